Source: an optimization exercise on an open RTL-to-GDS flow (aim: a short achievable clock period and few clock cycles). Production flows keep margins and buffers that such runs may drop. At most, simulation tests tie the RTL to the original design; equivalence was not proved. Order is by start time. A run may have started before the one above it ended, and the first run may already hold edits. The series may have gaps, and a smaller design here may also do less where the tests do not look. Function not checked in runs 1 to 7, 10 to 13, 16, 17 and 23: the RTL went through the layout flow alone. The clock cells of runs 8, 10 and 12 to 23 come from the design's own scripts or RTL, not from TritonCTS. The clock input has no modelled driver; a real chip could not lean on it and would need a root buffer or a full tree. Power and IR drop assume default switching activity.

### flow/config.mk
export PLATFORM = sky130hd
export DESIGN_NAME = line_rasterizer
export DESIGN_NICKNAME = line_rasterizer
export VERILOG_FILES = /design/flow/design.v
export SDC_FILE = /design/flow/constraint.sdc
export NUM_CORES = 4
export LEC_CHECK = 0
export CAP_MARGIN = 20
export CORE_MARGIN = 2
export CORE_UTILIZATION = 40
export PLACE_DENSITY = 0.6
export SLEW_MARGIN = 20
### flow/constraint.sdc
create_clock -name core_clock -period 4.0 [get_ports {clk}]
set_input_delay 0.8000 -clock core_clock [delete_from_list [all_inputs] [get_ports {clk}]]
set_output_delay 0.8000 -clock core_clock [all_outputs]
set_load 0.01 [all_outputs]
### flow/design.v
module line_rasterizer (
    input  wire       clk,
    input  wire       rst,      
    input  wire       start,
    input  wire [7:0] x0,
    input  wire [7:0] y0,
    input  wire [7:0] x1,
    input  wire [7:0] y1,
    output wire       ready,
    output reg        write,
    output reg  [7:0] x,
    output reg  [7:0] y,
    output reg        done
);
    localparam [1:0] S_WAIT        = 2'd0,
                     S_UPDATE      = 2'd1,
                     S_UPDATE_NEXT = 2'd2,
                     S_DRAW        = 2'd3;
    reg        [1:0]  state;
    reg        [7:0]  ex, ey;      
    reg        [7:0]  dx;          
    reg signed [8:0]  dy;          
    reg signed [1:0]  sx, sy;      
    reg signed [10:0] err;         
    assign ready = (state == S_WAIT);
    wire signed [8:0] diff_x = $signed({1'b0, ex}) - $signed({1'b0, x});
    wire signed [8:0] diff_y = $signed({1'b0, ey}) - $signed({1'b0, y});
    wire signed [11:0] err2 = {err, 1'b0};
    wire signed [11:0] dx_w = $signed({4'b0, dx});
    wire signed [11:0] dy_w = {{3{dy[8]}}, dy};
    wire c1       = (err2 >= dy_w);
    wire c2       = (err2 <= dx_w);
    wire at_end   = (x == ex) && (y == ey);
    wire x_at_end = (x == ex);
    wire y_at_end = (y == ey);
    wire [7:0] x_step = x + {{6{sx[1]}}, sx};
    wire [7:0] y_step = y + {{6{sy[1]}}, sy};
    wire signed [10:0] dx_e = $signed({3'b0, dx});
    wire signed [10:0] dy_e = {{2{dy[8]}}, dy};
    reg finish;
    always @(*) begin
        finish = 1'b0;
        if (at_end)
            finish = 1'b1;
        else if (c1 && !c2 && x_at_end)
            finish = 1'b1;
        else if (!c1 && y_at_end)
            finish = 1'b1;
    end
    always @(posedge clk) begin
        if (rst) begin
            state <= S_WAIT;
            x     <= 8'd0;
            y     <= 8'd0;
            ex    <= 8'd0;
            ey    <= 8'd0;
            dx    <= 8'd0;
            dy    <= 9'sd0;
            sx    <= 2'sd0;
            sy    <= 2'sd0;
            err   <= 11'sd0;
            write <= 1'b0;
            done  <= 1'b0;
        end else begin
            case (state)
                S_WAIT: begin
                    done <= 1'b0;
                    if (start) begin
                        x     <= x0;
                        y     <= y0;
                        ex    <= x1;
                        ey    <= y1;
                        state <= S_UPDATE;
                    end
                end
                S_UPDATE: begin
                    dx    <= diff_x[8] ? -diff_x[7:0] : diff_x[7:0];
                    dy    <= diff_y[8] ? diff_y : -diff_y;
                    sx    <= diff_x[8] ? -2'sd1 : (diff_x == 9'sd0 ? 2'sd0 : 2'sd1);
                    sy    <= diff_y[8] ? -2'sd1 : (diff_y == 9'sd0 ? 2'sd0 : 2'sd1);
                    state <= S_UPDATE_NEXT;
                end
                S_UPDATE_NEXT: begin
                    err   <= dx_e + dy_e;
                    write <= 1'b1;
                    state <= S_DRAW;
                end
                S_DRAW: begin
                    if (finish) begin
                        write <= 1'b0;
                        done  <= 1'b1;
                        state <= S_WAIT;
                    end else if (c1 && c2) begin
                        x   <= x_step;
                        y   <= y_step;
                        err <= err + dx_e + dy_e;
                    end else if (c1) begin
                        x   <= x_step;
                        err <= err + dy_e;
                    end else begin
                        y   <= y_step;
                        err <= err + dx_e;
                    end
                end
            endcase
        end
    end
endmodule
### flow/run.sh
#!/bin/bash
# synth_recipe.tcl (not shown) runs the flow's synth.tcl, then flattens the netlist and writes it again
# the make line also repeats each setting of config.mk as NAME=value (left out here)
make -C /OpenROAD-flow-scripts/flow DESIGN_CONFIG=/design/flow/config.mk WORK_HOME=/design/flow/orfs CLKGATE_MAP_FILE= SYNTH_SCRIPT=/design/flow/synth_recipe.tcl finish
==> results of run 1 <==
## cell families (layout without fill, tap and decap cells)
kind of cell / after synthesis / after routing / synth area share, %
adders and majority gates: 99 / 99 / 20.2
and+or+nand+nor: 243 / 243 / 17.5
xor gates and xnor gates: 62 / 62 / 8.43
buffers and inverters: 88 / 141 / 5.54
muxes: 15 / 15 / 2.33
DFF: 67 / 67 / 20.8
AOI/OAI and AO/OA: 233 / 233 / 25.2
## cells in the final DEF (no fill, tap or decap), types with 5 or more instances in the layout
cell type        instances
a211oi_1                34
a21o_1                  16
a21oi_1                 63
a311oi_1                 8
a31oi_1                  6
buf_4                   13
clkbuf_16                9
clkdlybuf4s50_1         52
dfxtp_1                 67
fa_1                     8
ha_1                    91
inv_1                   57
mux2i_1                 15
nand2_1                 75
nand3_1                 15
nand4_1                  6
nor2_1                  76
nor2b_1                 13
nor3_1                  16
nor4_1                   6
o211ai_1                 8
o21a_1                   9
o21ai_0                 34
o21bai_1                 7
o221a_2                  6
o31ai_1                  6
or2_2                    5
or3_1                   10
xnor2_1                 41
xor2_1                  21
## area by class of cell
cell class / count / share of cell area [%]
Clock buffer: 15 / 3.70
Clock inverter: 1 / 0.400
Inverter: 59 / 2.95
Multi-Input combinational cell: 652 / 63.2
Sequential cell: 67 / 17.9
Tap cell: 216 / 3.60
Timing Repair Buffer: 66 / 8.29
## worst paths after layout
path	from	end	slack, ps	cells past startpoint
setup reg to reg	err[0]$_SDFFE_PP0P_	err[10]$_SDFFE_PP0P_	320	14
hold reg to reg	ey[0]$_SDFFE_PP0P_	ey[0]$_SDFFE_PP0P_	450	2
hold / removal	ey[0]$_SDFFE_PP0P_	ey[0]$_SDFFE_PP0P_	450	2
setup / recovery	err[0]$_SDFFE_PP0P_	err[10]$_SDFFE_PP0P_	320	14
## where the power goes
| group | total, mW | switching, mW | leakage (nW) | internal [mW] |
|---|---|---|---|---|
| logic | 4.39 | 2.53 | 2.47 | 1.85 |
| clock network | 0.846 | 0.311 | 0.150 | 0.535 |
| registers | 1.13 | 0.260 | 0.551 | 0.872 |
| total | 6.37 | 3.11 | 3.17 | 3.26 |
## flip-flops by register name (all words and copies together) (netlist names)
| signal | flops |
|---|---|
| done | 1 |
| dx | 8 |
| dy | 9 |
| err | 11 |
| ex | 8 |
| ey | 8 |
| state | 2 |
| sx | 2 |
| sy | 1 |
| write | 1 |
| x | 8 |
| y | 8 |
## through the flow
step	hold WS [ps]	worst slack, ps	power [mW]	utilization, %
floorplan	436	589	4.40	-
global placement	443	248	5.50	45.5
detailed placement	448	150	5.51	45.5
CTS	456	128	6.39	47.4
global route	474	36.4	6.99	47.5
finish	455	316	6.37	47.5
## synth_stat cells (3+ instances only)
library cell / number / area share, %
or4_1: 3 / 0.35
inv_1: 57 / 3.3
xor2_1: 21 / 2.9
a31oi_1: 6 / 0.58
clkbuf_1: 19 / 1.1
xnor2_1: 41 / 5.6
nand2b_1: 4 / 0.39
o221a_2: 6 / 1.0
o31a_1: 4 / 0.54
o211ai_1: 8 / 0.93
o41ai_1: 5 / 0.68
o21bai_1: 7 / 0.82
a211oi_1: 34 / 4.0
nor2_1: 76 / 4.4
nor4_1: 6 / 0.58
o21a_1: 9 / 1.0
buf_2: 3 / 0.23
o21ai_0: 34 / 2.6
buf_1: 3 / 0.17
o32ai_1: 3 / 0.41
nand3_1: 15 / 1.2
nor2b_1: 13 / 1.3
a21oi_1: 63 / 4.9
and3_1: 3 / 0.29
o31ai_1: 6 / 0.70
a311oi_1: 8 / 1.1
fa_1: 8 / 2.5
nand4_1: 6 / 0.58
or2_2: 5 / 0.49
dfxtp_1: 67 / 21
a21o_1: 16 / 1.9
mux2i_1: 15 / 2.3
ha_1: 91 / 18
nand2_1: 75 / 4.4
nor3_1: 16 / 1.2
and2_1: 4 / 0.39
or3_1: 10 / 0.97
## worst register-to-register path, cell delays in order, from the launching register on
cell	delay, ps
dfxtp_1	360
ha_1	240
fa_1	410
a21o_1	210
a221o_1	350
o41ai_2	290
xnor2_1	170
ha_1	360
nor4_1	70
a21oi_1	110
o311ai_0	130
o21ai_0	310
o31ai_1	130
a311oi_1	290
o32ai_1	130
## per-layer routing
metal	vias up	global-route usage [%]
li1	3026	-
met1	2644	28.3
met2	102	32.9
met3	20	2.04
met4	0	6.57
met5	-	0
==> results.txt, run 1 <==
status no timing/DRC/antenna violations; via count around 5.8k; Fin Setup TNS 0 ps; synthesized area roughly 6400 um^2; clock tree from TritonCTS built; Total Wirelength ~17 mm; critical path's slowest cell fa_1; first-pass GRT wire length roughly 27 mm; post-DR wirelength/cell about 15 um; library cells used by synthesis 67; wl on met1 around 8.3 mm; grt total ovfl 0; multi-input logic area 4750 um^2; DIE HEIGHT 131 um; Max-cap violations 0; placed inst area 7200 um^2; Post-synth EDFFs 0; CTS Sinks 67; PostCTS Resize Cnt 0; Bufs and invs on worst path 0; Fin. Hold Viols 0; Die Area between 15000 and 20000 um^2; CTS clk-pin slew, worst paths roughly 60 ps; Top delay family on crit path compound AO/OA/AOI/OAI gates; HPWL after DPL 12.9 mm; # fillers about 1.6k; fin nets around 1000; initial antenna violation count 0; critical path arrival slightly below 4000 ps; final std cells w/o fill between 1k and 1.5k; Initial Util between 40% and 50%; # DRC 0; routed wl met3 around 500 um; vias in the first global route about 5.4k; post-route antenna net violation count 0; layout cell share with drive strength beyond 1 5.81%; postcts setup bufs 0; CP startpoint kind flop; Synth Area per Inst about 8 um^2; PwrDens ~850 nW/um^2; CTS H-Tree Depth 3; Iteration-0 DRC Markers approximately 360; sequential element share of the synthesized area a little over a fifth; Critical Path, Cell by Cell ha_1 > fa_1 > a21o_1 > a221o_1 > o41ai_2 > xnor2_1 > ha_1 > nor4_1 > a21oi_1 > o311ai_0 > o21ai_0 > o31ai_1 > a311oi_1 > o32ai_1; Async SR Flop Fraction 0%; clk latency of the worst-skew pair ~340 ps; worst hold path type flop to flop; CP endpoint kind flop; Area growth, synth to finish 16.7%; Pins Over Slew Limit 0; ys flop type dfxtp_1; synth warn 1; setup violators final 0; final period utilization between 90% and 100%; CP most frequent cell ha_1; Worst slew margin a little over a third; largest net degree at the start of global routing 38; final instance area approximately 7500 um^2; gr usage total 20.3%; CTS buffer count 9; CP max FO 5; RSZ-0062 raised after global routing false; Worst Max-Slew Pin Slew about 970 ps; DR top layer met4; worst endpoint required time between 4000 and 5000 ps; # port buffers 53; ANT cells 0; Final Critical Period roughly 3700 ps; Core Region 15800 um^2; vias per inst about 5.4; FF+latch area roughly 1300 um^2; CP max stage delay 410 ps; placed cells around 1.1k; Syn Nets between 900 and 1k; Core Rows 46; Max Fclk between 200 and 300 MHz; Setup Crit Path Kind flop to flop; DRT Pass-1 Iters 5; Root Driver clkbuf_16; Met2 Wirelength between 7 and 8 mm; chip width between 100 and 150 um; Layout Skew 6.26 ps; post-cts hold buffer count 0; IR drop worst, VDD 341 uV; RePlAce Congestion slightly above 0.9; Lkg Pwr 3.17 nW; Ports 54; Max clock buf depth 2; post-synthesis register bit count 67; Mapped Cells roughly 810
==> run 2, diff against run 1 <==
==> flow/design.v (replaced) <==
module line_rasterizer (
    input  wire       clk,
    input  wire       rst,      
    input  wire       start,
    input  wire [7:0] x0,
    input  wire [7:0] y0,
    input  wire [7:0] x1,
    input  wire [7:0] y1,
    output wire       ready,
    output reg        write,
    output reg  [7:0] x,
    output reg  [7:0] y,
    output reg        done
);
    reg        a_v;
    reg  [7:0] a_x0, a_y0, a_x1, a_y1;
    reg        rdy;
    assign ready = rdy;
    reg        b_v;
    reg  [7:0] b_x0, b_y0;
    reg  [7:0] b_adx, b_ady;
    reg        b_sxn, b_syn;       
    reg        c_v;
    reg  [7:0] c_x0, c_y0;
    reg        c_sxn, c_syn, c_xm;
    reg  [7:0] c_m;                
    reg        c_last;             
    reg  signed [8:0] c_k;         
    reg  signed [8:0] c_ka;        
    reg  [7:0] c_kb;               
    reg        sxn, syn, xm;
    reg  [7:0] r;                  
    reg  signed [8:0] k;
    reg  signed [8:0] ka;
    reg  [7:0] kb;
    wire d_free = !write || done;           
    wire c_free = !c_v || d_free;
    wire b_free = !b_v || c_free;
    wire a_free = !a_v || b_free;
    wire take   = c_v && d_free;
    wire accept = start && rdy;
    wire [8:0] ddx = {1'b0, a_x1} - {1'b0, a_x0};
    wire [8:0] ddy = {1'b0, a_y1} - {1'b0, a_y0};
    wire [7:0] ndx = a_x0 - a_x1;
    wire [7:0] ndy = a_y0 - a_y1;
    wire [8:0] dmn  = {1'b0, b_adx} - {1'b0, b_ady};    
    wire       xmaj = !dmn[8];                          
    wire [8:0] nmd  = {1'b0, b_ady} - {1'b0, b_adx};    
    wire signed [8:0] kx = $signed({1'b0, b_ady}) - $signed({1'b0, b_adx[7:1]}) - $signed({8'd0, b_adx[0]});
    wire signed [8:0] ky = $signed({1'b0, b_adx}) - $signed({1'b0, b_ady[7:1]}) - $signed({8'd0, b_ady[0]});
    wire       st     = !k[8];                  
    wire       stepx  = xm || st;
    wire       stepy  = !xm || st;
    wire [7:0] x_nx   = sxn ? x - 8'd1 : x + 8'd1;
    wire [7:0] y_nx   = syn ? y - 8'd1 : y + 8'd1;
    wire signed [8:0] k_a = k + ka;
    wire signed [8:0] k_b = k + $signed({1'b0, kb});
    reg a_vn, b_vn, c_vn, w_n, dn_n;
    always @(*) begin
        if (take) begin
            w_n  = 1'b1;
            dn_n = c_last;
        end else if (write && !done) begin
            w_n  = 1'b1;
            dn_n = (r == 8'd1);
        end else begin
            w_n  = 1'b0;
            dn_n = 1'b0;
        end
        c_vn = b_v || (c_v && !d_free);
        b_vn = a_v || (b_v && !c_free);
        a_vn = rdy || (a_v && !b_free);     
    end
    always @(posedge clk) begin
        if (rst) begin
            a_v   <= 1'b0;
            b_v   <= 1'b0;
            c_v   <= 1'b0;
            write <= 1'b0;
            done  <= 1'b0;
            rdy   <= 1'b1;
        end else begin
            a_v   <= accept || (a_v && !b_free);
            b_v   <= b_vn;
            c_v   <= c_vn;
            write <= w_n;
            done  <= dn_n;
            rdy   <= !a_vn || !b_vn || !c_vn || !w_n || dn_n;
        end
        if (rdy) begin
            a_x0 <= x0;
            a_y0 <= y0;
            a_x1 <= x1;
            a_y1 <= y1;
        end
        if (b_free) begin
            b_x0  <= a_x0;
            b_y0  <= a_y0;
            b_adx <= ddx[8] ? ndx : ddx[7:0];
            b_ady <= ddy[8] ? ndy : ddy[7:0];
            b_sxn <= ddx[8];
            b_syn <= ddy[8];
        end
        if (c_free) begin
            c_x0   <= b_x0;
            c_y0   <= b_y0;
            c_sxn  <= b_sxn;
            c_syn  <= b_syn;
            c_xm   <= xmaj;
            c_m    <= xmaj ? b_adx : b_ady;
            c_last <= (b_adx == 8'd0) && (b_ady == 8'd0);
            c_k    <= xmaj ? kx : ky;
            c_ka   <= xmaj ? nmd : dmn;
            c_kb   <= xmaj ? b_ady : b_adx;
        end
        if (take) begin
            x   <= c_x0;
            y   <= c_y0;
            sxn <= c_sxn;
            syn <= c_syn;
            xm  <= c_xm;
            r   <= c_m;
            k   <= c_k;
            ka  <= c_ka;
            kb  <= c_kb;
        end else if (write && !done) begin
            r <= r - 8'd1;
            if (stepx) x <= x_nx;
            if (stepy) y <= y_nx;
            k <= st ? k_a : k_b;
        end
    end
endmodule
==> run 2 against run 1 <==
  * Critical endpoint is now k[6]$_DFFE_PN_
  * Die area is 52% higher
  * Cell count grew 15%
  * Sequential power is 140% higher
==> results.txt, run 2 <==
CP Capture Point k[6]$_DFFE_PN_ (was err[10]$_SDFFE_PP0P_); Reg2Reg Capture Point k[6]$_DFFE_PN_ (was err[10]$_SDFFE_PP0P_); first-pass GRT wire length 31.1 mm (was 27.1 mm); vias per inst 4.94 (was 5.38); CTS H-Tree Depth 4 (was 3); R2R cell count 9 (was 14); Fin. Hold Viols 0 (unchanged); CP max FO 11 (was 5); final period utilization 73.3% (was 92.1%); status no timing/DRC/antenna violations (unchanged); post-synthesis register bit count 179 (was 67); Lkg Pwr 4.68 nW (was 3.17 nW); DIE HEIGHT 161 um (was 131 um); Yosys top cell area share 52.4% (was 20.8%); Core Region 24300 um^2 (was 15800 um^2); RePlAce Congestion 0.850 (was 0.912); postcts setup bufs 0 (unchanged); largest net degree at the start of global routing 54 (was 38); ys flop type edfxtp_1 (was dfxtp_1); Area growth, synth to finish 14.7% (was 16.7%); CP startpoint kind flop (unchanged); gr usage total 15.3% (was 20.3%); final core utilization 46.8% (was 47.5%); Post-synth top cells 173 x edfxtp_1, 96 x ha_1, 94 x inv_1, 60 x nand2_1, 60 x o21ai_0 (was 91 x ha_1, 76 x nor2_1, 75 x nand2_1, 67 x dfxtp_1, 63 x a21oi_1); clock tree from TritonCTS built (unchanged); fin nets 1044 (was 989); IR drop worst, VDD 322 uV (was 341 uV); critical path arrival 3110 ps (was 3890 ps); clk latency of the worst-skew pair 430 ps (was 340 ps); Post-synth EDFFs 173 (was 0); vias in the first global route 5826 (was 5407); # port buffers 53 (unchanged); top post-synthesis cells by area edfxtp_1 52%, ha_1 12%, inv_1 3.6% (was dfxtp_1 21%, ha_1 18%, xnor2_1 5.6%); DRT Pass-1 Iters 5 (unchanged); CP max stage delay 610 ps (was 410 ps); ANT cells 0 (unchanged); Pins Over Slew Limit 0 (unchanged); Initial Util 40.8% (was 40.7%); Layout Skew 12.8 ps (was 6.26 ps); # DRC 0 (unchanged); Total Wirelength 19.2 mm (was 16.5 mm); worst endpoint required time 4180 ps (was 4210 ps); RSZ-0062 raised after global routing false (unchanged); layout cell share with drive strength beyond 1 6.02% (was 5.81%); hold path start c_kb[3]$_DFFE_PP_ (was ey[0]$_SDFFE_PP0P_); Root Driver clkbuf_16 (unchanged); Final Power 6.38 mW (was 6.37 mW); r2r setup slk 1070 ps (was 320 ps); post-layout worst setup margin 1070 ps (was 316 ps); Synth Area per Inst 11.8 um^2 (was 7.98 um^2); Setup Crit Path Kind flop to flop (unchanged); Final Critical Period 2930 ps (was 3680 ps); Worst slew margin 27.5% (was 35.4%); chip width 161 um (was 131 um); commonest non-fill, non-tap cells in the layout 173 x edfxtp_1, 96 x ha_1, 94 x inv_1 (was 91 x ha_1, 76 x nor2_1, 75 x nand2_1); most common cell after layout, fill and taps aside edfxtp_1 (was ha_1); Iteration-0 DRC Markers 358 (was 355); critical path's slowest cell edfxtp_1 (was fa_1); # fillers 2214 (was 1602); HPWL after DPL 14.3 mm (was 12.9 mm); Ports 54 (unchanged); synthesized area 9910 um^2 (was 6440 um^2); Max-cap violations 0 (unchanged); worst r2r src k[8]$_DFFE_PN_ (was err[0]$_SDFFE_PP0P_); post-cts hold buffer count 0 (unchanged); post-DR wirelength/cell 15.5 um (was 15.4 um); Core Rows 57 (was 46); library cells used by synthesis 54 (was 67); CTS buffer count 17 (was 9); Fin Setup TNS 0 ps (unchanged); setup violators final 0 (unchanged); Worst Setup SP k[8]$_DFFE_PN_ (was err[0]$_SDFFE_PP0P_); Max Fclk 341 MHz (was 271 MHz); dpl ws 1100 ps (was 150 ps); post-route antenna net violation count 0 (unchanged); post-synth top area cell edfxtp_1 (was dfxtp_1); CTS Sinks 179 (was 67); sequential element share of the synthesized area 53.6% (was 20.8%); final instance area 11400 um^2 (was 7510 um^2); synth warn 1 (unchanged); placed inst area 10800 um^2 (was 7200 um^2); Async SR Flop Fraction 0% (unchanged); PwrDens 561 nW/um^2 (was 847 nW/um^2); Max clock buf depth 2 (unchanged); Die Area 26100 um^2 (was 17100 um^2); Syn Nets 986 (was 941); CTS clk-pin slew, worst paths 70 ps (was 60 ps); initial antenna violation count 1 (was 0); CP endpoint kind flop (unchanged); grt total ovfl 0 (unchanged); Worst Max-Slew Pin Slew 1080 ps (was 969 ps); PostCTS Resize Cnt 0 (unchanged); worst hold path type flop to flop (unchanged); Mapped Cells 842 (was 807); Critical Path, Cell by Cell mux2_2 > ha_1 > fa_1 > a21o_1 > a21oi_1 > o21bai_1 > a21oi_1 > xnor2_1 > mux2_2 (was ha_1 > fa_1 > a21o_1 > a221o_1 > o41ai_2 > xnor2_1 > ha_1 > nor4_1 > a21oi_1 > o311ai_0 > o21ai_0 > o31ai_1 > a311oi_1 > o32ai_1); most common cell in the netlist edfxtp_1 (was ha_1); via count 6108 (was 5792)
run 2: critical path, delay by kind of cell (launching register included):
family / cells / cell delay, ps
DFF: 1 / 610
adders and majority gates: 2 / 620
xor gates and xnor gates: 1 / 80
AOI/OAI and AO/OA: 4 / 740
muxes: 2 / 640
run 2: cells by family after synthesis:
| kind of cell | count (synthesis) | synth area share (%) |
|---|---|---|
| compound gates | 198 | 12.1 |
| xor+xnor | 52 | 4.59 |
| fa+ha+maj | 110 | 14.8 |
| buf+inv | 116 | 4.71 |
| flops | 179 | 53.6 |
| mux | 24 | 2.55 |
| simple gates | 163 | 7.57 |
run 2: how the worst min path moves through the flow:
stage	endpoint	slack, ps	cells after the start
after floorplan	c_sxn$_DFFE_PP_	400	0
after global placement	c_x0[1]$_DFFE_PP_	400	0
final	kb[3]$_DFFE_PP_	410	0
after CTS	kb[3]$_DFFE_PP_	410	0
after global routing	kb[3]$_DFFE_PP_	420	0
after detailed placement	c_y0[5]$_DFFE_PP_	400	0
run 2: where the power goes:
group,switching (mW),leakage (nW),total (mW),internal [mW]
clock,0.728,0.276,1.60,0.869
sequential,0.203,1.81,2.73,2.52
combinational,1.16,2.60,2.06,0.894
run 2: area by class of cell:
type	instances	area, um^2	area share, %
flip-flops and latches	179	5320	46.8
multi-input cells	547	4140	36.4
clock buffers	19	433	3.81
repair buffers	59	588	5.17
well taps	324	405	3.57
inverters	96	363	3.19
clock inverters	13	125	1.10
run 2: metal layers:
| layer | GRT usage (%) | vias to the layer above | share of wire, % |
|---|---|---|---|
| li1 | - | 3118 | - |
| met2 | 23.8 | 75 | 46 |
| met4 | 4.02 | 0 | 0.98 |
| met3 | 2.62 | 16 | 2.7 |
| met1 | 22.4 | 2899 | 50 |
| met5 | 0 | - | 0 |
run 2: per-stage QoR:
| stage | hold WS [ps] | instances |
|---|---|---|
| floorplan | 400 | 842 |
| global placement | 403 | 1205 |
| detailed placement | 405 | 1205 |
| CTS | 413 | 1237 |
| global route | 420 | 1237 |
| finish | 410 | 1237 |
==> run 3, diff against run 2 <==
--- a/flow/config.mk
+++ b/flow/config.mk
@@ -5,8 +5,10 @@
 export SDC_FILE = /design/flow/constraint.sdc
 export NUM_CORES = 4
 export LEC_CHECK = 0
+export ABC_CLOCK_PERIOD_IN_PS = 1500
 export CAP_MARGIN = 20
 export CORE_MARGIN = 2
 export CORE_UTILIZATION = 40
 export PLACE_DENSITY = 0.6
+export SETUP_SLACK_MARGIN = 2.5
 export SLEW_MARGIN = 20
==> run 3 against run 2 <==
  * Highest routed layer unchanged
  * Die area unchanged
  * Still clean on timing, DRC and antenna
  * Routed wire length increased by 35%
  * Critical path type unchanged
  * Sequential cell count unchanged
==> results.txt, run 3 <==
fin nets 1223 (was 1044); Worst Max-Slew Pin Slew 416 ps (was 1080 ps); largest family of logic cells by synthesized area adder cells (unchanged); Yosys top cell area share 52.4% (unchanged); Max-cap violations 0 (unchanged); largest net degree at the start of global routing 36 (was 54); CTS clk-pin slew, worst paths 70 ps (about the same); post-route antenna net violation count 0 (unchanged); RSZ-0062 raised after global routing true (was false); post-cts hold buffer count 0 (unchanged); Post-synth top cells 173 x edfxtp_1, 96 x ha_1, 94 x inv_1, 60 x nand2_1, 60 x o21ai_0 (unchanged); gr usage total 19.0% (was 15.3%); Clock Power Share 18.8% (was 25.0%); Core Region 24300 um^2 (unchanged); vias in the first global route 7169 (was 5826); clock tree from TritonCTS built (unchanged); via count 7293 (was 6108); Syn Nets 986 (unchanged); placed inst area 11100 um^2 (was 10800 um^2); RePlAce Congestion 0.854 (was 0.850); post-synthesis register bit count 179 (unchanged); Area growth, synth to finish 45.9% (was 14.7%); Ports 54 (unchanged); final instance area 14500 um^2 (was 11400 um^2); most common cell after layout, fill and taps aside edfxtp_1 (unchanged); # DRC 0 (unchanged); setup violators final 0 (unchanged); post-synthesis adder-cell area fraction 14.8% (unchanged); layout cell share with drive strength beyond 1 43.0% (was 6.02%); Fin. Hold Viols 0 (unchanged); most common cell in the netlist edfxtp_1 (unchanged); first-pass GRT wire length 38.2 mm (was 31.1 mm); PwrDens 595 nW/um^2 (was 561 nW/um^2); Combinational Power Share 49.6% (was 32.2%); Max Fclk 396 MHz (was 341 MHz); final std cells w/o fill 1416 (was 1237); Initial Util 40.8% (unchanged); post-synthesis mux area share 2.55% (unchanged); Final Power 8.61 mW (was 6.38 mW); synth warn 1 (unchanged); library cells used by synthesis 54 (unchanged); Post-synth EDFFs 173 (unchanged); initial antenna violation count 0 (was 1); top post-synthesis cells by area edfxtp_1 52%, ha_1 12%, inv_1 3.6% (unchanged); Fin Setup TNS 0 ps (unchanged); DRT Pass-1 Iters 5 (unchanged); HPWL after DPL 14.2 mm (was 14.3 mm); CTS Sinks 179 (unchanged); Layout Skew 19.1 ps (was 12.8 ps); switching share of power 35.7% (was 32.8%); # fillers 1841 (was 2214); grt total ovfl 0 (unchanged); Int Pwr 5.53 mW (was 4.29 mW); ANT cells 0 (unchanged); Mapped Cells 842 (unchanged); Total Wirelength 25.9 mm (was 19.2 mm); IR drop worst, VDD 384 uV (was 322 uV); critical path arrival 2700 ps (was 3110 ps); post-synth top area cell edfxtp_1 (unchanged); final period utilization 63.1% (was 73.3%); DIE HEIGHT 161 um (unchanged); Worst slew margin 72.0% (was 27.5%); P_sw 3.08 mW (was 2.09 mW); Setup Crit Path Kind flop to flop (unchanged); XOR/XNOR Fraction of Synth Area 4.59% (unchanged); commonest non-fill, non-tap cells in the layout 173 x edfxtp_1, 114 x buf_4, 70 x inv_1 (was 173 x edfxtp_1, 96 x ha_1, 94 x inv_1); CP endpoint kind flop (unchanged); CP max FO 4 (was 11); Async SR Flop Fraction 0% (unchanged); post-layout worst setup margin 1480 ps (was 1070 ps); Synth Area per Inst 11.8 um^2 (unchanged); CTS buffer count 17 (unchanged); clk latency of the worst-skew pair 440 ps (was 430 ps); CP startpoint kind flop (unchanged); Die Area 26100 um^2 (unchanged); # port buffers 53 (unchanged); worst endpoint required time 4180 ps (about the same); dpl ws 1140 ps (was 1100 ps); placed cells 1204 (was 1205); Root Driver clkbuf_16 (unchanged); Final Critical Period 2520 ps (was 2930 ps); Max clock buf depth 2 (unchanged); worst hold path type flop to flop (unchanged); vias per inst 5.15 (was 4.94); sequential element share of the synthesized area 53.6% (unchanged); Flop pwr share 31.6% (was 42.7%); Iteration-0 DRC Markers 456 (was 358); post-DR wirelength/cell 18.3 um (was 15.5 um); Core Rows 57 (unchanged); status no timing/DRC/antenna violations (unchanged); post-synthesis compound-gate area fraction 12.1% (unchanged); Pins Over Slew Limit 0 (unchanged); Lkg Pwr 5.88 nW (was 4.68 nW); synthesized area 9910 um^2 (unchanged); chip width 161 um (unchanged); Hold WS 416 ps (was 410 ps); fraction of the mapped netlist area in simple logic gates 7.57% (unchanged); final core utilization 59.5% (was 46.8%); CTS H-Tree Depth 4 (unchanged); ys flop type edfxtp_1 (unchanged)
## run 3: changes by cell type in the layout (fill, tap and decap cells not counted), moves of 20 or more
cell     before  now
ha_4          0   31
o21ai_0      60   13
a21oi_1      58   36
inv_2         0   20
nand2_1      59   35
o21ai_2       0   23
buf_6         0   49
inv_1        94   70
o21ai_1       0   21
ha_1         96   52
buf_4         5  114
## run 3: worst paths after layout
check                  startpoint             end  cells after the start  slack [ps]
hold reg to reg   c_sxn$_DFFE_PP_   sxn$_DFFE_PP_                      0         420
setup reg to reg   k[8]$_DFFE_PN_  k[8]$_DFFE_PN_                      9        1480
hold / removal    c_sxn$_DFFE_PP_   sxn$_DFFE_PP_                      0         420
setup / recovery   k[8]$_DFFE_PN_  k[8]$_DFFE_PN_                      9        1480
## run 3: per-layer routing
metal | up-vias | track usage, % | part of all wire (%)
li1 | 3488 | - | -
met2 | 194 | 31.4 | 50
met5 | - | 0 | 0
met3 | 38 | 3.34 | 5.1
met4 | 0 | 5.56 | 1.9
met1 | 3573 | 25.6 | 43
## run 3: power groups by stage
stage                     clock (mW)  combinational (mW)  sequential (mW)
final                           1.62                4.27             2.72
after floorplan                    0                1.82             2.67
after CTS                       1.64                3.31             2.71
after global routing            1.72                4.54             2.75
after global placement             0                2.21             2.78
after detailed placement           0                2.22             2.78
## run 3: worst max-delay path, cell delays in order, from the launching register on
cell	delay [ps]
edfxtp_1	490
buf_4	180
buf_4	120
buf_6	120
mux2_4	310
ha_4	170
or3_4	390
o31ai_2	250
xnor2_1	150
a21oi_1	80
## run 3: what timing repair did
action                                  CTS  global route
gates cloned                              8             1
gates resized for setup                 243           143
hold endpoints to repair                  0             0
setup buffers                           116            55
endpoints found under the setup margin  237           171
pin swaps                                71            93
## run 3: cells by family after synthesis
family,count (synthesis)
buffers and inverters,116
adder cells (fa/ha/maj),110
AO/OA/AOI/OAI,198
flip-flops,179
AND/OR/NAND/NOR,163
XOR/XNOR,52
multiplexers,24
## run 3: cell type report
class                           count  area [um^2]  area share, %
Multi-Input combinational cell    550         5520           38.1
Sequential cell                   179         5330           36.8
Timing Repair Buffer              232         2230           15.4
Clock buffer                       20          437           3.02
Tap cell                          324          405           2.80
Inverter                           96          398           2.75
Clock inverter                     12          120          0.830
Timing Repair inverter              3         35.0          0.242
==> run 4, diff against run 3 <==
==> flow/design.v (replaced) <==
module lr_add #(parameter W = 9) (
    input  wire [W-1:0] a,
    input  wire [W-1:0] b,
    input  wire         ci,
    output wire [W-1:0] s
);
    reg [W-1:0] g, p, gn, pn, c;
    integer i, d;
    always @(*) begin
        p = a ^ b;
        g = a & b;
        g[0] = g[0] | (p[0] & ci);
        for (d = 1; d < W; d = d * 2) begin
            gn = g;
            pn = p;
            for (i = d; i < W; i = i + 1) begin
                gn[i] = g[i] | (p[i] & g[i-d]);
                pn[i] = p[i] & p[i-d];
            end
            g = gn;
            p = pn;
        end
        c = {g[W-2:0], ci};
    end
    assign s = a ^ b ^ c;
endmodule
module line_rasterizer (
    input  wire       clk,
    input  wire       rst,      
    input  wire       start,
    input  wire [7:0] x0,
    input  wire [7:0] y0,
    input  wire [7:0] x1,
    input  wire [7:0] y1,
    output wire       ready,
    output reg        write,
    output reg  [7:0] x,
    output reg  [7:0] y,
    output reg        done
);
    reg        a_v;
    reg  [7:0] a_x0, a_y0, a_x1, a_y1;
    reg        rdy;
    assign ready = rdy;
    reg        b_v;
    reg  [7:0] b_x0, b_y0;
    reg  [7:0] b_adx, b_ady;
    reg        b_sxn, b_syn;       
    reg        c_v;
    reg  [7:0] c_x0, c_y0;
    reg        c_sxn, c_syn, c_xm;
    reg  [7:0] c_m;                
    reg        c_last;             
    reg  [8:0] c_k;                
    reg  [8:0] c_ka;               
    reg  [7:0] c_kb;               
    reg        sxn, syn, xm;
    reg  [7:0] r;                  
    reg  [8:0] k;
    reg  [8:0] ka;
    reg  [7:0] kb;
    wire d_free = !write || done;           
    wire c_free = !c_v || d_free;
    wire b_free = !b_v || c_free;
    wire take   = c_v && d_free;
    wire accept = start && rdy;
    wire run    = write && !done;           
    wire [8:0] ddx, ndx, ddy, ndy;
    lr_add #(9) u_ddx (.a({1'b0, a_x1}), .b(~{1'b0, a_x0}), .ci(1'b1), .s(ddx));
    lr_add #(9) u_ndx (.a({1'b0, a_x0}), .b(~{1'b0, a_x1}), .ci(1'b1), .s(ndx));
    lr_add #(9) u_ddy (.a({1'b0, a_y1}), .b(~{1'b0, a_y0}), .ci(1'b1), .s(ddy));
    lr_add #(9) u_ndy (.a({1'b0, a_y0}), .b(~{1'b0, a_y1}), .ci(1'b1), .s(ndy));
    wire [8:0] dmn, nmd, kx, ky;
    lr_add #(9) u_dmn (.a({1'b0, b_adx}), .b(~{1'b0, b_ady}), .ci(1'b1), .s(dmn));
    lr_add #(9) u_nmd (.a({1'b0, b_ady}), .b(~{1'b0, b_adx}), .ci(1'b1), .s(nmd));
    lr_add #(9) u_kx (.a({1'b0, b_ady}), .b(~{2'b0, b_adx[7:1]}), .ci(!b_adx[0]), .s(kx));
    lr_add #(9) u_ky (.a({1'b0, b_adx}), .b(~{2'b0, b_ady[7:1]}), .ci(!b_ady[0]), .s(ky));
    wire xmaj = !dmn[8];                    
    wire       st = !k[8];                  
    wire [8:0] k_a, k_b;
    lr_add #(9) u_ka (.a(k), .b(ka), .ci(1'b0), .s(k_a));
    lr_add #(9) u_kb (.a(k), .b({1'b0, kb}), .ci(1'b0), .s(k_b));
    wire mvx  = run && (xm || st);
    wire mvy  = run && (!xm || st);
    reg  [7:0] x_nx, y_nx, r_nx;
    integer i;
    always @(*) begin
        for (i = 0; i < 8; i = i + 1) begin
            x_nx[i] = x[i] ^ (mvx && (sxn ? ~|(x & ((8'd1 << i) - 8'd1)) : &(x | ~((8'd1 << i) - 8'd1))));
            y_nx[i] = y[i] ^ (mvy && (syn ? ~|(y & ((8'd1 << i) - 8'd1)) : &(y | ~((8'd1 << i) - 8'd1))));
            r_nx[i] = r[i] ^ ~|(r & ((8'd1 << i) - 8'd1));
        end
    end
    always @(posedge clk) begin
        if (rst) begin
            a_v   <= 1'b0;
            b_v   <= 1'b0;
            c_v   <= 1'b0;
            write <= 1'b0;
            done  <= 1'b0;
            rdy   <= 1'b1;
        end else begin
            a_v   <= accept || (a_v && !b_free);
            b_v   <= a_v || (b_v && !c_free);
            c_v   <= b_v || (c_v && !d_free);
            write <= take || run;
            done  <= take ? c_last : (run && r == 8'd1);
            rdy   <= !(rdy || (a_v && !b_free)) ||
                     !(a_v || (b_v && !c_free)) ||
                     !(b_v || (c_v && !d_free)) ||
                     !(take || run) ||
                     (take ? c_last : (run && r == 8'd1));
        end
        if (rdy) begin
            a_x0 <= x0;
            a_y0 <= y0;
            a_x1 <= x1;
            a_y1 <= y1;
        end
        if (b_free) begin
            b_x0  <= a_x0;
            b_y0  <= a_y0;
            b_adx <= ddx[8] ? ndx[7:0] : ddx[7:0];
            b_ady <= ddy[8] ? ndy[7:0] : ddy[7:0];
            b_sxn <= ddx[8];
            b_syn <= ddy[8];
        end
        if (c_free) begin
            c_x0   <= b_x0;
            c_y0   <= b_y0;
            c_sxn  <= b_sxn;
            c_syn  <= b_syn;
            c_xm   <= xmaj;
            c_m    <= xmaj ? b_adx : b_ady;
            c_last <= (b_adx == 8'd0) && (b_ady == 8'd0);
            c_k    <= xmaj ? kx : ky;
            c_ka   <= xmaj ? nmd : dmn;
            c_kb   <= xmaj ? b_ady : b_adx;
        end
        x <= take ? c_x0 : x_nx;
        y <= take ? c_y0 : y_nx;
        k <= take ? c_k  : (st ? k_a : k_b);
        r <= take ? c_m  : r_nx;
        if (take) begin
            sxn <= c_sxn;
            syn <= c_syn;
            xm  <= c_xm;
            ka  <= c_ka;
            kb  <= c_kb;
        end
    end
endmodule
--- a/flow/config.mk
+++ b/flow/config.mk
@@ -5,10 +5,10 @@
 export SDC_FILE = /design/flow/constraint.sdc
 export NUM_CORES = 4
 export LEC_CHECK = 0
-export ABC_CLOCK_PERIOD_IN_PS = 1500
+export ABC_CLOCK_PERIOD_IN_PS = 1200
 export CAP_MARGIN = 20
 export CORE_MARGIN = 2
 export CORE_UTILIZATION = 40
 export PLACE_DENSITY = 0.6
-export SETUP_SLACK_MARGIN = 2.5
+export SETUP_SLACK_MARGIN = 2.6
 export SLEW_MARGIN = 20
==> run 4 against run 3 <==
  * Routed wire length decreased by 3.2%
  * Count of clock-buffer cells in the layout decreased by 2
  * Sequential share of layout area decreased by 0.55 points
  * Clock power increased by 3%
  * Critical endpoint is now c_ka[5]$_DFFE_PP_
  * Cell count decreased by 0.28%
  * Critical path depth increased by 2
  * Combinational power increased by 5.9%
  * Cell area decreased by 3.7%
  * Sequential power increased by 8.1%
  * Register-to-register slack got worse by 80 ps
==> results.txt, run 4 <==
post-DR wirelength/cell 17.7 um (was 18.3 um); Core Rows 56 (was 57); Fin Setup TNS 0 ps (unchanged); Post-synth top cells 140 x edfxtp_1, 83 x inv_1, 78 x ha_1, 70 x nand2_1, 60 x a21oi_1 (was 173 x edfxtp_1, 96 x ha_1, 94 x inv_1, 60 x nand2_1, 60 x o21ai_0); multi-input logic area 5380 um^2 (was 5520 um^2); Max-cap violations 0 (unchanged); post-synth top area cell edfxtp_1 (unchanged); initial antenna violation count 0 (unchanged); clock tree from TritonCTS built (unchanged); Iteration-0 DRC Markers 484 (was 456); Async SR Flop Fraction 0% (unchanged); worst endpoint required time 4170 ps (was 4180 ps); DIE HEIGHT 159 um (was 161 um); post-route antenna net violation count 0 (unchanged); Fin. Hold Viols 0 (unchanged); first-pass GRT wire length 37.1 mm (was 38.2 mm); Int Pwr 5.83 mW (was 5.53 mW); Yosys top cell area share 43.7% (was 52.4%); worst hold path type flop to flop (unchanged); RePlAce Congestion 0.856 (was 0.854); final period utilization 65.0% (was 63.1%); status no timing/DRC/antenna violations (unchanged); ys flop type edfxtp_1 (unchanged); FF+latch area 5050 um^2 (was 5330 um^2); chip width 159 um (was 161 um); R2R cell count 11 (was 9); CTS H-Tree Depth 4 (unchanged); Clock Power Share 18.3% (was 18.8%); sequential element share of the synthesized area 51.8% (was 53.6%); RSZ-0062 raised after global routing true (unchanged); synthesized area 9620 um^2 (was 9910 um^2); Max Fclk 384 MHz (was 396 MHz); ANT cells 0 (unchanged); Setup Crit Path Kind flop to flop (unchanged); Mapped Cells 869 (was 842); library cells used by synthesis 70 (was 54); Max clock buf depth 2 (unchanged); synth warn 2 (was 1); Final Critical Period 2600 ps (was 2520 ps); top post-synthesis cells by area edfxtp_1 44%, ha_1 10%, dfxtp_1 8.1% (was edfxtp_1 52%, ha_1 12%, inv_1 3.6%); final instance area 13900 um^2 (was 14500 um^2); CP Capture Point c_ka[5]$_DFFE_PP_ (was k[8]$_DFFE_PN_); # fillers 1900 (was 1841); Die Area 25300 um^2 (was 26100 um^2); most common cell after layout, fill and taps aside edfxtp_1 (unchanged); CP endpoint kind flop (unchanged); worst r2r src b_adx[0]$_DFFE_PP_ (was k[8]$_DFFE_PN_); r2r setup slk 1400 ps (was 1480 ps); Ports 54 (unchanged); Core Region 23500 um^2 (was 24300 um^2); Worst Max-Slew Pin Slew 653 ps (was 416 ps); fin nets 1205 (was 1223); Final Power 9.12 mW (was 8.61 mW); commonest non-fill, non-tap cells in the layout 140 x edfxtp_1, 94 x buf_4, 70 x inv_1 (was 173 x edfxtp_1, 114 x buf_4, 70 x inv_1); Total Wirelength 25.0 mm (was 25.9 mm); PwrDens 655 nW/um^2 (was 595 nW/um^2); CP startpoint kind flop (unchanged); setup violators final 0 (unchanged); CTS buffer count 17 (unchanged); Critical Path, Cell by Cell buf_6 > inv_6 > ha_4 > fa_2 > o21ai_4 > a41oi_4 > buf_6 > buf_12 > or2_1 > a31oi_1 > xnor2_1 (was buf_4 > buf_4 > buf_6 > mux2_4 > ha_4 > or3_4 > o31ai_2 > xnor2_1 > a21oi_1); largest net degree at the start of global routing 38 (was 36); Worst Setup SP b_adx[0]$_DFFE_PP_ (was k[8]$_DFFE_PN_); post-synthesis register bit count 179 (unchanged); Root Driver clkbuf_16 (unchanged); HPWL after DPL 14.4 mm (was 14.2 mm); Reg2Reg Capture Point c_ka[5]$_DFFE_PP_ (was k[8]$_DFFE_PN_); # DRC 0 (unchanged); P_sw 3.29 mW (was 3.08 mW); Top delay family on crit path compound AO/OA/AOI/OAI gates (was flip-flops); IR drop worst, VDD 382 uV (was 384 uV); vias per inst 5.14 (was 5.15); most common cell in the netlist edfxtp_1 (unchanged); Combinational Power Share 49.5% (was 49.6%); CTS Sinks 179 (unchanged); Layout Skew 11.2 ps (was 19.1 ps); Initial Util 40.8% (about the same); # port buffers 53 (unchanged); CP most frequent cell buf_6 (was buf_4); CP max stage delay 430 ps (was 490 ps); clk latency of the worst-skew pair 440 ps (about the same); switching share of power 36.0% (was 35.7%); Worst slew margin 56.5% (was 72.0%); Pins Over Slew Limit 0 (unchanged); DRT Pass-1 Iters 7 (was 5); Post-synth EDFFs 140 (was 173); Area growth, synth to finish 44.9% (was 45.9%); CP max FO 5 (was 4); Synth Area per Inst 11.1 um^2 (was 11.8 um^2); layout cell share with drive strength beyond 1 37.8% (was 43.0%); Bufs and invs on worst path 4 (was 3); via count 7257 (was 7293); CP Depth 11 (was 9); Flop pwr share 32.2% (was 31.6%); CTS clk-pin slew, worst paths 70 ps (about the same); Lkg Pwr 5.64 nW (was 5.88 nW); critical path arrival 2780 ps (was 2700 ps); placed inst area 10800 um^2 (was 11100 um^2); final core utilization 59.2% (was 59.5%); grt total ovfl 0 (unchanged); gr usage total 18.7% (was 19.0%); Syn Nets 994 (was 986); vias in the first global route 6921 (was 7169); Hold WS 419 ps (was 416 ps); critical path's slowest cell edfxtp_1 (unchanged)
-- run 4: stage by stage --
stage	std cells	setup slack, ps
2_1_floorplan	869	1610
3_3_place_gp	1222	1100
3_5_place_dp	1222	1080
4_1_cts	1354	1490
5_1_grt	1412	1310
6_report	1412	1400
-- run 4: area by class of cell --
class	instances	area share (%)
flip-flops and latches	179	36.3
clock buffers	18	3.08
inverters	86	2.48
repair inverters	1	0.0539
clock inverters	14	1.10
multi-input cells	588	38.6
well taps	319	2.86
repair buffers	207	15.6
-- run 4: metal layers --
layer  global-route usage, %  vias up  part of all wire [%]
li1                        -     3542                     -
met1                    23.9     3503                    44
met2                    32.7      174                    51
met3                    3.10       38                   3.2
met4                    5.17        0                   2.3
met5                       0        -                     0
-- run 4: power groups by stage --
stage	sequential (mW)	clock, mW	combinational (mW)
floorplan	2.91	0	2.12
global placement	3.00	0	2.72
detailed placement	3.01	0	2.75
CTS	2.94	1.71	3.70
global route	2.98	1.80	4.84
finish	2.94	1.67	4.52
-- run 4: how the worst min path moves through the flow --
stage | cells after the start | slack (ps) | endpoint | startpoint
finish | 0 | 420 | ka[6]$_DFFE_PP_ | c_ka[6]$_DFFE_PP_
global route | 0 | 430 | kb[5]$_DFFE_PP_ | c_kb[5]$_DFFE_PP_
CTS | 0 | 420 | syn$_DFFE_PP_ | c_syn$_DFFE_PP_
detailed placement | 0 | 400 | c_sxn$_DFFE_PP_ | b_sxn$_DFFE_PP_
global placement | 0 | 400 | c_x0[2]$_DFFE_PP_ | b_x0[2]$_DFFE_PP_
floorplan | 0 | 400 | c_sxn$_DFFE_PP_ | b_sxn$_DFFE_PP_
-- run 4: repair_timing --
item | 4_1_cts | 5_1_grt
gates resized for setup | 251 | 132
endpoints found under the setup margin | 206 | 192
pin swaps | 41 | 78
hold buffers | 0 | 0
setup buffers | 90 | 53
cloned | 10 | 5
-- run 4: cell families (layout without fill, tap and decap cells) --
group	count (synthesis)	after routing	share of synthesized area, %
XOR/XNOR	59	59	5.37
AO/OA/AOI/OAI	211	213	13.5
adder cells (fa/ha/maj)	91	91	12.8
flip-flops	179	179	51.8
AND/OR/NAND/NOR	198	203	9.62
multiplexers	22	22	2.38
buffers and inverters	109	326	4.50
==> run 5, diff against run 4 <==
--- a/flow/config.mk
+++ b/flow/config.mk
@@ -9,6 +9,8 @@
 export CAP_MARGIN = 20
 export CORE_MARGIN = 2
 export CORE_UTILIZATION = 40
+export CTS_CLUSTER_DIAMETER = 150
+export CTS_CLUSTER_SIZE = 60
 export PLACE_DENSITY = 0.6
 export SETUP_SLACK_MARGIN = 2.6
 export SLEW_MARGIN = 20
==> run 5 against run 4 <==
  * Synthesized area unchanged
  * Total power is the same
  * Sequential share of layout area unchanged
  * Routed wire length did not move
  * Sequential power about the same
  * Critical path depth did not move
  * First-iteration DRC count did not move
  * Synthesized cell count stayed put
  * Count of clock-buffer cells in the layout did not move
  * Fmax stayed put
  * Core utilization unchanged
  * Largest power group unchanged
==> results.txt, run 5 <==
Reg2Reg Capture Point c_ka[5]$_DFFE_PP_ (unchanged); status no timing/DRC/antenna violations (unchanged); HPWL after DPL 14.4 mm (unchanged); CTS Sinks 179 (unchanged); largest net degree at the start of global routing 38 (unchanged); final std cells w/o fill 1412 (unchanged); r2r setup slk 1400 ps (about the same); Syn Nets 994 (unchanged); FF+latch area 5050 um^2 (unchanged); setup violators final 0 (unchanged); final instance area 13900 um^2 (unchanged); worst r2r src b_adx[0]$_DFFE_PP_ (unchanged); Async SR Flop Fraction 0% (unchanged); synthesized area 9620 um^2 (unchanged); top post-synthesis cells by area edfxtp_1 44%, ha_1 10%, dfxtp_1 8.1% (unchanged); Fin. Hold Viols 0 (unchanged); chip width 159 um (unchanged); dpl ws 1080 ps (unchanged); met1 Use GR 23.9% (unchanged); RePlAce Congestion 0.856 (unchanged); Lkg Pwr 5.64 nW (unchanged); Yosys top cell area share 43.7% (unchanged); CTS H-Tree Depth 4 (unchanged); library cells used by synthesis 70 (unchanged); multi-input logic area 5380 um^2 (unchanged); worst hold path type flop to flop (unchanged); Post-synth top cells 140 x edfxtp_1, 83 x inv_1, 78 x ha_1, 70 x nand2_1, 60 x a21oi_1 (unchanged); via count 7257 (unchanged); post-synthesis register bit count 179 (unchanged); initial antenna violation count 0 (unchanged); post-DR wirelength/cell 17.7 um (unchanged); vias per inst 5.14 (unchanged); Mapped Cells 869 (unchanged); placed inst area 10800 um^2 (unchanged); Core Rows 56 (unchanged); DRT Pass-1 Iters 7 (unchanged); Setup Crit Path Kind flop to flop (unchanged); layout cell share with drive strength beyond 1 37.8% (unchanged); # port buffers 53 (unchanged); Total Wirelength 25.0 mm (unchanged); critical path arrival 2780 ps (about the same); Max Fclk 384 MHz (unchanged); final period utilization 65.0% (unchanged); Ports 54 (unchanged); Final Critical Period 2600 ps (unchanged); Area growth, synth to finish 44.9% (unchanged); Layout Skew 11.2 ps (unchanged); IR drop worst, VDD 382 uV (unchanged); clk latency of the worst-skew pair 440 ps (about the same); # DRC 0 (unchanged); post-synth top area cell edfxtp_1 (unchanged); vias in the first global route 6921 (unchanged); Core Region 23500 um^2 (unchanged); post-cts hold buffer count 0 (unchanged); Hold Path End ka[6]$_DFFE_PP_ (unchanged); Worst Hold Depth 0 (unchanged); PwrDens 655 nW/um^2 (unchanged); gr usage total 18.7% (unchanged); post-layout worst setup margin 1400 ps (unchanged); ANT cells 0 (unchanged); grt total ovfl 0 (unchanged); Die Area 25300 um^2 (unchanged); Iteration-0 DRC Markers 484 (unchanged); ys flop type edfxtp_1 (unchanged); Root Driver clkbuf_16 (unchanged); CTS clk-pin slew, worst paths 70 ps (about the same); CP startpoint kind flop (unchanged); met2 Usage GRT 32.7% (unchanged); first-pass GRT wire length 37.1 mm (unchanged); Max-cap violations 0 (unchanged); post-route antenna net violation count 0 (unchanged); CP max FO 5 (unchanged); Initial Util 40.8% (unchanged); R2R cell count 11 (unchanged); fin nets 1205 (unchanged); commonest non-fill, non-tap cells in the layout 140 x edfxtp_1, 94 x buf_4, 70 x inv_1 (unchanged); most common cell after layout, fill and taps aside edfxtp_1 (unchanged); placed cells 1222 (unchanged); Worst Max-Slew Pin Slew 653 ps (unchanged); Synth Area per Inst 11.1 um^2 (unchanged); sequential element share of the synthesized area 51.8% (unchanged); CP endpoint kind flop (unchanged); Pins Over Slew Limit 0 (unchanged); worst endpoint required time 4170 ps (about the same); Worst slew margin 56.5% (unchanged); Post-synth EDFFs 140 (unchanged); synth warn 2 (unchanged); met3 Use GR 3.10% (unchanged); # fillers 1900 (unchanged); RSZ-0062 raised after global routing true (unchanged); Max clock buf depth 2 (unchanged); hold path start c_ka[6]$_DFFE_PP_ (unchanged); Fin Setup TNS 0 ps (unchanged); clock tree from TritonCTS built (unchanged); CTS buffer count 17 (unchanged); most common cell in the netlist edfxtp_1 (unchanged); Most Crowded Layer GR met2 (unchanged); DIE HEIGHT 159 um (unchanged); final core utilization 59.2% (unchanged)
-- run 5: cell counts after synthesis --
Identical to the previous run, type by type.
-- run 5: critical path, cell delays in order (launching register included) --
cell and delay [ps]:
edfxtp_1 430, buf_6 140, inv_6 40, ha_4 150, fa_2 370, o21ai_4 200, a41oi_4 180, buf_6 180
buf_12 120, or2_1 200, a31oi_1 220, xnor2_1 110
-- run 5: layer usage --
metal,up-vias,share of wire [%]
met4,0,2.3
met5,-,0
met2,174,51
met1,3503,44
met3,38,3.2
li1,3542,-
-- run 5: timing repair --
action	4_1_cts	5_1_grt
hold endpoints to repair	0	0
pin swaps	41	78
gates resized for setup	251	132
endpoints found under the setup margin	206	192
cloned	10	5
setup buffers	90	53
-- run 5: cells by family (layout without fill, tap and decap cells) --
logic type,Yosys count,in the layout,share of synthesized area [%]
buffers and inverters,109,326,4.50
flip-flops,179,179,51.8
XOR/XNOR,59,59,5.37
adder cells (fa/ha/maj),91,91,12.8
AO/OA/AOI/OAI,211,213,13.5
multiplexers,22,22,2.38
AND/OR/NAND/NOR,198,203,9.62
-- run 5: how the worst max path moves through the flow --
stage / from / end / cells past startpoint
after floorplan: b_adx[5]$_DFFE_PP_ / c_ka[6]$_DFFE_PP_ / 9
final: b_adx[0]$_DFFE_PP_ / c_ka[5]$_DFFE_PP_ / 11
after CTS: b_ady[1]$_DFFE_PP_ / c_k[8]$_DFFE_PP_ / 9
after detailed placement: b_ady[1]$_DFFE_PP_ / c_k[8]$_DFFE_PP_ / 9
after global routing: b_adx[0]$_DFFE_PP_ / c_ka[5]$_DFFE_PP_ / 11
after global placement: b_ady[1]$_DFFE_PP_ / c_k[8]$_DFFE_PP_ / 9
-- run 5: per-stage QoR --
stage	power (mW)	hold slack (ps)
5_1_grt	9.62	429
2_1_floorplan	5.03	400
6_report	9.12	419
4_1_cts	8.35	416
3_5_place_dp	5.77	405
3_3_place_gp	5.72	401
-- run 5: power breakdown --
group / internal, mW / switching (mW)
clock: 0.927 / 0.742
sequential: 2.64 / 0.298
combinational: 2.27 / 2.25
-- run 5: layout make-up --
type	count	share of cell area, %
timing repair buffer	207	15.6
clock inverter	14	1.10
timing repair inverter	1	0.0539
clock buffer	18	3.08
multi-input combinational	588	38.6
inverter	86	2.48
tap	319	2.86
sequential	179	36.3
==> run 6, diff against run 5 <==
==> flow/design.v (replaced) <==
module lr_add #(parameter W = 9) (
    input  wire [W-1:0] a,
    input  wire [W-1:0] b,
    input  wire         ci,
    output wire [W-1:0] s,
    output wire         co
);
    reg [W-1:0] g, p, gn, pn, c;
    integer i, d;
    always @(*) begin
        p = a ^ b;
        g = a & b;
        g[0] = g[0] | (p[0] & ci);
        for (d = 1; d < W; d = d * 2) begin
            gn = g;
            pn = p;
            for (i = d; i < W; i = i + 1) begin
                gn[i] = g[i] | (p[i] & g[i-d]);
                pn[i] = p[i] & p[i-d];
            end
            g = gn;
            p = pn;
        end
        c = {g[W-2:0], ci};
    end
    assign s  = a ^ b ^ c;
    assign co = g[W-1];
endmodule
module line_rasterizer (
    input  wire       clk,
    input  wire       rst,      
    input  wire       start,
    input  wire [7:0] x0,
    input  wire [7:0] y0,
    input  wire [7:0] x1,
    input  wire [7:0] y1,
    output wire       ready,
    output reg        write,
    output reg  [7:0] x,
    output reg  [7:0] y,
    output reg        done
);
    reg        a_v;
    reg  [7:0] a_x0, a_y0, a_x1, a_y1;
    reg        rdy;
    assign ready = rdy;
    reg        b_v;
    reg  [7:0] b_x0, b_y0;
    reg  [8:0] b_dx, b_dy;         
    reg  [7:0] b_nx, b_ny;         
    reg        c_v;
    reg  [7:0] c_x0, c_y0;
    reg  [7:0] c_adx, c_ady;
    reg        c_sxn, c_syn;       
    reg        d_v;
    reg  [7:0] d_x0, d_y0;
    reg  [7:0] d_adx, d_ady;
    reg        d_sxn, d_syn;
    reg        d_xm;               
    reg  [8:0] d_kax, d_kay;       
    reg  [8:0] d_kx, d_ky;         
    reg        d_zero;             
    reg        e_v;
    reg  [7:0] e_x0, e_y0;
    reg        e_sxn, e_syn, e_xm;
    reg  [7:0] e_m;                
    reg        e_last;             
    reg  [8:0] e_k;                
    reg  [8:0] e_ka;               
    reg  [7:0] e_kb;               
    reg        sxn, syn, xm;
    reg  [7:0] r;                  
    reg  [4:0] kl, kh;
    reg        kc;
    reg  [4:0] kal, kah, kbl, kbh;
    reg  f_free, e_free, d_free, c_free, b_free;
    wire take   = e_v && f_free;                
    wire accept = start && rdy;
    wire run    = write && !done;               
    wire [8:0] ddx, ddy, ndx, ndy;
    wire       unused_co0, unused_co1, unused_co2, unused_co3;
    lr_add #(9) u_ddx (.a({1'b0, a_x1}), .b(~{1'b0, a_x0}), .ci(1'b1), .s(ddx), .co(unused_co0));
    lr_add #(9) u_ddy (.a({1'b0, a_y1}), .b(~{1'b0, a_y0}), .ci(1'b1), .s(ddy), .co(unused_co1));
    lr_add #(9) u_ndx (.a({1'b0, a_x0}), .b(~{1'b0, a_x1}), .ci(1'b1), .s(ndx), .co(unused_co2));
    lr_add #(9) u_ndy (.a({1'b0, a_y0}), .b(~{1'b0, a_y1}), .ci(1'b1), .s(ndy), .co(unused_co3));
    wire [8:0] dmn, nmd, kx, ky;
    wire       unused_co4, unused_co5, unused_co6, unused_co7;
    lr_add #(9) u_dmn (.a({1'b0, c_adx}), .b(~{1'b0, c_ady}), .ci(1'b1), .s(dmn), .co(unused_co4));
    lr_add #(9) u_nmd (.a({1'b0, c_ady}), .b(~{1'b0, c_adx}), .ci(1'b1), .s(nmd), .co(unused_co5));
    lr_add #(9) u_kx (.a({1'b0, c_ady}), .b(~{2'b0, c_adx[7:1]}), .ci(!c_adx[0]), .s(kx), .co(unused_co6));
    lr_add #(9) u_ky (.a({1'b0, c_adx}), .b(~{2'b0, c_ady[7:1]}), .ci(!c_ady[0]), .s(ky), .co(unused_co7));
    wire       st = !(kh[4] && !(kc && (&kh)));
    wire [4:0] kl_a, kl_b, kh_a, kh_b;
    wire       kc_a, kc_b, unused_co8, unused_co9;
    lr_add #(5) u_kla (.a(kl), .b(kal), .ci(1'b0), .s(kl_a), .co(kc_a));
    lr_add #(5) u_klb (.a(kl), .b(kbl), .ci(1'b0), .s(kl_b), .co(kc_b));
    lr_add #(5) u_kha (.a(kh), .b(kah), .ci(kc),   .s(kh_a), .co(unused_co8));
    lr_add #(5) u_khb (.a(kh), .b(kbh), .ci(kc),   .s(kh_b), .co(unused_co9));
    wire mvx = run && (xm || st);
    wire mvy = run && (!xm || st);
    reg  [7:0] x_st, y_st, r_nx;
    integer i;
    always @(*) begin
        for (i = 0; i < 8; i = i + 1) begin
            x_st[i] = x[i] ^ (mvx && (sxn ? ~|(x & ((8'd1 << i) - 8'd1)) : &(x | ~((8'd1 << i) - 8'd1))));
            y_st[i] = y[i] ^ (mvy && (syn ? ~|(y & ((8'd1 << i) - 8'd1)) : &(y | ~((8'd1 << i) - 8'd1))));
            r_nx[i] = r[i] ^ ~|(r & ((8'd1 << i) - 8'd1));
        end
    end
    wire a_vn  = accept || (a_v && !b_free);
    wire b_vn  = a_v || !b_free;
    wire c_vn  = b_v || !c_free;
    wire d_vn  = c_v || !d_free;
    wire e_vn  = d_v || !e_free;
    wire w_n   = take || run;
    wire dn_n  = take ? e_last : (run && r == 8'd1);
    wire f_fn  = !w_n || dn_n;
    wire e_fn  = !e_vn || f_fn;
    wire d_fn  = !d_vn || e_fn;
    wire c_fn  = !c_vn || d_fn;
    wire b_fn  = !b_vn || c_fn;
    wire rdy_n = !(rdy || (a_v && !b_free)) || b_fn;
    always @(posedge clk) begin
        if (rst) begin
            a_v    <= 1'b0;
            b_v    <= 1'b0;
            c_v    <= 1'b0;
            d_v    <= 1'b0;
            e_v    <= 1'b0;
            write  <= 1'b0;
            done   <= 1'b0;
            rdy    <= 1'b1;
            f_free <= 1'b1;
            e_free <= 1'b1;
            d_free <= 1'b1;
            c_free <= 1'b1;
            b_free <= 1'b1;
        end else begin
            a_v    <= a_vn;
            b_v    <= b_vn;
            c_v    <= c_vn;
            d_v    <= d_vn;
            e_v    <= e_vn;
            write  <= w_n;
            done   <= dn_n;
            rdy    <= rdy_n;
            f_free <= f_fn;
            e_free <= e_fn;
            d_free <= d_fn;
            c_free <= c_fn;
            b_free <= b_fn;
        end
        a_x0 <= ((rdy) ? (x0) : (a_x0));
        a_y0 <= ((rdy) ? (y0) : (a_y0));
        a_x1 <= ((rdy) ? (x1) : (a_x1));
        a_y1 <= ((rdy) ? (y1) : (a_y1));
        b_x0 <= ((b_free) ? (a_x0) : (b_x0));
        b_y0 <= ((b_free) ? (a_y0) : (b_y0));
        b_dx <= ((b_free) ? (ddx) : (b_dx));
        b_dy <= ((b_free) ? (ddy) : (b_dy));
        b_nx <= ((b_free) ? (ndx[7:0]) : (b_nx));
        b_ny <= ((b_free) ? (ndy[7:0]) : (b_ny));
        c_x0  <= ((c_free) ? (b_x0) : (c_x0));
        c_y0  <= ((c_free) ? (b_y0) : (c_y0));
        c_adx <= ((c_free) ? ((b_dx[8] ? b_nx : b_dx[7:0])) : (c_adx));
        c_ady <= ((c_free) ? ((b_dy[8] ? b_ny : b_dy[7:0])) : (c_ady));
        c_sxn <= ((c_free) ? (b_dx[8]) : (c_sxn));
        c_syn <= ((c_free) ? (b_dy[8]) : (c_syn));
        d_x0   <= ((d_free) ? (c_x0) : (d_x0));
        d_y0   <= ((d_free) ? (c_y0) : (d_y0));
        d_adx  <= ((d_free) ? (c_adx) : (d_adx));
        d_ady  <= ((d_free) ? (c_ady) : (d_ady));
        d_sxn  <= ((d_free) ? (c_sxn) : (d_sxn));
        d_syn  <= ((d_free) ? (c_syn) : (d_syn));
        d_xm   <= ((d_free) ? (!dmn[8]) : (d_xm));
        d_kax  <= ((d_free) ? (nmd) : (d_kax));
        d_kay  <= ((d_free) ? (dmn) : (d_kay));
        d_kx   <= ((d_free) ? (kx) : (d_kx));
        d_ky   <= ((d_free) ? (ky) : (d_ky));
        d_zero <= ((d_free) ? (((c_adx == 8'd0) && (c_ady == 8'd0))) : (d_zero));
        e_x0   <= ((e_free) ? (d_x0) : (e_x0));
        e_y0   <= ((e_free) ? (d_y0) : (e_y0));
        e_sxn  <= ((e_free) ? (d_sxn) : (e_sxn));
        e_syn  <= ((e_free) ? (d_syn) : (e_syn));
        e_xm   <= ((e_free) ? (d_xm) : (e_xm));
        e_m    <= ((e_free) ? ((d_xm ? d_adx : d_ady)) : (e_m));
        e_last <= ((e_free) ? (d_zero) : (e_last));
        e_k    <= ((e_free) ? ((d_xm ? d_kx : d_ky)) : (e_k));
        e_ka   <= ((e_free) ? ((d_xm ? d_kax : d_kay)) : (e_ka));
        e_kb   <= ((e_free) ? ((d_xm ? d_ady : d_adx)) : (e_kb));
        x  <= take ? e_x0 : x_st;
        y  <= take ? e_y0 : y_st;
        r  <= take ? e_m  : r_nx;
        kl <= take ? e_k[4:0] : (st ? kl_a : kl_b);
        kh <= take ? {e_k[8], e_k[8:5]} : (st ? kh_a : kh_b);
        kc <= take ? 1'b0 : (st ? kc_a : kc_b);
        sxn <= ((take) ? (e_sxn) : (sxn));
        syn <= ((take) ? (e_syn) : (syn));
        xm  <= ((take) ? (e_xm) : (xm));
        kal <= ((take) ? (e_ka[4:0]) : (kal));
        kah <= ((take) ? ({e_ka[8], e_ka[8:5]}) : (kah));
        kbl <= ((take) ? (e_kb[4:0]) : (kbl));
        kbh <= ((take) ? ({2'b00, e_kb[7:5]}) : (kbh));
    end
endmodule
==> flow/config.mk (replaced) <==
export PLATFORM = sky130hd
export DESIGN_NAME = line_rasterizer
export DESIGN_NICKNAME = line_rasterizer
export VERILOG_FILES = /design/flow/design.v
export SDC_FILE = /design/flow/constraint.sdc
export NUM_CORES = 4
export LEC_CHECK = 0
export CAP_MARGIN = 20
export CORE_MARGIN = 2
export CORE_UTILIZATION = 40
export PLACE_DENSITY = 0.6
export SETUP_SLACK_MARGIN = 2.5
export SLEW_MARGIN = 20
==> run 6 against run 5 <==
  * Via count rose by 15%
  * Critical path type unchanged
  * Die area up 43%
  * Sequential share of layout area grew 12 points
  * Largest power group is now sequential cells
  * Combinational power shrank 14%
==> results.txt, run 6 <==
Max Fclk 440 MHz (was 384 MHz); top post-synthesis cells by area edfxtp_1 56%, ha_1 6.9%, dfxtp_1 6.9% (was edfxtp_1 44%, ha_1 10%, dfxtp_1 8.1%); Core Region 34400 um^2 (was 23500 um^2); worst endpoint required time 4260 ps (was 4170 ps); Clock Power Share 27.3% (was 18.3%); Mapped Cells 1041 (was 869); library cells used by synthesis 57 (was 70); via count 8353 (was 7257); final core utilization 53.0% (was 59.2%); Critical Path, Cell by Cell inv_2 > fa_2 > fa_2 > a21o_1 > a21oi_2 > nand2b_4 > a21oi_2 > xor2_1 (was buf_6 > inv_6 > ha_4 > fa_2 > o21ai_4 > a41oi_4 > buf_6 > buf_12 > or2_1 > a31oi_1 > xnor2_1); CP startpoint kind flop (unchanged); fin nets 1358 (was 1205); vias per inst 4.88 (was 5.14); layout cell share with drive strength beyond 1 36.6% (was 37.8%); switching share of power 29.1% (was 36.0%); post-synth top area cell edfxtp_1 (unchanged); multi-input logic area 5550 um^2 (was 5380 um^2); Final Power 12.0 mW (was 9.12 mW); worst hold path type flop to flop (unchanged); sequential element share of the synthesized area 62.9% (was 51.8%); Fin Setup TNS 0 ps (unchanged); FF+latch area 8820 um^2 (was 5050 um^2); critical path arrival 2540 ps (was 2780 ps); largest net degree at the start of global routing 51 (was 38); Iteration-0 DRC Markers 455 (was 484); CP max FO 5 (unchanged); P_sw 3.51 mW (was 3.29 mW); CTS buffer count 34 (was 17); Async SR Flop Fraction 0% (unchanged); Lkg Pwr 7.17 nW (was 5.64 nW); # DRC 0 (unchanged); Die Area 36200 um^2 (was 25300 um^2); Int Pwr 8.54 mW (was 5.83 mW); synthesized area 13900 um^2 (was 9620 um^2); Worst slew margin 64.9% (was 56.5%); Syn Nets 1169 (was 994); Layout Skew 17.8 ps (was 11.2 ps); most common cell in the netlist edfxtp_1 (unchanged); clock tree from TritonCTS built (unchanged); CP max stage delay 480 ps (was 430 ps); initial antenna violation count 0 (unchanged); Root Driver clkbuf_16 (unchanged); Total Wirelength 28.2 mm (was 25.0 mm); first-pass GRT wire length 43.5 mm (was 37.1 mm); Initial Util 40.4% (was 40.8%); RSZ-0062 raised after global routing true (unchanged); clk latency of the worst-skew pair 520 ps (was 440 ps); DIE HEIGHT 190 um (was 159 um); Synth Area per Inst 13.3 um^2 (was 11.1 um^2); ys flop type edfxtp_1 (unchanged); CTS H-Tree Depth 2 (was 4); post-synthesis register bit count 307 (was 179); Yosys top cell area share 56.0% (was 43.7%); most common cell after layout, fill and taps aside edfxtp_1 (unchanged); HPWL after DPL 17.6 mm (was 14.4 mm); Max-cap violations 0 (unchanged); final period utilization 56.8% (was 65.0%); post-DR wirelength/cell 16.5 um (was 17.7 um); post-route antenna net violation count 0 (unchanged); CTS clk-pin slew, worst paths 60 ps (was 70 ps); ANT cells 0 (unchanged); Top delay family on crit path adder cells (was compound AO/OA/AOI/OAI gates); grt total ovfl 0 (unchanged); status no timing/DRC/antenna violations (unchanged); # fillers 2832 (was 1900); Flop pwr share 40.5% (was 32.2%); CP endpoint kind flop (unchanged); critical path's slowest cell edfxtp_1 (unchanged); Bufs and invs on worst path 1 (was 4); commonest non-fill, non-tap cells in the layout 259 x edfxtp_1, 80 x buf_4, 76 x inv_1 (was 140 x edfxtp_1, 94 x buf_4, 70 x inv_1); Combinational Power Share 32.3% (was 49.5%); Max clock buf depth 3 (was 2); Setup Crit Path Kind flop to flop (unchanged); Core Rows 68 (was 56); CTS Sinks 307 (was 179); Post-synth EDFFs 259 (was 140); DRT Pass-1 Iters 5 (was 7); # port buffers 53 (unchanged); vias in the first global route 8216 (was 6921); Pins Over Slew Limit 0 (unchanged); setup violators final 0 (unchanged); gr usage total 15.3% (was 18.7%); RePlAce Congestion 0.832 (was 0.856); IR drop worst, VDD 348 uV (was 382 uV); Final Critical Period 2270 ps (was 2600 ps); Area growth, synth to finish 31.3% (was 44.9%); Worst Max-Slew Pin Slew 527 ps (was 653 ps); Ports 54 (unchanged); PwrDens 661 nW/um^2 (was 655 nW/um^2); chip width 190 um (was 159 um); Post-synth top cells 259 x edfxtp_1, 96 x inv_1, 77 x ha_1, 72 x nor2_1, 57 x nand2_1 (was 140 x edfxtp_1, 83 x inv_1, 78 x ha_1, 70 x nand2_1, 60 x a21oi_1); Fin. Hold Viols 0 (unchanged); synth warn 3 (was 2)
-- run 6: layout make-up --
class,count,area share (%)
inverter,96,2.05
sequential,307,48.4
clock inverter,20,1.43
clock buffer,41,5.16
timing repair buffer,179,9.41
tap,455,3.12
multi-input combinational,612,30.4
-- run 6: logic make-up after synthesis --
| kind of cell | share of synthesized area, % |
|---|---|
| AOI/OAI and AO/OA | 7.44 |
| muxes | 4.92 |
| DFF | 62.9 |
| adders and majority gates | 9.32 |
| xor gates and xnor gates | 3.72 |
| buffers and inverters | 3.38 |
| and+or+nand+nor | 8.28 |
-- run 6: metrics by stage --
| stage | worst slack, ps | area (um^2) | hold WS [ps] | std cells |
|---|---|---|---|---|
| 3_5_place_dp | 1620 | 15100 | 405 | 1529 |
| 3_3_place_gp | 1660 | 15100 | 400 | 1529 |
| 5_1_grt | 1660 | 18200 | 417 | 1710 |
| 2_1_floorplan | 1760 | 14100 | 400 | 1041 |
| 6_report | 1730 | 18200 | 415 | 1710 |
| 4_1_cts | 1770 | 17500 | 416 | 1671 |
-- run 6: worst paths after layout --
check                     start                 to  slack [ps]  depth (start not counted)
max          c_adx[0]$_DFFE_PP_  d_kx[6]$_DFFE_PP_        1730                          8
min           d_x0[6]$_DFFE_PP_  e_x0[6]$_DFFE_PP_         410                          0
max reg2reg  c_adx[0]$_DFFE_PP_  d_kx[6]$_DFFE_PP_        1730                          8
min reg2reg   d_x0[6]$_DFFE_PP_  e_x0[6]$_DFFE_PP_         410                          0
-- run 6: power groups by stage --
stage | logic (mW) | registers [mW] | clock network [mW]
after floorplan | 2.09 | 4.81 | 0
after global placement | 2.73 | 4.96 | 0
after detailed placement | 2.76 | 4.99 | 0
after CTS | 3.45 | 4.87 | 3.36
after global routing | 4.26 | 4.96 | 3.49
final | 3.89 | 4.88 | 3.29
-- run 6: metal layers --
layer / routed length (um) / GRT usage [%] / up-vias
li1: - / - / 4134
met1: 13200 / 20.9 / 4016
met2: 13300 / 24.7 / 153
met3: 1040 / 2.71 / 50
met4: 642 / 4.68 / 0
met5: 0 / 0 / -
-- run 6: worst reg2reg max path, delay by kind of cell, from the launching register on --
family | cells | cell delay, ps
AND/OR/NAND/NOR | 1 | 150
AO/OA/AOI/OAI | 3 | 390
XOR/XNOR | 1 | 140
flip-flops | 1 | 480
adder cells (fa/ha/maj) | 2 | 780
buffers and inverters | 1 | 100
-- run 6: repair_timing --
item | in CTS | in global routing
setup buffers | 81 | 39
setup endpoints to repair | 103 | 103
pin swaps | 63 | 71
gates resized for setup | 223 | 117
hold buffers | 0 | 0
==> run 7, diff against run 6 <==
--- a/flow/design.v
+++ b/flow/design.v
@@ -5,13 +5,23 @@
     output wire [W-1:0] s,
     output wire         co
 );
-    reg [W-1:0] g, p, gn, pn, c;
+    reg [W-1:0] g, p, gn, pn, c, px;
     integer i, d;
     always @(*) begin
-        p = a ^ b;
-        g = a & b;
-        g[0] = g[0] | (p[0] & ci);
-        for (d = 1; d < W; d = d * 2) begin
+        px = a ^ b;
+        p  = a | b;
+        gn[0] = (a[0] & b[0]) | (p[0] & ci);
+        pn[0] = p[0];
+        for (i = 1; i < W; i = i + 1) begin
+            if (i == 1)
+                gn[i] = (a[1] & b[1]) | ((p[1] & a[0]) & b[0]) | ((p[1] & p[0]) & ci);
+            else
+                gn[i] = (a[i] & b[i]) | ((p[i] & a[i-1]) & b[i-1]);
+            pn[i] = p[i] & p[i-1];
+        end
+        g = gn;
+        p = pn;
+        for (d = 2; d < W; d = d * 2) begin
             gn = g;
             pn = p;
             for (i = d; i < W; i = i + 1) begin
@@ -23,7 +33,7 @@
         end
         c = {g[W-2:0], ci};
     end
-    assign s  = a ^ b ^ c;
+    assign s  = px ^ c;
     assign co = g[W-1];
 endmodule
 module line_rasterizer (
==> run 7 against run 6 <==
  * Core utilization is 2.2 points higher
  * Total power is 4.0% higher
  * Die area is 6.2% higher
  * Global-route usage is 1.7 points higher
  * Fmax is 10% higher
  * Register-to-register slack better by 210 ps
  * Synthesized cell count is 12% higher
  * Synthesized area is 6.4% higher
  * Setup slack better by 210 ps
  * Sequential cell count stayed put
  * Clock skew hardly changed
  * Non-clock buffer count is 51 higher
  * Largest power group unchanged
==> results.txt, run 7 <==
Hold Path End c_y0[1]$_DFFE_PP_ (was e_x0[6]$_DFFE_PP_); # fillers 2883 (was 2832); Combinational Power Share 34.0% (was 32.3%); largest net degree at the start of global routing 50 (was 51); CTS buffer count 35 (was 34); Total Wirelength 33.7 mm (was 28.2 mm); HPWL after DPL 20.8 mm (was 17.6 mm); Setup Crit Path Kind flop to flop (unchanged); Final Power 12.5 mW (was 12.0 mW); Reg2Reg Capture Point d_kx[5]$_DFFE_PP_ (was d_kx[6]$_DFFE_PP_); gr usage total 17.0% (was 15.3%); P_sw 3.80 mW (was 3.51 mW); critical path arrival 2310 ps (was 2540 ps); Int Pwr 8.73 mW (was 8.54 mW); Clock Power Share 26.4% (was 27.3%); post-route antenna net violation count 0 (unchanged); Worst Hold Depth 0 (unchanged); Area growth, synth to finish 36.6% (was 31.3%); Bufs and invs on worst path 1 (unchanged); PwrDens 621 nW/um^2 (was 661 nW/um^2); post-synthesis register bit count 307 (unchanged); RePlAce Congestion 0.853 (was 0.832); Top delay family on crit path flip-flops (was adder cells); CP max FO 4 (was 5); Syn Nets 1315 (was 1169); Flop pwr share 39.6% (was 40.5%); R2R cell count 7 (was 8); Core Region 36500 um^2 (was 34400 um^2); top post-synthesis cells by area edfxtp_1 53%, ha_1 9.4%, dfxtp_1 6.5% (was edfxtp_1 56%, ha_1 6.9%, dfxtp_1 6.9%); CP startpoint kind flop (unchanged); vias in the first global route 9553 (was 8216); IR drop worst, VDD 506 uV (was 348 uV); Pins Over Slew Limit 0 (unchanged); most common cell after layout, fill and taps aside edfxtp_1 (unchanged); CTS Sinks 307 (unchanged); Mapped Cells 1165 (was 1041); status no timing/DRC/antenna violations (unchanged); # port buffers 53 (unchanged); library cells used by synthesis 64 (was 57); clk latency of the worst-skew pair 510 ps (was 520 ps); worst hold path type flop to flop (unchanged); DRT Pass-1 Iters 5 (unchanged); sequential element share of the synthesized area 59.2% (was 62.9%); first-pass GRT wire length 51.6 mm (was 43.5 mm); # DRC 0 (unchanged); grt total ovfl 0 (unchanged); layout cell share with drive strength beyond 1 39.0% (was 36.6%); hold path start b_y0[1]$_DFFE_PP_ (was d_x0[6]$_DFFE_PP_); post-synth top area cell edfxtp_1 (unchanged); final period utilization 51.6% (was 56.8%); CP max stage delay 490 ps (was 480 ps); Post-synth EDFFs 259 (unchanged); worst endpoint required time 4250 ps (was 4260 ps); ANT cells 0 (unchanged); synthesized area 14800 um^2 (was 13900 um^2); CTS clk-pin slew, worst paths 60 ps (about the same); Die Area 38500 um^2 (was 36200 um^2); Fin. Hold Viols 0 (unchanged); Synth Area per Inst 12.7 um^2 (was 13.3 um^2); initial antenna violation count 0 (unchanged); Worst slew margin 57.2% (was 64.9%); CTS H-Tree Depth 2 (unchanged); Yosys top cell area share 52.7% (was 56.0%); CP endpoint kind flop (unchanged); Async SR Flop Fraction 0% (unchanged); Max Fclk 484 MHz (was 440 MHz); worst r2r src c_adx[0]$_DFFE_PP_ (unchanged); Iteration-0 DRC Markers 562 (was 455); Root Driver clkbuf_16 (unchanged); chip width 196 um (was 190 um); vias per inst 5.08 (was 4.88); Worst Max-Slew Pin Slew 643 ps (was 527 ps); RSZ-0062 raised after global routing true (unchanged); commonest non-fill, non-tap cells in the layout 259 x edfxtp_1, 132 x buf_4, 77 x inv_1 (was 259 x edfxtp_1, 80 x buf_4, 76 x inv_1); most common cell in the netlist edfxtp_1 (unchanged); Critical Path, Cell by Cell buf_4 > fa_2 > nor2_4 > o21bai_4 > a221oi_4 > nor2_1 > xnor2_1 (was inv_2 > fa_2 > fa_2 > a21o_1 > a21oi_2 > nand2b_4 > a21oi_2 > xor2_1); Core Rows 70 (was 68); post-cts hold buffer count 0 (unchanged); fin nets 1557 (was 1358); Final Critical Period 2060 ps (was 2270 ps); r2r setup slk 1940 ps (was 1730 ps); DIE HEIGHT 196 um (was 190 um); Worst Setup SP c_adx[0]$_DFFE_PP_ (unchanged); setup violators final 0 (unchanged); Post-synth top cells 259 x edfxtp_1, 111 x ha_1, 103 x inv_1, 87 x nor2_1, 64 x nand2_1 (was 259 x edfxtp_1, 96 x inv_1, 77 x ha_1, 72 x nor2_1, 57 x nand2_1); switching share of power 30.3% (was 29.1%); Ports 54 (unchanged); Max-cap violations 0 (unchanged); Fin Setup TNS 0 ps (unchanged); Max clock buf depth 3 (unchanged); critical path's slowest cell edfxtp_1 (unchanged); Layout Skew 17.4 ps (was 17.8 ps); Initial Util 40.4% (about the same); Lkg Pwr 7.88 nW (was 7.17 nW); final core utilization 55.2% (was 53.0%); synth warn 3 (unchanged); ys flop type edfxtp_1 (unchanged); post-DR wirelength/cell 17.7 um (was 16.5 um); via count 9668 (was 8353); clock tree from TritonCTS built (unchanged)
[run 7: power groups by stage]
stage,sequential [mW],combinational (mW),clock [mW]
final,4.96,4.26,3.31
after global routing,5.05,4.64,3.52
after CTS,4.95,3.70,3.38
after detailed placement,5.09,2.96,0
after global placement,5.06,2.93,0
after floorplan,4.88,2.27,0
[run 7: metrics by stage]
step / area [um^2] / setup WS [ps] / cells / hold slack, ps
after floorplan: 15100 / 2120 / 1165 / 400
after global placement: 16100 / 1840 / 1667 / 401
after detailed placement: 16100 / 1800 / 1667 / 405
after CTS: 19100 / 1960 / 1849 / 416
after global routing: 20200 / 1890 / 1902 / 414
final: 20200 / 1940 / 1902 / 415
[run 7: worst max-delay path by stage]
stage	endpoint	slack, ps	cells past startpoint
3_3_place_gp	x[7]$_DFF_P_	1840	6
5_1_grt	d_kx[5]$_DFFE_PP_	1890	7
2_1_floorplan	d_ky[7]$_DFFE_PP_	2120	7
6_report	d_kx[5]$_DFFE_PP_	1940	7
3_5_place_dp	x[7]$_DFF_P_	1800	6
4_1_cts	d_kx[7]$_DFFE_PP_	1960	6
[run 7: cells by family (layout without fill, tap and decap cells)]
logic type / Yosys count / after routing / share of synthesized area [%]
DFF: 307 / 307 / 59.2
and+or+nand+nor: 289 / 290 / 9.91
xor gates and xnor gates: 83 / 83 / 4.92
AOI/OAI and AO/OA: 184 / 184 / 8.32
buffers and inverters: 132 / 400 / 3.58
adders and majority gates: 116 / 116 / 10.0
muxes: 54 / 54 / 4.07
[run 7: worst register-to-register path: stages (launching register included)]
cell and delay (ps):
edfxtp_1 490, buf_4 190, fa_2 370, nor2_4 150, o21bai_4 80, a221oi_4 280, nor2_1 100, xnor2_1 150
[run 7: area by class of cell]
| class | instances | area, um^2 | share of cell area [%] |
|---|---|---|---|
| Sequential cell | 307 | 8830 | 43.8 |
| Multi-Input combinational cell | 727 | 7070 | 35.0 |
| Timing Repair Buffer | 230 | 2060 | 10.2 |
| Clock buffer | 47 | 973 | 4.82 |
| Tap cell | 468 | 586 | 2.90 |
| Inverter | 106 | 422 | 2.09 |
| Clock inverter | 17 | 231 | 1.15 |
[run 7: what timing repair did]
item	CTS	global route
pin swaps	77	87
gates resized for setup	279	145
setup buffers	117	53
endpoints found under the setup margin	151	104
cloned	1	0
[run 7: per-layer routing]
metal  share of wire (%)  vias up  global-route usage (%)
met2                  50      181                    28.9
met1                  44     4705                    22.7
met3                 3.4       56                    2.42
met4                 2.5        0                    4.83
li1                    -     4726                       -
met5                   0        -                       0
==> run 8, diff against run 7 <==
==> flow/design.v (replaced) <==
module lr_add #(parameter W = 9) (
    input  wire [W-1:0] a,
    input  wire [W-1:0] b,
    input  wire         ci,
    output wire [W-1:0] s,
    output wire         co
);
    reg [W-1:0] g, p, gn, pn, c, px;
    integer i, d;
    always @(*) begin
        px = a ^ b;
        p  = a | b;
        gn[0] = (a[0] & b[0]) | (p[0] & ci);
        pn[0] = p[0];
        for (i = 1; i < W; i = i + 1) begin
            if (i == 1)
                gn[i] = (a[1] & b[1]) | ((p[1] & a[0]) & b[0]) | ((p[1] & p[0]) & ci);
            else
                gn[i] = (a[i] & b[i]) | ((p[i] & a[i-1]) & b[i-1]);
            pn[i] = p[i] & p[i-1];
        end
        g = gn;
        p = pn;
        for (d = 2; d < W; d = d * 2) begin
            gn = g;
            pn = p;
            for (i = d; i < W; i = i + 1) begin
                gn[i] = g[i] | (p[i] & g[i-d]);
                pn[i] = p[i] & p[i-d];
            end
            g = gn;
            p = pn;
        end
        c = {g[W-2:0], ci};
    end
    assign s  = px ^ c;
    assign co = g[W-1];
endmodule
module line_rasterizer (
    input  wire       clk,
    input  wire       rst,      
    input  wire       start,
    input  wire [7:0] x0,
    input  wire [7:0] y0,
    input  wire [7:0] x1,
    input  wire [7:0] y1,
    output wire       ready,
    output wire       write,
    output wire [7:0] x,
    output wire [7:0] y,
    output wire       done
);
    reg        a_v;
    reg  [7:0] a_x0, a_y0, a_x1, a_y1;
    reg        rdy_n_q;            
    wire       rdy = !rdy_n_q;
    reg        rdy_o;              
    assign ready = rdy_o;
    reg        b_v;
    reg  [7:0] b_x0, b_y0;
    reg  [3:0] b_x1h, b_y1h;
    reg  [4:0] b_dxl, b_nxl, b_dyl, b_nyl;
    reg        c_v;
    reg  [7:0] c_x0, c_y0;
    reg  [8:0] c_dx, c_nx, c_dy, c_ny;
    reg        d_v;
    reg  [7:0] d_x0, d_y0;
    reg  [7:0] d_adx, d_ady;
    reg        d_sxn, d_syn;       
    reg        e_v;
    reg  [7:0] e_x0, e_y0;
    reg  [7:0] e_adx, e_ady;
    reg        e_sxn, e_syn;
    reg  [4:0] e_dmnl, e_nmdl, e_kxl, e_kyl;
    reg        e_zero;             
    reg        f_v;
    reg  [7:0] f_x0, f_y0;
    reg  [7:0] f_adx, f_ady;
    reg        f_sxn, f_syn;
    reg  [8:0] f_dmn, f_nmd, f_kx, f_ky;
    reg        f_zero;
    reg        g_v;
    reg  [7:0] g_x0, g_y0;
    reg        g_sxn, g_syn, g_xm;
    reg  [7:0] g_m;                
    reg        g_last;             
    reg  [8:0] g_k;                
    reg  [8:0] g_ka;               
    reg  [7:0] g_kb;               
    reg        h_v;
    reg  [7:0] h_x0, h_y0, h_ux, h_uy;
    reg        h_sxn, h_syn, h_xm;
    reg  [7:0] h_m;
    reg        h_z1, h_z2, h_last;
    reg        h_st;
    reg  [4:0] h_pl, h_ql, h_kal, h_kbl;
    reg  [5:0] h_ph, h_qh, h_kah, h_kbh;
    reg        h_pc, h_qc;
    reg        wr_n_q, dn_n_q;     
    wire       wr = !wr_n_q;
    wire       dn = !dn_n_q;
    reg        wr_o, dn_o;         
    reg  [7:0] xo, yo;             
    reg  [7:0] xq_n, yq_n;         
    wire [7:0] xq = ~xq_n;
    wire [7:0] yq = ~yq_n;
    reg  [7:0] ux, uy;             
    reg        sxn, syn, xm;
    reg  [7:0] r;                  
    reg        z1, z2;             
    reg        st;                 
    reg  [4:0] pl, ql, kal, kbl;
    reg  [5:0] ph, qh, kah, kbh;
    reg        pc, qc;
    assign write = wr_o;
    assign done  = dn_o;
    assign x     = xo;
    assign y     = yo;
    reg  q_free, h_free, g_free, f_free, e_free, d_free, c_free, b_free;
    wire take   = h_v && q_free;                
    wire accept = start && rdy;
    wire run    = wr && !dn;                    
    wire [4:0] dxl, nxl, dyl, nyl;
    wire [3:0] unused_co;
    lr_add #(5) u_dxl (.a({1'b0, a_x1[3:0]}), .b({1'b0, ~a_x0[3:0]}), .ci(1'b1), .s(dxl), .co(unused_co[0]));
    lr_add #(5) u_nxl (.a({1'b0, a_x0[3:0]}), .b({1'b0, ~a_x1[3:0]}), .ci(1'b1), .s(nxl), .co(unused_co[1]));
    lr_add #(5) u_dyl (.a({1'b0, a_y1[3:0]}), .b({1'b0, ~a_y0[3:0]}), .ci(1'b1), .s(dyl), .co(unused_co[2]));
    lr_add #(5) u_nyl (.a({1'b0, a_y0[3:0]}), .b({1'b0, ~a_y1[3:0]}), .ci(1'b1), .s(nyl), .co(unused_co[3]));
    wire [4:0] dxh, nxh, dyh, nyh;
    wire [3:0] unused_co2;
    lr_add #(5) u_dxh (.a({1'b0, b_x1h}), .b({1'b1, ~b_x0[7:4]}), .ci(b_dxl[4]), .s(dxh), .co(unused_co2[0]));
    lr_add #(5) u_nxh (.a({1'b0, b_x0[7:4]}), .b({1'b1, ~b_x1h}), .ci(b_nxl[4]), .s(nxh), .co(unused_co2[1]));
    lr_add #(5) u_dyh (.a({1'b0, b_y1h}), .b({1'b1, ~b_y0[7:4]}), .ci(b_dyl[4]), .s(dyh), .co(unused_co2[2]));
    lr_add #(5) u_nyh (.a({1'b0, b_y0[7:4]}), .b({1'b1, ~b_y1h}), .ci(b_nyl[4]), .s(nyh), .co(unused_co2[3]));
    wire [8:0] op_dmn_a = {1'b0, d_adx}, op_dmn_b = ~{1'b0, d_ady};
    wire [8:0] op_nmd_a = {1'b0, d_ady}, op_nmd_b = ~{1'b0, d_adx};
    wire [8:0] op_kx_a  = {1'b0, d_ady}, op_kx_b  = ~{2'b0, d_adx[7:1]};
    wire [8:0] op_ky_a  = {1'b0, d_adx}, op_ky_b  = ~{2'b0, d_ady[7:1]};
    wire [4:0] dmnl, nmdl, kxl, kyl;
    wire [3:0] unused_co3;
    lr_add #(5) u_dmnl (.a({1'b0, op_dmn_a[3:0]}), .b({1'b0, op_dmn_b[3:0]}), .ci(1'b1),        .s(dmnl), .co(unused_co3[0]));
    lr_add #(5) u_nmdl (.a({1'b0, op_nmd_a[3:0]}), .b({1'b0, op_nmd_b[3:0]}), .ci(1'b1),        .s(nmdl), .co(unused_co3[1]));
    lr_add #(5) u_kxl  (.a({1'b0, op_kx_a[3:0]}),  .b({1'b0, op_kx_b[3:0]}),  .ci(!d_adx[0]),  .s(kxl),  .co(unused_co3[2]));
    lr_add #(5) u_kyl  (.a({1'b0, op_ky_a[3:0]}),  .b({1'b0, op_ky_b[3:0]}),  .ci(!d_ady[0]),  .s(kyl),  .co(unused_co3[3]));
    wire [8:0] fe_dmn_a = {1'b0, e_adx}, fe_dmn_b = ~{1'b0, e_ady};
    wire [8:0] fe_nmd_a = {1'b0, e_ady}, fe_nmd_b = ~{1'b0, e_adx};
    wire [8:0] fe_kx_a  = {1'b0, e_ady}, fe_kx_b  = ~{2'b0, e_adx[7:1]};
    wire [8:0] fe_ky_a  = {1'b0, e_adx}, fe_ky_b  = ~{2'b0, e_ady[7:1]};
    wire [4:0] dmnh, nmdh, kxh, kyh;
    wire [3:0] unused_co4;
    lr_add #(5) u_dmnh (.a(fe_dmn_a[8:4]), .b(fe_dmn_b[8:4]), .ci(e_dmnl[4]), .s(dmnh), .co(unused_co4[0]));
    lr_add #(5) u_nmdh (.a(fe_nmd_a[8:4]), .b(fe_nmd_b[8:4]), .ci(e_nmdl[4]), .s(nmdh), .co(unused_co4[1]));
    lr_add #(5) u_kxh  (.a(fe_kx_a[8:4]),  .b(fe_kx_b[8:4]),  .ci(e_kxl[4]),  .s(kxh),  .co(unused_co4[2]));
    lr_add #(5) u_kyh  (.a(fe_ky_a[8:4]),  .b(fe_ky_b[8:4]),  .ci(e_kyl[4]),  .s(kyh),  .co(unused_co4[3]));
    wire [4:0] i_pl, i_ql;
    wire [5:0] i_ph, i_qh, i_kah, i_kbh;
    wire       i_pc, i_qc, unused_co5, unused_co6;
    wire [5:0] g_kh = {g_k[8], g_k[8], g_k[8:5]};
    assign i_kah = {g_ka[8], g_ka[8], g_ka[8:5]};
    assign i_kbh = {3'b000, g_kb[7:5]};
    lr_add #(5) u_ipl (.a(g_k[4:0]), .b(g_ka[4:0]), .ci(1'b0), .s(i_pl), .co(i_pc));
    lr_add #(5) u_iql (.a(g_k[4:0]), .b(g_kb[4:0]), .ci(1'b0), .s(i_ql), .co(i_qc));
    lr_add #(6) u_iph (.a(g_kh), .b(i_kah), .ci(1'b0), .s(i_ph), .co(unused_co5));
    lr_add #(6) u_iqh (.a(g_kh), .b(i_kbh), .ci(1'b0), .s(i_qh), .co(unused_co6));
    reg  [7:0] i_ux, i_uy;
    integer i;
    always @(*) begin
        for (i = 0; i < 8; i = i + 1) begin
            i_ux[i] = &((g_x0 ^ {8{g_sxn}}) | ~((8'd1 << i) - 8'd1));
            i_uy[i] = &((g_y0 ^ {8{g_syn}}) | ~((8'd1 << i) - 8'd1));
        end
    end
    wire [4:0] pal, qal, pbl, qbl;
    wire [5:0] pah, qah, pbh, qbh;
    wire       pac, qac, pbc, qbc;
    wire [3:0] unused_co7;
    lr_add #(5) u_pal (.a(pl), .b(kal), .ci(1'b0), .s(pal), .co(pac));
    lr_add #(5) u_qal (.a(ql), .b(kal), .ci(1'b0), .s(qal), .co(qac));
    lr_add #(5) u_pbl (.a(pl), .b(kbl), .ci(1'b0), .s(pbl), .co(pbc));
    lr_add #(5) u_qbl (.a(ql), .b(kbl), .ci(1'b0), .s(qbl), .co(qbc));
    lr_add #(6) u_pah (.a(ph), .b(kah), .ci(pc), .s(pah), .co(unused_co7[0]));
    lr_add #(6) u_qah (.a(qh), .b(kah), .ci(qc), .s(qah), .co(unused_co7[1]));
    lr_add #(6) u_pbh (.a(ph), .b(kbh), .ci(pc), .s(pbh), .co(unused_co7[2]));
    lr_add #(6) u_qbh (.a(qh), .b(kbh), .ci(qc), .s(qbh), .co(unused_co7[3]));
    wire p_ge = !(ph[5] && !(pc && (&ph)));
    wire q_ge = !(qh[5] && !(qc && (&qh)));
    wire mvx = xm || st;
    wire mvy = !xm || st;
    wire [7:0] x_st = xq ^ ux;
    wire [7:0] y_st = yq ^ uy;
    reg  [7:0] ux_st, uy_st, r_nx;
    always @(*) begin
        for (i = 0; i < 8; i = i + 1) begin
            ux_st[i] = &((x_st ^ {8{sxn}}) | ~((8'd1 << i) - 8'd1));
            uy_st[i] = &((y_st ^ {8{syn}}) | ~((8'd1 << i) - 8'd1));
            r_nx[i]  = r[i] ^ ~|(r & ((8'd1 << i) - 8'd1));
        end
    end
    wire a_vn  = accept || (a_v && !b_free);
    wire b_vn  = a_v || !b_free;
    wire c_vn  = b_v || !c_free;
    wire d_vn  = c_v || !d_free;
    wire e_vn  = d_v || !e_free;
    wire f_vn  = e_v || !f_free;
    wire g_vn  = f_v || !g_free;
    wire h_vn  = g_v || !h_free;
    wire w_n   = take || run;
    wire dn_n  = take ? h_last : (run && z1);
    wire q_fn  = !w_n || dn_n;
    wire h_fn  = !h_vn || q_fn;
    wire g_fn  = !g_vn || h_fn;
    wire f_fn  = !f_vn || g_fn;
    wire e_fn  = !e_vn || f_fn;
    wire d_fn  = !d_vn || e_fn;
    wire c_fn  = !c_vn || d_fn;
    wire b_fn  = !b_vn || c_fn;
    wire rdy_n = !(rdy || (a_v && !b_free)) || b_fn;
    always @(posedge clk) begin
        if (rst) begin
            a_v    <= 1'b0;
            b_v    <= 1'b0;
            c_v    <= 1'b0;
            d_v    <= 1'b0;
            e_v    <= 1'b0;
            f_v    <= 1'b0;
            g_v    <= 1'b0;
            h_v    <= 1'b0;
            wr_n_q <= 1'b1;
            dn_n_q <= 1'b1;
            wr_o   <= 1'b0;
            dn_o   <= 1'b0;
            rdy_n_q <= 1'b0;
            rdy_o  <= 1'b1;
            q_free <= 1'b1;
            h_free <= 1'b1;
            g_free <= 1'b1;
            f_free <= 1'b1;
            e_free <= 1'b1;
            d_free <= 1'b1;
            c_free <= 1'b1;
            b_free <= 1'b1;
        end else begin
            a_v    <= a_vn;
            b_v    <= b_vn;
            c_v    <= c_vn;
            d_v    <= d_vn;
            e_v    <= e_vn;
            f_v    <= f_vn;
            g_v    <= g_vn;
            h_v    <= h_vn;
            wr_n_q <= !w_n;
            dn_n_q <= !dn_n;
            wr_o   <= w_n;
            dn_o   <= dn_n;
            rdy_n_q <= !rdy_n;
            rdy_o  <= rdy_n;
            q_free <= q_fn;
            h_free <= h_fn;
            g_free <= g_fn;
            f_free <= f_fn;
            e_free <= e_fn;
            d_free <= d_fn;
            c_free <= c_fn;
            b_free <= b_fn;
        end
        if (rdy) begin
            a_x0 <= x0;
            a_y0 <= y0;
            a_x1 <= x1;
            a_y1 <= y1;
        end
        if (b_free) begin
            b_x0  <= a_x0;
            b_y0  <= a_y0;
            b_x1h <= a_x1[7:4];
            b_y1h <= a_y1[7:4];
            b_dxl <= dxl;
            b_nxl <= nxl;
            b_dyl <= dyl;
            b_nyl <= nyl;
        end
        if (c_free) begin
            c_x0 <= b_x0;
            c_y0 <= b_y0;
            c_dx <= {dxh, b_dxl[3:0]};
            c_nx <= {nxh, b_nxl[3:0]};
            c_dy <= {dyh, b_dyl[3:0]};
            c_ny <= {nyh, b_nyl[3:0]};
        end
        if (d_free) begin
            d_x0  <= c_x0;
            d_y0  <= c_y0;
            d_adx <= c_dx[8] ? c_nx[7:0] : c_dx[7:0];
            d_ady <= c_dy[8] ? c_ny[7:0] : c_dy[7:0];
            d_sxn <= c_dx[8];
            d_syn <= c_dy[8];
        end
        if (e_free) begin
            e_x0   <= d_x0;
            e_y0   <= d_y0;
            e_adx  <= d_adx;
            e_ady  <= d_ady;
            e_sxn  <= d_sxn;
            e_syn  <= d_syn;
            e_dmnl <= dmnl;
            e_nmdl <= nmdl;
            e_kxl  <= kxl;
            e_kyl  <= kyl;
            e_zero <= (d_adx == 8'd0) && (d_ady == 8'd0);
        end
        if (f_free) begin
            f_x0   <= e_x0;
            f_y0   <= e_y0;
            f_adx  <= e_adx;
            f_ady  <= e_ady;
            f_sxn  <= e_sxn;
            f_syn  <= e_syn;
            f_dmn  <= {dmnh, e_dmnl[3:0]};
            f_nmd  <= {nmdh, e_nmdl[3:0]};
            f_kx   <= {kxh, e_kxl[3:0]};
            f_ky   <= {kyh, e_kyl[3:0]};
            f_zero <= e_zero;
        end
        if (g_free) begin
            g_x0   <= f_x0;
            g_y0   <= f_y0;
            g_sxn  <= f_sxn;
            g_syn  <= f_syn;
            g_xm   <= !f_dmn[8];
            g_m    <= f_dmn[8] ? f_ady : f_adx;
            g_last <= f_zero;
            g_k    <= f_dmn[8] ? f_ky : f_kx;
            g_ka   <= f_dmn[8] ? f_dmn : f_nmd;
            g_kb   <= f_dmn[8] ? f_adx : f_ady;
        end
        if (h_free) begin
            h_x0   <= g_x0;
            h_y0   <= g_y0;
            h_ux   <= i_ux;
            h_uy   <= i_uy;
            h_sxn  <= g_sxn;
            h_syn  <= g_syn;
            h_xm   <= g_xm;
            h_m    <= g_m;
            h_z1   <= g_m == 8'd1;
            h_z2   <= g_m == 8'd2;
            h_last <= g_last;
            h_st   <= !g_k[8];
            h_pl   <= i_pl;
            h_pc   <= i_pc;
            h_ph   <= i_ph;
            h_ql   <= i_ql;
            h_qc   <= i_qc;
            h_qh   <= i_qh;
            h_kal  <= g_ka[4:0];
            h_kah  <= i_kah;
            h_kbl  <= g_kb[4:0];
            h_kbh  <= i_kbh;
        end
        xo <= take ? h_x0 : ((run && mvx) ? x_st : xq);
        yo <= take ? h_y0 : ((run && mvy) ? y_st : yq);
        xq_n <= ~(take ? h_x0 : ((run && mvx) ? x_st : xq));
        yq_n <= ~(take ? h_y0 : ((run && mvy) ? y_st : yq));
        ux <= take ? h_ux : ((run && mvx) ? ux_st : ux);
        uy <= take ? h_uy : ((run && mvy) ? uy_st : uy);
        r  <= take ? h_m  : r_nx;
        z1 <= take ? h_z1 : z2;
        z2 <= take ? h_z2 : (r == 8'd3);
        st <= take ? h_st : (st ? p_ge : q_ge);
        pl <= take ? h_pl : (st ? pal : qal);
        pc <= take ? h_pc : (st ? pac : qac);
        ph <= take ? h_ph : (st ? pah : qah);
        ql <= take ? h_ql : (st ? pbl : qbl);
        qc <= take ? h_qc : (st ? pbc : qbc);
        qh <= take ? h_qh : (st ? pbh : qbh);
        if (take) begin
            sxn <= h_sxn;
            syn <= h_syn;
            xm  <= h_xm;
            kal <= h_kal;
            kah <= h_kah;
            kbl <= h_kbl;
            kbh <= h_kbh;
        end
    end
endmodule
==> flow/flow/run.sh (new file) <==
#!/bin/bash
# Layout: the standard ORFS flow (standard.sh: standard synthesis,
# floorplan, placement, routing), except that the clock tree is built by
# flow/cts_hook.tcl (two levels of clkbuf_16 from the clock port) in place of
# TritonCTS. The make output goes to standard_flow.log; every tool's own log
# is under orfs/logs/.
set -euo pipefail
here=$(pwd)
bash standard.sh PRE_CTS_TCL="$here/flow/cts_hook.tcl" finish > "$here/standard_flow.log" 2>&1
==> flow/flow/cts_hook.tcl (new file) <==
# Clock tree of two levels: the clock port drives a few clkbuf_16 buffers, each
# driving several clkbuf_16 leaf buffers; each leaf buffer drives a cluster of
# about FLAT_CTS_LEAF flip-flops. Clusters come from a size-balanced k-means on
# placed positions and buffers sit at their cluster's centre, so every
# register sees the same two buffer stages. Replaces TritonCTS, whose deeper
# tree has a larger insertion delay for this small design.

# points: list of {id x y}; returns {assignment centres sizes}
proc flat_cts_cluster { points nk } {
  set n [llength $points]
  set sx 0; set sy 0
  foreach s $points { set sx [expr {$sx + [lindex $s 1]}]; set sy [expr {$sy + [lindex $s 2]}] }
  set mx [expr {double($sx) / $n}]; set my [expr {double($sy) / $n}]
  set ang {}
  foreach s $points { lappend ang [list [expr {atan2([lindex $s 2] - $my, [lindex $s 1] - $mx)}] $s] }
  set ang [lsort -real -index 0 $ang]
  set cent {}
  for {set k 0} {$k < $nk} {incr k} {
    set s [lindex [lindex $ang [expr {int(($k + 0.5) * $n / $nk)}]] 1]
    lappend cent [list [expr {double([lindex $s 1])}] [expr {double([lindex $s 2])}]]
  }
  set cap [expr {int(ceil(double($n) / $nk))}]
  for {set iter 0} {$iter < 40} {incr iter} {
    set pairs {}
    set i 0
    foreach s $points {
      for {set k 0} {$k < $nk} {incr k} {
        set c [lindex $cent $k]
        set d [expr {abs([lindex $s 1] - [lindex $c 0]) + abs([lindex $s 2] - [lindex $c 1])}]
        lappend pairs [list $d $i $k]
      }
      incr i
    }
    set pairs [lsort -real -index 0 $pairs]
    set asg [lrepeat $n -1]
    set cnt [lrepeat $nk 0]
    foreach p $pairs {
      lassign $p d i k
      if {[lindex $asg $i] >= 0} continue
      if {[lindex $cnt $k] >= $cap} continue
      lset asg $i $k
      lset cnt $k [expr {[lindex $cnt $k] + 1}]
    }
    set newc {}
    for {set k 0} {$k < $nk} {incr k} { lappend newc [list 0.0 0.0 0] }
    set i 0
    foreach s $points {
      set k [lindex $asg $i]
      lassign [lindex $newc $k] ax ay ac
      lset newc $k [list [expr {$ax + [lindex $s 1]}] [expr {$ay + [lindex $s 2]}] [expr {$ac + 1}]]
      incr i
    }
    set cent {}
    foreach c $newc {
      lassign $c ax ay ac
      if {$ac == 0} { set ac 1 }
      lappend cent [list [expr {$ax / $ac}] [expr {$ay / $ac}]]
    }
  }
  return [list $asg $cent $cnt]
}

proc flat_cts_buffer { block master name cx cy innet } {
  set inst [odb::dbInst_create $block $master $name]
  set net [odb::dbNet_create $block "net_$name"]
  $net setSigType CLOCK
  set w [$master getWidth]; set h [$master getHeight]
  $inst setLocation [expr {int($cx - $w / 2)}] [expr {int($cy - $h / 2)}]
  $inst setPlacementStatus PLACED
  [$inst findITerm A] connect $innet
  [$inst findITerm X] connect $net
  return $net
}

proc clock_tree_synthesis { args } {
  set leafsize 30
  if { [info exists ::env(FLAT_CTS_LEAF)] } { set leafsize $::env(FLAT_CTS_LEAF) }
  set ntop 4
  if { [info exists ::env(FLAT_CTS_TOP)] } { set ntop $::env(FLAT_CTS_TOP) }
  set block [ord::get_db_block]
  set db [ord::get_db]
  set clknet [$block findNet clk]
  set master [$db findMaster sky130_fd_sc_hd__clkbuf_16]
  set sinks {}
  set its {}
  set i 0
  foreach it [$clknet getITerms] {
    set bx [[$it getInst] getBBox]
    lappend sinks [list $i [expr {([$bx xMin] + [$bx xMax]) / 2.0}] [expr {([$bx yMin] + [$bx yMax]) / 2.0}]]
    lappend its $it
    incr i
  }
  set n [llength $sinks]
  set nleaf [expr {int(ceil(double($n) / $leafsize))}]
  if {$nleaf < $ntop} { set ntop $nleaf }
  puts "flat CTS: $n sinks, $nleaf leaf buffers, $ntop top buffers"
  lassign [flat_cts_cluster $sinks $nleaf] lasg lcent lcnt
  puts "flat CTS: leaf cluster sizes $lcnt"
  set leaves {}
  set k 0
  foreach c $lcent { lappend leaves [list $k [lindex $c 0] [lindex $c 1]]; incr k }
  lassign [flat_cts_cluster $leaves $ntop] tasg tcent tcnt
  puts "flat CTS: top cluster sizes $tcnt"
  set topnets {}
  for {set t 0} {$t < $ntop} {incr t} {
    lassign [lindex $tcent $t] cx cy
    lappend topnets [flat_cts_buffer $block $master "clkbuf_top_$t" $cx $cy $clknet]
  }
  set leafnets {}
  for {set k 0} {$k < $nleaf} {incr k} {
    lassign [lindex $lcent $k] cx cy
    lappend leafnets [flat_cts_buffer $block $master "clkbuf_leaf_$k" $cx $cy [lindex $topnets [lindex $tasg $k]]]
  }
  set i 0
  foreach it $its {
    $it disconnect
    $it connect [lindex $leafnets [lindex $lasg $i]]
    incr i
  }
  set_propagated_clock [all_clocks]
}
==> flow/standard.sh (new file) <==
#!/bin/bash
# synth_recipe.tcl (not shown) runs the flow's synth.tcl, then flattens the netlist and writes it again
# the make line also repeats each setting of config.mk as NAME=value (left out here)
make -C /OpenROAD-flow-scripts/flow DESIGN_CONFIG=/design/flow/config.mk WORK_HOME=/design/flow/orfs CLKGATE_MAP_FILE= SYNTH_SCRIPT=/design/flow/synth_recipe.tcl "${@:-finish}"
removed: flow/run.sh
==> run 8 against run 7 <==
  * Largest power group unchanged
  * Hold slack got worse by 6.0 ps
  * Via count rose by 31%
  * Total power is 37% higher
==> results.txt, run 8 <==
R2R cell count 7 (unchanged); post-synthesis compound-gate area fraction 6.84% (was 8.32%); HPWL after DPL 26.8 mm (was 20.8 mm); Worst Max-Slew Pin Slew 703 ps (was 643 ps); Reg2Reg Capture Point qh[4]$_DFF_P_ (was d_kx[5]$_DFFE_PP_); Yosys top cell area share 57.9% (was 52.7%); Worst slew margin 53.2% (was 57.2%); post-synthesis adder-cell area fraction 10.6% (was 10.0%); switching share of power 29.7% (was 30.3%); top post-synthesis cells by area edfxtp_1 58%, ha_1 9.4%, dfxtp_1 7.6% (was edfxtp_1 53%, ha_1 9.4%, dfxtp_1 6.5%); layout cell share with drive strength beyond 1 33.5% (was 39.0%); DIE HEIGHT 247 um (was 196 um); chip width 247 um (was 196 um); Initial Util 40.7% (was 40.4%); most common cell in the netlist edfxtp_1 (unchanged); synth warn 3 (unchanged); Lkg Pwr 11.4 nW (was 7.88 nW); Fin Setup TNS 0 ps (unchanged); fin nets 2108 (was 1557); post-DR wirelength/cell 16.1 um (was 17.7 um); grt total ovfl 0 (unchanged); final core utilization 50.3% (was 55.2%); first-pass GRT wire length 67.1 mm (was 51.6 mm); synthesized area 23500 um^2 (was 14800 um^2); Max-cap violations 0 (unchanged); worst endpoint required time 4260 ps (was 4250 ps); IR drop worst, VDD 455 uV (was 506 uV); Mapped Cells 1636 (was 1165); Setup Crit Path Kind flop to flop (unchanged); setup violators final 0 (unchanged); Ports 54 (unchanged); fraction of the mapped netlist area in simple logic gates 4.51% (was 9.91%); Flop pwr share 50.8% (was 39.6%); Layout Skew 45.0 ps (was 17.4 ps); critical path arrival 2050 ps (was 2310 ps); Critical Path, Cell by Cell inv_2 > ha_4 > nand2b_4 > a21oi_4 > o311a_1 > xnor2_1 > o211ai_1 (was buf_4 > fa_2 > nor2_4 > o21bai_4 > a221oi_4 > nor2_1 > xnor2_1); r2r setup slk 2220 ps (was 1940 ps); Hold WS 409 ps (was 415 ps); worst r2r src kbh[0]$_DFFE_PP_ (was c_adx[0]$_DFFE_PP_); met1 Use GR 18.2% (was 22.7%); post-synthesis mux area share 3.98% (was 4.07%); RSZ-0062 raised after global routing true (unchanged); Syn Nets 1861 (was 1315); most common cell after layout, fill and taps aside edfxtp_1 (unchanged); Clock Power Share 15.2% (was 26.4%); RePlAce Congestion 0.817 (was 0.853); CTS clk-pin slew, worst paths 110 ps (was 60 ps); CP startpoint kind flop (unchanged); DRT Pass-1 Iters 5 (unchanged); post-synthesis register bit count 543 (was 307); ANT cells 0 (unchanged); gr usage total 13.4% (was 17.0%); CP max stage delay 550 ps (was 490 ps); ys flop type edfxtp_1 (unchanged); XOR/XNOR Fraction of Synth Area 5.06% (was 4.92%); Final Critical Period 1780 ps (was 2060 ps); P_sw 5.09 mW (was 3.80 mW); Bufs and invs on worst path 1 (unchanged); initial antenna violation count 0 (unchanged); worst hold path type flop to flop (unchanged); Area growth, synth to finish 23.8% (was 36.6%); Worst Setup SP kbh[0]$_DFFE_PP_ (was c_adx[0]$_DFFE_PP_); clk latency of the worst-skew pair 370 ps (was 510 ps); Core Region 57900 um^2 (was 36500 um^2); post-synth top area cell edfxtp_1 (unchanged); Post-synth EDFFs 454 (was 259); Async SR Flop Fraction 0% (unchanged); largest net degree at the start of global routing 55 (was 50); multi-input logic area 9040 um^2 (was 7070 um^2); # fillers 4817 (was 2883); library cells used by synthesis 63 (was 64); commonest non-fill, non-tap cells in the layout 454 x edfxtp_1, 144 x inv_1, 132 x buf_4 (was 259 x edfxtp_1, 132 x buf_4, 77 x inv_1); critical path's slowest cell edfxtp_1 (unchanged); PwrDens 588 nW/um^2 (was 621 nW/um^2); vias in the first global route 13.1k (was 9553); CP endpoint kind flop (unchanged); Total Wirelength 42.6 mm (was 33.7 mm); CP Depth 7 (unchanged); Most Crowded Layer GR met2 (unchanged); Top delay family on crit path flip-flops (unchanged); final period utilization 44.6% (was 51.6%); hold path start h_kah[0]$_DFFE_PP_ (was b_y0[1]$_DFFE_PP_); vias per inst 4.80 (was 5.08); Combinational Power Share 34.0% (about the same); FF+latch area 15500 um^2 (was 8830 um^2); post-cts hold buffer count 0 (unchanged); Int Pwr 12.0 mW (was 8.73 mW); Die Area 60800 um^2 (was 38500 um^2); met3 Use GR 1.02% (was 2.42%); via count 12.7k (was 9668); Synth Area per Inst 14.4 um^2 (was 12.7 um^2); Core Rows 88 (was 70); Iteration-0 DRC Markers 666 (was 562); sequential element share of the synthesized area 65.5% (was 59.2%); Max Fclk 560 MHz (was 484 MHz); Fin. Hold Viols 0 (unchanged); # port buffers 53 (unchanged); largest family of logic cells by synthesized area adder cells (unchanged); status no timing/DRC/antenna violations (unchanged); # DRC 0 (unchanged); Pins Over Slew Limit 0 (unchanged); met2 Usage GRT 23.4% (was 28.9%); post-route antenna net violation count 0 (unchanged); Post-synth top cells 454 x edfxtp_1, 187 x inv_1, 176 x ha_1, 89 x dfxtp_1, 81 x nand2_1 (was 259 x edfxtp_1, 111 x ha_1, 103 x inv_1, 87 x nor2_1, 64 x nand2_1); CP Capture Point qh[4]$_DFF_P_ (was d_kx[5]$_DFFE_PP_); CP max FO 5 (was 4)
run 8: changes by cell type in the layout (fill, tap and decap cells not counted), sizes merged, moves of 23 or more:
cell and change:
xor2 +23, edfxtp +195, clkbuf -23, ha +65
nor2 -35, inv +80, dfxtp +41, xnor2 +30
run 8: worst min path at each step:
stage	depth (start not counted)	to	slack (ps)
after floorplan	2	z1$_DFF_P_	400
after global placement	0	b_x1h[0]$_DFFE_PP_	400
after detailed placement	0	b_x0[6]$_DFFE_PP_	400
after CTS	0	kah[0]$_DFFE_PP_	400
after global routing	0	e_y0[5]$_DFFE_PP_	420
final	0	kah[0]$_DFFE_PP_	410
run 8: routing by layer:
| layer | up-vias | share of wire, % | wire length [um] |
|---|---|---|---|
| met5 | - | 0 | 0 |
| met4 | 0 | 2.4 | 1030 |
| met3 | 57 | 2.7 | 1150 |
| met2 | 172 | 50 | 21100 |
| met1 | 6191 | 45 | 19300 |
| li1 | 6277 | - | - |
run 8: worst register-to-register path: stages, from the launching register on:
cell and delay [ps]:
edfxtp_1 550, inv_2 170, ha_4 140, nand2b_4 120
a21oi_4 60, o311a_1 320, xnor2_1 230, o211ai_1 110
run 8: area by class of cell:
type | instances | share of cell area (%)
multi-input combinational | 876 | 31.0
buffer | 23 | 1.97
inverter | 189 | 2.66
timing repair inverter | 1 | 0.0300
sequential | 543 | 53.1
timing repair buffer | 249 | 7.91
tap | 765 | 3.28
run 8: repair_timing:
| item | in CTS | in global routing |
|---|---|---|
| setup buffers | 127 | 59 |
| pin swaps | 104 | 122 |
| setup endpoints to repair | 214 | 168 |
| resized for setup | 339 | 188 |
| gates cloned | 1 | 1 |
run 8: through the flow:
stage               cells  setup WS, ps  total power [mW]  cell area [um^2]
floorplan            1636          2290              11.6             23700
global route         2646          2130              18.2             29100
finish               2646          2220              17.1             29100
detailed placement   2435          1610              12.7             25200
global placement     2435          1690              12.6             25200
CTS                  2586          2260              16.5             27800
run 8: cell families after synthesis:
family | after synthesis
muxes | 86
buffers and inverters | 218
AOI/OAI and AO/OA | 244
DFF | 543
adders and majority gates | 191
xor gates and xnor gates | 136
and+or+nand+nor | 218
run 8: power groups by stage:
stage | combinational (mW) | sequential, mW | clock [mW]
final | 5.83 | 8.70 | 2.60
after global routing | 6.41 | 8.87 | 2.88
after CTS | 5.13 | 8.68 | 2.69
after detailed placement | 3.91 | 8.83 | 0
after global placement | 3.84 | 8.76 | 0
after floorplan | 3.09 | 8.48 | 0
Testbench counts for the RTL of run 8, summed over its fixed seeds: cycles 65,679.
==> run 9, diff against run 8 <==
==> flow/run.sh (new file) <==
#!/bin/bash
# synth_recipe.tcl (not shown) runs the flow's synth.tcl, then flattens the netlist and writes it again
# the make line also repeats each setting of config.mk as NAME=value (left out here)
make -C /OpenROAD-flow-scripts/flow DESIGN_CONFIG=/design/flow/config.mk WORK_HOME=/design/flow/orfs CLKGATE_MAP_FILE= SYNTH_SCRIPT=/design/flow/synth_recipe.tcl finish
removed: flow/flow/run.sh
removed: flow/flow/cts_hook.tcl
removed: flow/standard.sh
==> run 9 against run 8 <==
  * Critical path depth down 6
  * Global-route usage increased by 0.59 points
  * Routed wire length is 2.0% higher
  * Fmax shrank 3.5%
  * Synthesized cell count is the same
  * Clock power rose by 100%
  * Clock skew decreased by 30 ps
  * Largest cell class unchanged
  * Largest power group unchanged
  * Setup slack got worse by 65 ps
  * Total power increased by 15%
  * Cell area grew 3.7%
==> results.txt, run 9 <==
Total Wirelength 43.4 mm (was 42.6 mm); Setup Crit Path Kind flop to primary output (was flop to flop); chip width 247 um (unchanged); met2 Usage GRT 23.2% (was 23.4%); met3 Use GR 2.52% (was 1.02%); Core Rows 88 (unchanged); most common cell in the netlist edfxtp_1 (unchanged); PwrDens 650 nW/um^2 (was 588 nW/um^2); IR drop worst, VDD 384 uV (was 455 uV); Yosys top cell area share 57.9% (unchanged); HPWL after DPL 26.8 mm (unchanged); worst endpoint required time 3200 ps (was 4260 ps); CP max FO 1 (was 5); Ports 54 (unchanged); Die Area 60800 um^2 (unchanged); Post-synth EDFFs 454 (unchanged); RePlAce Congestion 0.817 (unchanged); top post-synthesis cells by area edfxtp_1 58%, ha_1 9.4%, dfxtp_1 7.6% (unchanged); Max Fclk 541 MHz (was 560 MHz); CP endpoint kind primary output (was flop); critical path arrival 1050 ps (was 2050 ps); CP max stage delay 340 ps (was 550 ps); # fillers 4745 (was 4817); clk latency of the worst-skew pair 600 ps (was 370 ps); initial antenna violation count 0 (unchanged); Root Driver clkbuf_16; RSZ-0062 raised after global routing true (unchanged); ANT cells 0 (unchanged); Async SR Flop Fraction 0% (unchanged); placed cells 2435 (unchanged); DRT Pass-1 Iters 7 (was 5); DIE HEIGHT 247 um (unchanged); # DRC 0 (unchanged); vias in the first global route 13.2k (was 13.1k); Fin. Hold Viols 0 (unchanged); Final Critical Period 1850 ps (was 1780 ps); post-route antenna net violation count 0 (unchanged); Max-cap violations 0 (unchanged); post-DR wirelength/cell 16.0 um (was 16.1 um); library cells used by synthesis 63 (unchanged); gr usage total 13.9% (was 13.4%); final std cells w/o fill 2721 (was 2646); Initial Util 40.7% (unchanged); setup violators final 0 (unchanged); grt total ovfl 0 (unchanged); Hold Path End e_x0[1]$_DFFE_PP_ (was kah[0]$_DFFE_PP_); most common cell after layout, fill and taps aside edfxtp_1 (unchanged); Iteration-0 DRC Markers 573 (was 666); Lkg Pwr 12.0 nW (was 11.4 nW); Syn Nets 1861 (unchanged); Area growth, synth to finish 28.4% (was 23.8%); Worst Hold Depth 0 (unchanged); vias per inst 4.77 (was 4.80); Worst slew margin 53.5% (was 53.2%); Layout Skew 14.9 ps (was 45.0 ps); ys flop type edfxtp_1 (unchanged); layout cell share with drive strength beyond 1 33.8% (was 33.5%); Reg2Reg Capture Point f_dmn[7]$_DFFE_PP_ (was qh[4]$_DFF_P_); sequential element share of the synthesized area 65.5% (unchanged); CTS H-Tree Depth 2; Fin Setup TNS 0 ps (unchanged); met1 Use GR 18.4% (was 18.2%); largest net degree at the start of global routing 55 (unchanged); CTS Sinks 543; Pins Over Slew Limit 0 (unchanged); Post-synth top cells 454 x edfxtp_1, 187 x inv_1, 176 x ha_1, 89 x dfxtp_1, 81 x nand2_1 (unchanged); Worst Max-Slew Pin Slew 698 ps (was 703 ps); post-cts hold buffer count 0 (unchanged); Most Crowded Layer GR met2 (unchanged); critical path's slowest cell dfxtp_2 (was edfxtp_1); # port buffers 53 (unchanged); post-synth top area cell edfxtp_1 (unchanged); Bufs and invs on worst path 1 (unchanged); synthesized area 23500 um^2 (unchanged); r2r setup slk 2200 ps (was 2220 ps); fin nets 2132 (was 2108); worst r2r src e_adx[4]$_DFFE_PP_ (was kbh[0]$_DFFE_PP_); hold path start d_x0[1]$_DFFE_PP_ (was h_kah[0]$_DFFE_PP_); clock tree from TritonCTS built; Mapped Cells 1636 (unchanged); CTS buffer count 58; Top delay family on crit path flip-flops (unchanged); final period utilization 46.2% (was 44.6%); Critical Path, Cell by Cell buf_6 (was inv_2 > ha_4 > nand2b_4 > a21oi_4 > o311a_1 > xnor2_1 > o211ai_1); Synth Area per Inst 14.4 um^2 (unchanged); Core Region 57900 um^2 (unchanged); CP startpoint kind flop (unchanged); post-synthesis register bit count 543 (unchanged); via count 13.0k (was 12.7k); worst hold path type flop to flop (unchanged); status no timing/DRC/antenna violations (unchanged); R2R cell count 5 (was 7); first-pass GRT wire length 68.3 mm (was 67.1 mm); CTS clk-pin slew, worst paths 60 ps (was 110 ps); Max clock buf depth 3; synth warn 3 (unchanged); commonest non-fill, non-tap cells in the layout 454 x edfxtp_1, 145 x inv_1, 129 x buf_4 (was 454 x edfxtp_1, 144 x inv_1, 132 x buf_4)
-- run 9: worst max path at each step --
stage	startpoint	end	slack [ps]	depth (start not counted)
after floorplan	rst	d_free$_SDFF_PP1_	2290	4
after global placement	rst	d_free$_SDFF_PP1_	1690	4
after detailed placement	rst	d_free$_SDFF_PP1_	1610	4
after CTS	yo[3]$_DFF_P_	y[3]	2110	1
after global routing	yo[3]$_DFF_P_	y[3]	2100	1
final	yo[3]$_DFF_P_	y[3]	2150	1
-- run 9: per-stage QoR --
step           setup slack, ps  area (um^2)  util, %  total power, mW  hold WS (ps)
2_1_floorplan             2290        23700        -             11.6           399
3_3_place_gp              1690        25200     43.5             12.6           403
3_5_place_dp              1610        25200     43.5             12.7           405
4_1_cts                   2110        28900     49.8             19.0           413
5_1_grt                   2100        30200     52.2             20.8           405
6_report                  2150        30200     52.2             19.7           415
-- run 9: power by group --
part           internal [mW]  leakage (nW)  switching, mW
registers               7.86          5.52          0.839
clock network           3.09         0.911           2.12
logic                   3.07          5.54           2.67
-- run 9: layer usage --
metal  vias to the layer above  part of all wire, %
li1                       6404                    -
met1                      6289                   45
met2                       197                   49
met3                        79                  3.2
met4                         0                  2.6
met5                         -                    0
-- run 9: cell type report --
cell class,count,area [um^2],share of cell area [%]
clock inverters,36,348,1.15
repair buffers,238,2190,7.25
clock buffers,73,1530,5.05
multi-input cells,876,8950,29.6
repair inverters,1,8.76,0.0290
inverters,189,779,2.58
flip-flops and latches,543,15500,51.2
well taps,765,957,3.17
-- run 9: cells by family after synthesis --
kind of cell / share of synthesized area, %
xor+xnor: 5.06
flops: 65.5
buf+inv: 3.57
compound gates: 6.84
fa+ha+maj: 10.6
simple gates: 4.51
mux: 3.98
-- run 9: what timing repair did --
item | 4_1_cts | 5_1_grt
endpoints found under the setup margin | 233 | 143
pin swaps | 107 | 118
setup buffers | 100 | 75
resized for setup | 327 | 172
cloned | 1 | 1
==> run 10, diff against run 9 <==
--- a/flow/design.v
+++ b/flow/design.v
@@ -50,12 +50,10 @@
     output wire [7:0] y,
     output wire       done
 );
+    localparam integer QD = 4;         
+    localparam integer QW = 2;         
     reg        a_v;
     reg  [7:0] a_x0, a_y0, a_x1, a_y1;
-    reg        rdy_n_q;            
-    wire       rdy = !rdy_n_q;
-    reg        rdy_o;              
-    assign ready = rdy_o;
     reg        b_v;
     reg  [7:0] b_x0, b_y0;
     reg  [3:0] b_x1h, b_y1h;
@@ -96,6 +94,29 @@
     reg  [4:0] h_pl, h_ql, h_kal, h_kbl;
     reg  [5:0] h_ph, h_qh, h_kah, h_kbh;
     reg        h_pc, h_qc;
+    reg  [7:0] q_x0 [0:QD-1];
+    reg  [7:0] q_y0 [0:QD-1];
+    reg  [7:0] q_ux [0:QD-1];
+    reg  [7:0] q_uy [0:QD-1];
+    reg  [7:0] q_m  [0:QD-1];
+    reg  [4:0] q_pl [0:QD-1];
+    reg  [4:0] q_ql [0:QD-1];
+    reg  [4:0] q_kal [0:QD-1];
+    reg  [4:0] q_kbl [0:QD-1];
+    reg  [5:0] q_ph [0:QD-1];
+    reg  [5:0] q_qh [0:QD-1];
+    reg  [5:0] q_kah [0:QD-1];
+    reg  [5:0] q_kbh [0:QD-1];
+    reg  [QD-1:0] q_sxn, q_syn, q_xm, q_z1, q_z2, q_last, q_st, q_pc, q_qc;
+    reg  [QW-1:0] q_wp, q_rp;      
+    reg  [QD-1:0] q_we;            
+    reg  [QW:0]   q_n;             
+    reg           q_ne;            
+    reg  [QW:0]   n_acc;           
+    reg           rdy_n_q;         
+    reg           rdy_o;           
+    wire          rdy = !rdy_n_q;
+    assign ready = rdy_o;
     reg        wr_n_q, dn_n_q;     
     wire       wr = !wr_n_q;
     wire       dn = !dn_n_q;
@@ -116,10 +137,10 @@
     assign done  = dn_o;
     assign x     = xo;
     assign y     = yo;
-    reg  q_free, h_free, g_free, f_free, e_free, d_free, c_free, b_free;
-    wire take   = h_v && q_free;                
     wire accept = start && rdy;
+    integer qi;
     wire run    = wr && !dn;                    
+    wire take   = q_ne && (!wr || dn);          
     wire [4:0] dxl, nxl, dyl, nyl;
     wire [3:0] unused_co;
     lr_add #(5) u_dxl (.a({1'b0, a_x1[3:0]}), .b({1'b0, ~a_x0[3:0]}), .ci(1'b1), .s(dxl), .co(unused_co[0]));
@@ -196,191 +217,184 @@
             r_nx[i]  = r[i] ^ ~|(r & ((8'd1 << i) - 8'd1));
         end
     end
-    wire a_vn  = accept || (a_v && !b_free);
-    wire b_vn  = a_v || !b_free;
-    wire c_vn  = b_v || !c_free;
-    wire d_vn  = c_v || !d_free;
-    wire e_vn  = d_v || !e_free;
-    wire f_vn  = e_v || !f_free;
-    wire g_vn  = f_v || !g_free;
-    wire h_vn  = g_v || !h_free;
-    wire w_n   = take || run;
-    wire dn_n  = take ? h_last : (run && z1);
-    wire q_fn  = !w_n || dn_n;
-    wire h_fn  = !h_vn || q_fn;
-    wire g_fn  = !g_vn || h_fn;
-    wire f_fn  = !f_vn || g_fn;
-    wire e_fn  = !e_vn || f_fn;
-    wire d_fn  = !d_vn || e_fn;
-    wire c_fn  = !c_vn || d_fn;
-    wire b_fn  = !b_vn || c_fn;
-    wire rdy_n = !(rdy || (a_v && !b_free)) || b_fn;
+    wire [QW:0] q_n_nx   = q_n + h_v - take;
+    wire [QW:0] n_acc_nx = n_acc + accept - take;
+    wire [QW:0] n_acc_cons = n_acc + rdy - take;
+    wire        rdy_nx   = n_acc_cons < QD;
+    wire        w_n      = take || run;
+    wire        dn_nx    = take ? q_last[q_rp] : (run && z1);
     always @(posedge clk) begin
         if (rst) begin
-            a_v    <= 1'b0;
-            b_v    <= 1'b0;
-            c_v    <= 1'b0;
-            d_v    <= 1'b0;
-            e_v    <= 1'b0;
-            f_v    <= 1'b0;
-            g_v    <= 1'b0;
-            h_v    <= 1'b0;
-            wr_n_q <= 1'b1;
-            dn_n_q <= 1'b1;
-            wr_o   <= 1'b0;
-            dn_o   <= 1'b0;
+            a_v     <= 1'b0;
+            b_v     <= 1'b0;
+            c_v     <= 1'b0;
+            d_v     <= 1'b0;
+            e_v     <= 1'b0;
+            f_v     <= 1'b0;
+            g_v     <= 1'b0;
+            h_v     <= 1'b0;
+            q_wp    <= {QW{1'b0}};
+            q_we    <= {QD{1'b0}};
+            q_rp    <= {QW{1'b0}};
+            q_n     <= {(QW+1){1'b0}};
+            q_ne    <= 1'b0;
+            n_acc   <= {(QW+1){1'b0}};
             rdy_n_q <= 1'b0;
-            rdy_o  <= 1'b1;
-            q_free <= 1'b1;
-            h_free <= 1'b1;
-            g_free <= 1'b1;
-            f_free <= 1'b1;
-            e_free <= 1'b1;
-            d_free <= 1'b1;
-            c_free <= 1'b1;
-            b_free <= 1'b1;
+            rdy_o   <= 1'b1;
+            wr_n_q  <= 1'b1;
+            dn_n_q  <= 1'b1;
+            wr_o    <= 1'b0;
+            dn_o    <= 1'b0;
         end else begin
-            a_v    <= a_vn;
-            b_v    <= b_vn;
-            c_v    <= c_vn;
-            d_v    <= d_vn;
-            e_v    <= e_vn;
-            f_v    <= f_vn;
-            g_v    <= g_vn;
-            h_v    <= h_vn;
-            wr_n_q <= !w_n;
-            dn_n_q <= !dn_n;
-            wr_o   <= w_n;
-            dn_o   <= dn_n;
-            rdy_n_q <= !rdy_n;
-            rdy_o  <= rdy_n;
-            q_free <= q_fn;
-            h_free <= h_fn;
-            g_free <= g_fn;
-            f_free <= f_fn;
-            e_free <= e_fn;
-            d_free <= d_fn;
-            c_free <= c_fn;
-            b_free <= b_fn;
-        end
-        if (rdy) begin
-            a_x0 <= x0;
-            a_y0 <= y0;
-            a_x1 <= x1;
-            a_y1 <= y1;
-        end
-        if (b_free) begin
-            b_x0  <= a_x0;
-            b_y0  <= a_y0;
-            b_x1h <= a_x1[7:4];
-            b_y1h <= a_y1[7:4];
-            b_dxl <= dxl;
-            b_nxl <= nxl;
-            b_dyl <= dyl;
-            b_nyl <= nyl;
-        end
-        if (c_free) begin
-            c_x0 <= b_x0;
-            c_y0 <= b_y0;
-            c_dx <= {dxh, b_dxl[3:0]};
-            c_nx <= {nxh, b_nxl[3:0]};
-            c_dy <= {dyh, b_dyl[3:0]};
-            c_ny <= {nyh, b_nyl[3:0]};
-        end
-        if (d_free) begin
-            d_x0  <= c_x0;
-            d_y0  <= c_y0;
-            d_adx <= c_dx[8] ? c_nx[7:0] : c_dx[7:0];
-            d_ady <= c_dy[8] ? c_ny[7:0] : c_dy[7:0];
-            d_sxn <= c_dx[8];
-            d_syn <= c_dy[8];
-        end
-        if (e_free) begin
-            e_x0   <= d_x0;
-            e_y0   <= d_y0;
-            e_adx  <= d_adx;
-            e_ady  <= d_ady;
-            e_sxn  <= d_sxn;
-            e_syn  <= d_syn;
-            e_dmnl <= dmnl;
-            e_nmdl <= nmdl;
-            e_kxl  <= kxl;
-            e_kyl  <= kyl;
-            e_zero <= (d_adx == 8'd0) && (d_ady == 8'd0);
-        end
-        if (f_free) begin
-            f_x0   <= e_x0;
-            f_y0   <= e_y0;
-            f_adx  <= e_adx;
-            f_ady  <= e_ady;
-            f_sxn  <= e_sxn;
-            f_syn  <= e_syn;
-            f_dmn  <= {dmnh, e_dmnl[3:0]};
-            f_nmd  <= {nmdh, e_nmdl[3:0]};
-            f_kx   <= {kxh, e_kxl[3:0]};
-            f_ky   <= {kyh, e_kyl[3:0]};
-            f_zero <= e_zero;
-        end
-        if (g_free) begin
-            g_x0   <= f_x0;
-            g_y0   <= f_y0;
-            g_sxn  <= f_sxn;
-            g_syn  <= f_syn;
-            g_xm   <= !f_dmn[8];
-            g_m    <= f_dmn[8] ? f_ady : f_adx;
-            g_last <= f_zero;
-            g_k    <= f_dmn[8] ? f_ky : f_kx;
-            g_ka   <= f_dmn[8] ? f_dmn : f_nmd;
-            g_kb   <= f_dmn[8] ? f_adx : f_ady;
-        end
-        if (h_free) begin
-            h_x0   <= g_x0;
-            h_y0   <= g_y0;
-            h_ux   <= i_ux;
-            h_uy   <= i_uy;
-            h_sxn  <= g_sxn;
-            h_syn  <= g_syn;
-            h_xm   <= g_xm;
-            h_m    <= g_m;
-            h_z1   <= g_m == 8'd1;
-            h_z2   <= g_m == 8'd2;
-            h_last <= g_last;
-            h_st   <= !g_k[8];
-            h_pl   <= i_pl;
-            h_pc   <= i_pc;
-            h_ph   <= i_ph;
-            h_ql   <= i_ql;
-            h_qc   <= i_qc;
-            h_qh   <= i_qh;
-            h_kal  <= g_ka[4:0];
-            h_kah  <= i_kah;
-            h_kbl  <= g_kb[4:0];
-            h_kbh  <= i_kbh;
-        end
-        xo <= take ? h_x0 : ((run && mvx) ? x_st : xq);
-        yo <= take ? h_y0 : ((run && mvy) ? y_st : yq);
-        xq_n <= ~(take ? h_x0 : ((run && mvx) ? x_st : xq));
-        yq_n <= ~(take ? h_y0 : ((run && mvy) ? y_st : yq));
-        ux <= take ? h_ux : ((run && mvx) ? ux_st : ux);
-        uy <= take ? h_uy : ((run && mvy) ? uy_st : uy);
-        r  <= take ? h_m  : r_nx;
-        z1 <= take ? h_z1 : z2;
-        z2 <= take ? h_z2 : (r == 8'd3);
-        st <= take ? h_st : (st ? p_ge : q_ge);
-        pl <= take ? h_pl : (st ? pal : qal);
-        pc <= take ? h_pc : (st ? pac : qac);
-        ph <= take ? h_ph : (st ? pah : qah);
-        ql <= take ? h_ql : (st ? pbl : qbl);
-        qc <= take ? h_qc : (st ? pbc : qbc);
-        qh <= take ? h_qh : (st ? pbh : qbh);
+            a_v     <= accept;
+            b_v     <= a_v;
+            c_v     <= b_v;
+            d_v     <= c_v;
+            e_v     <= d_v;
+            f_v     <= e_v;
+            g_v     <= f_v;
+            h_v     <= g_v;
+            q_wp    <= q_wp + h_v;
+            q_we    <= {{(QD-1){1'b0}}, g_v} << (q_wp + h_v);
+            q_rp    <= q_rp + take;
+            q_n     <= q_n_nx;
+            q_ne    <= q_n_nx != 0;
+            n_acc   <= n_acc_nx;
+            rdy_n_q <= !rdy_nx;
+            rdy_o   <= rdy_nx;
+            wr_n_q  <= !w_n;
+            dn_n_q  <= !dn_nx;
+            wr_o    <= w_n;
+            dn_o    <= dn_nx;
+        end
+        a_x0 <= x0;
+        a_y0 <= y0;
+        a_x1 <= x1;
+        a_y1 <= y1;
+        b_x0  <= a_x0;
+        b_y0  <= a_y0;
+        b_x1h <= a_x1[7:4];
+        b_y1h <= a_y1[7:4];
+        b_dxl <= dxl;
+        b_nxl <= nxl;
+        b_dyl <= dyl;
+        b_nyl <= nyl;
+        c_x0 <= b_x0;
+        c_y0 <= b_y0;
+        c_dx <= {dxh, b_dxl[3:0]};
+        c_nx <= {nxh, b_nxl[3:0]};
+        c_dy <= {dyh, b_dyl[3:0]};
+        c_ny <= {nyh, b_nyl[3:0]};
+        d_x0  <= c_x0;
+        d_y0  <= c_y0;
+        d_adx <= c_dx[8] ? c_nx[7:0] : c_dx[7:0];
+        d_ady <= c_dy[8] ? c_ny[7:0] : c_dy[7:0];
+        d_sxn <= c_dx[8];
+        d_syn <= c_dy[8];
+        e_x0   <= d_x0;
+        e_y0   <= d_y0;
+        e_adx  <= d_adx;
+        e_ady  <= d_ady;
+        e_sxn  <= d_sxn;
+        e_syn  <= d_syn;
+        e_dmnl <= dmnl;
+        e_nmdl <= nmdl;
+        e_kxl  <= kxl;
+        e_kyl  <= kyl;
+        e_zero <= (d_adx == 8'd0) && (d_ady == 8'd0);
+        f_x0   <= e_x0;
+        f_y0   <= e_y0;
+        f_adx  <= e_adx;
+        f_ady  <= e_ady;
+        f_sxn  <= e_sxn;
+        f_syn  <= e_syn;
+        f_dmn  <= {dmnh, e_dmnl[3:0]};
+        f_nmd  <= {nmdh, e_nmdl[3:0]};
+        f_kx   <= {kxh, e_kxl[3:0]};
+        f_ky   <= {kyh, e_kyl[3:0]};
+        f_zero <= e_zero;
+        g_x0   <= f_x0;
+        g_y0   <= f_y0;
+        g_sxn  <= f_sxn;
+        g_syn  <= f_syn;
+        g_xm   <= !f_dmn[8];
+        g_m    <= f_dmn[8] ? f_ady : f_adx;
+        g_last <= f_zero;
+        g_k    <= f_dmn[8] ? f_ky : f_kx;
+        g_ka   <= f_dmn[8] ? f_dmn : f_nmd;
+        g_kb   <= f_dmn[8] ? f_adx : f_ady;
+        h_x0   <= g_x0;
+        h_y0   <= g_y0;
+        h_ux   <= i_ux;
+        h_uy   <= i_uy;
+        h_sxn  <= g_sxn;
+        h_syn  <= g_syn;
+        h_xm   <= g_xm;
+        h_m    <= g_m;
+        h_z1   <= g_m == 8'd1;
+        h_z2   <= g_m == 8'd2;
+        h_last <= g_last;
+        h_st   <= !g_k[8];
+        h_pl   <= i_pl;
+        h_pc   <= i_pc;
+        h_ph   <= i_ph;
+        h_ql   <= i_ql;
+        h_qc   <= i_qc;
+        h_qh   <= i_qh;
+        h_kal  <= g_ka[4:0];
+        h_kah  <= i_kah;
+        h_kbl  <= g_kb[4:0];
+        h_kbh  <= i_kbh;
+        for (qi = 0; qi < QD; qi = qi + 1) begin
+            if (q_we[qi]) begin
+                q_x0[qi]   <= h_x0;
+                q_y0[qi]   <= h_y0;
+                q_ux[qi]   <= h_ux;
+                q_uy[qi]   <= h_uy;
+                q_m[qi]    <= h_m;
+                q_pl[qi]   <= h_pl;
+                q_ql[qi]   <= h_ql;
+                q_kal[qi]  <= h_kal;
+                q_kbl[qi]  <= h_kbl;
+                q_ph[qi]   <= h_ph;
+                q_qh[qi]   <= h_qh;
+                q_kah[qi]  <= h_kah;
+                q_kbh[qi]  <= h_kbh;
+                q_sxn[qi]  <= h_sxn;
+                q_syn[qi]  <= h_syn;
+                q_xm[qi]   <= h_xm;
+                q_z1[qi]   <= h_z1;
+                q_z2[qi]   <= h_z2;
+                q_last[qi] <= h_last;
+                q_st[qi]   <= h_st;
+                q_pc[qi]   <= h_pc;
+                q_qc[qi]   <= h_qc;
+            end
+        end
+        xo   <= take ? q_x0[q_rp] : ((run && mvx) ? x_st : xq);
+        yo   <= take ? q_y0[q_rp] : ((run && mvy) ? y_st : yq);
+        xq_n <= ~(take ? q_x0[q_rp] : ((run && mvx) ? x_st : xq));
+        yq_n <= ~(take ? q_y0[q_rp] : ((run && mvy) ? y_st : yq));
+        ux <= take ? q_ux[q_rp] : ((run && mvx) ? ux_st : ux);
+        uy <= take ? q_uy[q_rp] : ((run && mvy) ? uy_st : uy);
+        r  <= take ? q_m[q_rp]  : r_nx;
+        z1 <= take ? q_z1[q_rp] : z2;
+        z2 <= take ? q_z2[q_rp] : (r == 8'd3);
+        st <= take ? q_st[q_rp] : (st ? p_ge : q_ge);
+        pl <= take ? q_pl[q_rp] : (st ? pal : qal);
+        pc <= take ? q_pc[q_rp] : (st ? pac : qac);
+        ph <= take ? q_ph[q_rp] : (st ? pah : qah);
+        ql <= take ? q_ql[q_rp] : (st ? pbl : qbl);
+        qc <= take ? q_qc[q_rp] : (st ? pbc : qbc);
+        qh <= take ? q_qh[q_rp] : (st ? pbh : qbh);
         if (take) begin
-            sxn <= h_sxn;
-            syn <= h_syn;
-            xm  <= h_xm;
-            kal <= h_kal;
-            kah <= h_kah;
-            kbl <= h_kbl;
-            kbh <= h_kbh;
+            sxn <= q_sxn[q_rp];
+            syn <= q_syn[q_rp];
+            xm  <= q_xm[q_rp];
+            kal <= q_kal[q_rp];
+            kah <= q_kah[q_rp];
+            kbl <= q_kbl[q_rp];
+            kbh <= q_kbh[q_rp];
         end
     end
 endmodule
==> flow/flow/run.sh (new file) <==
#!/bin/bash
# Layout: the standard ORFS flow (standard.sh: standard synthesis,
# floorplan, placement, routing), except that the clock tree is built by
# flow/cts_hook.tcl (two levels of clkbuf_16 from the clock port) in place of
# TritonCTS. The make output goes to standard_flow.log; every tool's own log
# is under orfs/logs/.
set -euo pipefail
here=$(pwd)
FLAT_CTS_LEAF=24 bash standard.sh PRE_CTS_TCL="$here/flow/cts_hook.tcl" finish > "$here/standard_flow.log" 2>&1
==> flow/flow/cts_hook.tcl: back to that of run 8 <==
==> flow/standard.sh (new file) <==
#!/bin/bash
# synth_recipe.tcl (not shown) runs the flow's synth.tcl, then flattens the netlist and writes it again
# the make line also repeats each setting of config.mk as NAME=value (left out here)
make -C /OpenROAD-flow-scripts/flow DESIGN_CONFIG=/design/flow/config.mk WORK_HOME=/design/flow/orfs CLKGATE_MAP_FILE= SYNTH_SCRIPT=/design/flow/synth_recipe.tcl "${@:-finish}"
removed: flow/run.sh
==> run 10 against run 9 <==
  * Still clean
  * Synthesized cell count is 34% higher
  * Fmax is 5.2% lower
  * Synthesized area rose by 36%
  * Clock skew rose by 47 ps
  * Sequential cell count up 351
  * Hold slack worse by 120 ps
  * First-iteration DRC count increased by 74%
  * Critical endpoint is now n_acc[1]$_SDFF_PP0_
  * Largest cell class unchanged
==> results.txt, run 10 <==
status no timing/DRC/antenna violations (unchanged); synthesized area 32100 um^2 (was 23500 um^2); Final Power 28.1 mW (was 19.7 mW); RSZ-0062 raised after global routing true (unchanged); Fin Setup TNS 0 ps (unchanged); wl on met1 28.9 mm (was 19.6 mm); critical path's slowest cell fa_2 (was dfxtp_2); critical path arrival 2310 ps (was 1050 ps); Async SR Flop Fraction 0% (unchanged); # port buffers 53 (unchanged); worst hold path type flop to flop (unchanged); CP max stage delay 510 ps (was 340 ps); Final Critical Period 1950 ps (was 1850 ps); r2r setup slk 2050 ps (was 2200 ps); Max-cap violations 0 (unchanged); via count 16.6k (was 13.0k); post-DR wirelength/cell 19.0 um (was 16.0 um); PwrDens 735 nW/um^2 (was 650 nW/um^2); CTS clk-pin slew, worst paths 100 ps (was 60 ps); Post-synth top cells 516 x dfxtp_1, 378 x edfxtp_1, 198 x inv_1, 184 x ha_1, 110 x xnor2_1 (was 454 x edfxtp_1, 187 x inv_1, 176 x ha_1, 89 x dfxtp_1, 81 x nand2_1); commonest non-fill, non-tap cells in the layout 456 x dfxtp_1, 378 x edfxtp_1, 169 x inv_1 (was 454 x edfxtp_1, 145 x inv_1, 129 x buf_4); final std cells w/o fill 3442 (was 2721); post-cts hold buffer count 0 (unchanged); top post-synthesis cells by area edfxtp_1 35%, dfxtp_1 32%, ha_1 7.2% (was edfxtp_1 58%, ha_1 9.4%, dfxtp_1 7.6%); placed cells 3256 (was 2435); ys flop type dfxtp_1 (was edfxtp_1); Top delay family on crit path adder cells (was flip-flops); synth warn 16 (was 3); Post-synth EDFFs 378 (was 454); Met2 Wirelength 32.8 mm (was 21.3 mm); Bufs and invs on worst path 4 (was 1); grt total ovfl 0 (unchanged); Area growth, synth to finish 18.9% (was 28.4%); Worst slew margin 71.5% (was 53.5%); Setup Crit Path Kind flop to flop (was flop to primary output); clk latency of the worst-skew pair 430 ps (was 600 ps); post-synth top area cell edfxtp_1 (unchanged); initial antenna violation count 1 (was 0); first-pass GRT wire length 97.0 mm (was 68.3 mm); DRT Pass-1 Iters 5 (was 7); vias in the first global route 17.0k (was 13.2k); post-synthesis register bit count 894 (was 543); Iteration-0 DRC Markers 999 (was 573); ANT cells 0 (unchanged); CP max FO 3 (was 1); Worst Hold Depth 0 (unchanged); # DRC 0 (unchanged); routed wl met3 1.90 mm (was 1.40 mm); layout cell share with drive strength beyond 1 26.0% (was 33.8%); vias per inst 4.84 (was 4.77); CP Depth 10 (was 1); DIE HEIGHT 287 um (was 247 um); Core Rows 103 (was 88); Layout Skew 61.7 ps (was 14.9 ps); Lkg Pwr 14.5 nW (was 12.0 nW); Ports 54 (unchanged); final core utilization 48.2% (was 52.2%); Synth Area per Inst 14.7 um^2 (was 14.4 um^2); Syn Nets 2423 (was 1861); CP startpoint kind flop (unchanged); sequential element share of the synthesized area 67.5% (was 65.5%); Die Area 82600 um^2 (was 60800 um^2); post-route antenna net violation count 0 (unchanged); fin nets 2629 (was 2132); Pins Over Slew Limit 0 (unchanged); Critical Path, Cell by Cell nand2b_4 > nand2_8 > inv_8 > buf_4 > buf_8 > ha_4 > inv_2 > ha_4 > fa_2 > nor2b_1 (was buf_6); Yosys top cell area share 35.3% (was 57.9%); chip width 287 um (was 247 um); Initial Util 40.5% (was 40.7%); biggest regs q_m (32), q_x0 (32), q_y0 (32); most common cell in the netlist dfxtp_1 (was edfxtp_1); largest net degree at the start of global routing 64 (was 55); library cells used by synthesis 58 (was 63); most common cell after layout, fill and taps aside dfxtp_1 (was edfxtp_1); R2R cell count 10 (was 5); RePlAce Congestion 0.777 (was 0.817); CP Capture Point n_acc[1]$_SDFF_PP0_ (was y[3]); DR top layer met4 (unchanged); Reg2Reg Capture Point n_acc[1]$_SDFF_PP0_ (was f_dmn[7]$_DFFE_PP_); CP most frequent cell ha_4; final period utilization 48.8% (was 46.2%); Worst Setup SP wr_n_q$_SDFF_PP1_ (was yo[3]$_DFF_P_); setup violators final 0 (unchanged); IR drop worst, VDD 330 uV (was 384 uV); Fin. Hold Viols 0 (unchanged); Mapped Cells 2188 (was 1636); worst endpoint required time 4360 ps (was 3200 ps); gr usage total 14.9% (was 13.9%); Total Wirelength 65.3 mm (was 43.4 mm); CP endpoint kind flop (was primary output); Worst Max-Slew Pin Slew 426 ps (was 698 ps); Core Region 79300 um^2 (was 57900 um^2); Max Fclk 513 MHz (was 541 MHz); worst r2r src wr_n_q$_SDFF_PP1_ (was e_adx[4]$_DFFE_PP_); HPWL after DPL 36.7 mm (was 26.8 mm)
## run 10: cell count changes after synthesis, sizes merged, moves of 10 or more
cell,previous run,this run
nor2,52,89
inv,189,200
buf,21,38
nand2,82,105
o21ai,40,52
mux4,0,86
o21a,2,18
mux2,61,47
mux2i,25,15
a21oi,69,95
xnor2,78,110
xor2,58,33
edfxtp,454,378
dfxtp,89,516
## run 10: routing by layer
metal | global-route usage, % | up-vias
met1 | 19.9 | 8335
met2 | 26.4 | 219
met3 | 1.13 | 82
li1 | - | 8008
met5 | 0 | -
met4 | 3.67 | 0
## run 10: logic make-up after synthesis
group | share of synthesized area [%]
flip-flops | 67.5
AND/OR/NAND/NOR | 4.07
AO/OA/AOI/OAI | 4.92
buffers and inverters | 3.34
adder cells (fa/ha/maj) | 8.16
multiplexers | 8.14
XOR/XNOR | 3.90
## run 10: area by class of cell
class | instances | area [um^2]
timing repair buffer | 211 | 2720
inverter | 200 | 777
tap | 1050 | 1310
buffer | 42 | 1050
multi-input combinational | 1045 | 10500
fill | 6731 | 41000
sequential | 894 | 21800
## run 10: where the power goes
| part | internal, mW | leakage [nW] | switching [mW] |
|---|---|---|---|
| Sequential | 11.7 | 7.77 | 1.42 |
| Clock | 1.88 | 0.518 | 2.56 |
| Combinational | 5.44 | 6.16 | 5.09 |
## run 10: repair_timing
action	CTS	global route
endpoints found under the setup margin	361	164
pin swaps	56	104
setup buffers	77	44
gates cloned	16	7
resized for setup	312	175
hold endpoints to repair	0	0
## run 10: worst min path at each step
stage | startpoint | end
2_1_floorplan | c_nx[0]$_DFF_P_ | d_adx[0]$_DFF_P_
3_3_place_gp | f_syn$_DFF_P_ | g_syn$_DFF_P_
3_5_place_dp | a_y1[6]$_DFF_P_ | b_y1h[2]$_DFF_P_
4_1_cts | e_kyl[3]$_DFF_P_ | f_ky[3]$_DFF_P_
5_1_grt | e_kyl[3]$_DFF_P_ | f_ky[3]$_DFF_P_
6_report | e_kyl[3]$_DFF_P_ | f_ky[3]$_DFF_P_
## run 10: through the flow
| step | hold WS (ps) | setup slack [ps] | instance area (um^2) |
|---|---|---|---|
| floorplan | 310 | 1950 | 32300 |
| global placement | 310 | 1380 | 33900 |
| detailed placement | 312 | 1390 | 33900 |
| CTS | 285 | 2050 | 37000 |
| global route | 312 | 1970 | 38200 |
| finish | 297 | 2050 | 38200 |
==> run 11, diff against run 10 <==
==> flow/run.sh (new file) <==
#!/bin/bash
# synth_recipe.tcl (not shown) runs the flow's synth.tcl, then flattens the netlist and writes it again
# the make line also repeats each setting of config.mk as NAME=value (left out here)
make -C /OpenROAD-flow-scripts/flow DESIGN_CONFIG=/design/flow/config.mk WORK_HOME=/design/flow/orfs CLKGATE_MAP_FILE= SYNTH_SCRIPT=/design/flow/synth_recipe.tcl finish
removed: flow/flow/run.sh
removed: flow/flow/cts_hook.tcl
removed: flow/standard.sh
==> run 11 against run 10 <==
  * Sequential share of layout area down 2.6 points
  * Sequential cell count unchanged
  * Routed wire length is 1.5% higher
  * Core utilization up 2.3 points
  * Die area is the same
  * Cell count up 3.3%
  * Clock skew down 11 ps
  * Clock power rose by about 90%
  * Global-route usage rose by 0.55 points
  * Hold slack improved by 19 ps
  * Still clean on timing, DRC and antenna
==> results.txt, run 11 <==
status no timing/DRC/antenna violations (unchanged); worst r2r src wr_n_q$_SDFF_PP1_ (unchanged); grt total ovfl 0 (unchanged); Syn Nets 2423 (unchanged); Max clock buf depth 3; Setup Crit Path Kind flop to flop (unchanged); worst endpoint required time 4510 ps (was 4360 ps); via count 17.1k (was 16.6k); post-synth top area cell edfxtp_1 (unchanged); CP startpoint kind flop (unchanged); Final Power 32.0 mW (was 28.1 mW); ANT cells 0 (unchanged); Worst Max-Slew Pin Slew 455 ps (was 426 ps); Iteration-0 DRC Markers 939 (was 999); multi-input logic area 10500 um^2 (about the same); synth warn 16 (unchanged); Core Region 79300 um^2 (unchanged); Reg2Reg Capture Point q_ne$_SDFF_PP0_ (was n_acc[1]$_SDFF_PP0_); worst hold path type flop to flop (unchanged); largest net degree at the start of global routing 64 (unchanged); r2r setup slk 2030 ps (was 2050 ps); post-synthesis register bit count 894 (unchanged); Total Wirelength 66.3 mm (was 65.3 mm); CP max FO 2 (was 3); Yosys top cell area share 35.3% (unchanged); Post-synth EDFFs 378 (unchanged); Die Area 82600 um^2 (unchanged); setup violators final 0 (unchanged); top post-synthesis cells by area edfxtp_1 35%, dfxtp_1 32%, ha_1 7.2% (unchanged); Worst slew margin 69.7% (was 71.5%); # fillers 6563 (was 6731); FF+latch area 21800 um^2 (about the same); CTS H-Tree Depth 3; Post-synth top cells 516 x dfxtp_1, 378 x edfxtp_1, 198 x inv_1, 184 x ha_1, 110 x xnor2_1 (unchanged); critical path arrival 2480 ps (was 2310 ps); Final Critical Period 1970 ps (was 1950 ps); Fin Setup TNS 0 ps (unchanged); most common cell in the netlist dfxtp_1 (unchanged); Critical Path, Cell by Cell nand2b_4 > nand2_8 > inv_8 > ha_4 > inv_2 > ha_4 > inv_2 > fa_2 > xor2_2 > xnor2_2 > a31oi_1 (was nand2b_4 > nand2_8 > inv_8 > buf_4 > buf_8 > ha_4 > inv_2 > ha_4 > fa_2 > nor2b_1); synthesized area 32100 um^2 (unchanged); ys flop type dfxtp_1 (unchanged); CP endpoint kind flop (unchanged); chip width 287 um (unchanged); DIE HEIGHT 287 um (unchanged); initial antenna violation count 0 (was 1); Bufs and invs on worst path 3 (was 4); CTS Sinks 894; Max Fclk 508 MHz (was 513 MHz); fin nets 2662 (was 2629); PwrDens 799 nW/um^2 (was 735 nW/um^2); Top delay family on crit path adder cells (unchanged); Async SR Flop Fraction 0% (unchanged); clock tree from TritonCTS built; RePlAce Congestion 0.777 (unchanged); Core Rows 103 (unchanged); Lkg Pwr 15.3 nW (was 14.5 nW); # port buffers 53 (unchanged); Fin. Hold Viols 0 (unchanged); critical path's slowest cell fa_2 (unchanged); vias in the first global route 17.5k (was 17.0k); gr usage total 15.5% (was 14.9%); commonest non-fill, non-tap cells in the layout 460 x dfxtp_1, 378 x edfxtp_1, 164 x inv_1 (was 456 x dfxtp_1, 378 x edfxtp_1, 169 x inv_1); Ports 54 (unchanged); # DRC 0 (unchanged); CP max stage delay 340 ps (was 510 ps); vias per inst 4.82 (was 4.84); library cells used by synthesis 58 (unchanged); CTS buffer count 90; sequential element share of the synthesized area 67.5% (unchanged); post-DR wirelength/cell 18.7 um (was 19.0 um); Area growth, synth to finish 24.6% (was 18.9%); HPWL after DPL 36.7 mm (unchanged); first-pass GRT wire length 98.5 mm (was 97.0 mm); RSZ-0062 raised after global routing true (unchanged); most common cell after layout, fill and taps aside dfxtp_1 (unchanged); IR drop worst, VDD 364 uV (was 330 uV); Worst Hold Depth 0 (unchanged); Hold Path End e_y0[4]$_DFF_P_ (was f_ky[3]$_DFF_P_); Mapped Cells 2188 (unchanged); R2R cell count 11 (was 10); Root Driver clkbuf_16; biggest regs q_m (32), q_x0 (32), q_y0 (32) (unchanged); Pins Over Slew Limit 0 (unchanged); final period utilization 49.2% (was 48.8%); CTS clk-pin slew, worst paths 60 ps (was 100 ps); post-route antenna net violation count 0 (unchanged); Max-cap violations 0 (unchanged); layout cell share with drive strength beyond 1 28.9% (was 26.0%); Layout Skew 50.7 ps (was 61.7 ps); DRT Pass-1 Iters 5 (unchanged); hold path start d_y0[4]$_DFF_P_ (was e_kyl[3]$_DFF_P_); Initial Util 40.5% (unchanged); clk latency of the worst-skew pair 650 ps (was 430 ps); Synth Area per Inst 14.7 um^2 (unchanged)
==> run 11: cell counts after synthesis <==
No cell type changed its count.
==> run 11: kinds of logic (layout without fill, tap and decap cells) <==
logic type      count (synthesis)  after routing  share of synthesized area, %
flops                         894            894                          67.5
simple gates                  289            291                          4.07
compound gates                263            264                          4.92
buf+inv                       251            564                          3.34
fa+ha+maj                     200            200                          8.16
mux                           148            148                          8.14
xor+xnor                      143            143                          3.90
==> run 11: how the worst max path moves through the flow <==
| stage | start | endpoint | slack, ps | cells after the start |
|---|---|---|---|---|
| 2_1_floorplan | wr_n_q$_SDFF_PP1_ | q_ne$_SDFF_PP0_ | 1950 | 12 |
| 3_3_place_gp | start | n_acc[1]$_SDFF_PP0_ | 1380 | 7 |
| 3_5_place_dp | start | n_acc[1]$_SDFF_PP0_ | 1390 | 7 |
| 4_1_cts | wr_n_q$_SDFF_PP1_ | q_ne$_SDFF_PP0_ | 2010 | 11 |
| 5_1_grt | wr_n_q$_SDFF_PP1_ | q_ne$_SDFF_PP0_ | 1970 | 11 |
| 6_report | wr_n_q$_SDFF_PP1_ | q_ne$_SDFF_PP0_ | 2030 | 11 |
==> run 11: per-layer routing <==
layer | global-route usage, % | vias to the layer above | routed length, um
li1 | - | 8174 | -
met3 | 2.25 | 87 | 2630
met2 | 26.5 | 318 | 32900
met1 | 20.3 | 8568 | 29400
met5 | 0 | - | 0
met4 | 4.80 | 0 | 1330
==> run 11: power by group <==
part	internal [mW]	leakage, nW	switching, mW
combinational	5.31	5.99	5.13
sequential	11.7	7.77	1.41
clock	4.96	1.52	3.51
==> run 11: metrics by stage <==
step | area [um^2] | hold WS [ps] | setup WS (ps) | cells | util (%)
2_1_floorplan | 32300 | 310 | 1950 | 2188 | -
3_3_place_gp | 33900 | 310 | 1380 | 3256 | 42.8
3_5_place_dp | 33900 | 312 | 1390 | 3256 | 42.8
4_1_cts | 39000 | 320 | 2010 | 3521 | 49.3
5_1_grt | 40000 | 324 | 1970 | 3554 | 50.5
6_report | 40000 | 316 | 2030 | 3554 | 50.5
==> run 11: cell type report <==
cell class                      count  area share, %
Sequential cell                   894           54.5
Clock buffer                      117           6.29
Timing Repair Buffer              195           6.34
Multi-Input combinational cell   1046           26.2
Inverter                          200           1.96
Tap cell                         1050           3.28
Clock inverter                     52           1.44
==> run 11: timing repair <==
action	CTS	global route
endpoints found under the setup margin	343	163
pin swaps	57	73
resized for setup	307	165
setup buffers	80	26
hold buffers	0	0
gates cloned	16	7
==> run 12, diff against run 11 <==
--- a/flow/design.v
+++ b/flow/design.v
@@ -92,7 +92,7 @@
     reg        h_z1, h_z2, h_last;
     reg        h_st;
     reg  [4:0] h_pl, h_ql, h_kal, h_kbl;
-    reg  [5:0] h_ph, h_qh, h_kah, h_kbh;
+    reg  [5:0] h_ph, h_qh, h_kah, h_kbh, h_kah1, h_kbh1;
     reg        h_pc, h_qc;
     reg  [7:0] q_x0 [0:QD-1];
     reg  [7:0] q_y0 [0:QD-1];
@@ -107,12 +107,14 @@
     reg  [5:0] q_qh [0:QD-1];
     reg  [5:0] q_kah [0:QD-1];
     reg  [5:0] q_kbh [0:QD-1];
+    reg  [5:0] q_kah1 [0:QD-1];
+    reg  [5:0] q_kbh1 [0:QD-1];
     reg  [QD-1:0] q_sxn, q_syn, q_xm, q_z1, q_z2, q_last, q_st, q_pc, q_qc;
     reg  [QW-1:0] q_wp, q_rp;      
     reg  [QD-1:0] q_we;            
-    reg  [QW:0]   q_n;             
+    reg  [QD:0]   q_n;             
     reg           q_ne;            
-    reg  [QW:0]   n_acc;           
+    reg  [QD:0]   n_acc;           
     reg           rdy_n_q;         
     reg           rdy_o;           
     wire          rdy = !rdy_n_q;
@@ -132,6 +134,7 @@
     reg        st;                 
     reg  [4:0] pl, ql, kal, kbl;
     reg  [5:0] ph, qh, kah, kbh;
+    reg  [5:0] kah1, kbh1;         
     reg        pc, qc;
     assign write = wr_o;
     assign done  = dn_o;
@@ -183,6 +186,8 @@
     lr_add #(5) u_iql (.a(g_k[4:0]), .b(g_kb[4:0]), .ci(1'b0), .s(i_ql), .co(i_qc));
     lr_add #(6) u_iph (.a(g_kh), .b(i_kah), .ci(1'b0), .s(i_ph), .co(unused_co5));
     lr_add #(6) u_iqh (.a(g_kh), .b(i_kbh), .ci(1'b0), .s(i_qh), .co(unused_co6));
+    wire [5:0] i_kah1 = i_kah + 6'd1;
+    wire [5:0] i_kbh1 = i_kbh + 6'd1;
     reg  [7:0] i_ux, i_uy;
     integer i;
     always @(*) begin
@@ -199,10 +204,14 @@
     lr_add #(5) u_qal (.a(ql), .b(kal), .ci(1'b0), .s(qal), .co(qac));
     lr_add #(5) u_pbl (.a(pl), .b(kbl), .ci(1'b0), .s(pbl), .co(pbc));
     lr_add #(5) u_qbl (.a(ql), .b(kbl), .ci(1'b0), .s(qbl), .co(qbc));
-    lr_add #(6) u_pah (.a(ph), .b(kah), .ci(pc), .s(pah), .co(unused_co7[0]));
-    lr_add #(6) u_qah (.a(qh), .b(kah), .ci(qc), .s(qah), .co(unused_co7[1]));
-    lr_add #(6) u_pbh (.a(ph), .b(kbh), .ci(pc), .s(pbh), .co(unused_co7[2]));
-    lr_add #(6) u_qbh (.a(qh), .b(kbh), .ci(qc), .s(qbh), .co(unused_co7[3]));
+    wire [5:0] kpa = pc ? kah1 : kah;
+    wire [5:0] kqa = qc ? kah1 : kah;
+    wire [5:0] kpb = pc ? kbh1 : kbh;
+    wire [5:0] kqb = qc ? kbh1 : kbh;
+    lr_add #(6) u_pah (.a(ph), .b(kpa), .ci(1'b0), .s(pah), .co(unused_co7[0]));
+    lr_add #(6) u_qah (.a(qh), .b(kqa), .ci(1'b0), .s(qah), .co(unused_co7[1]));
+    lr_add #(6) u_pbh (.a(ph), .b(kpb), .ci(1'b0), .s(pbh), .co(unused_co7[2]));
+    lr_add #(6) u_qbh (.a(qh), .b(kqb), .ci(1'b0), .s(qbh), .co(unused_co7[3]));
     wire p_ge = !(ph[5] && !(pc && (&ph)));
     wire q_ge = !(qh[5] && !(qc && (&qh)));
     wire mvx = xm || st;
@@ -217,10 +226,12 @@
             r_nx[i]  = r[i] ^ ~|(r & ((8'd1 << i) - 8'd1));
         end
     end
-    wire [QW:0] q_n_nx   = q_n + h_v - take;
-    wire [QW:0] n_acc_nx = n_acc + accept - take;
-    wire [QW:0] n_acc_cons = n_acc + rdy - take;
-    wire        rdy_nx   = n_acc_cons < QD;
+    wire [QD:0] q_n_nx   = (h_v && !take) ? q_n << 1 :
+                           (take && !h_v) ? q_n >> 1 : q_n;
+    wire        q_ne_nx  = h_v || (|q_n[QD:2]) || (q_n[1] && !take);
+    wire [QD:0] n_acc_nx = (accept && !take) ? n_acc << 1 :
+                           (take && !accept) ? n_acc >> 1 : n_acc;
+    wire        rdy_nx   = take || (|n_acc[QD-2:0]) || (n_acc[QD-1] && !rdy);
     wire        w_n      = take || run;
     wire        dn_nx    = take ? q_last[q_rp] : (run && z1);
     always @(posedge clk) begin
@@ -236,9 +247,9 @@
             q_wp    <= {QW{1'b0}};
             q_we    <= {QD{1'b0}};
             q_rp    <= {QW{1'b0}};
-            q_n     <= {(QW+1){1'b0}};
+            q_n     <= {{QD{1'b0}}, 1'b1};
             q_ne    <= 1'b0;
-            n_acc   <= {(QW+1){1'b0}};
+            n_acc   <= {{QD{1'b0}}, 1'b1};
             rdy_n_q <= 1'b0;
             rdy_o   <= 1'b1;
             wr_n_q  <= 1'b1;
@@ -258,7 +269,7 @@
             q_we    <= {{(QD-1){1'b0}}, g_v} << (q_wp + h_v);
             q_rp    <= q_rp + take;
             q_n     <= q_n_nx;
-            q_ne    <= q_n_nx != 0;
+            q_ne    <= q_ne_nx;
             n_acc   <= n_acc_nx;
             rdy_n_q <= !rdy_nx;
             rdy_o   <= rdy_nx;
@@ -345,6 +356,8 @@
         h_kah  <= i_kah;
         h_kbl  <= g_kb[4:0];
         h_kbh  <= i_kbh;
+        h_kah1 <= i_kah1;
+        h_kbh1 <= i_kbh1;
         for (qi = 0; qi < QD; qi = qi + 1) begin
             if (q_we[qi]) begin
                 q_x0[qi]   <= h_x0;
@@ -360,6 +373,8 @@
                 q_qh[qi]   <= h_qh;
                 q_kah[qi]  <= h_kah;
                 q_kbh[qi]  <= h_kbh;
+                q_kah1[qi] <= h_kah1;
+                q_kbh1[qi] <= h_kbh1;
                 q_sxn[qi]  <= h_sxn;
                 q_syn[qi]  <= h_syn;
                 q_xm[qi]   <= h_xm;
@@ -395,6 +410,8 @@
             kah <= q_kah[q_rp];
             kbl <= q_kbl[q_rp];
             kbh <= q_kbh[q_rp];
+            kah1 <= q_kah1[q_rp];
+            kbh1 <= q_kbh1[q_rp];
         end
     end
 endmodule
==> flow/flow/run.sh (new file) <==
#!/bin/bash
# Layout: the standard ORFS flow (standard.sh: standard synthesis,
# floorplan, placement, routing), except that the clock tree is built by
# flow/cts_hook.tcl (two levels of clkbuf_16 from the clock port) in place of
# TritonCTS. The make output goes to standard_flow.log; every tool's own log
# is under orfs/logs/.
set -euo pipefail
here=$(pwd)
FLAT_CTS_LEAF=24 bash standard.sh PRE_CTS_TCL="$here/flow/cts_hook.tcl" finish > "$here/standard_flow.log" 2>&1
==> flow/flow/cts_hook.tcl: back to that of run 8 <==
==> flow/standard.sh (new file) <==
#!/bin/bash
# synth_recipe.tcl (not shown) runs the flow's synth.tcl, then flattens the netlist and writes it again
# the make line also repeats each setting of config.mk as NAME=value (left out here)
make -C /OpenROAD-flow-scripts/flow DESIGN_CONFIG=/design/flow/config.mk WORK_HOME=/design/flow/orfs CLKGATE_MAP_FILE= SYNTH_SCRIPT=/design/flow/synth_recipe.tcl "${@:-finish}"
removed: flow/run.sh
==> run 12 against run 11 <==
  * Still clean on timing, DRC and antenna
  * Synthesized area grew 6.0%
  * Global-route usage shrank 0.16 points
  * Sequential power is essentially flat
  * Total power shrank 25%
  * Hold slack lost 17 ps
  * Combinational power shrank 42%
  * Critical endpoint is now ph[5]$_DFF_P_
  * Highest routed layer unchanged
==> results.txt, run 12 <==
Max Fclk 499 MHz (was 508 MHz); post-synth top area cell edfxtp_1 (unchanged); Layout Skew 45.5 ps (was 50.7 ps); Async SR Flop Fraction 0% (unchanged); PwrDens 589 nW/um^2 (was 799 nW/um^2); worst hold path type flop to flop (unchanged); setup violators final 0 (unchanged); via count 17.6k (was 17.1k); biggest regs q_m (32), q_x0 (32), q_y0 (32) (unchanged); most common cell in the netlist dfxtp_1 (unchanged); Area growth, synth to finish 19.9% (was 24.6%); RePlAce Congestion 0.793 (was 0.777); Syn Nets 2494 (was 2423); Total Wirelength 69.2 mm (was 66.3 mm); Die Area 87500 um^2 (was 82600 um^2); R2R cell count 10 (was 11); Synth Area per Inst 15.0 um^2 (was 14.7 um^2); synth warn 18 (was 16); CTS clk-pin slew, worst paths 100 ps (was 60 ps); Mapped Cells 2263 (was 2188); post-cts hold buffer count 0 (unchanged); fin nets 2722 (was 2662); # DRC 0 (unchanged); DRT Pass-1 Iters 5 (unchanged); commonest non-fill, non-tap cells in the layout 469 x dfxtp_1, 423 x edfxtp_1, 158 x inv_1 (was 460 x dfxtp_1, 378 x edfxtp_1, 164 x inv_1); post-synthesis register bit count 952 (was 894); Lkg Pwr 15.2 nW (was 15.3 nW); # port buffers 53 (unchanged); post-route antenna net violation count 0 (unchanged); most common cell after layout, fill and taps aside dfxtp_1 (unchanged); Post-synth top cells 529 x dfxtp_1, 423 x edfxtp_1, 189 x inv_1, 186 x ha_1, 101 x nand2_1 (was 516 x dfxtp_1, 378 x edfxtp_1, 198 x inv_1, 184 x ha_1, 110 x xnor2_1); largest net degree at the start of global routing 53 (was 64); library cells used by synthesis 56 (was 58); critical path arrival 2370 ps (was 2480 ps); chip width 296 um (was 287 um); post-DR wirelength/cell 19.0 um (was 18.7 um); vias per inst 4.84 (was 4.82); worst endpoint required time 4370 ps (was 4510 ps); layout cell share with drive strength beyond 1 28.0% (was 28.9%); post-layout worst setup margin 2000 ps (was 2030 ps); Fin. Hold Viols 0 (unchanged); RSZ-0062 raised after global routing true (unchanged); IR drop worst, VDD 345 uV (was 364 uV); Setup Crit Path Kind flop to flop (unchanged); Core Region 84700 um^2 (was 79300 um^2); Final Critical Period 2000 ps (was 1970 ps); Worst Hold Depth 0 (unchanged); dpl ws 1550 ps (was 1390 ps); Worst Max-Slew Pin Slew 518 ps (was 455 ps); Yosys top cell area share 37.3% (was 35.3%); Post-synth EDFFs 423 (was 378); grt total ovfl 0 (unchanged); CP startpoint kind flop (unchanged); first-pass GRT wire length 105 mm (was 98.5 mm); Final Power 24.1 mW (was 32.0 mW); sequential element share of the synthesized area 68.4% (was 67.5%); Worst slew margin 65.5% (was 69.7%); ANT cells 0 (unchanged); final period utilization 50.1% (was 49.2%); ys flop type dfxtp_1 (unchanged); clk latency of the worst-skew pair 440 ps (was 650 ps); Initial Util 40.2% (was 40.5%); HPWL after DPL 40.4 mm (was 36.7 mm); final instance area 40800 um^2 (was 40000 um^2); synthesized area 34100 um^2 (was 32100 um^2); CP endpoint kind flop (unchanged); Core Rows 107 (was 103); Ports 54 (unchanged); Pins Over Slew Limit 0 (unchanged); initial antenna violation count 2 (was 0); top post-synthesis cells by area edfxtp_1 37%, dfxtp_1 31%, ha_1 6.8% (was edfxtp_1 35%, dfxtp_1 32%, ha_1 7.2%); DIE HEIGHT 296 um (was 287 um); status no timing/DRC/antenna violations (unchanged); gr usage total 15.3% (was 15.5%); vias in the first global route 18.2k (was 17.5k); Max-cap violations 0 (unchanged); Fin Setup TNS 0 ps (unchanged); placed inst area 36200 um^2 (was 33900 um^2); Iteration-0 DRC Markers 1170 (was 939); CP max FO 6 (was 2)
[run 12: cell count changes in the layout (fill, tap and decap cells not counted), moves of 17 or more]
| cell | change |
|---|---|
| clkbuf_16 | -52 |
| xnor2_1 | -21 |
| xor2_1 | +17 |
| buf_4 | +29 |
| edfxtp_1 | +45 |
| clkinv_2 | -22 |
[run 12: timing repair]
item,CTS,global route
cloned,18,2
setup buffers,79,71
setup endpoints to repair,435,216
pin swaps,66,95
gates resized for setup,350,197
[run 12: routing by layer]
layer / vias up / part of all wire [%] / wire [um] / global-route usage [%]
met5: - / 0 / 0 / 0
met4: 0 / 2.2 / 1520 / 3.05
met3: 89 / 4.1 / 2850 / 1.84
met2: 314 / 49 / 34100 / 27.1
met1: 8788 / 44 / 30700 / 20.2
li1: 8401 / - / - / -
[run 12: layout make-up]
type                       instances  area [um^2]
timing repair inverter             1         11.3
fill                            7093        43900
tap                             1144         1430
buffer                            44         1100
inverter                         190          772
timing repair buffer             238         3020
sequential                       952        23400
multi-input combinational       1064        11100
[run 12: worst max-delay path, cell delays in order (launching register included)]
cell	delay, ps
dfxtp_4	430
buf_8	150
buf_12	100
mux2i_4	270
ha_2	230
inv_1	40
a31oi_1	160
o31ai_1	110
xnor2_1	220
mux2i_1	100
o21ai_1	160
[run 12: stage by stage]
step	util [%]	instances	hold WS, ps
4_1_cts	46.6	3560	282
5_1_grt	48.2	3633	296
3_5_place_dp	42.7	3419	312
3_3_place_gp	42.7	3419	311
2_1_floorplan	-	2263	310
6_report	48.2	3633	299
[run 12: logic make-up (layout without fill, tap and decap cells)]
| logic type | after synthesis | after routing | share of synthesized area (%) |
|---|---|---|---|
| DFF | 952 | 952 | 68.4 |
| buffers and inverters | 248 | 473 | 2.89 |
| muxes | 174 | 174 | 8.89 |
| xor gates and xnor gates | 145 | 145 | 3.73 |
| AOI/OAI and AO/OA | 283 | 283 | 5.23 |
| adders and majority gates | 196 | 196 | 7.42 |
| and+or+nand+nor | 265 | 266 | 3.44 |
[run 12: worst paths after layout]
check / from / endpoint / slack (ps)
setup / recovery: qc$_DFF_P_ / ph[5]$_DFF_P_ / 2000
hold / removal: d_x0[6]$_DFF_P_ / e_x0[6]$_DFF_P_ / 300
setup reg to reg: qc$_DFF_P_ / ph[5]$_DFF_P_ / 2000
hold reg to reg: d_x0[6]$_DFF_P_ / e_x0[6]$_DFF_P_ / 300
[run 12: report_power, final]
group | switching (mW) | leakage [nW] | internal (mW)
clock network | 2.76 | 0.542 | 1.97
registers | 1.27 | 8.30 | 12.1
logic | 2.87 | 6.35 | 3.13
==> run 13, diff against run 12 <==
==> flow/design.v (replaced) <==
module lr_add #(parameter W = 9) (
    input  wire [W-1:0] a,
    input  wire [W-1:0] b,
    input  wire         ci,
    output wire [W-1:0] s,
    output wire         co
);
    reg [W-1:0] g, p, gn, pn, c, px;
    integer i, d;
    always @(*) begin
        px = a ^ b;
        p  = a | b;
        gn[0] = (a[0] & b[0]) | (p[0] & ci);
        pn[0] = p[0];
        for (i = 1; i < W; i = i + 1) begin
            if (i == 1)
                gn[i] = (a[1] & b[1]) | ((p[1] & a[0]) & b[0]) | ((p[1] & p[0]) & ci);
            else
                gn[i] = (a[i] & b[i]) | ((p[i] & a[i-1]) & b[i-1]);
            pn[i] = p[i] & p[i-1];
        end
        g = gn;
        p = pn;
        for (d = 2; d < W; d = d * 2) begin
            gn = g;
            pn = p;
            for (i = d; i < W; i = i + 1) begin
                gn[i] = g[i] | (p[i] & g[i-d]);
                pn[i] = p[i] & p[i-d];
            end
            g = gn;
            p = pn;
        end
        c = {g[W-2:0], ci};
    end
    assign s  = px ^ c;
    assign co = g[W-1];
endmodule
module line_rasterizer (
    input  wire       clk,
    input  wire       rst,      
    input  wire       start,
    input  wire [7:0] x0,
    input  wire [7:0] y0,
    input  wire [7:0] x1,
    input  wire [7:0] y1,
    output wire       ready,
    output wire       write,
    output wire [7:0] x,
    output wire [7:0] y,
    output wire       done
);
    reg        a_v;
    reg  [7:0] a_x0, a_y0, a_x1, a_y1;
    reg        rdy_n_q;            
    wire       rdy = !rdy_n_q;
    reg        rdy_o;              
    assign ready = rdy_o;
    reg        b_v;
    reg  [7:0] b_x0, b_y0;
    reg  [4:0] b_dxh0, b_dxh1, b_nxh0, b_nxh1;    
    reg  [4:0] b_dyh0, b_dyh1, b_nyh0, b_nyh1;
    reg  [4:0] b_dxl, b_nxl, b_dyl, b_nyl;
    reg        c_v;
    reg  [7:0] c_x0, c_y0;
    reg  [8:0] c_dx, c_nx, c_dy, c_ny;
    reg        d_v;
    reg  [7:0] d_x0, d_y0;
    reg  [7:0] d_adx, d_ady;
    reg        d_sxn, d_syn;       
    reg        e_v;
    reg  [7:0] e_x0, e_y0;
    reg  [7:0] e_adx, e_ady;
    reg        e_sxn, e_syn;
    reg  [4:0] e_dmnl, e_nmdl, e_kxl, e_kyl;
    reg  [4:0] e_dmnh0, e_dmnh1, e_nmdh0, e_nmdh1;   
    reg  [4:0] e_kxh0, e_kxh1, e_kyh0, e_kyh1;
    reg        e_zero;             
    reg        f_v;
    reg  [7:0] f_x0, f_y0;
    reg  [7:0] f_adx, f_ady;
    reg        f_sxn, f_syn;
    reg  [8:0] f_dmn, f_nmd, f_kx, f_ky;
    reg        f_zero;
    reg        g_v;
    reg  [7:0] g_x0, g_y0;
    reg        g_sxn, g_syn, g_xm;
    reg  [7:0] g_m;                
    reg        g_last;             
    reg  [8:0] g_k;                
    reg  [8:0] g_ka;               
    reg  [7:0] g_kb;               
    reg        h_v;
    reg  [7:0] h_x0, h_y0, h_ux, h_uy;
    reg        h_sxn, h_syn, h_xm;
    reg  [7:0] h_m;
    reg        h_z1, h_z2, h_last;
    reg        h_st;
    reg  [4:0] h_pl, h_ql, h_kal, h_kbl;
    reg  [5:0] h_ph, h_qh, h_kah, h_kbh, h_kah1, h_kbh1;
    reg        h_pc, h_qc;
    reg        wr_n_q, dn_n_q;     
    wire       wr = !wr_n_q;
    wire       dn = !dn_n_q;
    reg        wr_o, dn_o;         
    reg  [7:0] xo, yo;             
    reg  [7:0] xq_n, yq_n;         
    wire [7:0] xq = ~xq_n;
    wire [7:0] yq = ~yq_n;
    reg  [7:0] ux, uy;             
    reg        sxn, syn, xm;
    reg  [7:0] r;                  
    reg        z1, z2;             
    reg        st;                 
    reg  [4:0] pl, ql, kal, kbl;
    reg  [5:0] ph, qh, kah, kbh;
    reg  [5:0] kah1, kbh1;         
    reg        pc, qc;
    assign write = wr_o;
    assign done  = dn_o;
    assign x     = xo;
    assign y     = yo;
    reg  q_free, h_free, g_free, f_free, e_free, d_free, c_free, b_free;
    wire take   = h_v && q_free;                
    wire accept = start && rdy;
    wire run    = wr && !dn;                    
    wire [4:0] dxl, nxl, dyl, nyl;
    wire [3:0] unused_co;
    lr_add #(5) u_dxl (.a({1'b0, a_x1[3:0]}), .b({1'b0, ~a_x0[3:0]}), .ci(1'b1), .s(dxl), .co(unused_co[0]));
    lr_add #(5) u_nxl (.a({1'b0, a_x0[3:0]}), .b({1'b0, ~a_x1[3:0]}), .ci(1'b1), .s(nxl), .co(unused_co[1]));
    lr_add #(5) u_dyl (.a({1'b0, a_y1[3:0]}), .b({1'b0, ~a_y0[3:0]}), .ci(1'b1), .s(dyl), .co(unused_co[2]));
    lr_add #(5) u_nyl (.a({1'b0, a_y0[3:0]}), .b({1'b0, ~a_y1[3:0]}), .ci(1'b1), .s(nyl), .co(unused_co[3]));
    wire [4:0] dxh0, dxh1, nxh0, nxh1, dyh0, dyh1, nyh0, nyh1;
    wire [7:0] unused_co2;
    lr_add #(5) u_dxh0 (.a({1'b0, a_x1[7:4]}), .b({1'b1, ~a_x0[7:4]}), .ci(1'b0), .s(dxh0), .co(unused_co2[0]));
    lr_add #(5) u_dxh1 (.a({1'b0, a_x1[7:4]}), .b({1'b1, ~a_x0[7:4]}), .ci(1'b1), .s(dxh1), .co(unused_co2[1]));
    lr_add #(5) u_nxh0 (.a({1'b0, a_x0[7:4]}), .b({1'b1, ~a_x1[7:4]}), .ci(1'b0), .s(nxh0), .co(unused_co2[2]));
    lr_add #(5) u_nxh1 (.a({1'b0, a_x0[7:4]}), .b({1'b1, ~a_x1[7:4]}), .ci(1'b1), .s(nxh1), .co(unused_co2[3]));
    lr_add #(5) u_dyh0 (.a({1'b0, a_y1[7:4]}), .b({1'b1, ~a_y0[7:4]}), .ci(1'b0), .s(dyh0), .co(unused_co2[4]));
    lr_add #(5) u_dyh1 (.a({1'b0, a_y1[7:4]}), .b({1'b1, ~a_y0[7:4]}), .ci(1'b1), .s(dyh1), .co(unused_co2[5]));
    lr_add #(5) u_nyh0 (.a({1'b0, a_y0[7:4]}), .b({1'b1, ~a_y1[7:4]}), .ci(1'b0), .s(nyh0), .co(unused_co2[6]));
    lr_add #(5) u_nyh1 (.a({1'b0, a_y0[7:4]}), .b({1'b1, ~a_y1[7:4]}), .ci(1'b1), .s(nyh1), .co(unused_co2[7]));
    wire [8:0] op_dmn_a = {1'b0, d_adx}, op_dmn_b = ~{1'b0, d_ady};
    wire [8:0] op_nmd_a = {1'b0, d_ady}, op_nmd_b = ~{1'b0, d_adx};
    wire [8:0] op_kx_a  = {1'b0, d_ady}, op_kx_b  = ~{2'b0, d_adx[7:1]};
    wire [8:0] op_ky_a  = {1'b0, d_adx}, op_ky_b  = ~{2'b0, d_ady[7:1]};
    wire [4:0] dmnl, nmdl, kxl, kyl;
    wire [3:0] unused_co3;
    lr_add #(5) u_dmnl (.a({1'b0, op_dmn_a[3:0]}), .b({1'b0, op_dmn_b[3:0]}), .ci(1'b1),        .s(dmnl), .co(unused_co3[0]));
    lr_add #(5) u_nmdl (.a({1'b0, op_nmd_a[3:0]}), .b({1'b0, op_nmd_b[3:0]}), .ci(1'b1),        .s(nmdl), .co(unused_co3[1]));
    lr_add #(5) u_kxl  (.a({1'b0, op_kx_a[3:0]}),  .b({1'b0, op_kx_b[3:0]}),  .ci(!d_adx[0]),  .s(kxl),  .co(unused_co3[2]));
    lr_add #(5) u_kyl  (.a({1'b0, op_ky_a[3:0]}),  .b({1'b0, op_ky_b[3:0]}),  .ci(!d_ady[0]),  .s(kyl),  .co(unused_co3[3]));
    wire [4:0] dmnh0, dmnh1, nmdh0, nmdh1, kxh0, kxh1, kyh0, kyh1;
    wire [7:0] unused_co4;
    lr_add #(5) u_dmnh0 (.a(op_dmn_a[8:4]), .b(op_dmn_b[8:4]), .ci(1'b0), .s(dmnh0), .co(unused_co4[0]));
    lr_add #(5) u_dmnh1 (.a(op_dmn_a[8:4]), .b(op_dmn_b[8:4]), .ci(1'b1), .s(dmnh1), .co(unused_co4[1]));
    lr_add #(5) u_nmdh0 (.a(op_nmd_a[8:4]), .b(op_nmd_b[8:4]), .ci(1'b0), .s(nmdh0), .co(unused_co4[2]));
    lr_add #(5) u_nmdh1 (.a(op_nmd_a[8:4]), .b(op_nmd_b[8:4]), .ci(1'b1), .s(nmdh1), .co(unused_co4[3]));
    lr_add #(5) u_kxh0  (.a(op_kx_a[8:4]),  .b(op_kx_b[8:4]),  .ci(1'b0), .s(kxh0),  .co(unused_co4[4]));
    lr_add #(5) u_kxh1  (.a(op_kx_a[8:4]),  .b(op_kx_b[8:4]),  .ci(1'b1), .s(kxh1),  .co(unused_co4[5]));
    lr_add #(5) u_kyh0  (.a(op_ky_a[8:4]),  .b(op_ky_b[8:4]),  .ci(1'b0), .s(kyh0),  .co(unused_co4[6]));
    lr_add #(5) u_kyh1  (.a(op_ky_a[8:4]),  .b(op_ky_b[8:4]),  .ci(1'b1), .s(kyh1),  .co(unused_co4[7]));
    wire [4:0] i_pl, i_ql;
    wire [5:0] i_ph, i_qh, i_kah, i_kbh;
    wire       i_pc, i_qc, unused_co5, unused_co6;
    wire [5:0] g_kh = {g_k[8], g_k[8], g_k[8:5]};
    assign i_kah = {g_ka[8], g_ka[8], g_ka[8:5]};
    assign i_kbh = {3'b000, g_kb[7:5]};
    lr_add #(5) u_ipl (.a(g_k[4:0]), .b(g_ka[4:0]), .ci(1'b0), .s(i_pl), .co(i_pc));
    lr_add #(5) u_iql (.a(g_k[4:0]), .b(g_kb[4:0]), .ci(1'b0), .s(i_ql), .co(i_qc));
    lr_add #(6) u_iph (.a(g_kh), .b(i_kah), .ci(1'b0), .s(i_ph), .co(unused_co5));
    lr_add #(6) u_iqh (.a(g_kh), .b(i_kbh), .ci(1'b0), .s(i_qh), .co(unused_co6));
    wire [5:0] i_kah1 = i_kah + 6'd1;
    wire [5:0] i_kbh1 = i_kbh + 6'd1;
    reg  [7:0] i_ux, i_uy;
    integer i;
    always @(*) begin
        for (i = 0; i < 8; i = i + 1) begin
            i_ux[i] = &((g_x0 ^ {8{g_sxn}}) | ~((8'd1 << i) - 8'd1));
            i_uy[i] = &((g_y0 ^ {8{g_syn}}) | ~((8'd1 << i) - 8'd1));
        end
    end
    wire [4:0] pal, qal, pbl, qbl;
    wire [5:0] pah, qah, pbh, qbh;
    wire       pac, qac, pbc, qbc;
    wire [3:0] unused_co7;
    lr_add #(5) u_pal (.a(pl), .b(kal), .ci(1'b0), .s(pal), .co(pac));
    lr_add #(5) u_qal (.a(ql), .b(kal), .ci(1'b0), .s(qal), .co(qac));
    lr_add #(5) u_pbl (.a(pl), .b(kbl), .ci(1'b0), .s(pbl), .co(pbc));
    lr_add #(5) u_qbl (.a(ql), .b(kbl), .ci(1'b0), .s(qbl), .co(qbc));
    wire [5:0] kpa = pc ? kah1 : kah;
    wire [5:0] kqa = qc ? kah1 : kah;
    wire [5:0] kpb = pc ? kbh1 : kbh;
    wire [5:0] kqb = qc ? kbh1 : kbh;
    lr_add #(6) u_pah (.a(ph), .b(kpa), .ci(1'b0), .s(pah), .co(unused_co7[0]));
    lr_add #(6) u_qah (.a(qh), .b(kqa), .ci(1'b0), .s(qah), .co(unused_co7[1]));
    lr_add #(6) u_pbh (.a(ph), .b(kpb), .ci(1'b0), .s(pbh), .co(unused_co7[2]));
    lr_add #(6) u_qbh (.a(qh), .b(kqb), .ci(1'b0), .s(qbh), .co(unused_co7[3]));
    wire p_ge = !(ph[5] && !(pc && (&ph)));
    wire q_ge = !(qh[5] && !(qc && (&qh)));
    wire mvx = xm || st;
    wire mvy = !xm || st;
    wire [7:0] x_st = xq ^ ux;
    wire [7:0] y_st = yq ^ uy;
    reg  [7:0] ux_st, uy_st, r_nx;
    always @(*) begin
        for (i = 0; i < 8; i = i + 1) begin
            ux_st[i] = &((x_st ^ {8{sxn}}) | ~((8'd1 << i) - 8'd1));
            uy_st[i] = &((y_st ^ {8{syn}}) | ~((8'd1 << i) - 8'd1));
            r_nx[i]  = r[i] ^ ~|(r & ((8'd1 << i) - 8'd1));
        end
    end
    wire a_vn  = accept || (a_v && !b_free);
    wire b_vn  = a_v || !b_free;
    wire c_vn  = b_v || !c_free;
    wire d_vn  = c_v || !d_free;
    wire e_vn  = d_v || !e_free;
    wire f_vn  = e_v || !f_free;
    wire g_vn  = f_v || !g_free;
    wire h_vn  = g_v || !h_free;
    wire w_n   = take || run;
    wire dn_n  = take ? h_last : (run && z1);
    wire q_fn  = !w_n || dn_n;
    wire h_fn  = !h_vn || q_fn;
    wire g_fn  = !g_vn || h_fn;
    wire f_fn  = !f_vn || g_fn;
    wire e_fn  = !e_vn || f_fn;
    wire d_fn  = !d_vn || e_fn;
    wire c_fn  = !c_vn || d_fn;
    wire b_fn  = !b_vn || c_fn;
    wire rdy_n = !(rdy || (a_v && !b_free)) || b_fn;
    always @(posedge clk) begin
        if (rst) begin
            a_v    <= 1'b0;
            b_v    <= 1'b0;
            c_v    <= 1'b0;
            d_v    <= 1'b0;
            e_v    <= 1'b0;
            f_v    <= 1'b0;
            g_v    <= 1'b0;
            h_v    <= 1'b0;
            wr_n_q <= 1'b1;
            dn_n_q <= 1'b1;
            wr_o   <= 1'b0;
            dn_o   <= 1'b0;
            rdy_n_q <= 1'b0;
            rdy_o  <= 1'b1;
            q_free <= 1'b1;
            h_free <= 1'b1;
            g_free <= 1'b1;
            f_free <= 1'b1;
            e_free <= 1'b1;
            d_free <= 1'b1;
            c_free <= 1'b1;
            b_free <= 1'b1;
        end else begin
            a_v    <= a_vn;
            b_v    <= b_vn;
            c_v    <= c_vn;
            d_v    <= d_vn;
            e_v    <= e_vn;
            f_v    <= f_vn;
            g_v    <= g_vn;
            h_v    <= h_vn;
            wr_n_q <= !w_n;
            dn_n_q <= !dn_n;
            wr_o   <= w_n;
            dn_o   <= dn_n;
            rdy_n_q <= !rdy_n;
            rdy_o  <= rdy_n;
            q_free <= q_fn;
            h_free <= h_fn;
            g_free <= g_fn;
            f_free <= f_fn;
            e_free <= e_fn;
            d_free <= d_fn;
            c_free <= c_fn;
            b_free <= b_fn;
        end
        if (rdy) begin
            a_x0 <= x0;
            a_y0 <= y0;
            a_x1 <= x1;
            a_y1 <= y1;
        end
        if (b_free) begin
            b_x0  <= a_x0;
            b_y0  <= a_y0;
            b_dxh0 <= dxh0;
            b_dxh1 <= dxh1;
            b_nxh0 <= nxh0;
            b_nxh1 <= nxh1;
            b_dyh0 <= dyh0;
            b_dyh1 <= dyh1;
            b_nyh0 <= nyh0;
            b_nyh1 <= nyh1;
            b_dxl <= dxl;
            b_nxl <= nxl;
            b_dyl <= dyl;
            b_nyl <= nyl;
        end
        if (c_free) begin
            c_x0 <= b_x0;
            c_y0 <= b_y0;
            c_dx <= {(b_dxl[4] ? b_dxh1 : b_dxh0), b_dxl[3:0]};
            c_nx <= {(b_nxl[4] ? b_nxh1 : b_nxh0), b_nxl[3:0]};
            c_dy <= {(b_dyl[4] ? b_dyh1 : b_dyh0), b_dyl[3:0]};
            c_ny <= {(b_nyl[4] ? b_nyh1 : b_nyh0), b_nyl[3:0]};
        end
        if (d_free) begin
            d_x0  <= c_x0;
            d_y0  <= c_y0;
            d_adx <= c_dx[8] ? c_nx[7:0] : c_dx[7:0];
            d_ady <= c_dy[8] ? c_ny[7:0] : c_dy[7:0];
            d_sxn <= c_dx[8];
            d_syn <= c_dy[8];
        end
        if (e_free) begin
            e_x0   <= d_x0;
            e_y0   <= d_y0;
            e_adx  <= d_adx;
            e_ady  <= d_ady;
            e_sxn  <= d_sxn;
            e_syn  <= d_syn;
            e_dmnl <= dmnl;
            e_nmdl <= nmdl;
            e_kxl  <= kxl;
            e_kyl  <= kyl;
            e_dmnh0 <= dmnh0;
            e_dmnh1 <= dmnh1;
            e_nmdh0 <= nmdh0;
            e_nmdh1 <= nmdh1;
            e_kxh0  <= kxh0;
            e_kxh1  <= kxh1;
            e_kyh0  <= kyh0;
            e_kyh1  <= kyh1;
            e_zero <= (d_adx == 8'd0) && (d_ady == 8'd0);
        end
        if (f_free) begin
            f_x0   <= e_x0;
            f_y0   <= e_y0;
            f_adx  <= e_adx;
            f_ady  <= e_ady;
            f_sxn  <= e_sxn;
            f_syn  <= e_syn;
            f_dmn  <= {(e_dmnl[4] ? e_dmnh1 : e_dmnh0), e_dmnl[3:0]};
            f_nmd  <= {(e_nmdl[4] ? e_nmdh1 : e_nmdh0), e_nmdl[3:0]};
            f_kx   <= {(e_kxl[4] ? e_kxh1 : e_kxh0), e_kxl[3:0]};
            f_ky   <= {(e_kyl[4] ? e_kyh1 : e_kyh0), e_kyl[3:0]};
            f_zero <= e_zero;
        end
        if (g_free) begin
            g_x0   <= f_x0;
            g_y0   <= f_y0;
            g_sxn  <= f_sxn;
            g_syn  <= f_syn;
            g_xm   <= !f_dmn[8];
            g_m    <= f_dmn[8] ? f_ady : f_adx;
            g_last <= f_zero;
            g_k    <= f_dmn[8] ? f_ky : f_kx;
            g_ka   <= f_dmn[8] ? f_dmn : f_nmd;
            g_kb   <= f_dmn[8] ? f_adx : f_ady;
        end
        if (h_free) begin
            h_x0   <= g_x0;
            h_y0   <= g_y0;
            h_ux   <= i_ux;
            h_uy   <= i_uy;
            h_sxn  <= g_sxn;
            h_syn  <= g_syn;
            h_xm   <= g_xm;
            h_m    <= g_m;
            h_z1   <= g_m == 8'd1;
            h_z2   <= g_m == 8'd2;
            h_last <= g_last;
            h_st   <= !g_k[8];
            h_pl   <= i_pl;
            h_pc   <= i_pc;
            h_ph   <= i_ph;
            h_ql   <= i_ql;
            h_qc   <= i_qc;
            h_qh   <= i_qh;
            h_kal  <= g_ka[4:0];
            h_kah  <= i_kah;
            h_kbl  <= g_kb[4:0];
            h_kbh  <= i_kbh;
            h_kah1 <= i_kah1;
            h_kbh1 <= i_kbh1;
        end
        xo <= take ? h_x0 : ((run && mvx) ? x_st : xq);
        yo <= take ? h_y0 : ((run && mvy) ? y_st : yq);
        xq_n <= ~(take ? h_x0 : ((run && mvx) ? x_st : xq));
        yq_n <= ~(take ? h_y0 : ((run && mvy) ? y_st : yq));
        ux <= take ? h_ux : ((run && mvx) ? ux_st : ux);
        uy <= take ? h_uy : ((run && mvy) ? uy_st : uy);
        r  <= take ? h_m  : r_nx;
        z1 <= take ? h_z1 : z2;
        z2 <= take ? h_z2 : (r == 8'd3);
        st <= take ? h_st : (st ? p_ge : q_ge);
        pl <= take ? h_pl : (st ? pal : qal);
        pc <= take ? h_pc : (st ? pac : qac);
        ph <= take ? h_ph : (st ? pah : qah);
        ql <= take ? h_ql : (st ? pbl : qbl);
        qc <= take ? h_qc : (st ? pbc : qbc);
        qh <= take ? h_qh : (st ? pbh : qbh);
        if (take) begin
            sxn <= h_sxn;
            syn <= h_syn;
            xm  <= h_xm;
            kal <= h_kal;
            kah <= h_kah;
            kbl <= h_kbl;
            kbh <= h_kbh;
            kah1 <= h_kah1;
            kbh1 <= h_kbh1;
        end
    end
endmodule
--- a/flow/flow/run.sh
+++ b/flow/flow/run.sh
@@ -6,4 +6,4 @@
 # is under orfs/logs/.
 set -euo pipefail
 here=$(pwd)
-FLAT_CTS_LEAF=24 bash standard.sh PRE_CTS_TCL="$here/flow/cts_hook.tcl" finish > "$here/standard_flow.log" 2>&1
+bash standard.sh PRE_CTS_TCL="$here/flow/cts_hook.tcl" finish > "$here/standard_flow.log" 2>&1
==> run 13 against run 12 <==
  * Sequential cell count is 329 lower
  * First-iteration DRC count down 29%
  * Largest cell class unchanged
  * Critical endpoint is now qh[3]$_DFF_P_
  * Hold slack better by 110 ps
  * Via count decreased by 17%
  * Core utilization rose by 2.5 points
  * Combinational power increased by about 30%
  * Total power down 12%
  * Routed wire length fell by 25%
  * Still clean
  * Highest routed layer unchanged
  * Clock power shrank 38%
==> results.txt, run 13 <==
worst hold path type flop to flop (unchanged); post-layout worst setup margin 2030 ps (was 2000 ps); Setup Crit Path Kind flop to flop (unchanged); Pins Over Slew Limit 0 (unchanged); synth warn 3 (was 18); synthesized area 26700 um^2 (was 34100 um^2); Worst slew margin 51.7% (was 65.5%); ANT cells 0 (unchanged); initial antenna violation count 0 (was 2); wl on met1 23.0 mm (was 30.7 mm); Max-cap violations 0 (unchanged); vias per inst 4.82 (was 4.84); commonest non-fill, non-tap cells in the layout 534 x edfxtp_1, 155 x buf_4, 129 x inv_1 (was 469 x dfxtp_1, 423 x edfxtp_1, 158 x inv_1); IR drop worst, VDD 289 uV (was 345 uV); # DRC 0 (unchanged); Layout Skew 44.7 ps (was 45.5 ps); worst endpoint required time 4230 ps (was 4370 ps); Final Power 21.1 mW (was 24.1 mW); Die Area 68900 um^2 (was 87500 um^2); Area growth, synth to finish 25.3% (was 19.9%); Fin. Hold Viols 0 (unchanged); first-pass GRT wire length 79.7 mm (was 105 mm); critical path arrival 2200 ps (was 2370 ps); most common cell in the netlist edfxtp_1 (was dfxtp_1); DRT Pass-1 Iters 5 (unchanged); Core Region 66000 um^2 (was 84700 um^2); library cells used by synthesis 59 (was 56); RSZ-0062 raised after global routing true (unchanged); Syn Nets 2096 (was 2494); CP startpoint kind flop (unchanged); CP max FO 7 (was 6); status no timing/DRC/antenna violations (unchanged); DIE HEIGHT 262 um (was 296 um); via count 14.5k (was 17.6k); CP most frequent cell a21oi_1; final core utilization 50.7% (was 48.2%); Flop pwr share 49.1% (was 55.4%); Post-synth EDFFs 534 (was 423); # port buffers 53 (unchanged); routed wl met3 1.22 mm (was 2.85 mm); sequential element share of the synthesized area 66.7% (was 68.4%); largest net degree at the start of global routing 79 (was 53); chip width 262 um (was 296 um); Met2 Wirelength 26.4 mm (was 34.1 mm); Hold WS 408 ps (was 299 ps); Critical Path, Cell by Cell mux2_2 > ha_2 > a221oi_4 > xor2_1 > nor2_1 > a21oi_1 > a21oi_1 (was buf_8 > buf_12 > mux2i_4 > ha_2 > inv_1 > a31oi_1 > o31ai_1 > xnor2_1 > mux2i_1 > o21ai_1); P_sw 6.47 mW (was 6.91 mW); HPWL after DPL 30.4 mm (was 40.4 mm); CTS clk-pin slew, worst paths 120 ps (was 100 ps); Mapped Cells 1873 (was 2263); Yosys top cell area share 60.0% (was 37.3%); grt total ovfl 0 (unchanged); post-synth top area cell edfxtp_1 (unchanged); gr usage total 14.1% (was 15.3%); final period utilization 49.1% (was 50.1%); post-DR wirelength/cell 17.2 um (was 19.0 um); clk latency of the worst-skew pair 380 ps (was 440 ps); Clock Power Share 14.0% (was 19.7%); Fin Setup TNS 0 ps (unchanged); Int Pwr 14.6 mW (was 17.2 mW); Lkg Pwr 12.9 nW (was 15.2 nW); Worst Max-Slew Pin Slew 724 ps (was 518 ps); dpl ws 1460 ps (was 1550 ps); most common cell after layout, fill and taps aside edfxtp_1 (was dfxtp_1); critical path's slowest cell dfxtp_4 (unchanged); Initial Util 40.5% (was 40.2%); CP endpoint kind flop (unchanged); CP max stage delay 450 ps (was 430 ps); fin nets 2377 (was 2722); Post-synth top cells 534 x edfxtp_1, 186 x ha_1, 185 x inv_1, 137 x nor2_1, 92 x mux2_2 (was 529 x dfxtp_1, 423 x edfxtp_1, 189 x inv_1, 186 x ha_1, 101 x nand2_1); switching share of power 30.7% (was 28.7%); # fillers 5353 (was 7093); Total Wirelength 52.0 mm (was 69.2 mm); PwrDens 630 nW/um^2 (was 589 nW/um^2); Synth Area per Inst 14.3 um^2 (was 15.0 um^2); Final Critical Period 1970 ps (was 2000 ps); Ports 54 (unchanged); Iteration-0 DRC Markers 825 (was 1170); Combinational Power Share 36.9% (was 25.0%); post-synthesis register bit count 623 (was 952); post-route antenna net violation count 0 (unchanged); layout cell share with drive strength beyond 1 36.8% (was 28.0%); Core Rows 94 (was 107); Async SR Flop Fraction 0% (unchanged); vias in the first global route 14.8k (was 18.2k); DR top layer met4 (unchanged); setup violators final 0 (unchanged); Max Fclk 509 MHz (was 499 MHz); RePlAce Congestion 0.794 (was 0.793); top post-synthesis cells by area edfxtp_1 60%, ha_1 8.7%, dfxtp_1 6.7% (was edfxtp_1 37%, dfxtp_1 31%, ha_1 6.8%); ys flop type edfxtp_1 (was dfxtp_1)
==> run 13: cell types whose count changed after synthesis, moves of 19 or more <==
cell	before	now
mux4_2	95	0
mux2_2	53	92
buf_2	25	6
xor2_1	50	72
nor2_1	88	137
edfxtp_1	423	534
nand2_1	101	79
dfxtp_1	529	89
==> run 13: worst paths after layout <==
path	startpoint	to	slack, ps	cells past startpoint
setup / recovery	qc$_DFF_P_	qh[3]$_DFF_P_	2030	7
hold reg to reg	d_x0[0]$_DFFE_PP_	e_x0[0]$_DFFE_PP_	410	0
hold / removal	d_x0[0]$_DFFE_PP_	e_x0[0]$_DFFE_PP_	410	0
setup reg to reg	qc$_DFF_P_	qh[3]$_DFF_P_	2030	7
==> run 13: cell type report <==
type	instances	area (um^2)	share of cell area, %
Buffer	25	626	1.87
Inverter	188	758	2.27
Multi-Input combinational cell	1030	10500	31.3
Sequential cell	623	17900	53.5
Tap cell	864	1080	3.23
Timing Repair Buffer	284	2630	7.84
Timing Repair inverter	2	17.5	0.0523
==> run 13: what timing repair did <==
action                     4_1_cts  5_1_grt
setup buffers                  163       60
setup endpoints to repair      374      204
gates cloned                     3        0
resized for setup              396      257
hold buffers                     0        0
pin swaps                      133      173
==> run 13: per-layer routing <==
layer | vias to the layer above | track usage (%)
met5 | - | 0
met1 | 7116 | 18.9
met3 | 85 | 0.909
met4 | 0 | 3.32
li1 | 7154 | -
met2 | 190 | 25.3
==> run 13: power groups by stage <==
| stage | sequential, mW | clock (mW) | combinational, mW |
|---|---|---|---|
| floorplan | 10.1 | 0 | 4.22 |
| global placement | 10.5 | 0 | 5.15 |
| detailed placement | 10.6 | 0 | 5.28 |
| CTS | 10.3 | 3.03 | 6.87 |
| global route | 10.6 | 3.22 | 8.49 |
| finish | 10.4 | 2.94 | 7.79 |
==> run 13: logic make-up (layout without fill, tap and decap cells) <==
| family | Yosys count | in the layout | share of synthesized area (%) |
|---|---|---|---|
| flip-flops | 623 | 623 | 66.7 |
| adder cells (fa/ha/maj) | 189 | 189 | 8.90 |
| AO/OA/AOI/OAI | 264 | 265 | 6.28 |
| XOR/XNOR | 162 | 162 | 5.31 |
| buffers and inverters | 221 | 499 | 3.20 |
| AND/OR/NAND/NOR | 308 | 308 | 5.11 |
| multiplexers | 106 | 106 | 4.48 |
==> run 13: worst max-delay path: cells and delay by family (launching register included) <==
family	cells	cell delay, ps
xor gates and xnor gates	1	180
DFF	1	450
muxes	1	390
and+or+nand+nor	1	50
adders and majority gates	1	210
AOI/OAI and AO/OA	3	550
==> run 13: stage by stage <==
step	std cells	cell area, um^2
2_1_floorplan	1873	27100
3_3_place_gp	2765	28700
3_5_place_dp	2765	28700
4_1_cts	2956	31800
5_1_grt	3016	33500
6_report	3016	33500
==> run 14, diff against run 13 <==
==> flow/design.v: back to that of run 8 <==
==> flow/flow/run.sh (replaced) <==
#!/bin/bash
# Layout: the standard ORFS flow (standard.sh: standard synthesis,
# floorplan, placement, routing), except that the clock tree is built by
# flow/cts_hook.tcl (two levels of clkbuf_16 from the clock port, about
# FLAT_CTS_LEAF flip-flops per leaf buffer) in place of TritonCTS, and the
# timing repair may resize cells to other footprints. The make output goes
# to standard_flow.log; every tool's own log is under orfs/logs/.
set -euo pipefail
here=$(pwd)
FLAT_CTS_LEAF=20 bash standard.sh PRE_CTS_TCL="$here/flow/cts_hook.tcl" MATCH_CELL_FOOTPRINT=0 finish > "$here/standard_flow.log" 2>&1
==> run 14 against run 13 <==
  * Largest power group unchanged
  * Routed wire length fell by 20%
  * Hold slack better by 4.3 ps
  * Sequential power shrank 17%
==> results.txt, run 14 <==
Final Power 17.4 mW (was 21.1 mW); # port buffers 53 (unchanged); initial antenna violation count 0 (unchanged); IR drop worst, VDD 355 uV (was 289 uV); Total Wirelength 41.8 mm (was 52.0 mm); Mapped Cells 1636 (was 1873); HPWL after DPL 26.6 mm (was 30.4 mm); final instance area 29300 um^2 (was 33500 um^2); Hold WS 412 ps (was 408 ps); Yosys top cell area share 57.9% (was 60.0%); Final Critical Period 1790 ps (was 1970 ps); synth warn 3 (unchanged); fin nets 2115 (was 2377); # fillers 4822 (was 5353); hold path start h_kal[3]$_DFFE_PP_ (was d_x0[0]$_DFFE_PP_); Hold Path End kal[3]$_DFFE_PP_ (was e_x0[0]$_DFFE_PP_); synthesized area 23500 um^2 (was 26700 um^2); # DRC 0 (unchanged); Worst slew margin 55.1% (was 51.7%); most common cell in the netlist edfxtp_1 (unchanged); P_sw 5.07 mW (was 6.47 mW); r2r setup slk 2210 ps (was 2030 ps); Int Pwr 12.3 mW (was 14.6 mW); Area growth, synth to finish 24.4% (was 25.3%); grt total ovfl 0 (unchanged); Setup Crit Path Kind flop to flop (unchanged); post-route antenna net violation count 0 (unchanged); Flop pwr share 49.8% (was 49.1%); final period utilization 44.8% (was 49.1%); chip width 247 um (was 262 um); library cells used by synthesis 63 (was 59); vias per inst 4.73 (was 4.82); largest net degree at the start of global routing 55 (was 79); Fin. Hold Viols 0 (unchanged); final core utilization 50.6% (was 50.7%); Die Area 60800 um^2 (was 68900 um^2); Initial Util 40.7% (was 40.5%); Fin Setup TNS 0 ps (unchanged); Iteration-0 DRC Markers 489 (was 825); Post-synth EDFFs 454 (was 534); placed cells 2436 (was 2765); Layout Skew 17.2 ps (was 44.7 ps); worst r2r src kbh[0]$_DFFE_PP_ (was qc$_DFF_P_); R2R cell count 6 (was 7); post-synth top area cell edfxtp_1 (unchanged); most common cell after layout, fill and taps aside edfxtp_1 (unchanged); placed inst area 25200 um^2 (was 28700 um^2); Worst Hold Depth 0 (unchanged); worst hold path type flop to flop (unchanged); DIE HEIGHT 247 um (was 262 um); sequential element share of the synthesized area 65.5% (was 66.7%); dpl ws 1600 ps (was 1460 ps); switching share of power 29.1% (was 30.7%); Worst Max-Slew Pin Slew 674 ps (was 724 ps); Async SR Flop Fraction 0% (unchanged); CP startpoint kind flop (unchanged); PwrDens 595 nW/um^2 (was 630 nW/um^2); Core Rows 88 (was 94); post-synthesis register bit count 543 (was 623); DRT Pass-1 Iters 6 (was 5); via count 12.6k (was 14.5k); FF+latch area 15500 um^2 (was 17900 um^2); Post-synth top cells 454 x edfxtp_1, 187 x inv_1, 176 x ha_1, 89 x dfxtp_1, 81 x nand2_1 (was 534 x edfxtp_1, 186 x ha_1, 185 x inv_1, 137 x nor2_1, 92 x mux2_2); post-DR wirelength/cell 15.8 um (was 17.2 um); vias in the first global route 12.7k (was 14.8k); top post-synthesis cells by area edfxtp_1 58%, ha_1 9.4%, dfxtp_1 7.6% (was edfxtp_1 60%, ha_1 8.7%, dfxtp_1 6.7%); Worst Setup SP kbh[0]$_DFFE_PP_ (was qc$_DFF_P_); Lkg Pwr 11.5 nW (was 12.9 nW); multi-input logic area 8940 um^2 (was 10500 um^2); Clock Power Share 17.6% (was 14.0%); status no timing/DRC/antenna violations (unchanged); layout cell share with drive strength beyond 1 32.7% (was 36.8%); ys flop type edfxtp_1 (unchanged); RSZ-0062 raised after global routing true (unchanged); commonest non-fill, non-tap cells in the layout 454 x edfxtp_1, 143 x inv_1, 133 x buf_4 (was 534 x edfxtp_1, 155 x buf_4, 129 x inv_1); final std cells w/o fill 2654 (was 3016); Ports 54 (unchanged); worst endpoint required time 4240 ps (was 4230 ps); Pins Over Slew Limit 0 (unchanged); CP max FO 4 (was 7); post-cts hold buffer count 0 (unchanged); Syn Nets 1861 (was 2096); Max Fclk 558 MHz (was 509 MHz); CTS clk-pin slew, worst paths 80 ps (was 120 ps); critical path arrival 2030 ps (was 2200 ps); gr usage total 13.2% (was 14.1%); RePlAce Congestion 0.826 (was 0.794); Synth Area per Inst 14.4 um^2 (was 14.3 um^2); Combinational Power Share 32.6% (was 36.9%); post-layout worst setup margin 2210 ps (was 2030 ps); setup violators final 0 (unchanged); clk latency of the worst-skew pair 360 ps (was 380 ps); first-pass GRT wire length 66.0 mm (was 79.7 mm); Core Region 57900 um^2 (was 66000 um^2); Max-cap violations 0 (unchanged); Reg2Reg Capture Point qh[5]$_DFF_P_ (was qh[3]$_DFF_P_); CP endpoint kind flop (unchanged)
-- run 14: changes by cell type after synthesis, moves of 15 or more --
cell | before | now
edfxtp_1 | 534 | 454
nor2_1 | 137 | 51
mux2i_1 | 10 | 25
o22ai_1 | 10 | 30
mux2_2 | 92 | 61
a21oi_1 | 86 | 67
-- run 14: critical path, stage by stage, from the launching register on --
cell      delay [ps]
edfxtp_1         510
fa_2             440
nand2b_1         120
a21oi_2           70
o21bai_1         160
mux2i_1          260
o211ai_1         120
-- run 14: what timing repair did --
item / CTS / global route
setup buffers: 115 / 67
cloned: 3 / 0
setup endpoints to repair: 217 / 169
endpoints found under the hold margin: 0 / 0
resized for setup: 297 / 180
pin swaps: 99 / 126
-- run 14: final cells by class --
cell class                      instances  area share, %
Tap cell                              765           3.27
Multi-Input combinational cell        875           30.5
Timing Repair Buffer                  248           7.90
Sequential cell                       543           52.9
Buffer                                 32           2.73
Inverter                              189           2.64
Timing Repair inverter                  1         0.0299
Antenna cell                            1        0.00855
-- run 14: cell families (layout without fill, tap and decap cells) --
kind of cell    Yosys count  after routing  synth area share (%)
flops                   543            543                  65.5
compound gates          244            244                  6.84
simple gates            218            218                  4.51
buf+inv                 218            470                  3.57
fa+ha+maj               191            191                  10.6
xor+xnor                136            136                  5.06
mux                      86             86                  3.98
other cells               0              1                     0
-- run 14: power by group through the flow --
stage | sequential, mW | clock (mW) | combinational [mW]
detailed placement | 8.83 | 0 | 3.89
global route | 8.84 | 3.35 | 6.27
CTS | 8.67 | 3.16 | 4.99
finish | 8.68 | 3.06 | 5.68
global placement | 8.79 | 0 | 3.81
floorplan | 8.48 | 0 | 3.09
-- run 14: worst max-delay path by stage --
stage | endpoint | slack (ps) | depth (start not counted)
2_1_floorplan | d_free$_SDFF_PP1_ | 2290 | 4
3_3_place_gp | d_free$_SDFF_PP1_ | 1680 | 4
3_5_place_dp | d_free$_SDFF_PP1_ | 1600 | 4
4_1_cts | ph[3]$_DFF_P_ | 2260 | 7
5_1_grt | qh[5]$_DFF_P_ | 2110 | 6
6_report | qh[5]$_DFF_P_ | 2210 | 6
-- run 14: metal layers --
metal	global-route usage [%]	up-vias	share of wire (%)
li1	-	6311	-
met1	18.1	6046	46
met2	23.2	146	50
met3	1.06	57	2.6
met4	2.29	0	2.1
met5	0	-	0
Testbench counts for the RTL of run 14, summed over its fixed seeds: cycles 65,679.
==> run 15, diff against run 14 <==
--- a/flow/config.mk
+++ b/flow/config.mk
@@ -7,7 +7,7 @@
 export LEC_CHECK = 0
 export CAP_MARGIN = 20
 export CORE_MARGIN = 2
-export CORE_UTILIZATION = 40
-export PLACE_DENSITY = 0.6
+export CORE_UTILIZATION = 55
+export PLACE_DENSITY = 0.7
 export SETUP_SLACK_MARGIN = 2.5
 export SLEW_MARGIN = 20
==> run 15 against run 14 <==
  * Cell area down 0.61%
  * Total power up 1.1%
  * Register-to-register slack about the same
  * Combinational power up 4.2%
  * First-iteration DRC count up 40%
  * Clock power about the same
  * Critical path type unchanged
==> results.txt, run 15 <==
layout cell share with drive strength beyond 1 33.4% (was 32.7%); RSZ-0062 raised after global routing true (unchanged); Worst slew margin 56.4% (was 55.1%); grt total ovfl 0 (unchanged); synthesized area 23500 um^2 (unchanged); Mapped Cells 1636 (unchanged); Area growth, synth to finish 23.6% (was 24.4%); IR drop worst, VDD 312 uV (was 355 uV); PwrDens 605 nW/um^2 (was 595 nW/um^2); DRT Pass-1 Iters 5 (was 6); Worst Setup SP kah[0]$_DFFE_PP_ (was kbh[0]$_DFFE_PP_); fin nets 2125 (was 2115); Syn Nets 1861 (unchanged); sequential element share of the synthesized area 65.5% (unchanged); placed cells 2210 (was 2436); Synth Area per Inst 14.4 um^2 (unchanged); CTS clk-pin slew, worst paths 70 ps (was 80 ps); Setup Crit Path Kind flop to flop (unchanged); most common cell after layout, fill and taps aside edfxtp_1 (unchanged); setup violators final 0 (unchanged); Worst Max-Slew Pin Slew 654 ps (was 674 ps); r2r setup slk 2220 ps (was 2210 ps); critical path arrival 1990 ps (was 2030 ps); Max-cap violations 0 (unchanged); library cells used by synthesis 63 (unchanged); post-synth top area cell edfxtp_1 (unchanged); Max Fclk 560 MHz (was 558 MHz); DIE HEIGHT 211 um (was 247 um); Layout Skew 24.3 ps (was 17.2 ps); worst endpoint required time 4200 ps (was 4240 ps); gr usage total 18.5% (was 13.2%); Post-synth EDFFs 454 (unchanged); post-cts hold buffer count 0 (unchanged); post-route antenna net violation count 0 (unchanged); commonest non-fill, non-tap cells in the layout 454 x edfxtp_1, 143 x inv_1, 134 x buf_4 (was 454 x edfxtp_1, 143 x inv_1, 133 x buf_4); Reg2Reg Capture Point ph[4]$_DFF_P_ (was qh[5]$_DFF_P_); initial antenna violation count 0 (unchanged); status no timing/DRC/antenna violations (unchanged); Yosys top cell area share 57.9% (unchanged); Hold WS 414 ps (was 412 ps); vias per inst 5.24 (was 4.73); Fin Setup TNS 0 ps (unchanged); placed inst area 24900 um^2 (was 25200 um^2); chip width 211 um (was 247 um); final instance area 29100 um^2 (was 29300 um^2); post-DR wirelength/cell 17.8 um (was 15.8 um); Die Area 44500 um^2 (was 60800 um^2); most common cell in the netlist edfxtp_1 (unchanged); HPWL after DPL 26.1 mm (was 26.6 mm); final period utilization 44.6% (was 44.8%); Ports 54 (unchanged); vias in the first global route 13.1k (was 12.7k); via count 12.8k (was 12.6k); worst hold path type flop to flop (unchanged); top post-synthesis cells by area edfxtp_1 58%, ha_1 9.4%, dfxtp_1 7.6% (unchanged); CP Capture Point ph[4]$_DFF_P_ (was qh[5]$_DFF_P_); post-synthesis register bit count 543 (unchanged); Iteration-0 DRC Markers 683 (was 489); final std cells w/o fill 2437 (was 2654); Final Power 17.6 mW (was 17.4 mW); largest net degree at the start of global routing 53 (was 55); Final Critical Period 1780 ps (was 1790 ps); RePlAce Congestion 0.835 (was 0.826); worst r2r src kah[0]$_DFFE_PP_ (was kbh[0]$_DFFE_PP_); Pins Over Slew Limit 0 (unchanged); ys flop type edfxtp_1 (unchanged); synth warn 3 (unchanged); Post-synth top cells 454 x edfxtp_1, 187 x inv_1, 176 x ha_1, 89 x dfxtp_1, 81 x nand2_1 (unchanged); CP startpoint kind flop (unchanged); clk latency of the worst-skew pair 360 ps (about the same); R2R cell count 7 (was 6); Core Rows 75 (was 88); Core Region 42100 um^2 (was 57900 um^2); ANT cells 0 (was 1); CP endpoint kind flop (unchanged); first-pass GRT wire length 66.4 mm (was 66.0 mm); CP max FO 4 (unchanged); Fin. Hold Viols 0 (unchanged); # DRC 0 (unchanged); Initial Util 55.9% (was 40.7%); # port buffers 53 (unchanged); Async SR Flop Fraction 0% (unchanged); Lkg Pwr 11.6 nW (was 11.5 nW); Total Wirelength 43.4 mm (was 41.8 mm)
[run 15: cell counts after synthesis]
Identical to the previous run, type by type.
[run 15: area by class of cell]
cell class                 count  area (um^2)
buffer                        32          801
fill                        2706        13000
inverter                     189          764
multi-input combinational    875         8970
sequential                   543        15500
tap                          539          674
timing repair buffer         258         2400
timing repair inverter         1         8.76
[run 15: how the worst min path moves through the flow]
stage                        from                 end  slack [ps]  cells past startpoint
3_5_place_dp    a_x1[5]$_DFFE_PN_  b_x1h[1]$_DFFE_PP_         400                      0
2_1_floorplan          z2$_DFF_P_          z1$_DFF_P_         400                      2
5_1_grt        b_nyl[2]$_DFFE_PP_   c_ny[2]$_DFFE_PP_         430                      0
6_report        g_x0[7]$_DFFE_PP_   h_x0[7]$_DFFE_PP_         410                      0
3_3_place_gp    a_y0[5]$_DFFE_PN_   b_y0[5]$_DFFE_PP_         400                      0
4_1_cts        h_kal[4]$_DFFE_PP_    kal[4]$_DFFE_PP_         410                      0
[run 15: cell families after synthesis]
kind of cell,after synthesis,share of synthesized area (%)
flip-flops,543,65.5
AO/OA/AOI/OAI,244,6.84
buffers and inverters,218,3.57
AND/OR/NAND/NOR,218,4.51
adder cells (fa/ha/maj),191,10.6
XOR/XNOR,136,5.06
multiplexers,86,3.98
[run 15: power by group]
part / total (mW) / switching, mW / internal [mW]
Combinational: 5.92 / 2.76 / 3.16
Clock: 3.04 / 1.61 / 1.43
Sequential: 8.66 / 0.813 / 7.84
[run 15: metrics by stage]
step                      util, %  worst slack, ps
after floorplan                 -             2290
after global placement       59.0             1700
after detailed placement     59.0             1650
after CTS                    65.6             2230
after global routing         69.1             2140
final                        69.1             2220
[run 15: repair_timing]
| item | in CTS | in global routing |
|---|---|---|
| pin swaps | 93 | 128 |
| setup endpoints to repair | 202 | 130 |
| cloned | 3 | 0 |
| resized for setup | 301 | 192 |
| setup buffers | 123 | 69 |
[run 15: critical path, stage by stage (launching register included)]
cell	delay [ps]
edfxtp_1	430
inv_2	140
ha_1	160
nand2b_4	140
a2111oi_4	70
or4_4	490
a21oi_2	150
a211oi_1	60
[run 15: metal layers]
metal | part of all wire, % | vias to the layer above | wire length (um) | GRT usage, %
met5 | 0 | - | 0 | 0
met4 | 2.6 | 0 | 1140 | 4.20
met3 | 3.1 | 69 | 1360 | 1.77
met2 | 51 | 197 | 22200 | 32.9
met1 | 43 | 6181 | 18800 | 24.8
li1 | - | 6326 | - | -
==> run 16, diff against run 15 <==
--- a/flow/design.v
+++ b/flow/design.v
@@ -92,10 +92,16 @@
     reg        h_sxn, h_syn, h_xm;
     reg  [7:0] h_m;
     reg        h_z1, h_z2, h_last;
-    reg        h_st;
-    reg  [4:0] h_pl, h_ql, h_kal, h_kbl;
-    reg  [5:0] h_ph, h_qh, h_kah, h_kbh;
-    reg        h_pc, h_qc;
+    reg  [8:0] h_k0, h_ka;
+    reg  [7:0] h_kb;
+    reg  [4:0] h_sal, h_sah0, h_sah1, h_sbl, h_sbh0, h_sbh1, h_scl, h_sch0, h_sch1;
+    reg        i_v;
+    reg  [7:0] i_x0, i_y0, i_ux, i_uy;
+    reg        i_sxn, i_syn, i_xm;
+    reg  [7:0] i_m;
+    reg        i_z1, i_z2, i_last;
+    reg  [8:0] i_k0, i_k1;         
+    reg  [8:0] i_c0, i_c1, i_c2;   
     reg        wr_n_q, dn_n_q;     
     wire       wr = !wr_n_q;
     wire       dn = !dn_n_q;
@@ -108,16 +114,19 @@
     reg        sxn, syn, xm;
     reg  [7:0] r;                  
     reg        z1, z2;             
-    reg        st;                 
-    reg  [4:0] pl, ql, kal, kbl;
-    reg  [5:0] ph, qh, kah, kbh;
-    reg        pc, qc;
+    reg  [8:0] kk;                 
+    wire       st = !kk[8];        
+    reg        dp;                 
+    reg        first;              
+    reg  [8:0] k1h;                
+    reg  [8:0] c0, c1, c2;         
+    reg  [8:0] a0, a1, a2;         
     assign write = wr_o;
     assign done  = dn_o;
     assign x     = xo;
     assign y     = yo;
-    reg  q_free, h_free, g_free, f_free, e_free, d_free, c_free, b_free;
-    wire take   = h_v && q_free;                
+    reg  q_free, i_free, h_free, g_free, f_free, e_free, d_free, c_free, b_free;
+    wire take   = i_v && q_free;                
     wire accept = start && rdy;
     wire run    = wr && !dn;                    
     wire [4:0] dxl, nxl, dyl, nyl;
@@ -152,38 +161,34 @@
     lr_add #(5) u_nmdh (.a(fe_nmd_a[8:4]), .b(fe_nmd_b[8:4]), .ci(e_nmdl[4]), .s(nmdh), .co(unused_co4[1]));
     lr_add #(5) u_kxh  (.a(fe_kx_a[8:4]),  .b(fe_kx_b[8:4]),  .ci(e_kxl[4]),  .s(kxh),  .co(unused_co4[2]));
     lr_add #(5) u_kyh  (.a(fe_ky_a[8:4]),  .b(fe_ky_b[8:4]),  .ci(e_kyl[4]),  .s(kyh),  .co(unused_co4[3]));
-    wire [4:0] i_pl, i_ql;
-    wire [5:0] i_ph, i_qh, i_kah, i_kbh;
-    wire       i_pc, i_qc, unused_co5, unused_co6;
-    wire [5:0] g_kh = {g_k[8], g_k[8], g_k[8:5]};
-    assign i_kah = {g_ka[8], g_ka[8], g_ka[8:5]};
-    assign i_kbh = {3'b000, g_kb[7:5]};
-    lr_add #(5) u_ipl (.a(g_k[4:0]), .b(g_ka[4:0]), .ci(1'b0), .s(i_pl), .co(i_pc));
-    lr_add #(5) u_iql (.a(g_k[4:0]), .b(g_kb[4:0]), .ci(1'b0), .s(i_ql), .co(i_qc));
-    lr_add #(6) u_iph (.a(g_kh), .b(i_kah), .ci(1'b0), .s(i_ph), .co(unused_co5));
-    lr_add #(6) u_iqh (.a(g_kh), .b(i_kbh), .ci(1'b0), .s(i_qh), .co(unused_co6));
-    reg  [7:0] i_ux, i_uy;
+    wire [4:0] sal, sah0, sah1, sbl, sbh0, sbh1, scl, sch0, sch1;
+    wire [8:0] unused_co5;
+    lr_add #(5) u_sal  (.a({1'b0, g_k[3:0]}),  .b({1'b0, g_ka[3:0]}), .ci(1'b0), .s(sal),  .co(unused_co5[0]));
+    lr_add #(5) u_sah0 (.a(g_k[8:4]),          .b(g_ka[8:4]),         .ci(1'b0), .s(sah0), .co(unused_co5[1]));
+    lr_add #(5) u_sah1 (.a(g_k[8:4]),          .b(g_ka[8:4]),         .ci(1'b1), .s(sah1), .co(unused_co5[2]));
+    lr_add #(5) u_sbl  (.a({1'b0, g_k[3:0]}),  .b({1'b0, g_kb[3:0]}), .ci(1'b0), .s(sbl),  .co(unused_co5[3]));
+    lr_add #(5) u_sbh0 (.a(g_k[8:4]),          .b({1'b0, g_kb[7:4]}), .ci(1'b0), .s(sbh0), .co(unused_co5[4]));
+    lr_add #(5) u_sbh1 (.a(g_k[8:4]),          .b({1'b0, g_kb[7:4]}), .ci(1'b1), .s(sbh1), .co(unused_co5[5]));
+    lr_add #(5) u_scl  (.a({1'b0, g_ka[3:0]}), .b({1'b0, g_kb[3:0]}), .ci(1'b0), .s(scl),  .co(unused_co5[6]));
+    lr_add #(5) u_sch0 (.a(g_ka[8:4]),         .b({1'b0, g_kb[7:4]}), .ci(1'b0), .s(sch0), .co(unused_co5[7]));
+    lr_add #(5) u_sch1 (.a(g_ka[8:4]),         .b({1'b0, g_kb[7:4]}), .ci(1'b1), .s(sch1), .co(unused_co5[8]));
+    reg  [7:0] n_ux, n_uy;
     integer i;
     always @(*) begin
         for (i = 0; i < 8; i = i + 1) begin
-            i_ux[i] = &((g_x0 ^ {8{g_sxn}}) | ~((8'd1 << i) - 8'd1));
-            i_uy[i] = &((g_y0 ^ {8{g_syn}}) | ~((8'd1 << i) - 8'd1));
+            n_ux[i] = &((g_x0 ^ {8{g_sxn}}) | ~((8'd1 << i) - 8'd1));
+            n_uy[i] = &((g_y0 ^ {8{g_syn}}) | ~((8'd1 << i) - 8'd1));
         end
     end
-    wire [4:0] pal, qal, pbl, qbl;
-    wire [5:0] pah, qah, pbh, qbh;
-    wire       pac, qac, pbc, qbc;
-    wire [3:0] unused_co7;
-    lr_add #(5) u_pal (.a(pl), .b(kal), .ci(1'b0), .s(pal), .co(pac));
-    lr_add #(5) u_qal (.a(ql), .b(kal), .ci(1'b0), .s(qal), .co(qac));
-    lr_add #(5) u_pbl (.a(pl), .b(kbl), .ci(1'b0), .s(pbl), .co(pbc));
-    lr_add #(5) u_qbl (.a(ql), .b(kbl), .ci(1'b0), .s(qbl), .co(qbc));
-    lr_add #(6) u_pah (.a(ph), .b(kah), .ci(pc), .s(pah), .co(unused_co7[0]));
-    lr_add #(6) u_qah (.a(qh), .b(kah), .ci(qc), .s(qah), .co(unused_co7[1]));
-    lr_add #(6) u_pbh (.a(ph), .b(kbh), .ci(pc), .s(pbh), .co(unused_co7[2]));
-    lr_add #(6) u_qbh (.a(qh), .b(kbh), .ci(qc), .s(qbh), .co(unused_co7[3]));
-    wire p_ge = !(ph[5] && !(pc && (&ph)));
-    wire q_ge = !(qh[5] && !(qc && (&qh)));
+    wire [8:0] h_sa = {(h_sal[4] ? h_sah1 : h_sah0), h_sal[3:0]};    
+    wire [8:0] h_sb = {(h_sbl[4] ? h_sbh1 : h_sbh0), h_sbl[3:0]};    
+    wire [8:0] h_sc = {(h_scl[4] ? h_sch1 : h_sch0), h_scl[3:0]};    
+    wire [8:0] a0_n, a1_n, a2_n;
+    wire [2:0] unused_co7;
+    lr_add #(9) u_a0 (.a(kk), .b(c0), .ci(1'b0), .s(a0_n), .co(unused_co7[0]));
+    lr_add #(9) u_a1 (.a(kk), .b(c1), .ci(1'b0), .s(a1_n), .co(unused_co7[1]));
+    lr_add #(9) u_a2 (.a(kk), .b(c2), .ci(1'b0), .s(a2_n), .co(unused_co7[2]));
+    wire [8:0] kk_nx = (dp && st) ? a2 : ((dp || st) ? a1 : a0);
     wire mvx = xm || st;
     wire mvy = !xm || st;
     wire [7:0] x_st = xq ^ ux;
@@ -204,10 +209,12 @@
     wire f_vn  = e_v || !f_free;
     wire g_vn  = f_v || !g_free;
     wire h_vn  = g_v || !h_free;
+    wire i_vn  = h_v || !i_free;
     wire w_n   = take || run;
-    wire dn_n  = take ? h_last : (run && z1);
+    wire dn_n  = take ? i_last : (run && z1);
     wire q_fn  = !w_n || dn_n;
-    wire h_fn  = !h_vn || q_fn;
+    wire i_fn  = !i_vn || q_fn;
+    wire h_fn  = !h_vn || i_fn;
     wire g_fn  = !g_vn || h_fn;
     wire f_fn  = !f_vn || g_fn;
     wire e_fn  = !e_vn || f_fn;
@@ -225,6 +232,7 @@
             f_v    <= 1'b0;
             g_v    <= 1'b0;
             h_v    <= 1'b0;
+            i_v    <= 1'b0;
             wr_n_q <= 1'b1;
             dn_n_q <= 1'b1;
             wr_o   <= 1'b0;
@@ -233,6 +241,7 @@
             rdy_o  <= 1'b1;
             q_free <= 1'b1;
             h_free <= 1'b1;
+            i_free <= 1'b1;
             g_free <= 1'b1;
             f_free <= 1'b1;
             e_free <= 1'b1;
@@ -248,6 +257,7 @@
             f_v    <= f_vn;
             g_v    <= g_vn;
             h_v    <= h_vn;
+            i_v    <= i_vn;
             wr_n_q <= !w_n;
             dn_n_q <= !dn_n;
             wr_o   <= w_n;
@@ -256,6 +266,7 @@
             rdy_o  <= rdy_n;
             q_free <= q_fn;
             h_free <= h_fn;
+            i_free <= i_fn;
             g_free <= g_fn;
             f_free <= f_fn;
             e_free <= e_fn;
@@ -336,8 +347,8 @@
         if (h_free) begin
             h_x0   <= g_x0;
             h_y0   <= g_y0;
-            h_ux   <= i_ux;
-            h_uy   <= i_uy;
+            h_ux   <= n_ux;
+            h_uy   <= n_uy;
             h_sxn  <= g_sxn;
             h_syn  <= g_syn;
             h_xm   <= g_xm;
@@ -345,42 +356,60 @@
             h_z1   <= g_m == 8'd1;
             h_z2   <= g_m == 8'd2;
             h_last <= g_last;
-            h_st   <= !g_k[8];
-            h_pl   <= i_pl;
-            h_pc   <= i_pc;
-            h_ph   <= i_ph;
-            h_ql   <= i_ql;
-            h_qc   <= i_qc;
-            h_qh   <= i_qh;
-            h_kal  <= g_ka[4:0];
-            h_kah  <= i_kah;
-            h_kbl  <= g_kb[4:0];
-            h_kbh  <= i_kbh;
-        end
-        xo <= take ? h_x0 : ((run && mvx) ? x_st : xq);
-        yo <= take ? h_y0 : ((run && mvy) ? y_st : yq);
-        xq_n <= ~(take ? h_x0 : ((run && mvx) ? x_st : xq));
-        yq_n <= ~(take ? h_y0 : ((run && mvy) ? y_st : yq));
-        ux <= take ? h_ux : ((run && mvx) ? ux_st : ux);
-        uy <= take ? h_uy : ((run && mvy) ? uy_st : uy);
-        r  <= take ? h_m  : r_nx;
-        z1 <= take ? h_z1 : z2;
-        z2 <= take ? h_z2 : (r == 8'd3);
-        st <= take ? h_st : (st ? p_ge : q_ge);
-        pl <= take ? h_pl : (st ? pal : qal);
-        pc <= take ? h_pc : (st ? pac : qac);
-        ph <= take ? h_ph : (st ? pah : qah);
-        ql <= take ? h_ql : (st ? pbl : qbl);
-        qc <= take ? h_qc : (st ? pbc : qbc);
-        qh <= take ? h_qh : (st ? pbh : qbh);
+            h_k0   <= g_k;
+            h_ka   <= g_ka;
+            h_kb   <= g_kb;
+            h_sal  <= sal;
+            h_sah0 <= sah0;
+            h_sah1 <= sah1;
+            h_sbl  <= sbl;
+            h_sbh0 <= sbh0;
+            h_sbh1 <= sbh1;
+            h_scl  <= scl;
+            h_sch0 <= sch0;
+            h_sch1 <= sch1;
+        end
+        if (i_free) begin
+            i_x0   <= h_x0;
+            i_y0   <= h_y0;
+            i_ux   <= h_ux;
+            i_uy   <= h_uy;
+            i_sxn  <= h_sxn;
+            i_syn  <= h_syn;
+            i_xm   <= h_xm;
+            i_m    <= h_m;
+            i_z1   <= h_z1;
+            i_z2   <= h_z2;
+            i_last <= h_last;
+            i_k0   <= h_k0;
+            i_k1   <= h_k0[8] ? h_sb : h_sa;
+            i_c0   <= {h_kb, 1'b0};
+            i_c1   <= h_sc;
+            i_c2   <= {h_ka[7:0], 1'b0};
+        end
+        xo <= take ? i_x0 : ((run && mvx) ? x_st : xq);
+        yo <= take ? i_y0 : ((run && mvy) ? y_st : yq);
+        xq_n <= ~(take ? i_x0 : ((run && mvx) ? x_st : xq));
+        yq_n <= ~(take ? i_y0 : ((run && mvy) ? y_st : yq));
+        ux <= take ? i_ux : ((run && mvx) ? ux_st : ux);
+        uy <= take ? i_uy : ((run && mvy) ? uy_st : uy);
+        r  <= take ? i_m  : r_nx;
+        z1 <= take ? i_z1 : z2;
+        z2 <= take ? i_z2 : (r == 8'd3);
+        kk <= take ? i_k0 : (first ? k1h : kk_nx);
+        dp <= st;
+        first <= take;
+        k1h <= i_k1;
+        a0 <= a0_n;
+        a1 <= a1_n;
+        a2 <= a2_n;
         if (take) begin
-            sxn <= h_sxn;
-            syn <= h_syn;
-            xm  <= h_xm;
-            kal <= h_kal;
-            kah <= h_kah;
-            kbl <= h_kbl;
-            kbh <= h_kbh;
+            sxn <= i_sxn;
+            syn <= i_syn;
+            xm  <= i_xm;
+            c0  <= i_c0;
+            c1  <= i_c1;
+            c2  <= i_c2;
         end
     end
 endmodule
==> run 16 against run 15 <==
  * Synthesized cell count up 11%
  * Largest cell class unchanged
  * Still clean
  * Sequential power up 32%
  * Combinational power up 25%
  * Clock skew down 4.5 ps
  * Sequential share of layout area up 4.5 points
  * Critical path depth unchanged
  * Register-to-register slack worse by 50 ps
  * Critical endpoint is now h_sch0[4]$_DFFE_PP_
==> results.txt, run 16 <==
most common cell after layout, fill and taps aside edfxtp_1 (unchanged); vias per inst 5.27 (was 5.24); most common cell in the netlist edfxtp_1 (unchanged); Pins Over Slew Limit 0 (unchanged); Max-cap violations 0 (unchanged); Initial Util 55.5% (was 55.9%); Synth Area per Inst 15.4 um^2 (was 14.4 um^2); PwrDens 662 nW/um^2 (was 605 nW/um^2); final period utilization 46.0% (was 44.6%); worst endpoint required time 4120 ps (was 4200 ps); DRT Pass-1 Iters 5 (unchanged); CTS clk-pin slew, worst paths 80 ps (was 70 ps); fraction of the mapped netlist area in simple logic gates 3.75% (was 4.51%); Iteration-0 DRC Markers 755 (was 683); Setup Crit Path Kind flop to flop (unchanged); chip width 229 um (was 211 um); CP startpoint kind flop (unchanged); Area growth, synth to finish 22.4% (was 23.6%); Core Region 50100 um^2 (was 42100 um^2); Syn Nets 2024 (was 1861); IR drop worst, VDD 416 uV (was 312 uV); synthesized area 27800 um^2 (was 23500 um^2); Async SR Flop Fraction 0% (unchanged); Yosys top cell area share 62.3% (was 57.9%); grt total ovfl 0 (unchanged); Core Rows 82 (was 75); status no timing/DRC/antenna violations (unchanged); critical path arrival 1960 ps (was 1990 ps); commonest non-fill, non-tap cells in the layout 577 x edfxtp_1, 154 x buf_4, 134 x inv_1 (was 454 x edfxtp_1, 143 x inv_1, 134 x buf_4); Fin Setup TNS 0 ps (unchanged); ys flop type edfxtp_1 (unchanged); post-synthesis register bit count 689 (was 543); worst hold path type flop to flop (unchanged); largest net degree at the start of global routing 65 (was 53); Fin. Hold Viols 0 (unchanged); Final Critical Period 1840 ps (was 1780 ps); sequential element share of the synthesized area 70.4% (was 65.5%); vias in the first global route 14.8k (was 13.1k); final core utilization 68.0% (was 69.1%); setup violators final 0 (unchanged); CP max FO 3 (was 4); library cells used by synthesis 54 (was 63); HPWL after DPL 29.0 mm (was 26.1 mm); post-layout worst setup margin 2160 ps (was 2220 ps); # port buffers 53 (unchanged); Post-synth top cells 577 x edfxtp_1, 189 x inv_1, 171 x ha_1, 112 x dfxtp_1, 93 x xnor2_1 (was 454 x edfxtp_1, 187 x inv_1, 176 x ha_1, 89 x dfxtp_1, 81 x nand2_1); Mapped Cells 1808 (was 1636); clk latency of the worst-skew pair 390 ps (was 360 ps); post-cts hold buffer count 0 (unchanged); Max Fclk 544 MHz (was 560 MHz); ANT cells 0 (unchanged); Post-synth EDFFs 577 (was 454); Die Area 52400 um^2 (was 44500 um^2); Ports 54 (unchanged); gr usage total 17.7% (was 18.5%); RSZ-0062 raised after global routing true (unchanged); largest family of logic cells by synthesized area adder cells (unchanged); post-route antenna net violation count 0 (unchanged); synth warn 3 (unchanged); post-DR wirelength/cell 18.1 um (was 17.8 um); XOR/XNOR Fraction of Synth Area 4.57% (was 5.06%); via count 14.6k (was 12.8k); fin nets 2311 (was 2125); # DRC 0 (unchanged); dpl ws 1540 ps (was 1650 ps); first-pass GRT wire length 75.6 mm (was 66.4 mm); post-synth top area cell edfxtp_1 (unchanged); initial antenna violation count 0 (unchanged); Worst slew margin 62.0% (was 56.4%); post-synthesis compound-gate area fraction 5.90% (was 6.84%); Lkg Pwr 13.3 nW (was 11.6 nW); DIE HEIGHT 229 um (was 211 um); placed inst area 29300 um^2 (was 24900 um^2); layout cell share with drive strength beyond 1 32.2% (was 33.4%); RePlAce Congestion 0.795 (was 0.835); Worst Max-Slew Pin Slew 570 ps (was 654 ps); Total Wirelength 50.1 mm (was 43.4 mm); CP endpoint kind flop (unchanged); final instance area 34000 um^2 (was 29100 um^2); post-synthesis adder-cell area fraction 8.42% (was 10.6%); Layout Skew 19.8 ps (was 24.3 ps); # fillers 3296 (was 2706); top post-synthesis cells by area edfxtp_1 62%, dfxtp_1 8.1%, ha_1 7.7% (was edfxtp_1 58%, ha_1 9.4%, dfxtp_1 7.6%); post-synthesis mux area share 3.95% (was 3.98%)
==> run 16: changes by cell type after synthesis, sizes merged, moves of 8 or more <==
cell	before	now
nor2b	11	27
clkbuf	8	21
nand2b	22	13
dfxtp	89	112
buf	21	11
nor2	52	62
xnor2	78	93
mux2	61	69
nand2	82	64
edfxtp	454	577
a211oi	6	25
==> run 16: cells by family (layout without fill, tap and decap cells) <==
| kind of cell | after synthesis | after routing |
|---|---|---|
| flip-flops | 689 | 689 |
| AO/OA/AOI/OAI | 253 | 254 |
| buffers and inverters | 221 | 505 |
| AND/OR/NAND/NOR | 218 | 218 |
| adder cells (fa/ha/maj) | 181 | 181 |
| XOR/XNOR | 145 | 145 |
| multiplexers | 101 | 101 |
==> run 16: path summary, 6_finish.rpt <==
kind / from / end / slack (ps) / cells after the start
max: g_ka[5]$_DFFE_PP_ / h_sch0[4]$_DFFE_PP_ / 2160 / 7
min: i_k1[0]$_DFFE_PP_ / k1h[0]$_DFF_P_ / 340 / 0
max reg2reg: g_ka[5]$_DFFE_PP_ / h_sch0[4]$_DFFE_PP_ / 2160 / 7
min reg2reg: i_k1[0]$_DFFE_PP_ / k1h[0]$_DFF_P_ / 340 / 0
==> run 16: routing by layer <==
metal  share of wire (%)  global-route usage, %
met5                   0                      0
met4                 2.7                   4.97
met3                 3.2                   1.91
met2                  53                   32.9
met1                  41                   22.0
==> run 16: per-stage QoR <==
stage	total power [mW]	hold slack [ps]	instances
finish	22.5	340	2765
global route	23.7	354	2765
CTS	21.5	345	2687
detailed placement	16.4	329	2513
global placement	16.1	329	2513
floorplan	14.9	323	1808
==> run 16: cell type report <==
type	count	area (um^2)	share of cell area (%)
Multi-Input combinational cell	899	9250	27.2
Tap cell	672	841	2.47
Buffer	39	976	2.87
Timing Repair Buffer	277	2590	7.61
Sequential cell	689	19600	57.7
Inverter	189	742	2.18
==> run 16: timing repair <==
item | in CTS | in global routing
pin swaps | 92 | 103
cloned | 4 | 2
endpoints found under the hold margin | 0 | 0
resized for setup | 315 | 186
setup endpoints to repair | 300 | 220
setup buffers | 131 | 76
==> run 16: power breakdown <==
group / total [mW] / leakage [nW] / switching (mW) / internal [mW]
clock: 3.78 / 0.481 / 2.04 / 1.74
sequential: 11.4 / 7.04 / 1.02 / 10.3
combinational: 7.38 / 5.78 / 3.44 / 3.94
==> run 16: critical path: stages, from the launching register on <==
cell      delay [ps]
edfxtp_1         520
buf_6            170
buf_6            110
ha_4             160
a31oi_4          200
o22ai_1          100
a21oi_1          230
xnor2_1          100
==> run 17, diff against run 16 <==
--- a/flow/design.v
+++ b/flow/design.v
@@ -36,6 +36,22 @@
     assign s  = px ^ c;
     assign co = g[W-1];
 endmodule
+module lr_part9 (
+    input  wire [8:0]  a,
+    input  wire [8:0]  b,
+    input  wire        ci,
+    output wire [17:0] part        
+);
+    wire [3:0] l, m0, m1;
+    wire [2:0] h0, h1;
+    wire [4:0] unused_co;
+    lr_add #(4) u_l  (.a({1'b0, a[2:0]}), .b({1'b0, b[2:0]}), .ci(ci),   .s(l),  .co(unused_co[0]));
+    lr_add #(4) u_m0 (.a({1'b0, a[5:3]}), .b({1'b0, b[5:3]}), .ci(1'b0), .s(m0), .co(unused_co[1]));
+    lr_add #(4) u_m1 (.a({1'b0, a[5:3]}), .b({1'b0, b[5:3]}), .ci(1'b1), .s(m1), .co(unused_co[2]));
+    lr_add #(3) u_h0 (.a(a[8:6]), .b(b[8:6]), .ci(1'b0), .s(h0), .co(unused_co[3]));
+    lr_add #(3) u_h1 (.a(a[8:6]), .b(b[8:6]), .ci(1'b1), .s(h1), .co(unused_co[4]));
+    assign part = {h1, h0, m1, m0, l};
+endmodule
 module line_rasterizer (
     input  wire       clk,
     input  wire       rst,      
@@ -50,6 +66,14 @@
     output wire [7:0] y,
     output wire       done
 );
+    function [8:0] res9;
+        input [17:0] pt;
+        reg   [3:0]  m;
+        begin
+            m    = pt[3] ? pt[11:8] : pt[7:4];
+            res9 = {(m[3] ? pt[17:15] : pt[14:12]), m[2:0], pt[2:0]};
+        end
+    endfunction
     reg        a_v;
     reg  [7:0] a_x0, a_y0, a_x1, a_y1;
     reg        rdy_n_q;            
@@ -58,8 +82,7 @@
     assign ready = rdy_o;
     reg        b_v;
     reg  [7:0] b_x0, b_y0;
-    reg  [3:0] b_x1h, b_y1h;
-    reg  [4:0] b_dxl, b_nxl, b_dyl, b_nyl;
+    reg  [17:0] b_dx, b_nx, b_dy, b_ny;    
     reg        c_v;
     reg  [7:0] c_x0, c_y0;
     reg  [8:0] c_dx, c_nx, c_dy, c_ny;
@@ -71,7 +94,7 @@
     reg  [7:0] e_x0, e_y0;
     reg  [7:0] e_adx, e_ady;
     reg        e_sxn, e_syn;
-    reg  [4:0] e_dmnl, e_nmdl, e_kxl, e_kyl;
+    reg  [17:0] e_dmn, e_nmd, e_kx, e_ky;  
     reg        e_zero;             
     reg        f_v;
     reg  [7:0] f_x0, f_y0;
@@ -94,7 +117,7 @@
     reg        h_z1, h_z2, h_last;
     reg  [8:0] h_k0, h_ka;
     reg  [7:0] h_kb;
-    reg  [4:0] h_sal, h_sah0, h_sah1, h_sbl, h_sbh0, h_sbh1, h_scl, h_sch0, h_sch1;
+    reg  [17:0] h_sa, h_sb, h_sc;          
     reg        i_v;
     reg  [7:0] i_x0, i_y0, i_ux, i_uy;
     reg        i_sxn, i_syn, i_xm;
@@ -120,7 +143,9 @@
     reg        first;              
     reg  [8:0] k1h;                
     reg  [8:0] c0, c1, c2;         
-    reg  [8:0] a0, a1, a2;         
+    reg  [4:0] a0l, a1l, a2l;      
+    reg  [4:0] a0h0, a1h0, a2h0;   
+    reg  [4:0] a0h1, a1h1, a2h1;   
     assign write = wr_o;
     assign done  = dn_o;
     assign x     = xo;
@@ -129,49 +154,20 @@
     wire take   = i_v && q_free;                
     wire accept = start && rdy;
     wire run    = wr && !dn;                    
-    wire [4:0] dxl, nxl, dyl, nyl;
-    wire [3:0] unused_co;
-    lr_add #(5) u_dxl (.a({1'b0, a_x1[3:0]}), .b({1'b0, ~a_x0[3:0]}), .ci(1'b1), .s(dxl), .co(unused_co[0]));
-    lr_add #(5) u_nxl (.a({1'b0, a_x0[3:0]}), .b({1'b0, ~a_x1[3:0]}), .ci(1'b1), .s(nxl), .co(unused_co[1]));
-    lr_add #(5) u_dyl (.a({1'b0, a_y1[3:0]}), .b({1'b0, ~a_y0[3:0]}), .ci(1'b1), .s(dyl), .co(unused_co[2]));
-    lr_add #(5) u_nyl (.a({1'b0, a_y0[3:0]}), .b({1'b0, ~a_y1[3:0]}), .ci(1'b1), .s(nyl), .co(unused_co[3]));
-    wire [4:0] dxh, nxh, dyh, nyh;
-    wire [3:0] unused_co2;
-    lr_add #(5) u_dxh (.a({1'b0, b_x1h}), .b({1'b1, ~b_x0[7:4]}), .ci(b_dxl[4]), .s(dxh), .co(unused_co2[0]));
-    lr_add #(5) u_nxh (.a({1'b0, b_x0[7:4]}), .b({1'b1, ~b_x1h}), .ci(b_nxl[4]), .s(nxh), .co(unused_co2[1]));
-    lr_add #(5) u_dyh (.a({1'b0, b_y1h}), .b({1'b1, ~b_y0[7:4]}), .ci(b_dyl[4]), .s(dyh), .co(unused_co2[2]));
-    lr_add #(5) u_nyh (.a({1'b0, b_y0[7:4]}), .b({1'b1, ~b_y1h}), .ci(b_nyl[4]), .s(nyh), .co(unused_co2[3]));
-    wire [8:0] op_dmn_a = {1'b0, d_adx}, op_dmn_b = ~{1'b0, d_ady};
-    wire [8:0] op_nmd_a = {1'b0, d_ady}, op_nmd_b = ~{1'b0, d_adx};
-    wire [8:0] op_kx_a  = {1'b0, d_ady}, op_kx_b  = ~{2'b0, d_adx[7:1]};
-    wire [8:0] op_ky_a  = {1'b0, d_adx}, op_ky_b  = ~{2'b0, d_ady[7:1]};
-    wire [4:0] dmnl, nmdl, kxl, kyl;
-    wire [3:0] unused_co3;
-    lr_add #(5) u_dmnl (.a({1'b0, op_dmn_a[3:0]}), .b({1'b0, op_dmn_b[3:0]}), .ci(1'b1),        .s(dmnl), .co(unused_co3[0]));
-    lr_add #(5) u_nmdl (.a({1'b0, op_nmd_a[3:0]}), .b({1'b0, op_nmd_b[3:0]}), .ci(1'b1),        .s(nmdl), .co(unused_co3[1]));
-    lr_add #(5) u_kxl  (.a({1'b0, op_kx_a[3:0]}),  .b({1'b0, op_kx_b[3:0]}),  .ci(!d_adx[0]),  .s(kxl),  .co(unused_co3[2]));
-    lr_add #(5) u_kyl  (.a({1'b0, op_ky_a[3:0]}),  .b({1'b0, op_ky_b[3:0]}),  .ci(!d_ady[0]),  .s(kyl),  .co(unused_co3[3]));
-    wire [8:0] fe_dmn_a = {1'b0, e_adx}, fe_dmn_b = ~{1'b0, e_ady};
-    wire [8:0] fe_nmd_a = {1'b0, e_ady}, fe_nmd_b = ~{1'b0, e_adx};
-    wire [8:0] fe_kx_a  = {1'b0, e_ady}, fe_kx_b  = ~{2'b0, e_adx[7:1]};
-    wire [8:0] fe_ky_a  = {1'b0, e_adx}, fe_ky_b  = ~{2'b0, e_ady[7:1]};
-    wire [4:0] dmnh, nmdh, kxh, kyh;
-    wire [3:0] unused_co4;
-    lr_add #(5) u_dmnh (.a(fe_dmn_a[8:4]), .b(fe_dmn_b[8:4]), .ci(e_dmnl[4]), .s(dmnh), .co(unused_co4[0]));
-    lr_add #(5) u_nmdh (.a(fe_nmd_a[8:4]), .b(fe_nmd_b[8:4]), .ci(e_nmdl[4]), .s(nmdh), .co(unused_co4[1]));
-    lr_add #(5) u_kxh  (.a(fe_kx_a[8:4]),  .b(fe_kx_b[8:4]),  .ci(e_kxl[4]),  .s(kxh),  .co(unused_co4[2]));
-    lr_add #(5) u_kyh  (.a(fe_ky_a[8:4]),  .b(fe_ky_b[8:4]),  .ci(e_kyl[4]),  .s(kyh),  .co(unused_co4[3]));
-    wire [4:0] sal, sah0, sah1, sbl, sbh0, sbh1, scl, sch0, sch1;
-    wire [8:0] unused_co5;
-    lr_add #(5) u_sal  (.a({1'b0, g_k[3:0]}),  .b({1'b0, g_ka[3:0]}), .ci(1'b0), .s(sal),  .co(unused_co5[0]));
-    lr_add #(5) u_sah0 (.a(g_k[8:4]),          .b(g_ka[8:4]),         .ci(1'b0), .s(sah0), .co(unused_co5[1]));
-    lr_add #(5) u_sah1 (.a(g_k[8:4]),          .b(g_ka[8:4]),         .ci(1'b1), .s(sah1), .co(unused_co5[2]));
-    lr_add #(5) u_sbl  (.a({1'b0, g_k[3:0]}),  .b({1'b0, g_kb[3:0]}), .ci(1'b0), .s(sbl),  .co(unused_co5[3]));
-    lr_add #(5) u_sbh0 (.a(g_k[8:4]),          .b({1'b0, g_kb[7:4]}), .ci(1'b0), .s(sbh0), .co(unused_co5[4]));
-    lr_add #(5) u_sbh1 (.a(g_k[8:4]),          .b({1'b0, g_kb[7:4]}), .ci(1'b1), .s(sbh1), .co(unused_co5[5]));
-    lr_add #(5) u_scl  (.a({1'b0, g_ka[3:0]}), .b({1'b0, g_kb[3:0]}), .ci(1'b0), .s(scl),  .co(unused_co5[6]));
-    lr_add #(5) u_sch0 (.a(g_ka[8:4]),         .b({1'b0, g_kb[7:4]}), .ci(1'b0), .s(sch0), .co(unused_co5[7]));
-    lr_add #(5) u_sch1 (.a(g_ka[8:4]),         .b({1'b0, g_kb[7:4]}), .ci(1'b1), .s(sch1), .co(unused_co5[8]));
+    wire [17:0] dxp, nxp, dyp, nyp;
+    lr_part9 u_dx (.a({1'b0, a_x1}), .b(~{1'b0, a_x0}), .ci(1'b1), .part(dxp));
+    lr_part9 u_nx (.a({1'b0, a_x0}), .b(~{1'b0, a_x1}), .ci(1'b1), .part(nxp));
+    lr_part9 u_dy (.a({1'b0, a_y1}), .b(~{1'b0, a_y0}), .ci(1'b1), .part(dyp));
+    lr_part9 u_ny (.a({1'b0, a_y0}), .b(~{1'b0, a_y1}), .ci(1'b1), .part(nyp));
+    wire [17:0] dmnp, nmdp, kxp, kyp;
+    lr_part9 u_dmn (.a({1'b0, d_adx}), .b(~{1'b0, d_ady}),       .ci(1'b1),      .part(dmnp));
+    lr_part9 u_nmd (.a({1'b0, d_ady}), .b(~{1'b0, d_adx}),       .ci(1'b1),      .part(nmdp));
+    lr_part9 u_kx  (.a({1'b0, d_ady}), .b(~{2'b0, d_adx[7:1]}),  .ci(!d_adx[0]), .part(kxp));
+    lr_part9 u_ky  (.a({1'b0, d_adx}), .b(~{2'b0, d_ady[7:1]}),  .ci(!d_ady[0]), .part(kyp));
+    wire [17:0] sap, sbp, scp;
+    lr_part9 u_sa (.a(g_k),  .b(g_ka),          .ci(1'b0), .part(sap));
+    lr_part9 u_sb (.a(g_k),  .b({1'b0, g_kb}),  .ci(1'b0), .part(sbp));
+    lr_part9 u_sc (.a(g_ka), .b({1'b0, g_kb}),  .ci(1'b0), .part(scp));
     reg  [7:0] n_ux, n_uy;
     integer i;
     always @(*) begin
@@ -180,14 +176,20 @@
             n_uy[i] = &((g_y0 ^ {8{g_syn}}) | ~((8'd1 << i) - 8'd1));
         end
     end
-    wire [8:0] h_sa = {(h_sal[4] ? h_sah1 : h_sah0), h_sal[3:0]};    
-    wire [8:0] h_sb = {(h_sbl[4] ? h_sbh1 : h_sbh0), h_sbl[3:0]};    
-    wire [8:0] h_sc = {(h_scl[4] ? h_sch1 : h_sch0), h_scl[3:0]};    
-    wire [8:0] a0_n, a1_n, a2_n;
-    wire [2:0] unused_co7;
-    lr_add #(9) u_a0 (.a(kk), .b(c0), .ci(1'b0), .s(a0_n), .co(unused_co7[0]));
-    lr_add #(9) u_a1 (.a(kk), .b(c1), .ci(1'b0), .s(a1_n), .co(unused_co7[1]));
-    lr_add #(9) u_a2 (.a(kk), .b(c2), .ci(1'b0), .s(a2_n), .co(unused_co7[2]));
+    wire [4:0] a0l_n, a1l_n, a2l_n, a0h0_n, a1h0_n, a2h0_n, a0h1_n, a1h1_n, a2h1_n;
+    wire [8:0] unused_co7;
+    lr_add #(5) u_a0l  (.a({1'b0, kk[3:0]}), .b({1'b0, c0[3:0]}), .ci(1'b0), .s(a0l_n),  .co(unused_co7[0]));
+    lr_add #(5) u_a1l  (.a({1'b0, kk[3:0]}), .b({1'b0, c1[3:0]}), .ci(1'b0), .s(a1l_n),  .co(unused_co7[1]));
+    lr_add #(5) u_a2l  (.a({1'b0, kk[3:0]}), .b({1'b0, c2[3:0]}), .ci(1'b0), .s(a2l_n),  .co(unused_co7[2]));
+    lr_add #(5) u_a0h0 (.a(kk[8:4]), .b(c0[8:4]), .ci(1'b0), .s(a0h0_n), .co(unused_co7[3]));
+    lr_add #(5) u_a1h0 (.a(kk[8:4]), .b(c1[8:4]), .ci(1'b0), .s(a1h0_n), .co(unused_co7[4]));
+    lr_add #(5) u_a2h0 (.a(kk[8:4]), .b(c2[8:4]), .ci(1'b0), .s(a2h0_n), .co(unused_co7[5]));
+    lr_add #(5) u_a0h1 (.a(kk[8:4]), .b(c0[8:4]), .ci(1'b1), .s(a0h1_n), .co(unused_co7[6]));
+    lr_add #(5) u_a1h1 (.a(kk[8:4]), .b(c1[8:4]), .ci(1'b1), .s(a1h1_n), .co(unused_co7[7]));
+    lr_add #(5) u_a2h1 (.a(kk[8:4]), .b(c2[8:4]), .ci(1'b1), .s(a2h1_n), .co(unused_co7[8]));
+    wire [8:0] a0 = {(a0l[4] ? a0h1 : a0h0), a0l[3:0]};
+    wire [8:0] a1 = {(a1l[4] ? a1h1 : a1h0), a1l[3:0]};
+    wire [8:0] a2 = {(a2l[4] ? a2h1 : a2h0), a2l[3:0]};
     wire [8:0] kk_nx = (dp && st) ? a2 : ((dp || st) ? a1 : a0);
     wire mvx = xm || st;
     wire mvy = !xm || st;
@@ -283,20 +285,18 @@
         if (b_free) begin
             b_x0  <= a_x0;
             b_y0  <= a_y0;
-            b_x1h <= a_x1[7:4];
-            b_y1h <= a_y1[7:4];
-            b_dxl <= dxl;
-            b_nxl <= nxl;
-            b_dyl <= dyl;
-            b_nyl <= nyl;
+            b_dx  <= dxp;
+            b_nx  <= nxp;
+            b_dy  <= dyp;
+            b_ny  <= nyp;
         end
         if (c_free) begin
             c_x0 <= b_x0;
             c_y0 <= b_y0;
-            c_dx <= {dxh, b_dxl[3:0]};
-            c_nx <= {nxh, b_nxl[3:0]};
-            c_dy <= {dyh, b_dyl[3:0]};
-            c_ny <= {nyh, b_nyl[3:0]};
+            c_dx <= res9(b_dx);
+            c_nx <= res9(b_nx);
+            c_dy <= res9(b_dy);
+            c_ny <= res9(b_ny);
         end
         if (d_free) begin
             d_x0  <= c_x0;
@@ -313,10 +313,10 @@
             e_ady  <= d_ady;
             e_sxn  <= d_sxn;
             e_syn  <= d_syn;
-            e_dmnl <= dmnl;
-            e_nmdl <= nmdl;
-            e_kxl  <= kxl;
-            e_kyl  <= kyl;
+            e_dmn  <= dmnp;
+            e_nmd  <= nmdp;
+            e_kx   <= kxp;
+            e_ky   <= kyp;
             e_zero <= (d_adx == 8'd0) && (d_ady == 8'd0);
         end
         if (f_free) begin
@@ -326,10 +326,10 @@
             f_ady  <= e_ady;
             f_sxn  <= e_sxn;
             f_syn  <= e_syn;
-            f_dmn  <= {dmnh, e_dmnl[3:0]};
-            f_nmd  <= {nmdh, e_nmdl[3:0]};
-            f_kx   <= {kxh, e_kxl[3:0]};
-            f_ky   <= {kyh, e_kyl[3:0]};
+            f_dmn  <= res9(e_dmn);
+            f_nmd  <= res9(e_nmd);
+            f_kx   <= res9(e_kx);
+            f_ky   <= res9(e_ky);
             f_zero <= e_zero;
         end
         if (g_free) begin
@@ -359,15 +359,9 @@
             h_k0   <= g_k;
             h_ka   <= g_ka;
             h_kb   <= g_kb;
-            h_sal  <= sal;
-            h_sah0 <= sah0;
-            h_sah1 <= sah1;
-            h_sbl  <= sbl;
-            h_sbh0 <= sbh0;
-            h_sbh1 <= sbh1;
-            h_scl  <= scl;
-            h_sch0 <= sch0;
-            h_sch1 <= sch1;
+            h_sa   <= sap;
+            h_sb   <= sbp;
+            h_sc   <= scp;
         end
         if (i_free) begin
             i_x0   <= h_x0;
@@ -382,9 +376,9 @@
             i_z2   <= h_z2;
             i_last <= h_last;
             i_k0   <= h_k0;
-            i_k1   <= h_k0[8] ? h_sb : h_sa;
+            i_k1   <= h_k0[8] ? res9(h_sb) : res9(h_sa);
             i_c0   <= {h_kb, 1'b0};
-            i_c1   <= h_sc;
+            i_c1   <= res9(h_sc);
             i_c2   <= {h_ka[7:0], 1'b0};
         end
         xo <= take ? i_x0 : ((run && mvx) ? x_st : xq);
@@ -400,9 +394,15 @@
         dp <= st;
         first <= take;
         k1h <= i_k1;
-        a0 <= a0_n;
-        a1 <= a1_n;
-        a2 <= a2_n;
+        a0l  <= a0l_n;
+        a1l  <= a1l_n;
+        a2l  <= a2l_n;
+        a0h0 <= a0h0_n;
+        a1h0 <= a1h0_n;
+        a2h0 <= a2h0_n;
+        a0h1 <= a0h1_n;
+        a1h1 <= a1h1_n;
+        a2h1 <= a2h1_n;
         if (take) begin
             sxn <= i_sxn;
             syn <= i_syn;
==> run 17 against run 16 <==
  * Fmax rose by 4.9%
  * Synthesized cell count rose by 12%
  * Total power rose by 3.1%
  * Largest cell class unchanged
==> results.txt, run 17 <==
worst hold path type flop to flop (unchanged); ANT cells 0 (unchanged); layout cell share with drive strength beyond 1 19.9% (was 32.2%); Post-synth EDFFs 666 (was 577); synth warn 4 (was 3); final std cells w/o fill 2960 (was 2765); IR drop worst, VDD 358 uV (was 416 uV); gr usage total 16.3% (was 17.7%); top post-synthesis cells by area edfxtp_1 63%, dfxtp_1 8.2%, ha_1 7.4% (was edfxtp_1 62%, dfxtp_1 8.1%, ha_1 7.7%); Combinational Power Share 24.6% (was 32.8%); Final Critical Period 1750 ps (was 1840 ps); commonest non-fill, non-tap cells in the layout 666 x edfxtp_1, 168 x ha_1, 167 x inv_1 (was 577 x edfxtp_1, 154 x buf_4, 134 x inv_1); Worst Hold Depth 0 (unchanged); PwrDens 649 nW/um^2 (was 662 nW/um^2); # DRC 0 (unchanged); final period utilization 43.8% (was 46.0%); # port buffers 53 (unchanged); dpl ws 1420 ps (was 1540 ps); HPWL after DPL 32.2 mm (was 29.0 mm); fin nets 2421 (was 2311); first-pass GRT wire length 79.0 mm (was 75.6 mm); Layout Skew 28.1 ps (was 19.8 ps); library cells used by synthesis 49 (was 54); Core Rows 88 (was 82); r2r setup slk 2250 ps (was 2160 ps); DRT Pass-1 Iters 7 (was 5); CP max FO 3 (unchanged); vias per inst 5.16 (was 5.27); Lkg Pwr 14.2 nW (was 13.3 nW); CTS clk-pin slew, worst paths 80 ps (about the same); Worst slew margin 52.2% (was 62.0%); Pins Over Slew Limit 0 (unchanged); placed cells 2811 (was 2513); Int Pwr 17.0 mW (was 16.0 mW); Flop pwr share 56.9% (was 50.5%); Iteration-0 DRC Markers 746 (was 755); worst r2r src ux[2]$_DFFE_PP_ (was g_ka[5]$_DFFE_PP_); Mapped Cells 2018 (was 1808); post-DR wirelength/cell 17.1 um (was 18.1 um); post-synthesis register bit count 796 (was 689); Total Wirelength 50.8 mm (was 50.1 mm); Async SR Flop Fraction 0% (unchanged); R2R cell count 4 (was 7); P_sw 6.19 mW (was 6.50 mW); clk latency of the worst-skew pair 400 ps (was 390 ps); critical path arrival 2020 ps (was 1960 ps); hold path start i_k1[5]$_DFFE_PP_ (was i_k1[0]$_DFFE_PP_); Yosys top cell area share 63.0% (was 62.3%); vias in the first global route 15.3k (was 14.8k); Fin Setup TNS 0 ps (unchanged); worst endpoint required time 4270 ps (was 4120 ps); Post-synth top cells 666 x edfxtp_1, 187 x ha_1, 180 x inv_1, 130 x dfxtp_1, 121 x mux2_2 (was 577 x edfxtp_1, 189 x inv_1, 171 x ha_1, 112 x dfxtp_1, 93 x xnor2_1); DIE HEIGHT 244 um (was 229 um); largest net degree at the start of global routing 79 (was 65); ys flop type edfxtp_1 (unchanged); Setup Crit Path Kind flop to flop (unchanged); Ports 54 (unchanged); initial antenna violation count 0 (unchanged); via count 15.3k (was 14.6k); switching share of power 26.7% (was 28.9%); Syn Nets 2242 (was 2024); synthesized area 31700 um^2 (was 27800 um^2); post-synth top area cell edfxtp_1 (unchanged); CP endpoint kind flop (unchanged); Reg2Reg Capture Point ux[6]$_DFFE_PP_ (was h_sch0[4]$_DFFE_PP_); chip width 244 um (was 229 um); Clock Power Share 18.5% (was 16.8%); Die Area 59600 um^2 (was 52400 um^2); most common cell after layout, fill and taps aside edfxtp_1 (unchanged); Max-cap violations 0 (unchanged); post-layout worst setup margin 2250 ps (was 2160 ps); RePlAce Congestion 0.777 (was 0.795); final core utilization 62.4% (was 68.0%); status no timing/DRC/antenna violations (unchanged); sequential element share of the synthesized area 71.2% (was 70.4%); RSZ-0062 raised after global routing true (unchanged); Core Region 57400 um^2 (was 50100 um^2); Worst Max-Slew Pin Slew 716 ps (was 570 ps); setup violators final 0 (unchanged); Max Fclk 570 MHz (was 544 MHz); Hold Path End k1h[5]$_DFF_P_ (was k1h[0]$_DFF_P_); Fin. Hold Viols 0 (unchanged); Initial Util 55.3% (was 55.5%); Synth Area per Inst 15.7 um^2 (was 15.4 um^2); CP startpoint kind flop (unchanged); grt total ovfl 0 (unchanged); Area growth, synth to finish 12.9% (was 22.4%); post-route antenna net violation count 0 (unchanged); most common cell in the netlist edfxtp_1 (unchanged)
## run 17: final cells by class
type,instances,area (um^2)
flip-flops and latches,796,22700
fillers,4050,21600
multi-input cells,1005,8860
repair buffers,168,1540
plain buffers,44,1100
well taps,765,957
inverters,182,693
## run 17: worst max-delay path, stage by stage, from the launching register on
cell,delay (ps)
edfxtp_1,420
xor2_1,190
or4b_4,550
a221oi_4,310
a22o_1,160
## run 17: worst max-delay path by stage
| stage | startpoint | end | cells past startpoint |
|---|---|---|---|
| 2_1_floorplan | h_free$_SDFF_PP1_ | rdy_n_q$_SDFF_PP0_ | 5 |
| 3_3_place_gp | rst | rdy_n_q$_SDFF_PP0_ | 5 |
| 3_5_place_dp | rst | rdy_n_q$_SDFF_PP0_ | 5 |
| 4_1_cts | ux[2]$_DFFE_PP_ | ux[6]$_DFFE_PP_ | 4 |
| 5_1_grt | ux[2]$_DFFE_PP_ | ux[6]$_DFFE_PP_ | 4 |
| 6_report | ux[2]$_DFFE_PP_ | ux[6]$_DFFE_PP_ | 4 |
## run 17: logic make-up after synthesis
family / count (synthesis) / synth area share (%)
compound gates: 218 / 4.31
mux: 178 / 6.09
buf+inv: 218 / 2.60
flops: 796 / 71.2
simple gates: 261 / 3.88
xor+xnor: 158 / 4.36
fa+ha+maj: 189 / 7.50
## run 17: metal layers
| metal | wire, um | track usage, % | up-vias | share of wire [%] |
|---|---|---|---|---|
| met4 | 1660 | 4.23 | 0 | 3.3 |
| li1 | - | - | 7553 | - |
| met5 | 0 | 0 | - | 0 |
| met2 | 26000 | 29.5 | 200 | 51 |
| met3 | 1380 | 1.47 | 87 | 2.7 |
| met1 | 21700 | 21.1 | 7424 | 43 |
## run 17: power by group through the flow
stage	clock, mW	sequential, mW	combinational [mW]
after floorplan	0	12.9	3.87
after global placement	0	13.4	4.63
after detailed placement	0	13.5	4.76
after CTS	4.39	13.3	5.19
after global routing	4.65	13.5	6.34
final	4.30	13.2	5.71
## run 17: what timing repair did
action | 4_1_cts | 5_1_grt
pin swaps | 11 | 22
cloned | 1 | 0
gates resized for setup | 154 | 90
hold buffers | 0 | 0
endpoints found under the setup margin | 395 | 259
endpoints found under the hold margin | 0 | 0
setup buffers | 50 | 54
## run 17: through the flow
stage	instance area [um^2]	hold slack, ps	total power [mW]
final	35800	344	23.2
after global routing	35800	351	24.5
after CTS	35000	345	22.9
after detailed placement	33200	327	18.3
after global placement	33200	328	18.1
after floorplan	31800	323	16.8
==> run 18, diff against run 17 <==
--- a/flow/design.v
+++ b/flow/design.v
@@ -36,22 +36,6 @@
     assign s  = px ^ c;
     assign co = g[W-1];
 endmodule
-module lr_part9 (
-    input  wire [8:0]  a,
-    input  wire [8:0]  b,
-    input  wire        ci,
-    output wire [17:0] part        
-);
-    wire [3:0] l, m0, m1;
-    wire [2:0] h0, h1;
-    wire [4:0] unused_co;
-    lr_add #(4) u_l  (.a({1'b0, a[2:0]}), .b({1'b0, b[2:0]}), .ci(ci),   .s(l),  .co(unused_co[0]));
-    lr_add #(4) u_m0 (.a({1'b0, a[5:3]}), .b({1'b0, b[5:3]}), .ci(1'b0), .s(m0), .co(unused_co[1]));
-    lr_add #(4) u_m1 (.a({1'b0, a[5:3]}), .b({1'b0, b[5:3]}), .ci(1'b1), .s(m1), .co(unused_co[2]));
-    lr_add #(3) u_h0 (.a(a[8:6]), .b(b[8:6]), .ci(1'b0), .s(h0), .co(unused_co[3]));
-    lr_add #(3) u_h1 (.a(a[8:6]), .b(b[8:6]), .ci(1'b1), .s(h1), .co(unused_co[4]));
-    assign part = {h1, h0, m1, m0, l};
-endmodule
 module line_rasterizer (
     input  wire       clk,
     input  wire       rst,      
@@ -66,14 +50,6 @@
     output wire [7:0] y,
     output wire       done
 );
-    function [8:0] res9;
-        input [17:0] pt;
-        reg   [3:0]  m;
-        begin
-            m    = pt[3] ? pt[11:8] : pt[7:4];
-            res9 = {(m[3] ? pt[17:15] : pt[14:12]), m[2:0], pt[2:0]};
-        end
-    endfunction
     reg        a_v;
     reg  [7:0] a_x0, a_y0, a_x1, a_y1;
     reg        rdy_n_q;            
@@ -82,7 +58,9 @@
     assign ready = rdy_o;
     reg        b_v;
     reg  [7:0] b_x0, b_y0;
-    reg  [17:0] b_dx, b_nx, b_dy, b_ny;    
+    reg  [4:0] b_dxh0, b_dxh1, b_nxh0, b_nxh1;    
+    reg  [4:0] b_dyh0, b_dyh1, b_nyh0, b_nyh1;
+    reg  [4:0] b_dxl, b_nxl, b_dyl, b_nyl;
     reg        c_v;
     reg  [7:0] c_x0, c_y0;
     reg  [8:0] c_dx, c_nx, c_dy, c_ny;
@@ -94,7 +72,9 @@
     reg  [7:0] e_x0, e_y0;
     reg  [7:0] e_adx, e_ady;
     reg        e_sxn, e_syn;
-    reg  [17:0] e_dmn, e_nmd, e_kx, e_ky;  
+    reg  [4:0] e_dmnl, e_nmdl, e_kxl, e_kyl;
+    reg  [4:0] e_dmnh0, e_dmnh1, e_nmdh0, e_nmdh1;   
+    reg  [4:0] e_kxh0, e_kxh1, e_kyh0, e_kyh1;
     reg        e_zero;             
     reg        f_v;
     reg  [7:0] f_x0, f_y0;
@@ -117,7 +97,7 @@
     reg        h_z1, h_z2, h_last;
     reg  [8:0] h_k0, h_ka;
     reg  [7:0] h_kb;
-    reg  [17:0] h_sa, h_sb, h_sc;          
+    reg  [4:0] h_sal, h_sah0, h_sah1, h_sbl, h_sbh0, h_sbh1, h_scl, h_sch0, h_sch1;
     reg        i_v;
     reg  [7:0] i_x0, i_y0, i_ux, i_uy;
     reg        i_sxn, i_syn, i_xm;
@@ -154,20 +134,53 @@
     wire take   = i_v && q_free;                
     wire accept = start && rdy;
     wire run    = wr && !dn;                    
-    wire [17:0] dxp, nxp, dyp, nyp;
-    lr_part9 u_dx (.a({1'b0, a_x1}), .b(~{1'b0, a_x0}), .ci(1'b1), .part(dxp));
-    lr_part9 u_nx (.a({1'b0, a_x0}), .b(~{1'b0, a_x1}), .ci(1'b1), .part(nxp));
-    lr_part9 u_dy (.a({1'b0, a_y1}), .b(~{1'b0, a_y0}), .ci(1'b1), .part(dyp));
-    lr_part9 u_ny (.a({1'b0, a_y0}), .b(~{1'b0, a_y1}), .ci(1'b1), .part(nyp));
-    wire [17:0] dmnp, nmdp, kxp, kyp;
-    lr_part9 u_dmn (.a({1'b0, d_adx}), .b(~{1'b0, d_ady}),       .ci(1'b1),      .part(dmnp));
-    lr_part9 u_nmd (.a({1'b0, d_ady}), .b(~{1'b0, d_adx}),       .ci(1'b1),      .part(nmdp));
-    lr_part9 u_kx  (.a({1'b0, d_ady}), .b(~{2'b0, d_adx[7:1]}),  .ci(!d_adx[0]), .part(kxp));
-    lr_part9 u_ky  (.a({1'b0, d_adx}), .b(~{2'b0, d_ady[7:1]}),  .ci(!d_ady[0]), .part(kyp));
-    wire [17:0] sap, sbp, scp;
-    lr_part9 u_sa (.a(g_k),  .b(g_ka),          .ci(1'b0), .part(sap));
-    lr_part9 u_sb (.a(g_k),  .b({1'b0, g_kb}),  .ci(1'b0), .part(sbp));
-    lr_part9 u_sc (.a(g_ka), .b({1'b0, g_kb}),  .ci(1'b0), .part(scp));
+    wire [4:0] dxl, nxl, dyl, nyl;
+    wire [3:0] unused_co;
+    lr_add #(5) u_dxl (.a({1'b0, a_x1[3:0]}), .b({1'b0, ~a_x0[3:0]}), .ci(1'b1), .s(dxl), .co(unused_co[0]));
+    lr_add #(5) u_nxl (.a({1'b0, a_x0[3:0]}), .b({1'b0, ~a_x1[3:0]}), .ci(1'b1), .s(nxl), .co(unused_co[1]));
+    lr_add #(5) u_dyl (.a({1'b0, a_y1[3:0]}), .b({1'b0, ~a_y0[3:0]}), .ci(1'b1), .s(dyl), .co(unused_co[2]));
+    lr_add #(5) u_nyl (.a({1'b0, a_y0[3:0]}), .b({1'b0, ~a_y1[3:0]}), .ci(1'b1), .s(nyl), .co(unused_co[3]));
+    wire [4:0] dxh0, dxh1, nxh0, nxh1, dyh0, dyh1, nyh0, nyh1;
+    wire [7:0] unused_co2;
+    lr_add #(5) u_dxh0 (.a({1'b0, a_x1[7:4]}), .b({1'b1, ~a_x0[7:4]}), .ci(1'b0), .s(dxh0), .co(unused_co2[0]));
+    lr_add #(5) u_dxh1 (.a({1'b0, a_x1[7:4]}), .b({1'b1, ~a_x0[7:4]}), .ci(1'b1), .s(dxh1), .co(unused_co2[1]));
+    lr_add #(5) u_nxh0 (.a({1'b0, a_x0[7:4]}), .b({1'b1, ~a_x1[7:4]}), .ci(1'b0), .s(nxh0), .co(unused_co2[2]));
+    lr_add #(5) u_nxh1 (.a({1'b0, a_x0[7:4]}), .b({1'b1, ~a_x1[7:4]}), .ci(1'b1), .s(nxh1), .co(unused_co2[3]));
+    lr_add #(5) u_dyh0 (.a({1'b0, a_y1[7:4]}), .b({1'b1, ~a_y0[7:4]}), .ci(1'b0), .s(dyh0), .co(unused_co2[4]));
+    lr_add #(5) u_dyh1 (.a({1'b0, a_y1[7:4]}), .b({1'b1, ~a_y0[7:4]}), .ci(1'b1), .s(dyh1), .co(unused_co2[5]));
+    lr_add #(5) u_nyh0 (.a({1'b0, a_y0[7:4]}), .b({1'b1, ~a_y1[7:4]}), .ci(1'b0), .s(nyh0), .co(unused_co2[6]));
+    lr_add #(5) u_nyh1 (.a({1'b0, a_y0[7:4]}), .b({1'b1, ~a_y1[7:4]}), .ci(1'b1), .s(nyh1), .co(unused_co2[7]));
+    wire [8:0] op_dmn_a = {1'b0, d_adx}, op_dmn_b = ~{1'b0, d_ady};
+    wire [8:0] op_nmd_a = {1'b0, d_ady}, op_nmd_b = ~{1'b0, d_adx};
+    wire [8:0] op_kx_a  = {1'b0, d_ady}, op_kx_b  = ~{2'b0, d_adx[7:1]};
+    wire [8:0] op_ky_a  = {1'b0, d_adx}, op_ky_b  = ~{2'b0, d_ady[7:1]};
+    wire [4:0] dmnl, nmdl, kxl, kyl;
+    wire [3:0] unused_co3;
+    lr_add #(5) u_dmnl (.a({1'b0, op_dmn_a[3:0]}), .b({1'b0, op_dmn_b[3:0]}), .ci(1'b1),        .s(dmnl), .co(unused_co3[0]));
+    lr_add #(5) u_nmdl (.a({1'b0, op_nmd_a[3:0]}), .b({1'b0, op_nmd_b[3:0]}), .ci(1'b1),        .s(nmdl), .co(unused_co3[1]));
+    lr_add #(5) u_kxl  (.a({1'b0, op_kx_a[3:0]}),  .b({1'b0, op_kx_b[3:0]}),  .ci(!d_adx[0]),  .s(kxl),  .co(unused_co3[2]));
+    lr_add #(5) u_kyl  (.a({1'b0, op_ky_a[3:0]}),  .b({1'b0, op_ky_b[3:0]}),  .ci(!d_ady[0]),  .s(kyl),  .co(unused_co3[3]));
+    wire [4:0] dmnh0, dmnh1, nmdh0, nmdh1, kxh0, kxh1, kyh0, kyh1;
+    wire [7:0] unused_co4;
+    lr_add #(5) u_dmnh0 (.a(op_dmn_a[8:4]), .b(op_dmn_b[8:4]), .ci(1'b0), .s(dmnh0), .co(unused_co4[0]));
+    lr_add #(5) u_dmnh1 (.a(op_dmn_a[8:4]), .b(op_dmn_b[8:4]), .ci(1'b1), .s(dmnh1), .co(unused_co4[1]));
+    lr_add #(5) u_nmdh0 (.a(op_nmd_a[8:4]), .b(op_nmd_b[8:4]), .ci(1'b0), .s(nmdh0), .co(unused_co4[2]));
+    lr_add #(5) u_nmdh1 (.a(op_nmd_a[8:4]), .b(op_nmd_b[8:4]), .ci(1'b1), .s(nmdh1), .co(unused_co4[3]));
+    lr_add #(5) u_kxh0  (.a(op_kx_a[8:4]),  .b(op_kx_b[8:4]),  .ci(1'b0), .s(kxh0),  .co(unused_co4[4]));
+    lr_add #(5) u_kxh1  (.a(op_kx_a[8:4]),  .b(op_kx_b[8:4]),  .ci(1'b1), .s(kxh1),  .co(unused_co4[5]));
+    lr_add #(5) u_kyh0  (.a(op_ky_a[8:4]),  .b(op_ky_b[8:4]),  .ci(1'b0), .s(kyh0),  .co(unused_co4[6]));
+    lr_add #(5) u_kyh1  (.a(op_ky_a[8:4]),  .b(op_ky_b[8:4]),  .ci(1'b1), .s(kyh1),  .co(unused_co4[7]));
+    wire [4:0] sal, sah0, sah1, sbl, sbh0, sbh1, scl, sch0, sch1;
+    wire [8:0] unused_co5;
+    lr_add #(5) u_sal  (.a({1'b0, g_k[3:0]}),  .b({1'b0, g_ka[3:0]}), .ci(1'b0), .s(sal),  .co(unused_co5[0]));
+    lr_add #(5) u_sah0 (.a(g_k[8:4]),          .b(g_ka[8:4]),         .ci(1'b0), .s(sah0), .co(unused_co5[1]));
+    lr_add #(5) u_sah1 (.a(g_k[8:4]),          .b(g_ka[8:4]),         .ci(1'b1), .s(sah1), .co(unused_co5[2]));
+    lr_add #(5) u_sbl  (.a({1'b0, g_k[3:0]}),  .b({1'b0, g_kb[3:0]}), .ci(1'b0), .s(sbl),  .co(unused_co5[3]));
+    lr_add #(5) u_sbh0 (.a(g_k[8:4]),          .b({1'b0, g_kb[7:4]}), .ci(1'b0), .s(sbh0), .co(unused_co5[4]));
+    lr_add #(5) u_sbh1 (.a(g_k[8:4]),          .b({1'b0, g_kb[7:4]}), .ci(1'b1), .s(sbh1), .co(unused_co5[5]));
+    lr_add #(5) u_scl  (.a({1'b0, g_ka[3:0]}), .b({1'b0, g_kb[3:0]}), .ci(1'b0), .s(scl),  .co(unused_co5[6]));
+    lr_add #(5) u_sch0 (.a(g_ka[8:4]),         .b({1'b0, g_kb[7:4]}), .ci(1'b0), .s(sch0), .co(unused_co5[7]));
+    lr_add #(5) u_sch1 (.a(g_ka[8:4]),         .b({1'b0, g_kb[7:4]}), .ci(1'b1), .s(sch1), .co(unused_co5[8]));
     reg  [7:0] n_ux, n_uy;
     integer i;
     always @(*) begin
@@ -176,6 +189,9 @@
             n_uy[i] = &((g_y0 ^ {8{g_syn}}) | ~((8'd1 << i) - 8'd1));
         end
     end
+    wire [8:0] h_sa = {(h_sal[4] ? h_sah1 : h_sah0), h_sal[3:0]};    
+    wire [8:0] h_sb = {(h_sbl[4] ? h_sbh1 : h_sbh0), h_sbl[3:0]};    
+    wire [8:0] h_sc = {(h_scl[4] ? h_sch1 : h_sch0), h_scl[3:0]};    
     wire [4:0] a0l_n, a1l_n, a2l_n, a0h0_n, a1h0_n, a2h0_n, a0h1_n, a1h1_n, a2h1_n;
     wire [8:0] unused_co7;
     lr_add #(5) u_a0l  (.a({1'b0, kk[3:0]}), .b({1'b0, c0[3:0]}), .ci(1'b0), .s(a0l_n),  .co(unused_co7[0]));
@@ -285,18 +301,26 @@
         if (b_free) begin
             b_x0  <= a_x0;
             b_y0  <= a_y0;
-            b_dx  <= dxp;
-            b_nx  <= nxp;
-            b_dy  <= dyp;
-            b_ny  <= nyp;
+            b_dxh0 <= dxh0;
+            b_dxh1 <= dxh1;
+            b_nxh0 <= nxh0;
+            b_nxh1 <= nxh1;
+            b_dyh0 <= dyh0;
+            b_dyh1 <= dyh1;
+            b_nyh0 <= nyh0;
+            b_nyh1 <= nyh1;
+            b_dxl <= dxl;
+            b_nxl <= nxl;
+            b_dyl <= dyl;
+            b_nyl <= nyl;
         end
         if (c_free) begin
             c_x0 <= b_x0;
             c_y0 <= b_y0;
-            c_dx <= res9(b_dx);
-            c_nx <= res9(b_nx);
-            c_dy <= res9(b_dy);
-            c_ny <= res9(b_ny);
+            c_dx <= {(b_dxl[4] ? b_dxh1 : b_dxh0), b_dxl[3:0]};
+            c_nx <= {(b_nxl[4] ? b_nxh1 : b_nxh0), b_nxl[3:0]};
+            c_dy <= {(b_dyl[4] ? b_dyh1 : b_dyh0), b_dyl[3:0]};
+            c_ny <= {(b_nyl[4] ? b_nyh1 : b_nyh0), b_nyl[3:0]};
         end
         if (d_free) begin
             d_x0  <= c_x0;
@@ -313,10 +337,18 @@
             e_ady  <= d_ady;
             e_sxn  <= d_sxn;
             e_syn  <= d_syn;
-            e_dmn  <= dmnp;
-            e_nmd  <= nmdp;
-            e_kx   <= kxp;
-            e_ky   <= kyp;
+            e_dmnl <= dmnl;
+            e_nmdl <= nmdl;
+            e_kxl  <= kxl;
+            e_kyl  <= kyl;
+            e_dmnh0 <= dmnh0;
+            e_dmnh1 <= dmnh1;
+            e_nmdh0 <= nmdh0;
+            e_nmdh1 <= nmdh1;
+            e_kxh0  <= kxh0;
+            e_kxh1  <= kxh1;
+            e_kyh0  <= kyh0;
+            e_kyh1  <= kyh1;
             e_zero <= (d_adx == 8'd0) && (d_ady == 8'd0);
         end
         if (f_free) begin
@@ -326,10 +358,10 @@
             f_ady  <= e_ady;
             f_sxn  <= e_sxn;
             f_syn  <= e_syn;
-            f_dmn  <= res9(e_dmn);
-            f_nmd  <= res9(e_nmd);
-            f_kx   <= res9(e_kx);
-            f_ky   <= res9(e_ky);
+            f_dmn  <= {(e_dmnl[4] ? e_dmnh1 : e_dmnh0), e_dmnl[3:0]};
+            f_nmd  <= {(e_nmdl[4] ? e_nmdh1 : e_nmdh0), e_nmdl[3:0]};
+            f_kx   <= {(e_kxl[4] ? e_kxh1 : e_kxh0), e_kxl[3:0]};
+            f_ky   <= {(e_kyl[4] ? e_kyh1 : e_kyh0), e_kyl[3:0]};
             f_zero <= e_zero;
         end
         if (g_free) begin
@@ -359,9 +391,15 @@
             h_k0   <= g_k;
             h_ka   <= g_ka;
             h_kb   <= g_kb;
-            h_sa   <= sap;
-            h_sb   <= sbp;
-            h_sc   <= scp;
+            h_sal  <= sal;
+            h_sah0 <= sah0;
+            h_sah1 <= sah1;
+            h_sbl  <= sbl;
+            h_sbh0 <= sbh0;
+            h_sbh1 <= sbh1;
+            h_scl  <= scl;
+            h_sch0 <= sch0;
+            h_sch1 <= sch1;
         end
         if (i_free) begin
             i_x0   <= h_x0;
@@ -376,9 +414,9 @@
             i_z2   <= h_z2;
             i_last <= h_last;
             i_k0   <= h_k0;
-            i_k1   <= h_k0[8] ? res9(h_sb) : res9(h_sa);
+            i_k1   <= h_k0[8] ? h_sb : h_sa;
             i_c0   <= {h_kb, 1'b0};
-            i_c1   <= res9(h_sc);
+            i_c1   <= h_sc;
             i_c2   <= {h_ka[7:0], 1'b0};
         end
         xo <= take ? i_x0 : ((run && mvx) ? x_st : xq);
==> run 18 against run 17 <==
  * Clock power down 3%
  * Global-route usage up 1.5 points
  * Combinational power up 46%
  * Cell area up 4.4%
  * Cell count up 1.9%
  * Via count up 3.9%
  * Die area down 2.7%
  * First-iteration DRC count up 23%
  * Fmax down 1.5%
  * Routed wire length up 10%
  * Sequential power down 3%
  * Setup slack worse by 26 ps
  * Critical path type unchanged
==> results.txt, run 18 <==
Iteration-0 DRC Markers 920 (was 746); Core Region 55300 um^2 (was 57400 um^2); Setup Crit Path Kind flop to flop (unchanged); Max-cap violations 0 (unchanged); # DRC 0 (unchanged); Worst Setup SP g_kb[4]$_DFFE_PP_ (was ux[2]$_DFFE_PP_); CP startpoint kind flop (unchanged); RSZ-0062 raised after global routing true (unchanged); post-DR wirelength/cell 18.5 um (was 17.1 um); vias in the first global route 16.0k (was 15.3k); DRT Pass-1 Iters 5 (was 7); Ports 54 (unchanged); ANT cells 0 (unchanged); Synth Area per Inst 15.6 um^2 (was 15.7 um^2); Fin Setup TNS 0 ps (unchanged); post-route antenna net violation count 0 (unchanged); Total Wirelength 55.8 mm (was 50.8 mm); Mapped Cells 1978 (was 2018); synth warn 2 (was 4); Core Rows 86 (was 88); setup violators final 0 (unchanged); status no timing/DRC/antenna violations (unchanged); worst r2r src g_kb[4]$_DFFE_PP_ (was ux[2]$_DFFE_PP_); commonest non-fill, non-tap cells in the layout 639 x edfxtp_1, 160 x buf_4, 125 x inv_1 (was 666 x edfxtp_1, 168 x ha_1, 167 x inv_1); Final Critical Period 1780 ps (was 1750 ps); final period utilization 44.5% (was 43.8%); CP endpoint kind flop (unchanged); HPWL after DPL 31.4 mm (was 32.2 mm); Hold WS 345 ps (was 344 ps); Pins Over Slew Limit 0 (unchanged); multi-input logic area 10100 um^2 (was 8860 um^2); top post-synthesis cells by area edfxtp_1 62%, dfxtp_1 8.4%, ha_1 7.2% (was edfxtp_1 63%, dfxtp_1 8.2%, ha_1 7.4%); vias per inst 5.25 (was 5.16); sequential element share of the synthesized area 70.6% (was 71.2%); gr usage total 17.8% (was 16.3%); ys flop type edfxtp_1 (unchanged); post-synth top area cell edfxtp_1 (unchanged); hold path start i_k1[6]$_DFFE_PP_ (was i_k1[5]$_DFFE_PP_); Layout Skew 27.4 ps (was 28.1 ps); Async SR Flop Fraction 0% (unchanged); Yosys top cell area share 62.2% (was 63.0%); CP max FO 2 (was 3); first-pass GRT wire length 82.6 mm (was 79.0 mm); switching share of power 28.8% (was 26.7%); largest net degree at the start of global routing 70 (was 79); worst endpoint required time 4130 ps (was 4270 ps); grt total ovfl 0 (unchanged); RePlAce Congestion 0.836 (was 0.777); post-synthesis register bit count 769 (was 796); critical path arrival 1910 ps (was 2020 ps); DIE HEIGHT 241 um (was 244 um); Die Area 58000 um^2 (was 59600 um^2); Post-synth top cells 639 x edfxtp_1, 178 x ha_1, 169 x inv_1, 130 x dfxtp_1, 126 x xnor2_1 (was 666 x edfxtp_1, 187 x ha_1, 180 x inv_1, 130 x dfxtp_1, 121 x mux2_2); Area growth, synth to finish 21.2% (was 12.9%); FF+latch area 21900 um^2 (was 22700 um^2); layout cell share with drive strength beyond 1 32.4% (was 19.9%); chip width 241 um (was 244 um); Syn Nets 2193 (was 2242); worst hold path type flop to flop (unchanged); Clock Power Share 16.5% (was 18.5%); library cells used by synthesis 52 (was 49); Int Pwr 18.0 mW (was 17.0 mW); Worst Max-Slew Pin Slew 610 ps (was 716 ps); via count 15.9k (was 15.3k); fin nets 2486 (was 2421); initial antenna violation count 1 (was 0); # port buffers 53 (unchanged); Lkg Pwr 14.5 nW (was 14.2 nW); Flop pwr share 50.7% (was 56.9%); IR drop worst, VDD 401 uV (was 358 uV); P_sw 7.30 mW (was 6.19 mW); Combinational Power Share 32.8% (was 24.6%); CTS clk-pin slew, worst paths 80 ps (about the same); Max Fclk 562 MHz (was 570 MHz); most common cell in the netlist edfxtp_1 (unchanged); most common cell after layout, fill and taps aside edfxtp_1 (unchanged); Worst slew margin 59.3% (was 52.2%); Final Power 25.3 mW (was 23.2 mW); post-layout worst setup margin 2220 ps (was 2250 ps); # fillers 3616 (was 4050); Fin. Hold Viols 0 (unchanged); PwrDens 678 nW/um^2 (was 649 nW/um^2); Initial Util 55.8% (was 55.3%); dpl ws 1420 ps (about the same); clk latency of the worst-skew pair 410 ps (was 400 ps); synthesized area 30900 um^2 (was 31700 um^2); final core utilization 67.6% (was 62.4%); Post-synth EDFFs 639 (was 666); post-cts hold buffer count 0 (unchanged)
-- run 18: critical path, cell delays in order, from the launching register on --
cell and delay (ps):
edfxtp_1 450, inv_2 140, buf_12 110, ha_4 110, a21boi_2 170, o21ba_4 170
o22ai_2 70, a21oi_2 190, xnor2_1 110
-- run 18: power groups by stage --
stage | registers (mW) | logic (mW) | clock network [mW]
floorplan | 12.6 | 4.33 | 0
global placement | 13.1 | 5.15 | 0
detailed placement | 13.2 | 5.31 | 0
CTS | 12.8 | 6.73 | 4.26
global route | 13.1 | 8.97 | 4.56
finish | 12.8 | 8.31 | 4.19
-- run 18: area by class of cell --
class	instances	share of cell area, %
inverters	174	1.85
flip-flops and latches	769	58.5
well taps	748	2.50
plain buffers	43	2.88
multi-input cells	1000	27.1
repair buffers	283	7.16
-- run 18: cell families after synthesis --
group / share of synthesized area (%)
compound gates: 5.46
fa+ha+maj: 7.35
mux: 5.43
buf+inv: 2.60
flops: 70.6
xor+xnor: 4.97
simple gates: 3.57
-- run 18: through the flow --
| step | instances | instance area [um^2] |
|---|---|---|
| CTS | 2941 | 35600 |
| global route | 3017 | 37400 |
| detailed placement | 2751 | 32500 |
| global placement | 2751 | 32500 |
| finish | 3017 | 37400 |
| floorplan | 1978 | 31100 |
-- run 18: per-layer routing --
metal / vias up / track usage (%) / part of all wire (%)
li1: 7685 / - / -
met1: 7809 / 22.3 / 41
met2: 237 / 33.3 / 53
met3: 121 / 1.45 / 2.6
met4: 2 / 4.64 / 3.3
met5: - / 0 / 0.020
-- run 18: worst paths after layout --
path | endpoint | slack, ps | cells past startpoint
max reg2reg | h_sbh1[4]$_DFFE_PP_ | 2220 | 8
min | k1h[6]$_DFF_P_ | 340 | 0
min reg2reg | k1h[6]$_DFF_P_ | 340 | 0
max | h_sbh1[4]$_DFFE_PP_ | 2220 | 8
-- run 18: repair_timing --
item                       4_1_cts  5_1_grt
setup buffers                  145       74
pin swaps                       57      105
cloned                           2        2
setup endpoints to repair      333      176
resized for setup              253      257
Testbench counts for the RTL of run 18, summed over its fixed seeds: cycles 65,687.
==> run 19, diff against run 18 <==
--- a/flow/design.v
+++ b/flow/design.v
@@ -36,6 +36,22 @@
     assign s  = px ^ c;
     assign co = g[W-1];
 endmodule
+module lr_part9 (
+    input  wire [8:0]  a,
+    input  wire [8:0]  b,
+    input  wire        ci,
+    output wire [17:0] part        
+);
+    wire [3:0] l, m0, m1;
+    wire [2:0] h0, h1;
+    wire [4:0] unused_co;
+    lr_add #(4) u_l  (.a({1'b0, a[2:0]}), .b({1'b0, b[2:0]}), .ci(ci),   .s(l),  .co(unused_co[0]));
+    lr_add #(4) u_m0 (.a({1'b0, a[5:3]}), .b({1'b0, b[5:3]}), .ci(1'b0), .s(m0), .co(unused_co[1]));
+    lr_add #(4) u_m1 (.a({1'b0, a[5:3]}), .b({1'b0, b[5:3]}), .ci(1'b1), .s(m1), .co(unused_co[2]));
+    lr_add #(3) u_h0 (.a(a[8:6]), .b(b[8:6]), .ci(1'b0), .s(h0), .co(unused_co[3]));
+    lr_add #(3) u_h1 (.a(a[8:6]), .b(b[8:6]), .ci(1'b1), .s(h1), .co(unused_co[4]));
+    assign part = {h1, h0, m1, m0, l};
+endmodule
 module line_rasterizer (
     input  wire       clk,
     input  wire       rst,      
@@ -50,6 +66,14 @@
     output wire [7:0] y,
     output wire       done
 );
+    function [8:0] res9;
+        input [17:0] pt;
+        reg   [3:0]  m;
+        begin
+            m    = pt[3] ? pt[11:8] : pt[7:4];
+            res9 = {(m[3] ? pt[17:15] : pt[14:12]), m[2:0], pt[2:0]};
+        end
+    endfunction
     reg        a_v;
     reg  [7:0] a_x0, a_y0, a_x1, a_y1;
     reg        rdy_n_q;            
@@ -58,9 +82,7 @@
     assign ready = rdy_o;
     reg        b_v;
     reg  [7:0] b_x0, b_y0;
-    reg  [4:0] b_dxh0, b_dxh1, b_nxh0, b_nxh1;    
-    reg  [4:0] b_dyh0, b_dyh1, b_nyh0, b_nyh1;
-    reg  [4:0] b_dxl, b_nxl, b_dyl, b_nyl;
+    reg  [17:0] b_dx, b_nx, b_dy, b_ny;    
     reg        c_v;
     reg  [7:0] c_x0, c_y0;
     reg  [8:0] c_dx, c_nx, c_dy, c_ny;
@@ -72,9 +94,7 @@
     reg  [7:0] e_x0, e_y0;
     reg  [7:0] e_adx, e_ady;
     reg        e_sxn, e_syn;
-    reg  [4:0] e_dmnl, e_nmdl, e_kxl, e_kyl;
-    reg  [4:0] e_dmnh0, e_dmnh1, e_nmdh0, e_nmdh1;   
-    reg  [4:0] e_kxh0, e_kxh1, e_kyh0, e_kyh1;
+    reg  [17:0] e_dmn, e_nmd, e_kx, e_ky;  
     reg        e_zero;             
     reg        f_v;
     reg  [7:0] f_x0, f_y0;
@@ -97,7 +117,7 @@
     reg        h_z1, h_z2, h_last;
     reg  [8:0] h_k0, h_ka;
     reg  [7:0] h_kb;
-    reg  [4:0] h_sal, h_sah0, h_sah1, h_sbl, h_sbh0, h_sbh1, h_scl, h_sch0, h_sch1;
+    reg  [17:0] h_sa, h_sb, h_sc;          
     reg        i_v;
     reg  [7:0] i_x0, i_y0, i_ux, i_uy;
     reg        i_sxn, i_syn, i_xm;
@@ -134,53 +154,20 @@
     wire take   = i_v && q_free;                
     wire accept = start && rdy;
     wire run    = wr && !dn;                    
-    wire [4:0] dxl, nxl, dyl, nyl;
-    wire [3:0] unused_co;
-    lr_add #(5) u_dxl (.a({1'b0, a_x1[3:0]}), .b({1'b0, ~a_x0[3:0]}), .ci(1'b1), .s(dxl), .co(unused_co[0]));
-    lr_add #(5) u_nxl (.a({1'b0, a_x0[3:0]}), .b({1'b0, ~a_x1[3:0]}), .ci(1'b1), .s(nxl), .co(unused_co[1]));
-    lr_add #(5) u_dyl (.a({1'b0, a_y1[3:0]}), .b({1'b0, ~a_y0[3:0]}), .ci(1'b1), .s(dyl), .co(unused_co[2]));
-    lr_add #(5) u_nyl (.a({1'b0, a_y0[3:0]}), .b({1'b0, ~a_y1[3:0]}), .ci(1'b1), .s(nyl), .co(unused_co[3]));
-    wire [4:0] dxh0, dxh1, nxh0, nxh1, dyh0, dyh1, nyh0, nyh1;
-    wire [7:0] unused_co2;
-    lr_add #(5) u_dxh0 (.a({1'b0, a_x1[7:4]}), .b({1'b1, ~a_x0[7:4]}), .ci(1'b0), .s(dxh0), .co(unused_co2[0]));
-    lr_add #(5) u_dxh1 (.a({1'b0, a_x1[7:4]}), .b({1'b1, ~a_x0[7:4]}), .ci(1'b1), .s(dxh1), .co(unused_co2[1]));
-    lr_add #(5) u_nxh0 (.a({1'b0, a_x0[7:4]}), .b({1'b1, ~a_x1[7:4]}), .ci(1'b0), .s(nxh0), .co(unused_co2[2]));
-    lr_add #(5) u_nxh1 (.a({1'b0, a_x0[7:4]}), .b({1'b1, ~a_x1[7:4]}), .ci(1'b1), .s(nxh1), .co(unused_co2[3]));
-    lr_add #(5) u_dyh0 (.a({1'b0, a_y1[7:4]}), .b({1'b1, ~a_y0[7:4]}), .ci(1'b0), .s(dyh0), .co(unused_co2[4]));
-    lr_add #(5) u_dyh1 (.a({1'b0, a_y1[7:4]}), .b({1'b1, ~a_y0[7:4]}), .ci(1'b1), .s(dyh1), .co(unused_co2[5]));
-    lr_add #(5) u_nyh0 (.a({1'b0, a_y0[7:4]}), .b({1'b1, ~a_y1[7:4]}), .ci(1'b0), .s(nyh0), .co(unused_co2[6]));
-    lr_add #(5) u_nyh1 (.a({1'b0, a_y0[7:4]}), .b({1'b1, ~a_y1[7:4]}), .ci(1'b1), .s(nyh1), .co(unused_co2[7]));
-    wire [8:0] op_dmn_a = {1'b0, d_adx}, op_dmn_b = ~{1'b0, d_ady};
-    wire [8:0] op_nmd_a = {1'b0, d_ady}, op_nmd_b = ~{1'b0, d_adx};
-    wire [8:0] op_kx_a  = {1'b0, d_ady}, op_kx_b  = ~{2'b0, d_adx[7:1]};
-    wire [8:0] op_ky_a  = {1'b0, d_adx}, op_ky_b  = ~{2'b0, d_ady[7:1]};
-    wire [4:0] dmnl, nmdl, kxl, kyl;
-    wire [3:0] unused_co3;
-    lr_add #(5) u_dmnl (.a({1'b0, op_dmn_a[3:0]}), .b({1'b0, op_dmn_b[3:0]}), .ci(1'b1),        .s(dmnl), .co(unused_co3[0]));
-    lr_add #(5) u_nmdl (.a({1'b0, op_nmd_a[3:0]}), .b({1'b0, op_nmd_b[3:0]}), .ci(1'b1),        .s(nmdl), .co(unused_co3[1]));
-    lr_add #(5) u_kxl  (.a({1'b0, op_kx_a[3:0]}),  .b({1'b0, op_kx_b[3:0]}),  .ci(!d_adx[0]),  .s(kxl),  .co(unused_co3[2]));
-    lr_add #(5) u_kyl  (.a({1'b0, op_ky_a[3:0]}),  .b({1'b0, op_ky_b[3:0]}),  .ci(!d_ady[0]),  .s(kyl),  .co(unused_co3[3]));
-    wire [4:0] dmnh0, dmnh1, nmdh0, nmdh1, kxh0, kxh1, kyh0, kyh1;
-    wire [7:0] unused_co4;
-    lr_add #(5) u_dmnh0 (.a(op_dmn_a[8:4]), .b(op_dmn_b[8:4]), .ci(1'b0), .s(dmnh0), .co(unused_co4[0]));
-    lr_add #(5) u_dmnh1 (.a(op_dmn_a[8:4]), .b(op_dmn_b[8:4]), .ci(1'b1), .s(dmnh1), .co(unused_co4[1]));
-    lr_add #(5) u_nmdh0 (.a(op_nmd_a[8:4]), .b(op_nmd_b[8:4]), .ci(1'b0), .s(nmdh0), .co(unused_co4[2]));
-    lr_add #(5) u_nmdh1 (.a(op_nmd_a[8:4]), .b(op_nmd_b[8:4]), .ci(1'b1), .s(nmdh1), .co(unused_co4[3]));
-    lr_add #(5) u_kxh0  (.a(op_kx_a[8:4]),  .b(op_kx_b[8:4]),  .ci(1'b0), .s(kxh0),  .co(unused_co4[4]));
-    lr_add #(5) u_kxh1  (.a(op_kx_a[8:4]),  .b(op_kx_b[8:4]),  .ci(1'b1), .s(kxh1),  .co(unused_co4[5]));
-    lr_add #(5) u_kyh0  (.a(op_ky_a[8:4]),  .b(op_ky_b[8:4]),  .ci(1'b0), .s(kyh0),  .co(unused_co4[6]));
-    lr_add #(5) u_kyh1  (.a(op_ky_a[8:4]),  .b(op_ky_b[8:4]),  .ci(1'b1), .s(kyh1),  .co(unused_co4[7]));
-    wire [4:0] sal, sah0, sah1, sbl, sbh0, sbh1, scl, sch0, sch1;
-    wire [8:0] unused_co5;
-    lr_add #(5) u_sal  (.a({1'b0, g_k[3:0]}),  .b({1'b0, g_ka[3:0]}), .ci(1'b0), .s(sal),  .co(unused_co5[0]));
-    lr_add #(5) u_sah0 (.a(g_k[8:4]),          .b(g_ka[8:4]),         .ci(1'b0), .s(sah0), .co(unused_co5[1]));
-    lr_add #(5) u_sah1 (.a(g_k[8:4]),          .b(g_ka[8:4]),         .ci(1'b1), .s(sah1), .co(unused_co5[2]));
-    lr_add #(5) u_sbl  (.a({1'b0, g_k[3:0]}),  .b({1'b0, g_kb[3:0]}), .ci(1'b0), .s(sbl),  .co(unused_co5[3]));
-    lr_add #(5) u_sbh0 (.a(g_k[8:4]),          .b({1'b0, g_kb[7:4]}), .ci(1'b0), .s(sbh0), .co(unused_co5[4]));
-    lr_add #(5) u_sbh1 (.a(g_k[8:4]),          .b({1'b0, g_kb[7:4]}), .ci(1'b1), .s(sbh1), .co(unused_co5[5]));
-    lr_add #(5) u_scl  (.a({1'b0, g_ka[3:0]}), .b({1'b0, g_kb[3:0]}), .ci(1'b0), .s(scl),  .co(unused_co5[6]));
-    lr_add #(5) u_sch0 (.a(g_ka[8:4]),         .b({1'b0, g_kb[7:4]}), .ci(1'b0), .s(sch0), .co(unused_co5[7]));
-    lr_add #(5) u_sch1 (.a(g_ka[8:4]),         .b({1'b0, g_kb[7:4]}), .ci(1'b1), .s(sch1), .co(unused_co5[8]));
+    wire [17:0] dxp, nxp, dyp, nyp;
+    lr_part9 u_dx (.a({1'b0, a_x1}), .b(~{1'b0, a_x0}), .ci(1'b1), .part(dxp));
+    lr_part9 u_nx (.a({1'b0, a_x0}), .b(~{1'b0, a_x1}), .ci(1'b1), .part(nxp));
+    lr_part9 u_dy (.a({1'b0, a_y1}), .b(~{1'b0, a_y0}), .ci(1'b1), .part(dyp));
+    lr_part9 u_ny (.a({1'b0, a_y0}), .b(~{1'b0, a_y1}), .ci(1'b1), .part(nyp));
+    wire [17:0] dmnp, nmdp, kxp, kyp;
+    lr_part9 u_dmn (.a({1'b0, d_adx}), .b(~{1'b0, d_ady}),       .ci(1'b1),      .part(dmnp));
+    lr_part9 u_nmd (.a({1'b0, d_ady}), .b(~{1'b0, d_adx}),       .ci(1'b1),      .part(nmdp));
+    lr_part9 u_kx  (.a({1'b0, d_ady}), .b(~{2'b0, d_adx[7:1]}),  .ci(!d_adx[0]), .part(kxp));
+    lr_part9 u_ky  (.a({1'b0, d_adx}), .b(~{2'b0, d_ady[7:1]}),  .ci(!d_ady[0]), .part(kyp));
+    wire [17:0] sap, sbp, scp;
+    lr_part9 u_sa (.a(g_k),  .b(g_ka),          .ci(1'b0), .part(sap));
+    lr_part9 u_sb (.a(g_k),  .b({1'b0, g_kb}),  .ci(1'b0), .part(sbp));
+    lr_part9 u_sc (.a(g_ka), .b({1'b0, g_kb}),  .ci(1'b0), .part(scp));
     reg  [7:0] n_ux, n_uy;
     integer i;
     always @(*) begin
@@ -189,9 +176,6 @@
             n_uy[i] = &((g_y0 ^ {8{g_syn}}) | ~((8'd1 << i) - 8'd1));
         end
     end
-    wire [8:0] h_sa = {(h_sal[4] ? h_sah1 : h_sah0), h_sal[3:0]};    
-    wire [8:0] h_sb = {(h_sbl[4] ? h_sbh1 : h_sbh0), h_sbl[3:0]};    
-    wire [8:0] h_sc = {(h_scl[4] ? h_sch1 : h_sch0), h_scl[3:0]};    
     wire [4:0] a0l_n, a1l_n, a2l_n, a0h0_n, a1h0_n, a2h0_n, a0h1_n, a1h1_n, a2h1_n;
     wire [8:0] unused_co7;
     lr_add #(5) u_a0l  (.a({1'b0, kk[3:0]}), .b({1'b0, c0[3:0]}), .ci(1'b0), .s(a0l_n),  .co(unused_co7[0]));
@@ -214,8 +198,8 @@
     reg  [7:0] ux_st, uy_st, r_nx;
     always @(*) begin
         for (i = 0; i < 8; i = i + 1) begin
-            ux_st[i] = &((x_st ^ {8{sxn}}) | ~((8'd1 << i) - 8'd1));
-            uy_st[i] = &((y_st ^ {8{syn}}) | ~((8'd1 << i) - 8'd1));
+            ux_st[i] = &(({xq[7:1], !xq[0]} ^ {8{sxn}}) | ~((8'd1 << i) - 8'd1));
+            uy_st[i] = &(({yq[7:1], !yq[0]} ^ {8{syn}}) | ~((8'd1 << i) - 8'd1));
             r_nx[i]  = r[i] ^ ~|(r & ((8'd1 << i) - 8'd1));
         end
     end
@@ -301,26 +285,18 @@
         if (b_free) begin
             b_x0  <= a_x0;
             b_y0  <= a_y0;
-            b_dxh0 <= dxh0;
-            b_dxh1 <= dxh1;
-            b_nxh0 <= nxh0;
-            b_nxh1 <= nxh1;
-            b_dyh0 <= dyh0;
-            b_dyh1 <= dyh1;
-            b_nyh0 <= nyh0;
-            b_nyh1 <= nyh1;
-            b_dxl <= dxl;
-            b_nxl <= nxl;
-            b_dyl <= dyl;
-            b_nyl <= nyl;
+            b_dx  <= dxp;
+            b_nx  <= nxp;
+            b_dy  <= dyp;
+            b_ny  <= nyp;
         end
         if (c_free) begin
             c_x0 <= b_x0;
             c_y0 <= b_y0;
-            c_dx <= {(b_dxl[4] ? b_dxh1 : b_dxh0), b_dxl[3:0]};
-            c_nx <= {(b_nxl[4] ? b_nxh1 : b_nxh0), b_nxl[3:0]};
-            c_dy <= {(b_dyl[4] ? b_dyh1 : b_dyh0), b_dyl[3:0]};
-            c_ny <= {(b_nyl[4] ? b_nyh1 : b_nyh0), b_nyl[3:0]};
+            c_dx <= res9(b_dx);
+            c_nx <= res9(b_nx);
+            c_dy <= res9(b_dy);
+            c_ny <= res9(b_ny);
         end
         if (d_free) begin
             d_x0  <= c_x0;
@@ -337,18 +313,10 @@
             e_ady  <= d_ady;
             e_sxn  <= d_sxn;
             e_syn  <= d_syn;
-            e_dmnl <= dmnl;
-            e_nmdl <= nmdl;
-            e_kxl  <= kxl;
-            e_kyl  <= kyl;
-            e_dmnh0 <= dmnh0;
-            e_dmnh1 <= dmnh1;
-            e_nmdh0 <= nmdh0;
-            e_nmdh1 <= nmdh1;
-            e_kxh0  <= kxh0;
-            e_kxh1  <= kxh1;
-            e_kyh0  <= kyh0;
-            e_kyh1  <= kyh1;
+            e_dmn  <= dmnp;
+            e_nmd  <= nmdp;
+            e_kx   <= kxp;
+            e_ky   <= kyp;
             e_zero <= (d_adx == 8'd0) && (d_ady == 8'd0);
         end
         if (f_free) begin
@@ -358,10 +326,10 @@
             f_ady  <= e_ady;
             f_sxn  <= e_sxn;
             f_syn  <= e_syn;
-            f_dmn  <= {(e_dmnl[4] ? e_dmnh1 : e_dmnh0), e_dmnl[3:0]};
-            f_nmd  <= {(e_nmdl[4] ? e_nmdh1 : e_nmdh0), e_nmdl[3:0]};
-            f_kx   <= {(e_kxl[4] ? e_kxh1 : e_kxh0), e_kxl[3:0]};
-            f_ky   <= {(e_kyl[4] ? e_kyh1 : e_kyh0), e_kyl[3:0]};
+            f_dmn  <= res9(e_dmn);
+            f_nmd  <= res9(e_nmd);
+            f_kx   <= res9(e_kx);
+            f_ky   <= res9(e_ky);
             f_zero <= e_zero;
         end
         if (g_free) begin
@@ -391,15 +359,9 @@
             h_k0   <= g_k;
             h_ka   <= g_ka;
             h_kb   <= g_kb;
-            h_sal  <= sal;
-            h_sah0 <= sah0;
-            h_sah1 <= sah1;
-            h_sbl  <= sbl;
-            h_sbh0 <= sbh0;
-            h_sbh1 <= sbh1;
-            h_scl  <= scl;
-            h_sch0 <= sch0;
-            h_sch1 <= sch1;
+            h_sa   <= sap;
+            h_sb   <= sbp;
+            h_sc   <= scp;
         end
         if (i_free) begin
             i_x0   <= h_x0;
@@ -414,9 +376,9 @@
             i_z2   <= h_z2;
             i_last <= h_last;
             i_k0   <= h_k0;
-            i_k1   <= h_k0[8] ? h_sb : h_sa;
+            i_k1   <= h_k0[8] ? res9(h_sb) : res9(h_sa);
             i_c0   <= {h_kb, 1'b0};
-            i_c1   <= h_sc;
+            i_c1   <= res9(h_sc);
             i_c2   <= {h_ka[7:0], 1'b0};
         end
         xo <= take ? i_x0 : ((run && mvx) ? x_st : xq);
==> run 19 against run 18 <==
  * Still clean
  * Routed wire length decreased by 6.0%
  * Cell area fell by 3.8%
  * Hold slack improved by 1.3 ps
  * Setup slack better by 140 ps
  * Largest cell class unchanged
  * Largest power group unchanged
==> results.txt, run 19 <==
top post-synthesis cells by area edfxtp_1 63%, dfxtp_1 8.2%, ha_1 7.4% (was edfxtp_1 62%, dfxtp_1 8.4%, ha_1 7.2%); Die Area 59600 um^2 (was 58000 um^2); library cells used by synthesis 62 (was 52); CTS clk-pin slew, worst paths 90 ps (was 80 ps); fin nets 2418 (was 2486); post-route antenna net violation count 0 (unchanged); r2r setup slk 2420 ps (was 2220 ps); DIE HEIGHT 244 um (was 241 um); vias per inst 5.22 (was 5.25); Final Critical Period 1640 ps (was 1780 ps); XOR/XNOR Fraction of Synth Area 4.06% (was 4.97%); DRT Pass-1 Iters 6 (was 5); IR drop worst, VDD 333 uV (was 401 uV); post-synthesis adder-cell area fraction 7.51% (was 7.35%); most common cell in the netlist edfxtp_1 (unchanged); final period utilization 41.1% (was 44.5%); worst hold path type flop to flop (unchanged); Area growth, synth to finish 13.4% (was 21.2%); fraction of the mapped netlist area in simple logic gates 4.24% (was 3.57%); final std cells w/o fill 2948 (was 3017); Setup Crit Path Kind flop to primary output (was flop to flop); FF+latch area 22700 um^2 (was 21900 um^2); CP endpoint kind primary output (was flop); largest net degree at the start of global routing 50 (was 70); chip width 244 um (was 241 um); Top delay family on crit path flip-flops (was compound AO/OA/AOI/OAI gates); Fin Setup TNS 0 ps (unchanged); synth warn 4 (was 2); Syn Nets 2232 (was 2193); R2R cell count 7 (was 8); post-cts hold buffer count 0 (unchanged); Layout Skew 29.7 ps (was 27.4 ps); Iteration-0 DRC Markers 783 (was 920); sequential element share of the synthesized area 71.3% (was 70.6%); Async SR Flop Fraction 0% (unchanged); synthesized area 31700 um^2 (was 30900 um^2); CP max FO 1 (was 2); CP max stage delay 340 ps (was 450 ps); multi-input logic area 8890 um^2 (was 10100 um^2); Synth Area per Inst 15.8 um^2 (was 15.6 um^2); hold path start i_k1[2]$_DFFE_PP_ (was i_k1[6]$_DFFE_PP_); Yosys top cell area share 63.1% (was 62.2%); post-synthesis compound-gate area fraction 4.10% (was 5.46%); # DRC 0 (unchanged); Bufs and invs on worst path 1 (was 2); initial antenna violation count 0 (was 1); worst r2r src kk[4]$_DFF_P_ (was g_kb[4]$_DFFE_PP_); Post-synth EDFFs 666 (was 639); ANT cells 0 (unchanged); first-pass GRT wire length 82.8 mm (was 82.6 mm); # port buffers 53 (unchanged); largest family of logic cells by synthesized area adder cells (unchanged); CP startpoint kind flop (unchanged); critical path arrival 840 ps (was 1910 ps); placed cells 2794 (was 2751); Post-synth top cells 666 x edfxtp_1, 187 x ha_1, 182 x inv_1, 135 x mux2_2, 130 x dfxtp_1 (was 639 x edfxtp_1, 178 x ha_1, 169 x inv_1, 130 x dfxtp_1, 126 x xnor2_1); Reg2Reg Capture Point a0h1[4]$_DFF_P_ (was h_sbh1[4]$_DFFE_PP_); RSZ-0062 raised after global routing true (unchanged); critical path's slowest cell dfxtp_2 (was edfxtp_1); ys flop type edfxtp_1 (unchanged); Worst slew margin 58.7% (was 59.3%); Worst Max-Slew Pin Slew 620 ps (was 610 ps); Max-cap violations 0 (unchanged); Max Fclk 608 MHz (was 562 MHz); Hold Path End k1h[2]$_DFF_P_ (was k1h[6]$_DFF_P_); most common cell after layout, fill and taps aside edfxtp_1 (unchanged); post-synthesis register bit count 796 (was 769); clk latency of the worst-skew pair 410 ps (about the same); Worst Hold Depth 0 (unchanged); Initial Util 55.9% (was 55.8%); status no timing/DRC/antenna violations (unchanged); final instance area 36000 um^2 (was 37400 um^2); post-DR wirelength/cell 17.8 um (was 18.5 um); gr usage total 17.2% (was 17.8%); layout cell share with drive strength beyond 1 20.9% (was 32.4%); commonest non-fill, non-tap cells in the layout 666 x edfxtp_1, 169 x inv_1, 165 x ha_1 (was 639 x edfxtp_1, 160 x buf_4, 125 x inv_1); HPWL after DPL 33.0 mm (was 31.4 mm); Total Wirelength 52.5 mm (was 55.8 mm); Core Rows 87 (was 86); Pins Over Slew Limit 0 (unchanged); Fin. Hold Viols 0 (unchanged); vias in the first global route 15.7k (was 16.0k); Mapped Cells 2008 (was 1978); Core Region 56700 um^2 (was 55300 um^2); setup violators final 0 (unchanged); placed inst area 33200 um^2 (was 32500 um^2); post-synthesis mux area share 6.12% (was 5.43%); grt total ovfl 0 (unchanged); Critical Path, Cell by Cell buf_6 (was inv_2 > buf_12 > ha_4 > a21boi_2 > o21ba_4 > o22ai_2 > a21oi_2 > xnor2_1); via count 15.4k (was 15.9k); Ports 54 (unchanged); worst endpoint required time 3200 ps (was 4130 ps); # fillers 4032 (was 3616); RePlAce Congestion 0.821 (was 0.836); Lkg Pwr 14.2 nW (was 14.5 nW); PwrDens 638 nW/um^2 (was 678 nW/um^2); post-synth top area cell edfxtp_1 (unchanged)
[run 19: changes by cell type after synthesis, sizes merged, moves of 10 or more]
cell,before,now
mux2,114,135
nor2,82,100
a31oi,18,31
nor3,31,11
o31ai,17,4
o21bai,14,38
xnor2,126,90
o21ai,48,30
a211oi,32,7
nand3,6,35
edfxtp,639,666
o22ai,12,2
[run 19: worst max path at each step]
stage | start | to | slack (ps) | depth (start not counted)
final | xo[5]$_DFF_P_ | x[5] | 2360 | 1
after global routing | xo[5]$_DFF_P_ | x[5] | 2330 | 1
after CTS | xo[5]$_DFF_P_ | x[5] | 2340 | 1
after detailed placement | rst | rdy_o$_SDFF_PP1_ | 1590 | 5
after global placement | rst | rdy_o$_SDFF_PP1_ | 1710 | 5
after floorplan | e_free$_SDFF_PP1_ | rdy_n_q$_SDFF_PP0_ | 2320 | 4
[run 19: through the flow]
step / hold WS, ps / utilization, % / power, mW / setup slack, ps
3_5_place_dp: 327 / 58.5 / 18.0 / 1590
5_1_grt: 354 / 63.4 / 24.2 / 2330
2_1_floorplan: 323 / - / 16.5 / 2320
6_report: 346 / 63.4 / 22.9 / 2360
3_3_place_gp: 326 / 58.5 / 17.8 / 1710
4_1_cts: 346 / 61.9 / 22.7 / 2340
[run 19: layout make-up]
type,count,share of cell area (%)
well taps,756,2.63
inverters,183,2.02
flip-flops and latches,796,63.0
multi-input cells,998,24.7
repair buffers,171,4.55
plain buffers,44,3.06
[run 19: what timing repair did]
| item | CTS | global route |
|---|---|---|
| gates resized for setup | 152 | 107 |
| setup endpoints to repair | 397 | 129 |
| setup buffers | 57 | 51 |
| gates cloned | 2 | 0 |
| pin swaps | 9 | 22 |
| hold endpoints to repair | 0 | 0 |
[run 19: metal layers]
layer / global-route usage [%] / wire, um / share of wire (%) / vias up
met5: 0 / 0 / 0 / -
met4: 3.19 / 1420 / 2.7 / 0
met3: 1.59 / 1670 / 3.2 / 93
met2: 31.5 / 27200 / 52 / 237
met1: 22.6 / 22200 / 42 / 7521
li1: - / - / - / 7550
[run 19: logic make-up (layout without fill, tap and decap cells)]
kind of cell,Yosys count,in the layout
DFF,796,796
and+or+nand+nor,279,280
buffers and inverters,215,398
AOI/OAI and AO/OA,206,206
adders and majority gates,189,189
muxes,177,177
xor gates and xnor gates,146,146
[run 19: power breakdown]
group | total (mW) | internal (mW) | switching, mW
clock network | 4.30 | 1.96 | 2.34
logic | 5.52 | 2.95 | 2.57
registers | 13.1 | 12.0 | 1.16
total | 22.9 | 16.9 | 6.07
Testbench counts for the RTL of run 19, summed over its fixed seeds: cycles 65,687.
==> run 20, diff against run 19 <==
--- a/flow/config.mk
+++ b/flow/config.mk
@@ -7,7 +7,7 @@
 export LEC_CHECK = 0
 export CAP_MARGIN = 20
 export CORE_MARGIN = 2
-export CORE_UTILIZATION = 55
-export PLACE_DENSITY = 0.7
+export CORE_UTILIZATION = 65
+export PLACE_DENSITY = 0.8
 export SETUP_SLACK_MARGIN = 2.5
 export SLEW_MARGIN = 20
==> run 20 against run 19 <==
  * Cell area shrank 0.53%
  * Global-route usage grew 3.9 points
  * Routed wire length grew 5.5%
  * Largest cell class unchanged
  * Largest power group unchanged
  * Highest routed layer unchanged
==> results.txt, run 20 <==
status no timing/DRC/antenna violations (unchanged); Ports 54 (unchanged); first-pass GRT wire length 83.9 mm (was 82.8 mm); synthesized area 31700 um^2 (unchanged); RSZ-0062 raised after global routing true (unchanged); CP startpoint kind flop (unchanged); synth warn 4 (unchanged); Post-synth EDFFs 666 (unchanged); PwrDens 645 nW/um^2 (was 638 nW/um^2); Synth Area per Inst 15.8 um^2 (unchanged); CTS clk-pin slew, worst paths 80 ps (was 90 ps); # fillers 2716 (was 4032); vias per inst 5.64 (was 5.22); post-synth top area cell edfxtp_1 (unchanged); Layout Skew 24.4 ps (was 29.7 ps); DIE HEIGHT 225 um (was 244 um); Max Fclk 607 MHz (was 608 MHz); Post-synth top cells 666 x edfxtp_1, 187 x ha_1, 182 x inv_1, 135 x mux2_2, 130 x dfxtp_1 (unchanged); sequential element share of the synthesized area 71.3% (unchanged); Async SR Flop Fraction 0% (unchanged); Worst slew margin 53.2% (was 58.7%); final period utilization 41.2% (was 41.1%); Fin Setup TNS 0 ps (unchanged); Yosys top cell area share 63.1% (unchanged); commonest non-fill, non-tap cells in the layout 666 x edfxtp_1, 170 x inv_1, 169 x ha_1 (was 666 x edfxtp_1, 169 x inv_1, 165 x ha_1); Worst Max-Slew Pin Slew 702 ps (was 620 ps); Core Region 47900 um^2 (was 56700 um^2); largest net degree at the start of global routing 45 (was 50); Mapped Cells 2008 (unchanged); chip width 225 um (was 244 um); ANT cells 0 (unchanged); Initial Util 66.1% (was 55.9%); library cells used by synthesis 62 (unchanged); # port buffers 53 (unchanged); via count 15.8k (was 15.4k); Total Wirelength 55.4 mm (was 52.5 mm); setup violators final 0 (unchanged); critical path's slowest cell dfxtp_1 (was dfxtp_2); most common cell in the netlist edfxtp_1 (unchanged); Critical Path, Cell by Cell buf_2 (was buf_6); CP max FO 1 (unchanged); gr usage total 21.1% (was 17.2%); top post-synthesis cells by area edfxtp_1 63%, dfxtp_1 8.2%, ha_1 7.4% (unchanged); layout cell share with drive strength beyond 1 20.9% (about the same); ys flop type edfxtp_1 (unchanged); vias in the first global route 16.0k (was 15.7k); # DRC 0 (unchanged); critical path arrival 850 ps (was 840 ps); Syn Nets 2232 (unchanged); DRT Pass-1 Iters 5 (was 6); Max-cap violations 0 (unchanged); post-layout worst setup margin 2350 ps (was 2360 ps); clk latency of the worst-skew pair 410 ps (about the same); fin nets 2416 (was 2418); post-route antenna net violation count 0 (unchanged); Top delay family on crit path flip-flops (unchanged); Fin. Hold Viols 0 (unchanged); Die Area 50600 um^2 (was 59600 um^2); IR drop worst, VDD 397 uV (was 333 uV); post-DR wirelength/cell 19.8 um (was 17.8 um); worst hold path type flop to flop (unchanged); worst endpoint required time 3200 ps (about the same); RePlAce Congestion 0.836 (was 0.821); Lkg Pwr 14.2 nW (about the same); dpl ws 1530 ps (was 1590 ps); Setup Crit Path Kind flop to primary output (unchanged); CP endpoint kind primary output (unchanged); grt total ovfl 0 (unchanged); most common cell after layout, fill and taps aside edfxtp_1 (unchanged); Iteration-0 DRC Markers 1253 (was 783); Bufs and invs on worst path 1 (unchanged); Final Critical Period 1650 ps (was 1640 ps); Area growth, synth to finish 12.8% (was 13.4%); CP max stage delay 320 ps (was 340 ps); post-synthesis register bit count 796 (unchanged); HPWL after DPL 33.0 mm (about the same); Pins Over Slew Limit 0 (unchanged); Core Rows 80 (was 87); initial antenna violation count 0 (unchanged)
## run 20: cell types whose count changed in the layout (fill, tap and decap cells not counted), sizes merged
| cell | previous run | this run |
|---|---|---|
| inv | 179 | 181 |
| clkbuf | 47 | 46 |
| clkinvlp | 3 | 2 |
| buf | 135 | 133 |
## run 20: path summary, 6_finish.rpt
path	startpoint	end	slack, ps	depth (start not counted)
max reg2reg	q_free$_SDFF_PP1_	b_free$_SDFF_PP1_	2420	6
min	i_k1[7]$_DFFE_PP_	k1h[7]$_DFF_P_	340	0
min reg2reg	i_k1[7]$_DFFE_PP_	k1h[7]$_DFF_P_	340	0
max	dn_o$_SDFF_PP0_	done	2350	1
## run 20: final cells by class
| type | count | area [um^2] | share of cell area [%] |
|---|---|---|---|
| inverters | 183 | 726 | 2.03 |
| repair inverters | 1 | 11.3 | 0.0315 |
| well taps | 615 | 769 | 2.15 |
| multi-input cells | 998 | 8870 | 24.8 |
| repair buffers | 168 | 1620 | 4.53 |
| flip-flops and latches | 796 | 22700 | 63.4 |
| plain buffers | 44 | 1100 | 3.08 |
## run 20: cells by family (layout without fill, tap and decap cells)
group | after synthesis | after routing | synth area share, %
DFF | 796 | 796 | 71.3
and+or+nand+nor | 279 | 280 | 4.24
buffers and inverters | 215 | 396 | 2.67
AOI/OAI and AO/OA | 206 | 206 | 4.10
adders and majority gates | 189 | 189 | 7.51
muxes | 177 | 177 | 6.12
xor gates and xnor gates | 146 | 146 | 4.06
## run 20: through the flow
stage	instances	instance area [um^2]	total power, mW	utilization [%]	hold WS, ps
4_1_cts	2760	34900	22.6	72.9	344
3_5_place_dp	2652	33000	18.0	68.8	327
3_3_place_gp	2652	33000	17.7	68.8	329
6_report	2805	35800	23.1	74.6	345
5_1_grt	2805	35800	24.2	74.6	368
2_1_floorplan	2008	31800	16.5	-	323
## run 20: report_power, final
group	switching [mW]	internal [mW]	total, mW
clock network	2.37	1.96	4.33
logic	2.65	2.94	5.59
registers	1.20	12.0	13.2
## run 20: layer usage
layer	vias to the layer above	share of wire, %	GRT usage, %
met1	7842	40	26.1
li1	7543	-	-
met2	343	54	39.6
met4	0	2.9	5.98
met5	-	0	0
met3	100	3.4	1.97
## run 20: timing repair
action                                  4_1_cts  5_1_grt
setup buffers                                62       44
hold buffers                                  0        0
endpoints found under the setup margin      475      133
gates resized for setup                     150      102
gates cloned                                  2        1
pin swaps                                    15       14
==> run 21, diff against run 20 <==
==> flow/flow/run.sh (replaced) <==
#!/bin/bash
# Layout: the standard ORFS flow (standard.sh: standard synthesis,
# floorplan, placement, routing), except that the clock tree is built by
# flow/cts_hook.tcl in place of TritonCTS: the clock port drives four
# clkinv_16, each driving several clkinv_8 that each drive about
# FLAT_CTS_LEAF flip-flops, so every register's clock passes the same two
# inverters; the timing repair may resize cells to other footprints. The
# make output goes to standard_flow.log; every tool's own log is under
# orfs/logs/.
set -euo pipefail
here=$(pwd)
export FLAT_CTS_LEAF=20
export FLAT_CTS_TOP_CELL=sky130_fd_sc_hd__clkinv_16
export FLAT_CTS_LEAF_CELL=sky130_fd_sc_hd__clkinv_8
bash standard.sh PRE_CTS_TCL="$here/flow/cts_hook.tcl" MATCH_CELL_FOOTPRINT=0 finish > "$here/standard_flow.log" 2>&1
--- a/flow/flow/cts_hook.tcl
+++ b/flow/flow/cts_hook.tcl
@@ -1,9 +1,11 @@
-# Clock tree of two levels: the clock port drives a few clkbuf_16 buffers, each
-# driving several clkbuf_16 leaf buffers; each leaf buffer drives a cluster of
-# about FLAT_CTS_LEAF flip-flops. Clusters come from a size-balanced k-means on
-# placed positions and buffers sit at their cluster's centre, so every
-# register sees the same two buffer stages. Replaces TritonCTS, whose deeper
-# tree has a larger insertion delay for this small design.
+# Clock tree of two levels: the clock port drives a few top cells, each
+# driving several leaf cells; each leaf cell drives a cluster of about
+# FLAT_CTS_LEAF flip-flops. The cells are clkbuf_16 unless FLAT_CTS_TOP_CELL
+# and FLAT_CTS_LEAF_CELL name others (two inverters keep the clock's sense).
+# Clusters come from a size-balanced k-means on placed positions and the
+# cells sit at their cluster's centre, so every register sees the same two
+# stages. Replaces TritonCTS, whose deeper tree has a larger insertion delay
+# for this small design.
 
 # points: list of {id x y}; returns {assignment centres sizes}
 proc flat_cts_cluster { points nk } {
@@ -61,6 +63,8 @@
 }
 
 proc flat_cts_buffer { block master name cx cy innet } {
+  set opin X
+  if { [$master findMTerm Y] != "NULL" } { set opin Y }
   set inst [odb::dbInst_create $block $master $name]
   set net [odb::dbNet_create $block "net_$name"]
   $net setSigType CLOCK
@@ -68,7 +72,7 @@
   $inst setLocation [expr {int($cx - $w / 2)}] [expr {int($cy - $h / 2)}]
   $inst setPlacementStatus PLACED
   [$inst findITerm A] connect $innet
-  [$inst findITerm X] connect $net
+  [$inst findITerm $opin] connect $net
   return $net
 }
 
@@ -80,7 +84,12 @@
   set block [ord::get_db_block]
   set db [ord::get_db]
   set clknet [$block findNet clk]
-  set master [$db findMaster sky130_fd_sc_hd__clkbuf_16]
+  set topcell sky130_fd_sc_hd__clkbuf_16
+  set leafcell sky130_fd_sc_hd__clkbuf_16
+  if { [info exists ::env(FLAT_CTS_TOP_CELL)] } { set topcell $::env(FLAT_CTS_TOP_CELL) }
+  if { [info exists ::env(FLAT_CTS_LEAF_CELL)] } { set leafcell $::env(FLAT_CTS_LEAF_CELL) }
+  set topmaster [$db findMaster $topcell]
+  set master [$db findMaster $leafcell]
   set sinks {}
   set its {}
   set i 0
@@ -104,7 +113,7 @@
   set topnets {}
   for {set t 0} {$t < $ntop} {incr t} {
     lassign [lindex $tcent $t] cx cy
-    lappend topnets [flat_cts_buffer $block $master "clkbuf_top_$t" $cx $cy $clknet]
+    lappend topnets [flat_cts_buffer $block $topmaster "clkbuf_top_$t" $cx $cy $clknet]
   }
   set leafnets {}
   for {set k 0} {$k < $nleaf} {incr k} {
--- a/flow/config.mk
+++ b/flow/config.mk
@@ -7,7 +7,7 @@
 export LEC_CHECK = 0
 export CAP_MARGIN = 20
 export CORE_MARGIN = 2
-export CORE_UTILIZATION = 65
-export PLACE_DENSITY = 0.8
+export CORE_UTILIZATION = 55
+export PLACE_DENSITY = 0.7
 export SETUP_SLACK_MARGIN = 2.5
 export SLEW_MARGIN = 20
==> run 21 against run 20 <==
  * Synthesized area unchanged
  * Largest cell class unchanged
  * Clock skew increased by 4.4 ps
  * Fmax increased by 6.0%
  * Cell area decreased by 0.72%
  * Routed wire length decreased by 6.5%
  * Critical endpoint is now a1h1[4]$_DFF_P_
  * Register-to-register slack improved by 30 ps
  * Clock power decreased by 25%
  * First-iteration DRC count decreased by 30%
  * Combinational power decreased by 2%
  * Via count decreased by 3.2%
  * Largest power group unchanged
  * Die area increased by 18%
==> results.txt, run 21 <==
initial antenna violation count 0 (unchanged); first-pass GRT wire length 82.5 mm (was 83.9 mm); Die Area 59600 um^2 (was 50600 um^2); DRT Pass-1 Iters 5 (unchanged); setup violators final 0 (unchanged); IR drop worst, VDD 468 uV (was 397 uV); switching share of power 29.6% (was 26.9%); chip width 244 um (was 225 um); worst hold path type flop to flop (unchanged); most common cell in the netlist edfxtp_1 (unchanged); post-synth top area cell edfxtp_1 (unchanged); Layout Skew 28.8 ps (was 24.4 ps); Syn Nets 2232 (unchanged); Initial Util 55.9% (was 66.1%); Max Fclk 643 MHz (was 607 MHz); # port buffers 53 (unchanged); fin nets 2418 (was 2416); layout cell share with drive strength beyond 1 20.4% (was 20.9%); top post-synthesis cells by area edfxtp_1 63%, dfxtp_1 8.2%, ha_1 7.4% (unchanged); Async SR Flop Fraction 0% (unchanged); Pins Over Slew Limit 0 (unchanged); post-layout worst setup margin 2450 ps (was 2350 ps); critical path arrival 1730 ps (was 850 ps); via count 15.3k (was 15.8k); # DRC 0 (unchanged); Flop pwr share 60.1% (was 57.0%); Post-synth EDFFs 666 (unchanged); post-DR wirelength/cell 17.6 um (was 19.8 um); Fin Setup TNS 0 ps (unchanged); gr usage total 17.2% (was 21.1%); P_sw 6.47 mW (was 6.21 mW); vias per inst 5.20 (was 5.64); commonest non-fill, non-tap cells in the layout 666 x edfxtp_1, 170 x inv_1, 166 x ha_1 (was 666 x edfxtp_1, 170 x inv_1, 169 x ha_1); Max-cap violations 0 (unchanged); most common cell after layout, fill and taps aside edfxtp_1 (unchanged); grt total ovfl 0 (unchanged); status no timing/DRC/antenna violations (unchanged); Final Critical Period 1550 ps (was 1650 ps); CP startpoint kind flop (unchanged); RSZ-0062 raised after global routing true (unchanged); vias in the first global route 15.6k (was 16.0k); Iteration-0 DRC Markers 873 (was 1253); dpl ws 1590 ps (was 1530 ps); library cells used by synthesis 62 (unchanged); post-route antenna net violation count 0 (unchanged); Area growth, synth to finish 12.0% (was 12.8%); Core Rows 87 (was 80); DIE HEIGHT 244 um (was 225 um); largest net degree at the start of global routing 50 (was 45); clk latency of the worst-skew pair 280 ps (was 410 ps); final period utilization 38.9% (was 41.2%); post-synthesis register bit count 796 (unchanged); HPWL after DPL 33.0 mm (about the same); Core Region 56700 um^2 (was 47900 um^2); ANT cells 0 (unchanged); synthesized area 31700 um^2 (unchanged); CTS clk-pin slew, worst paths 90 ps (was 80 ps); Combinational Power Share 25.1% (was 24.2%); Yosys top cell area share 63.1% (unchanged); Lkg Pwr 13.9 nW (was 14.2 nW); Worst Max-Slew Pin Slew 655 ps (was 702 ps); sequential element share of the synthesized area 71.3% (unchanged); Mapped Cells 2008 (unchanged); Synth Area per Inst 15.8 um^2 (unchanged); Final Power 21.8 mW (was 23.1 mW); worst endpoint required time 4170 ps (was 3200 ps); Setup Crit Path Kind flop to flop (was flop to primary output); Hold WS 347 ps (was 345 ps); Total Wirelength 51.8 mm (was 55.4 mm); Ports 54 (unchanged); CP endpoint kind flop (was primary output); Worst slew margin 56.3% (was 53.2%); Fin. Hold Viols 0 (unchanged); PwrDens 615 nW/um^2 (was 645 nW/um^2); synth warn 4 (unchanged); Clock Power Share 14.8% (was 18.7%); RePlAce Congestion 0.821 (was 0.836); Post-synth top cells 666 x edfxtp_1, 187 x ha_1, 182 x inv_1, 135 x mux2_2, 130 x dfxtp_1 (unchanged); Int Pwr 15.4 mW (was 16.9 mW); CP max FO 6 (was 1); ys flop type edfxtp_1 (unchanged)
==> run 21: cell type report <==
cell class	count	area, um^2
timing repair buffer	171	1600
tap	756	946
fill	4073	21200
sequential	796	22700
multi-input combinational	998	8810
inverter	227	1500
==> run 21: repair_timing <==
action,in CTS,in global routing
gates cloned,2,0
hold buffers,0,0
resized for setup,157,88
setup buffers,62,46
setup endpoints to repair,399,127
pin swaps,8,20
==> run 21: kinds of logic after synthesis <==
family	after synthesis	share of synthesized area, %
flip-flops	796	71.3
AND/OR/NAND/NOR	279	4.24
buffers and inverters	215	2.67
AO/OA/AOI/OAI	206	4.10
adder cells (fa/ha/maj)	189	7.51
multiplexers	177	6.12
XOR/XNOR	146	4.06
==> run 21: stage by stage <==
stage	cell area, um^2	utilization (%)	instances
2_1_floorplan	31800	-	2008
3_3_place_gp	33200	58.5	2794
3_5_place_dp	33200	58.5	2794
4_1_cts	34800	61.3	2902
5_1_grt	35500	62.6	2948
6_report	35500	62.6	2948
==> run 21: worst max-delay path, stage by stage, from the launching register on <==
cell        delay, ps
dfxtp_4           380
clkinvlp_4        200
buf_4             210
ha_4              140
a21boi_4          130
o21bai_2          150
a21boi_1           90
xor2_1            140
==> run 21: power by group through the flow <==
stage	Sequential [mW]	Combinational [mW]	Clock (mW)
after CTS	13.2	5.11	3.33
after floorplan	12.8	3.75	0
after global placement	13.3	4.47	0
final	13.1	5.48	3.24
after detailed placement	13.4	4.59	0
after global routing	13.4	6.09	3.64
==> run 21: worst paths after layout <==
kind	endpoint	cells past startpoint	start	slack, ps
setup / recovery	a1h1[4]$_DFF_P_	7	kk[4]$_DFF_P_	2450
hold / removal	k1h[4]$_DFF_P_	0	i_k1[4]$_DFFE_PP_	350
setup reg to reg	a1h1[4]$_DFF_P_	7	kk[4]$_DFF_P_	2450
hold reg to reg	k1h[4]$_DFF_P_	0	i_k1[4]$_DFFE_PP_	350
==> run 21: per-layer routing <==
metal  vias up  global-route usage [%]  share of wire [%]
li1       7546                       -                  -
met1      7492                    22.8                 43
met2       214                    31.2                 52
met3        77                    1.53                2.9
met4         0                    3.23                2.6
met5         -                       0                  0
==> run 22, diff against run 21 <==
--- a/flow/config.mk
+++ b/flow/config.mk
@@ -9,5 +9,5 @@
 export CORE_MARGIN = 2
 export CORE_UTILIZATION = 55
 export PLACE_DENSITY = 0.7
-export SETUP_SLACK_MARGIN = 2.5
+export SETUP_SLACK_MARGIN = 2.7
 export SLEW_MARGIN = 20
==> run 22 against run 21 <==
  * Still clean
  * Clock skew increased by 7.0 ps
  * Sequential share of layout area is 7.2 points lower
  * Sequential cell count unchanged
  * First-iteration DRC count increased by 5.6%
  * Total power rose by 14%
  * Die area did not move
  * Cell count is 5.6% higher
  * Fmax is 0.15% higher
  * Combinational power up 53%
  * Synthesized area unchanged
  * Largest cell class unchanged
==> results.txt, run 22 <==
fin nets 2583 (was 2418); PwrDens 620 nW/um^2 (was 615 nW/um^2); switching share of power 31.4% (was 29.6%); commonest non-fill, non-tap cells in the layout 666 x edfxtp_1, 162 x buf_4, 99 x inv_1 (was 666 x edfxtp_1, 170 x inv_1, 166 x ha_1); dpl ws 1620 ps (was 1590 ps); RePlAce Congestion 0.816 (was 0.821); layout cell share with drive strength beyond 1 40.9% (was 20.4%); largest net degree at the start of global routing 44 (was 50); critical path arrival 1590 ps (was 1730 ps); initial antenna violation count 0 (unchanged); Critical Path, Cell by Cell mux2i_4 > mux2_4 > nand2_1 > o21ai_1 (was clkinvlp_4 > buf_4 > ha_4 > a21boi_4 > o21bai_2 > a21boi_1 > xor2_1); Worst Hold Depth 0 (unchanged); post-DR wirelength/cell 19.9 um (was 17.6 um); worst hold path type flop to flop (unchanged); CP endpoint kind flop (unchanged); Post-synth EDFFs 666 (unchanged); final core utilization 70.6% (was 62.6%); Fin. Hold Viols 0 (unchanged); Core Region 56700 um^2 (unchanged); via count 16.7k (was 15.3k); synthesized area 31700 um^2 (unchanged); Combinational Power Share 33.7% (was 25.1%); Int Pwr 17.0 mW (was 15.4 mW); CP max FO 3 (was 6); Final Critical Period 1550 ps (about the same); post-route antenna net violation count 0 (unchanged); Top delay family on crit path multiplexers (was buffers and inverters); CP max stage delay 490 ps (was 380 ps); Fin Setup TNS 0 ps (unchanged); Core Rows 87 (unchanged); P_sw 7.79 mW (was 6.47 mW); IR drop worst, VDD 447 uV (was 468 uV); worst endpoint required time 4030 ps (was 4170 ps); sequential element share of the synthesized area 71.3% (unchanged); Lkg Pwr 15.4 nW (was 13.9 nW); Die Area 59600 um^2 (unchanged); Flop pwr share 53.1% (was 60.1%); vias in the first global route 17.0k (was 15.6k); final std cells w/o fill 3113 (was 2948); Max-cap violations 0 (unchanged); Post-synth top cells 666 x edfxtp_1, 187 x ha_1, 182 x inv_1, 135 x mux2_2, 130 x dfxtp_1 (unchanged); clk latency of the worst-skew pair 300 ps (was 280 ps); placed cells 2794 (unchanged); FF+latch area 22700 um^2 (about the same); Area growth, synth to finish 26.3% (was 12.0%); Pins Over Slew Limit 0 (unchanged); Initial Util 55.9% (unchanged); synth warn 4 (unchanged); ys flop type edfxtp_1 (unchanged); Ports 54 (unchanged); Syn Nets 2232 (unchanged); ANT cells 0 (unchanged); R2R cell count 4 (was 7); most common cell in the netlist edfxtp_1 (unchanged); critical path's slowest cell edfxtp_1 (was dfxtp_4); final period utilization 38.8% (was 38.9%); Synth Area per Inst 15.8 um^2 (unchanged); Yosys top cell area share 63.1% (unchanged); library cells used by synthesis 62 (unchanged); Total Wirelength 62.0 mm (was 51.8 mm); # port buffers 53 (unchanged); post-layout worst setup margin 2450 ps (about the same); Worst slew margin 69.1% (was 56.3%); first-pass GRT wire length 91.2 mm (was 82.5 mm); Clock Power Share 13.2% (was 14.8%); gr usage total 19.2% (was 17.2%); status no timing/DRC/antenna violations (unchanged); Layout Skew 35.9 ps (was 28.8 ps); DRT Pass-1 Iters 5 (unchanged); Iteration-0 DRC Markers 922 (was 873); Mapped Cells 2008 (unchanged); post-synthesis register bit count 796 (unchanged); most common cell after layout, fill and taps aside edfxtp_1 (unchanged); Async SR Flop Fraction 0% (unchanged); # fillers 3385 (was 4073); Max Fclk 644 MHz (was 643 MHz); # DRC 0 (unchanged); grt total ovfl 0 (unchanged); CTS clk-pin slew, worst paths 90 ps (about the same); HPWL after DPL 32.9 mm (was 33.0 mm); setup violators final 0 (unchanged); Setup Crit Path Kind flop to flop (unchanged); DIE HEIGHT 244 um (unchanged); CP startpoint kind flop (unchanged); Worst Max-Slew Pin Slew 463 ps (was 655 ps); RSZ-0062 raised after global routing true (unchanged); post-synth top area cell edfxtp_1 (unchanged); CP Depth 4 (was 7); vias per inst 5.35 (was 5.20); chip width 244 um (unchanged); top post-synthesis cells by area edfxtp_1 63%, dfxtp_1 8.2%, ha_1 7.4% (unchanged); Bufs and invs on worst path 0 (was 2); multi-input logic area 11400 um^2 (was 8810 um^2)
-- run 22: cell count changes in the layout (fill, tap and decap cells not counted), moves of 19 or more --
cell     before  now
buf_4        95  162
mux2_2      132   90
buf_6        19   97
inv_1       170   99
a21oi_1      52   18
ha_1        166   79
nor2_1       93   63
a21oi_2       5   35
mux2_4        3   45
inv_2         8   54
inv_4         1   21
ha_4          8   92
nor2_2        7   26
-- run 22: what timing repair did --
item,4_1_cts,5_1_grt
setup buffers,181,85
pin swaps,120,163
endpoints found under the setup margin,728,329
hold buffers,0,0
gates resized for setup,506,349
cloned,7,2
-- run 22: final timing paths --
kind	to	startpoint	slack, ps
max	i_k1[7]$_DFFE_PP_	h_sb[3]$_DFFE_PP_	2450
min	k1h[7]$_DFF_P_	i_k1[7]$_DFFE_PP_	350
max reg2reg	i_k1[7]$_DFFE_PP_	h_sb[3]$_DFFE_PP_	2450
min reg2reg	k1h[7]$_DFF_P_	i_k1[7]$_DFFE_PP_	350
-- run 22: layout make-up --
type	count	share of cell area, %
tap	756	2.36
inverter	227	3.93
timing repair inverter	2	0.0406
sequential	796	56.6
timing repair buffer	335	8.59
multi-input combinational	997	28.4
-- run 22: logic make-up (layout without fill, tap and decap cells) --
group                      Yosys count  count (layout)  synth area share [%]
xor gates and xnor gates           146             146                  4.06
and+or+nand+nor                    279             279                  4.24
adders and majority gates          189             189                  7.51
buffers and inverters              215             564                  2.67
AOI/OAI and AO/OA                  206             206                  4.10
muxes                              177             177                  6.12
DFF                                796             796                  71.3
-- run 22: routing by layer --
metal  vias to the layer above  track usage (%)  routed length [um]
li1                       7885                -                   -
met1                      8348             23.8               24800
met2                       292             35.9               33500
met3                       126             1.50                1650
met4                         0             5.63                2050
met5                         -                0                   0
-- run 22: stage by stage --
step | hold slack (ps) | instance area [um^2] | total power, mW
2_1_floorplan | 323 | 32200 | 16.8
3_3_place_gp | 328 | 33500 | 18.0
3_5_place_dp | 327 | 33500 | 18.3
4_1_cts | 347 | 37700 | 23.2
5_1_grt | 355 | 40000 | 26.1
6_report | 346 | 40000 | 24.8
-- run 22: power groups by stage --
stage	Clock (mW)	Combinational (mW)	Sequential (mW)
finish	3.27	8.38	13.2
global route	3.65	9.00	13.4
CTS	3.35	6.75	13.1
detailed placement	0	4.78	13.5
global placement	0	4.62	13.3
floorplan	0	3.93	12.8
==> run 23, diff against run 22 <==
--- a/flow/design.v
+++ b/flow/design.v
@@ -89,6 +89,7 @@
     reg        d_v;
     reg  [7:0] d_x0, d_y0;
     reg  [7:0] d_adx, d_ady;
+    reg  [7:0] d_adx_n, d_ady_n;   
     reg        d_sxn, d_syn;       
     reg        e_v;
     reg  [7:0] e_x0, e_y0;
@@ -138,6 +139,8 @@
     reg  [7:0] r;                  
     reg        z1, z2;             
     reg  [8:0] kk;                 
+    reg  [8:0] kk_n;               
+    wire [8:0] kkb = ~kk_n;
     wire       st = !kk[8];        
     reg        dp;                 
     reg        first;              
@@ -160,10 +163,10 @@
     lr_part9 u_dy (.a({1'b0, a_y1}), .b(~{1'b0, a_y0}), .ci(1'b1), .part(dyp));
     lr_part9 u_ny (.a({1'b0, a_y0}), .b(~{1'b0, a_y1}), .ci(1'b1), .part(nyp));
     wire [17:0] dmnp, nmdp, kxp, kyp;
-    lr_part9 u_dmn (.a({1'b0, d_adx}), .b(~{1'b0, d_ady}),       .ci(1'b1),      .part(dmnp));
-    lr_part9 u_nmd (.a({1'b0, d_ady}), .b(~{1'b0, d_adx}),       .ci(1'b1),      .part(nmdp));
-    lr_part9 u_kx  (.a({1'b0, d_ady}), .b(~{2'b0, d_adx[7:1]}),  .ci(!d_adx[0]), .part(kxp));
-    lr_part9 u_ky  (.a({1'b0, d_adx}), .b(~{2'b0, d_ady[7:1]}),  .ci(!d_ady[0]), .part(kyp));
+    lr_part9 u_dmn (.a({1'b0, d_adx}), .b({1'b1, d_ady_n}),          .ci(1'b1),       .part(dmnp));
+    lr_part9 u_nmd (.a({1'b0, d_ady}), .b({1'b1, d_adx_n}),          .ci(1'b1),       .part(nmdp));
+    lr_part9 u_kx  (.a({1'b0, d_ady}), .b({2'b11, d_adx_n[7:1]}),    .ci(d_adx_n[0]), .part(kxp));
+    lr_part9 u_ky  (.a({1'b0, d_adx}), .b({2'b11, d_ady_n[7:1]}),    .ci(d_ady_n[0]), .part(kyp));
     wire [17:0] sap, sbp, scp;
     lr_part9 u_sa (.a(g_k),  .b(g_ka),          .ci(1'b0), .part(sap));
     lr_part9 u_sb (.a(g_k),  .b({1'b0, g_kb}),  .ci(1'b0), .part(sbp));
@@ -184,9 +187,9 @@
     lr_add #(5) u_a0h0 (.a(kk[8:4]), .b(c0[8:4]), .ci(1'b0), .s(a0h0_n), .co(unused_co7[3]));
     lr_add #(5) u_a1h0 (.a(kk[8:4]), .b(c1[8:4]), .ci(1'b0), .s(a1h0_n), .co(unused_co7[4]));
     lr_add #(5) u_a2h0 (.a(kk[8:4]), .b(c2[8:4]), .ci(1'b0), .s(a2h0_n), .co(unused_co7[5]));
-    lr_add #(5) u_a0h1 (.a(kk[8:4]), .b(c0[8:4]), .ci(1'b1), .s(a0h1_n), .co(unused_co7[6]));
-    lr_add #(5) u_a1h1 (.a(kk[8:4]), .b(c1[8:4]), .ci(1'b1), .s(a1h1_n), .co(unused_co7[7]));
-    lr_add #(5) u_a2h1 (.a(kk[8:4]), .b(c2[8:4]), .ci(1'b1), .s(a2h1_n), .co(unused_co7[8]));
+    lr_add #(5) u_a0h1 (.a(kkb[8:4]), .b(c0[8:4]), .ci(1'b1), .s(a0h1_n), .co(unused_co7[6]));
+    lr_add #(5) u_a1h1 (.a(kkb[8:4]), .b(c1[8:4]), .ci(1'b1), .s(a1h1_n), .co(unused_co7[7]));
+    lr_add #(5) u_a2h1 (.a(kkb[8:4]), .b(c2[8:4]), .ci(1'b1), .s(a2h1_n), .co(unused_co7[8]));
     wire [8:0] a0 = {(a0l[4] ? a0h1 : a0h0), a0l[3:0]};
     wire [8:0] a1 = {(a1l[4] ? a1h1 : a1h0), a1l[3:0]};
     wire [8:0] a2 = {(a2l[4] ? a2h1 : a2h0), a2l[3:0]};
@@ -303,6 +306,8 @@
             d_y0  <= c_y0;
             d_adx <= c_dx[8] ? c_nx[7:0] : c_dx[7:0];
             d_ady <= c_dy[8] ? c_ny[7:0] : c_dy[7:0];
+            d_adx_n <= ~(c_dx[8] ? c_nx[7:0] : c_dx[7:0]);
+            d_ady_n <= ~(c_dy[8] ? c_ny[7:0] : c_dy[7:0]);
             d_sxn <= c_dx[8];
             d_syn <= c_dy[8];
         end
@@ -391,6 +396,7 @@
         z1 <= take ? i_z1 : z2;
         z2 <= take ? i_z2 : (r == 8'd3);
         kk <= take ? i_k0 : (first ? k1h : kk_nx);
+        kk_n <= ~(take ? i_k0 : (first ? k1h : kk_nx));
         dp <= st;
         first <= take;
         k1h <= i_k1;
--- a/flow/config.mk
+++ b/flow/config.mk
@@ -9,5 +9,5 @@
 export CORE_MARGIN = 2
 export CORE_UTILIZATION = 55
 export PLACE_DENSITY = 0.7
-export SETUP_SLACK_MARGIN = 2.7
+export SETUP_SLACK_MARGIN = 2.5
 export SLEW_MARGIN = 20
==> run 23 against run 22 <==
  * Clock skew increased by 14 ps
  * Synthesized area increased by 4.9%
  * Sequential cell count increased by 27
  * Cell area decreased by 7.7%
  * Routed wire length decreased by 13%
  * Hold slack got worse by 14 ps
  * Setup slack got worse by 86 ps
  * Largest cell class unchanged
  * Highest routed layer unchanged
  * Critical path depth increased by 1
  * Sequential power increased by 5%
  * First-iteration DRC count decreased by 7.0%
==> results.txt, run 23 <==
status no timing/DRC/antenna violations (unchanged); via count 16.2k (was 16.7k); commonest non-fill, non-tap cells in the layout 688 x edfxtp_1, 210 x ha_1, 205 x inv_1 (was 666 x edfxtp_1, 162 x buf_4, 99 x inv_1); final period utilization 41.0% (was 38.8%); critical path arrival 1810 ps (was 1590 ps); Syn Nets 2404 (was 2232); critical path's slowest cell or3b_4 (was edfxtp_1); Area growth, synth to finish 11.2% (was 26.3%); Worst Max-Slew Pin Slew 659 ps (was 463 ps); # fillers 4346 (was 3385); Total Wirelength 54.1 mm (was 62.0 mm); first-pass GRT wire length 85.5 mm (was 91.2 mm); Iteration-0 DRC Markers 857 (was 922); switching share of power 30.3% (was 31.4%); placed cells 2951 (was 2794); ys flop type edfxtp_1 (unchanged); Fin Setup TNS 0 ps (unchanged); final std cells w/o fill 3116 (was 3113); # DRC 0 (unchanged); PwrDens 630 nW/um^2 (was 620 nW/um^2); vias per inst 5.19 (was 5.35); top post-synthesis cells by area edfxtp_1 62%, ha_1 8.4%, dfxtp_1 8.1% (was edfxtp_1 63%, dfxtp_1 8.2%, ha_1 7.4%); chip width 250 um (was 244 um); vias in the first global route 16.3k (was 17.0k); Hold WS 331 ps (was 346 ps); most common cell after layout, fill and taps aside edfxtp_1 (unchanged); CP endpoint kind flop (unchanged); layout cell share with drive strength beyond 1 17.7% (was 40.9%); Top delay family on crit path compound AO/OA/AOI/OAI gates (was multiplexers); CTS clk-pin slew, worst paths 90 ps (about the same); DIE HEIGHT 250 um (was 244 um); Combinational Power Share 26.3% (was 33.7%); RSZ-0062 raised after global routing true (unchanged); Async SR Flop Fraction 0% (unchanged); Max Fclk 610 MHz (was 644 MHz); RePlAce Congestion 0.816 (unchanged); worst endpoint required time 4170 ps (was 4030 ps); post-synthesis register bit count 823 (was 796); Worst slew margin 56.1% (was 69.1%); library cells used by synthesis 56 (was 62); Mapped Cells 2144 (was 2008); Core Rows 90 (was 87); worst hold path type flop to flop (unchanged); Clock Power Share 14.3% (was 13.2%); most common cell in the netlist edfxtp_1 (unchanged); grt total ovfl 0 (unchanged); Critical Path, Cell by Cell or3b_4 > a2111oi_4 > buf_6 > nand3_4 > a211o_1 (was mux2i_4 > mux2_4 > nand2_1 > o21ai_1); Setup Crit Path Kind flop to flop (unchanged); Core Region 60000 um^2 (was 56700 um^2); multi-input logic area 9320 um^2 (was 11400 um^2); Synth Area per Inst 15.5 um^2 (was 15.8 um^2); Final Critical Period 1640 ps (was 1550 ps); IR drop worst, VDD 460 uV (was 447 uV); Lkg Pwr 14.9 nW (was 15.4 nW); HPWL after DPL 36.1 mm (was 32.9 mm); # port buffers 53 (unchanged); DRT Pass-1 Iters 5 (unchanged); synth warn 4 (unchanged); post-synth top area cell edfxtp_1 (unchanged); CP max FO 5 (was 3); Flop pwr share 59.4% (was 53.1%); Post-synth top cells 688 x edfxtp_1, 223 x ha_1, 219 x inv_1, 135 x dfxtp_1, 112 x mux2_2 (was 666 x edfxtp_1, 187 x ha_1, 182 x inv_1, 135 x mux2_2, 130 x dfxtp_1); sequential element share of the synthesized area 70.3% (was 71.3%); fin nets 2596 (was 2583); CP startpoint kind flop (unchanged); P_sw 7.06 mW (was 7.79 mW); FF+latch area 23400 um^2 (was 22700 um^2); CP max stage delay 410 ps (was 490 ps); Fin. Hold Viols 0 (unchanged); Bufs and invs on worst path 1 (was 0); Pins Over Slew Limit 0 (unchanged); synthesized area 33300 um^2 (was 31700 um^2); ANT cells 0 (unchanged); clk latency of the worst-skew pair 290 ps (was 300 ps); Int Pwr 16.3 mW (was 17.0 mW); Die Area 62400 um^2 (was 59600 um^2); post-route antenna net violation count 0 (unchanged); Final Power 23.3 mW (was 24.8 mW); Initial Util 55.4% (was 55.9%); Layout Skew 49.7 ps (was 35.9 ps); Post-synth EDFFs 688 (was 666); initial antenna violation count 0 (unchanged); Ports 54 (unchanged); gr usage total 17.0% (was 19.2%); largest net degree at the start of global routing 80 (was 44); setup violators final 0 (unchanged); Yosys top cell area share 62.1% (was 63.1%); Max-cap violations 0 (unchanged); post-DR wirelength/cell 17.4 um (was 19.9 um)
run 23: cell types whose count changed after synthesis, sizes merged, moves of 7 or more:
cell    change
a21oi      +10
a31oi       -9
edfxtp     +22
ha         +36
inv        +37
mux2       -23
mux2i      +23
nand2      +15
nor2        -7
o211ai     +12
o21ai       -7
run 23: metrics by stage:
step	util (%)	worst slack (ps)	area, um^2
floorplan	-	2170	33300
global placement	57.9	1510	34700
detailed placement	57.9	1380	34700
CTS	60.5	2300	36300
global route	61.6	2290	37000
finish	61.6	2360	37000
run 23: layout make-up:
cell class,instances,share of cell area (%)
Sequential cell,823,63.3
Inverter,265,4.42
Multi-Input combinational cell,1066,25.2
Tap cell,782,2.65
Timing Repair Buffer,180,4.41
run 23: kinds of logic (layout without fill, tap and decap cells):
kind of cell / after synthesis / after routing / synth area share [%]
AO/OA/AOI/OAI: 227 / 227 / 4.51
flip-flops: 823 / 823 / 70.3
buffers and inverters: 255 / 445 / 2.90
XOR/XNOR: 152 / 152 / 4.00
multiplexers: 177 / 177 / 5.75
AND/OR/NAND/NOR: 285 / 285 / 4.06
adder cells (fa/ha/maj): 225 / 225 / 8.51
run 23: final timing paths:
path | start | endpoint | slack, ps | cells past startpoint
worst max-delay path | wr_n_q$_SDFF_PP1_ | rdy_o$_SDFF_PP1_ | 2360 | 5
worst min-delay path | i_k1[4]$_DFFE_PP_ | k1h[4]$_DFF_P_ | 330 | 0
worst max register to register | wr_n_q$_SDFF_PP1_ | rdy_o$_SDFF_PP1_ | 2360 | 5
worst min register to register | i_k1[4]$_DFFE_PP_ | k1h[4]$_DFF_P_ | 330 | 0
run 23: power groups by stage:
| stage | clock network (mW) | logic [mW] | registers, mW |
|---|---|---|---|
| floorplan | 0 | 4.19 | 13.5 |
| global placement | 0 | 5.13 | 14.1 |
| detailed placement | 0 | 5.32 | 14.2 |
| CTS | 3.46 | 5.84 | 13.9 |
| global route | 3.73 | 6.85 | 14.1 |
| finish | 3.33 | 6.13 | 13.8 |
run 23: layer usage:
layer  track usage (%)  vias to the layer above  part of all wire, %
li1                  -                     8010                    -
met1              21.9                     7886                   43
met3              1.47                       67                  2.8
met2              31.8                      199                   53
met5                 0                        -                    0
met4              2.65                        0                  1.8
run 23: what timing repair did:
| action | CTS | global route |
|---|---|---|
| hold buffers | 0 | 0 |
| setup buffers | 60 | 57 |
| pin swaps | 6 | 24 |
| endpoints found under the setup margin | 481 | 209 |
| gates cloned | 2 | 0 |
| gates resized for setup | 143 | 77 |

==> static timing again, ports no longer ideal <==
The results above use ideal ports. As a check the final layouts listed here were re-extracted and re-timed, cells and wires unchanged. Step 1 assumes that a clkbuf_16 drives the clock port and a buf_2 every other input. Step 2 adds t to the input delays and takes it off the output delays; t is the mean of the earliest and latest rising clock arrival at the registers after step 1. Input paths then give back, and output paths get back, about the clock's delay inside the block. Slacks: ideal / step 1 / step 2; pairs: ideal / step 1.
run | t (ns) | slack for setup (ns) | latest minus earliest clock arrival (ns)
run 1 | 0.380 | 0.316 / 0.316 / 0.316 | 0.007 / 0.007
run 2 | 0.465 | 1.066 / 1.066 / 1.066 | 0.014 / 0.014
run 3 | 0.478 | 1.477 / 1.477 / 1.477 | 0.020 / 0.020
run 4 | 0.477 | 1.398 / 1.398 / 1.398 | 0.014 / 0.014
run 5 | 0.477 | 1.398 / 1.398 / 1.398 | 0.014 / 0.014
run 6 | 0.562 | 1.727 / 1.727 / 1.727 | 0.020 / 0.020
run 7 | 0.553 | 1.936 / 1.936 / 1.936 | 0.019 / 0.019
run 8 | 0.471 | 2.216 / 2.216 / 2.208 | 0.047 / 0.047
run 9 | 0.660 | 2.151 / 2.088 / 2.028 | 0.017 / 0.016
run 10 | 0.522 | 2.049 / 2.049 / 1.762 | 0.063 / 0.063
run 11 | 0.681 | 2.031 / 2.005 / 1.491 | 0.054 / 0.054
run 12 | 0.540 | 1.998 / 1.998 / 1.998 | 0.049 / 0.049
run 13 | 0.471 | 2.034 / 2.034 / 2.018 | 0.046 / 0.046
run 14 | 0.468 | 2.207 / 2.207 / 2.207 | 0.021 / 0.020
run 15 | 0.460 | 2.215 / 2.215 / 2.215 | 0.025 / 0.025
run 16 | 0.486 | 2.161 / 2.161 / 2.161 | 0.026 / 0.025
run 17 | 0.504 | 2.246 / 2.238 / 2.157 | 0.036 / 0.037
run 18 | 0.514 | 2.220 / 2.220 / 2.124 | 0.034 / 0.034
run 19 | 0.512 | 2.355 / 2.236 / 2.125 | 0.037 / 0.037
run 20 | 0.517 | 2.353 / 2.233 / 2.003 | 0.027 / 0.028
run 21 | 0.522 | 2.446 / 2.212 / 2.196 | 0.032 / 0.033
run 22 | 0.534 | 2.448 / 2.218 / 2.178 | 0.036 / 0.037
run 23 | 0.510 | 2.362 / 2.234 / 2.125 | 0.059 / 0.059
After both steps setup and hold are still met in every run listed. For run 11, which loses most, drivers alone change the setup slack by -0.026 ns; drivers and shift together by -0.540 ns.
